Source: an optimization exercise on an open RTL-to-GDS flow (aim: small area, a short achievable clock period and few clock cycles). Production flows keep margins and buffers that such runs may drop. Where RTL was checked, it was by simulation tests only, not by an equivalence proof against the original. Order is by start time. A run may have started before the one above it ended, and the first run may already hold edits. Not every run is shown, and edits may drop behaviour that the tests do not exercise. Function not checked in runs 3 to 8, 13, 15, 16, 20 and 21: the RTL went through the layout flow alone. Power is estimated from default activity; no workload was simulated.

==> flow/design.v <==
module bms_t15 (
    input  wire [7:0]  idx,
    output reg  [15:0] val
);
    always @* begin
        case (idx)
            8'h00: val = 16'h0000;
            8'h01: val = 16'h8B32;
            8'h02: val = 16'h9D56;
            8'h03: val = 16'h1664;
            8'h04: val = 16'hB19E;
            8'h05: val = 16'h3AAC;
            8'h06: val = 16'h2CC8;
            8'h07: val = 16'hA7FA;
            8'h08: val = 16'hE80E;
            8'h09: val = 16'h633C;
            8'h0A: val = 16'h7558;
            8'h0B: val = 16'hFE6A;
            8'h0C: val = 16'h5990;
            8'h0D: val = 16'hD2A2;
            8'h0E: val = 16'hC4C6;
            8'h0F: val = 16'h4FF4;
            8'h10: val = 16'h5B2E;
            8'h11: val = 16'hD01C;
            8'h12: val = 16'hC678;
            8'h13: val = 16'h4D4A;
            8'h14: val = 16'hEAB0;
            8'h15: val = 16'h6182;
            8'h16: val = 16'h77E6;
            8'h17: val = 16'hFCD4;
            8'h18: val = 16'hB320;
            8'h19: val = 16'h3812;
            8'h1A: val = 16'h2E76;
            8'h1B: val = 16'hA544;
            8'h1C: val = 16'h02BE;
            8'h1D: val = 16'h898C;
            8'h1E: val = 16'h9FE8;
            8'h1F: val = 16'h14DA;
            8'h20: val = 16'hB65C;
            8'h21: val = 16'h3D6E;
            8'h22: val = 16'h2B0A;
            8'h23: val = 16'hA038;
            8'h24: val = 16'h07C2;
            8'h25: val = 16'h8CF0;
            8'h26: val = 16'h9A94;
            8'h27: val = 16'h11A6;
            8'h28: val = 16'h5E52;
            8'h29: val = 16'hD560;
            8'h2A: val = 16'hC304;
            8'h2B: val = 16'h4836;
            8'h2C: val = 16'hEFCC;
            8'h2D: val = 16'h64FE;
            8'h2E: val = 16'h729A;
            8'h2F: val = 16'hF9A8;
            8'h30: val = 16'hED72;
            8'h31: val = 16'h6640;
            8'h32: val = 16'h7024;
            8'h33: val = 16'hFB16;
            8'h34: val = 16'h5CEC;
            8'h35: val = 16'hD7DE;
            8'h36: val = 16'hC1BA;
            8'h37: val = 16'h4A88;
            8'h38: val = 16'h057C;
            8'h39: val = 16'h8E4E;
            8'h3A: val = 16'h982A;
            8'h3B: val = 16'h1318;
            8'h3C: val = 16'hB4E2;
            8'h3D: val = 16'h3FD0;
            8'h3E: val = 16'h29B4;
            8'h3F: val = 16'hA286;
            8'h40: val = 16'hE78A;
            8'h41: val = 16'h6CB8;
            8'h42: val = 16'h7ADC;
            8'h43: val = 16'hF1EE;
            8'h44: val = 16'h5614;
            8'h45: val = 16'hDD26;
            8'h46: val = 16'hCB42;
            8'h47: val = 16'h4070;
            8'h48: val = 16'h0F84;
            8'h49: val = 16'h84B6;
            8'h4A: val = 16'h92D2;
            8'h4B: val = 16'h19E0;
            8'h4C: val = 16'hBE1A;
            8'h4D: val = 16'h3528;
            8'h4E: val = 16'h234C;
            8'h4F: val = 16'hA87E;
            8'h50: val = 16'hBCA4;
            8'h51: val = 16'h3796;
            8'h52: val = 16'h21F2;
            8'h53: val = 16'hAAC0;
            8'h54: val = 16'h0D3A;
            8'h55: val = 16'h8608;
            8'h56: val = 16'h906C;
            8'h57: val = 16'h1B5E;
            8'h58: val = 16'h54AA;
            8'h59: val = 16'hDF98;
            8'h5A: val = 16'hC9FC;
            8'h5B: val = 16'h42CE;
            8'h5C: val = 16'hE534;
            8'h5D: val = 16'h6E06;
            8'h5E: val = 16'h7862;
            8'h5F: val = 16'hF350;
            8'h60: val = 16'h51D6;
            8'h61: val = 16'hDAE4;
            8'h62: val = 16'hCC80;
            8'h63: val = 16'h47B2;
            8'h64: val = 16'hE048;
            8'h65: val = 16'h6B7A;
            8'h66: val = 16'h7D1E;
            8'h67: val = 16'hF62C;
            8'h68: val = 16'hB9D8;
            8'h69: val = 16'h32EA;
            8'h6A: val = 16'h248E;
            8'h6B: val = 16'hAFBC;
            8'h6C: val = 16'h0846;
            8'h6D: val = 16'h8374;
            8'h6E: val = 16'h9510;
            8'h6F: val = 16'h1E22;
            8'h70: val = 16'h0AF8;
            8'h71: val = 16'h81CA;
            8'h72: val = 16'h97AE;
            8'h73: val = 16'h1C9C;
            8'h74: val = 16'hBB66;
            8'h75: val = 16'h3054;
            8'h76: val = 16'h2630;
            8'h77: val = 16'hAD02;
            8'h78: val = 16'hE2F6;
            8'h79: val = 16'h69C4;
            8'h7A: val = 16'h7FA0;
            8'h7B: val = 16'hF492;
            8'h7C: val = 16'h5368;
            8'h7D: val = 16'hD85A;
            8'h7E: val = 16'hCE3E;
            8'h7F: val = 16'h450C;
            8'h80: val = 16'h4426;
            8'h81: val = 16'hCF14;
            8'h82: val = 16'hD970;
            8'h83: val = 16'h5242;
            8'h84: val = 16'hF5B8;
            8'h85: val = 16'h7E8A;
            8'h86: val = 16'h68EE;
            8'h87: val = 16'hE3DC;
            8'h88: val = 16'hAC28;
            8'h89: val = 16'h271A;
            8'h8A: val = 16'h317E;
            8'h8B: val = 16'hBA4C;
            8'h8C: val = 16'h1DB6;
            8'h8D: val = 16'h9684;
            8'h8E: val = 16'h80E0;
            8'h8F: val = 16'h0BD2;
            8'h90: val = 16'h1F08;
            8'h91: val = 16'h943A;
            8'h92: val = 16'h825E;
            8'h93: val = 16'h096C;
            8'h94: val = 16'hAE96;
            8'h95: val = 16'h25A4;
            8'h96: val = 16'h33C0;
            8'h97: val = 16'hB8F2;
            8'h98: val = 16'hF706;
            8'h99: val = 16'h7C34;
            8'h9A: val = 16'h6A50;
            8'h9B: val = 16'hE162;
            8'h9C: val = 16'h4698;
            8'h9D: val = 16'hCDAA;
            8'h9E: val = 16'hDBCE;
            8'h9F: val = 16'h50FC;
            8'hA0: val = 16'hF27A;
            8'hA1: val = 16'h7948;
            8'hA2: val = 16'h6F2C;
            8'hA3: val = 16'hE41E;
            8'hA4: val = 16'h43E4;
            8'hA5: val = 16'hC8D6;
            8'hA6: val = 16'hDEB2;
            8'hA7: val = 16'h5580;
            8'hA8: val = 16'h1A74;
            8'hA9: val = 16'h9146;
            8'hAA: val = 16'h8722;
            8'hAB: val = 16'h0C10;
            8'hAC: val = 16'hABEA;
            8'hAD: val = 16'h20D8;
            8'hAE: val = 16'h36BC;
            8'hAF: val = 16'hBD8E;
            8'hB0: val = 16'hA954;
            8'hB1: val = 16'h2266;
            8'hB2: val = 16'h3402;
            8'hB3: val = 16'hBF30;
            8'hB4: val = 16'h18CA;
            8'hB5: val = 16'h93F8;
            8'hB6: val = 16'h859C;
            8'hB7: val = 16'h0EAE;
            8'hB8: val = 16'h415A;
            8'hB9: val = 16'hCA68;
            8'hBA: val = 16'hDC0C;
            8'hBB: val = 16'h573E;
            8'hBC: val = 16'hF0C4;
            8'hBD: val = 16'h7BF6;
            8'hBE: val = 16'h6D92;
            8'hBF: val = 16'hE6A0;
            8'hC0: val = 16'hA3AC;
            8'hC1: val = 16'h289E;
            8'hC2: val = 16'h3EFA;
            8'hC3: val = 16'hB5C8;
            8'hC4: val = 16'h1232;
            8'hC5: val = 16'h9900;
            8'hC6: val = 16'h8F64;
            8'hC7: val = 16'h0456;
            8'hC8: val = 16'h4BA2;
            8'hC9: val = 16'hC090;
            8'hCA: val = 16'hD6F4;
            8'hCB: val = 16'h5DC6;
            8'hCC: val = 16'hFA3C;
            8'hCD: val = 16'h710E;
            8'hCE: val = 16'h676A;
            8'hCF: val = 16'hEC58;
            8'hD0: val = 16'hF882;
            8'hD1: val = 16'h73B0;
            8'hD2: val = 16'h65D4;
            8'hD3: val = 16'hEEE6;
            8'hD4: val = 16'h491C;
            8'hD5: val = 16'hC22E;
            8'hD6: val = 16'hD44A;
            8'hD7: val = 16'h5F78;
            8'hD8: val = 16'h108C;
            8'hD9: val = 16'h9BBE;
            8'hDA: val = 16'h8DDA;
            8'hDB: val = 16'h06E8;
            8'hDC: val = 16'hA112;
            8'hDD: val = 16'h2A20;
            8'hDE: val = 16'h3C44;
            8'hDF: val = 16'hB776;
            8'hE0: val = 16'h15F0;
            8'hE1: val = 16'h9EC2;
            8'hE2: val = 16'h88A6;
            8'hE3: val = 16'h0394;
            8'hE4: val = 16'hA46E;
            8'hE5: val = 16'h2F5C;
            8'hE6: val = 16'h3938;
            8'hE7: val = 16'hB20A;
            8'hE8: val = 16'hFDFE;
            8'hE9: val = 16'h76CC;
            8'hEA: val = 16'h60A8;
            8'hEB: val = 16'hEB9A;
            8'hEC: val = 16'h4C60;
            8'hED: val = 16'hC752;
            8'hEE: val = 16'hD136;
            8'hEF: val = 16'h5A04;
            8'hF0: val = 16'h4EDE;
            8'hF1: val = 16'hC5EC;
            8'hF2: val = 16'hD388;
            8'hF3: val = 16'h58BA;
            8'hF4: val = 16'hFF40;
            8'hF5: val = 16'h7472;
            8'hF6: val = 16'h6216;
            8'hF7: val = 16'hE924;
            8'hF8: val = 16'hA6D0;
            8'hF9: val = 16'h2DE2;
            8'hFA: val = 16'h3B86;
            8'hFB: val = 16'hB0B4;
            8'hFC: val = 16'h174E;
            8'hFD: val = 16'h9C7C;
            8'hFE: val = 16'h8A18;
            8'hFF: val = 16'h012A;
            default: val = 16'h0000;
        endcase
    end
endmodule
module bms_t10 (
    input  wire [7:0] idx,
    output reg  [9:0] val
);
    always @* begin
        case (idx)
            8'h00: val = 10'h000;
            8'h01: val = 10'h08F;
            8'h02: val = 10'h11E;
            8'h03: val = 10'h191;
            8'h04: val = 10'h23C;
            8'h05: val = 10'h2B3;
            8'h06: val = 10'h322;
            8'h07: val = 10'h3AD;
            8'h08: val = 10'h0F7;
            8'h09: val = 10'h078;
            8'h0A: val = 10'h1E9;
            8'h0B: val = 10'h166;
            8'h0C: val = 10'h2CB;
            8'h0D: val = 10'h244;
            8'h0E: val = 10'h3D5;
            8'h0F: val = 10'h35A;
            8'h10: val = 10'h1EE;
            8'h11: val = 10'h161;
            8'h12: val = 10'h0F0;
            8'h13: val = 10'h07F;
            8'h14: val = 10'h3D2;
            8'h15: val = 10'h35D;
            8'h16: val = 10'h2CC;
            8'h17: val = 10'h243;
            8'h18: val = 10'h119;
            8'h19: val = 10'h196;
            8'h1A: val = 10'h007;
            8'h1B: val = 10'h088;
            8'h1C: val = 10'h325;
            8'h1D: val = 10'h3AA;
            8'h1E: val = 10'h23B;
            8'h1F: val = 10'h2B4;
            8'h20: val = 10'h3DC;
            8'h21: val = 10'h353;
            8'h22: val = 10'h2C2;
            8'h23: val = 10'h24D;
            8'h24: val = 10'h1E0;
            8'h25: val = 10'h16F;
            8'h26: val = 10'h0FE;
            8'h27: val = 10'h071;
            8'h28: val = 10'h32B;
            8'h29: val = 10'h3A4;
            8'h2A: val = 10'h235;
            8'h2B: val = 10'h2BA;
            8'h2C: val = 10'h117;
            8'h2D: val = 10'h198;
            8'h2E: val = 10'h009;
            8'h2F: val = 10'h086;
            8'h30: val = 10'h232;
            8'h31: val = 10'h2BD;
            8'h32: val = 10'h32C;
            8'h33: val = 10'h3A3;
            8'h34: val = 10'h00E;
            8'h35: val = 10'h081;
            8'h36: val = 10'h110;
            8'h37: val = 10'h19F;
            8'h38: val = 10'h2C5;
            8'h39: val = 10'h24A;
            8'h3A: val = 10'h3DB;
            8'h3B: val = 10'h354;
            8'h3C: val = 10'h0F9;
            8'h3D: val = 10'h076;
            8'h3E: val = 10'h1E7;
            8'h3F: val = 10'h168;
            8'h40: val = 10'h337;
            8'h41: val = 10'h3B8;
            8'h42: val = 10'h229;
            8'h43: val = 10'h2A6;
            8'h44: val = 10'h10B;
            8'h45: val = 10'h184;
            8'h46: val = 10'h015;
            8'h47: val = 10'h09A;
            8'h48: val = 10'h3C0;
            8'h49: val = 10'h34F;
            8'h4A: val = 10'h2DE;
            8'h4B: val = 10'h251;
            8'h4C: val = 10'h1FC;
            8'h4D: val = 10'h173;
            8'h4E: val = 10'h0E2;
            8'h4F: val = 10'h06D;
            8'h50: val = 10'h2D9;
            8'h51: val = 10'h256;
            8'h52: val = 10'h3C7;
            8'h53: val = 10'h348;
            8'h54: val = 10'h0E5;
            8'h55: val = 10'h06A;
            8'h56: val = 10'h1FB;
            8'h57: val = 10'h174;
            8'h58: val = 10'h22E;
            8'h59: val = 10'h2A1;
            8'h5A: val = 10'h330;
            8'h5B: val = 10'h3BF;
            8'h5C: val = 10'h012;
            8'h5D: val = 10'h09D;
            8'h5E: val = 10'h10C;
            8'h5F: val = 10'h183;
            8'h60: val = 10'h0EB;
            8'h61: val = 10'h064;
            8'h62: val = 10'h1F5;
            8'h63: val = 10'h17A;
            8'h64: val = 10'h2D7;
            8'h65: val = 10'h258;
            8'h66: val = 10'h3C9;
            8'h67: val = 10'h346;
            8'h68: val = 10'h01C;
            8'h69: val = 10'h093;
            8'h6A: val = 10'h102;
            8'h6B: val = 10'h18D;
            8'h6C: val = 10'h220;
            8'h6D: val = 10'h2AF;
            8'h6E: val = 10'h33E;
            8'h6F: val = 10'h3B1;
            8'h70: val = 10'h105;
            8'h71: val = 10'h18A;
            8'h72: val = 10'h01B;
            8'h73: val = 10'h094;
            8'h74: val = 10'h339;
            8'h75: val = 10'h3B6;
            8'h76: val = 10'h227;
            8'h77: val = 10'h2A8;
            8'h78: val = 10'h1F2;
            8'h79: val = 10'h17D;
            8'h7A: val = 10'h0EC;
            8'h7B: val = 10'h063;
            8'h7C: val = 10'h3CE;
            8'h7D: val = 10'h341;
            8'h7E: val = 10'h2D0;
            8'h7F: val = 10'h25F;
            8'h80: val = 10'h2E1;
            8'h81: val = 10'h26E;
            8'h82: val = 10'h3FF;
            8'h83: val = 10'h370;
            8'h84: val = 10'h0DD;
            8'h85: val = 10'h052;
            8'h86: val = 10'h1C3;
            8'h87: val = 10'h14C;
            8'h88: val = 10'h216;
            8'h89: val = 10'h299;
            8'h8A: val = 10'h308;
            8'h8B: val = 10'h387;
            8'h8C: val = 10'h02A;
            8'h8D: val = 10'h0A5;
            8'h8E: val = 10'h134;
            8'h8F: val = 10'h1BB;
            8'h90: val = 10'h30F;
            8'h91: val = 10'h380;
            8'h92: val = 10'h211;
            8'h93: val = 10'h29E;
            8'h94: val = 10'h133;
            8'h95: val = 10'h1BC;
            8'h96: val = 10'h02D;
            8'h97: val = 10'h0A2;
            8'h98: val = 10'h3F8;
            8'h99: val = 10'h377;
            8'h9A: val = 10'h2E6;
            8'h9B: val = 10'h269;
            8'h9C: val = 10'h1C4;
            8'h9D: val = 10'h14B;
            8'h9E: val = 10'h0DA;
            8'h9F: val = 10'h055;
            8'hA0: val = 10'h13D;
            8'hA1: val = 10'h1B2;
            8'hA2: val = 10'h023;
            8'hA3: val = 10'h0AC;
            8'hA4: val = 10'h301;
            8'hA5: val = 10'h38E;
            8'hA6: val = 10'h21F;
            8'hA7: val = 10'h290;
            8'hA8: val = 10'h1CA;
            8'hA9: val = 10'h145;
            8'hAA: val = 10'h0D4;
            8'hAB: val = 10'h05B;
            8'hAC: val = 10'h3F6;
            8'hAD: val = 10'h379;
            8'hAE: val = 10'h2E8;
            8'hAF: val = 10'h267;
            8'hB0: val = 10'h0D3;
            8'hB1: val = 10'h05C;
            8'hB2: val = 10'h1CD;
            8'hB3: val = 10'h142;
            8'hB4: val = 10'h2EF;
            8'hB5: val = 10'h260;
            8'hB6: val = 10'h3F1;
            8'hB7: val = 10'h37E;
            8'hB8: val = 10'h024;
            8'hB9: val = 10'h0AB;
            8'hBA: val = 10'h13A;
            8'hBB: val = 10'h1B5;
            8'hBC: val = 10'h218;
            8'hBD: val = 10'h297;
            8'hBE: val = 10'h306;
            8'hBF: val = 10'h389;
            8'hC0: val = 10'h1D6;
            8'hC1: val = 10'h159;
            8'hC2: val = 10'h0C8;
            8'hC3: val = 10'h047;
            8'hC4: val = 10'h3EA;
            8'hC5: val = 10'h365;
            8'hC6: val = 10'h2F4;
            8'hC7: val = 10'h27B;
            8'hC8: val = 10'h121;
            8'hC9: val = 10'h1AE;
            8'hCA: val = 10'h03F;
            8'hCB: val = 10'h0B0;
            8'hCC: val = 10'h31D;
            8'hCD: val = 10'h392;
            8'hCE: val = 10'h203;
            8'hCF: val = 10'h28C;
            8'hD0: val = 10'h038;
            8'hD1: val = 10'h0B7;
            8'hD2: val = 10'h126;
            8'hD3: val = 10'h1A9;
            8'hD4: val = 10'h204;
            8'hD5: val = 10'h28B;
            8'hD6: val = 10'h31A;
            8'hD7: val = 10'h395;
            8'hD8: val = 10'h0CF;
            8'hD9: val = 10'h040;
            8'hDA: val = 10'h1D1;
            8'hDB: val = 10'h15E;
            8'hDC: val = 10'h2F3;
            8'hDD: val = 10'h27C;
            8'hDE: val = 10'h3ED;
            8'hDF: val = 10'h362;
            8'hE0: val = 10'h20A;
            8'hE1: val = 10'h285;
            8'hE2: val = 10'h314;
            8'hE3: val = 10'h39B;
            8'hE4: val = 10'h036;
            8'hE5: val = 10'h0B9;
            8'hE6: val = 10'h128;
            8'hE7: val = 10'h1A7;
            8'hE8: val = 10'h2FD;
            8'hE9: val = 10'h272;
            8'hEA: val = 10'h3E3;
            8'hEB: val = 10'h36C;
            8'hEC: val = 10'h0C1;
            8'hED: val = 10'h04E;
            8'hEE: val = 10'h1DF;
            8'hEF: val = 10'h150;
            8'hF0: val = 10'h3E4;
            8'hF1: val = 10'h36B;
            8'hF2: val = 10'h2FA;
            8'hF3: val = 10'h275;
            8'hF4: val = 10'h1D8;
            8'hF5: val = 10'h157;
            8'hF6: val = 10'h0C6;
            8'hF7: val = 10'h049;
            8'hF8: val = 10'h313;
            8'hF9: val = 10'h39C;
            8'hFA: val = 10'h20D;
            8'hFB: val = 10'h282;
            8'hFC: val = 10'h12F;
            8'hFD: val = 10'h1A0;
            8'hFE: val = 10'h031;
            8'hFF: val = 10'h0BE;
            default: val = 10'h000;
        endcase
    end
endmodule
module bms_crc15_cmd (
    input  wire [15:0] cmd,
    output wire [15:0] pec
);
    wire [15:0] r0 = 16'h0020;
    wire [15:0] t0, t1, r1;
    bms_t15 u_t0 (.idx(r0[15:8] ^ cmd[15:8]), .val(t0));
    assign r1 = {r0[7:0], 8'h00} ^ t0;
    bms_t15 u_t1 (.idx(r1[15:8] ^ cmd[7:0]), .val(t1));
    assign pec = {r1[7:0], 8'h00} ^ t1;
endmodule
module bms_crc10_byte (
    input  wire [9:0] crc_in,
    input  wire [7:0] data,
    output wire [9:0] crc_out
);
    wire [9:0] t;
    bms_t10 u_t (.idx(crc_in[9:2] ^ data), .val(t));
    assign crc_out = {crc_in[1:0], 8'h00} ^ t;
endmodule
module bms_crc10_ctr (
    input  wire [9:0] crc_in,
    input  wire [5:0] ctr,
    output reg  [9:0] crc_out
);
    integer j;
    reg fb;
    always @* begin
        crc_out = crc_in;
        for (j = 5; j >= 0; j = j - 1) begin
            fb      = crc_out[9] ^ ctr[j];
            crc_out = {crc_out[8:0], 1'b0};
            if (fb)
                crc_out = crc_out ^ 10'h08F;
        end
    end
endmodule
module bms_codec (
    input  wire        clk,
    input  wire        rst,
    input  wire        req_valid,
    output wire        req_ready,
    input  wire [31:0] req_desc,
    input  wire [7:0]  req_count,
    input  wire [7:0]  req_counter,
    input  wire        in_valid,
    output wire        in_ready,
    input  wire [7:0]  in_data,
    output wire        out_valid,
    input  wire        out_ready,
    output reg  [7:0]  out_data,
    output wire        out_last,
    output wire [2:0]  out_status
);
    localparam MAX_DEVICES = 16;
    localparam NBYTES      = 6 * MAX_DEVICES;
    localparam [1:0] S_IDLE = 2'd0, S_IN = 2'd1, S_OUT = 2'd2;
    localparam [1:0] K_CMD = 2'd0, K_WR = 2'd1, K_RD = 2'd2, K_ILL = 2'd3;
    localparam [2:0] ST_OK  = 3'd0, ST_BRK = 3'd1, ST_POR = 3'd3,
                     ST_CCE = 3'd4, ST_ILL = 3'd7;
    localparam [9:0] CRC10_SEED = 10'h010;
    reg  [1:0]  state_q;
    reg  [1:0]  kind_q;
    reg         port_q;           
    reg  [4:0]  cnt_q;            
    reg  [15:0] cmd_q;
    reg  [5:0]  ectr_q;           
    reg  [2:0]  stat_q;
    reg  [7:0]  idx_q;            
    reg  [9:0]  crc_q;            
    reg  [7:0]  pec0_q;           
    reg  [7:0]  pay_q [0:NBYTES-1];
    wire [3:0]  d_op   = req_desc[19:16];
    wire        d_port = req_desc[22];
    wire [1:0]  d_cls  = req_desc[21:20];
    wire [15:0] d_cmd  = req_desc[15:0];
    wire        d_rsv0 = (req_desc[31:23] == 9'd0);
    wire        d_cnt_ok = (req_count != 8'd0) && (req_count <= MAX_DEVICES);
    reg  [1:0]  d_kind;
    always @* begin
        d_kind = K_ILL;
        if (d_rsv0 && d_cls == 2'd0) begin
            case (d_op)
                4'hA: if (!d_port && req_count == 8'd0 && req_counter == 8'd0)
                          d_kind = K_CMD;
                4'hB: if (d_cnt_ok && req_counter == 8'd0)
                          d_kind = K_WR;
                4'hC: if (d_cmd == 16'd0 && d_cnt_ok && req_counter <= 8'd63)
                          d_kind = K_RD;
                default: d_kind = K_ILL;
            endcase
        end
    end
    wire [7:0] j_idx  = idx_q - 8'd4;
    wire [4:0] j_slot = j_idx[7:3];
    wire [2:0] j_byte = j_idx[2:0];
    wire [4:0] j_dev  = port_q ? j_slot : (cnt_q - 5'd1 - j_slot);
    wire [6:0] j_addr = j_dev * 3'd6 + j_byte;
    wire [7:0] last_in  = (kind_q == K_WR) ? (cnt_q * 3'd6 - 8'd1)
                                           : (cnt_q * 4'd8 + 8'd3);
    wire [7:0] last_out = (kind_q == K_CMD) ? 8'd3 :
                          (kind_q == K_WR)  ? (cnt_q * 4'd8 + 8'd3) :
                          (kind_q == K_RD && stat_q == ST_OK) ? (cnt_q * 3'd6 - 8'd1) :
                          8'd0;
    wire [15:0] pec15w;
    bms_crc15_cmd u_crc15 (.cmd(cmd_q), .pec(pec15w));
    wire [7:0] crc_byte = (state_q == S_IN) ? in_data : pay_q[j_addr];
    wire [9:0] crc_base = (j_byte == 3'd0) ? CRC10_SEED : crc_q;
    wire [9:0] crc_next;
    bms_crc10_byte u_crc10 (.crc_in(crc_base), .data(crc_byte), .crc_out(crc_next));
    wire [5:0] fold_ctr = (kind_q == K_RD) ? pec0_q[7:2] : 6'd0;
    wire [9:0] crc_fold;
    bms_crc10_ctr u_ctr (.crc_in(crc_q), .ctr(fold_ctr), .crc_out(crc_fold));
    reg [2:0] slot_st;
    always @* begin
        if (crc_fold != {pec0_q[1:0], in_data})
            slot_st = ST_BRK;
        else if (pec0_q[7:2] == ectr_q)
            slot_st = ST_OK;
        else if (pec0_q[7:2] == 6'd0)
            slot_st = ST_POR;
        else
            slot_st = ST_CCE;
    end
    reg [2:0] rank_stat, rank_slot;
    always @* begin
        case (stat_q)
            ST_BRK:  rank_stat = 3'd2;
            ST_CCE:  rank_stat = 3'd3;
            ST_POR:  rank_stat = 3'd4;
            default: rank_stat = 3'd1;
        endcase
        case (slot_st)
            ST_BRK:  rank_slot = 3'd2;
            ST_CCE:  rank_slot = 3'd3;
            ST_POR:  rank_slot = 3'd4;
            default: rank_slot = 3'd1;
        endcase
    end
    wire [2:0] stat_worse = (rank_stat >= rank_slot) ? stat_q : slot_st;
    assign req_ready  = (state_q == S_IDLE);
    assign in_ready   = (state_q == S_IN);
    assign out_valid  = (state_q == S_OUT);
    assign out_last   = (state_q == S_OUT) && (idx_q == last_out);
    assign out_status = out_last ? stat_q : 3'd0;
    wire req_fire = req_valid && req_ready;
    wire in_fire  = in_valid && in_ready;
    wire out_fire = out_valid && out_ready;
    always @* begin
        out_data = 8'h00;
        case (kind_q)
            K_CMD: case (idx_q[1:0])
                       2'd0: out_data = cmd_q[15:8];
                       2'd1: out_data = cmd_q[7:0];
                       2'd2: out_data = pec15w[15:8];
                       default: out_data = pec15w[7:0];
                   endcase
            K_WR: begin
                if (idx_q == 8'd0)      out_data = cmd_q[15:8];
                else if (idx_q == 8'd1) out_data = cmd_q[7:0];
                else if (idx_q == 8'd2) out_data = pec15w[15:8];
                else if (idx_q == 8'd3) out_data = pec15w[7:0];
                else if (j_byte == 3'd6) out_data = {6'd0, crc_fold[9:8]};
                else if (j_byte == 3'd7) out_data = crc_fold[7:0];
                else                     out_data = pay_q[j_addr];
            end
            K_RD: if (stat_q == ST_OK) out_data = pay_q[idx_q[6:0]];
            default: out_data = 8'h00;
        endcase
    end
    always @(posedge clk) begin
        if (in_fire) begin
            if (kind_q == K_WR)
                pay_q[idx_q[6:0]] <= in_data;
            else if (idx_q >= 8'd4 && j_byte < 3'd6)
                pay_q[j_addr] <= in_data;
        end
    end
    always @(posedge clk) begin
        if (rst) begin
            state_q <= S_IDLE;
            kind_q  <= K_CMD;
            port_q  <= 1'b0;
            cnt_q   <= 5'd0;
            cmd_q   <= 16'd0;
            ectr_q  <= 6'd0;
            stat_q  <= ST_OK;
            idx_q   <= 8'd0;
            crc_q   <= 10'd0;
            pec0_q  <= 8'd0;
        end else begin
            case (state_q)
                S_IDLE: if (req_fire) begin
                    kind_q <= d_kind;
                    port_q <= d_port;
                    cnt_q  <= req_count[4:0];
                    cmd_q  <= d_cmd;
                    ectr_q <= req_counter[5:0];
                    stat_q <= (d_kind == K_ILL) ? ST_ILL : ST_OK;
                    idx_q  <= 8'd0;
                    if (d_kind == K_WR || d_kind == K_RD)
                        state_q <= S_IN;
                    else
                        state_q <= S_OUT;
                end
                S_IN: if (in_fire) begin
                    if (kind_q == K_RD && idx_q >= 8'd4) begin
                        if (j_byte < 3'd6)
                            crc_q <= crc_next;
                        else if (j_byte == 3'd6)
                            pec0_q <= in_data;
                        else
                            stat_q <= stat_worse;
                    end
                    if (idx_q == last_in) begin
                        idx_q   <= 8'd0;
                        state_q <= S_OUT;
                    end else begin
                        idx_q <= idx_q + 8'd1;
                    end
                end
                S_OUT: if (out_fire) begin
                    if (kind_q == K_WR && idx_q >= 8'd4 && j_byte < 3'd6)
                        crc_q <= crc_next;
                    if (out_last) begin
                        idx_q   <= 8'd0;
                        state_q <= S_IDLE;
                    end else begin
                        idx_q <= idx_q + 8'd1;
                    end
                end
                default: state_q <= S_IDLE;
            endcase
        end
    end
endmodule
==> flow/run.sh <==
#!/bin/bash
# synth_recipe.tcl (not shown) runs the flow's synth.tcl, then flattens the netlist and writes it again
# the make line also repeats each setting of config.mk as NAME=value (left out here)
make -C /OpenROAD-flow-scripts/flow DESIGN_CONFIG=/design/flow/config.mk WORK_HOME=/design/flow/orfs CLKGATE_MAP_FILE= SYNTH_SCRIPT=/design/flow/synth_recipe.tcl finish
==> flow/config.mk <==
export PLATFORM = sky130hd
export DESIGN_NAME = bms_codec
export DESIGN_NICKNAME = bms_codec
export VERILOG_FILES = /design/flow/design.v
export SDC_FILE = /design/flow/constraint.sdc
export NUM_CORES = 4
export LEC_CHECK = 0
export CAP_MARGIN = 20
export CORE_MARGIN = 2
export CORE_UTILIZATION = 40
export PLACE_DENSITY = 0.6
export SLEW_MARGIN = 20
==> flow/constraint.sdc <==
create_clock -name core_clock -period 9.0 [get_ports {clk}]
set_input_delay 1.8000 -clock core_clock [delete_from_list [all_inputs] [get_ports {clk}]]
set_output_delay 1.8000 -clock core_clock [all_outputs]
set_load 0.01 [all_outputs]
==> summary.txt, run 1 <==
- Run status: no timing/DRC/antenna violations
- CTS tree: done
- Worst Skew: 0.0249 ns
- Synth Flop Type: edfxtp_1
- Worst-path clk slew: 0.06 ns
- First-pass GRT wire length: 194000 um
- CP max FO: 15
- Most frequent cell after synthesis: edfxtp_1
- Via density: 6.28
- Final Max Slew Viols: 0
- Clock Sinks: 851
- Hold Path Class: reg2reg
- Max Fclk: 0.114 GHz
- Pin count of the biggest net entering global routing: 106
- Port Buffers: 75
- DR vias: 26500
- Core area: 108000 sq um
- 1st-iter DRT viols: 3189
- Starting Density: 40.4%
- Finished Cell Area: 49100 sq um
- Worst Tran Pin Value: 1.27 ns
- Grt total ovfl: 0
- Final Util: 45.7%
- Placer Congestion: 0.934
- Max-slew headroom at the worst pin: 15.1%
- Post-synth EDFFs: 768
- Synth Cell Area: 43500 sq um
- Clock Latency Late Sink: 0.69 ns
- Pre-CTS setup slack: 0.470 ns
- Filler instances: 9160
- Distinct cells, synth: 76
- PwrDens: 241 nW/um^2
- Area post-placement: 45800 sq um
- Routed len/inst: 31.8 um
- Share of layout cells above drive strength 1: 26.1%
- Final HPWL DP: 92100 um
- Req. time, crit path: 7.20 ns
- Peak VDD IR: 0.000162 V
- Nets: 2854
- TNS Setup: 0 ns
- Final period utilization: 97.5%
- Height of the die: 334 um
- Biggest area consumer among synthesized cells: edfxtp_1
- Reg area: 24700 sq um
- Post-Synthesis Cells: 2687
- Final ANT Viol Nets: 0
- Period minus WS final: 8.78 ns
- Num CTS Buffers: 96
- Post-synth top cells: 768 x edfxtp_1, 461 x mux4_2, 195 x nor2_1, 193 x nand2_1, 115 x xnor2_1
- Final Hold Fails: 0
- Clock buffer depth: 3
- Synth Net Count: 2799
- Hold slack: 0.476 ns
- Synth Warn #: 4
- Post-synth ARST share: 0%
- Top post-synthesis cells by area: edfxtp_1 53%, mux4_2 24%, dfxtp_1 3.8%
- DRC viols: 0
- Final Setup Violations: 0
- Mean post-synth cell area: 16.2 sq um
- Initial antenna violation count: 4
- Leakage: 15.0 nW
- I/O Pins: 76
- CP arrival: 6.98 ns
- All-Layer GR Usage: 24.1%
- Ant. Diodes: 0
- Sequential fraction of the synthesis area: 56.9%
- Max-cap violations: 0
- Multi-input gate area in the final layout: 17900 sq um
- CP Capture Type: output port
- Crit start category: register
- H-tree Lvls: 3
- R2R Setup Slk: 1.86 ns
- Final setup margin: 0.223 ns
- #FFs+latches synth: 851
- Row cnt: 120
- DRT Pass-1 Iters: 6
- Root buffer cell: clkbuf_16
- Overall die width: 334 um
- Die area: 111000 sq um
- Post-cts hold buffer count: 0
- Crit Path Category: reg2out
- Top cell type's share of synthesized area: 53.1%
- Total Wirelength: 134000 um
- Vias in the first global route: 27000
- Layout overhead on the synthesized area: 13.0%
-- cells in the final DEF, fill, tap and decap left out, drive strengths merged, types with 56 or more instances in the layout --
cell type | netlist | layout
mux4 | 461 | 461
nand2 | 194 | 194
dfxtp | 83 | 83
nor2 | 195 | 195
a21oi | 93 | 93
clkdlybuf4s50 | 0 | 66
edfxtp | 768 | 768
mux2i | 67 | 67
xnor2 | 117 | 117
clkbuf | 111 | 112
buf | 82 | 84
o21ai | 56 | 56
-- registers in the layout, summed over array words and instances (netlist names), named ones only --
name	count
cmd_q	16
cnt_q	5
crc_q	10
ectr_q	6
idx_q	8
kind_q	2
pay_q	768
pec0_q	8
port_q	1
stat_q	3
state_q	2
u_crc15.t0	15
-- path summary, 6_finish.rpt --
| kind | start | to | depth (start not counted) |
|---|---|---|---|
| max | idx_q[3] | out_data[1] | 20 |
| max reg2reg | idx_q[3] | crc_q[0] | 23 |
| min | ectr_q[3] | ectr_q[3] | 2 |
| min reg2reg | ectr_q[3] | ectr_q[3] | 2 |
-- area by class of cell --
type	count	area share, %
tap	1403	3.57
multi-input combinational	1608	36.4
sequential	851	50.4
clock buffer	112	5.07
clock inverter	63	1.44
timing repair buffer	150	2.89
inverter	35	0.275
-- per-stage QoR --
stage,power (mW),instances
final,11.8,4222
after global routing,12.3,4222
after CTS,11.8,4221
after detailed placement,7.83,4040
after global placement,7.79,4040
after floorplan,6.78,2687
-- logic make-up after synthesis --
| family | after synthesis | share of synthesized area (%) |
|---|---|---|
| and+or+nand+nor | 565 | 5.77 |
| AOI/OAI and AO/OA | 293 | 4.40 |
| buffers and inverters | 228 | 2.36 |
| DFF | 851 | 56.9 |
| xor gates and xnor gates | 166 | 3.48 |
| muxes | 533 | 25.6 |
| adders and majority gates | 51 | 1.54 |
-- layer usage --
layer	part of all wire [%]	track usage (%)
met1	40	32.2
met2	49	40.0
met3	7.4	4.51
met4	3.2	7.27
met5	0.019	0
-- power by group --
group	switching, mW	internal (mW)	total (mW)
clock	1.66	2.32	3.98
combinational	2.01	1.44	3.45
sequential	0.0507	4.35	4.40
total	3.72	8.10	11.8
-- worst max-delay path, stage by stage (launching register included) --
cell             delay (ns)
dfxtp_2                0.42
clkinvlp_4             0.21
ha_1                   0.34
ha_1                   0.22
fa_1                   0.51
nor2_1                 0.05
a21oi_1                0.30
ha_1                   0.34
fa_2                   0.79
buf_4                  0.32
inv_1                  0.08
buf_4                  0.19
and3_1                 0.15
a2111oi_0              0.57
nor4_2                 0.17
mux2i_1                0.31
a21oi_1                0.12
a31oi_1                0.22
a311oi_1               0.07
o21ai_0                0.32
clkdlybuf4s50_1        0.60
-- timing repair --
action	in CTS	in global routing
setup endpoints to repair	6	8
pin swaps	2	0
resized for setup	3	15
setup buffers	6	0
Testbench counts, summed over its fixed seeds: cycles 96,380.
==> run 2, diff against run 1 <==
==> flow/design.v (replaced) <==
module bms_crc15_cmd (
    input  wire [15:0] cmd,
    output reg  [15:0] pec
);
    integer j;
    reg [14:0] r;
    always @* begin
        r = 15'h0010;
        for (j = 15; j >= 0; j = j - 1)
            r = {r[13:0], 1'b0} ^ ((r[14] ^ cmd[j]) ? 15'h4599 : 15'h0000);
        pec = {r, 1'b0};
    end
endmodule
module bms_crc10_byte (
    input  wire [9:0] crc_in,
    input  wire [7:0] data,
    output reg  [9:0] crc_out
);
    integer j;
    always @* begin
        crc_out = crc_in;
        for (j = 7; j >= 0; j = j - 1)
            crc_out = {crc_out[8:0], 1'b0} ^ ((crc_out[9] ^ data[j]) ? 10'h08F : 10'h000);
    end
endmodule
module bms_crc10_ctr (
    input  wire [9:0] crc_in,
    input  wire [5:0] ctr,
    output reg  [9:0] crc_out
);
    integer j;
    always @* begin
        crc_out = crc_in;
        for (j = 5; j >= 0; j = j - 1)
            crc_out = {crc_out[8:0], 1'b0} ^ ((crc_out[9] ^ ctr[j]) ? 10'h08F : 10'h000);
    end
endmodule
module bms_codec (
    input  wire        clk,
    input  wire        rst,
    input  wire        req_valid,
    output wire        req_ready,
    input  wire [31:0] req_desc,
    input  wire [7:0]  req_count,
    input  wire [7:0]  req_counter,
    input  wire        in_valid,
    output wire        in_ready,
    input  wire [7:0]  in_data,
    output wire        out_valid,
    input  wire        out_ready,
    output wire [7:0]  out_data,
    output wire        out_last,
    output wire [2:0]  out_status
);
    localparam MAX_DEVICES = 16;
    localparam [1:0] K_CMD = 2'd0, K_WR = 2'd1, K_RD = 2'd2, K_ILL = 2'd3;
    localparam [1:0] T_CMD = 2'd0, T_WR = 2'd1, T_RD = 2'd2, T_ONE = 2'd3;
    localparam [2:0] ST_OK  = 3'd0, ST_BRK = 3'd1, ST_POR = 3'd3,
                     ST_CCE = 3'd4, ST_ILL = 3'd7;
    localparam [9:0] CRC10_SEED = 10'h010;
    reg         req_ready_q, in_ready_q;
    reg  [4:0]  alloc_q;         
    reg  [4:0]  rdf_q;           
    reg         i_busy, i_done, i_inph;
    reg  [1:0]  i_kind;
    reg         i_port;
    reg  [3:0]  i_n1;            
    reg  [15:0] i_cmd;           
    reg  [2:0]  i_stat;
    reg         i_hdr;           
    reg  [2:0]  i_col;           
    reg  [3:0]  i_srem;          
    reg  [4:0]  i_row;           
    reg         w_v, w_st, w_rd, w_c0, w_c6, w_c7, w_last;
    reg  [3:0]  w_row;
    reg  [2:0]  w_col;
    reg  [7:0]  w_data;
    reg  [9:0]  rcrc_q;          
    reg  [7:0]  pec0_q;
    reg  [767:0] mem;
    reg         p_v, p_fr;
    reg  [1:0]  p_type;
    reg  [3:0]  p_n1;
    reg  [15:0] p_cmd;
    reg  [2:0]  p_stat;
    reg         c_v, c_fr;
    reg  [1:0]  c_type;
    reg  [3:0]  c_n1;
    reg  [15:0] c_cmd;
    reg  [2:0]  c_stat;
    reg         s_hdr;
    reg  [2:0]  s_col;
    reg  [3:0]  s_srem;
    reg         f_v, f_pay, f_c0, f_phi, f_plo, f_last;
    reg  [7:0]  f_data;
    reg  [2:0]  f_stat;
    reg  [9:0]  wcrc_q;          
    reg         o_v, o_last;
    reg  [7:0]  o_data;
    reg  [2:0]  o_stat;
    assign req_ready  = req_ready_q;
    assign in_ready   = in_ready_q;
    assign out_valid  = o_v;
    assign out_data   = o_data;
    assign out_last   = o_last;
    assign out_status = o_stat;
    wire req_fire = req_valid & req_ready_q;
    wire in_fire  = in_valid & in_ready_q;
    wire advance  = ~o_v | out_ready;
    wire [3:0]  d_op     = req_desc[19:16];
    wire        d_port   = req_desc[22];
    wire [1:0]  d_cls    = req_desc[21:20];
    wire [15:0] d_cmd    = req_desc[15:0];
    wire        d_rsv0   = (req_desc[31:23] == 9'd0);
    wire        d_cnt_ok = (req_count != 8'd0) && (req_count <= MAX_DEVICES);
    reg  [1:0]  d_kind;
    always @* begin
        d_kind = K_ILL;
        if (d_rsv0 && d_cls == 2'd0) begin
            case (d_op)
                4'hA: if (!d_port && req_count == 8'd0 && req_counter == 8'd0)
                          d_kind = K_CMD;
                4'hB: if (d_cnt_ok && req_counter == 8'd0)
                          d_kind = K_WR;
                4'hC: if (d_cmd == 16'd0 && d_cnt_ok && req_counter <= 8'd63)
                          d_kind = K_RD;
                default: d_kind = K_ILL;
            endcase
        end
    end
    wire        d_hasin   = (d_kind == K_WR) || (d_kind == K_RD);
    wire [4:0]  d_row0    = d_port ? alloc_q : (alloc_q + req_count[4:0] - 5'd1);
    wire [4:0]  d_row0_df = d_row0 - rdf_q;
    wire        i_wr      = (i_kind == K_WR);
    wire        pos_store = i_wr | (~i_hdr & (i_col < 3'd6));
    wire        pos_c0    = ~i_hdr & (i_col == 3'd0);
    wire        pos_send  = ~i_hdr & (i_col == (i_wr ? 3'd5 : 3'd7));
    wire        pos_last  = pos_send & (i_srem == 4'd0);
    wire        pos_hend  = i_hdr & (i_col == 3'd3);
    wire [4:0]  row_nxt   = i_row + 5'd1;
    wire [4:0]  cur_df    = i_row - rdf_q;
    wire [4:0]  nxt_df    = row_nxt - rdf_q;
    wire        chk_cur   = ~cur_df[4];
    wire        chk_nxt   = ~nxt_df[4] | ~i_port;
    wire [9:0] rcrc_byte, rcrc_fold;
    bms_crc10_byte u_rcrc (.crc_in(w_c0 ? CRC10_SEED : rcrc_q), .data(w_data),
                           .crc_out(rcrc_byte));
    bms_crc10_ctr  u_rfold (.crc_in(rcrc_q), .ctr(w_data[7:2]), .crc_out(rcrc_fold));
    reg [2:0] slot_st;
    always @* begin
        if (rcrc_q != {pec0_q[1:0], w_data})
            slot_st = ST_BRK;
        else if (pec0_q[7:2] == i_cmd[5:0])
            slot_st = ST_OK;
        else if (pec0_q[7:2] == 6'd0)
            slot_st = ST_POR;
        else
            slot_st = ST_CCE;
    end
    reg [2:0] rank_stat, rank_slot;
    always @* begin
        case (i_stat)
            ST_BRK:  rank_stat = 3'd2;
            ST_CCE:  rank_stat = 3'd3;
            ST_POR:  rank_stat = 3'd4;
            default: rank_stat = 3'd1;
        endcase
        case (slot_st)
            ST_BRK:  rank_slot = 3'd2;
            ST_CCE:  rank_slot = 3'd3;
            ST_POR:  rank_slot = 3'd4;
            default: rank_slot = 3'd1;
        endcase
    end
    wire [2:0] stat_worse = (rank_stat >= rank_slot) ? i_stat : slot_st;
    wire       w_done   = w_v & w_last;
    wire [2:0] w_fstat  = w_rd ? stat_worse : ST_OK;
    wire       push_w   = w_done & ~p_v;
    wire       push_i   = i_done & ~p_v;
    wire       push     = push_w | push_i;
    wire [2:0] push_st  = push_w ? w_fstat : i_stat;
    genvar gr, gc;
    generate
        for (gr = 0; gr < 16; gr = gr + 1) begin : g_row
            for (gc = 0; gc < 6; gc = gc + 1) begin : g_col
                always @(posedge clk)
                    if (w_v && w_st && w_row == gr && w_col == gc)
                        mem[(gr*6+gc)*8 +: 8] <= w_data;
            end
        end
    endgenerate
    wire [3:0]  rs = rdf_q[3:0];
    wire [383:0] m1;
    wire [191:0] m2;
    wire [95:0]  m3;
    wire [47:0]  rrow;
    generate
        for (gr = 0; gr < 8; gr = gr + 1) begin : g_m1
            assign m1[gr*48 +: 48] = rs[0] ? mem[(2*gr+1)*48 +: 48] : mem[(2*gr)*48 +: 48];
        end
        for (gr = 0; gr < 4; gr = gr + 1) begin : g_m2
            assign m2[gr*48 +: 48] = rs[1] ? m1[(2*gr+1)*48 +: 48] : m1[(2*gr)*48 +: 48];
        end
        for (gr = 0; gr < 2; gr = gr + 1) begin : g_m3
            assign m3[gr*48 +: 48] = rs[2] ? m2[(2*gr+1)*48 +: 48] : m2[(2*gr)*48 +: 48];
        end
    endgenerate
    assign rrow = rs[3] ? m3[95:48] : m3[47:0];
    reg [7:0] rbyte;
    always @* begin
        case (s_col)
            3'd0: rbyte = rrow[7:0];
            3'd1: rbyte = rrow[15:8];
            3'd2: rbyte = rrow[23:16];
            3'd3: rbyte = rrow[31:24];
            3'd4: rbyte = rrow[39:32];
            default: rbyte = rrow[47:40];
        endcase
    end
    wire [15:0] pec15w;
    bms_crc15_cmd u_crc15 (.cmd(c_cmd), .pec(pec15w));
    reg [7:0] hbyte;
    always @* begin
        case (s_col[1:0])
            2'd0: hbyte = c_cmd[15:8];
            2'd1: hbyte = c_cmd[7:0];
            2'd2: hbyte = pec15w[15:8];
            default: hbyte = pec15w[7:0];
        endcase
    end
    wire c_wr  = (c_type == T_WR);
    wire c_one = (c_type == T_ONE);
    wire s_send = c_wr ? (s_col == 3'd7) : (s_col == 3'd5);
    wire s_last = c_one | (s_hdr ? (c_type == T_CMD && s_col == 3'd3)
                                 : (s_send && s_srem == 4'd0));
    wire iss     = advance & c_v;
    wire c_end   = iss & s_last;
    wire pop     = p_v & (~c_v | c_end);
    wire s_rowrd = ~s_hdr & ~c_one & (s_col == 3'd5);
    wire [7:0] sbyte = s_hdr ? hbyte : c_one ? 8'h00 : rbyte;
    wire [9:0] wcrc_byte, wcrc_fold;
    bms_crc10_byte u_wcrc (.crc_in(f_c0 ? CRC10_SEED : wcrc_q), .data(f_data),
                           .crc_out(wcrc_byte));
    bms_crc10_ctr  u_wfold (.crc_in(wcrc_q), .ctr(6'd0), .crc_out(wcrc_fold));
    always @(posedge clk) begin
        if (rst) begin
            req_ready_q <= 1'b1;
            in_ready_q  <= 1'b0;
            alloc_q     <= 5'd0;
            rdf_q       <= 5'd0;
            i_busy      <= 1'b0;
            i_done      <= 1'b0;
            i_inph      <= 1'b0;
            w_v         <= 1'b0;
            p_v         <= 1'b0;
            c_v         <= 1'b0;
            f_v         <= 1'b0;
            o_v         <= 1'b0;
        end else begin
            w_v <= in_fire;
            if (req_fire) begin
                i_busy <= 1'b1;
                i_done <= ~d_hasin;
                i_inph <= d_hasin;
                if (d_hasin)
                    alloc_q <= alloc_q + req_count[4:0];
            end else begin
                if (push)
                    i_busy <= 1'b0;
                if (push_i)
                    i_done <= 1'b0;
                else if (w_done && p_v)
                    i_done <= 1'b1;
                if (in_fire && pos_last)
                    i_inph <= 1'b0;
            end
            if (req_fire)
                req_ready_q <= ~d_hasin & ~p_v & ~push;
            else if (i_busy)
                req_ready_q <= push | (in_fire & pos_last & ~p_v);
            else
                req_ready_q <= 1'b1;
            if (req_fire)
                in_ready_q <= (d_kind == K_RD) | ((d_kind == K_WR) & ~d_row0_df[4]);
            else if (i_inph) begin
                if (in_fire)
                    in_ready_q <= ~pos_last & (pos_hend ? chk_cur : pos_send ? chk_nxt : 1'b1);
                else
                    in_ready_q <= (pos_c0 & pos_store) ? chk_cur : 1'b1;
            end else
                in_ready_q <= 1'b0;
            if (push)
                p_v <= 1'b1;
            else if (pop)
                p_v <= 1'b0;
            if (pop)
                c_v <= 1'b1;
            else if (c_end)
                c_v <= 1'b0;
            if (iss && s_rowrd)
                rdf_q <= rdf_q + 5'd1;
            else if (iss && c_one && c_fr)
                rdf_q <= rdf_q + {1'b0, c_n1} + 5'd1;
            if (advance) begin
                f_v <= iss;
                o_v <= f_v;
            end
        end
        w_data <= in_data;
        w_st   <= pos_store;
        w_rd   <= (i_kind == K_RD) & ~i_hdr;
        w_c0   <= (i_col == 3'd0);
        w_c6   <= (i_col == 3'd6);
        w_c7   <= (i_col == 3'd7);
        w_last <= pos_last;
        w_row  <= i_row[3:0];
        w_col  <= i_col;
        if (req_fire) begin
            i_kind <= d_kind;
            i_port <= d_port;
            i_n1   <= req_count[3:0] - 4'd1;
            i_cmd  <= (d_kind == K_RD) ? {10'd0, req_counter[5:0]} : d_cmd;
            i_stat <= (d_kind == K_ILL) ? ST_ILL : ST_OK;
            i_hdr  <= (d_kind == K_RD);
            i_col  <= 3'd0;
            i_srem <= req_count[3:0] - 4'd1;
            i_row  <= d_row0;
        end else begin
            if (in_fire) begin
                if (i_hdr) begin
                    if (i_col == 3'd3) begin
                        i_hdr <= 1'b0;
                        i_col <= 3'd0;
                    end else
                        i_col <= i_col + 3'd1;
                end else if (pos_send) begin
                    i_col  <= 3'd0;
                    i_srem <= i_srem - 4'd1;
                    i_row  <= i_port ? row_nxt : (i_row - 5'd1);
                end else
                    i_col <= i_col + 3'd1;
            end
            if (w_v && w_rd && w_c7)
                i_stat <= stat_worse;
        end
        if (w_v && w_rd) begin
            if (w_c6) begin
                pec0_q <= w_data;
                rcrc_q <= rcrc_fold;
            end else if (!w_c7)
                rcrc_q <= rcrc_byte;
        end
        if (push) begin
            p_n1   <= i_n1;
            p_cmd  <= i_cmd;
            p_stat <= push_st;
            case (i_kind)
                K_CMD:   begin p_type <= T_CMD; p_fr <= 1'b0; end
                K_WR:    begin p_type <= T_WR;  p_fr <= 1'b0; end
                K_RD:    begin p_type <= (push_st == ST_OK) ? T_RD : T_ONE;
                               p_fr   <= (push_st != ST_OK); end
                default: begin p_type <= T_ONE; p_fr <= 1'b0; end
            endcase
        end
        if (pop) begin
            c_type <= p_type;
            c_fr   <= p_fr;
            c_n1   <= p_n1;
            c_cmd  <= p_cmd;
            c_stat <= p_stat;
            s_hdr  <= (p_type == T_CMD) || (p_type == T_WR);
            s_col  <= 3'd0;
            s_srem <= p_n1;
        end else if (iss) begin
            if (s_hdr) begin
                if (s_col == 3'd3) begin
                    s_hdr <= 1'b0;
                    s_col <= 3'd0;
                end else
                    s_col <= s_col + 3'd1;
            end else if (s_send) begin
                s_col  <= 3'd0;
                s_srem <= s_srem - 4'd1;
            end else
                s_col <= s_col + 3'd1;
        end
        if (advance) begin
            f_data <= sbyte;
            f_pay  <= c_wr & ~s_hdr & (s_col < 3'd6);
            f_c0   <= (s_col == 3'd0);
            f_phi  <= c_wr & ~s_hdr & (s_col == 3'd6);
            f_plo  <= c_wr & ~s_hdr & (s_col == 3'd7);
            f_last <= s_last;
            f_stat <= (c_one & s_last) ? c_stat : ST_OK;
            if (f_v && f_pay)
                wcrc_q <= wcrc_byte;
            else if (f_v && f_phi)
                wcrc_q <= wcrc_fold;
            o_data <= f_phi ? {6'd0, wcrc_fold[9:8]} : f_plo ? wcrc_q[7:0] : f_data;
            o_last <= f_last;
            o_stat <= f_stat;
        end
    end
endmodule
==> summary.txt, run 2 <==
- Peak VDD IR: 0.000157 V
- First-pass GRT wire length: 138000 um
- Crit start category: primary input
- CP max stage cell: fa_1
- All-Layer GR Usage: 18.0%
- Synth Warn #: 4
- CP cell instances: clkdlybuf4s50_1, ha_1, fa_1, inv_1, ha_1, xor2_1, o21ai_0, ha_1, a21o_1, a21oi_1, xnor2_1, xnor2_1, a211oi_1, nor3_1
- Buf/Inv on CP: 2
- Top cell type's share of synthesized area: 68.4%
- Die area: 103000 sq um
- Routed len/inst: 24.7 um
- Root buffer cell: clkbuf_16
- Total Wirelength: 92700 um
- Pre-CTS setup slack: 3.87 ns
- Period minus WS final: 4.49 ns
- R2R cell count: 9
- Worst Skew: 0.0306 ns
- Buffers inserted by post-CTS timing repair: 0
- Post-synth EDFFs: 917
- Nets: 2478
- DR vias: 20600
- Height of the die: 321 um
- DRC viols: 0
- Clock Latency Late Sink: 0.68 ns
- Final period utilization: 49.8%
- Leakage: 14.3 nW
- Most frequent cell after synthesis: edfxtp_1
- CP top delay family: adder cells
- Clock buffer depth: 3
- Post-cts hold buffer count: 0
- H-tree Lvls: 3
- RSZ-0062 raised after global routing: no
- CP arrival: 4.98 ns
- I/O Pins: 76
- #FFs+latches synth: 964
- Row cnt: 116
- Final setup margin: 4.51 ns
- Distinct cells, synth: 68
- Post-synth top cells: 917 x edfxtp_1, 223 x mux4_2, 180 x nor2_1, 149 x xnor2_1, 123 x nand2_1
- Crit path depth: 14
- Hold slack: 0.382 ns
- P_sw: 2.50 mW
- Top post-synthesis cells by area: edfxtp_1 68%, mux4_2 12%, xnor2_1 3.2%
- Overall die width: 321 um
- Placed cells: 3562
- Register share of total power: 49.7%
- CTS tree: done
- Biggest register: mem
- Run status: no timing/DRC/antenna violations
- Core area: 100000 sq um
- Commonest non-fill, non-tap cell in the layout: edfxtp_1
- Clk pwr share: 38.8%
- PwrDens: 226 nW/um^2
- Max-cap violations: 0
- Final Max Slew Viols: 0
- P_int: 7.83 mW
- Port Buffers: 75
- Grt total ovfl: 0
- Ant. Diodes: 0
- Synth Cell Area: 40300 sq um
- Vias in the first global route: 21300
- Max FFs per register: 768
- Max-slew headroom at the worst pin: 27.7%
- Synth Flop Type: edfxtp_1
- Finished Cell Area: 45700 sq um
- Cells on Worst Hold Path: 0
- DRT Pass-1 Iters: 5
- Final HPWL DP: 57600 um
- Synth Net Count: 2387
- TNS Setup: 0 ns
- Final Non-Filler Cells: 3748
- Biggest area consumer among synthesized cells: edfxtp_1
- Area post-placement: 42400 sq um
- Placer Congestion: 0.854
- Crit Path Category: in2reg
- Share of layout cells above drive strength 1: 17.6%
- Final Hold Fails: 0
- Comb pwr share: 11.5%
- Worst-path clk slew: 0.06 ns
- 1st-iter DRT viols: 2014
- Via density: 5.49
- Slowest Stage Delay on Critical Path: 0.52 ns
- Post-CTS sizing: 0
- Clock Sinks: 964
- Worst Tran Pin Value: 1.08 ns
- Most frequent cells in the layout: 917 x edfxtp_1, 223 x mux4_2, 179 x nor2_1
- Req. time, crit path: 9.49 ns
- Num CTS Buffers: 100
- Mean post-synth cell area: 17.7 sq um
- Pin count of the biggest net entering global routing: 106
- Final ANT Viol Nets: 0
- Max Fclk: 0.223 GHz
- Starting Density: 40.3%
- Final Setup Violations: 0
- Initial antenna violation count: 3
- Post-synth ARST share: 0%
- Sequential fraction of the synthesis area: 70.7%
- Post-Synthesis Cells: 2277
- Most used cell, CP: ha_1
- Switching Share: 24.2%
- Layout overhead on the synthesized area: 13.4%
- Hold Path Class: reg2reg
- CP max FO: 4
- CP Capture Type: register
[run 2: cell types whose count changed after synthesis, moves of 21 or more]
cell / before / now
a21oi_1: 93 / 62
buf_1: 34 / 13
clkbuf_1: 111 / 78
dfxtp_1: 83 / 47
edfxtp_1: 768 / 917
mux2i_1: 66 / 29
mux4_2: 461 / 223
nand2_1: 193 / 123
xnor2_1: 115 / 149
xor2_1: 45 / 70
[run 2: path summary, 6_finish.rpt]
path	slack (ns)	from	to
worst max-delay path	4.51	req_count[0]	in_ready_q
worst min-delay path	0.38	i_col[0]	w_col[0]
worst max register to register	4.66	rdf_q[0]	f_data[0]
worst min register to register	0.38	i_col[0]	w_col[0]
[run 2: cell families after synthesis]
logic type	count (synthesis)	synth area share, %
muxes	259	13.4
AOI/OAI and AO/OA	190	2.99
DFF	964	70.7
buffers and inverters	151	1.49
adders and majority gates	49	1.56
and+or+nand+nor	440	4.87
xor gates and xnor gates	224	5.00
[run 2: per-stage QoR]
step	power [mW]	util (%)
2_1_floorplan	6.04	-
3_3_place_gp	6.39	42.4
3_5_place_dp	6.42	42.4
4_1_cts	10.4	45.6
5_1_grt	10.7	45.7
6_report	10.3	45.7
[run 2: power by group through the flow]
stage	Clock (mW)	Sequential (mW)	Combinational, mW
finish	4.01	5.13	1.19
global route	4.25	5.14	1.30
CTS	4.08	5.14	1.19
detailed placement	0	5.23	1.18
global placement	0	5.23	1.16
floorplan	0	5.20	0.842
[run 2: cell type report]
class                      count  area [sq um]
inverter                      39           148
multi-input combinational   1162         11200
timing repair buffer         101           998
sequential                   964         28500
clock buffer                 122          2630
clock inverter                62           528
fill                        8398         54300
tap                         1298          1620
[run 2: per-layer routing]
metal / share of wire, % / global-route usage [%] / up-vias / wire length (um)
met1: 41 / 23.9 / 10700 / 38300
met4: 3.0 / 5.57 / 0 / 2750
li1: - / - / 9094 / -
met2: 49 / 29.9 / 594 / 45800
met3: 6.3 / 3.84 / 165 / 5800
met5: 0 / 0 / - / 0
Testbench counts for the RTL of run 2, summed over its fixed seeds: cycles 68,268.
==> run 3, diff against run 2 <==
--- a/flow/design.v
+++ b/flow/design.v
@@ -132,3 +132,4 @@
     wire [4:0]  d_row0    = d_port ? alloc_q : (alloc_q + req_count[4:0] - 5'd1);
-    wire [4:0]  d_row0_df = d_row0 - rdf_q;
+    wire [4:0]  free_rows = rdf_q + 5'd16 - alloc_q;
+    wire        d_wr_ok   = d_port ? (free_rows != 5'd0) : (req_count[4:0] <= free_rows);
     wire        i_wr      = (i_kind == K_WR);
@@ -191,30 +192,32 @@
     endgenerate
-    wire [3:0]  rs = rdf_q[3:0];
-    wire [383:0] m1;
-    wire [191:0] m2;
-    wire [95:0]  m3;
-    wire [47:0]  rrow;
+    wire [3:0]   rs = rdf_q[3:0];
+    reg  [127:0] cb;             
+    integer k;
+    always @* begin
+        for (k = 0; k < 16; k = k + 1) begin
+            case (s_col)
+                3'd0: cb[k*8 +: 8] = mem[(k*6+0)*8 +: 8];
+                3'd1: cb[k*8 +: 8] = mem[(k*6+1)*8 +: 8];
+                3'd2: cb[k*8 +: 8] = mem[(k*6+2)*8 +: 8];
+                3'd3: cb[k*8 +: 8] = mem[(k*6+3)*8 +: 8];
+                3'd4: cb[k*8 +: 8] = mem[(k*6+4)*8 +: 8];
+                default: cb[k*8 +: 8] = mem[(k*6+5)*8 +: 8];
+            endcase
+        end
+    end
+    wire [63:0] m1;
+    wire [31:0] m2;
+    wire [15:0] m3;
     generate
         for (gr = 0; gr < 8; gr = gr + 1) begin : g_m1
-            assign m1[gr*48 +: 48] = rs[0] ? mem[(2*gr+1)*48 +: 48] : mem[(2*gr)*48 +: 48];
+            assign m1[gr*8 +: 8] = rs[0] ? cb[(2*gr+1)*8 +: 8] : cb[(2*gr)*8 +: 8];
         end
         for (gr = 0; gr < 4; gr = gr + 1) begin : g_m2
-            assign m2[gr*48 +: 48] = rs[1] ? m1[(2*gr+1)*48 +: 48] : m1[(2*gr)*48 +: 48];
+            assign m2[gr*8 +: 8] = rs[1] ? m1[(2*gr+1)*8 +: 8] : m1[(2*gr)*8 +: 8];
         end
         for (gr = 0; gr < 2; gr = gr + 1) begin : g_m3
-            assign m3[gr*48 +: 48] = rs[2] ? m2[(2*gr+1)*48 +: 48] : m2[(2*gr)*48 +: 48];
+            assign m3[gr*8 +: 8] = rs[2] ? m2[(2*gr+1)*8 +: 8] : m2[(2*gr)*8 +: 8];
         end
     endgenerate
-    assign rrow = rs[3] ? m3[95:48] : m3[47:0];
-    reg [7:0] rbyte;
-    always @* begin
-        case (s_col)
-            3'd0: rbyte = rrow[7:0];
-            3'd1: rbyte = rrow[15:8];
-            3'd2: rbyte = rrow[23:16];
-            3'd3: rbyte = rrow[31:24];
-            3'd4: rbyte = rrow[39:32];
-            default: rbyte = rrow[47:40];
-        endcase
-    end
+    wire [7:0] rbyte = rs[3] ? m3[15:8] : m3[7:0];
     wire [15:0] pec15w;
@@ -283,3 +286,3 @@
             if (req_fire)
-                in_ready_q <= (d_kind == K_RD) | ((d_kind == K_WR) & ~d_row0_df[4]);
+                in_ready_q <= (d_kind == K_RD) | ((d_kind == K_WR) & d_wr_ok);
             else if (i_inph) begin
@@ -321,3 +324,3 @@
             i_n1   <= req_count[3:0] - 4'd1;
-            i_cmd  <= (d_kind == K_RD) ? {10'd0, req_counter[5:0]} : d_cmd;
+            i_cmd  <= d_cmd | {10'd0, req_counter[5:0]};    
             i_stat <= (d_kind == K_ILL) ? ST_ILL : ST_OK;
--- a/flow/config.mk
+++ b/flow/config.mk
@@ -7,2 +7,3 @@
 export LEC_CHECK = 0
+export ABC_CLOCK_PERIOD_IN_PS = 3000
 export CAP_MARGIN = 20
@@ -11,2 +12,3 @@
 export PLACE_DENSITY = 0.6
+export SETUP_SLACK_MARGIN = 5
 export SLEW_MARGIN = 20
==> summary.txt, run 3 <==
- Max-slew headroom at the worst pin: 26.7%
- Starting Density: 40.4%
- Final Non-Filler Cells: 4093
- All-Layer GR Usage: 20.8%
- Worst Tran Pin Value: 1.09 ns
- DR vias: 24400
- Run status: no timing/DRC/antenna violations
- Grt total ovfl: 0
- DRT Pass-1 Iters: 7
- Distinct cells, synth: 77
- Cells on Worst Hold Path: 0
- Synth Net Count: 2778
- Vias in the first global route: 24700
- CP max stage cell: a221oi_1
- Clock buffer depth: 3
- Max Fclk: 0.256 GHz
- Most frequent cells in the layout: 917 x edfxtp_1, 193 x nor2_1, 150 x xnor2_1
- Post-synth EDFFs: 917
- Die area: 102000 sq um
- Req. time, crit path: 9.43 ns
- Root buffer cell: clkbuf_16
- CP Capture Type: register
- Clock Sinks: 964
- Pin count of the biggest net entering global routing: 81
- Core area: 98600 sq um
- Synth Warn #: 4
- Biggest area consumer among synthesized cells: edfxtp_1
- CP max FO: 43
- R2R cell count: 11
- Height of the die: 319 um
- CP arrival: 4.33 ns
- Slowest Stage Delay on Critical Path: 0.54 ns
- H-tree Lvls: 3
- Total Wirelength: 109000 um
- Final period utilization: 43.4%
- Mean post-synth cell area: 15.0 sq um
- Sequential fraction of the synthesis area: 71.5%
- Register share of total power: 44.3%
- Row cnt: 115
- Area post-placement: 42000 sq um
- Post-synth ARST share: 0%
- Hold Startpoint: i_col[0]
- Via density: 5.96
- Layout overhead on the synthesized area: 14.3%
- Final ANT Viol Nets: 0
- Placed cells: 3900
- Synth Cell Area: 39800 sq um
- #FFs+latches synth: 964
- Post-Synthesis Cells: 2658
- Worst Skew: 0.0302 ns
- 1st-iter DRT viols: 3040
- Clk pwr share: 35.3%
- Max-cap violations: 0
- RSZ-0062 raised after global routing: yes
- Share of layout cells above drive strength 1: 9.55%
- DRC viols: 0
- Routed len/inst: 26.6 um
- CP cell instances: inv_1, ha_4, and2_4, buf_8, buf_8, a221oi_1, a21oi_1, a221oi_1, nor2_1, a311o_1, a32o_1
- Hold Path Class: reg2reg
- Final Hold Fails: 0
- Max FFs per register: 768
- Finished Cell Area: 45500 sq um
- Post-cts hold buffer count: 0
- Worst-path clk slew: 0.06 ns
- TNS Setup: 0 ns
- Crit Path Category: reg2reg
- Clock Latency Late Sink: 0.67 ns
- Period minus WS final: 3.91 ns
- Initial antenna violation count: 1
- Top cell type's share of synthesized area: 69.2%
- R2R Setup Slk: 5.09 ns
- Ant. Diodes: 0
- Most frequent cell after synthesis: edfxtp_1
- Final HPWL DP: 65800 um
- Port Buffers: 75
- I/O Pins: 76
- Biggest register: mem
- Switching Share: 28.9%
- Worst R2R Start: s_col[1]
- Peak VDD IR: 0.000169 V
- P_sw: 3.36 mW
- Commonest non-fill, non-tap cell in the layout: edfxtp_1
- PwrDens: 256 nW/um^2
- Placer Congestion: 0.885
- Leakage: 14.4 nW
- Nets: 2845
- P_int: 8.27 mW
- Crit start category: register
- Hold endpoint: w_col[0]
- CTS tree: done
- Comb pwr share: 20.4%
- FF-to-FF End: f_data[5]
- Final Setup Violations: 0
- Synth Flop Type: edfxtp_1
- First-pass GRT wire length: 160000 um
- Final Max Slew Viols: 0
- Overall die width: 319 um
- Post-synth top cells: 917 x edfxtp_1, 195 x nor2_1, 150 x xnor2_1, 136 x a21oi_1, 135 x nand2_1
- Top post-synthesis cells by area: edfxtp_1 69%, xnor2_1 3.3%, dfxtp_1 2.4%
- Final Util: 46.2%
- Num CTS Buffers: 100
[run 3: worst max path at each step]
stage / start / end / slack [ns] / cells past startpoint
finish: s_col[1] / f_data[5] / 5.09 / 11
global route: w_data[0] / p_type[0] / 4.91 / 13
CTS: s_col[2] / f_data[6] / 4.97 / 11
detailed placement: req_count[1] / alloc_q[4] / 4.09 / 13
global placement: req_count[1] / alloc_q[4] / 4.07 / 13
floorplan: req_count[0] / alloc_q[4] / 5.06 / 12
[run 3: critical path: cells and delay by family (launching register included)]
family                     cells  cell delay (ns)
adders and majority gates      1             0.28
AOI/OAI and AO/OA              5             1.77
DFF                            1             0.47
and+or+nand+nor                2             0.41
buffers and inverters          3             0.68
[run 3: power groups by stage]
stage,sequential [mW],combinational [mW],clock [mW]
after floorplan,5.19,1.48,0
after global placement,5.25,2.24,0
after detailed placement,5.25,2.26,0
after CTS,5.15,2.32,4.15
after global routing,5.16,2.52,4.32
final,5.15,2.37,4.11
[run 3: layout make-up]
| cell class | instances | area [sq um] |
|---|---|---|
| Fill cell | 8350 | 53000 |
| Sequential cell | 964 | 28500 |
| Multi-Input combinational cell | 1485 | 10700 |
| Clock buffer | 137 | 2780 |
| Tap cell | 1287 | 1610 |
| Timing Repair Buffer | 126 | 1270 |
| Clock inverter | 46 | 473 |
| Inverter | 48 | 188 |
[run 3: repair_timing]
item	4_1_cts	5_1_grt
pin swaps	1	3
endpoints found under the setup margin	19	21
gates cloned	1	1
resized for setup	11	20
setup buffers	3	5
[run 3: logic make-up after synthesis]
group                      synth area share (%)
and+or+nand+nor                            5.38
DFF                                        71.5
AOI/OAI and AO/OA                          12.2
adders and majority gates                  1.91
xor gates and xnor gates                   5.44
muxes                                      1.45
buffers and inverters                      2.05
[run 3: stage by stage]
stage	total power [mW]	hold slack (ns)	setup WS, ns
final	11.6	0.406	5.09
after detailed placement	7.51	0.405	4.09
after global placement	7.48	0.399	4.07
after CTS	11.6	0.399	4.97
after floorplan	6.68	0.368	5.06
after global routing	12.0	0.408	4.91
[run 3: routing by layer]
metal	GRT usage, %	share of wire, %
met1	27.9	40
met3	3.70	8.6
met5	0	0
met2	34.5	49
met4	6.56	2.9
==> run 4, diff against run 3 <==
--- a/flow/config.mk
+++ b/flow/config.mk
@@ -7,3 +7,2 @@
 export LEC_CHECK = 0
-export ABC_CLOCK_PERIOD_IN_PS = 3000
 export CAP_MARGIN = 20
==> summary.txt, run 4 <==
- Clock buffer depth: 3
- All-Layer GR Usage: 20.8%
- Final ANT Viol Nets: 0
- Commonest non-fill, non-tap cell in the layout: edfxtp_1
- Vias in the first global route: 24700
- Most frequent cell after synthesis: edfxtp_1
- First-pass GRT wire length: 160000 um
- Max FFs per register: 768
- DRC viols: 0
- Crit start category: register
- Overall die width: 319 um
- Top cell type's share of synthesized area: 69.2%
- Clock Sinks: 964
- Final Setup Violations: 0
- #FFs+latches synth: 964
- Slowest Stage Delay on Critical Path: 0.54 ns
- Max-slew headroom at the worst pin: 26.7%
- Filler instances: 8350
- Post-synth ARST share: 0%
- Placed cells: 3900
- Pin count of the biggest net entering global routing: 81
- Synth Cell Area: 39800 sq um
- Port Buffers: 75
- Clock Latency Late Sink: 0.67 ns
- CP arrival: 4.33 ns
- Req. time, crit path: 9.43 ns
- Buf/Inv on CP: 3
- Most frequent cells in the layout: 917 x edfxtp_1, 193 x nor2_1, 150 x xnor2_1
- Post-cts hold buffer count: 0
- CP Capture Type: register
- Final Max Slew Viols: 0
- Routed len/inst: 26.6 um
- Root buffer cell: clkbuf_16
- CP max stage cell: a221oi_1
- Peak VDD IR: 0.000169 V
- Share of layout cells above drive strength 1: 9.55%
- Max Fclk: 0.256 GHz
- Post-synth top cells: 917 x edfxtp_1, 195 x nor2_1, 150 x xnor2_1, 136 x a21oi_1, 135 x nand2_1
- Via density: 5.96
- Top post-synthesis cells by area: edfxtp_1 69%, xnor2_1 3.3%, dfxtp_1 2.4%
- Post-Synthesis Cells: 2658
- Nets: 2845
- Max-cap violations: 0
- Worst Skew: 0.0302 ns
- M3 GR Usage: 3.70%
- Final Hold Fails: 0
- Period minus WS final: 3.91 ns
- PwrDens: 256 nW/um^2
- Distinct cells, synth: 77
- Worst Tran Pin Value: 1.09 ns
- Total Wirelength: 109000 um
- H-tree Lvls: 3
- CP top delay family: compound AO/OA/AOI/OAI gates
- Run status: no timing/DRC/antenna violations
- I/O Pins: 76
- Synth Warn #: 4
- Final HPWL DP: 65800 um
- TNS Setup: 0 ns
- 1st-iter DRT viols: 3040
- Grt total ovfl: 0
- Final Non-Filler Cells: 4093
- Synth Flop Type: edfxtp_1
- CP cell instances: inv_1, ha_4, and2_4, buf_8, buf_8, a221oi_1, a21oi_1, a221oi_1, nor2_1, a311o_1, a32o_1
- Initial antenna violation count: 1
- Synth Net Count: 2778
- Leakage: 14.4 nW
- Starting Density: 40.4%
- Core area: 98600 sq um
- Row cnt: 115
- Mean post-synth cell area: 15.0 sq um
- Placer Congestion: 0.885
- Worst-path clk slew: 0.06 ns
- Ant. Diodes: 0
- CTS tree: done
- DRT Pass-1 Iters: 7
- Post-synth EDFFs: 917
- GR met1 Demand/Resource: 27.9%
- CP max FO: 43
- Biggest register: mem
- Height of the die: 319 um
- RSZ-0062 raised after global routing: yes
- Most Used Layer, Global Route: met2
- Num CTS Buffers: 100
- Final setup margin: 5.09 ns
- Die area: 102000 sq um
- Crit Path Category: reg2reg
- Layout overhead on the synthesized area: 14.3%
- Sequential fraction of the synthesis area: 71.5%
- Grt met2 use: 34.5%
- Biggest area consumer among synthesized cells: edfxtp_1
- Final period utilization: 43.4%
- DR vias: 24400
- Pre-CTS setup slack: 4.09 ns
- Hold Path Class: reg2reg
==> run 4: cell counts after synthesis <==
Identical to the previous run, type by type.
==> run 4: logic make-up (layout without fill, tap and decap cells) <==
family	after synthesis	in the layout	synth area share (%)
buffers and inverters	211	357	2.05
xor gates and xnor gates	225	225	5.44
DFF	964	964	71.5
AOI/OAI and AO/OA	675	676	12.2
adders and majority gates	59	59	1.91
muxes	44	44	1.45
and+or+nand+nor	480	481	5.38
==> run 4: metrics by stage <==
step | hold slack [ns] | power [mW] | utilization, % | area, sq um
floorplan | 0.368 | 6.68 | - | 39800
detailed placement | 0.405 | 7.51 | 42.6 | 42000
finish | 0.406 | 11.6 | 46.2 | 45500
CTS | 0.399 | 11.6 | 46.0 | 45400
global route | 0.408 | 12.0 | 46.2 | 45500
global placement | 0.399 | 7.48 | 42.6 | 42000
==> run 4: power by group <==
part | leakage [nW] | internal (mW) | switching [mW]
logic | 4.14 | 0.858 | 1.51
clock network | 1.58 | 2.39 | 1.72
registers | 8.72 | 5.02 | 0.130
==> run 4: metal layers <==
| layer | vias to the layer above | wire length, um | share of wire (%) |
|---|---|---|---|
| met5 | - | 0 | 0 |
| met4 | 0 | 3190 | 2.9 |
| met3 | 187 | 9410 | 8.6 |
| met2 | 1158 | 53100 | 49 |
| met1 | 12400 | 43200 | 40 |
| li1 | 10600 | - | - |
==> run 4: cell type report <==
| cell class | instances | area (sq um) | share of cell area [%] |
|---|---|---|---|
| Sequential cell | 964 | 28500 | 62.7 |
| Clock buffer | 137 | 2780 | 6.10 |
| Clock inverter | 46 | 473 | 1.04 |
| Timing Repair Buffer | 126 | 1270 | 2.79 |
| Inverter | 48 | 188 | 0.412 |
| Tap cell | 1287 | 1610 | 3.54 |
| Multi-Input combinational cell | 1485 | 10700 | 23.5 |
==> run 4: what timing repair did <==
action	CTS	global route
setup buffers	3	5
cloned	1	1
gates resized for setup	11	20
setup endpoints to repair	19	21
pin swaps	1	3
==> run 4: worst paths after layout <==
| check | start | end | slack, ns | cells after the start |
|---|---|---|---|---|
| max | s_col[1] | f_data[5] | 5.09 | 11 |
| min | i_col[0] | w_col[0] | 0.41 | 0 |
| max reg2reg | s_col[1] | f_data[5] | 5.09 | 11 |
| min reg2reg | i_col[0] | w_col[0] | 0.41 | 0 |
==> run 5, diff against run 4 <==
--- a/flow/design.v
+++ b/flow/design.v
@@ -56,5 +56,5 @@
     localparam [1:0] K_CMD = 2'd0, K_WR = 2'd1, K_RD = 2'd2, K_ILL = 2'd3;
-    localparam [1:0] T_CMD = 2'd0, T_WR = 2'd1, T_RD = 2'd2, T_ONE = 2'd3;
     localparam [2:0] ST_OK  = 3'd0, ST_BRK = 3'd1, ST_POR = 3'd3,
                      ST_CCE = 3'd4, ST_ILL = 3'd7;
+    localparam [1:0] R_OK = 2'd0, R_BRK = 2'd1, R_CCE = 2'd2, R_POR = 2'd3;
     localparam [9:0] CRC10_SEED = 10'h010;
@@ -68,3 +68,3 @@
     reg  [15:0] i_cmd;           
-    reg  [2:0]  i_stat;
+    reg  [1:0]  i_rank;          
     reg         i_hdr;           
@@ -78,6 +78,7 @@
     reg  [9:0]  rcrc_q;          
-    reg  [7:0]  pec0_q;
+    reg         hi_ok_q;         
+    reg  [7:0]  exp_lo_q;        
+    reg  [1:0]  rank_m_q;        
     reg  [767:0] mem;
-    reg         p_v, p_fr;
-    reg  [1:0]  p_type;
+    reg         p_v, p_fr, p_cmdk, p_wr, p_rd, p_one;
     reg  [3:0]  p_n1;
@@ -85,4 +86,3 @@
     reg  [2:0]  p_stat;
-    reg         c_v, c_fr;
-    reg  [1:0]  c_type;
+    reg         c_v, c_fr, c_cmdk, c_wr, c_rd, c_one;
     reg  [3:0]  c_n1;
@@ -91,4 +91,5 @@
     reg         s_hdr;
-    reg  [2:0]  s_col;
+    reg  [7:0]  s_coh;           
     reg  [3:0]  s_srem;
+    reg         s_ls;            
     reg         f_v, f_pay, f_c0, f_phi, f_plo, f_last;
@@ -149,31 +150,9 @@
     bms_crc10_ctr  u_rfold (.crc_in(rcrc_q), .ctr(w_data[7:2]), .crc_out(rcrc_fold));
-    reg [2:0] slot_st;
-    always @* begin
-        if (rcrc_q != {pec0_q[1:0], w_data})
-            slot_st = ST_BRK;
-        else if (pec0_q[7:2] == i_cmd[5:0])
-            slot_st = ST_OK;
-        else if (pec0_q[7:2] == 6'd0)
-            slot_st = ST_POR;
-        else
-            slot_st = ST_CCE;
-    end
-    reg [2:0] rank_stat, rank_slot;
-    always @* begin
-        case (i_stat)
-            ST_BRK:  rank_stat = 3'd2;
-            ST_CCE:  rank_stat = 3'd3;
-            ST_POR:  rank_stat = 3'd4;
-            default: rank_stat = 3'd1;
-        endcase
-        case (slot_st)
-            ST_BRK:  rank_slot = 3'd2;
-            ST_CCE:  rank_slot = 3'd3;
-            ST_POR:  rank_slot = 3'd4;
-            default: rank_slot = 3'd1;
-        endcase
-    end
-    wire [2:0] stat_worse = (rank_stat >= rank_slot) ? i_stat : slot_st;
+    wire [1:0] rank_m = (w_data[7:2] == i_cmd[5:0]) ? R_OK :
+                        (w_data[7:2] == 6'd0)       ? R_POR : R_CCE;
+    wire       pec_ok    = hi_ok_q & (exp_lo_q == w_data);
+    wire [1:0] rank_slot = pec_ok ? rank_m_q : R_BRK;
+    wire [1:0] rank_new  = (rank_slot > i_rank) ? rank_slot : i_rank;
     wire       w_done   = w_v & w_last;
-    wire [2:0] w_fstat  = w_rd ? stat_worse : ST_OK;
+    wire       w_rdok   = ~w_rd | (rank_new == R_OK);
     wire       push_w   = w_done & ~p_v;
@@ -181,3 +160,11 @@
     wire       push     = push_w | push_i;
-    wire [2:0] push_st  = push_w ? w_fstat : i_stat;
+    reg  [2:0] rank_st;
+    always @* begin
+        case (i_rank)
+            R_OK:    rank_st = ST_OK;
+            R_BRK:   rank_st = ST_BRK;
+            R_CCE:   rank_st = ST_CCE;
+            default: rank_st = ST_POR;
+        endcase
+    end
     genvar gr, gc;
@@ -194,13 +181,8 @@
     reg  [127:0] cb;             
-    integer k;
+    integer k, b;
     always @* begin
         for (k = 0; k < 16; k = k + 1) begin
-            case (s_col)
-                3'd0: cb[k*8 +: 8] = mem[(k*6+0)*8 +: 8];
-                3'd1: cb[k*8 +: 8] = mem[(k*6+1)*8 +: 8];
-                3'd2: cb[k*8 +: 8] = mem[(k*6+2)*8 +: 8];
-                3'd3: cb[k*8 +: 8] = mem[(k*6+3)*8 +: 8];
-                3'd4: cb[k*8 +: 8] = mem[(k*6+4)*8 +: 8];
-                default: cb[k*8 +: 8] = mem[(k*6+5)*8 +: 8];
-            endcase
+            cb[k*8 +: 8] = 8'h00;
+            for (b = 0; b < 6; b = b + 1)
+                cb[k*8 +: 8] = cb[k*8 +: 8] | (mem[(k*6+b)*8 +: 8] & {8{s_coh[b]}});
         end
@@ -224,16 +206,8 @@
     bms_crc15_cmd u_crc15 (.cmd(c_cmd), .pec(pec15w));
-    reg [7:0] hbyte;
-    always @* begin
-        case (s_col[1:0])
-            2'd0: hbyte = c_cmd[15:8];
-            2'd1: hbyte = c_cmd[7:0];
-            2'd2: hbyte = pec15w[15:8];
-            default: hbyte = pec15w[7:0];
-        endcase
-    end
-    wire c_wr  = (c_type == T_WR);
-    wire c_one = (c_type == T_ONE);
-    wire s_send = c_wr ? (s_col == 3'd7) : (s_col == 3'd5);
-    wire s_last = c_one | (s_hdr ? (c_type == T_CMD && s_col == 3'd3)
-                                 : (s_send && s_srem == 4'd0));
+    wire [7:0] hbyte = (c_cmd[15:8]   & {8{s_coh[0]}}) |
+                       (c_cmd[7:0]    & {8{s_coh[1]}}) |
+                       (pec15w[15:8]  & {8{s_coh[2]}}) |
+                       (pec15w[7:0]   & {8{s_coh[3]}});
+    wire s_send  = c_wr ? s_coh[7] : s_coh[5];
+    wire s_last  = c_one | (s_hdr ? (c_cmdk & s_coh[3]) : (s_send & s_ls));
     wire iss     = advance & c_v;
@@ -241,3 +215,3 @@
     wire pop     = p_v & (~c_v | c_end);
-    wire s_rowrd = ~s_hdr & ~c_one & (s_col == 3'd5);
+    wire s_rowrd = ~s_hdr & ~c_one & s_coh[5];
     wire [7:0] sbyte = s_hdr ? hbyte : c_one ? 8'h00 : rbyte;
@@ -325,3 +299,3 @@
             i_cmd  <= d_cmd | {10'd0, req_counter[5:0]};    
-            i_stat <= (d_kind == K_ILL) ? ST_ILL : ST_OK;
+            i_rank <= R_OK;
             i_hdr  <= (d_kind == K_RD);
@@ -346,3 +320,3 @@
             if (w_v && w_rd && w_c7)
-                i_stat <= stat_worse;
+                i_rank <= rank_new;
         end
@@ -350,4 +324,5 @@
             if (w_c6) begin
-                pec0_q <= w_data;
-                rcrc_q <= rcrc_fold;
+                hi_ok_q  <= (rcrc_fold[9:8] == w_data[1:0]);
+                exp_lo_q <= rcrc_fold[7:0];
+                rank_m_q <= rank_m;
             end else if (!w_c7)
@@ -358,14 +333,18 @@
             p_cmd  <= i_cmd;
-            p_stat <= push_st;
-            case (i_kind)
-                K_CMD:   begin p_type <= T_CMD; p_fr <= 1'b0; end
-                K_WR:    begin p_type <= T_WR;  p_fr <= 1'b0; end
-                K_RD:    begin p_type <= (push_st == ST_OK) ? T_RD : T_ONE;
-                               p_fr   <= (push_st != ST_OK); end
-                default: begin p_type <= T_ONE; p_fr <= 1'b0; end
-            endcase
+            p_cmdk <= (i_kind == K_CMD);
+            p_wr   <= (i_kind == K_WR);
+            p_rd   <= (i_kind == K_RD) & (push_w ? w_rdok : (i_rank == R_OK));
+            p_one  <= (i_kind == K_ILL) | ((i_kind == K_RD) & ~(push_w ? w_rdok : (i_rank == R_OK)));
+            p_fr   <= (i_kind == K_RD) & ~(push_w ? w_rdok : (i_rank == R_OK));
+            p_stat <= (i_kind == K_ILL) ? ST_ILL : push_w ? ST_OK : rank_st;
+            if (push_w && w_rd) begin
+                case (rank_new)
+                    R_OK:    p_stat <= ST_OK;
+                    R_BRK:   p_stat <= ST_BRK;
+                    R_CCE:   p_stat <= ST_CCE;
+                    default: p_stat <= ST_POR;
+                endcase
+            end
         end
         if (pop) begin
-            c_type <= p_type;
-            c_fr   <= p_fr;
             c_n1   <= p_n1;
@@ -373,17 +352,24 @@
             c_stat <= p_stat;
-            s_hdr  <= (p_type == T_CMD) || (p_type == T_WR);
-            s_col  <= 3'd0;
+            c_fr   <= p_fr;
+            c_cmdk <= p_cmdk;
+            c_wr   <= p_wr;
+            c_rd   <= p_rd;
+            c_one  <= p_one;
+            s_hdr  <= p_cmdk | p_wr;
+            s_coh  <= 8'b0000_0001;
             s_srem <= p_n1;
+            s_ls   <= (p_n1 == 4'd0);
         end else if (iss) begin
             if (s_hdr) begin
-                if (s_col == 3'd3) begin
+                if (s_coh[3]) begin
                     s_hdr <= 1'b0;
-                    s_col <= 3'd0;
+                    s_coh <= 8'b0000_0001;
                 end else
-                    s_col <= s_col + 3'd1;
+                    s_coh <= {s_coh[6:0], 1'b0};
             end else if (s_send) begin
-                s_col  <= 3'd0;
+                s_coh  <= 8'b0000_0001;
                 s_srem <= s_srem - 4'd1;
+                s_ls   <= (s_srem == 4'd1);
             end else
-                s_col <= s_col + 3'd1;
+                s_coh <= {s_coh[6:0], 1'b0};
         end
@@ -391,6 +377,6 @@
             f_data <= sbyte;
-            f_pay  <= c_wr & ~s_hdr & (s_col < 3'd6);
-            f_c0   <= (s_col == 3'd0);
-            f_phi  <= c_wr & ~s_hdr & (s_col == 3'd6);
-            f_plo  <= c_wr & ~s_hdr & (s_col == 3'd7);
+            f_pay  <= c_wr & ~s_hdr & ~s_coh[6] & ~s_coh[7];
+            f_c0   <= s_coh[0];
+            f_phi  <= c_wr & ~s_hdr & s_coh[6];
+            f_plo  <= c_wr & ~s_hdr & s_coh[7];
             f_last <= s_last;
==> summary.txt, run 5 <==
- Sequential fraction of the synthesis area: 73.5%
- Vias in the first global route: 23000
- RSZ-0062 raised after global routing: no
- Most frequent cell after synthesis: edfxtp_1
- CP cell instances: clkdlybuf4s50_1, or4_1, nor2_2, nand3_1, nor3_1, nor3_1, nor2_1, o2111a_1, buf_4, inv_1, ha_1, a311oi_1, a211oi_1
- Most frequent cells in the layout: 920 x edfxtp_1, 191 x nor2_1, 158 x xnor2_1
- Finished Cell Area: 44600 sq um
- Period minus WS final: 3.85 ns
- Distinct cells, synth: 60
- Final Hold Fails: 0
- CP arrival: 4.35 ns
- Synth Warn #: 4
- Post-synth top cells: 920 x edfxtp_1, 194 x nor2_1, 158 x xnor2_1, 143 x a22oi_1, 141 x a21oi_1
- Worst-path clk slew: 0.07 ns
- Max Fclk: 0.260 GHz
- Port Buffers: 75
- Core area: 96700 sq um
- Grt total ovfl: 0
- First-pass GRT wire length: 144000 um
- Routed len/inst: 24.2 um
- Post-synth EDFFs: 920
- Share of layout cells above drive strength 1: 8.81%
- Post-cts hold buffer count: 0
- Row cnt: 114
- Req. time, crit path: 9.50 ns
- Biggest area consumer among synthesized cells: edfxtp_1
- Height of the die: 316 um
- Most used cell, CP: nor3_1
- Area post-placement: 41100 sq um
- Final HPWL DP: 58900 um
- Final Util: 46.1%
- Nets: 2752
- CP top delay family: simple AND/OR/NAND/NOR gates
- Max-slew headroom at the worst pin: 33.1%
- Hold Startpoint: p_fr
- Clock buffer depth: 3
- Synth Net Count: 2692
- Run status: no timing/DRC/antenna violations
- Pin count of the biggest net entering global routing: 85
- Top post-synthesis cells by area: edfxtp_1 71%, xnor2_1 3.5%, a222oi_1 3.3%
- Worst Tran Pin Value: 1.00 ns
- Placer Congestion: 0.855
- Worst Skew: 0.0220 ns
- Final Setup Violations: 0
- Final period utilization: 42.7%
- Num CTS Buffers: 98
- Starting Density: 40.4%
- Post-Synthesis Cells: 2581
- DR vias: 23000
- CP max stage cell: or4_1
- Max-cap violations: 0
- Max FFs per register: 768
- Placed cells: 3815
- Clock Sinks: 974
- Synth Cell Area: 39000 sq um
- Slowest Stage Delay on Critical Path: 0.55 ns
- Layout overhead on the synthesized area: 14.1%
- Ant. Diodes: 0
- Commonest non-fill, non-tap cell in the layout: edfxtp_1
- DRT Pass-1 Iters: 6
- TNS Setup: 0 ns
- H-tree Lvls: 3
- All-Layer GR Usage: 19.1%
- CP max FO: 2
- Final ANT Viol Nets: 0
- Final Max Slew Viols: 0
- #FFs+latches synth: 974
- Hold slack: 0.416 ns
- Post-synth ARST share: 0%
- DRC viols: 0
- Peak VDD IR: 0.000139 V
- 1st-iter DRT viols: 2713
- PwrDens: 237 nW/um^2
- Mean post-synth cell area: 15.1 sq um
- Crit Path Category: in2reg
- Filler instances: 8339
- Hold Path Class: reg2reg
- Leakage: 14.0 nW
- Via density: 5.76
- Final Non-Filler Cells: 4000
- Total Wirelength: 96600 um
- I/O Pins: 76
- Top cell type's share of synthesized area: 70.8%
- CTS tree: done
- Final setup margin: 5.15 ns
- Crit path from: req_counter[6]
- Die area: 100000 sq um
- Overall die width: 316 um
- CP Capture Type: register
- Total power: 10.6 mW
- Initial antenna violation count: 1
- Buf/Inv on CP: 3
- Pre-CTS setup slack: 4.17 ns
- Clock Latency Late Sink: 0.67 ns
- Root buffer cell: clkbuf_16
- Biggest register: mem
- Synth Flop Type: edfxtp_1
- Crit start category: primary input
- Worst R2R Start: rdf_q[0]
==> run 5: logic make-up after synthesis <==
kind of cell / Yosys count / synth area share (%)
xor gates and xnor gates: 222 / 5.28
adders and majority gates: 50 / 1.66
and+or+nand+nor: 610 / 7.32
AOI/OAI and AO/OA: 500 / 9.40
muxes: 24 / 0.849
buffers and inverters: 201 / 1.95
DFF: 974 / 73.5
==> run 5: cell type report <==
| type | instances | area [sq um] | area share [%] |
|---|---|---|---|
| clock inverter | 77 | 856 | 1.92 |
| tap | 1276 | 1600 | 3.58 |
| multi-input combinational | 1406 | 9620 | 21.6 |
| clock buffer | 106 | 2500 | 5.62 |
| sequential | 974 | 28800 | 64.6 |
| inverter | 48 | 180 | 0.404 |
| timing repair buffer | 113 | 1040 | 2.34 |
==> run 5: timing repair <==
| item | 4_1_cts | 5_1_grt |
|---|---|---|
| setup buffers | 0 | 2 |
| endpoints found under the hold margin | 0 | 0 |
| endpoints found under the setup margin | 3 | 8 |
| gates resized for setup | 2 | 7 |
| pin swaps | 0 | 5 |
==> run 5: where the power goes <==
part	internal, mW	switching (mW)	total [mW]
Combinational	0.479	0.697	1.18
Clock	2.48	1.73	4.21
Sequential	5.04	0.141	5.18
Total	8.00	2.56	10.6
==> run 5: routing by layer <==
metal / wire [um] / global-route usage, % / vias to the layer above
li1: - / - / 10300
met1: 39700 / 26.1 / 11600
met2: 47100 / 31.3 / 1000
met3: 7180 / 2.99 / 149
met4: 2610 / 6.29 / 2
met5: 12 / 0 / -
==> run 5: worst paths after layout <==
path / endpoint / cells after the start / slack, ns
worst max-delay path: in_ready_q / 13 / 5.15
worst min-delay path: c_fr / 0 / 0.42
worst max register to register: f_data[7] / 8 / 5.35
worst min register to register: c_fr / 0 / 0.42
==> run 6, diff against run 5 <==
==> flow/flow/run.sh (new file) <==
#!/bin/bash
# Standard layout, with timing repair aiming at a setup slack of MARGIN ns.
set -euo pipefail
MARGIN=6
sed "s/\"\\\${@:-finish}\"/SETUP_SLACK_MARGIN=$MARGIN &/" standard.sh > standard_margin.sh
grep -q "SETUP_SLACK_MARGIN=$MARGIN" standard_margin.sh
bash standard_margin.sh > make_finish.log 2>&1
==> flow/standard.sh (new file) <==
#!/bin/bash
# synth_recipe.tcl (not shown) runs the flow's synth.tcl, then flattens the netlist and writes it again
# the make line also repeats each setting of config.mk as NAME=value (left out here)
make -C /OpenROAD-flow-scripts/flow DESIGN_CONFIG=/design/flow/config.mk WORK_HOME=/design/flow/orfs CLKGATE_MAP_FILE= SYNTH_SCRIPT=/design/flow/synth_recipe.tcl "${@:-finish}"
--- a/flow/config.mk
+++ b/flow/config.mk
@@ -11,3 +11,2 @@
 export PLACE_DENSITY = 0.6
-export SETUP_SLACK_MARGIN = 5
 export SLEW_MARGIN = 20
removed: flow/run.sh
==> summary.txt, run 6 <==
- CP top delay family: simple AND/OR/NAND/NOR gates
- Clock Latency Late Sink: 0.66 ns
- Initial antenna violation count: 1
- Top post-synthesis cells by area: edfxtp_1 71%, xnor2_1 3.5%, a222oi_1 3.3%
- Max Fclk: 0.297 GHz
- CP cell instances: buf_6, or4_4, nor2_4, nand3_2, nor3_2, nor3_2, nor2_2, o2111a_2, ha_4, nor2_4, nand2_1, xor2_1, nor2_1
- Post-synth EDFFs: 920
- Hold Startpoint: i_cmd[12]
- Synth Cell Area: 39000 sq um
- Clock buffer depth: 3
- Leakage: 14.2 nW
- Hold Path Class: reg2reg
- Post-synth top cells: 920 x edfxtp_1, 194 x nor2_1, 158 x xnor2_1, 143 x a22oi_1, 141 x a21oi_1
- Via density: 5.74
- Crit start category: primary input
- Overall die width: 316 um
- I/O Pins: 76
- All-Layer GR Usage: 19.5%
- Vias in the first global route: 23100
- Core area: 96700 sq um
- Finished Cell Area: 45200 sq um
- Max-cap violations: 0
- Total Wirelength: 100000 um
- Final ANT Viol Nets: 0
- Worst Skew: 0.0303 ns
- Peak VDD IR: 0.000170 V
- Port Buffers: 75
- CTS tree: done
- Share of layout cells above drive strength 1: 12.8%
- DR vias: 23200
- Final period utilization: 37.5%
- 1st-iter DRT viols: 2632
- Filler instances: 8284
- TNS Setup: 0 ns
- Max FFs per register: 768
- Clock Sinks: 974
- Final HPWL DP: 58500 um
- Final Util: 46.7%
- Slowest Stage Delay on Critical Path: 0.54 ns
- First-pass GRT wire length: 146000 um
- Req. time, crit path: 9.49 ns
- Final Setup Violations: 0
- Commonest non-fill, non-tap cell in the layout: edfxtp_1
- Max-slew headroom at the worst pin: 31.0%
- R2R cell count: 12
- Period minus WS final: 3.37 ns
- Final Max Slew Viols: 0
- CP max FO: 5
- Placer Congestion: 0.871
- Area post-placement: 41300 sq um
- Die area: 100000 sq um
- Mean post-synth cell area: 15.1 sq um
- Worst-path clk slew: 0.06 ns
- Post-Synthesis Cells: 2581
- Most frequent cells in the layout: 920 x edfxtp_1, 189 x nor2_1, 155 x xnor2_1
- Biggest area consumer among synthesized cells: edfxtp_1
- CP Capture Type: register
- Post-synth ARST share: 0%
- Sequential fraction of the synthesis area: 73.5%
- R2R Setup Slk: 5.79 ns
- Final Hold Fails: 0
- Routed len/inst: 24.7 um
- Grt total ovfl: 0
- Synth Flop Type: edfxtp_1
- DRT Pass-1 Iters: 8
- Run status: no timing/DRC/antenna violations
- Top cell type's share of synthesized area: 70.8%
- Synth Warn #: 4
- PwrDens: 229 nW/um^2
- Nets: 2794
- Distinct cells, synth: 60
- Pin count of the biggest net entering global routing: 91
- #FFs+latches synth: 974
- Most frequent cell after synthesis: edfxtp_1
- CP max stage cell: or4_4
- Root buffer cell: clkbuf_16
- Worst R2R Start: rdf_q[2]
- Buf/Inv on CP: 1
- CP arrival: 3.86 ns
- Height of the die: 316 um
- Row cnt: 114
- Num CTS Buffers: 98
- RSZ-0062 raised after global routing: yes
- Post-cts hold buffer count: 0
- H-tree Lvls: 3
- Worst Tran Pin Value: 1.03 ns
- Cells on Worst Hold Path: 0
- FF-to-FF End: in_ready_q
- Hold endpoint: p_cmd[12]
- Synth Net Count: 2692
- Crit Path Category: in2reg
- DRC viols: 0
- Biggest register: mem
- Layout overhead on the synthesized area: 15.8%
- Starting Density: 40.4%
run 6: cell counts after synthesis:
No cell type changed its count.
run 6: how the worst max path moves through the flow:
stage	start	to	slack (ns)	depth (start not counted)
floorplan	req_counter[0]	alloc_q[4]	5.20	12
global placement	req_count[0]	alloc_q[4]	4.34	13
detailed placement	req_count[0]	alloc_q[4]	4.36	13
CTS	req_counter[4]	alloc_q[4]	5.59	13
global route	req_counter[3]	alloc_q[4]	5.51	13
finish	req_counter[3]	alloc_q[4]	5.63	13
run 6: per-layer routing:
metal,share of wire [%],GRT usage (%),wire length [um],up-vias
li1,-,-,-,10400
met1,41,26.6,41300,11800
met2,49,32.1,48800,948
met3,7.2,2.97,7230,151
met4,2.6,6.25,2620,0
met5,0,0,0,-
run 6: final cells by class:
type / count / area, sq um / area share [%]
antenna: 1 / 2.50 / 0.00554
tap: 1276 / 1600 / 3.53
timing repair inverter: 1 / 5.00 / 0.0111
inverter: 48 / 189 / 0.418
sequential: 974 / 28800 / 63.7
clock buffer: 135 / 2650 / 5.87
multi-input combinational: 1406 / 9970 / 22.1
clock inverter: 49 / 472 / 1.04
timing repair buffer: 154 / 1530 / 3.38
run 6: kinds of logic (layout without fill, tap and decap cells):
family	Yosys count	in the layout	synth area share, %
and+or+nand+nor	610	610	7.32
buffers and inverters	201	387	1.95
other	0	1	0
DFF	974	974	73.5
AOI/OAI and AO/OA	500	500	9.40
muxes	24	24	0.849
xor gates and xnor gates	222	222	5.28
adders and majority gates	50	50	1.66
run 6: stage by stage:
step | instances | hold WS (ns) | setup WS, ns | power, mW
final | 4044 | 0.417 | 5.63 | 10.4
after global routing | 4043 | 0.427 | 5.51 | 10.7
after CTS | 4015 | 0.418 | 5.59 | 10.4
after detailed placement | 3815 | 0.405 | 4.36 | 6.44
after global placement | 3815 | 0.404 | 4.34 | 6.42
after floorplan | 2581 | 0.368 | 5.20 | 6.02
run 6: timing repair:
item                       4_1_cts  5_1_grt
setup buffers                   14       28
gates cloned                     2        0
setup endpoints to repair      131       84
pin swaps                       22       31
gates resized for setup        153       66
run 6: power breakdown:
group          internal (mW)  switching (mW)  leakage [nW]
Clock                   2.27            1.69          1.52
Combinational          0.509           0.749          3.91
Sequential              5.04           0.109          8.80
Total                   7.82            2.55          14.2
==> run 7, diff against run 6 <==
--- a/flow/design.v
+++ b/flow/design.v
@@ -63,3 +63,3 @@
     reg  [4:0]  rdf_q;           
-    reg         i_busy, i_done, i_inph;
+    reg         i_busy, i_done, i_inph, i_new;
     reg  [1:0]  i_kind;
@@ -94,9 +94,6 @@
     reg         s_ls;            
-    reg         f_v, f_pay, f_c0, f_phi, f_plo, f_last;
-    reg  [7:0]  f_data;
-    reg  [2:0]  f_stat;
-    reg  [9:0]  wcrc_q;          
-    reg         o_v, o_last;
+    reg         o_v, o_last, o_pay, o_c0, o_c5;
     reg  [7:0]  o_data;
     reg  [2:0]  o_stat;
+    reg  [9:0]  wcrc_q;
     assign req_ready  = req_ready_q;
@@ -217,6 +214,8 @@
     wire [7:0] sbyte = s_hdr ? hbyte : c_one ? 8'h00 : rbyte;
-    wire [9:0] wcrc_byte, wcrc_fold;
-    bms_crc10_byte u_wcrc (.crc_in(f_c0 ? CRC10_SEED : wcrc_q), .data(f_data),
+    wire [9:0] wcrc_byte, wcrc_full;
+    bms_crc10_byte u_wcrc (.crc_in(o_c0 ? CRC10_SEED : wcrc_q), .data(o_data),
                            .crc_out(wcrc_byte));
-    bms_crc10_ctr  u_wfold (.crc_in(wcrc_q), .ctr(6'd0), .crc_out(wcrc_fold));
+    bms_crc10_ctr  u_wfold (.crc_in(wcrc_byte), .ctr(6'd0), .crc_out(wcrc_full));
+    wire s_phi = c_wr & ~s_hdr & s_coh[6];
+    wire s_plo = c_wr & ~s_hdr & s_coh[7];
     always @(posedge clk) begin
@@ -230,2 +229,3 @@
             i_inph      <= 1'b0;
+            i_new       <= 1'b0;
             w_v         <= 1'b0;
@@ -233,3 +233,2 @@
             c_v         <= 1'b0;
-            f_v         <= 1'b0;
             o_v         <= 1'b0;
@@ -241,4 +240,2 @@
                 i_inph <= d_hasin;
-                if (d_hasin)
-                    alloc_q <= alloc_q + req_count[4:0];
             end else begin
@@ -268,2 +265,5 @@
                 in_ready_q <= 1'b0;
+            i_new <= req_fire;
+            if (i_new && i_inph)
+                alloc_q <= alloc_q + {1'b0, i_n1} + 5'd1;
             if (push)
@@ -280,6 +280,4 @@
                 rdf_q <= rdf_q + {1'b0, c_n1} + 5'd1;
-            if (advance) begin
-                f_v <= iss;
-                o_v <= f_v;
-            end
+            if (advance)
+                o_v <= iss;
         end
@@ -376,16 +374,10 @@
         if (advance) begin
-            f_data <= sbyte;
-            f_pay  <= c_wr & ~s_hdr & ~s_coh[6] & ~s_coh[7];
-            f_c0   <= s_coh[0];
-            f_phi  <= c_wr & ~s_hdr & s_coh[6];
-            f_plo  <= c_wr & ~s_hdr & s_coh[7];
-            f_last <= s_last;
-            f_stat <= (c_one & s_last) ? c_stat : ST_OK;
-            if (f_v && f_pay)
-                wcrc_q <= wcrc_byte;
-            else if (f_v && f_phi)
-                wcrc_q <= wcrc_fold;
-            o_data <= f_phi ? {6'd0, wcrc_fold[9:8]} : f_plo ? wcrc_q[7:0] : f_data;
-            o_last <= f_last;
-            o_stat <= f_stat;
+            o_data <= s_phi ? {6'd0, wcrc_full[9:8]} : s_plo ? wcrc_q[7:0] : sbyte;
+            o_pay  <= c_wr & ~s_hdr & ~s_coh[6] & ~s_coh[7];
+            o_c0   <= s_coh[0];
+            o_c5   <= s_coh[5];
+            o_last <= s_last;
+            o_stat <= (c_one & s_last) ? c_stat : ST_OK;
+            if (o_v && o_pay)
+                wcrc_q <= o_c5 ? wcrc_full : wcrc_byte;
         end
==> summary.txt, run 7 <==
- Hold Path Class: reg2reg
- Synth Warn #: 4
- Clock buffer depth: 3
- Reg area: 28400 sq um
- Layout overhead on the synthesized area: 17.4%
- Distinct cells, synth: 72
- Final ANT Viol Nets: 0
- Placer Congestion: 0.811
- Run status: no timing/DRC/antenna violations
- Biggest area consumer among synthesized cells: edfxtp_1
- Vias in the first global route: 23600
- Leakage: 14.6 nW
- All-Layer GR Usage: 21.5%
- First-pass GRT wire length: 157000 um
- CP Capture Type: register
- Num CTS Buffers: 98
- DRT Pass-1 Iters: 7
- Final Max Slew Viols: 0
- Final Setup Violations: 0
- Final period utilization: 36.6%
- Height of the die: 316 um
- Clock Sinks: 961
- Worst-path clk slew: 0.06 ns
- Mean post-synth cell area: 15.2 sq um
- Final HPWL DP: 57100 um
- CTS tree: done
- PwrDens: 245 nW/um^2
- Row cnt: 114
- Multi-input gate area in the final layout: 10100 sq um
- Biggest register: mem
- Synth Cell Area: 38900 sq um
- Clock Latency Late Sink: 0.67 ns
- Share of layout cells above drive strength 1: 14.1%
- Post-synth ARST share: 0%
- 1st-iter DRT viols: 3114
- Overall die width: 316 um
- Max FFs per register: 768
- Nets: 2812
- Routed len/inst: 27.1 um
- Synth Flop Type: edfxtp_1
- Max Fclk: 0.304 GHz
- Most frequent cell after synthesis: edfxtp_1
- Synth Net Count: 2668
- TNS Setup: 0 ns
- Pre-CTS setup slack: 4.56 ns
- Final setup margin: 5.71 ns
- Worst Tran Pin Value: 1.07 ns
- Post-Synthesis Cells: 2550
- Final Non-Filler Cells: 4052
- Core area: 96400 sq um
- Total Wirelength: 110000 um
- Die area: 99600 sq um
- Worst Skew: 0.0305 ns
- Top post-synthesis cells by area: edfxtp_1 70%, xnor2_1 3.4%, a222oi_1 3.4%
- DR vias: 23900
- Starting Density: 40.3%
- DRC viols: 0
- Post-synth top cells: 907 x edfxtp_1, 173 x nor2_1, 153 x xnor2_1, 136 x a22oi_1, 132 x a222oi_1
- Post-synth EDFFs: 907
- Via density: 5.89
- Port Buffers: 75
- Sequential fraction of the synthesis area: 72.9%
- CP arrival: 3.80 ns
- Peak VDD IR: 0.000210 V
- Ant. Diodes: 0
- Pin count of the biggest net entering global routing: 99
- Placed cells: 3787
- Commonest non-fill, non-tap cell in the layout: edfxtp_1
- Grt total ovfl: 0
- Crit Path Category: in2reg
- H-tree Lvls: 3
- Most frequent cells in the layout: 907 x edfxtp_1, 168 x nor2_1, 151 x xnor2_1
- Crit start category: primary input
- Final Hold Fails: 0
- Max-cap violations: 0
- Max-slew headroom at the worst pin: 28.3%
- Initial antenna violation count: 3
- RSZ-0062 raised after global routing: yes
- Root buffer cell: clkbuf_16
- CP max FO: 3
- Filler instances: 8250
- #FFs+latches synth: 961
- Post-cts hold buffer count: 0
- Top cell type's share of synthesized area: 70.1%
- Period minus WS final: 3.29 ns
- Req. time, crit path: 9.50 ns
- I/O Pins: 76
[run 7: cell count changes in the layout (fill, tap and decap cells not counted), moves of 8 or more]
cell	delta
a31oi_1	+15
buf_4	+20
buf_16	+11
a21oi_1	-27
nand2_1	-13
clkinv_1	+12
nand3_1	-11
edfxtp_1	-13
xor2_1	-8
clkbuf_1	-13
and3_1	+15
nor2_1	-21
[run 7: cell families after synthesis]
family	share of synthesized area, %
flip-flops	72.9
AND/OR/NAND/NOR	7.27
AO/OA/AOI/OAI	9.71
XOR/XNOR	5.87
buffers and inverters	2.02
adder cells (fa/ha/maj)	1.91
multiplexers	0.341
[run 7: per-stage QoR]
stage	total power [mW]	area (sq um)	hold WS, ns	util (%)
after floorplan	6.60	39000	0.368	-
after global placement	7.07	41100	0.410	42.6
after detailed placement	7.10	41100	0.405	42.6
after CTS	11.2	45000	0.420	46.7
after global routing	11.6	45600	0.427	47.3
final	11.2	45600	0.418	47.3
[run 7: where the power goes]
| part | switching [mW] | total [mW] | internal [mW] |
|---|---|---|---|
| Combinational | 1.21 | 2.16 | 0.944 |
| Sequential | 0.0844 | 5.08 | 4.99 |
| Clock | 1.70 | 3.94 | 2.24 |
[run 7: routing by layer]
| metal | part of all wire, % | global-route usage, % | vias up | wire length [um] |
|---|---|---|---|---|
| li1 | - | - | 10400 | - |
| met1 | 39 | 29.0 | 12100 | 43100 |
| met2 | 48 | 35.7 | 1226 | 53200 |
| met3 | 9.6 | 3.52 | 202 | 10500 |
| met4 | 2.8 | 6.87 | 0 | 3100 |
| met5 | 0 | 0 | - | 0 |
[run 7: area by class of cell]
type                       count  area share, %
multi-input combinational   1386           22.2
clock inverter                63           1.21
tap                         1276           3.50
clock buffer                 119           5.57
sequential                   961           62.2
inverter                      59          0.560
timing repair buffer         188           4.69
[run 7: final timing paths]
kind	startpoint	endpoint	slack (ns)	depth (start not counted)
worst max-delay path	req_count[1]	i_done	5.71	13
worst min-delay path	p_one	c_one	0.42	0
worst max register to register	rdf_q[1]	in_ready_q	5.82	11
worst min register to register	p_one	c_one	0.42	0
[run 7: critical path, stage by stage]
cell and delay (ns):
buf_2 0.20, inv_12 0.04, ha_1 0.18, and3_4 0.20, xnor2_2 0.18, nand2_1 0.11
nor4_2 0.29, o2111a_2 0.26, buf_6 0.11, ha_4 0.20, buf_4 0.13, nand2_2 0.05
a21oi_2 0.05
[run 7: timing repair]
action,4_1_cts,5_1_grt
setup buffers,32,40
endpoints found under the setup margin,115,51
resized for setup,169,46
cloned,9,2
pin swaps,24,28
endpoints found under the hold margin,0,0
==> run 8, diff against run 7 <==
--- a/flow/flow/run.sh
+++ b/flow/flow/run.sh
@@ -3,3 +3,3 @@
 set -euo pipefail
-MARGIN=6
+MARGIN=7
 sed "s/\"\\\${@:-finish}\"/SETUP_SLACK_MARGIN=$MARGIN &/" standard.sh > standard_margin.sh
==> summary.txt, run 8 <==
- Final Util: 52.5%
- Grt total ovfl: 0
- CTS tree: done
- Crit path from: req_counter[0]
- Final period utilization: 35.9%
- Height of the die: 316 um
- Cells on Worst Hold Path: 0
- TNS Setup: 0 ns
- Run status: no timing/DRC/antenna violations
- Final Hold Fails: 0
- Worst-path clk slew: 0.06 ns
- DRT Pass-1 Iters: 8
- Overall die width: 316 um
- Distinct cells, synth: 72
- R2R cell count: 13
- CP arrival: 3.78 ns
- Biggest area consumer among synthesized cells: edfxtp_1
- Final Non-Filler Cells: 4238
- Row cnt: 114
- Worst Skew: 0.0416 ns
- CP max FO: 3
- Synth Net Count: 2668
- DR vias: 25300
- Pin count of the biggest net entering global routing: 102
- CP Capture Type: register
- Initial antenna violation count: 3
- Period minus WS final: 3.23 ns
- Final Setup Violations: 0
- Final setup margin: 5.77 ns
- 1st-iter DRT viols: 3805
- Worst Tran Pin Value: 1.12 ns
- Total Wirelength: 121000 um
- Hold Path Class: reg2reg
- Biggest register: mem
- #FFs+latches synth: 961
- Root buffer cell: clkbuf_16
- Ant. Diodes: 0
- Num CTS Buffers: 99
- Peak VDD IR: 0.000257 V
- Via density: 5.96
- Crit start category: primary input
- Final Max Slew Viols: 0
- Mean post-synth cell area: 15.2 sq um
- Port Buffers: 75
- Compound-Gate Fraction of Synth Area: 9.71%
- Layout overhead on the synthesized area: 30.2%
- Max-cap violations: 0
- Max-slew headroom at the worst pin: 25.1%
- Nets: 2996
- Most frequent cells in the layout: 907 x edfxtp_1, 156 x buf_4, 132 x a222oi_1, 132 x a22oi_1, 108 x clkbuf_16
- Clock buffer depth: 3
- Synth Flop Type: edfxtp_1
- Largest family of logic cells by synthesized area: compound AO/OA/AOI/OAI gates
- Post-Synthesis Cells: 2550
- Most frequent cell after synthesis: edfxtp_1
- Post-synth top cells: 907 x edfxtp_1, 173 x nor2_1, 153 x xnor2_1, 136 x a22oi_1, 132 x a222oi_1
- Leakage: 16.5 nW
- Clock Latency Late Sink: 0.68 ns
- Synth Warn #: 4
- I/O Pins: 76
- All-Layer GR Usage: 23.4%
- Hold slack: 0.414 ns
- Pre-CTS setup slack: 4.60 ns
- Clock Sinks: 961
- Final ANT Viol Nets: 0
- Routed len/inst: 28.6 um
- Share of layout cells above drive strength 1: 29.3%
- Commonest non-fill, non-tap cell in the layout: edfxtp_1
- RSZ-0062 raised after global routing: yes
- Core area: 96400 sq um
- Synth Cell Area: 38900 sq um
- Worst R2R Start: rdf_q[1]
- Die area: 99600 sq um
- Sequential fraction of the synthesis area: 72.9%
- Adder-Cell Fraction of Synth Area: 1.91%
- PwrDens: 248 nW/um^2
- H-tree Lvls: 3
- Max Fclk: 0.309 GHz
- Mux cell area share after synthesis: 0.341%
- Hold Startpoint: i_cmd[13]
- Post-synthesis simple-gate area fraction: 7.27%
- Vias in the first global route: 24500
- Post-synth EDFFs: 907
- Crit Path Category: in2reg
- Top cell type's share of synthesized area: 70.1%
- Xor-xnor portion of the synthesized cell area: 5.87%
- Req. time, crit path: 9.54 ns
- First-pass GRT wire length: 169000 um
- Placed cells: 3784
- DRC viols: 0
- Placer Congestion: 0.787
- Starting Density: 40.3%
- Top post-synthesis cells by area: edfxtp_1 70%, xnor2_1 3.4%, a222oi_1 3.4%
- Post-synth ARST share: 0%
- Max FFs per register: 768
- Final HPWL DP: 57400 um
-- run 8: cell types whose count changed in the layout (fill, tap and decap cells not counted), sizes merged, moves of 2 or more --
cell | previous run | this run
bufbuf | 8 | 10
dlygate4sd2 | 1 | 6
buf | 126 | 302
bufinv | 8 | 14
clkbuf | 122 | 132
clkdlybuf4s50 | 48 | 36
-- run 8: cells by family (layout without fill, tap and decap cells) --
kind of cell | after synthesis | in the layout
DFF | 961 | 961
AOI/OAI and AO/OA | 505 | 505
and+or+nand+nor | 588 | 588
buffers and inverters | 203 | 615
xor gates and xnor gates | 224 | 224
muxes | 12 | 12
adders and majority gates | 57 | 57
-- run 8: area by class of cell --
type	instances	area, sq um
multi-input cells	1386	12300
repair buffers	366	4530
flip-flops and latches	961	28400
inverters	59	298
clock inverters	63	738
fillers	7661	45800
clock buffers	122	2630
well taps	1276	1600
repair inverters	5	61.3
-- run 8: path summary, 6_finish.rpt --
| check | to | slack [ns] |
|---|---|---|
| worst max register to register | in_ready_q | 5.84 |
| worst max-delay path | req_ready_q | 5.77 |
| worst min register to register | p_cmd[13] | 0.41 |
| worst min-delay path | p_cmd[13] | 0.41 |
-- run 8: routing by layer --
layer	up-vias	global-route usage (%)	routed length, um
li1	10800	-	-
met1	12700	31.6	45500
met2	1492	39.0	59200
met3	259	3.90	12300
met4	0	7.40	4280
met5	-	0	0
-- run 8: power breakdown --
part           internal, mW  total [mW]  switching (mW)
clock                  2.48        4.22            1.74
combinational          1.63        3.27            1.64
sequential             4.99        5.08          0.0828
total                  9.11        12.6            3.46
-- run 8: worst max-delay path, cell delays in order --
cell      delay, ns
buf_6          0.09
or4_4          0.54
nor2_4         0.15
nand3_2        0.10
nor3_4         0.15
nor3_2         0.06
nor2_2         0.11
o2111a_2       0.23
buf_6          0.10
ha_4           0.19
a31oi_1        0.17
o21ai_1        0.08
-- run 8: metrics by stage --
stage	power, mW	instance area, sq um
global placement	7.26	41500
floorplan	6.77	39600
CTS	12.2	49000
global route	13.0	50600
finish	12.6	50600
detailed placement	7.29	41500
-- run 8: what timing repair did --
item                                    in CTS  in global routing
setup buffers                              176                 63
pin swaps                                  140                109
hold buffers                                 0                  0
gates cloned                                22                  8
endpoints found under the setup margin     976                777
resized for setup                          551                156
==> run 9, diff against run 8 <==
--- a/flow/design.v
+++ b/flow/design.v
@@ -64,3 +64,3 @@
     reg         i_busy, i_done, i_inph, i_new;
-    reg  [1:0]  i_kind;
+    reg         i_legal, i_opb, i_opc;    
     reg         i_port;
@@ -128,3 +128,4 @@
     end
-    wire        d_hasin   = (d_kind == K_WR) || (d_kind == K_RD);
+    wire        d_opb     = (d_op == 4'hB);
+    wire        d_opc     = (d_op == 4'hC);
     wire [4:0]  d_row0    = d_port ? alloc_q : (alloc_q + req_count[4:0] - 5'd1);
@@ -132,3 +133,6 @@
     wire        d_wr_ok   = d_port ? (free_rows != 5'd0) : (req_count[4:0] <= free_rows);
-    wire        i_wr      = (i_kind == K_WR);
+    wire [1:0]  i_kind    = ~i_legal ? K_ILL : i_opb ? K_WR : i_opc ? K_RD : K_CMD;
+    wire        i_hasin   = i_legal & (i_opb | i_opc);
+    wire        n_noin    = i_new & ~i_hasin;    
+    wire        i_wr      = i_opb;
     wire        pos_store = i_wr | (~i_hdr & (i_col < 3'd6));
@@ -155,3 +159,3 @@
     wire       push_w   = w_done & ~p_v;
-    wire       push_i   = i_done & ~p_v;
+    wire       push_i   = (i_done | n_noin) & ~p_v;
     wire       push     = push_w | push_i;
@@ -238,4 +242,4 @@
                 i_busy <= 1'b1;
-                i_done <= ~d_hasin;
-                i_inph <= d_hasin;
+                i_done <= 1'b0;
+                i_inph <= d_opb | d_opc;
             end else begin
@@ -243,7 +247,4 @@
                     i_busy <= 1'b0;
-                if (push_i)
-                    i_done <= 1'b0;
-                else if (w_done && p_v)
-                    i_done <= 1'b1;
-                if (in_fire && pos_last)
+                i_done <= (i_done | n_noin | w_done) & p_v;
+                if ((in_fire && pos_last) || n_noin)
                     i_inph <= 1'b0;
@@ -251,3 +252,3 @@
             if (req_fire)
-                req_ready_q <= ~d_hasin & ~p_v & ~push;
+                req_ready_q <= 1'b0;
             else if (i_busy)
@@ -257,4 +258,4 @@
             if (req_fire)
-                in_ready_q <= (d_kind == K_RD) | ((d_kind == K_WR) & d_wr_ok);
-            else if (i_inph) begin
+                in_ready_q <= d_opc | (d_opb & d_wr_ok);
+            else if (i_inph && !n_noin) begin
                 if (in_fire)
@@ -266,3 +267,3 @@
             i_new <= req_fire;
-            if (i_new && i_inph)
+            if (i_new && i_hasin)
                 alloc_q <= alloc_q + {1'b0, i_n1} + 5'd1;
@@ -285,3 +286,3 @@
         w_st   <= pos_store;
-        w_rd   <= (i_kind == K_RD) & ~i_hdr;
+        w_rd   <= i_opc & ~i_hdr;
         w_c0   <= (i_col == 3'd0);
@@ -293,3 +294,5 @@
         if (req_fire) begin
-            i_kind <= d_kind;
+            i_legal <= (d_kind != K_ILL);
+            i_opb   <= d_opb;
+            i_opc   <= d_opc;
             i_port <= d_port;
@@ -298,3 +301,3 @@
             i_rank <= R_OK;
-            i_hdr  <= (d_kind == K_RD);
+            i_hdr  <= d_opc;
             i_col  <= 3'd0;
==> summary.txt, run 9 <==
- CTS tree: done
- Initial antenna violation count: 4
- Row cnt: 114
- P_int: 8.70 mW
- Hold Startpoint: i_col[0]
- Total power: 12.0 mW
- Max Fclk: 0.331 GHz
- Run status: no timing/DRC/antenna violations
- Num CTS Buffers: 96
- Clock buffer depth: 3
- Final Max Slew Viols: 0
- Final Setup Violations: 0
- First-pass GRT wire length: 169000 um
- Vias in the first global route: 24700
- Biggest register: mem
- Wl on met1: 45900 um
- RSZ-0062 raised after global routing: yes
- Max-cap violations: 0
- Overall die width: 316 um
- PwrDens: 238 nW/um^2
- Hold Path Class: reg2reg
- Root buffer cell: clkbuf_16
- Met2 WL: 58000 um
- Finished Cell Area: 50500 sq um
- Hold slack: 0.391 ns
- Pre-CTS setup slack: 4.76 ns
- Distinct cells, synth: 69
- DRT Pass-1 Iters: 9
- P_sw: 3.31 mW
- Routed len/inst: 28.3 um
- Synth Cell Area: 38900 sq um
- Total Wirelength: 120000 um
- Req. time, crit path: 7.20 ns
- Buf/Inv on CP: 1
- FF-to-FF End: o_data[0]
- Worst Skew: 0.0340 ns
- Comb pwr share: 26.2%
- Final Hold Fails: 0
- Height of the die: 316 um
- Post-synth EDFFs: 908
- CP max FO: 2
- Post-synth top cells: 908 x edfxtp_1, 171 x nor2_1, 139 x xnor2_1, 137 x a22oi_1, 133 x a222oi_1
- Area post-placement: 41500 sq um
- Final Non-Filler Cells: 4231
- CP Capture Type: output port
- Placer Congestion: 0.810
- R2R cell count: 10
- Synth Warn #: 4
- TNS Setup: 0 ns
- Period minus WS final: 3.02 ns
- Most frequent cells in the layout: 908 x edfxtp_1, 159 x buf_4, 133 x a222oi_1
- Leakage: 16.4 nW
- Nets: 2994
- Worst-path clk slew: 0.06 ns
- Final period utilization: 33.5%
- Register share of total power: 42.2%
- 1st-iter DRT viols: 3717
- Starting Density: 40.3%
- CP arrival: 1.22 ns
- Synth Net Count: 2648
- Clk pwr share: 31.6%
- Via density: 5.96
- Crit start category: register
- Grt total ovfl: 0
- All-Layer GR Usage: 23.2%
- Most frequent cell after synthesis: edfxtp_1
- Switching Share: 27.6%
- Hold endpoint: w_col[0]
- Top post-synthesis cells by area: edfxtp_1 70%, a222oi_1 3.4%, xnor2_1 3.1%
- Crit Path Category: reg2out
- Mean post-synth cell area: 15.4 sq um
- #FFs+latches synth: 962
- Biggest area consumer among synthesized cells: edfxtp_1
- Final Util: 52.3%
- Max layer used: met5
- Metal3 WL: 11200 um
- Pin count of the biggest net entering global routing: 94
- Worst R2R Start: s_coh[0]
- Die area: 99700 sq um
- Core area: 96600 sq um
- Sequential fraction of the synthesis area: 72.9%
- Slowest Stage Delay on Critical Path: 0.41 ns
- CP max stage cell: edfxtp_1
- Clock Latency Late Sink: 0.66 ns
- Max-slew headroom at the worst pin: 30.2%
- DRC viols: 0
- CP cell instances: buf_2
- Placed cells: 3767
- Final setup margin: 5.98 ns
- Share of layout cells above drive strength 1: 30.9%
- Crit path from: o_data[7]
- DR vias: 25200
- Synth Flop Type: edfxtp_1
- Final ANT Viol Nets: 0
- Post-synth ARST share: 0%
- Clock Sinks: 962
- Max FFs per register: 768
- H-tree Lvls: 3
- Port Buffers: 75
- Top cell type's share of synthesized area: 70.1%
- Commonest non-fill, non-tap cell in the layout: edfxtp_1
- Final HPWL DP: 58900 um
- Worst Tran Pin Value: 1.05 ns
- Peak VDD IR: 0.000331 V
- Layout overhead on the synthesized area: 30.0%
- Cells on Worst Hold Path: 0
- I/O Pins: 76
- Post-cts hold buffer count: 0
- R2R Setup Slk: 6.13 ns
- Post-Synthesis Cells: 2532
- CP top delay family: flip-flops
-- run 9: changes by cell type after synthesis, moves of 8 or more --
cell and change:
o21ai_0 +12, nand2_1 -9, buf_1 -9, nand3_1 +9, xnor2_1 -14, nand4_1 +9, a31oi_1 -8
-- run 9: worst max-delay path by stage --
stage | end | slack (ns) | cells past startpoint
6_report | out_data[7] | 5.98 | 1
5_1_grt | out_data[7] | 5.93 | 1
4_1_cts | out_data[3] | 5.91 | 1
3_5_place_dp | i_row[4] | 4.76 | 11
3_3_place_gp | i_row[4] | 4.77 | 11
2_1_floorplan | i_row[4] | 5.71 | 10
-- run 9: area by class of cell --
cell class,count,area (sq um)
fill,7599,46000
sequential,962,28400
multi-input combinational,1373,12300
timing repair buffer,383,4860
clock buffer,113,2470
tap,1276,1600
clock inverter,61,474
inverter,56,293
timing repair inverter,6,87.6
antenna,1,2.50
-- run 9: per-layer routing --
layer | GRT usage, % | up-vias
met3 | 3.53 | 254
met5 | 0 | -
met4 | 8.55 | 4
li1 | - | 10800
met2 | 38.0 | 1366
met1 | 31.5 | 12900
-- run 9: repair_timing --
action	in CTS	in global routing
setup buffers	171	79
pin swaps	172	137
gates cloned	32	7
endpoints found under the setup margin	1008	630
resized for setup	613	179
-- run 9: power by group through the flow --
stage | registers [mW] | logic, mW | clock network [mW]
after CTS | 5.07 | 2.66 | 3.84
final | 5.07 | 3.15 | 3.80
after floorplan | 5.15 | 1.65 | 0
after detailed placement | 5.22 | 2.08 | 0
after global routing | 5.07 | 3.33 | 4.01
after global placement | 5.22 | 2.05 | 0
-- run 9: cell families after synthesis --
family                   share of synthesized area [%]
multiplexers                                     0.312
AND/OR/NAND/NOR                                   7.28
adder cells (fa/ha/maj)                           1.85
flip-flops                                        72.9
XOR/XNOR                                          5.96
buffers and inverters                             2.11
AO/OA/AOI/OAI                                     9.57
Testbench counts for the RTL of run 9, summed over its fixed seeds: cycles 68,260.
==> run 10, diff against run 9 <==
--- a/flow/flow/run.sh
+++ b/flow/flow/run.sh
@@ -3,3 +3,3 @@
 set -euo pipefail
-MARGIN=7
+MARGIN=6
 sed "s/\"\\\${@:-finish}\"/SETUP_SLACK_MARGIN=$MARGIN &/" standard.sh > standard_margin.sh
==> summary.txt, run 10 <==
- CP top delay family: flip-flops
- Reg area: 28400 sq um
- Final setup margin: 5.90 ns
- Slowest Stage Delay on Critical Path: 0.48 ns
- Via density: 5.89
- Mean post-synth cell area: 15.4 sq um
- Multi-input gate area in the final layout: 10000 sq um
- Num CTS Buffers: 98
- Crit start category: register
- Grt total ovfl: 0
- Starting Density: 40.3%
- CP Capture Type: output port
- Top cell type's share of synthesized area: 70.1%
- Post-synth EDFFs: 908
- Clock Latency Late Sink: 0.66 ns
- Peak VDD IR: 0.000185 V
- Port Buffers: 75
- Max FFs per register: 768
- CTS tree: done
- Total Wirelength: 106000 um
- Share of layout cells above drive strength 1: 13.7%
- Height of the die: 316 um
- Vias in the first global route: 23600
- Final Non-Filler Cells: 4007
- Req. time, crit path: 7.20 ns
- #FFs+latches synth: 962
- Xor-xnor portion of the synthesized cell area: 5.96%
- All-Layer GR Usage: 20.9%
- Commonest non-fill, non-tap cell in the layout: edfxtp_1
- Worst Tran Pin Value: 1.12 ns
- Worst Skew: 0.0270 ns
- Synth Warn #: 4
- TNS Setup: 0 ns
- Core area: 96600 sq um
- Leakage: 14.4 nW
- DRT Pass-1 Iters: 8
- Pin count of the biggest net entering global routing: 96
- Crit path depth: 1
- Buf/Inv on CP: 1
- Synth Cell Area: 38900 sq um
- Clock Sinks: 962
- Distinct cells, synth: 69
- CP cell instances: buf_2
- Largest family of logic cells by synthesized area: compound AO/OA/AOI/OAI gates
- Row cnt: 114
- Top post-synthesis cells by area: edfxtp_1 70%, a222oi_1 3.4%, xnor2_1 3.1%
- Routed len/inst: 26.4 um
- Synth Net Count: 2648
- R2R cell count: 8
- Final Hold Fails: 0
- Compound-Gate Fraction of Synth Area: 9.57%
- Placer Congestion: 0.841
- Run status: no timing/DRC/antenna violations
- Area post-placement: 41000 sq um
- CP arrival: 1.30 ns
- Post-synthesis simple-gate area fraction: 7.28%
- Mux cell area share after synthesis: 0.312%
- Nets: 2767
- Filler instances: 8151
- Pre-CTS setup slack: 4.81 ns
- Max-cap violations: 0
- Biggest area consumer among synthesized cells: edfxtp_1
- Placed cells: 3767
- Sequential fraction of the synthesis area: 72.9%
- H-tree Lvls: 3
- CP max FO: 4
- Final Setup Violations: 0
- First-pass GRT wire length: 155000 um
- Overall die width: 316 um
- Crit Path Category: reg2out
- Max Fclk: 0.322 GHz
- 1st-iter DRT viols: 3046
- Die area: 99700 sq um
- Worst-path clk slew: 0.06 ns
- Most frequent cells in the layout: 908 x edfxtp_1, 163 x nor2_1, 138 x xnor2_1
- RSZ-0062 raised after global routing: yes
- Initial antenna violation count: 2
- Period minus WS final: 3.10 ns
- Ant. Diodes: 0
- Root buffer cell: clkbuf_16
- Total power: 11.3 mW
- Post-synth ARST share: 0%
- Adder-Cell Fraction of Synth Area: 1.85%
- Post-cts hold buffer count: 0
- Synth Flop Type: edfxtp_1
- DRC viols: 0
- Biggest register: mem
- Post-synth top cells: 908 x edfxtp_1, 171 x nor2_1, 139 x xnor2_1, 137 x a22oi_1, 133 x a222oi_1
- Finished Cell Area: 45300 sq um
- Cells on Worst Hold Path: 0
- Layout overhead on the synthesized area: 16.5%
- I/O Pins: 76
- Hold Path Class: reg2reg
- CP max stage cell: edfxtp_1
- Most frequent cell after synthesis: edfxtp_1
- Clock buffer depth: 3
- Max-slew headroom at the worst pin: 25.0%
- Final HPWL DP: 57800 um
- Final ANT Viol Nets: 0
- Final period utilization: 34.5%
- Post-Synthesis Cells: 2532
- PwrDens: 250 nW/um^2
- Final Max Slew Viols: 0
- DR vias: 23600
-- run 10: timing repair --
action / 4_1_cts / 5_1_grt
cloned: 4 / 0
setup endpoints to repair: 114 / 60
resized for setup: 120 / 51
setup buffers: 34 / 22
pin swaps: 12 / 16
-- run 10: per-layer routing --
layer / vias up / global-route usage [%] / wire length [um]
met5: - / 0.710 / 112
met4: 4 / 7.42 / 3520
met3: 191 / 3.40 / 8850
met2: 1132 / 34.5 / 50900
met1: 12000 / 28.2 / 42300
li1: 10300 / - / -
-- run 10: stage by stage --
stage                     hold slack [ns]  utilization [%]
after floorplan                     0.355                -
after global placement              0.376             42.5
after detailed placement            0.380             42.5
after CTS                           0.388             46.5
after global routing                0.405             46.9
final                               0.389             46.9
-- run 10: path summary, 6_finish.rpt --
check | startpoint | to | slack [ns]
max | o_data[6] | out_data[6] | 5.90
min | i_col[0] | w_col[0] | 0.39
max reg2reg | s_coh[3] | o_data[1] | 5.98
min reg2reg | i_col[0] | w_col[0] | 0.39
-- run 10: cells by family (layout without fill, tap and decap cells) --
kind of cell    Yosys count  in the layout
buf+inv                 201            400
flops                   962            962
fa+ha+maj                55             55
simple gates            585            585
mux                      12             12
xor+xnor                218            218
compound gates          499            499
-- run 10: layout make-up --
cell class	instances	area share (%)
inverters	56	0.575
clock inverters	52	1.21
repair buffers	164	3.97
flip-flops and latches	962	62.8
multi-input cells	1369	22.1
well taps	1276	3.53
clock buffers	128	5.87
-- run 10: power breakdown --
group | leakage, nW | switching (mW) | internal [mW] | total (mW)
sequential | 8.68 | 0.0955 | 4.99 | 5.09
clock | 1.57 | 1.67 | 2.39 | 4.06
combinational | 4.16 | 1.17 | 1.01 | 2.17
total | 14.4 | 2.93 | 8.39 | 11.3
==> run 11, diff against run 10 <==
--- a/flow/design.v
+++ b/flow/design.v
@@ -75,3 +75,2 @@
     reg  [3:0]  w_row;
-    reg  [2:0]  w_col;
     reg  [7:0]  w_data;
@@ -87,3 +86,2 @@
     reg         c_v, c_fr, c_cmdk, c_wr, c_rd, c_one;
-    reg  [3:0]  c_n1;
     reg  [15:0] c_cmd;
@@ -170,22 +168,24 @@
     end
-    genvar gr, gc;
+    wire [15:0] pec15w;
+    bms_crc15_cmd u_crc15 (.cmd(c_cmd), .pec(pec15w));
+    wire [7:0] hbyte = (c_cmd[15:8]   & {8{s_coh[0]}}) |
+                       (c_cmd[7:0]    & {8{s_coh[1]}}) |
+                       (pec15w[15:8]  & {8{s_coh[2]}}) |
+                       (pec15w[7:0]   & {8{s_coh[3]}});
+    wire s_send  = c_wr ? s_coh[7] : s_coh[5];
+    wire s_last  = c_one | (s_hdr ? (c_cmdk & s_coh[3]) : (s_send & s_ls));
+    wire iss     = advance & c_v;
+    wire c_end   = iss & s_last;
+    wire pop     = p_v & (~c_v | c_end);
+    wire s_rowrd = ~s_hdr & ~c_one & s_coh[5];
+    wire s_rdpay = ~s_hdr & ~c_one & ~s_coh[6] & ~s_coh[7];    
+    wire [3:0] rs = rdf_q[3:0];
+    genvar gr;
     generate
         for (gr = 0; gr < 16; gr = gr + 1) begin : g_row
-            for (gc = 0; gc < 6; gc = gc + 1) begin : g_col
-                always @(posedge clk)
-                    if (w_v && w_st && w_row == gr && w_col == gc)
-                        mem[(gr*6+gc)*8 +: 8] <= w_data;
-            end
+            always @(posedge clk)
+                if ((w_v && w_st && w_row == gr) || (iss && s_rdpay && rs == gr))
+                    mem[gr*48 +: 48] <= {w_data, mem[gr*48+8 +: 40]};
         end
     endgenerate
-    wire [3:0]   rs = rdf_q[3:0];
-    reg  [127:0] cb;             
-    integer k, b;
-    always @* begin
-        for (k = 0; k < 16; k = k + 1) begin
-            cb[k*8 +: 8] = 8'h00;
-            for (b = 0; b < 6; b = b + 1)
-                cb[k*8 +: 8] = cb[k*8 +: 8] | (mem[(k*6+b)*8 +: 8] & {8{s_coh[b]}});
-        end
-    end
     wire [63:0] m1;
@@ -195,3 +195,3 @@
         for (gr = 0; gr < 8; gr = gr + 1) begin : g_m1
-            assign m1[gr*8 +: 8] = rs[0] ? cb[(2*gr+1)*8 +: 8] : cb[(2*gr)*8 +: 8];
+            assign m1[gr*8 +: 8] = rs[0] ? mem[(2*gr+1)*48 +: 8] : mem[(2*gr)*48 +: 8];
         end
@@ -205,14 +205,2 @@
     wire [7:0] rbyte = rs[3] ? m3[15:8] : m3[7:0];
-    wire [15:0] pec15w;
-    bms_crc15_cmd u_crc15 (.cmd(c_cmd), .pec(pec15w));
-    wire [7:0] hbyte = (c_cmd[15:8]   & {8{s_coh[0]}}) |
-                       (c_cmd[7:0]    & {8{s_coh[1]}}) |
-                       (pec15w[15:8]  & {8{s_coh[2]}}) |
-                       (pec15w[7:0]   & {8{s_coh[3]}});
-    wire s_send  = c_wr ? s_coh[7] : s_coh[5];
-    wire s_last  = c_one | (s_hdr ? (c_cmdk & s_coh[3]) : (s_send & s_ls));
-    wire iss     = advance & c_v;
-    wire c_end   = iss & s_last;
-    wire pop     = p_v & (~c_v | c_end);
-    wire s_rowrd = ~s_hdr & ~c_one & s_coh[5];
     wire [7:0] sbyte = s_hdr ? hbyte : c_one ? 8'h00 : rbyte;
@@ -280,3 +268,3 @@
             else if (iss && c_one && c_fr)
-                rdf_q <= rdf_q + {1'b0, c_n1} + 5'd1;
+                rdf_q <= rdf_q + {1'b0, s_srem} + 5'd1;    
             if (advance)
@@ -292,3 +280,2 @@
         w_row  <= i_row[3:0];
-        w_col  <= i_col;
         if (req_fire) begin
@@ -350,3 +337,2 @@
         if (pop) begin
-            c_n1   <= p_n1;
             c_cmd  <= p_cmd;
==> summary.txt, run 11 <==
- Vias in the first global route: 16900
- Mux cell area share after synthesis: 2.93%
- CP Capture Type: output port
- Nets: 2198
- CP max stage cell: edfxtp_1
- Largest family of logic cells by synthesized area: XOR/XNOR gates
- GR met1 Demand/Resource: 20.4%
- DRC viols: 0
- Final ANT Viol Nets: 0
- First-pass GRT wire length: 105000 um
- Compound-Gate Fraction of Synth Area: 3.01%
- Filler instances: 6984
- Core area: 86500 sq um
- Final period utilization: 34.1%
- Adder-Cell Fraction of Synth Area: 2.17%
- Starting Density: 40.2%
- M3 GR Usage: 2.72%
- Synth Warn #: 4
- Crit start category: register
- Post-synth top cells: 904 x edfxtp_1, 150 x xnor2_1, 65 x nor2_1, 54 x ha_1
- Grt met2 use: 26.5%
- Leakage: 14.1 nW
- Most frequent cell after synthesis: edfxtp_1
- Clock buffer depth: 3
- Max-slew headroom at the worst pin: 25.1%
- Worst Tran Pin Value: 1.12 ns
- CP top delay family: flip-flops
- Post-synthesis simple-gate area fraction: 3.35%
- Placer Congestion: 0.846
- Pin count of the biggest net entering global routing: 40
- Ant. Diodes: 0
- Period minus WS final: 3.07 ns
- Hold Path Class: reg2reg
- I/O Pins: 76
- Hold slack: 0.404 ns
- Post-cts hold buffer count: 0
- Max Fclk: 0.326 GHz
- Most Used Layer, Global Route: met2
- RSZ-0062 raised after global routing: yes
- Run status: no timing/DRC/antenna violations
- DRT Pass-1 Iters: 5
- Biggest area consumer among synthesized cells: edfxtp_1
- Distinct cells, synth: 67
- Biggest register: mem
- CTS tree: done
- 1st-iter DRT viols: 1491
- Synth Cell Area: 34800 sq um
- All-Layer GR Usage: 15.7%
- Layout overhead on the synthesized area: 22.0%
- DR vias: 16800
- Top post-synthesis cells by area: edfxtp_1 78%, xnor2_1 3.8%, dfxtp_1 2.9%
- Synth Net Count: 1891
- TNS Setup: 0 ns
- Peak VDD IR: 0.000152 V
- Crit Path Category: reg2out
- Final Util: 49.1%
- Buf/Inv on CP: 1
- Grt total ovfl: 0
- Top cell type's share of synthesized area: 78.0%
- Post-Synthesis Cells: 1772
- Final HPWL DP: 39700 um
- Sequential fraction of the synthesis area: 80.9%
- PwrDens: 236 nW/um^2
- Via density: 5.07
- Xor-xnor portion of the synthesized cell area: 6.40%
- Final Max Slew Viols: 0
- Num CTS Buffers: 96
- Mean post-synth cell area: 19.6 sq um
- Initial antenna violation count: 1
- Max-cap violations: 0
- Final Hold Fails: 0
- CP cell instances: buf_2
- Worst-path clk slew: 0.06 ns
- Overall die width: 299 um
- Die area: 89400 sq um
- Placed cells: 2978
- Post-synth ARST share: 0%
- Final Setup Violations: 0
- Final Non-Filler Cells: 3313
- Root buffer cell: clkbuf_16
- Most frequent cells in the layout: 904 x edfxtp_1, 144 x xnor2_1, 99 x clkbuf_16
- Clock Latency Late Sink: 0.65 ns
- Worst Skew: 0.0220 ns
- CP arrival: 1.27 ns
- Max FFs per register: 768
- Clock Sinks: 955
- Routed len/inst: 21.7 um
- H-tree Lvls: 3
- Post-synth EDFFs: 904
- Height of the die: 299 um
- Req. time, crit path: 7.20 ns
- Share of layout cells above drive strength 1: 22.0%
- Port Buffers: 75
- Commonest non-fill, non-tap cell in the layout: edfxtp_1
- Slowest Stage Delay on Critical Path: 0.45 ns
- CP max FO: 3
- Total Wirelength: 71900 um
- Synth Flop Type: edfxtp_1
- Row cnt: 108
- #FFs+latches synth: 955
## run 11: logic make-up after synthesis
group / after synthesis
xor gates and xnor gates: 223
AOI/OAI and AO/OA: 155
buffers and inverters: 92
adders and majority gates: 58
and+or+nand+nor: 237
muxes: 52
DFF: 955
## run 11: cell type report
type / count / area (sq um) / area share (%)
sequential: 955 / 28200 / 66.4
multi-input combinational: 774 / 7420 / 17.5
clock buffer: 113 / 2500 / 5.88
timing repair buffer: 198 / 2090 / 4.93
tap: 1155 / 1450 / 3.40
clock inverter: 64 / 564 / 1.33
inverter: 54 / 229 / 0.539
## run 11: per-stage QoR
stage                     total power [mW]  worst slack [ns]  area, sq um
after floorplan                       5.95              5.48        35200
after CTS                             10.1              5.86        42000
after global placement                6.18              4.64        37200
after detailed placement              6.21              4.59        37200
after global routing                  10.4              5.90        42400
final                                 10.0              5.93        42400
## run 11: worst paths after layout
check | from | cells past startpoint | slack, ns | to
max | o_data[0] | 1 | 5.93 | out_data[0]
min | mem[23] | 0 | 0.40 | mem[15]
max reg2reg | w_row[1] | 4 | 5.95 | mem[761]
min reg2reg | mem[23] | 0 | 0.40 | mem[15]
## run 11: power breakdown
group	total, mW	internal, mW	switching, mW
sequential	4.99	4.91	0.0805
combinational	1.22	0.585	0.631
clock	3.82	2.17	1.64
total	10.0	7.66	2.35
## run 11: timing repair
item,in CTS,in global routing
pin swaps,8,6
setup buffers,73,28
cloned,51,5
hold endpoints to repair,0,0
endpoints found under the setup margin,874,354
resized for setup,155,36
## run 11: layer usage
metal,vias to the layer above,wire (um)
met4,0,1870
met3,134,3440
li1,7612,-
met2,460,36100
met5,-,0
met1,8597,30500
Testbench counts for the RTL of run 11, summed over its fixed seeds: cycles 68,260.
==> run 12, diff against run 11 <==
--- a/flow/config.mk
+++ b/flow/config.mk
@@ -10,2 +10,4 @@
 export CORE_UTILIZATION = 40
+export CTS_CLUSTER_DIAMETER = 100
+export CTS_CLUSTER_SIZE = 30
 export PLACE_DENSITY = 0.6
==> summary.txt, run 12 <==
- I/O Pins: 76
- Final HPWL DP: 39700 um
- Leakage: 13.0 nW
- Top post-synthesis cells by area: edfxtp_1 78%, xnor2_1 3.8%, dfxtp_1 2.9%
- First-pass GRT wire length: 102000 um
- Commonest non-fill, non-tap cell in the layout: edfxtp_1
- Register share of total power: 59.7%
- Num CTS Buffers: 39
- Final period utilization: 34.0%
- Via density: 5.12
- Max-cap violations: 0
- Total power: 8.33 mW
- Clock buffer depth: 3
- Crit start category: register
- Slowest Stage Delay on Critical Path: 0.47 ns
- Post-synth EDFFs: 904
- Vias in the first global route: 16200
- P_int: 6.34 mW
- GR met1 Demand/Resource: 20.5%
- Post-synth ARST share: 0%
- Synth Flop Type: edfxtp_1
- Mean post-synth cell area: 19.6 sq um
- Nets: 2116
- Grt total ovfl: 0
- CP cell instances: buf_2
- Biggest register: mem
- Comb pwr share: 14.6%
- CP max stage cell: edfxtp_1
- Routed len/inst: 22.0 um
- Peak VDD IR: 0.000142 V
- P_sw: 1.99 mW
- Buf/Inv on CP: 1
- H-tree Lvls: 2
- CP Capture Type: output port
- Placed cells: 2978
- DR vias: 16300
- Layout overhead on the synthesized area: 15.5%
- Placer Congestion: 0.846
- Clock Sinks: 955
- DRC viols: 0
- #FFs+latches synth: 955
- Post-synth top cells: 904 x edfxtp_1, 150 x xnor2_1, 65 x nor2_1, 54 x ha_1
- Max FFs per register: 768
- Port Buffers: 75
- CTS tree: done
- Row cnt: 108
- Top cell type's share of synthesized area: 78.0%
- Final Hold Fails: 0
- Most frequent cell after synthesis: edfxtp_1
- Final ANT Viol Nets: 0
- RSZ-0062 raised after global routing: yes
- Most frequent cells in the layout: 904 x edfxtp_1, 145 x xnor2_1, 64 x buf_4
- Crit Path Category: reg2out
- Height of the die: 299 um
- Initial antenna violation count: 3
- CP max FO: 3
- Pin count of the biggest net entering global routing: 40
- Finished Cell Area: 40200 sq um
- Distinct cells, synth: 67
- DRT Pass-1 Iters: 5
- CP top delay family: flip-flops
- M3 GR Usage: 1.80%
- PwrDens: 207 nW/um^2
- Die area: 89400 sq um
- Grt met2 use: 25.9%
- Max Fclk: 0.327 GHz
- Clk pwr share: 25.7%
- Share of layout cells above drive strength 1: 18.0%
- Clock Latency Late Sink: 0.62 ns
- Starting Density: 40.2%
- Root buffer cell: clkbuf_16
- Worst-path clk slew: 0.11 ns
- Final setup margin: 5.94 ns
- All-Layer GR Usage: 15.2%
- Max-slew headroom at the worst pin: 43.1%
- Hold Path Class: reg2reg
- Sequential fraction of the synthesis area: 80.9%
- Most Used Layer, Global Route: met2
- Overall die width: 299 um
- Worst Skew: 0.0309 ns
- Run status: no timing/DRC/antenna violations
- Final Non-Filler Cells: 3177
- Total Wirelength: 70000 um
- Synth Cell Area: 34800 sq um
- Synth Net Count: 1891
- Req. time, crit path: 7.20 ns
- 1st-iter DRT viols: 1492
- Pre-CTS setup slack: 4.59 ns
- TNS Setup: 0 ns
- Worst Tran Pin Value: 0.851 ns
- Area post-placement: 37200 sq um
- Post-Synthesis Cells: 1772
- Core area: 86500 sq um
- Period minus WS final: 3.06 ns
- Biggest area consumer among synthesized cells: edfxtp_1
- Switching Share: 23.9%
- Post-cts hold buffer count: 0
- Final Max Slew Viols: 0
- Synth Warn #: 4
- CP arrival: 1.26 ns
- Final Setup Violations: 0
[run 12: cell count changes in the layout (fill, tap and decap cells not counted), moves of 5 or more]
cell        delta
clkbuf_16     -56
buf_12        -10
buf_4         -14
clkinv_2      -18
bufinv_16      -6
clkinv_1      -22
a32o_4         -7
clkinvlp_4     -5
[run 12: path summary, 6_finish.rpt]
check / start / endpoint / slack, ns / cells past startpoint
worst max-delay path: o_data[0] / out_data[0] / 5.94 / 1
worst min-delay path: mem[538] / mem[530] / 0.42 / 0
worst max register to register: alloc_q[1] / in_ready_q / 6.15 / 11
worst min register to register: mem[538] / mem[530] / 0.42 / 0
[run 12: routing by layer]
metal,wire [um],vias to the layer above
met5,15,-
met4,2080,2
met3,3600,123
met2,34900,456
met1,29400,8304
li1,-,7387
[run 12: layout make-up]
type	count	area, sq um
Sequential cell	955	28200
Fill cell	7230	46300
Clock inverter	10	110
Multi-Input combinational cell	773	7390
Antenna cell	1	2.50
Inverter	54	229
Tap cell	1155	1450
Clock buffer	55	1060
Timing Repair Buffer	174	1740
[run 12: timing repair]
| action | CTS | global route |
|---|---|---|
| setup endpoints to repair | 877 | 505 |
| setup buffers | 61 | 16 |
| resized for setup | 154 | 41 |
| gates cloned | 50 | 4 |
| hold endpoints to repair | 0 | 0 |
| pin swaps | 8 | 9 |
[run 12: per-stage QoR]
| step | hold slack [ns] | utilization (%) |
|---|---|---|
| floorplan | 0.372 | - |
| global placement | 0.400 | 43.1 |
| detailed placement | 0.405 | 43.1 |
| CTS | 0.417 | 46.0 |
| global route | 0.421 | 46.5 |
| finish | 0.416 | 46.5 |
[run 12: power groups by stage]
stage / sequential (mW) / combinational [mW] / clock (mW)
after detailed placement: 5.08 / 1.13 / 0
after global placement: 5.07 / 1.11 / 0
after floorplan: 5.04 / 0.910 / 0
final: 4.97 / 1.22 / 2.14
after CTS: 4.97 / 1.18 / 2.20
after global routing: 4.98 / 1.32 / 2.35
[run 12: kinds of logic (layout without fill, tap and decap cells)]
| kind of cell | count (synthesis) | after routing | synth area share, % |
|---|---|---|---|
| mux | 52 | 52 | 2.93 |
| other cells | 0 | 1 | 0 |
| buf+inv | 92 | 293 | 1.19 |
| fa+ha+maj | 58 | 58 | 2.17 |
| flops | 955 | 955 | 80.9 |
| simple gates | 237 | 237 | 3.35 |
| compound gates | 155 | 203 | 3.01 |
| xor+xnor | 223 | 223 | 6.40 |
==> run 13, diff against run 12 <==
--- a/flow/design.v
+++ b/flow/design.v
@@ -94,2 +94,3 @@
     reg  [7:0]  o_data;
+    reg  [7:0]  o_cdata;         
     reg  [2:0]  o_stat;
@@ -180,2 +181,3 @@
     wire s_rowrd = ~s_hdr & ~c_one & s_coh[5];
+    wire [7:0] o_data_nx;
     wire s_rdpay = ~s_hdr & ~c_one & ~s_coh[6] & ~s_coh[7];    
@@ -207,3 +209,3 @@
     wire [9:0] wcrc_byte, wcrc_full;
-    bms_crc10_byte u_wcrc (.crc_in(o_c0 ? CRC10_SEED : wcrc_q), .data(o_data),
+    bms_crc10_byte u_wcrc (.crc_in(o_c0 ? CRC10_SEED : wcrc_q), .data(o_cdata),
                            .crc_out(wcrc_byte));
@@ -212,2 +214,3 @@
     wire s_plo = c_wr & ~s_hdr & s_coh[7];
+    assign o_data_nx = s_phi ? {6'd0, wcrc_full[9:8]} : s_plo ? wcrc_q[7:0] : sbyte;
     always @(posedge clk) begin
@@ -363,3 +366,5 @@
         if (advance) begin
-            o_data <= s_phi ? {6'd0, wcrc_full[9:8]} : s_plo ? wcrc_q[7:0] : sbyte;
+            o_data  <= o_data_nx;
+            if (c_wr && s_rdpay)
+                o_cdata <= rbyte;
             o_pay  <= c_wr & ~s_hdr & ~s_coh[6] & ~s_coh[7];
==> summary.txt, run 13 <==
- Run status: no timing/DRC/antenna violations
- Placer Congestion: 0.846
- Max FFs per register: 768
- Layout overhead on the synthesized area: 17.2%
- CP top delay family: buffers and inverters
- Leakage: 13.5 nW
- P_int: 6.26 mW
- Final Hold Fails: 0
- Max-cap violations: 0
- Final Setup Violations: 0
- 1st-iter DRT viols: 1621
- Area post-placement: 37700 sq um
- Peak VDD IR: 0.000136 V
- Sequential fraction of the synthesis area: 80.6%
- CP arrival: 3.39 ns
- Pin count of the biggest net entering global routing: 40
- Final period utilization: 34.1%
- TNS Setup: 0 ns
- Worst Tran Pin Value: 0.953 ns
- H-tree Lvls: 2
- Post-synth top cells: 912 x edfxtp_1, 158 x xnor2_1, 69 x nor2_1, 55 x xor2_1, 54 x ha_1
- #FFs+latches synth: 963
- Clock Latency Late Sink: 0.62 ns
- Num CTS Buffers: 40
- Nets: 2149
- Switching Share: 23.1%
- Final Util: 47.4%
- Post-synth EDFFs: 912
- DRT Pass-1 Iters: 6
- Comb pwr share: 11.5%
- RSZ-0062 raised after global routing: yes
- Multi-input gate area in the final layout: 8050 sq um
- Register share of total power: 61.6%
- CTS tree: done
- I/O Pins: 76
- Initial antenna violation count: 7
- Most frequent cells in the layout: 912 x edfxtp_1, 150 x xnor2_1, 68 x buf_4
- Overall die width: 301 um
- Root buffer cell: clkbuf_16
- Die area: 90500 sq um
- Share of layout cells above drive strength 1: 19.6%
- Top cell type's share of synthesized area: 77.7%
- Port Buffers: 75
- PwrDens: 197 nW/um^2
- CP cell instances: buf_6, nand2b_4, and2_4, nand3_4, buf_12, buf_6, nor3_4, buf_4, buf_6, clkbuf_16, a32o_4
- DRC viols: 0
- Final ANT Viol Nets: 0
- Max-slew headroom at the worst pin: 36.3%
- Row cnt: 108
- Distinct cells, synth: 66
- Filler instances: 7172
- Crit start category: primary input
- Clock Sinks: 963
- Total Wirelength: 72300 um
- CP max FO: 12
- Final HPWL DP: 40100 um
- Clock buffer depth: 3
- DR vias: 16600
- CP max stage cell: a32o_4
- Clk pwr share: 26.9%
- Worst-path clk slew: 0.11 ns
- Buf/Inv on CP: 6
- Final Max Slew Viols: 0
- CP Capture Type: register
- Worst Skew: 0.0406 ns
- Max Fclk: 0.326 GHz
- Routed len/inst: 22.5 um
- Starting Density: 40.5%
- Mean post-synth cell area: 19.8 sq um
- Synth Flop Type: edfxtp_1
- Finished Cell Area: 41300 sq um
- Commonest non-fill, non-tap cell in the layout: edfxtp_1
- Biggest area consumer among synthesized cells: edfxtp_1
- Most used cell, CP: buf_6
- First-pass GRT wire length: 104000 um
- Post-synth ARST share: 0%
- Reg area: 28400 sq um
- P_sw: 1.88 mW
- Core area: 87000 sq um
- Period minus WS final: 3.07 ns
- Vias in the first global route: 16300
- Hold Path Class: reg2reg
- All-Layer GR Usage: 15.6%
- Height of the die: 301 um
- Most frequent cell after synthesis: edfxtp_1
- Req. time, crit path: 9.32 ns
- Slowest Stage Delay on Critical Path: 0.25 ns
- Post-Synthesis Cells: 1783
- Synth Net Count: 1902
- Synth Warn #: 4
- Crit Path Category: in2reg
- Top post-synthesis cells by area: edfxtp_1 78%, xnor2_1 3.9%, dfxtp_1 2.9%
- Grt total ovfl: 0
- Via density: 5.16
- Synth Cell Area: 35200 sq um
- Biggest register: mem
==> run 13: changes by cell type after synthesis, sizes merged, moves of 3 or more <==
cell	previous run	this run
xor3	2	6
edfxtp	904	912
a221o	4	1
clkbuf	30	37
o21ai	33	28
nand2	50	33
o22ai	3	6
o21a	4	1
a22oi	7	11
xnor2	154	159
xor2	53	57
mux2	0	3
nor2	66	69
a21oi	41	35
==> run 13: cells by family after synthesis <==
kind of cell,Yosys count,share of synthesized area [%]
muxes,55,2.99
and+or+nand+nor,222,3.15
xor gates and xnor gates,237,6.90
DFF,963,80.6
AOI/OAI and AO/OA,150,2.94
adders and majority gates,58,2.15
buffers and inverters,98,1.22
==> run 13: worst paths after layout <==
check | slack [ns] | start | to | depth (start not counted)
setup / recovery | 5.93 | out_ready | mem[730] | 11
hold / removal | 0.41 | mem[594] | mem[586] | 0
setup reg to reg | 6.05 | rdf_q[1] | in_ready_q | 11
hold reg to reg | 0.41 | mem[594] | mem[586] | 0
==> run 13: power groups by stage <==
stage	logic (mW)	clock network, mW	registers (mW)
global route	1.02	2.40	5.02
finish	0.939	2.19	5.01
CTS	0.898	2.27	5.02
global placement	0.827	0	5.11
detailed placement	0.839	0	5.11
floorplan	0.662	0	5.07
==> run 13: metal layers <==
| layer | track usage, % | part of all wire, % | vias to the layer above | wire, um |
|---|---|---|---|---|
| li1 | - | - | 7561 | - |
| met1 | 20.8 | 43 | 8508 | 31000 |
| met2 | 25.7 | 49 | 393 | 35400 |
| met3 | 2.32 | 4.3 | 122 | 3080 |
| met4 | 6.17 | 3.9 | 10 | 2850 |
| met5 | 0 | 0.088 | - | 64 |
==> run 13: layout make-up <==
class / count / share of cell area, %
Tap cell: 1155 / 3.50
Multi-Input combinational cell: 791 / 19.5
Clock inverter: 9 / 0.324
Inverter: 52 / 0.539
Clock buffer: 59 / 2.60
Antenna cell: 2 / 0.0121
Sequential cell: 963 / 68.9
Timing Repair Buffer: 182 / 4.67
==> run 13: what timing repair did <==
action | 4_1_cts | 5_1_grt
setup endpoints to repair | 848 | 343
hold buffers | 0 | 0
resized for setup | 173 | 44
setup buffers | 63 | 14
cloned | 66 | 13
pin swaps | 12 | 8
==> run 13: per-stage QoR <==
step	setup slack (ns)	instances	power [mW]	hold WS, ns
6_report	5.93	3213	8.14	0.415
5_1_grt	5.90	3211	8.44	0.427
4_1_cts	5.97	3182	8.18	0.412
3_5_place_dp	4.56	2985	5.95	0.405
3_3_place_gp	4.60	2985	5.94	0.400
2_1_floorplan	5.36	1783	5.73	0.372
==> run 14, diff against run 13 <==
--- a/flow/design.v
+++ b/flow/design.v
@@ -94,3 +94,2 @@
     reg  [7:0]  o_data;
-    reg  [7:0]  o_cdata;         
     reg  [2:0]  o_stat;
@@ -181,3 +180,2 @@
     wire s_rowrd = ~s_hdr & ~c_one & s_coh[5];
-    wire [7:0] o_data_nx;
     wire s_rdpay = ~s_hdr & ~c_one & ~s_coh[6] & ~s_coh[7];    
@@ -209,3 +207,3 @@
     wire [9:0] wcrc_byte, wcrc_full;
-    bms_crc10_byte u_wcrc (.crc_in(o_c0 ? CRC10_SEED : wcrc_q), .data(o_cdata),
+    bms_crc10_byte u_wcrc (.crc_in(o_c0 ? CRC10_SEED : wcrc_q), .data(o_data),
                            .crc_out(wcrc_byte));
@@ -214,3 +212,2 @@
     wire s_plo = c_wr & ~s_hdr & s_coh[7];
-    assign o_data_nx = s_phi ? {6'd0, wcrc_full[9:8]} : s_plo ? wcrc_q[7:0] : sbyte;
     always @(posedge clk) begin
@@ -366,5 +363,3 @@
         if (advance) begin
-            o_data  <= o_data_nx;
-            if (c_wr && s_rdpay)
-                o_cdata <= rbyte;
+            o_data <= s_phi ? {6'd0, wcrc_full[9:8]} : s_plo ? wcrc_q[7:0] : sbyte;
             o_pay  <= c_wr & ~s_hdr & ~s_coh[6] & ~s_coh[7];
--- a/flow/config.mk
+++ b/flow/config.mk
@@ -9,6 +9,6 @@
 export CORE_MARGIN = 2
-export CORE_UTILIZATION = 40
+export CORE_UTILIZATION = 60
 export CTS_CLUSTER_DIAMETER = 100
 export CTS_CLUSTER_SIZE = 30
-export PLACE_DENSITY = 0.6
+export PLACE_DENSITY = 0.75
 export SLEW_MARGIN = 20
==> summary.txt, run 14 <==
- Run status: no timing/DRC/antenna violations
- Die area: 59900 sq um
- Overall die width: 245 um
- Post-cts hold buffer count: 0
- Most frequent cell after synthesis: edfxtp_1
- 1st-iter DRT viols: 1790
- Distinct cells, synth: 67
- Synth Warn #: 4
- I/O Pins: 76
- Switching Share: 24.0%
- Final Setup Violations: 0
- Biggest area consumer among synthesized cells: edfxtp_1
- Row cnt: 88
- Max FFs per register: 768
- Num CTS Buffers: 38
- Vias in the first global route: 16400
- Root buffer cell: clkbuf_16
- Grt total ovfl: 0
- CTS tree: done
- Core area: 57500 sq um
- Crit start category: register
- Clk pwr share: 25.5%
- PwrDens: 206 nW/um^2
- Port Buffers: 75
- Total power: 8.31 mW
- Max Fclk: 0.326 GHz
- P_int: 6.32 mW
- Total Wirelength: 73600 um
- Post-synth EDFFs: 904
- Top cell type's share of synthesized area: 78.0%
- Synth Flop Type: edfxtp_1
- Comb pwr share: 14.6%
- Commonest non-fill, non-tap cell in the layout: edfxtp_1
- Register share of total power: 59.9%
- Layout overhead on the synthesized area: 15.7%
- Req. time, crit path: 9.35 ns
- TNS Setup: 0 ns
- Worst Tran Pin Value: 1.30 ns
- Share of layout cells above drive strength 1: 18.7%
- DRC viols: 0
- Final Hold Fails: 0
- Starting Density: 60.5%
- Initial antenna violation count: 0
- P_sw: 1.99 mW
- Synth Net Count: 1891
- Post-Synthesis Cells: 1772
- Biggest register: mem
- Nets: 2138
- Max layer used: met4
- Final Max Slew Viols: 0
- Most frequent cells in the layout: 904 x edfxtp_1, 146 x xnor2_1, 63 x buf_4
- Via density: 6.02
- DRT Pass-1 Iters: 5
- Synth Cell Area: 34800 sq um
- Final HPWL DP: 38000 um
- Height of the die: 245 um
- Clock Sinks: 955
- Worst-path clk slew: 0.11 ns
- Worst Skew: 0.0352 ns
- Post-synth top cells: 904 x edfxtp_1, 150 x xnor2_1, 65 x nor2_1, 54 x ha_1
- RSZ-0062 raised after global routing: yes
- Final ANT Viol Nets: 0
- Met2 WL: 38000 um
- Max-cap violations: 0
- Period minus WS final: 3.07 ns
- Peak VDD IR: 0.000187 V
- DR vias: 16900
- Top post-synthesis cells by area: edfxtp_1 78%, xnor2_1 3.8%, dfxtp_1 2.9%
- Metal3 WL: 4840 um
- Routed len/inst: 26.2 um
- CP Capture Type: register
- Filler instances: 3445
- Leakage: 13.3 nW
- Hold Path Class: reg2reg
- CP max FO: 25
- Clock buffer depth: 3
- Wl on met1: 28200 um
- H-tree Lvls: 2
- Crit Path Category: reg2reg
- Post-synth ARST share: 0%
- Max-slew headroom at the worst pin: 13.4%
- First-pass GRT wire length: 102000 um
- All-Layer GR Usage: 23.2%
- Clock Latency Late Sink: 0.63 ns
- Sequential fraction of the synthesis area: 80.9%
- #FFs+latches synth: 955
- Placer Congestion: 0.940
- Mean post-synth cell area: 19.6 sq um
- Final period utilization: 34.1%
- Pin count of the biggest net entering global routing: 41
- Ant. Diodes: 0
- CP arrival: 3.42 ns
-- run 14: cell count changes in the layout (fill, tap and decap cells not counted), sizes merged, moves of 4 or more --
cell    previous run  this run
nand2             33        50
a21oi             35        41
a22oi             11         7
clkbuf            64        69
edfxtp           912       904
xor2              57        53
xnor2            159       154
o21ai             28        33
a32o              38        28
xor3               6         2
-- run 14: timing repair --
item                                    CTS  global route
setup buffers                            53            29
endpoints found under the setup margin  846           411
pin swaps                                10            14
resized for setup                       176            56
gates cloned                             58            13
-- run 14: critical path, cell delays in order (launching register included) --
cell and delay [ns]:
dfxtp_1 1.20, nor2b_4 1.06, a22o_4 0.31, buf_4 0.11, buf_4 0.11
-- run 14: power groups by stage --
stage               Clock [mW]  Combinational, mW  Sequential, mW
floorplan                    0              0.910            5.04
global placement             0               1.09            5.07
detailed placement           0               1.12            5.07
CTS                       2.13               1.17            4.97
global route              2.29               1.31            4.98
finish                    2.12               1.21            4.98
-- run 14: layout make-up --
cell class / count / area (sq um) / share of cell area (%)
multi-input cells: 786 / 7680 / 19.1
flip-flops and latches: 955 / 28200 / 70.0
clock buffers: 63 / 1040 / 2.60
inverters: 54 / 238 / 0.590
well taps: 765 / 957 / 2.38
clock inverters: 6 / 110 / 0.273
repair buffers: 184 / 2020 / 5.03
-- run 14: path summary, 6_finish.rpt --
check	depth (start not counted)	slack, ns	from	to
worst min-delay path	0	0.40	mem[669]	mem[661]
worst max register to register	4	5.93	w_row[3]	mem[390]
worst min register to register	0	0.40	mem[669]	mem[661]
worst max-delay path	4	5.93	w_row[3]	mem[390]
-- run 14: kinds of logic (layout without fill, tap and decap cells) --
family                   Yosys count  in the layout  share of synthesized area [%]
multiplexers                      52             52                           2.93
XOR/XNOR                         223            223                           6.40
flip-flops                       955            955                           80.9
AO/OA/AOI/OAI                    155            216                           3.01
adder cells (fa/ha/maj)           58             58                           2.17
AND/OR/NAND/NOR                  237            237                           3.35
buffers and inverters             92            307                           1.19
-- run 14: metal layers --
layer  vias to the layer above  track usage [%]
li1                       7471                -
met1                      8578             30.3
met2                       757             39.9
met3                       141             3.35
met4                         0             9.15
met5                         -                0
-- run 14: metrics by stage --
| stage | util [%] | setup WS, ns | instances | hold slack, ns | cell area (sq um) |
|---|---|---|---|---|---|
| finish | 70.0 | 5.93 | 2813 | 0.402 | 40300 |
| detailed placement | 64.0 | 4.61 | 2589 | 0.405 | 36800 |
| CTS | 68.7 | 5.94 | 2769 | 0.404 | 39500 |
| floorplan | - | 5.48 | 1772 | 0.372 | 35200 |
| global placement | 64.0 | 4.70 | 2589 | 0.400 | 36800 |
| global route | 70.0 | 5.82 | 2813 | 0.417 | 40300 |
Testbench counts for the RTL of run 14, summed over its fixed seeds: cycles 68,260.
==> run 15, diff against run 14 <==
--- a/flow/design.v
+++ b/flow/design.v
@@ -73,4 +73,4 @@
     reg  [4:0]  i_row;           
-    reg         w_v, w_st, w_rd, w_c0, w_c6, w_c7, w_last;
-    reg  [3:0]  w_row;
+    reg         w_v, w_rd, w_c0, w_c6, w_c7, w_last;
+    reg  [15:0] w_we;            
     reg  [7:0]  w_data;
@@ -186,3 +186,3 @@
             always @(posedge clk)
-                if ((w_v && w_st && w_row == gr) || (iss && s_rdpay && rs == gr))
+                if (w_we[gr] || (iss && s_rdpay && rs == gr))
                     mem[gr*48 +: 48] <= {w_data, mem[gr*48+8 +: 40]};
@@ -223,2 +223,3 @@
             w_v         <= 1'b0;
+            w_we        <= 16'd0;
             p_v         <= 1'b0;
@@ -228,2 +229,3 @@
             w_v <= in_fire;
+            w_we <= {16{in_fire & pos_store}} & (16'd1 << i_row[3:0]);
             if (req_fire) begin
@@ -273,3 +275,2 @@
         w_data <= in_data;
-        w_st   <= pos_store;
         w_rd   <= i_opc & ~i_hdr;
@@ -279,3 +280,2 @@
         w_last <= pos_last;
-        w_row  <= i_row[3:0];
         if (req_fire) begin
--- a/flow/config.mk
+++ b/flow/config.mk
@@ -9,6 +9,6 @@
 export CORE_MARGIN = 2
-export CORE_UTILIZATION = 60
+export CORE_UTILIZATION = 40
 export CTS_CLUSTER_DIAMETER = 100
 export CTS_CLUSTER_SIZE = 30
-export PLACE_DENSITY = 0.75
+export PLACE_DENSITY = 0.6
 export SLEW_MARGIN = 20
==> summary.txt, run 15 <==
- Post-synth top cells: 904 x edfxtp_1, 161 x xnor2_1, 72 x nor2_1, 62 x dfxtp_1, 59 x ha_1
- CP max stage cell: edfxtp_1
- Num CTS Buffers: 39
- CP cell instances: buf_2
- First-pass GRT wire length: 103000 um
- Starting Density: 40.5%
- Final HPWL DP: 41800 um
- DRC viols: 0
- Hold Startpoint: mem[21]
- Final setup margin: 5.94 ns
- Sequential fraction of the synthesis area: 80.5%
- Row cnt: 108
- Grt total ovfl: 0
- CP max FO: 2
- Most frequent cell after synthesis: edfxtp_1
- Share of layout cells above drive strength 1: 15.8%
- Nets: 2127
- TNS Setup: 0 ns
- Wl on met1: 31100 um
- Worst Tran Pin Value: 1.31 ns
- CTS tree: done
- PwrDens: 211 nW/um^2
- Crit path from: o_data[4]
- Filler instances: 7294
- Final ANT Viol Nets: 0
- Buf/Inv on CP: 1
- Max-slew headroom at the worst pin: 12.4%
- Worst-path clk slew: 0.12 ns
- Port Buffers: 75
- #FFs+latches synth: 966
- 1st-iter DRT viols: 1440
- Met2 WL: 35600 um
- Routed len/inst: 22.3 um
- Total Wirelength: 70900 um
- Worst R2R Start: rdf_q[1]
- Pin count of the biggest net entering global routing: 41
- Synth Flop Type: edfxtp_1
- CP Capture Type: output port
- Mean post-synth cell area: 19.5 sq um
- Via density: 5.07
- I/O Pins: 76
- Max Fclk: 0.327 GHz
- Commonest non-fill, non-tap cell in the layout: edfxtp_1
- CP top delay family: flip-flops
- Synth Net Count: 1935
- Height of the die: 301 um
- Post-synth ARST share: 0%
- CP arrival: 1.26 ns
- Post-synth EDFFs: 904
- Final Max Slew Viols: 0
- Post-Synthesis Cells: 1811
- Crit Path Category: reg2out
- Worst Skew: 0.0469 ns
- Clock Sinks: 966
- Layout overhead on the synthesized area: 14.3%
- Die area: 90500 sq um
- DR vias: 16200
- Metal3 WL: 2930 um
- Slowest Stage Delay on Critical Path: 0.46 ns
- Req. time, crit path: 7.20 ns
- Core area: 87000 sq um
- Hold Path Class: reg2reg
- Clock Latency Late Sink: 0.62 ns
- Max layer used: met5
- Clock buffer depth: 3
- Root buffer cell: clkbuf_16
- H-tree Lvls: 2
- Max FFs per register: 768
- Crit start category: register
- Most frequent cells in the layout: 904 x edfxtp_1, 161 x xnor2_1, 68 x nor2_1
- Pre-CTS setup slack: 4.61 ns
- Synth Warn #: 4
- Biggest register: mem
- Final Setup Violations: 0
- Distinct cells, synth: 70
- Final period utilization: 33.9%
- Synth Cell Area: 35300 sq um
- Vias in the first global route: 15900
- Leakage: 13.1 nW
- Peak VDD IR: 0.000218 V
- Period minus WS final: 3.06 ns
- Final Hold Fails: 0
- Biggest area consumer among synthesized cells: edfxtp_1
- All-Layer GR Usage: 15.4%
- RSZ-0062 raised after global routing: yes
- Run status: no timing/DRC/antenna violations
- Top post-synthesis cells by area: edfxtp_1 77%, xnor2_1 4.0%, dfxtp_1 3.5%
- Max-cap violations: 0
- DRT Pass-1 Iters: 5
- Top cell type's share of synthesized area: 77.0%
- Placer Congestion: 0.854
- Overall die width: 301 um
- Initial antenna violation count: 6
## run 15: cell types whose count changed in the layout (fill, tap and decap cells not counted), moves of 11 or more
| cell | change |
|---|---|
| a22o_4 | -41 |
| xnor2_1 | +15 |
| dfxtp_1 | +18 |
| and3_1 | +11 |
| buf_6 | -11 |
| a32o_2 | -14 |
| a21o_4 | +65 |
| a32o_4 | -14 |
| buf_4 | -29 |
## run 15: where the power goes
part	leakage [nW]	internal, mW	switching [mW]
clock	0.564	0.870	1.30
sequential	8.69	4.94	0.0595
combinational	3.88	0.636	0.683
total	13.1	6.45	2.04
## run 15: area by class of cell
class	count	area, sq um	area share, %
inverters	57	245	0.609
well taps	1155	1450	3.59
flip-flops and latches	966	28400	70.5
clock inverters	6	82.6	0.205
multi-input cells	809	7670	19.0
repair buffers	130	1360	3.37
diodes	1	2.50	0.00621
clock buffers	61	1090	2.70
## run 15: per-stage QoR
step                total power [mW]  cells  hold slack, ns  instance area [sq um]  utilization [%]
CTS                             8.57   3165           0.395                  39900             45.9
global placement                6.38   3020           0.400                  37700             43.4
finish                          8.49   3185           0.399                  40300             46.3
detailed placement              6.41   3020           0.405                  37700             43.4
floorplan                       6.12   1811           0.400                  35600                -
global route                    8.84   3185           0.400                  40300             46.3
## run 15: cell families (layout without fill, tap and decap cells)
| group | count (synthesis) | count (layout) | share of synthesized area, % |
|---|---|---|---|
| DFF | 966 | 966 | 80.5 |
| xor gates and xnor gates | 240 | 240 | 6.94 |
| and+or+nand+nor | 238 | 238 | 3.37 |
| AOI/OAI and AO/OA | 160 | 218 | 2.93 |
| buffers and inverters | 94 | 254 | 1.08 |
| adders and majority gates | 63 | 63 | 2.32 |
| muxes | 50 | 50 | 2.84 |
| other | 0 | 1 | 0 |
## run 15: worst paths after layout
path	cells past startpoint	end	slack (ns)
worst min-delay path	0	mem[13]	0.40
worst min register to register	0	mem[13]	0.40
worst max register to register	13	in_ready_q	6.10
worst max-delay path	1	out_data[4]	5.94
## run 15: layer usage
metal  vias up  global-route usage, %
li1       7360                      -
met1      8375                   21.3
met2       343                   26.0
met3        77                   1.90
met4         2                   3.42
met5         -                      0
## run 15: repair_timing
| action | in CTS | in global routing |
|---|---|---|
| endpoints found under the setup margin | 891 | 341 |
| gates resized for setup | 144 | 42 |
| hold buffers | 0 | 0 |
| gates cloned | 47 | 15 |
| pin swaps | 5 | 2 |
| setup buffers | 31 | 3 |
==> run 16, diff against run 15 <==
--- a/flow/config.mk
+++ b/flow/config.mk
@@ -10,4 +10,4 @@
 export CORE_UTILIZATION = 40
-export CTS_CLUSTER_DIAMETER = 100
-export CTS_CLUSTER_SIZE = 30
+export CTS_CLUSTER_DIAMETER = 80
+export CTS_CLUSTER_SIZE = 20
 export PLACE_DENSITY = 0.6
==> summary.txt, run 16 <==
- Share of layout cells above drive strength 1: 16.8%
- Period minus WS final: 3.06 ns
- Biggest area consumer among synthesized cells: edfxtp_1
- CP Capture Type: output port
- Metal3 WL: 3300 um
- Core area: 87000 sq um
- Vias in the first global route: 16400
- Port Buffers: 75
- Sequential fraction of the synthesis area: 80.5%
- Wl on met1: 31700 um
- DRT Pass-1 Iters: 5
- Total Wirelength: 72800 um
- Worst-path clk slew: 0.09 ns
- Top post-synthesis cells by area: edfxtp_1 77%, xnor2_1 4.0%, dfxtp_1 3.5%
- Routed len/inst: 22.7 um
- Die area: 90500 sq um
- Most frequent cell after synthesis: edfxtp_1
- Max Fclk: 0.327 GHz
- Root buffer cell: clkbuf_16
- CP cell instances: buf_2
- Num CTS Buffers: 56
- CP max stage cell: edfxtp_1
- Worst Skew: 0.0277 ns
- Finished Cell Area: 40800 sq um
- Most frequent cells in the layout: 904 x edfxtp_1, 161 x xnor2_1, 68 x nor2_1
- Peak VDD IR: 0.000175 V
- Clock Latency Late Sink: 0.64 ns
- Post-cts hold buffer count: 0
- All-Layer GR Usage: 15.8%
- Starting Density: 40.5%
- Req. time, crit path: 7.20 ns
- Final HPWL DP: 41800 um
- DR vias: 16500
- Max layer used: met5
- Final Max Slew Viols: 0
- Final Hold Fails: 0
- Buf/Inv on CP: 1
- Max FFs per register: 768
- RSZ-0062 raised after global routing: yes
- Nets: 2151
- Crit Path Category: reg2out
- Hold slack: 0.412 ns
- Max-slew headroom at the worst pin: 37.1%
- CP top delay family: flip-flops
- Overall die width: 301 um
- Run status: no timing/DRC/antenna violations
- Row cnt: 108
- Height of the die: 301 um
- Area post-placement: 37700 sq um
- Clock Sinks: 966
- Clock buffer depth: 3
- Worst Tran Pin Value: 0.943 ns
- Top cell type's share of synthesized area: 77.0%
- Grt total ovfl: 0
- Post-Synthesis Cells: 1811
- CP max FO: 2
- I/O Pins: 76
- Crit start category: register
- H-tree Lvls: 2
- Biggest register: mem
- Met2 WL: 36400 um
- Layout overhead on the synthesized area: 15.6%
- Pin count of the biggest net entering global routing: 41
- Post-synth ARST share: 0%
- Leakage: 13.4 nW
- Initial antenna violation count: 7
- PwrDens: 217 nW/um^2
- Post-synth EDFFs: 904
- TNS Setup: 0 ns
- Synth Net Count: 1935
- Synth Cell Area: 35300 sq um
- DRC viols: 0
- First-pass GRT wire length: 106000 um
- Post-synth top cells: 904 x edfxtp_1, 161 x xnor2_1, 72 x nor2_1, 62 x dfxtp_1, 59 x ha_1
- Total power: 8.84 mW
- Synth Flop Type: edfxtp_1
- Synth Warn #: 4
- Final ANT Viol Nets: 0
- Placer Congestion: 0.854
- Max-cap violations: 0
- Final Setup Violations: 0
- Hold Path Class: reg2reg
- Commonest non-fill, non-tap cell in the layout: edfxtp_1
- #FFs+latches synth: 966
- Slowest Stage Delay on Critical Path: 0.45 ns
- Mean post-synth cell area: 19.5 sq um
- Final period utilization: 34.0%
- CTS tree: done
- CP arrival: 1.26 ns
- 1st-iter DRT viols: 1685
- Via density: 5.13
- Distinct cells, synth: 70
-- run 16: cell types whose count changed in the layout (fill, tap and decap cells not counted), moves of 4 or more --
cell | previous run | this run
a21o_2 | 9 | 15
a21o_4 | 65 | 59
buf_12 | 13 | 9
buf_6 | 1 | 6
clkbuf_16 | 41 | 62
-- run 16: timing repair --
action / in CTS / in global routing
cloned: 62 / 6
setup endpoints to repair: 890 / 561
resized for setup: 151 / 34
pin swaps: 5 / 3
setup buffers: 30 / 5
-- run 16: final cells by class --
| type | instances | area, sq um |
|---|---|---|
| Fill cell | 7256 | 46300 |
| Sequential cell | 966 | 28400 |
| Multi-Input combinational cell | 810 | 7650 |
| Clock buffer | 74 | 1470 |
| Tap cell | 1155 | 1450 |
| Timing Repair Buffer | 136 | 1440 |
| Inverter | 57 | 245 |
| Clock inverter | 9 | 91.3 |
| Antenna cell | 3 | 7.51 |
-- run 16: through the flow --
stage	worst slack, ns	instances	util (%)
2_1_floorplan	5.55	1811	-
3_3_place_gp	4.67	3020	43.4
3_5_place_dp	4.61	3020	43.4
4_1_cts	5.88	3195	46.5
5_1_grt	5.89	3209	46.8
6_report	5.94	3210	46.8
-- run 16: final timing paths --
path              depth (start not counted)          end  slack (ns)       start
setup / recovery                          1  out_data[7]        5.94   o_data[7]
setup reg to reg                         12   in_ready_q        6.09  alloc_q[2]
hold reg to reg                           0     mem[108]        0.41    mem[116]
hold / removal                            0     mem[108]        0.41    mem[116]
-- run 16: kinds of logic (layout without fill, tap and decap cells) --
logic type	after synthesis	in the layout	synth area share, %
AO/OA/AOI/OAI	160	219	2.93
XOR/XNOR	240	240	6.94
adder cells (fa/ha/maj)	63	63	2.32
buffers and inverters	94	276	1.08
flip-flops	966	966	80.5
multiplexers	50	50	2.84
other	0	3	0
AND/OR/NAND/NOR	238	238	3.37
-- run 16: power breakdown --
| group | total, mW | internal (mW) | switching [mW] | leakage (nW) |
|---|---|---|---|---|
| Clock | 2.52 | 1.15 | 1.37 | 0.759 |
| Sequential | 5.00 | 4.94 | 0.0596 | 8.69 |
| Combinational | 1.32 | 0.636 | 0.683 | 3.92 |
-- run 16: per-layer routing --
layer  track usage (%)  vias up
met5                 0        -
met4              3.85        4
met3              1.96       94
met2              26.7      437
met1              21.9     8515
li1                  -     7422
==> run 17, diff against run 16 <==
--- a/flow/design.v
+++ b/flow/design.v
@@ -73,4 +73,4 @@
     reg  [4:0]  i_row;           
-    reg         w_v, w_rd, w_c0, w_c6, w_c7, w_last;
-    reg  [15:0] w_we;            
+    reg         w_v, w_st, w_rd, w_c0, w_c6, w_c7, w_last;
+    reg  [3:0]  w_row;
     reg  [7:0]  w_data;
@@ -186,3 +186,3 @@
             always @(posedge clk)
-                if (w_we[gr] || (iss && s_rdpay && rs == gr))
+                if ((w_v && w_st && w_row == gr) || (iss && s_rdpay && rs == gr))
                     mem[gr*48 +: 48] <= {w_data, mem[gr*48+8 +: 40]};
@@ -223,3 +223,2 @@
             w_v         <= 1'b0;
-            w_we        <= 16'd0;
             p_v         <= 1'b0;
@@ -229,3 +228,2 @@
             w_v <= in_fire;
-            w_we <= {16{in_fire & pos_store}} & (16'd1 << i_row[3:0]);
             if (req_fire) begin
@@ -275,2 +273,3 @@
         w_data <= in_data;
+        w_st   <= pos_store;
         w_rd   <= i_opc & ~i_hdr;
@@ -280,2 +279,3 @@
         w_last <= pos_last;
+        w_row  <= i_row[3:0];
         if (req_fire) begin
--- a/flow/flow/run.sh
+++ b/flow/flow/run.sh
@@ -3,3 +3,3 @@
 set -euo pipefail
-MARGIN=6
+MARGIN=5.8
 sed "s/\"\\\${@:-finish}\"/SETUP_SLACK_MARGIN=$MARGIN &/" standard.sh > standard_margin.sh
--- a/flow/config.mk
+++ b/flow/config.mk
@@ -10,4 +10,4 @@
 export CORE_UTILIZATION = 40
-export CTS_CLUSTER_DIAMETER = 80
-export CTS_CLUSTER_SIZE = 20
+export CTS_CLUSTER_DIAMETER = 100
+export CTS_CLUSTER_SIZE = 30
 export PLACE_DENSITY = 0.6
==> summary.txt, run 17 <==
- Post-synth EDFFs: 904
- Die area: 89400 sq um
- Hold Startpoint: mem[186]
- Biggest register: mem
- Vias in the first global route: 15500
- Layout overhead on the synthesized area: 13.1%
- Synth Warn #: 4
- All-Layer GR Usage: 14.6%
- Max FFs per register: 768
- Placer Congestion: 0.849
- Most frequent cell after synthesis: edfxtp_1
- Adder-Cell Fraction of Synth Area: 2.17%
- Max-slew headroom at the worst pin: 19.1%
- Post-cts hold buffer count: 0
- Routed len/inst: 21.3 um
- Synth Cell Area: 34800 sq um
- Xor-xnor portion of the synthesized cell area: 6.40%
- Final HPWL DP: 39500 um
- RSZ-0062 raised after global routing: yes
- Run status: no timing/DRC/antenna violations
- Hold Path Class: reg2reg
- Port Buffers: 75
- CP max FO: 24
- CTS tree: done
- Height of the die: 299 um
- Clock buffer depth: 3
- DRC viols: 0
- Num CTS Buffers: 39
- Req. time, crit path: 9.29 ns
- Worst R2R Start: w_data[3]
- Largest family of logic cells by synthesized area: XOR/XNOR gates
- Row cnt: 108
- Most frequent cells in the layout: 904 x edfxtp_1, 149 x xnor2_1, 62 x nor2_1
- Post-synth top cells: 904 x edfxtp_1, 150 x xnor2_1, 65 x nor2_1, 54 x ha_1
- DRT Pass-1 Iters: 5
- Mean post-synth cell area: 19.6 sq um
- Buf/Inv on CP: 3
- 1st-iter DRT viols: 1486
- Top cell type's share of synthesized area: 78.0%
- Post-synth ARST share: 0%
- Crit start category: primary input
- FF-to-FF End: p_one
- Root buffer cell: clkbuf_16
- R2R Setup Slk: 5.90 ns
- Top post-synthesis cells by area: edfxtp_1 78%, xnor2_1 3.8%, dfxtp_1 2.9%
- Post-synthesis simple-gate area fraction: 3.35%
- Clock Sinks: 955
- Most used cell, CP: buf_4
- Final Max Slew Viols: 0
- Mux cell area share after synthesis: 2.93%
- Peak VDD IR: 0.000190 V
- R2R cell count: 13
- #FFs+latches synth: 955
- Via density: 5.03
- Slowest Stage Delay on Critical Path: 0.36 ns
- Final period utilization: 35.3%
- Final Setup Violations: 0
- Clock Latency Late Sink: 0.63 ns
- Final ANT Viol Nets: 0
- CP top delay family: simple AND/OR/NAND/NOR gates
- TNS Setup: 0 ns
- First-pass GRT wire length: 98000 um
- Synth Net Count: 1891
- Crit path from: out_ready
- Initial antenna violation count: 5
- Starting Density: 40.2%
- Overall die width: 299 um
- Final Util: 45.5%
- I/O Pins: 76
- Final Hold Fails: 0
- Commonest non-fill, non-tap cell in the layout: edfxtp_1
- Max-cap violations: 0
- Worst Tran Pin Value: 1.21 ns
- Worst Skew: 0.0276 ns
- Filler instances: 7242
- Reg area: 28200 sq um
- Pin count of the biggest net entering global routing: 40
- Worst-path clk slew: 0.11 ns
- Sequential fraction of the synthesis area: 80.9%
- Period minus WS final: 3.17 ns
- Cells on Worst Hold Path: 0
- CP arrival: 3.47 ns
- Share of layout cells above drive strength 1: 13.0%
- Hold endpoint: mem[178]
- Compound-Gate Fraction of Synth Area: 3.01%
- Max Fclk: 0.315 GHz
- Nets: 2056
- PwrDens: 211 nW/um^2
- Grt total ovfl: 0
- Distinct cells, synth: 67
- Leakage: 12.6 nW
- Core area: 86500 sq um
- H-tree Lvls: 2
- DR vias: 15700
- CP cell instances: dlygate4sd2_1, nand2b_4, and2_4, nand3_4, nor3_4, buf_4, buf_4, a32o_4
- Post-Synthesis Cells: 1772
- Total Wirelength: 66500 um
- CP max stage cell: a32o_4
- CP Capture Type: register
- Biggest area consumer among synthesized cells: edfxtp_1
- Synth Flop Type: edfxtp_1
- Multi-input gate area in the final layout: 7100 sq um
- Crit Path Category: in2reg
==> run 17: where the power goes <==
part | internal [mW] | total (mW) | switching, mW | leakage, nW
sequential | 4.90 | 4.98 | 0.0777 | 8.60
combinational | 0.560 | 1.15 | 0.594 | 3.43
clock | 0.852 | 2.15 | 1.30 | 0.563
==> run 17: cell type report <==
class	count	area share, %
antenna	1	0.00636
clock buffer	58	2.66
clock inverter	8	0.337
inverter	54	0.582
multi-input combinational	759	18.1
sequential	955	71.6
tap	1155	3.67
timing repair buffer	128	3.09
==> run 17: how the worst max path moves through the flow <==
stage / endpoint / slack, ns / cells past startpoint
finish: mem[88] / 5.83 / 8
global route: p_one / 5.72 / 13
CTS: in_ready_q / 5.78 / 7
detailed placement: mem[29] / 4.59 / 6
global placement: s_srem[0] / 4.62 / 6
floorplan: mem[0] / 5.48 / 5
==> run 17: repair_timing <==
item / CTS / global route
cloned: 30 / 4
setup buffers: 34 / 2
endpoints found under the setup margin: 828 / 121
pin swaps: 6 / 2
resized for setup: 63 / 16
==> run 17: kinds of logic after synthesis <==
family / Yosys count
DFF: 955
AOI/OAI and AO/OA: 155
xor gates and xnor gates: 223
and+or+nand+nor: 237
buffers and inverters: 92
adders and majority gates: 58
muxes: 52
==> run 17: metrics by stage <==
step           cells  total power [mW]  worst slack (ns)  hold WS [ns]  area [sq um]
2_1_floorplan   1772              5.95              5.48         0.372         35200
3_3_place_gp    2979              6.18              4.62         0.400         37200
3_5_place_dp    2979              6.20              4.59         0.405         37200
4_1_cts         3109              8.35              5.78         0.395         39200
5_1_grt         3117              8.60              5.72         0.418         39300
6_report        3118              8.28              5.83         0.412         39400
==> run 17: metal layers <==
metal,up-vias,track usage [%],part of all wire [%]
met5,-,0,0.042
met4,4,3.85,2.3
met3,84,2.08,4.6
met2,329,25.0,51
met1,8045,19.8,43
li1,7222,-,-
Testbench counts for the RTL of run 17, summed over its fixed seeds: cycles 68,260.
==> run 18, diff against run 17 <==
--- a/flow/flow/run.sh
+++ b/flow/flow/run.sh
@@ -3,3 +3,3 @@
 set -euo pipefail
-MARGIN=5.8
+MARGIN=6.2
 sed "s/\"\\\${@:-finish}\"/SETUP_SLACK_MARGIN=$MARGIN &/" standard.sh > standard_margin.sh
==> summary.txt, run 18 <==
- Starting Density: 40.2%
- Row cnt: 108
- Die area: 89400 sq um
- Post-synth EDFFs: 904
- Post-synthesis simple-gate area fraction: 3.35%
- Final setup margin: 5.97 ns
- RSZ-0062 raised after global routing: yes
- Crit start category: register
- Final Setup Violations: 0
- Most frequent cell after synthesis: edfxtp_1
- Synth Cell Area: 34800 sq um
- Synth Net Count: 1891
- Xor-xnor portion of the synthesized cell area: 6.40%
- Via density: 5.26
- CTS tree: done
- Height of the die: 299 um
- Hold Path Class: reg2reg
- Num CTS Buffers: 38
- Placer Congestion: 0.857
- Pin count of the biggest net entering global routing: 41
- CP max FO: 2
- Biggest area consumer among synthesized cells: edfxtp_1
- CP top delay family: flip-flops
- Run status: no timing/DRC/antenna violations
- Worst Skew: 0.0218 ns
- Distinct cells, synth: 67
- #FFs+latches synth: 955
- Period minus WS final: 3.03 ns
- Pre-CTS setup slack: 4.57 ns
- Grt total ovfl: 0
- TNS Setup: 0 ns
- Core area: 86500 sq um
- DRC viols: 0
- Max FFs per register: 768
- Routed len/inst: 23.2 um
- I/O Pins: 76
- Sequential fraction of the synthesis area: 80.9%
- Req. time, crit path: 7.20 ns
- Max-cap violations: 0
- All-Layer GR Usage: 15.8%
- CP max stage cell: edfxtp_1
- Largest family of logic cells by synthesized area: XOR/XNOR gates
- Buf/Inv on CP: 1
- Synth Warn #: 4
- DRT Pass-1 Iters: 5
- CP Capture Type: output port
- Peak VDD IR: 0.000161 V
- Filler instances: 6981
- Post-Synthesis Cells: 1772
- Max Fclk: 0.330 GHz
- Port Buffers: 75
- Biggest register: mem
- Root buffer cell: clkbuf_16
- Most frequent cells in the layout: 904 x edfxtp_1, 133 x xnor2_1, 97 x buf_4
- Overall die width: 299 um
- Share of layout cells above drive strength 1: 24.3%
- Max-slew headroom at the worst pin: 14.5%
- Post-synth top cells: 904 x edfxtp_1, 150 x xnor2_1, 65 x nor2_1, 54 x ha_1
- Top cell type's share of synthesized area: 78.0%
- Final ANT Viol Nets: 0
- Ant. Diodes: 0
- Vias in the first global route: 16500
- Nets: 2227
- Slowest Stage Delay on Critical Path: 0.46 ns
- Worst Tran Pin Value: 1.28 ns
- Mux cell area share after synthesis: 2.93%
- Worst-path clk slew: 0.11 ns
- Mean post-synth cell area: 19.6 sq um
- H-tree Lvls: 2
- Initial antenna violation count: 6
- Top post-synthesis cells by area: edfxtp_1 78%, xnor2_1 3.8%, dfxtp_1 2.9%
- Crit Path Category: reg2out
- Layout overhead on the synthesized area: 21.2%
- Total Wirelength: 76300 um
- Multi-input gate area in the final layout: 8350 sq um
- Final Max Slew Viols: 0
- CP arrival: 1.23 ns
- First-pass GRT wire length: 106000 um
- Reg area: 28200 sq um
- 1st-iter DRT viols: 1466
- Post-synth ARST share: 0%
- Final Hold Fails: 0
- PwrDens: 199 nW/um^2
- Commonest non-fill, non-tap cell in the layout: edfxtp_1
- Adder-Cell Fraction of Synth Area: 2.17%
- Clock Sinks: 955
- Clock Latency Late Sink: 0.61 ns
- Leakage: 14.2 nW
- Final HPWL DP: 39200 um
- CP cell instances: buf_2
- Compound-Gate Fraction of Synth Area: 3.01%
- Final period utilization: 33.6%
- Synth Flop Type: edfxtp_1
- Clock buffer depth: 3
- DR vias: 17300
[run 18: cell counts after synthesis]
No cell type changed its count.
[run 18: repair_timing]
action / 4_1_cts / 5_1_grt
hold buffers: 0 / 0
setup buffers: 77 / 65
cloned: 57 / 43
setup endpoints to repair: 882 / 801
pin swaps: 26 / 52
gates resized for setup: 223 / 151
hold endpoints to repair: 0 / 0
[run 18: cells by family after synthesis]
family | count (synthesis)
AOI/OAI and AO/OA | 155
muxes | 52
xor gates and xnor gates | 223
buffers and inverters | 92
and+or+nand+nor | 237
adders and majority gates | 58
DFF | 955
[run 18: worst reg2reg max path: stages, from the launching register on]
cell and delay, ns:
dfxtp_1 0.71, clkinvlp_4 0.39, nor3_4 0.68, buf_4 0.44
a32o_2 0.46
[run 18: per-stage QoR]
step                cell area (sq um)  power (mW)  hold WS, ns  instances  util, %
finish                          42200        8.40        0.417       3293     48.8
floorplan                       35200        5.95        0.372       1772        -
global placement                37300        6.19        0.400       2979     43.1
global route                    42200        8.72        0.426       3293     48.8
detailed placement              37300        6.20        0.405       2979     43.1
CTS                             40400        8.37        0.422       3183     46.7
[run 18: path summary, 6_finish.rpt]
check / from / end / slack (ns) / cells past startpoint
max: o_data[7] / out_data[7] / 5.97 / 1
max reg2reg: w_row[0] / mem[739] / 5.99 / 4
min: mem[734] / mem[726] / 0.42 / 0
min reg2reg: mem[734] / mem[726] / 0.42 / 0
[run 18: metal layers]
metal / up-vias / global-route usage [%] / part of all wire, %
li1: 7748 / - / -
met1: 8956 / 21.5 / 42
met2: 496 / 27.1 / 50
met3: 115 / 1.99 / 5.1
met4: 8 / 4.25 / 2.6
met5: - / 0 / 0.13
[run 18: final cells by class]
cell class | instances | area share [%]
clock inverter | 6 | 0.181
timing repair buffer | 249 | 6.55
sequential | 955 | 66.9
tap | 1155 | 3.43
inverter | 54 | 0.611
clock buffer | 64 | 2.56
multi-input combinational | 810 | 19.8
[run 18: report_power, final]
| part | leakage (nW) | total, mW | internal, mW | switching, mW |
|---|---|---|---|---|
| Sequential | 8.61 | 4.97 | 4.90 | 0.0782 |
| Clock | 0.545 | 2.13 | 0.853 | 1.28 |
| Combinational | 5.05 | 1.29 | 0.631 | 0.664 |
==> run 19, diff against run 18 <==
--- a/flow/flow/run.sh
+++ b/flow/flow/run.sh
@@ -3,3 +3,3 @@
 set -euo pipefail
-MARGIN=6.2
+MARGIN=6
 sed "s/\"\\\${@:-finish}\"/SETUP_SLACK_MARGIN=$MARGIN &/" standard.sh > standard_margin.sh
--- a/flow/config.mk
+++ b/flow/config.mk
@@ -10,3 +10,3 @@
 export CORE_UTILIZATION = 40
-export CTS_CLUSTER_DIAMETER = 100
+export CTS_CLUSTER_DIAMETER = 150
 export CTS_CLUSTER_SIZE = 30
==> summary.txt, run 19 <==
- Run status: no timing/DRC/antenna violations
- Most frequent cells in the layout: 904 x edfxtp_1, 145 x xnor2_1, 61 x nor2_1
- Final period utilization: 33.9%
- R2R Setup Slk: 6.12 ns
- Final Setup Violations: 0
- Max-cap violations: 0
- Worst-path clk slew: 0.11 ns
- Req. time, crit path: 7.20 ns
- CP max FO: 3
- Top post-synthesis cells by area: edfxtp_1 78%, xnor2_1 3.8%, dfxtp_1 2.9%
- Initial antenna violation count: 3
- Leakage: 13.2 nW
- I/O Pins: 76
- Synth Warn #: 4
- DRC viols: 0
- Post-synth EDFFs: 904
- CP max stage cell: edfxtp_1
- Ant. Diodes: 0
- Setup crit end: out_data[0]
- TNS Setup: 0 ns
- Via density: 5.12
- CP Capture Type: output port
- Layout overhead on the synthesized area: 16.2%
- DR vias: 16400
- Final Util: 46.8%
- Max-slew headroom at the worst pin: 14.6%
- Grt total ovfl: 0
- Final ANT Viol Nets: 0
- Total power: 8.22 mW
- Worst Skew: 0.0243 ns
- Period minus WS final: 3.05 ns
- All-Layer GR Usage: 15.2%
- Buf/Inv on CP: 1
- Multi-input gate area in the final layout: 7480 sq um
- Max Fclk: 0.328 GHz
- Total Wirelength: 69900 um
- 1st-iter DRT viols: 1482
- Num CTS Buffers: 37
- Post-synth top cells: 904 x edfxtp_1, 150 x xnor2_1, 65 x nor2_1, 54 x ha_1
- Filler instances: 7214
- Worst Tran Pin Value: 1.28 ns
- Final Max Slew Viols: 0
- H-tree Lvls: 2
- Area post-placement: 37200 sq um
- Vias in the first global route: 16300
- Commonest non-fill, non-tap cell in the layout: edfxtp_1
- Final HPWL DP: 39700 um
- PwrDens: 203 nW/um^2
- DRT Pass-1 Iters: 7
- Final setup margin: 5.95 ns
- Crit path depth: 1
- Sequential fraction of the synthesis area: 80.9%
- Worst R2R Start: w_row[2]
- Reg area: 28200 sq um
- Root buffer cell: clkbuf_16
- Distinct cells, synth: 67
- Pin count of the biggest net entering global routing: 40
- Clock Sinks: 955
- Starting Density: 40.2%
- Placed cells: 2978
- Pre-CTS setup slack: 4.59 ns
- Crit path from: o_data[0]
- #FFs+latches synth: 955
- Finished Cell Area: 40400 sq um
- Mean post-synth cell area: 19.6 sq um
- RSZ-0062 raised after global routing: yes
- Slowest Stage Delay on Critical Path: 0.47 ns
- Routed len/inst: 21.9 um
- Port Buffers: 75
- CP cell instances: buf_2
- Overall die width: 299 um
- Height of the die: 299 um
- CP top delay family: flip-flops
- R2R cell count: 3
- Top cell type's share of synthesized area: 78.0%
- Peak VDD IR: 0.000152 V
- Core area: 86500 sq um
- Final Non-Filler Cells: 3197
- Die area: 89400 sq um
- Placer Congestion: 0.846
- Row cnt: 108
- Nets: 2140
- Crit Path Category: reg2out
- Biggest register: mem
- Clock Latency Late Sink: 0.61 ns
- First-pass GRT wire length: 103000 um
- Crit start category: register
- Final Hold Fails: 0
- Post-cts hold buffer count: 0
- Share of layout cells above drive strength 1: 18.5%
- FF-to-FF End: mem[238]
- Synth Cell Area: 34800 sq um
- Clock buffer depth: 3
- Hold slack: 0.410 ns
- CP arrival: 1.25 ns
- Post-synth ARST share: 0%
- Post-Synthesis Cells: 1772
- Max FFs per register: 768
- Most frequent cell after synthesis: edfxtp_1
- Hold Path Class: reg2reg
- CTS tree: done
- Biggest area consumer among synthesized cells: edfxtp_1
- Synth Flop Type: edfxtp_1
- Synth Net Count: 1891
## run 19: how the worst min path moves through the flow
stage	startpoint	to	depth (start not counted)
finish	mem[334]	mem[326]	0
global route	mem[299]	mem[291]	0
CTS	mem[539]	mem[531]	0
detailed placement	p_one	c_one	0
global placement	mem[229]	mem[221]	0
floorplan	i_row[2]	w_row[2]	0
## run 19: kinds of logic (layout without fill, tap and decap cells)
| family | after synthesis | after routing | synth area share (%) |
|---|---|---|---|
| flip-flops | 955 | 955 | 80.9 |
| AND/OR/NAND/NOR | 237 | 237 | 3.35 |
| XOR/XNOR | 223 | 223 | 6.40 |
| AO/OA/AOI/OAI | 155 | 208 | 3.01 |
| buffers and inverters | 92 | 309 | 1.19 |
| adder cells (fa/ha/maj) | 58 | 58 | 2.17 |
| multiplexers | 52 | 52 | 2.93 |
## run 19: timing repair
item / CTS / global route
pin swaps: 8 / 6
setup buffers: 72 / 24
cloned: 55 / 6
gates resized for setup: 175 / 50
endpoints found under the setup margin: 877 / 593
## run 19: power by group
part           total (mW)  internal, mW  switching, mW
clock                2.03         0.791           1.24
sequential           4.98          4.90         0.0776
combinational        1.21         0.582          0.631
total                8.22          6.27           1.95
## run 19: cell type report
cell class / instances / area share [%]
well taps: 1155 / 3.57
inverters: 54 / 0.566
multi-input cells: 778 / 18.5
flip-flops and latches: 955 / 69.7
repair buffers: 195 / 5.10
clock buffers: 56 / 2.47
clock inverters: 4 / 0.111
## run 19: per-layer routing
layer  wire length (um)  global-route usage [%]
met1              29800                    20.2
met2              35400                    26.5
met3               3030                    1.78
met4               1670                    4.44
met5                  0                       0
==> run 20, diff against run 19 <==
--- a/flow/design.v
+++ b/flow/design.v
@@ -78,3 +78,2 @@
     reg         hi_ok_q;         
-    reg  [7:0]  exp_lo_q;        
     reg  [1:0]  rank_m_q;        
@@ -151,3 +150,3 @@
                         (w_data[7:2] == 6'd0)       ? R_POR : R_CCE;
-    wire       pec_ok    = hi_ok_q & (exp_lo_q == w_data);
+    wire       pec_ok    = hi_ok_q & (rcrc_q[7:0] == w_data);
     wire [1:0] rank_slot = pec_ok ? rank_m_q : R_BRK;
@@ -313,3 +312,3 @@
                 hi_ok_q  <= (rcrc_fold[9:8] == w_data[1:0]);
-                exp_lo_q <= rcrc_fold[7:0];
+                rcrc_q   <= rcrc_fold;
                 rank_m_q <= rank_m;
--- a/flow/config.mk
+++ b/flow/config.mk
@@ -10,3 +10,3 @@
 export CORE_UTILIZATION = 40
-export CTS_CLUSTER_DIAMETER = 150
+export CTS_CLUSTER_DIAMETER = 100
 export CTS_CLUSTER_SIZE = 30
==> summary.txt, run 20 <==
- Layout overhead on the synthesized area: 16.4%
- Die area: 89700 sq um
- Distinct cells, synth: 71
- Biggest area consumer among synthesized cells: edfxtp_1
- Num CTS Buffers: 41
- Crit start category: primary input
- Final Hold Fails: 0
- DRT Pass-1 Iters: 5
- CP Capture Type: register
- Max-cap violations: 0
- Height of the die: 300 um
- Via density: 5.03
- Synth Flop Type: edfxtp_1
- Period minus WS final: 3.14 ns
- Max FFs per register: 768
- Run status: no timing/DRC/antenna violations
- Mean post-synth cell area: 19.0 sq um
- Final ANT Viol Nets: 0
- Post-synthesis simple-gate area fraction: 3.57%
- Final Max Slew Viols: 0
- CTS tree: done
- Biggest register: mem
- Share of layout cells above drive strength 1: 17.1%
- Pin count of the biggest net entering global routing: 49
- Total power: 8.42 mW
- Most frequent cells in the layout: 896 x edfxtp_1, 162 x xnor2_1, 77 x nor2_1
- Max Fclk: 0.319 GHz
- DRC viols: 0
- Placer Congestion: 0.857
- PwrDens: 207 nW/um^2
- Hold Path Class: reg2reg
- Final Setup Violations: 0
- I/O Pins: 76
- Final HPWL DP: 41600 um
- Post-Synthesis Cells: 1840
- #FFs+latches synth: 947
- Core area: 86600 sq um
- Routed len/inst: 21.4 um
- Leakage: 13.1 nW
- RSZ-0062 raised after global routing: yes
- Initial antenna violation count: 6
- H-tree Lvls: 2
- Worst Skew: 0.0405 ns
- First-pass GRT wire length: 98300 um
- Worst Tran Pin Value: 1.03 ns
- Top post-synthesis cells by area: edfxtp_1 77%, xnor2_1 4.2%, dfxtp_1 2.9%
- Multi-input gate area in the final layout: 7340 sq um
- All-Layer GR Usage: 14.6%
- Commonest non-fill, non-tap cell in the layout: edfxtp_1
- Filler instances: 7099
- Peak VDD IR: 0.000219 V
- Post-synth EDFFs: 896
- Reg area: 28000 sq um
- CP arrival: 3.45 ns
- Sequential fraction of the synthesis area: 79.9%
- DR vias: 16100
- Synth Cell Area: 34900 sq um
- CP max FO: 12
- Final period utilization: 34.9%
- Clock buffer depth: 3
- Largest family of logic cells by synthesized area: XOR/XNOR gates
- Crit Path Category: in2reg
- Post-cts hold buffer count: 0
- Overall die width: 300 um
- Post-synth top cells: 896 x edfxtp_1, 168 x xnor2_1, 79 x nor2_1, 64 x nand2_1, 56 x xor2_1
- Post-synth ARST share: 0%
- Xor-xnor portion of the synthesized cell area: 7.04%
- Synth Net Count: 1959
- Synth Warn #: 4
- Adder-Cell Fraction of Synth Area: 2.16%
- Root buffer cell: clkbuf_16
- 1st-iter DRT viols: 1514
- Max-slew headroom at the worst pin: 31.4%
- Total Wirelength: 68700 um
- Port Buffers: 75
- Mux cell area share after synthesis: 3.04%
- Clock Latency Late Sink: 0.61 ns
- Row cnt: 108
- Req. time, crit path: 9.32 ns
- Worst-path clk slew: 0.11 ns
- TNS Setup: 0 ns
- Nets: 2156
- Grt total ovfl: 0
- Vias in the first global route: 15800
- Top cell type's share of synthesized area: 77.0%
- Starting Density: 40.3%
- Most frequent cell after synthesis: edfxtp_1
- Compound-Gate Fraction of Synth Area: 3.13%
- Clock Sinks: 947
-- run 20: changes by cell type in the layout (fill, tap and decap cells not counted), sizes merged, moves of 4 or more --
cell,delta
a22o,-29
a32o,-25
buf,-19
xnor2,+19
nand2,+14
nor2,+14
o21ai,+13
a21oi,+10
nor3,-9
edfxtp,-8
inv,+6
xor2,+4
-- run 20: routing by layer --
layer / GRT usage [%] / routed length (um) / up-vias
li1: - / - / 7390
met1: 19.9 / 29200 / 8217
met2: 24.4 / 33800 / 415
met3: 2.36 / 3690 / 117
met4: 4.42 / 2000 / 4
met5: 0 / 33 / -
-- run 20: report_power, final --
part / switching [mW] / internal [mW] / total (mW)
clock network: 1.30 / 0.929 / 2.23
registers: 0.0689 / 4.85 / 4.92
logic: 0.647 / 0.625 / 1.27
total: 2.02 / 6.41 / 8.42
-- run 20: area by class of cell --
class	count	share of cell area [%]
sequential	947	68.7
multi-input combinational	802	18.0
timing repair buffer	190	5.93
tap	1155	3.55
clock buffer	47	2.73
inverter	55	0.591
clock inverter	11	0.397
antenna	1	0.00615
-- run 20: critical path: stages --
cell and delay [ns]:
buf_6 0.07, nand2b_4 0.13, and2_4 0.17, buf_4 0.11
nand3_2 0.16, nor3_4 0.34, buf_4 0.16, nand2_2 0.06
o21ai_4 0.20, clkbuf_16 0.26
-- run 20: timing repair --
action | 4_1_cts | 5_1_grt
resized for setup | 163 | 54
pin swaps | 10 | 7
gates cloned | 17 | 31
endpoints found under the setup margin | 884 | 378
setup buffers | 32 | 22
-- run 20: kinds of logic after synthesis --
kind of cell               after synthesis
adders and majority gates               58
muxes                                   56
and+or+nand+nor                        258
buffers and inverters                  102
AOI/OAI and AO/OA                      172
DFF                                    947
xor gates and xnor gates               247
-- run 20: path summary, 6_finish.rpt --
path | from | endpoint | slack [ns] | cells after the start
setup / recovery | out_ready | mem[569] | 5.86 | 10
hold / removal | mem[163] | mem[155] | 0.41 | 0
setup reg to reg | w_row[1] | mem[713] | 5.96 | 5
hold reg to reg | mem[163] | mem[155] | 0.41 | 0
-- run 20: metrics by stage --
stage / area (sq um) / util, % / hold WS [ns] / setup slack, ns / std cells
6_report: 40700 / 47.0 / 0.408 / 5.86 / 3208
5_1_grt: 40700 / 47.0 / 0.414 / 5.86 / 3207
4_1_cts: 39700 / 45.8 / 0.409 / 5.91 / 3154
3_5_place_dp: 37500 / 43.3 / 0.405 / 4.13 / 3047
3_3_place_gp: 37500 / 43.3 / 0.400 / 4.15 / 3047
2_1_floorplan: 35300 / - / 0.400 / 4.93 / 1840
==> run 21, diff against run 20 <==
--- a/flow/config.mk
+++ b/flow/config.mk
@@ -10,3 +10,3 @@
 export CORE_UTILIZATION = 40
-export CTS_CLUSTER_DIAMETER = 100
+export CTS_CLUSTER_DIAMETER = 150
 export CTS_CLUSTER_SIZE = 30
==> summary.txt, run 21 <==
- Max-slew headroom at the worst pin: 26.3%
- Clock buffer depth: 3
- Routed len/inst: 21.5 um
- Period minus WS final: 3.13 ns
- Max FFs per register: 768
- Biggest area consumer among synthesized cells: edfxtp_1
- FF-to-FF End: mem[463]
- H-tree Lvls: 2
- CP max stage cell: or2_4
- Sequential fraction of the synthesis area: 79.9%
- Wl on met1: 29600 um
- Initial antenna violation count: 5
- Vias in the first global route: 15900
- Clock Latency Late Sink: 0.61 ns
- Max-cap violations: 0
- Post-Synthesis Cells: 1840
- Hold Startpoint: mem[212]
- Top post-synthesis cells by area: edfxtp_1 77%, xnor2_1 4.2%, dfxtp_1 2.9%
- TNS Setup: 0 ns
- Distinct cells, synth: 71
- Synth Flop Type: edfxtp_1
- Overall die width: 300 um
- Top cell type's share of synthesized area: 77.0%
- I/O Pins: 76
- Via density: 5.02
- Synth Cell Area: 34900 sq um
- Synth Net Count: 1959
- DR vias: 16200
- Placer Congestion: 0.857
- Mean post-synth cell area: 19.0 sq um
- Most frequent cells in the layout: 896 x edfxtp_1, 162 x xnor2_1, 77 x nor2_1
- DRT Pass-1 Iters: 5
- Grt total ovfl: 0
- Port Buffers: 75
- First-pass GRT wire length: 99400 um
- Req. time, crit path: 9.32 ns
- Biggest register: mem
- Share of layout cells above drive strength 1: 17.1%
- Area post-placement: 37500 sq um
- Cells on Worst Hold Path: 0
- CP cell instances: buf_6, nand2b_4, and2_4, nand4_1, buf_6, or2_4, buf_4, o21ai_4, buf_12, buf_12, clkbuf_16
- Worst Tran Pin Value: 1.10 ns
- CP top delay family: buffers and inverters
- Most frequent cell after synthesis: edfxtp_1
- Num CTS Buffers: 37
- Starting Density: 40.3%
- Nets: 2170
- Metal3 WL: 3300 um
- Post-synth top cells: 896 x edfxtp_1, 168 x xnor2_1, 79 x nor2_1, 64 x nand2_1, 56 x xor2_1
- Core area: 86600 sq um
- Max layer used: met4
- Row cnt: 108
- Die area: 89700 sq um
- Ant. Diodes: 0
- Hold Path Class: reg2reg
- Met2 WL: 34500 um
- Total power: 8.23 mW
- Finished Cell Area: 40600 sq um
- All-Layer GR Usage: 14.8%
- PwrDens: 203 nW/um^2
- Pin count of the biggest net entering global routing: 49
- Run status: no timing/DRC/antenna violations
- Worst Skew: 0.0307 ns
- Final Max Slew Viols: 0
- Peak VDD IR: 0.000219 V
- Height of the die: 300 um
- #FFs+latches synth: 947
- Worst-path clk slew: 0.12 ns
- Crit start category: primary input
- CP max FO: 6
- Max Fclk: 0.320 GHz
- RSZ-0062 raised after global routing: yes
- Crit Path Category: in2reg
- Final ANT Viol Nets: 0
- 1st-iter DRT viols: 1543
- Root buffer cell: clkbuf_16
- Layout overhead on the synthesized area: 16.2%
- Worst R2R Start: w_row[0]
- Commonest non-fill, non-tap cell in the layout: edfxtp_1
- DRC viols: 0
- Synth Warn #: 4
- CTS tree: done
- Slowest Stage Delay on Critical Path: 0.23 ns
- Hold endpoint: mem[204]
- Clock Sinks: 947
- Final period utilization: 34.7%
- CP arrival: 3.45 ns
- Total Wirelength: 69300 um
- R2R cell count: 4
- Final Hold Fails: 0
- Post-synth EDFFs: 896
- Final HPWL DP: 41600 um
- Post-cts hold buffer count: 0
- R2R Setup Slk: 6.02 ns
- Post-synth ARST share: 0%
- Buf/Inv on CP: 6
- CP Capture Type: register
- Leakage: 13.1 nW
- Final Setup Violations: 0
==> run 21: cell types whose count changed in the layout (fill, tap and decap cells not counted), sizes merged <==
cell	previous run	this run
buf	115	132
inv	62	55
clkbuf	63	66
a22o	12	14
clkinv	2	1
clkinvlp	2	1
diode	1	0
==> run 21: timing repair <==
action,4_1_cts,5_1_grt
setup buffers,45,22
endpoints found under the setup margin,884,567
resized for setup,164,55
gates cloned,27,26
endpoints found under the hold margin,0,0
pin swaps,12,10
==> run 21: stage by stage <==
stage	setup WS, ns	std cells	utilization [%]	hold WS [ns]
final	5.87	3220	46.9	0.403
after floorplan	4.93	1840	-	0.400
after detailed placement	4.13	3047	43.3	0.405
after global placement	4.15	3047	43.3	0.400
after CTS	5.91	3172	45.8	0.407
after global routing	5.85	3220	46.9	0.422
==> run 21: cell type report <==
cell class | count | area [sq um]
clock inverter | 2 | 25.0
sequential | 947 | 28000
tap | 1155 | 1450
fill | 7142 | 46000
multi-input combinational | 804 | 7350
clock buffer | 51 | 1020
timing repair buffer | 206 | 2550
inverter | 55 | 240
==> run 21: cells by family (layout without fill, tap and decap cells) <==
kind of cell               count (synthesis)  count (layout)  share of synthesized area, %
DFF                                      947             947                          79.9
muxes                                     56              56                          3.04
adders and majority gates                 58              58                          2.16
and+or+nand+nor                          258             258                          3.57
AOI/OAI and AO/OA                        172             185                          3.13
xor gates and xnor gates                 247             247                          7.04
buffers and inverters                    102             314                          1.12
==> run 21: worst max path at each step <==
stage               slack [ns]  cells past startpoint       from     endpoint
global route              5.85                     10  out_ready     mem[538]
detailed placement        4.13                      8  out_ready     mem[203]
finish                    5.87                     11  out_ready     mem[594]
global placement          4.15                      8  out_ready     mem[280]
floorplan                 4.93                      6  out_ready     mem[576]
CTS                       5.91                      1  o_data[7]  out_data[7]
==> run 21: power by group <==
part	total (mW)	internal (mW)	switching, mW
combinational	1.28	0.626	0.652
clock	2.03	0.810	1.22
sequential	4.92	4.85	0.0677
==> run 21: routing by layer <==
| layer | up-vias | track usage (%) |
|---|---|---|
| li1 | 7418 | - |
| met1 | 8216 | 20.3 |
| met2 | 401 | 24.8 |
| met3 | 118 | 1.98 |
| met4 | 0 | 4.50 |
| met5 | - | 0 |
==> run 22, diff against run 21 <==
--- a/flow/design.v
+++ b/flow/design.v
@@ -78,2 +78,3 @@
     reg         hi_ok_q;         
+    reg  [7:0]  exp_lo_q;        
     reg  [1:0]  rank_m_q;        
@@ -93,2 +94,5 @@
     reg  [7:0]  o_data;
+    reg  [7:0]  h_data;
+    reg         h_last;
+    reg  [2:0]  h_stat;
     reg  [2:0]  o_stat;
@@ -150,3 +154,3 @@
                         (w_data[7:2] == 6'd0)       ? R_POR : R_CCE;
-    wire       pec_ok    = hi_ok_q & (rcrc_q[7:0] == w_data);
+    wire       pec_ok    = hi_ok_q & (exp_lo_q == w_data);
     wire [1:0] rank_slot = pec_ok ? rank_m_q : R_BRK;
@@ -206,3 +210,3 @@
     wire [9:0] wcrc_byte, wcrc_full;
-    bms_crc10_byte u_wcrc (.crc_in(o_c0 ? CRC10_SEED : wcrc_q), .data(o_data),
+    bms_crc10_byte u_wcrc (.crc_in(o_c0 ? CRC10_SEED : wcrc_q), .data(h_data),
                            .crc_out(wcrc_byte));
@@ -211,2 +215,4 @@
     wire s_plo = c_wr & ~s_hdr & s_coh[7];
+    wire [7:0] o_data_nx = s_phi ? {6'd0, wcrc_full[9:8]} : s_plo ? wcrc_q[7:0] : sbyte;
+    wire [2:0] o_stat_nx = (c_one & s_last) ? c_stat : ST_OK;
     always @(posedge clk) begin
@@ -312,3 +318,3 @@
                 hi_ok_q  <= (rcrc_fold[9:8] == w_data[1:0]);
-                rcrc_q   <= rcrc_fold;
+                exp_lo_q <= rcrc_fold[7:0];
                 rank_m_q <= rank_m;
@@ -361,4 +367,11 @@
         end
+        o_data <= advance ? o_data_nx : h_data;
+        o_last <= advance ? s_last    : h_last;
+        o_stat <= advance ? o_stat_nx : h_stat;
+        if (iss) begin       
+            h_data <= o_data_nx;
+            h_last <= s_last;
+            h_stat <= o_stat_nx;
+        end
         if (advance) begin
-            o_data <= s_phi ? {6'd0, wcrc_full[9:8]} : s_plo ? wcrc_q[7:0] : sbyte;
             o_pay  <= c_wr & ~s_hdr & ~s_coh[6] & ~s_coh[7];
@@ -366,4 +379,2 @@
             o_c5   <= s_coh[5];
-            o_last <= s_last;
-            o_stat <= (c_one & s_last) ? c_stat : ST_OK;
             if (o_v && o_pay)
--- a/flow/config.mk
+++ b/flow/config.mk
@@ -10,3 +10,3 @@
 export CORE_UTILIZATION = 40
-export CTS_CLUSTER_DIAMETER = 150
+export CTS_CLUSTER_DIAMETER = 100
 export CTS_CLUSTER_SIZE = 30
==> summary.txt, run 22 <==
- Worst Tran Pin Value: 1.26 ns
- Synth Flop Type: edfxtp_1
- Post-synth top cells: 904 x edfxtp_1, 162 x xnor2_1, 77 x nor2_1, 63 x dfxtp_1, 62 x nand2_1
- Run status: no timing/DRC/antenna violations
- Clock buffer depth: 3
- Hold Path Class: reg2reg
- Slowest Stage Delay on Critical Path: 0.29 ns
- Most frequent cells in the layout: 904 x edfxtp_1, 160 x xnor2_1, 74 x nor2_1
- Top post-synthesis cells by area: edfxtp_1 76%, xnor2_1 4.0%, dfxtp_1 3.5%
- TNS Setup: 0 ns
- DRT Pass-1 Iters: 5
- Root buffer cell: clkbuf_16
- Share of layout cells above drive strength 1: 21.2%
- Clock Latency Late Sink: 0.62 ns
- Top cell type's share of synthesized area: 76.4%
- Sequential fraction of the synthesis area: 79.9%
- Initial antenna violation count: 3
- Period minus WS final: 3.20 ns
- Post-synth EDFFs: 904
- Synth Warn #: 4
- Final Max Slew Viols: 0
- Distinct cells, synth: 76
- Placer Congestion: 0.844
- H-tree Lvls: 2
- Final HPWL DP: 41400 um
- Max FFs per register: 768
- Final Non-Filler Cells: 3354
- Num CTS Buffers: 42
- Commonest non-fill, non-tap cell in the layout: edfxtp_1
- Most used cell, CP: buf_12
- Overall die width: 302 um
- First-pass GRT wire length: 108000 um
- All-Layer GR Usage: 16.2%
- Clock Sinks: 967
- Vias in the first global route: 16900
- DR vias: 17600
- Peak VDD IR: 0.000133 V
- CP cell instances: buf_6, and2b_4, inv_8, nand2_8, clkinv_8, nand3_4, buf_12, nor3_4, buf_12, buf_12, buf_12, a32o_2, buf_12, buf_16
- Pin count of the biggest net entering global routing: 40
- Hold slack: 0.402 ns
- Nets: 2286
- Synth Cell Area: 35500 sq um
- Grt total ovfl: 0
- Req. time, crit path: 9.39 ns
- Layout overhead on the synthesized area: 20.0%
- Crit start category: primary input
- Starting Density: 40.3%
- Most frequent cell after synthesis: edfxtp_1
- Mean post-synth cell area: 19.2 sq um
- Port Buffers: 75
- Die area: 91200 sq um
- Row cnt: 109
- Total Wirelength: 76600 um
- Final Setup Violations: 0
- CP arrival: 3.59 ns
- RSZ-0062 raised after global routing: yes
- Final Hold Fails: 0
- Placed cells: 3064
- Post-synth ARST share: 0%
- Via density: 5.25
- Routed len/inst: 22.8 um
- Post-Synthesis Cells: 1855
- Max Fclk: 0.312 GHz
- CTS tree: done
- CP max FO: 6
- Max-cap violations: 0
- Biggest area consumer among synthesized cells: edfxtp_1
- Synth Net Count: 1974
- CP Capture Type: register
- 1st-iter DRT viols: 1734
- Crit Path Category: in2reg
- Filler instances: 7171
- DRC viols: 0
- Max-slew headroom at the worst pin: 16.1%
- PwrDens: 192 nW/um^2
- Worst Skew: 0.0299 ns
- Core area: 88200 sq um
- Height of the die: 302 um
- I/O Pins: 76
- CP max stage cell: and2b_4
- #FFs+latches synth: 967
- Worst-path clk slew: 0.10 ns
- Leakage: 14.2 nW
- Biggest register: mem
- Final period utilization: 35.6%
- Final ANT Viol Nets: 0
-- run 22: cell count changes in the layout (fill, tap and decap cells not counted), sizes merged, moves of 6 or more --
cell           previous run  this run
a32o                      4        44
a22o                     14        52
buf                     132       161
a21oi                    51        38
dfxtp                    51        63
clkdlybuf4s15             0         9
clkinv                    1         9
edfxtp                  896       904
nand3                    14        22
clkbuf                   66        59
inv                      55        62
o21ai                    46        39
xor2                     57        51
-- run 22: final cells by class --
type	count	area [sq um]	share of cell area, %
inverters	58	278	0.651
diodes	1	2.50	0.00587
clock inverters	14	204	0.478
flip-flops and latches	967	28400	66.7
repair inverters	1	6.26	0.0147
well taps	1165	1460	3.42
repair buffers	237	2800	6.56
clock buffers	51	1110	2.59
multi-input cells	860	8360	19.6
-- run 22: stage by stage --
| step | util, % | area (sq um) | worst slack, ns | total power [mW] |
|---|---|---|---|---|
| 2_1_floorplan | - | 35900 | 5.43 | 5.71 |
| 5_1_grt | 48.3 | 42600 | 5.81 | 8.46 |
| 6_report | 48.3 | 42600 | 5.80 | 8.17 |
| 3_5_place_dp | 43.0 | 38000 | 4.05 | 5.93 |
| 3_3_place_gp | 43.0 | 38000 | 4.11 | 5.92 |
| 4_1_cts | 47.2 | 41700 | 5.86 | 8.22 |
-- run 22: power by group --
part	switching [mW]	total [mW]	internal, mW
Clock	1.35	2.28	0.927
Sequential	0.0803	5.02	4.94
Combinational	0.450	0.869	0.420
-- run 22: worst paths after layout --
path	end	slack, ns	depth (start not counted)	startpoint
worst min-delay path	mem[73]	0.40	0	mem[81]
worst max register to register	mem[382]	6.07	4	w_row[2]
worst min register to register	mem[73]	0.40	0	mem[81]
worst max-delay path	mem[153]	5.80	14	out_ready
-- run 22: kinds of logic after synthesis --
logic type | count (synthesis) | synth area share (%)
AND/OR/NAND/NOR | 262 | 3.58
multiplexers | 51 | 2.79
buffers and inverters | 107 | 1.36
AO/OA/AOI/OAI | 167 | 3.19
adder cells (fa/ha/maj) | 58 | 2.13
flip-flops | 967 | 79.9
XOR/XNOR | 243 | 7.03
-- run 22: critical path: cells and delay by family --
kind	cells	cell delay [ns]
AOI/OAI and AO/OA	1	0.27
and+or+nand+nor	4	0.51
buffers and inverters	9	0.99
-- run 22: metal layers --
layer	track usage, %	vias up	share of wire [%]
li1	-	7957	-
met1	22.3	9015	42
met2	26.8	536	49
met3	2.43	97	6.1
met4	4.50	0	2.3
met5	0	-	0
-- run 22: what timing repair did --
item                                   CTS  global route
resized for setup                      171            86
setup buffers                           99            32
gates cloned                            68            25
hold buffers                             0             0
setup endpoints to repair              891           768
endpoints found under the hold margin    0             0
pin swaps                                9            15
Testbench counts for the RTL of run 22, summed over its fixed seeds: cycles 68,260.
==> run 23, diff against run 22 <==
--- a/flow/flow/run.sh
+++ b/flow/flow/run.sh
@@ -3,3 +3,3 @@
 set -euo pipefail
-MARGIN=6
+MARGIN=6.15
 sed "s/\"\\\${@:-finish}\"/SETUP_SLACK_MARGIN=$MARGIN &/" standard.sh > standard_margin.sh
--- a/flow/config.mk
+++ b/flow/config.mk
@@ -10,3 +10,3 @@
 export CORE_UTILIZATION = 40
-export CTS_CLUSTER_DIAMETER = 100
+export CTS_CLUSTER_DIAMETER = 150
 export CTS_CLUSTER_SIZE = 30
==> summary.txt, run 23 <==
- Run status: no timing/DRC/antenna violations
- Clock buffer depth: 3
- Period minus WS final: 3.12 ns
- Height of the die: 302 um
- Biggest register: mem
- 1st-iter DRT viols: 1594
- Starting Density: 40.3%
- First-pass GRT wire length: 108000 um
- R2R Setup Slk: 6.19 ns
- Final Max Slew Viols: 0
- Final ANT Viol Nets: 0
- Max FFs per register: 768
- Worst Skew: 0.0277 ns
- Final setup margin: 5.88 ns
- Sequential fraction of the synthesis area: 79.9%
- CP max stage cell: and2b_4
- Most frequent cell after synthesis: edfxtp_1
- Filler instances: 7079
- Distinct cells, synth: 76
- Clock Sinks: 967
- Post-Synthesis Cells: 1855
- Synth Net Count: 1974
- Routed len/inst: 22.9 um
- Final period utilization: 34.6%
- Biggest area consumer among synthesized cells: edfxtp_1
- Max-cap violations: 0
- I/O Pins: 76
- #FFs+latches synth: 967
- Core area: 88200 sq um
- Nets: 2308
- Hold Path Class: reg2reg
- All-Layer GR Usage: 16.1%
- Vias in the first global route: 16900
- Final HPWL DP: 41500 um
- Slowest Stage Delay on Critical Path: 0.29 ns
- Post-synth EDFFs: 904
- Synth Cell Area: 35500 sq um
- Top post-synthesis cells by area: edfxtp_1 76%, xnor2_1 4.0%, dfxtp_1 3.5%
- Clock Latency Late Sink: 0.63 ns
- Most used cell, CP: buf_6
- DR vias: 17800
- CP cell instances: buf_6, and2b_4, inv_8, nand2_8, clkinv_8, nand3_4, buf_6, nor3_4, buf_6, buf_6, buf_16, a32o_2, buf_12, buf_16
- Root buffer cell: clkbuf_16
- PwrDens: 187 nW/um^2
- Placer Congestion: 0.853
- CP max FO: 7
- Grt total ovfl: 0
- Share of layout cells above drive strength 1: 23.9%
- Final Setup Violations: 0
- Port Buffers: 75
- Via density: 5.28
- Initial antenna violation count: 2
- Worst Tran Pin Value: 1.16 ns
- Pre-CTS setup slack: 4.00 ns
- H-tree Lvls: 2
- RSZ-0062 raised after global routing: yes
- Req. time, crit path: 9.40 ns
- Overall die width: 302 um
- CTS tree: done
- Die area: 91200 sq um
- Num CTS Buffers: 38
- CP arrival: 3.52 ns
- Leakage: 14.5 nW
- DRC viols: 0
- Post-synth top cells: 904 x edfxtp_1, 162 x xnor2_1, 77 x nor2_1, 63 x dfxtp_1, 62 x nand2_1
- Pin count of the biggest net entering global routing: 40
- Post-synth ARST share: 0%
- Layout overhead on the synthesized area: 21.3%
- Worst-path clk slew: 0.11 ns
- Ant. Diodes: 0
- Max Fclk: 0.321 GHz
- Crit start category: primary input
- TNS Setup: 0 ns
- CP Capture Type: register
- Commonest non-fill, non-tap cell in the layout: edfxtp_1
- DRT Pass-1 Iters: 5
- Row cnt: 109
- Mean post-synth cell area: 19.2 sq um
- Synth Flop Type: edfxtp_1
- Reg area: 28400 sq um
- Top cell type's share of synthesized area: 76.4%
- Total Wirelength: 77500 um
- Peak VDD IR: 0.000130 V
- Post-cts hold buffer count: 0
- Most frequent cells in the layout: 904 x edfxtp_1, 149 x xnor2_1, 77 x buf_4
- Synth Warn #: 4
- Max-slew headroom at the worst pin: 22.2%
- Multi-input gate area in the final layout: 8720 sq um
- Crit Path Category: in2reg
- Final Hold Fails: 0
[run 23: changes by cell type in the layout (fill, tap and decap cells not counted), sizes merged, moves of 3 or more]
| cell | previous run | this run |
|---|---|---|
| clkdlybuf4s15 | 9 | 1 |
| bufbuf | 3 | 0 |
| clkbuf | 59 | 67 |
| buf | 161 | 197 |
| dlymetal6s2s | 5 | 17 |
| clkdlybuf4s50 | 50 | 31 |
| a32o | 44 | 48 |
| dlygate4sd2 | 1 | 5 |
| clkinv | 9 | 3 |
[run 23: timing repair]
item                                    in CTS  in global routing
gates cloned                                69                 29
setup buffers                              104                 44
resized for setup                          250                152
pin swaps                                   17                 37
endpoints found under the setup margin     895                826
[run 23: kinds of logic after synthesis]
group           Yosys count  share of synthesized area, %
buf+inv                 107                          1.36
mux                      51                          2.79
fa+ha+maj                58                          2.13
simple gates            262                          3.58
compound gates          167                          3.19
xor+xnor                243                          7.03
flops                   967                          79.9
[run 23: worst max-delay path: cells and delay by family]
| family | cells | cell delay, ns |
|---|---|---|
| compound gates | 1 | 0.26 |
| buf+inv | 9 | 0.95 |
| simple gates | 4 | 0.48 |
[run 23: final timing paths]
check,endpoint,depth (start not counted),startpoint
setup reg to reg,mem[736],4,w_row[0]
hold / removal,mem[678],0,mem[686]
setup / recovery,mem[149],14,out_ready
hold reg to reg,mem[678],0,mem[686]
[run 23: cell type report]
cell class	instances	area share [%]
clock buffer	59	2.39
timing repair inverter	1	0.0145
multi-input combinational	864	20.2
inverter	58	0.653
tap	1165	3.38
clock inverter	5	0.200
timing repair buffer	259	7.12
sequential	967	66.0
[run 23: stage by stage]
step           std cells  power, mW  area, sq um  hold slack, ns  util (%)
2_1_floorplan       1855       5.71        35900           0.372         -
3_3_place_gp        3067       5.92        38000           0.400      43.1
3_5_place_dp        3067       5.93        38000           0.405      43.1
4_1_cts             3304       8.06        41600           0.412      47.1
5_1_grt             3378       8.36        43100           0.409      48.8
6_report            3378       8.06        43100           0.412      48.8
[run 23: metal layers]
| metal | vias up | wire length (um) | GRT usage [%] | share of wire, % |
|---|---|---|---|---|
| li1 | 7997 | - | - | - |
| met1 | 9228 | 33100 | 22.4 | 43 |
| met2 | 508 | 38500 | 26.7 | 50 |
| met3 | 85 | 4130 | 2.25 | 5.3 |
| met4 | 2 | 1680 | 4.31 | 2.2 |
| met5 | - | 18 | 0 | 0.023 |
[run 23: power breakdown]
group	switching (mW)	total [mW]	internal, mW
combinational	0.472	0.927	0.455
clock	1.29	2.12	0.824
sequential	0.0752	5.01	4.94
==> run 24, diff against run 23 <==
--- a/flow/flow/run.sh
+++ b/flow/flow/run.sh
@@ -3,3 +3,3 @@
 set -euo pipefail
-MARGIN=6.15
+MARGIN=6.3
 sed "s/\"\\\${@:-finish}\"/SETUP_SLACK_MARGIN=$MARGIN &/" standard.sh > standard_margin.sh
==> summary.txt, run 24 <==
- Height of the die: 302 um
- Synth Cell Area: 35500 sq um
- Initial antenna violation count: 2
- Row cnt: 109
- Root buffer cell: clkbuf_16
- Final Setup Violations: 0
- Hold Path Class: reg2reg
- Most frequent cell after synthesis: edfxtp_1
- Final Util: 48.9%
- Post-synth EDFFs: 904
- Clock Latency Late Sink: 0.63 ns
- H-tree Lvls: 2
- DRC viols: 0
- Max-cap violations: 0
- Top post-synthesis cells by area: edfxtp_1 76%, xnor2_1 4.0%, dfxtp_1 3.5%
- Commonest non-fill, non-tap cell in the layout: edfxtp_1
- Biggest register: mem
- Via density: 5.25
- First-pass GRT wire length: 112000 um
- Port Buffers: 75
- Num CTS Buffers: 38
- Leakage: 14.5 nW
- R2R Setup Slk: 6.02 ns
- Synth Warn #: 4
- CP max FO: 8
- Period minus WS final: 3.08 ns
- Synth Flop Type: edfxtp_1
- Final period utilization: 34.3%
- CP Capture Type: register
- DRT Pass-1 Iters: 5
- Final ANT Viol Nets: 0
- Hold slack: 0.411 ns
- Worst Tran Pin Value: 1.12 ns
- Run status: no timing/DRC/antenna violations
- Max FFs per register: 768
- Core area: 88200 sq um
- RSZ-0062 raised after global routing: yes
- Crit Path Category: in2reg
- Post-synth top cells: 904 x edfxtp_1, 162 x xnor2_1, 77 x nor2_1, 63 x dfxtp_1, 62 x nand2_1
- Grt total ovfl: 0
- Synth Net Count: 1974
- Max-slew headroom at the worst pin: 24.9%
- Crit start category: primary input
- #FFs+latches synth: 967
- Post-Synthesis Cells: 1855
- Placer Congestion: 0.849
- Routed len/inst: 23.4 um
- Area post-placement: 38000 sq um
- CP arrival: 3.43 ns
- Distinct cells, synth: 76
- Final HPWL DP: 42100 um
- I/O Pins: 76
- Ant. Diodes: 0
- Peak VDD IR: 0.000147 V
- Top cell type's share of synthesized area: 76.4%
- Final Hold Fails: 0
- Final Max Slew Viols: 0
- Finished Cell Area: 43100 sq um
- Pin count of the biggest net entering global routing: 40
- Die area: 91200 sq um
- Vias in the first global route: 17200
- Overall die width: 302 um
- Nets: 2308
- Req. time, crit path: 9.35 ns
- Mean post-synth cell area: 19.2 sq um
- Clock buffer depth: 3
- Share of layout cells above drive strength 1: 25.8%
- Biggest area consumer among synthesized cells: edfxtp_1
- Post-synth ARST share: 0%
- Total Wirelength: 78900 um
- Most frequent cells in the layout: 904 x edfxtp_1, 139 x xnor2_1, 90 x buf_4
- All-Layer GR Usage: 16.7%
- Max Fclk: 0.324 GHz
- TNS Setup: 0 ns
- PwrDens: 189 nW/um^2
- Clock Sinks: 967
- Sequential fraction of the synthesis area: 79.9%
- CTS tree: done
- Starting Density: 40.3%
- 1st-iter DRT viols: 1751
- Layout overhead on the synthesized area: 21.3%
- Worst-path clk slew: 0.11 ns
- DR vias: 17700
- Worst Skew: 0.0309 ns
[run 24: cell counts after synthesis]
No cell type changed its count.
[run 24: metrics by stage]
step | worst slack, ns | power, mW | std cells
after floorplan | 5.43 | 5.72 | 1855
after global placement | 4.09 | 5.92 | 3062
after detailed placement | 4.02 | 5.93 | 3062
after CTS | 5.98 | 8.11 | 3309
after global routing | 5.86 | 8.44 | 3376
final | 5.92 | 8.16 | 3376
[run 24: worst max-delay path, cell delays in order]
cell and delay, ns:
buf_6 0.07, and2b_4 0.20, inv_8 0.07, nand2_8 0.06
clkinv_8 0.07, nand3_4 0.09, buf_12 0.16, buf_12 0.12
nor3_4 0.15, buf_6 0.17, buf_6 0.14, a32o_2 0.17
buf_6 0.15
[run 24: worst paths after layout]
kind                            startpoint          to  cells past startpoint
worst max-delay path             out_ready    mem[120]                     13
worst min-delay path              mem[761]    mem[753]                      0
worst max register to register    rdf_q[0]  in_ready_q                     15
worst min register to register    mem[761]    mem[753]                      0
[run 24: report_power, final]
group          internal [mW]  switching [mW]
Clock                  0.832            1.30
Sequential              4.94          0.0738
Combinational          0.509           0.511
[run 24: cell type report]
cell class	instances	area [sq um]
clock buffers	58	1050
flip-flops and latches	967	28500
clock inverters	4	57.6
inverters	58	295
repair buffers	268	2970
repair inverters	1	8.76
multi-input cells	855	8820
well taps	1165	1460
fillers	7121	45100
[run 24: kinds of logic (layout without fill, tap and decap cells)]
group                      count (synthesis)  in the layout  share of synthesized area, %
DFF                                      967            967                          79.9
and+or+nand+nor                          262            262                          3.58
xor gates and xnor gates                 243            243                          7.03
AOI/OAI and AO/OA                        167            241                          3.19
buffers and inverters                    107            389                          1.36
adders and majority gates                 58             58                          2.13
muxes                                     51             51                          2.79
[run 24: what timing repair did]
item | in CTS | in global routing
pin swaps | 32 | 48
cloned | 63 | 23
setup buffers | 122 | 43
hold buffers | 0 | 0
endpoints found under the setup margin | 919 | 843
gates resized for setup | 302 | 155
[run 24: routing by layer]
metal	global-route usage (%)	share of wire, %	vias up
li1	-	-	7955
met1	23.0	43	9232
met2	28.5	51	446
met3	2.04	4.9	82
met4	3.69	2.0	0
met5	0	0	-
==> run 25, diff against run 24 <==
--- a/flow/flow/run.sh
+++ b/flow/flow/run.sh
@@ -3,3 +3,3 @@
 set -euo pipefail
-MARGIN=6.3
+MARGIN=6
 sed "s/\"\\\${@:-finish}\"/SETUP_SLACK_MARGIN=$MARGIN &/" standard.sh > standard_margin.sh
==> summary.txt, run 25 <==
- Slowest Stage Delay on Critical Path: 0.23 ns
- Most used cell, CP: buf_12
- Clock Sinks: 967
- Commonest non-fill, non-tap cell in the layout: edfxtp_1
- RSZ-0062 raised after global routing: yes
- Post-Synthesis Cells: 1855
- Final Hold Fails: 0
- Sequential fraction of the synthesis area: 79.9%
- Post-synth top cells: 904 x edfxtp_1, 162 x xnor2_1, 77 x nor2_1, 63 x dfxtp_1, 62 x nand2_1
- R2R Setup Slk: 6.08 ns
- Mux cell area share after synthesis: 2.79%
- Largest family of logic cells by synthesized area: XOR/XNOR gates
- M3 GR Usage: 2.89%
- Num CTS Buffers: 38
- Hold Path Class: reg2reg
- All-Layer GR Usage: 15.3%
- Distinct cells, synth: 76
- Top post-synthesis cells by area: edfxtp_1 76%, xnor2_1 4.0%, dfxtp_1 3.5%
- Post-synth EDFFs: 904
- Max Fclk: 0.335 GHz
- Root buffer cell: clkbuf_16
- I/O Pins: 76
- Final period utilization: 33.2%
- Max-slew headroom at the worst pin: 27.4%
- Nets: 2149
- TNS Setup: 0 ns
- Compound-Gate Fraction of Synth Area: 3.19%
- Synth Warn #: 4
- Final setup margin: 6.01 ns
- Max FFs per register: 768
- Worst-path clk slew: 0.12 ns
- CTS tree: done
- Via density: 5.11
- Overall die width: 302 um
- Buf/Inv on CP: 6
- Max-cap violations: 0
- Placer Congestion: 0.844
- Pre-CTS setup slack: 4.05 ns
- Crit start category: primary input
- First-pass GRT wire length: 102000 um
- Synth Net Count: 1974
- CP max FO: 8
- #FFs+latches synth: 967
- Core area: 88200 sq um
- CP cell instances: buf_6, and2b_4, inv_8, nand2_8, clkinv_8, nand3_4, nor3_4, buf_12, buf_12, a32o_2, buf_12
- Grt met2 use: 25.2%
- Clock buffer depth: 3
- Grt total ovfl: 0
- Post-synth ARST share: 0%
- DRC viols: 0
- FF-to-FF End: mem[712]
- Routed len/inst: 21.8 um
- Height of the die: 302 um
- Pin count of the biggest net entering global routing: 40
- Biggest area consumer among synthesized cells: edfxtp_1
- Synth Cell Area: 35500 sq um
- Layout overhead on the synthesized area: 13.4%
- Worst Tran Pin Value: 1.09 ns
- Post-synthesis simple-gate area fraction: 3.58%
- Period minus WS final: 2.99 ns
- CP top delay family: simple AND/OR/NAND/NOR gates
- Register share of total power: 63.1%
- Post-cts hold buffer count: 0
- Cells on Worst Hold Path: 0
- Adder-Cell Fraction of Synth Area: 2.13%
- Final Max Slew Viols: 0
- Top cell type's share of synthesized area: 76.4%
- Starting Density: 40.3%
- R2R cell count: 3
- Final Setup Violations: 0
- Most frequent cell after synthesis: edfxtp_1
- CP Capture Type: register
- Die area: 91200 sq um
- CP max stage cell: nor3_4
- Initial antenna violation count: 4
- Biggest register: mem
- Clock Latency Late Sink: 0.62 ns
- Final ANT Viol Nets: 0
- Port Buffers: 75
- Hold Startpoint: mem[83]
- Xor-xnor portion of the synthesized cell area: 7.03%
- Comb pwr share: 10.6%
- P_int: 6.16 mW
- Clk pwr share: 26.3%
- Most Used Layer, Global Route: met2
- Worst Skew: 0.0210 ns
- Switching Share: 22.4%
- GR met1 Demand/Resource: 20.9%
- 1st-iter DRT viols: 1536
- Most frequent cells in the layout: 904 x edfxtp_1, 161 x xnor2_1, 74 x nor2_1
- P_sw: 1.78 mW
- Leakage: 13.0 nW
- Mean post-synth cell area: 19.2 sq um
- DR vias: 16500
- DRT Pass-1 Iters: 6
- Req. time, crit path: 9.33 ns
- Crit Path Category: in2reg
- Synth Flop Type: edfxtp_1
- Hold endpoint: mem[75]
- Total Wirelength: 70000 um
- Worst R2R Start: w_row[1]
- Run status: no timing/DRC/antenna violations
- PwrDens: 197 nW/um^2
- Share of layout cells above drive strength 1: 15.6%
- Row cnt: 109
- Final HPWL DP: 41400 um
- H-tree Lvls: 2
- CP arrival: 3.32 ns
- Vias in the first global route: 16000
- Peak VDD IR: 0.000126 V
## run 25: changes by cell type in the layout (fill, tap and decap cells not counted), sizes merged, moves of 4 or more
cell           before  now
buf               208   80
clkdlybuf4s50      29   54
a22o               50   28
a32o               41   25
dlygate4sd2         7    1
clkdlybuf4s15       5    1
dlymetal6s2s        5    1
## run 25: power by group through the flow
stage          registers, mW  clock network, mW  logic (mW)
3_3_place_gp            5.11                  0       0.812
4_1_cts                 5.01               2.16       0.844
3_5_place_dp            5.11                  0       0.819
2_1_floorplan           5.07                  0       0.641
6_report                5.01               2.09       0.844
5_1_grt                 5.02               2.31       0.915
## run 25: worst max path at each step
stage,from,cells after the start,end
after global routing,w_data[0],13,p_one
after global placement,out_ready,8,mem[100]
after floorplan,out_ready,7,mem[0]
after detailed placement,out_ready,8,mem[283]
after CTS,rdf_q[0],15,in_ready_q
final,out_ready,11,mem[156]
## run 25: cell families (layout without fill, tap and decap cells)
group / Yosys count / in the layout
other: 0 / 2
AND/OR/NAND/NOR: 262 / 262
multiplexers: 51 / 51
adder cells (fa/ha/maj): 58 / 58
flip-flops: 967 / 967
AO/OA/AOI/OAI: 167 / 203
buffers and inverters: 107 / 268
XOR/XNOR: 243 / 243
## run 25: per-stage QoR
| stage | cells | hold WS [ns] | util, % | instance area, sq um | power [mW] |
|---|---|---|---|---|---|
| after floorplan | 1855 | 0.372 | - | 35900 | 5.71 |
| after global placement | 3064 | 0.400 | 43.0 | 38000 | 5.92 |
| after detailed placement | 3064 | 0.405 | 43.0 | 38000 | 5.93 |
| after CTS | 3201 | 0.416 | 45.5 | 40100 | 8.02 |
| after global routing | 3218 | 0.421 | 45.7 | 40300 | 8.24 |
| final | 3219 | 0.412 | 45.7 | 40300 | 7.94 |
## run 25: layout make-up
| cell class | count | area [sq um] |
|---|---|---|
| Fill cell | 7419 | 47900 |
| Sequential cell | 967 | 28400 |
| Multi-Input combinational cell | 817 | 7570 |
| Timing Repair Buffer | 148 | 1480 |
| Tap cell | 1165 | 1460 |
| Clock buffer | 57 | 1020 |
| Inverter | 58 | 278 |
| Clock inverter | 5 | 61.3 |
| Antenna cell | 2 | 5.00 |
## run 25: layer usage
| layer | part of all wire, % | vias up |
|---|---|---|
| met2 | 49 | 455 |
| met3 | 6.2 | 80 |
| met5 | 0.11 | - |
| met1 | 42 | 8409 |
| met4 | 2.3 | 4 |
| li1 | - | 7505 |
## run 25: timing repair
action                     4_1_cts  5_1_grt
cloned                          35        3
gates resized for setup        118       37
pin swaps                        6       11
setup endpoints to repair      890      347
setup buffers                   40       12
==> run 26, diff against run 25 <==
--- a/flow/config.mk
+++ b/flow/config.mk
@@ -14 +14,2 @@
 export SLEW_MARGIN = 20
+export TNS_END_PERCENT = 5
==> summary.txt, run 26 <==
- Run status: no timing/DRC/antenna violations
- 1st-iter DRT viols: 1657
- Most frequent cells in the layout: 904 x edfxtp_1, 161 x xnor2_1, 73 x nor2_1
- Top post-synthesis cells by area: edfxtp_1 76%, xnor2_1 4.0%, dfxtp_1 3.5%
- RSZ-0062 raised after global routing: yes
- Share of layout cells above drive strength 1: 15.5%
- Max Fclk: 0.322 GHz
- Final period utilization: 34.5%
- Nets: 2181
- Distinct cells, synth: 76
- PwrDens: 196 nW/um^2
- Xor-xnor portion of the synthesized cell area: 7.03%
- Worst Tran Pin Value: 1.31 ns
- Mux cell area share after synthesis: 2.79%
- CP max stage cell: dfxtp_1
- Clk pwr share: 26.4%
- Synth Net Count: 1974
- Grt met2 use: 26.3%
- Overall die width: 302 um
- Row cnt: 109
- CP arrival: 3.40 ns
- I/O Pins: 76
- Commonest non-fill, non-tap cell in the layout: edfxtp_1
- CTS tree: done
- Clock Sinks: 967
- Leakage: 13.2 nW
- Clock buffer depth: 3
- P_int: 6.16 mW
- Worst-path clk slew: 0.12 ns
- First-pass GRT wire length: 105000 um
- Largest family of logic cells by synthesized area: XOR/XNOR gates
- Comb pwr share: 10.6%
- Finished Cell Area: 40700 sq um
- Filler instances: 7295
- Num CTS Buffers: 38
- Post-synth EDFFs: 904
- Synth Warn #: 4
- Compound-Gate Fraction of Synth Area: 3.19%
- Post-Synthesis Cells: 1855
- Register share of total power: 63.0%
- Vias in the first global route: 16200
- M3 GR Usage: 2.64%
- P_sw: 1.80 mW
- Die area: 91200 sq um
- Worst Skew: 0.0301 ns
- DR vias: 16800
- Slowest Stage Delay on Critical Path: 1.21 ns
- Max FFs per register: 768
- Max-slew headroom at the worst pin: 12.4%
- TNS Setup: 0 ns
- Peak VDD IR: 0.000122 V
- Post-synthesis simple-gate area fraction: 3.58%
- Final HPWL DP: 42000 um
- Sequential fraction of the synthesis area: 79.9%
- Final ANT Viol Nets: 0
- Max-cap violations: 0
- Layout overhead on the synthesized area: 14.4%
- Clock Latency Late Sink: 0.62 ns
- Synth Flop Type: edfxtp_1
- Initial antenna violation count: 4
- Core area: 88200 sq um
- Pin count of the biggest net entering global routing: 41
- Final Setup Violations: 0
- Adder-Cell Fraction of Synth Area: 2.13%
- Period minus WS final: 3.11 ns
- Starting Density: 40.3%
- All-Layer GR Usage: 15.6%
- Routed len/inst: 22.5 um
- DRT Pass-1 Iters: 5
- Final Non-Filler Cells: 3250
- Height of the die: 302 um
- Crit Path Category: reg2reg
- CP max FO: 17
- DRC viols: 0
- Port Buffers: 75
- Grt total ovfl: 0
- CP Capture Type: register
- Biggest register: mem
- H-tree Lvls: 2
- Final Hold Fails: 0
- Area post-placement: 37800 sq um
- Placed cells: 3063
- Root buffer cell: clkbuf_16
- Post-synth top cells: 904 x edfxtp_1, 162 x xnor2_1, 77 x nor2_1, 63 x dfxtp_1, 62 x nand2_1
- Switching Share: 22.7%
- Post-synth ARST share: 0%
- Total power: 7.96 mW
- Req. time, crit path: 9.29 ns
- Most frequent cell after synthesis: edfxtp_1
- Synth Cell Area: 35500 sq um
- GR met1 Demand/Resource: 21.2%
- Crit start category: register
- CP top delay family: flip-flops
- R2R Setup Slk: 5.89 ns
- Final Max Slew Viols: 0
- Via density: 5.18
- #FFs+latches synth: 967
- Mean post-synth cell area: 19.2 sq um
- Placer Congestion: 0.869
- Buf/Inv on CP: 0
- Hold Path Class: reg2reg
- Top cell type's share of synthesized area: 76.4%
- Biggest area consumer among synthesized cells: edfxtp_1
- Most Used Layer, Global Route: met2
- CP cell instances: nor2b_2, a22o_2
- Total Wirelength: 73000 um
==> run 26: power groups by stage <==
stage | Clock (mW) | Sequential [mW] | Combinational, mW
detailed placement | 0 | 5.11 | 0.815
global route | 2.32 | 5.02 | 0.923
finish | 2.11 | 5.01 | 0.845
global placement | 0 | 5.11 | 0.803
floorplan | 0 | 5.07 | 0.634
CTS | 2.17 | 5.01 | 0.842
==> run 26: what timing repair did <==
item	CTS	global route
resized for setup	89	41
cloned	51	4
setup buffers	52	16
hold buffers	0	0
endpoints found under the setup margin	893	674
pin swaps	8	7
==> run 26: worst register-to-register path, delay by kind of cell (launching register included) <==
kind            cells  cell delay [ns]
compound gates      1             0.51
simple gates        1             1.06
flops               1             1.21
==> run 26: final cells by class <==
cell class / instances / area, sq um / area share (%)
sequential: 967 / 28400 / 69.9
multi-input combinational: 831 / 7660 / 18.8
timing repair buffer: 165 / 1770 / 4.36
tap: 1165 / 1460 / 3.59
clock buffer: 56 / 1020 / 2.51
inverter: 58 / 249 / 0.612
clock inverter: 5 / 58.8 / 0.145
timing repair inverter: 1 / 7.51 / 0.0185
antenna: 2 / 5.00 / 0.0123
==> run 26: metrics by stage <==
| stage | setup slack (ns) | hold WS, ns | util, % |
|---|---|---|---|
| final | 5.89 | 0.411 | 46.1 |
| after global routing | 5.84 | 0.410 | 46.1 |
| after CTS | 5.82 | 0.415 | 45.7 |
| after detailed placement | 4.00 | 0.405 | 42.9 |
| after global placement | 4.09 | 0.400 | 42.9 |
| after floorplan | 5.43 | 0.372 | - |
==> run 26: per-layer routing <==
layer  vias up  wire length (um)
met5         -                18
met4         2              1380
met3        75              4500
met2       473             36400
met1      8664             30800
li1       7613                 -
==> run 26: path summary, 6_finish.rpt <==
| check | endpoint | startpoint | cells after the start |
|---|---|---|---|
| setup reg to reg | mem[507] | w_row[3] | 2 |
| setup / recovery | mem[507] | w_row[3] | 2 |
| hold reg to reg | mem[583] | mem[591] | 0 |
| hold / removal | mem[583] | mem[591] | 0 |
==> run 26: cell families (layout without fill, tap and decap cells) <==
family | Yosys count | after routing
buffers and inverters | 107 | 285
AOI/OAI and AO/OA | 167 | 217
other | 0 | 2
adders and majority gates | 58 | 58
DFF | 967 | 967
xor gates and xnor gates | 243 | 243
and+or+nand+nor | 262 | 262
muxes | 51 | 51
==> run 27, diff against run 26 <==
--- a/flow/config.mk
+++ b/flow/config.mk
@@ -14,2 +14,2 @@
 export SLEW_MARGIN = 20
-export TNS_END_PERCENT = 5
+export TNS_END_PERCENT = 20
==> summary.txt, run 27 <==
- All-Layer GR Usage: 15.7%
- Sequential fraction of the synthesis area: 79.9%
- First-pass GRT wire length: 105000 um
- Port Buffers: 75
- Crit Path Category: in2reg
- Hold endpoint: mem[3]
- Clock Latency Late Sink: 0.62 ns
- Starting Density: 40.3%
- Nets: 2201
- CP max FO: 6
- Clock Sinks: 967
- Root buffer cell: clkbuf_16
- Final Hold Fails: 0
- Metal3 WL: 4540 um
- Placed cells: 3063
- Top cell type's share of synthesized area: 76.4%
- Leakage: 13.3 nW
- CP Capture Type: register
- Peak VDD IR: 0.000122 V
- Routed len/inst: 22.4 um
- CTS tree: done
- Initial antenna violation count: 4
- DRC viols: 0
- Req. time, crit path: 9.34 ns
- Adder-Cell Fraction of Synth Area: 2.13%
- Mean post-synth cell area: 19.2 sq um
- Crit start category: primary input
- Xor-xnor portion of the synthesized cell area: 7.03%
- #FFs+latches synth: 967
- R2R Setup Slk: 5.96 ns
- Period minus WS final: 3.14 ns
- Synth Warn #: 4
- Overall die width: 302 um
- Final Non-Filler Cells: 3270
- Final ANT Viol Nets: 0
- Final HPWL DP: 42000 um
- Hold Startpoint: mem[11]
- Vias in the first global route: 16400
- Row cnt: 109
- Synth Flop Type: edfxtp_1
- 1st-iter DRT viols: 1701
- Post-synthesis simple-gate area fraction: 3.58%
- RSZ-0062 raised after global routing: yes
- Compound-Gate Fraction of Synth Area: 3.19%
- Die area: 91200 sq um
- Final period utilization: 34.9%
- DRT Pass-1 Iters: 9
- Worst-path clk slew: 0.12 ns
- Most frequent cell after synthesis: edfxtp_1
- Cells on Worst Hold Path: 0
- Worst Skew: 0.0343 ns
- Worst R2R Start: rdf_q[2]
- PwrDens: 195 nW/um^2
- Max FFs per register: 768
- Biggest register: mem
- Biggest area consumer among synthesized cells: edfxtp_1
- Via density: 5.18
- Post-synth EDFFs: 904
- Layout overhead on the synthesized area: 15.2%
- Commonest non-fill, non-tap cell in the layout: edfxtp_1
- Total Wirelength: 73300 um
- FF-to-FF End: in_ready_q
- Max Fclk: 0.319 GHz
- Final Setup Violations: 0
- Core area: 88200 sq um
- Max-cap violations: 0
- Most frequent cells in the layout: 904 x edfxtp_1, 160 x xnor2_1, 73 x nor2_1
- Final Max Slew Viols: 0
- Post-synth top cells: 904 x edfxtp_1, 162 x xnor2_1, 77 x nor2_1, 63 x dfxtp_1, 62 x nand2_1
- Mux cell area share after synthesis: 2.79%
- R2R cell count: 10
- DR vias: 16900
- Largest family of logic cells by synthesized area: XOR/XNOR gates
- TNS Setup: 0 ns
- CP arrival: 3.47 ns
- Num CTS Buffers: 38
- Synth Cell Area: 35500 sq um
- Distinct cells, synth: 76
- Top post-synthesis cells by area: edfxtp_1 76%, xnor2_1 4.0%, dfxtp_1 3.5%
- Max layer used: met5
- Synth Net Count: 1974
- Post-Synthesis Cells: 1855
- Pin count of the biggest net entering global routing: 41
- Run status: no timing/DRC/antenna violations
- Grt total ovfl: 0
- Wl on met1: 30600 um
- Max-slew headroom at the worst pin: 22.5%
- Post-synth ARST share: 0%
- Share of layout cells above drive strength 1: 16.5%
- H-tree Lvls: 2
- Clock buffer depth: 3
- Post-cts hold buffer count: 0
- I/O Pins: 76
- Placer Congestion: 0.869
- Met2 WL: 36500 um
- Height of the die: 302 um
- Worst Tran Pin Value: 1.16 ns
- Hold Path Class: reg2reg
-- run 27: what timing repair did --
item                                    CTS  global route
resized for setup                        94            56
setup buffers                            63            22
endpoints found under the setup margin  893           557
pin swaps                                 8            13
cloned                                   52             6
-- run 27: cell families after synthesis --
logic type	Yosys count
flops	967
simple gates	262
xor+xnor	243
compound gates	167
buf+inv	107
fa+ha+maj	58
mux	51
-- run 27: per-layer routing --
layer,GRT usage (%),vias to the layer above
li1,-,7646
met1,21.1,8678
met2,26.3,525
met3,2.82,95
met4,4.10,2
met5,0,-
-- run 27: report_power, final --
| group | switching (mW) | leakage [nW] | total (mW) | internal (mW) |
|---|---|---|---|---|
| Sequential | 0.0753 | 8.68 | 5.01 | 4.94 |
| Combinational | 0.440 | 4.12 | 0.853 | 0.413 |
| Clock | 1.29 | 0.517 | 2.10 | 0.813 |
-- run 27: through the flow --
step	setup WS [ns]	total power [mW]	util, %	hold WS, ns	area, sq um
floorplan	5.43	5.71	-	0.372	35800
global placement	4.09	5.91	42.9	0.400	37800
detailed placement	4.00	5.92	42.9	0.405	37800
CTS	5.82	8.03	45.8	0.415	40400
global route	5.80	8.27	46.4	0.410	40900
finish	5.86	7.97	46.4	0.411	40900
-- run 27: critical path, stage by stage --
cell and delay, ns:
buf_6 0.07, and2b_4 0.20, inv_8 0.06, nand2_8 0.06, clkinv_8 0.07, nand3_4 0.12, buf_12 0.20, nor3_4 0.15
buf_6 0.15, buf_6 0.13, buf_6 0.09, a32o_2 0.19, clkbuf_16 0.17
-- run 27: worst max-delay path by stage --
| stage | slack (ns) | from | endpoint |
|---|---|---|---|
| after floorplan | 5.43 | out_ready | mem[0] |
| after global placement | 4.09 | out_ready | mem[89] |
| after detailed placement | 4.00 | out_ready | mem[282] |
| after CTS | 5.82 | req_count[3] | i_row[4] |
| after global routing | 5.80 | rdf_q[1] | in_ready_q |
| final | 5.86 | out_ready | mem[81] |
-- run 27: cell type report --
type	instances	area [sq um]
repair inverters	1	7.51
multi-input cells	831	7700
flip-flops and latches	967	28400
clock inverters	5	58.8
repair buffers	185	2020
fillers	7257	47300
clock buffers	56	1020
diodes	2	5.00
well taps	1165	1460
inverters	58	251
==> run 28, diff against run 27 <==
--- a/flow/config.mk
+++ b/flow/config.mk
@@ -9,7 +9,6 @@
 export CORE_MARGIN = 2
-export CORE_UTILIZATION = 40
+export CORE_UTILIZATION = 50
 export CTS_CLUSTER_DIAMETER = 150
 export CTS_CLUSTER_SIZE = 30
-export PLACE_DENSITY = 0.6
+export PLACE_DENSITY = 0.7
 export SLEW_MARGIN = 20
-export TNS_END_PERCENT = 20
==> summary.txt, run 28 <==
- Leakage: 13.5 nW
- Synth Net Count: 1974
- Share of layout cells above drive strength 1: 18.4%
- Row cnt: 97
- Top cell type's share of synthesized area: 76.4%
- Final Hold Fails: 0
- Pin count of the biggest net entering global routing: 37
- Final Setup Violations: 0
- Final Max Slew Viols: 0
- CTS tree: done
- Total power: 7.99 mW
- 1st-iter DRT viols: 1845
- Final period utilization: 33.6%
- Post-synth EDFFs: 904
- Die area: 73200 sq um
- PwrDens: 195 nW/um^2
- Biggest register: mem
- Peak VDD IR: 0.000167 V
- Clock Latency Late Sink: 0.62 ns
- Grt total ovfl: 0
- Distinct cells, synth: 76
- Overall die width: 271 um
- Initial antenna violation count: 4
- Synth Flop Type: edfxtp_1
- Crit Path Category: in2reg
- Hold Path Class: reg2reg
- First-pass GRT wire length: 106000 um
- I/O Pins: 76
- Via density: 5.65
- Total Wirelength: 73300 um
- Max FFs per register: 768
- Final HPWL DP: 39400 um
- Post-synth top cells: 904 x edfxtp_1, 162 x xnor2_1, 77 x nor2_1, 63 x dfxtp_1, 62 x nand2_1
- #FFs+latches synth: 967
- TNS Setup: 0 ns
- DRC viols: 0
- R2R Setup Slk: 6.02 ns
- Top post-synthesis cells by area: edfxtp_1 76%, xnor2_1 4.0%, dfxtp_1 3.5%
- Commonest non-fill, non-tap cell in the layout: edfxtp_1
- Placer Congestion: 0.898
- Core area: 70100 sq um
- Worst Skew: 0.0477 ns
- Crit start category: primary input
- Post-synth ARST share: 0%
- DR vias: 17300
- Clock Sinks: 967
- Run status: no timing/DRC/antenna violations
- All-Layer GR Usage: 19.4%
- RSZ-0062 raised after global routing: yes
- Mean post-synth cell area: 19.2 sq um
- Final ANT Viol Nets: 0
- Height of the die: 271 um
- Hold slack: 0.413 ns
- Biggest area consumer among synthesized cells: edfxtp_1
- Req. time, crit path: 9.34 ns
- Sequential fraction of the synthesis area: 79.9%
- Worst Tran Pin Value: 1.17 ns
- Max-slew headroom at the worst pin: 22.2%
- Layout overhead on the synthesized area: 15.6%
- Num CTS Buffers: 38
- Starting Density: 50.7%
- Max Fclk: 0.331 GHz
- Post-Synthesis Cells: 1855
- CP max FO: 6
- Clock buffer depth: 3
- Nets: 2215
- Worst-path clk slew: 0.11 ns
- Port Buffers: 75
- Routed len/inst: 24.0 um
- Most frequent cell after synthesis: edfxtp_1
- Max-cap violations: 0
- CP arrival: 3.36 ns
- H-tree Lvls: 2
- Period minus WS final: 3.02 ns
- Synth Cell Area: 35500 sq um
- Synth Warn #: 4
- Root buffer cell: clkbuf_16
- CP Capture Type: register
- Vias in the first global route: 17000
- DRT Pass-1 Iters: 5
- Most frequent cells in the layout: 904 x edfxtp_1, 160 x xnor2_1, 72 x nor2_1
==> run 28: report_power, final <==
| part | leakage [nW] | internal (mW) | total (mW) | switching [mW] |
|---|---|---|---|---|
| Clock | 0.527 | 0.830 | 2.11 | 1.28 |
| Combinational | 4.27 | 0.422 | 0.879 | 0.457 |
| Sequential | 8.68 | 4.94 | 5.01 | 0.0725 |
==> run 28: stage by stage <==
stage	instances	util (%)	area (sq um)	setup slack [ns]
6_report	3058	58.6	41100	5.98
4_1_cts	3029	57.9	40600	6.00
5_1_grt	3057	58.6	41100	5.93
3_5_place_dp	2834	53.7	37600	4.07
3_3_place_gp	2834	53.7	37600	4.19
2_1_floorplan	1855	-	35900	5.43
==> run 28: kinds of logic (layout without fill, tap and decap cells) <==
| family | Yosys count | after routing | synth area share [%] |
|---|---|---|---|
| flops | 967 | 967 | 79.9 |
| fa+ha+maj | 58 | 58 | 2.13 |
| buf+inv | 107 | 312 | 1.36 |
| mux | 51 | 51 | 2.79 |
| compound gates | 167 | 224 | 3.19 |
| other cells | 0 | 1 | 0 |
| xor+xnor | 243 | 243 | 7.03 |
| simple gates | 262 | 262 | 3.58 |
==> run 28: what timing repair did <==
| item | in CTS | in global routing |
|---|---|---|
| cloned | 60 | 5 |
| hold buffers | 0 | 0 |
| pin swaps | 11 | 8 |
| resized for setup | 150 | 57 |
| setup buffers | 74 | 22 |
| setup endpoints to repair | 894 | 428 |
==> run 28: worst paths after layout <==
| check | startpoint | cells past startpoint | end |
|---|---|---|---|
| worst max-delay path | out_ready | 12 | mem[331] |
| worst min-delay path | mem[225] | 0 | mem[217] |
| worst max register to register | rdf_q[1] | 10 | in_ready_q |
| worst min register to register | mem[225] | 0 | mem[217] |
==> run 28: worst max-delay path: stages <==
cell	delay [ns]
buf_6	0.07
and2b_4	0.20
inv_8	0.07
nand2_8	0.06
clkinv_8	0.07
nand3_4	0.09
buf_12	0.17
nor3_4	0.17
buf_6	0.17
buf_12	0.14
a22o_4	0.18
clkbuf_16	0.15
==> run 28: cell type report <==
type / count / area (sq um)
fill: 5136 / 29100
sequential: 967 / 28400
clock buffer: 57 / 1040
tap: 940 / 1180
multi-input combinational: 838 / 7930
antenna: 1 / 2.50
inverter: 58 / 279
timing repair buffer: 193 / 2150
clock inverter: 4 / 57.6
==> run 28: metal layers <==
metal  part of all wire, %  GRT usage [%]  up-vias
met2                    49           32.3      656
li1                      -              -     7699
met3                   7.3           3.30      114
met4                   2.8           5.98        2
met5                 0.018              0        -
met1                    41           26.5     8798
==> run 29, diff against run 28 <==
--- a/flow/design.v
+++ b/flow/design.v
@@ -92,9 +92,12 @@
     reg         s_ls;            
-    reg         o_v, o_last, o_pay, o_c0, o_c5;
+    reg         o_v, o_last;
     reg  [7:0]  o_data;
-    reg  [7:0]  h_data;
-    reg         h_last;
-    reg  [2:0]  h_stat;
     reg  [2:0]  o_stat;
-    reg  [9:0]  wcrc_q;
+    reg         oh_last;
+    reg  [7:0]  oh_data;
+    reg  [2:0]  oh_stat;
+    reg         k_v, k_last, k_pay, k_c0, k_c5;
+    reg  [7:0]  k_data;
+    reg  [2:0]  k_stat;
+    reg  [9:0]  wcrc_q;          
     assign req_ready  = req_ready_q;
@@ -107,3 +110,3 @@
     wire in_fire  = in_valid & in_ready_q;
-    wire advance  = ~o_v | out_ready;
+    wire o_take   = ~o_v | out_ready;       
     wire [3:0]  d_op     = req_desc[19:16];
@@ -179,3 +182,3 @@
     wire s_last  = c_one | (s_hdr ? (c_cmdk & s_coh[3]) : (s_send & s_ls));
-    wire iss     = advance & c_v;
+    wire iss     = c_v & ~k_v;
     wire c_end   = iss & s_last;
@@ -210,3 +213,3 @@
     wire [9:0] wcrc_byte, wcrc_full;
-    bms_crc10_byte u_wcrc (.crc_in(o_c0 ? CRC10_SEED : wcrc_q), .data(h_data),
+    bms_crc10_byte u_wcrc (.crc_in(k_c0 ? CRC10_SEED : wcrc_q), .data(k_data),
                            .crc_out(wcrc_byte));
@@ -231,2 +234,3 @@
             o_v         <= 1'b0;
+            k_v         <= 1'b0;
         end else begin
@@ -274,4 +278,4 @@
                 rdf_q <= rdf_q + {1'b0, s_srem} + 5'd1;    
-            if (advance)
-                o_v <= iss;
+            o_v <= ~o_take | k_v | iss;
+            k_v <= ~o_take & (k_v | iss);
         end
@@ -367,16 +371,19 @@
         end
-        o_data <= advance ? o_data_nx : h_data;
-        o_last <= advance ? s_last    : h_last;
-        o_stat <= advance ? o_stat_nx : h_stat;
-        if (iss) begin       
-            h_data <= o_data_nx;
-            h_last <= s_last;
-            h_stat <= o_stat_nx;
-        end
-        if (advance) begin
-            o_pay  <= c_wr & ~s_hdr & ~s_coh[6] & ~s_coh[7];
-            o_c0   <= s_coh[0];
-            o_c5   <= s_coh[5];
-            if (o_v && o_pay)
-                wcrc_q <= o_c5 ? wcrc_full : wcrc_byte;
+        o_data <= o_take ? (k_v ? k_data : o_data_nx) : oh_data;
+        o_last <= o_take ? (k_v ? k_last : s_last)    : oh_last;
+        o_stat <= o_take ? (k_v ? k_stat : o_stat_nx) : oh_stat;
+        if (o_take && (k_v || iss)) begin
+            oh_data <= k_v ? k_data : o_data_nx;
+            oh_last <= k_v ? k_last : s_last;
+            oh_stat <= k_v ? k_stat : o_stat_nx;
+        end
+        if (iss) begin
+            k_data <= o_data_nx;
+            k_last <= s_last;
+            k_stat <= o_stat_nx;
+            k_pay  <= c_wr & ~s_hdr & ~s_coh[6] & ~s_coh[7];
+            k_c0   <= s_coh[0];
+            k_c5   <= s_coh[5];
+            if (k_pay)
+                wcrc_q <= k_c5 ? wcrc_full : wcrc_byte;
         end
--- a/flow/config.mk
+++ b/flow/config.mk
@@ -9,6 +9,6 @@
 export CORE_MARGIN = 2
-export CORE_UTILIZATION = 50
+export CORE_UTILIZATION = 40
 export CTS_CLUSTER_DIAMETER = 150
 export CTS_CLUSTER_SIZE = 30
-export PLACE_DENSITY = 0.7
+export PLACE_DENSITY = 0.6
 export SLEW_MARGIN = 20
==> summary.txt, run 29 <==
- DR vias: 15700
- Worst R2R Start: c_cmd[13]
- Buf/Inv on CP: 2
- Routed len/inst: 19.6 um
- Height of the die: 304 um
- Leakage: 13.0 nW
- Pin count of the biggest net entering global routing: 49
- Worst-path clk slew: 0.12 ns
- Row cnt: 109
- Most frequent cell after synthesis: edfxtp_1
- Clock Latency Late Sink: 0.61 ns
- Post-synth EDFFs: 916
- Placer Congestion: 0.841
- PwrDens: 196 nW/um^2
- Multi-input gate area in the final layout: 7210 sq um
- Mean post-synth cell area: 19.1 sq um
- Crit start category: register
- Final Setup Violations: 0
- Post-synth ARST share: 0%
- Die area: 92300 sq um
- Root buffer cell: clkbuf_16
- Biggest area consumer among synthesized cells: edfxtp_1
- Clock buffer depth: 3
- Worst Tran Pin Value: 1.08 ns
- CP max stage cell: edfxtp_1
- Req. time, crit path: 9.49 ns
- Crit Path Category: reg2reg
- Synth Net Count: 1999
- CP max FO: 3
- Max Fclk: 0.336 GHz
- RSZ-0062 raised after global routing: yes
- Filler instances: 7416
- Layout overhead on the synthesized area: 12.6%
- Vias in the first global route: 16000
- Overall die width: 304 um
- DRC viols: 0
- Starting Density: 40.5%
- Period minus WS final: 2.98 ns
- Register share of total power: 63.8%
- R2R Setup Slk: 6.02 ns
- All-Layer GR Usage: 13.3%
- Final Hold Fails: 0
- #FFs+latches synth: 980
- R2R cell count: 10
- Via density: 4.88
- Cells on Worst Hold Path: 0
- CP Capture Type: register
- Num CTS Buffers: 38
- Final period utilization: 33.1%
- Port Buffers: 75
- Switching Share: 21.5%
- DRT Pass-1 Iters: 7
- Initial antenna violation count: 0
- I/O Pins: 76
- P_sw: 1.71 mW
- First-pass GRT wire length: 95800 um
- Slowest Stage Delay on Critical Path: 0.43 ns
- CP arrival: 3.47 ns
- Clk pwr share: 26.4%
- CP top delay family: XOR/XNOR gates
- Final Non-Filler Cells: 3222
- Comb pwr share: 9.8%
- Post-synth top cells: 916 x edfxtp_1, 152 x xnor2_1, 77 x nor2_1, 67 x nand2_1, 64 x dfxtp_1
- P_int: 6.23 mW
- FF-to-FF End: o_data[6]
- Clock Sinks: 980
- 1st-iter DRT viols: 1074
- Distinct cells, synth: 75
- Nets: 2151
- Core area: 88800 sq um
- Reg area: 28800 sq um
- Biggest register: mem
- Top post-synthesis cells by area: edfxtp_1 76%, xnor2_1 3.7%, dfxtp_1 3.6%
- Grt total ovfl: 0
- Total Wirelength: 63000 um
- Post-cts hold buffer count: 0
- Final Max Slew Viols: 0
- Total power: 7.94 mW
- TNS Setup: 0 ns
- Final HPWL DP: 38700 um
- Worst Skew: 0.0395 ns
- Placed cells: 3104
- CP cell instances: buf_4, buf_4, xnor2_2, xnor3_2, xnor3_1, a221oi_4, o211ai_1, o211ai_1, o21ai_0, mux2_2
- CTS tree: done
- Share of layout cells above drive strength 1: 15.2%
- H-tree Lvls: 2
- Most frequent cells in the layout: 916 x edfxtp_1, 143 x xnor2_1, 75 x nor2_1
- Sequential fraction of the synthesis area: 80.0%
- Max FFs per register: 768
- Max-cap violations: 0
- Synth Cell Area: 36000 sq um
- Crit path from: c_cmd[13]
- Post-Synthesis Cells: 1880
- Synth Flop Type: edfxtp_1
- Max-slew headroom at the worst pin: 28.3%
- Hold Path Class: reg2reg
- Peak VDD IR: 0.000142 V
- Final ANT Viol Nets: 0
- Setup crit end: o_data[6]
- Top cell type's share of synthesized area: 76.5%
- Ant. Diodes: 0
- Synth Warn #: 4
- Crit path depth: 10
- Commonest non-fill, non-tap cell in the layout: edfxtp_1
- Run status: no timing/DRC/antenna violations
run 29: area by class of cell:
type                            count  share of cell area [%]
Sequential cell                   980                    71.2
Clock buffer                       62                    2.62
Inverter                           63                   0.683
Tap cell                         1165                    3.60
Multi-Input combinational cell    790                    17.8
Timing Repair Buffer              159                    3.98
Clock inverter                      3                   0.108
run 29: how the worst min path moves through the flow:
stage | slack [ns] | to | start
after detailed placement | 0.40 | mem[104] | mem[112]
after floorplan | 0.40 | c_cmd[0] | p_cmd[0]
final | 0.39 | mem[492] | mem[500]
after CTS | 0.39 | mem[492] | mem[500]
after global routing | 0.40 | mem[404] | mem[412]
after global placement | 0.40 | mem[595] | mem[603]
run 29: cell families (layout without fill, tap and decap cells):
logic type / Yosys count / in the layout / share of synthesized area, %
buffers and inverters: 110 / 287 / 1.27
multiplexers: 63 / 63 / 3.15
AO/OA/AOI/OAI: 172 / 172 / 3.20
AND/OR/NAND/NOR: 264 / 264 / 3.54
adder cells (fa/ha/maj): 58 / 58 / 2.10
XOR/XNOR: 233 / 233 / 6.70
flip-flops: 980 / 980 / 80.0
run 29: timing repair:
item | CTS | global route
gates resized for setup | 127 | 69
pin swaps | 13 | 15
setup endpoints to repair | 902 | 629
setup buffers | 21 | 28
endpoints found under the hold margin | 0 | 0
cloned | 1 | 3
run 29: power by group through the flow:
| stage | Combinational (mW) | Clock (mW) | Sequential [mW] |
|---|---|---|---|
| final | 0.778 | 2.10 | 5.06 |
| after global routing | 0.844 | 2.33 | 5.07 |
| after CTS | 0.749 | 2.19 | 5.06 |
| after detailed placement | 0.710 | 0 | 5.17 |
| after global placement | 0.703 | 0 | 5.17 |
| after floorplan | 0.523 | 0 | 5.15 |
run 29: metrics by stage:
stage | util, % | hold slack [ns] | instance area [sq um] | worst slack (ns)
4_1_cts | 45.0 | 0.394 | 40000 | 5.92
3_3_place_gp | 43.3 | 0.400 | 38400 | 4.89
2_1_floorplan | - | 0.400 | 36100 | 5.73
3_5_place_dp | 43.3 | 0.405 | 38400 | 4.88
6_report | 45.6 | 0.393 | 40500 | 6.02
5_1_grt | 45.6 | 0.405 | 40500 | 5.88
run 29: layer usage:
metal	vias up	global-route usage (%)	routed length, um	share of wire (%)
li1	7405	-	-	-
met1	8058	18.3	28500	45
met2	221	22.9	31500	50
met3	54	1.80	2030	3.2
met4	0	2.65	1000	1.6
met5	-	0	0	0
Testbench counts for the RTL of run 29, summed over its fixed seeds: cycles 68,260.
==> run 30, diff against run 29 <==
--- a/flow/config.mk
+++ b/flow/config.mk
@@ -10,3 +10,3 @@
 export CORE_UTILIZATION = 40
-export CTS_CLUSTER_DIAMETER = 150
+export CTS_CLUSTER_DIAMETER = 100
 export CTS_CLUSTER_SIZE = 30
==> summary.txt, run 30 <==
- Layout overhead on the synthesized area: 13.3%
- Post-synth EDFFs: 916
- Routed len/inst: 19.5 um
- Max FFs per register: 768
- Worst Tran Pin Value: 1.06 ns
- Placed cells: 3104
- DR vias: 15700
- Comb pwr share: 9.5%
- Die area: 92300 sq um
- Crit start category: register
- RSZ-0062 raised after global routing: yes
- Root buffer cell: clkbuf_16
- Height of the die: 304 um
- CP arrival: 3.50 ns
- Initial antenna violation count: 0
- Synth Warn #: 4
- Num CTS Buffers: 42
- CP max FO: 3
- Final Setup Violations: 0
- Core area: 88800 sq um
- Crit path from: c_cmd[13]
- Starting Density: 40.5%
- Crit path depth: 9
- Clock Sinks: 980
- Leakage: 13.1 nW
- Total power: 8.16 mW
- DRT Pass-1 Iters: 5
- Top cell type's share of synthesized area: 76.5%
- Worst Skew: 0.0361 ns
- Max-cap violations: 0
- Row cnt: 109
- Post-synth top cells: 916 x edfxtp_1, 152 x xnor2_1, 77 x nor2_1, 67 x nand2_1, 64 x dfxtp_1
- Register share of total power: 62.1%
- R2R Setup Slk: 5.98 ns
- Final period utilization: 33.6%
- Distinct cells, synth: 75
- Port Buffers: 75
- First-pass GRT wire length: 95900 um
- Share of layout cells above drive strength 1: 15.3%
- Biggest area consumer among synthesized cells: edfxtp_1
- CTS tree: done
- I/O Pins: 76
- Switching Share: 22.1%
- #FFs+latches synth: 980
- Sequential fraction of the synthesis area: 80.0%
- Grt total ovfl: 0
- CP max stage cell: xnor3_2
- Final HPWL DP: 38700 um
- Clock buffer depth: 3
- Req. time, crit path: 9.48 ns
- Final ANT Viol Nets: 0
- Most frequent cell after synthesis: edfxtp_1
- Synth Cell Area: 36000 sq um
- P_int: 6.35 mW
- CP cell instances: buf_6, buf_6, xnor2_4, xnor3_2, xor3_2, xnor3_2, a221oi_4, o41ai_4, mux2_2
- Final Max Slew Viols: 0
- CP top delay family: XOR/XNOR gates
- Top post-synthesis cells by area: edfxtp_1 76%, xnor2_1 3.7%, dfxtp_1 3.6%
- FF-to-FF End: o_data[1]
- DRC viols: 0
- Filler instances: 7397
- Post-cts hold buffer count: 0
- Mean post-synth cell area: 19.1 sq um
- All-Layer GR Usage: 13.4%
- Run status: no timing/DRC/antenna violations
- Worst R2R Start: c_cmd[13]
- Synth Flop Type: edfxtp_1
- Nets: 2145
- Hold Path Class: reg2reg
- Ant. Diodes: 0
- Period minus WS final: 3.02 ns
- P_sw: 1.81 mW
- Area post-placement: 38400 sq um
- Commonest non-fill, non-tap cell in the layout: edfxtp_1
- Clock Latency Late Sink: 0.62 ns
- Slowest Stage Delay on Critical Path: 0.50 ns
- Via density: 4.88
- Total Wirelength: 62900 um
- Max-slew headroom at the worst pin: 29.4%
- PwrDens: 200 nW/um^2
- TNS Setup: 0 ns
- Overall die width: 304 um
- Setup crit end: o_data[1]
- R2R cell count: 9
- 1st-iter DRT viols: 1169
- Buf/Inv on CP: 2
- Post-Synthesis Cells: 1880
- Biggest register: mem
- Post-synth ARST share: 0%
- Multi-input gate area in the final layout: 7280 sq um
- Vias in the first global route: 16000
- Clk pwr share: 28.4%
- Max Fclk: 0.331 GHz
- Final Hold Fails: 0
- Peak VDD IR: 0.000133 V
- Final Non-Filler Cells: 3224
- Hold slack: 0.414 ns
- Worst-path clk slew: 0.11 ns
- Reg area: 28800 sq um
- Synth Net Count: 1999
- CP Capture Type: register
- Crit Path Category: reg2reg
- Placer Congestion: 0.841
- Finished Cell Area: 40800 sq um
- Most frequent cells in the layout: 916 x edfxtp_1, 140 x xnor2_1, 75 x nor2_1
- H-tree Lvls: 2
- Pin count of the biggest net entering global routing: 49
## run 30: changes by cell type in the layout (fill, tap and decap cells not counted), sizes merged
cell | before | now
inv | 61 | 67
buf | 82 | 74
clkinv | 3 | 7
bufbuf | 0 | 1
clkbuf | 75 | 69
bufinv | 0 | 1
clkdlybuf4s15 | 8 | 12
## run 30: how the worst min path moves through the flow
stage / from / endpoint / slack [ns] / cells after the start
after floorplan: p_cmd[0] / c_cmd[0] / 0.40 / 0
after global placement: mem[603] / mem[595] / 0.40 / 0
after detailed placement: mem[112] / mem[104] / 0.40 / 0
after CTS: mem[262] / mem[254] / 0.42 / 0
after global routing: mem[377] / mem[369] / 0.42 / 0
final: mem[262] / mem[254] / 0.41 / 0
## run 30: layout make-up
| type | count | area share [%] |
|---|---|---|
| Sequential cell | 980 | 70.7 |
| Clock buffer | 63 | 2.77 |
| Multi-Input combinational cell | 790 | 17.9 |
| Timing Repair Buffer | 149 | 3.85 |
| Tap cell | 1165 | 3.58 |
| Clock inverter | 14 | 0.543 |
| Inverter | 63 | 0.691 |
## run 30: per-layer routing
metal,vias to the layer above,share of wire [%],global-route usage [%]
met2,257,49,22.7
met3,82,3.3,1.75
met4,0,2.2,3.53
li1,7411,-,-
met1,7994,45,18.4
met5,-,0,0
## run 30: power groups by stage
stage / clock network (mW) / logic (mW) / registers [mW]
after floorplan: 0 / 0.523 / 5.15
after detailed placement: 0 / 0.710 / 5.17
after global placement: 0 / 0.703 / 5.17
final: 2.32 / 0.774 / 5.06
after global routing: 2.56 / 0.842 / 5.07
after CTS: 2.41 / 0.745 / 5.06
## run 30: timing repair
item,4_1_cts,5_1_grt
cloned,2,1
setup endpoints to repair,903,678
endpoints found under the hold margin,0,0
setup buffers,19,21
pin swaps,12,26
resized for setup,132,75
## run 30: worst register-to-register path, delay by kind of cell, from the launching register on
kind	cells	cell delay, ns
AO/OA/AOI/OAI	2	0.49
multiplexers	1	0.28
XOR/XNOR	4	1.44
buffers and inverters	2	0.27
flip-flops	1	0.42
## run 30: through the flow
step	utilization [%]	setup slack (ns)
2_1_floorplan	-	5.73
3_3_place_gp	43.3	4.89
3_5_place_dp	43.3	4.88
4_1_cts	45.3	5.87
5_1_grt	45.9	5.88
6_report	45.9	5.98
## run 30: cells by family (layout without fill, tap and decap cells)
kind of cell	Yosys count	after routing	share of synthesized area, %
xor gates and xnor gates	233	233	6.70
and+or+nand+nor	264	264	3.54
buffers and inverters	110	289	1.27
AOI/OAI and AO/OA	172	172	3.20
adders and majority gates	58	58	2.10
DFF	980	980	80.0
muxes	63	63	3.15
==> run 31, diff against run 30 <==
--- a/flow/flow/run.sh
+++ b/flow/flow/run.sh
@@ -3,3 +3,3 @@
 set -euo pipefail
-MARGIN=6
+MARGIN=6.1
 sed "s/\"\\\${@:-finish}\"/SETUP_SLACK_MARGIN=$MARGIN &/" standard.sh > standard_margin.sh
--- a/flow/config.mk
+++ b/flow/config.mk
@@ -10,3 +10,3 @@
 export CORE_UTILIZATION = 40
-export CTS_CLUSTER_DIAMETER = 100
+export CTS_CLUSTER_DIAMETER = 150
 export CTS_CLUSTER_SIZE = 30
==> summary.txt, run 31 <==
- Run status: no timing/DRC/antenna violations
- Final Max Slew Viols: 0
- Die area: 92300 sq um
- Routed len/inst: 19.9 um
- RSZ-0062 raised after global routing: yes
- Grt total ovfl: 0
- DRT Pass-1 Iters: 5
- Crit Path Category: reg2reg
- Switching Share: 21.8%
- Comb pwr share: 9.9%
- Distinct cells, synth: 75
- H-tree Lvls: 2
- Worst Tran Pin Value: 1.09 ns
- Synth Net Count: 1999
- Clock buffer depth: 3
- Commonest non-fill, non-tap cell in the layout: edfxtp_1
- Mux cell area share after synthesis: 3.15%
- Root buffer cell: clkbuf_16
- CP Capture Type: register
- Max Fclk: 0.339 GHz
- Top post-synthesis cells by area: edfxtp_1 76%, xnor2_1 3.7%, dfxtp_1 3.6%
- CTS tree: done
- Overall die width: 304 um
- #FFs+latches synth: 980
- Final Hold Fails: 0
- Ant. Diodes: 0
- Adder-Cell Fraction of Synth Area: 2.10%
- Slowest Stage Delay on Critical Path: 0.49 ns
- Clock Latency Late Sink: 0.61 ns
- Final HPWL DP: 38600 um
- Synth Flop Type: edfxtp_1
- Final period utilization: 32.8%
- Final setup margin: 6.05 ns
- PwrDens: 195 nW/um^2
- Filler instances: 7425
- Starting Density: 40.5%
- Pin count of the biggest net entering global routing: 49
- Post-synth top cells: 916 x edfxtp_1, 152 x xnor2_1, 77 x nor2_1, 67 x nand2_1, 64 x dfxtp_1
- All-Layer GR Usage: 13.8%
- Post-synthesis simple-gate area fraction: 3.54%
- 1st-iter DRT viols: 1141
- Synth Cell Area: 36000 sq um
- Nets: 2168
- Max FFs per register: 768
- CP arrival: 3.43 ns
- Xor-xnor portion of the synthesized cell area: 6.70%
- Most frequent cell after synthesis: edfxtp_1
- R2R cell count: 9
- Final ANT Viol Nets: 0
- Clk pwr share: 26.7%
- Share of layout cells above drive strength 1: 16.8%
- Port Buffers: 75
- Synth Warn #: 4
- Post-synth EDFFs: 916
- Sequential fraction of the synthesis area: 80.0%
- DRC viols: 0
- Crit start category: register
- Leakage: 13.3 nW
- Most frequent cells in the layout: 916 x edfxtp_1, 138 x xnor2_1, 73 x nor2_1
- CP cell instances: buf_6, buf_6, xnor2_4, xnor3_2, xor3_2, xnor3_2, a221oi_4, o41ai_4, mux2_4
- Worst-path clk slew: 0.11 ns
- Hold Path Class: reg2reg
- Req. time, crit path: 9.48 ns
- Initial antenna violation count: 1
- Total power: 8.00 mW
- CP max stage cell: xnor3_2
- DR vias: 15900
- Post-Synthesis Cells: 1880
- Worst Skew: 0.0404 ns
- Height of the die: 304 um
- Placer Congestion: 0.829
- Core area: 88800 sq um
- P_sw: 1.74 mW
- I/O Pins: 76
- First-pass GRT wire length: 97400 um
- Num CTS Buffers: 39
- Layout overhead on the synthesized area: 13.9%
- Total Wirelength: 64600 um
- Mean post-synth cell area: 19.1 sq um
- P_int: 6.25 mW
- Largest family of logic cells by synthesized area: XOR/XNOR gates
- CP max FO: 3
- Final Util: 46.1%
- Via density: 4.91
- Row cnt: 109
- Final Setup Violations: 0
- Vias in the first global route: 16000
- Biggest area consumer among synthesized cells: edfxtp_1
- Peak VDD IR: 0.000136 V
- Cells on Worst Hold Path: 0
- Clock Sinks: 980
- TNS Setup: 0 ns
- Top cell type's share of synthesized area: 76.5%
- Biggest register: mem
- Max-slew headroom at the worst pin: 27.3%
- Pre-CTS setup slack: 4.85 ns
- Post-synth ARST share: 0%
- Register share of total power: 63.3%
- Max-cap violations: 0
- Period minus WS final: 2.95 ns
- Compound-Gate Fraction of Synth Area: 3.20%
==> run 31: cell counts after synthesis <==
Identical to the previous run, type by type.
==> run 31: layout make-up <==
class	instances	area, sq um	area share, %
Sequential cell	980	28800	70.4
Multi-Input combinational cell	790	7380	18.0
Timing Repair Buffer	175	1840	4.50
Tap cell	1165	1460	3.56
Clock buffer	67	1080	2.64
Inverter	63	279	0.681
Clock inverter	4	78.8	0.192
==> run 31: worst max-delay path, delay by kind of cell (launching register included) <==
kind / cells / cell delay (ns)
flip-flops: 1 / 0.42
multiplexers: 1 / 0.27
XOR/XNOR: 4 / 1.33
buffers and inverters: 2 / 0.25
AO/OA/AOI/OAI: 2 / 0.54
==> run 31: path summary, 6_finish.rpt <==
check,start,to,slack (ns)
worst max-delay path,c_cmd[13],o_data[1],6.05
worst max register to register,c_cmd[13],o_data[1],6.05
worst min-delay path,mem[680],mem[672],0.42
worst min register to register,mem[680],mem[672],0.42
==> run 31: layer usage <==
layer | GRT usage [%] | share of wire, % | vias to the layer above
li1 | - | - | 7454
met3 | 1.75 | 3.7 | 71
met2 | 23.1 | 49 | 276
met1 | 19.3 | 45 | 8139
met5 | 0 | 0 | -
met4 | 3.22 | 2.1 | 0
==> run 31: power by group through the flow <==
stage	registers, mW	logic [mW]	clock network [mW]
2_1_floorplan	5.15	0.524	0
3_3_place_gp	5.17	0.704	0
3_5_place_dp	5.17	0.710	0
4_1_cts	5.07	0.770	2.23
5_1_grt	5.07	0.865	2.37
6_report	5.07	0.795	2.14
==> run 31: logic make-up (layout without fill, tap and decap cells) <==
kind of cell / after synthesis / count (layout)
DFF: 980 / 980
AOI/OAI and AO/OA: 172 / 172
buffers and inverters: 110 / 309
and+or+nand+nor: 264 / 264
adders and majority gates: 58 / 58
xor gates and xnor gates: 233 / 233
muxes: 63 / 63
==> run 31: what timing repair did <==
action,4_1_cts,5_1_grt
pin swaps,26,39
gates cloned,5,1
endpoints found under the hold margin,0,0
hold buffers,0,0
setup endpoints to repair,878,827
setup buffers,35,27
gates resized for setup,173,95
==> run 31: through the flow <==
step / hold WS [ns] / std cells / instance area [sq um]
floorplan: 0.400 / 1880 / 36100
global placement: 0.400 / 3105 / 38400
detailed placement: 0.405 / 3105 / 38400
CTS: 0.425 / 3216 / 40400
global route: 0.429 / 3244 / 40900
finish: 0.419 / 3244 / 40900
==> run 32, diff against run 31 <==
--- a/flow/config.mk
+++ b/flow/config.mk
@@ -10,3 +10,3 @@
 export CORE_UTILIZATION = 40
-export CTS_CLUSTER_DIAMETER = 150
+export CTS_CLUSTER_DIAMETER = 100
 export CTS_CLUSTER_SIZE = 30
==> summary.txt, run 32 <==
- Synth Net Count: 1999
- Synth Cell Area: 36000 sq um
- Synth Warn #: 4
- Most frequent cells in the layout: 916 x edfxtp_1, 137 x xnor2_1, 74 x nor2_1, 74 x buf_4, 64 x nand2_1
- Synth Flop Type: edfxtp_1
- Top post-synthesis cells by area: edfxtp_1 76%, xnor2_1 3.7%, dfxtp_1 3.6%
- Leakage: 13.5 nW
- Layout overhead on the synthesized area: 14.7%
- Crit Path Category: reg2reg
- H-tree Lvls: 2
- Hold Path Class: reg2reg
- Nets: 2180
- Post-synth top cells: 916 x edfxtp_1, 152 x xnor2_1, 77 x nor2_1, 67 x nand2_1, 64 x dfxtp_1
- Root buffer cell: clkbuf_16
- Starting Density: 40.5%
- Initial antenna violation count: 1
- CP max FO: 3
- All-Layer GR Usage: 13.9%
- I/O Pins: 76
- Row cnt: 109
- Post-Synthesis Cells: 1880
- Biggest register: mem
- Final Max Slew Viols: 0
- First-pass GRT wire length: 98000 um
- Placer Congestion: 0.829
- Port Buffers: 75
- Post-synth EDFFs: 916
- DRC viols: 0
- Max-cap violations: 0
- Most frequent cell after synthesis: edfxtp_1
- Overall die width: 304 um
- Max FFs per register: 768
- Worst Tran Pin Value: 1.12 ns
- Worst-path clk slew: 0.11 ns
- Final Hold Fails: 0
- Clock buffer depth: 3
- Final HPWL DP: 38600 um
- 1st-iter DRT viols: 1372
- Crit start category: register
- Vias in the first global route: 16100
- Run status: no timing/DRC/antenna violations
- Share of layout cells above drive strength 1: 18.1%
- Biggest area consumer among synthesized cells: edfxtp_1
- Max Fclk: 0.342 GHz
- Period minus WS final: 2.93 ns
- Final period utilization: 32.5%
- Final ANT Viol Nets: 0
- CP arrival: 3.41 ns
- Routed len/inst: 20.1 um
- Hold slack: 0.417 ns
- Sequential fraction of the synthesis area: 80.0%
- Final Setup Violations: 0
- Via density: 4.95
- Post-synth ARST share: 0%
- Clock Latency Late Sink: 0.63 ns
- Die area: 92300 sq um
- Grt total ovfl: 0
- Total Wirelength: 65500 um
- DR vias: 16100
- Total power: 8.15 mW
- Pin count of the biggest net entering global routing: 49
- Worst Skew: 0.0385 ns
- Mean post-synth cell area: 19.1 sq um
- DRT Pass-1 Iters: 5
- Req. time, crit path: 9.48 ns
- Peak VDD IR: 0.000146 V
- Distinct cells, synth: 75
- Max-slew headroom at the worst pin: 25.1%
- #FFs+latches synth: 980
- CP Capture Type: register
- CTS tree: done
- Commonest non-fill, non-tap cell in the layout: edfxtp_1
- Top cell type's share of synthesized area: 76.5%
- Height of the die: 304 um
- Clock Sinks: 980
- PwrDens: 198 nW/um^2
- RSZ-0062 raised after global routing: yes
- Core area: 88800 sq um
- Num CTS Buffers: 41
- Final Util: 46.5%
- TNS Setup: 0 ns
[run 32: worst paths after layout]
kind,slack (ns),cells past startpoint,start,to
worst max-delay path,6.08,8,c_cmd[12],o_data[1]
worst min register to register,0.42,0,mem[468],mem[460]
worst min-delay path,0.42,0,mem[468],mem[460]
worst max register to register,6.08,8,c_cmd[12],o_data[1]
[run 32: final cells by class]
cell class,count,area (sq um)
fill,7379,47500
sequential,980,28800
multi-input combinational,790,7440
timing repair buffer,185,1960
tap,1165,1460
clock buffer,62,1130
inverter,63,279
clock inverter,11,153
antenna,1,2.50
[run 32: worst max-delay path: stages, from the launching register on]
cell      delay, ns
edfxtp_1       0.44
xnor3_2        0.45
buf_4          0.18
xor2_4         0.15
xor3_2         0.44
xnor3_2        0.34
a221oi_4       0.38
o41ai_4        0.14
mux2_2         0.28
[run 32: timing repair]
action | 4_1_cts | 5_1_grt
gates cloned | 6 | 2
hold buffers | 0 | 0
gates resized for setup | 169 | 112
endpoints found under the hold margin | 0 | 0
setup buffers | 35 | 35
pin swaps | 23 | 40
setup endpoints to repair | 878 | 829
[run 32: kinds of logic (layout without fill, tap and decap cells)]
kind of cell,count (synthesis),in the layout,share of synthesized area (%)
compound gates,172,172,3.20
xor+xnor,233,233,6.70
fa+ha+maj,58,58,2.10
buf+inv,110,321,1.27
flops,980,980,80.0
mux,63,63,3.15
other cells,0,1,0
simple gates,264,264,3.54
[run 32: per-stage QoR]
step / instances / worst slack [ns] / area, sq um
floorplan: 1880 / 5.73 / 36100
global placement: 3105 / 4.88 / 38400
detailed placement: 3105 / 4.85 / 38400
CTS: 3219 / 6.03 / 40500
global route: 3256 / 5.98 / 41200
finish: 3257 / 6.08 / 41200
[run 32: per-layer routing]
layer	part of all wire, %	global-route usage (%)	up-vias
met2	49	23.3	263
met5	0	0	-
li1	-	-	7482
met4	1.7	3.29	0
met1	45	19.3	8320
met3	3.4	1.96	71
[run 32: report_power, final]
part | switching (mW) | internal [mW] | total (mW) | leakage (nW)
registers | 0.0567 | 5.01 | 5.07 | 8.80
clock network | 1.36 | 0.920 | 2.28 | 0.611
logic | 0.407 | 0.405 | 0.813 | 4.05
==> run 33, diff against run 32 <==
--- a/flow/config.mk
+++ b/flow/config.mk
@@ -10,4 +10,4 @@
 export CORE_UTILIZATION = 40
-export CTS_CLUSTER_DIAMETER = 100
-export CTS_CLUSTER_SIZE = 30
+export CTS_CLUSTER_DIAMETER = 120
+export CTS_CLUSTER_SIZE = 25
 export PLACE_DENSITY = 0.6
==> summary.txt, run 33 <==
- Run status: no timing/DRC/antenna violations
- Final Hold Fails: 0
- 1st-iter DRT viols: 1359
- Distinct cells, synth: 75
- Reg area: 28800 sq um
- Post-cts hold buffer count: 0
- Post-synth ARST share: 0%
- Clock Sinks: 980
- Crit Path Category: reg2reg
- Post-Synthesis Cells: 1880
- Clock buffer depth: 3
- Top cell type's share of synthesized area: 76.5%
- Most frequent cells in the layout: 916 x edfxtp_1, 136 x xnor2_1, 74 x nor2_1
- Biggest area consumer among synthesized cells: edfxtp_1
- All-Layer GR Usage: 13.8%
- CTS tree: done
- Hold Path Class: reg2reg
- Crit start category: register
- R2R Setup Slk: 6.02 ns
- Slowest Stage Delay on Critical Path: 0.55 ns
- Die area: 92300 sq um
- Most frequent cell after synthesis: edfxtp_1
- Max FFs per register: 768
- PwrDens: 198 nW/um^2
- Height of the die: 304 um
- Starting Density: 40.5%
- CP max FO: 5
- M3 GR Usage: 1.76%
- Top post-synthesis cells by area: edfxtp_1 76%, xnor2_1 3.7%, dfxtp_1 3.6%
- I/O Pins: 76
- Final setup margin: 6.02 ns
- CP max stage cell: a222oi_1
- Req. time, crit path: 9.51 ns
- Grt total ovfl: 0
- H-tree Lvls: 2
- Leakage: 13.5 nW
- Worst Skew: 0.0286 ns
- Synth Warn #: 4
- Synth Flop Type: edfxtp_1
- Period minus WS final: 2.98 ns
- Share of layout cells above drive strength 1: 17.4%
- RSZ-0062 raised after global routing: yes
- Port Buffers: 75
- Total Wirelength: 64900 um
- Row cnt: 109
- Area post-placement: 38400 sq um
- Hold Startpoint: p_cmd[12]
- Sequential fraction of the synthesis area: 80.0%
- Post-synth top cells: 916 x edfxtp_1, 152 x xnor2_1, 77 x nor2_1, 67 x nand2_1, 64 x dfxtp_1
- Root buffer cell: clkbuf_16
- Worst Tran Pin Value: 1.06 ns
- Final period utilization: 33.2%
- Final Setup Violations: 0
- GR met1 Demand/Resource: 19.3%
- Overall die width: 304 um
- Crit path from: c_cmd[13]
- Final ANT Viol Nets: 0
- Hold slack: 0.411 ns
- Most Used Layer, Global Route: met2
- Biggest register: mem
- Vias in the first global route: 16100
- Multi-input gate area in the final layout: 7410 sq um
- Finished Cell Area: 41300 sq um
- TNS Setup: 0 ns
- Peak VDD IR: 0.000133 V
- CP cell instances: buf_6, xor3_1, xor3_2, xor2_1, a222oi_1, a2bb2oi_1, a21oi_1, o22a_1, mux2_4
- Final Max Slew Viols: 0
- Total power: 8.19 mW
- Layout overhead on the synthesized area: 14.7%
- Num CTS Buffers: 45
- DRC viols: 0
- Placer Congestion: 0.829
- Nets: 2184
- Post-synth EDFFs: 916
- Worst R2R Start: c_cmd[13]
- First-pass GRT wire length: 97600 um
- Mean post-synth cell area: 19.1 sq um
- Via density: 4.93
- Commonest non-fill, non-tap cell in the layout: edfxtp_1
- Synth Cell Area: 36000 sq um
- Worst-path clk slew: 0.10 ns
- CP arrival: 3.49 ns
- DR vias: 16100
- Max Fclk: 0.335 GHz
- CP Capture Type: register
- Routed len/inst: 19.9 um
- Pre-CTS setup slack: 4.85 ns
- Grt met2 use: 23.1%
- Pin count of the biggest net entering global routing: 49
- Synth Net Count: 1999
- Clock Latency Late Sink: 0.62 ns
- DRT Pass-1 Iters: 5
- Max-cap violations: 0
- Core area: 88800 sq um
- Final HPWL DP: 38600 um
- Initial antenna violation count: 1
- Filler instances: 7401
- Max-slew headroom at the worst pin: 28.9%
- #FFs+latches synth: 980
[run 33: cell counts after synthesis]
Identical to the previous run, type by type.
[run 33: final timing paths]
check                            endpoint  cells past startpoint
worst max-delay path            o_data[3]                      9
worst min-delay path            c_cmd[12]                      0
worst max register to register  o_data[3]                      9
worst min register to register  c_cmd[12]                      0
[run 33: through the flow]
stage	instances	utilization, %
floorplan	1880	-
global placement	3105	43.3
detailed placement	3105	43.3
CTS	3230	45.6
global route	3266	46.5
finish	3267	46.5
[run 33: repair_timing]
action / in CTS / in global routing
pin swaps: 23 / 41
setup buffers: 37 / 35
gates cloned: 5 / 1
endpoints found under the setup margin: 878 / 826
gates resized for setup: 168 / 106
[run 33: final cells by class]
type,instances,share of cell area [%]
diodes,1,0.00606
clock buffers,80,3.07
clock inverters,3,0.161
inverters,63,0.682
multi-input cells,790,18.0
flip-flops and latches,980,69.9
well taps,1165,3.53
repair buffers,185,4.73
[run 33: worst max-delay path: cells and delay by family, from the launching register on]
kind            cells  cell delay (ns)
compound gates      4             1.11
xor+xnor            3             0.89
flops               1             0.45
mux                 1             0.27
buf+inv             1             0.16
[run 33: kinds of logic (layout without fill, tap and decap cells)]
kind of cell	after synthesis	count (layout)	synth area share (%)
flip-flops	980	980	80.0
AND/OR/NAND/NOR	264	264	3.54
XOR/XNOR	233	233	6.70
AO/OA/AOI/OAI	172	172	3.20
buffers and inverters	110	331	1.27
multiplexers	63	63	3.15
adder cells (fa/ha/maj)	58	58	2.10
other	0	1	0
[run 33: where the power goes]
| part | internal [mW] | leakage [nW] | switching, mW |
|---|---|---|---|
| combinational | 0.410 | 4.07 | 0.407 |
| sequential | 5.01 | 8.80 | 0.0568 |
| clock | 0.980 | 0.630 | 1.32 |
| total | 6.40 | 13.5 | 1.79 |
[run 33: routing by layer]
metal  part of all wire, %  wire (um)
met5                     0          0
met4                   1.8       1170
met3                   3.3       2140
met2                    49      31800
met1                    46      29800

[separate check: timing with driven ports]
How much do the figures lean on ideal ports? The routed layouts below were timed once more, with nothing changed but the port constraints. Step 1, drivers: a clkbuf_16 drives clk and a buf_2 each remaining input, both assumed. Step 2 adds t to the input delays and takes it off the output delays; t is the mean of the earliest and latest rising clock arrival at the registers after step 1. Input paths then give back, and output paths get back, about the clock's delay inside the block. a / b / c = no drivers / after step 1 / after step 2; a / b = the first two.
| run | shift t [ns] | setup WS [ns] | latest minus earliest clock arrival (ns) | slew at the worst register clock pin (ns) |
|---|---|---|---|---|
| run 1 | 0.742 | 0.223 / 0.158 / 0.900 | 0.030 / 0.030 | 0.06 / 0.06 |
| run 2 | 0.728 | 4.514 / 4.555 / 3.827 | 0.033 / 0.032 | 0.07 / 0.07 |
| run 3 | 0.732 | 5.093 / 5.093 / 4.530 | 0.037 / 0.037 | 0.06 / 0.06 |
| run 4 | 0.732 | 5.093 / 5.093 / 4.530 | 0.037 / 0.037 | 0.06 / 0.06 |
| run 5 | 0.722 | 5.153 / 5.199 / 4.477 | 0.033 / 0.033 | 0.07 / 0.07 |
| run 6 | 0.711 | 5.628 / 5.643 / 4.932 | 0.034 / 0.034 | 0.07 / 0.07 |
| run 7 | 0.724 | 5.706 / 5.741 / 5.018 | 0.035 / 0.035 | 0.06 / 0.06 |
| run 8 | 0.728 | 5.765 / 5.803 / 5.075 | 0.047 / 0.048 | 0.07 / 0.07 |
| run 9 | 0.714 | 5.983 / 5.917 / 5.530 | 0.035 / 0.035 | 0.06 / 0.06 |
| run 10 | 0.708 | 5.896 / 5.831 / 5.351 | 0.031 / 0.031 | 0.06 / 0.06 |
| run 11 | 0.708 | 5.930 / 5.864 / 5.301 | 0.023 / 0.023 | 0.06 / 0.06 |
| run 12 | 0.669 | 5.943 / 5.878 / 5.405 | 0.033 / 0.033 | 0.11 / 0.11 |
| run 13 | 0.668 | 5.929 / 5.951 / 5.282 | 0.040 / 0.041 | 0.12 / 0.12 |
| run 14 | 0.683 | 5.928 / 5.895 / 5.317 | 0.038 / 0.038 | 0.12 / 0.12 |
| run 15 | 0.659 | 5.945 / 5.885 / 5.330 | 0.051 / 0.051 | 0.12 / 0.12 |
| run 16 | 0.691 | 5.940 / 5.872 / 5.337 | 0.031 / 0.031 | 0.09 / 0.09 |
| run 17 | 0.677 | 5.825 / 5.774 / 5.185 | 0.035 / 0.035 | 0.12 / 0.12 |
| run 18 | 0.663 | 5.972 / 5.909 / 5.370 | 0.024 / 0.024 | 0.12 / 0.12 |
| run 19 | 0.661 | 5.947 / 5.884 / 5.348 | 0.028 / 0.028 | 0.12 / 0.12 |
| run 20 | 0.654 | 5.862 / 5.885 / 5.231 | 0.042 / 0.042 | 0.11 / 0.11 |
| run 21 | 0.661 | 5.874 / 5.894 / 5.239 | 0.031 / 0.031 | 0.12 / 0.12 |
| run 22 | 0.667 | 5.798 / 5.825 / 5.159 | 0.031 / 0.031 | 0.11 / 0.11 |
| run 23 | 0.678 | 5.882 / 5.912 / 5.234 | 0.029 / 0.028 | 0.12 / 0.12 |
| run 24 | 0.675 | 5.917 / 5.940 / 5.265 | 0.036 / 0.036 | 0.12 / 0.12 |
| run 25 | 0.666 | 6.011 / 5.991 / 5.363 | 0.030 / 0.030 | 0.12 / 0.12 |
| run 26 | 0.671 | 5.892 / 5.865 / 5.254 | 0.030 / 0.031 | 0.12 / 0.12 |
| run 27 | 0.669 | 5.862 / 5.866 / 5.208 | 0.035 / 0.035 | 0.12 / 0.12 |
| run 28 | 0.663 | 5.978 / 5.962 / 5.339 | 0.049 / 0.049 | 0.12 / 0.12 |
| run 29 | 0.661 | 6.023 / 5.984 / 5.399 | 0.040 / 0.040 | 0.12 / 0.12 |
| run 30 | 0.667 | 5.977 / 5.965 / 5.400 | 0.040 / 0.039 | 0.11 / 0.11 |
| run 31 | 0.657 | 6.052 / 6.032 / 5.476 | 0.047 / 0.047 | 0.13 / 0.13 |
| run 32 | 0.676 | 6.075 / 6.039 / 5.483 | 0.041 / 0.041 | 0.11 / 0.11 |
| run 33 | 0.669 | 6.016 / 6.016 / 5.485 | 0.029 / 0.029 | 0.11 / 0.11 |
After both steps setup and hold are still met in every run listed. The setup slack of run 6, which loses most, moves by +0.015 ns with the drivers and by -0.696 ns with both steps.
